What follows belongs to an exercise in optimizing a design on an open flow for small area, a short achievable clock period and few clock cycles; a production flow would make more cautious choices. Where RTL was checked, it was by simulation tests only, not by an equivalence proof against the original. Order is by start time. A run may have started before the one above it ended, and the first run may already hold edits. The series may have gaps, and a smaller design here may also do less where the tests do not look. Function not checked in runs 3 to 6, 10, 11, 13, 19, 28 and 29: the RTL went through the layout flow alone. Power figures rest on the tool's default switching activity, not on a simulated workload.

### flow/design.v
module smc_digest (
    input  wire         clk,
    input  wire         rst,         
    input  wire         in_valid,
    output wire         in_ready,
    input  wire [31:0]  in_data,     
    input  wire         in_last,     
    input  wire [2:0]   in_nbytes,   
    output reg          out_valid,   
    output reg  [127:0] out_digest   
);
    localparam [31:0] IV0 = 32'h01234567;
    localparam [31:0] IV1 = 32'h89ABCDEF;
    localparam [31:0] IV2 = 32'hFEDCBA98;
    localparam [31:0] IV3 = 32'h76543210;
    localparam [1:0] S_LOAD = 2'd0;    
    localparam [1:0] S_PAD  = 2'd1;    
    localparam [1:0] S_COMP = 2'd2;    
    localparam [1:0] S_FFWD = 2'd3;    
    reg [1:0]   state;
    reg [511:0] wbuf;           
    reg [3:0]   wptr;           
    reg [11:0]  cnt;            
    reg         padding;        
    reg         mark_pending;   
    reg         final_chunk;    
    reg [31:0]  h0, h1, h2, h3;
    reg [31:0]  a, b, c, d;
    reg [5:0]   step;
    assign in_ready = (state == S_LOAD);
    wire take = in_valid && in_ready;
    reg [31:0] last_word;
    always @(*) begin
        case (in_nbytes)
            3'd0:    last_word = 32'h00000080;
            3'd1:    last_word = {16'h0000, 8'h80, in_data[7:0]};
            3'd2:    last_word = {8'h00, 8'h80, in_data[15:0]};
            3'd3:    last_word = {8'h80, in_data[23:0]};
            default: last_word = in_data;
        endcase
    end
    wire [1:0] rnd = step[5:4];
    wire [3:0] idx = step[3:0];
    reg [31:0] f;
    reg [3:0]  g;
    reg [31:0] rk;
    reg [4:0]  s;
    always @(*) begin
        case (rnd)
            2'd0: begin
                f  = (b & c) | (~b & d);
                g  = idx;
                rk = 32'h11111111;
            end
            2'd1: begin
                f  = (b & d) | (c & ~d);
                g  = 4'd5 * idx + 4'd1;
                rk = 32'h22222222;
            end
            2'd2: begin
                f  = b ^ c ^ d;
                g  = 4'd3 * idx + 4'd5;
                rk = 32'h44444444;
            end
            default: begin
                f  = c ^ (b | ~d);
                g  = 4'd7 * idx;
                rk = 32'h88888888;
            end
        endcase
    end
    always @(*) begin
        case ({rnd, idx[1:0]})
            4'h0: s = 5'd1;   4'h1: s = 5'd8;   4'h2: s = 5'd15;  4'h3: s = 5'd22;
            4'h4: s = 5'd2;   4'h5: s = 5'd9;   4'h6: s = 5'd16;  4'h7: s = 5'd23;
            4'h8: s = 5'd3;   4'h9: s = 5'd10;  4'hA: s = 5'd17;  4'hB: s = 5'd24;
            4'hC: s = 5'd4;   4'hD: s = 5'd11;  4'hE: s = 5'd18;  default: s = 5'd31;
        endcase
    end
    wire [31:0] mw  = wbuf[g*32 +: 32];
    wire [31:0] k   = rk + {28'd0, idx};
    wire [31:0] t   = a + f + mw + k;
    wire [31:0] rot = (t << s) | (t >> (6'd32 - {1'b0, s}));
    wire [31:0] nb  = b + rot;
    wire [63:0] bitlen = {49'd0, cnt, 3'd0};
    always @(posedge clk) begin
        out_valid <= 1'b0;
        if (rst) begin
            state        <= S_LOAD;
            wptr         <= 4'd0;
            cnt          <= 12'd0;
            padding      <= 1'b0;
            mark_pending <= 1'b0;
            final_chunk  <= 1'b0;
            h0 <= IV0; h1 <= IV1; h2 <= IV2; h3 <= IV3;
        end else begin
            case (state)
                S_LOAD: begin
                    if (take) begin
                        wptr <= wptr + 4'd1;
                        if (in_last) begin
                            wbuf[wptr*32 +: 32] <= last_word;
                            cnt          <= cnt + {9'd0, in_nbytes};
                            mark_pending <= (in_nbytes == 3'd4);
                            padding      <= 1'b1;
                        end else begin
                            wbuf[wptr*32 +: 32] <= in_data;
                            cnt <= cnt + 12'd4;
                        end
                        if (wptr == 4'd15) begin
                            state       <= S_COMP;
                            final_chunk <= 1'b0;
                            step        <= 6'd0;
                            a <= h0; b <= h1; c <= h2; d <= h3;
                        end else if (in_last) begin
                            state <= S_PAD;
                        end
                    end
                end
                S_PAD: begin
                    if (!mark_pending && wptr == 4'd14) begin
                        wbuf[14*32 +: 32] <= bitlen[31:0];
                        wbuf[15*32 +: 32] <= bitlen[63:32];
                        wptr        <= 4'd0;
                        state       <= S_COMP;
                        final_chunk <= 1'b1;
                        step        <= 6'd0;
                        a <= h0; b <= h1; c <= h2; d <= h3;
                    end else begin
                        wbuf[wptr*32 +: 32] <= mark_pending ? 32'h00000080 : 32'h0;
                        mark_pending <= 1'b0;
                        wptr         <= wptr + 4'd1;
                        if (wptr == 4'd15) begin
                            state       <= S_COMP;
                            final_chunk <= 1'b0;
                            step        <= 6'd0;
                            a <= h0; b <= h1; c <= h2; d <= h3;
                        end
                    end
                end
                S_COMP: begin
                    a <= d;
                    b <= nb;
                    c <= b;
                    d <= c;
                    step <= step + 6'd1;
                    if (step == 6'd63)
                        state <= S_FFWD;
                end
                default: begin   
                    if (final_chunk) begin
                        out_valid  <= 1'b1;
                        out_digest <= {h3 + d, h2 + c, h1 + b, h0 + a};
                        h0 <= IV0; h1 <= IV1; h2 <= IV2; h3 <= IV3;
                        cnt          <= 12'd0;
                        padding      <= 1'b0;
                        final_chunk  <= 1'b0;
                        state        <= S_LOAD;
                    end else begin
                        h0 <= h0 + a; h1 <= h1 + b; h2 <= h2 + c; h3 <= h3 + d;
                        state <= padding ? S_PAD : S_LOAD;
                    end
                end
            endcase
        end
    end
endmodule
### flow/run.sh
#!/bin/bash
# synth_recipe.tcl (not shown) runs the flow's synth.tcl, then flattens the netlist and writes it again
# the make line also repeats each setting of config.mk as NAME=value (left out here)
make -C /OpenROAD-flow-scripts/flow DESIGN_CONFIG=/design/flow/config.mk WORK_HOME=/design/flow/orfs CLKGATE_MAP_FILE= SYNTH_SCRIPT=/design/flow/synth_recipe.tcl finish
### flow/config.mk
export PLATFORM = sky130hd
export DESIGN_NAME = smc_digest
export DESIGN_NICKNAME = smc_digest
export VERILOG_FILES = /design/flow/design.v
export SDC_FILE = /design/flow/constraint.sdc
export NUM_CORES = 4
export LEC_CHECK = 0
export CAP_MARGIN = 20
export CORE_MARGIN = 2
export CORE_UTILIZATION = 40
export SLEW_MARGIN = 20
### flow/constraint.sdc
create_clock -name core_clock -period 12.0 [get_ports {clk}]
set_input_delay 2.4000 -clock core_clock [delete_from_list [all_inputs] [get_ports {clk}]]
set_output_delay 2.4000 -clock core_clock [all_outputs]
set_load 0.01 [all_outputs]
==> out/qor.json, run 1 <==
{
  "yosys": {
    "postSynthAreaPerCell_sq_um": 10.3,
    "synth_flop_cell": "edfxtp_1",
    "number_of_instances_in_the_synthesized_netlist": 5542,
    "synth-async-reset-ratio": 0,
    "ys_warn_count": 1,
    "total_of_flip_flops_plus_latches_after_synthesis": 929,
    "synth_top_cell_area_share": 0.405,
    "synth_cell_types": 89,
    "synth-edff-count": 774,
    "mappedNetlistArea_sq_um": 57400,
    "ys_top_cells_by_area": "edfxtp_1 (41%), mux4_2 (5.8%), o21ai_0 (5.8%), dfxtp_1 (5.4%), ha_1 (5.3%)",
    "synth_top_cell_by_area": "edfxtp_1",
    "fraction_of_the_yosys_area_taken_by_sequential_cells": 0.459
  },
  "timing": {
    "slew_headroom": 0.244,
    "rsz0062_at_grt": "no",
    "setup-tns-final_ns": 0,
    "worst_pin_slew_ns": 1.13,
    "timing_hold_violations_final": 0,
    "period_share": 0.941,
    "finalSetupViolCount": 0,
    "hold-worst-slack_ns": 0.499,
    "max_freq_mhz": 88.5,
    "maxSlewViolCount": 0,
    "finalClockSkew_ns": 0.0602,
    "finalWorstPathRequiredPeriod_ns": 11.29
  },
  "grt": {
    "grt_first_pass_wirelength_um": 282000,
    "initial_antenna_violation_count": 4,
    "groute.usage.overall": 0.253,
    "grt.overflow.total": 0,
    "grt_max_degree": 181,
    "vias_in_the_first_global_route": 43100
  },
  "die": {
    "std_cell_rows": 138,
    "num_io_pins": 169,
    "initial_core_util": 0.404,
    "dieArea_sq_um": 146000,
    "die_h_um": 383,
    "area_of_the_core_sq_um": 142000,
    "fp.dieW_um": 383
  },
  "clock_network": {
    "clockBufferDepth": 3,
    "clk_root_buffer_cell": "clkbuf_16",
    "clock-sinks": 929,
    "htreeDepth": 3,
    "hold_buffers": 0,
    "cts_inserted_buffers": 105,
    "cts.clk_slew.worst_paths_ns": 0.06,
    "tritoncts": "built",
    "clk_latency_ns": 0.76
  },
  "critical_path": {
    "r2r_path_end": "b[30]",
    "timing.critical_path.to": "b[30]",
    "slowest_stage": "mux4_2",
    "critical_path.reg2reg.startpoint": "step[1]",
    "worst_path_largest_cell_delay_ns": 0.54,
    "cp_data_required_time_ns": 12.46,
    "worst_ep_arrival_time_ns": 11.75,
    "timing.critical_path.fanout_max": 16,
    "critPathLaunch": "step[1]",
    "critPathLaunchType": "flip-flop",
    "regToRegSetupSlack_ns": 0.71,
    "reg2reg_depth": 42,
    "path_class": "reg -> reg",
    "critical_path.endpoint_type": "flip-flop"
  },
  "finish": {
    "final_core_utilization": 0.456,
    "design.final.nets": 5918,
    "final_layout_size_suffix_gt1_frac": 0.0917,
    "final_cell_mix": "edfxtp_1 (774), nand2_1 (671), o21ai_0 (661), a21oi_1 (378), nor2_1 (339)",
    "final_design_area_no_fill_sq_um": 64700,
    "syn_to_final_growth_pct": 12.7,
    "final_common_cell": "edfxtp_1"
  },
  "placed_design": {
    "detailedPlacementHpwl_um": 133000,
    "dpl-instance-area_sq_um": 61100,
    "place_congestion": 0.975,
    "port_buffers": 168
  },
  "run": {
    "max_cap_viol_count": 0
  },
  "detailed_routing": {
    "dr.max_layer_used": "met5",
    "routed_wire_length_per_instance_um": 25.1,
    "drt.antenna.violating_nets": 0,
    "routed-wl-met2_um": 85900,
    "detailed_routing_iteration_count_for_the_pre_antenna_repair_pass": 10,
    "vias_after_detailed_routing": 45500,
    "total_length_of_routed_met3_wires_um": 14300,
    "met1_length_um": 83300,
    "viasPerCell": 6.04,
    "dr.first_iter.drc_count": 5585,
    "route.final.wire_length_um": 189000,
    "detail_route.drc_violations": 0
  },
  "run_status": {
    "run_status": "complete, no violations"
  },
  "worst_hold_path": {
    "worst_hold_path_type": "reg -> reg"
  }
}
[metal layers]
layer	track usage	vias to the layer above
li1	-	20900
met1	0.360	22500
met2	0.396	1807
met3	0.0371	277
met4	0.0816	4
met5	0	-
[layout make-up]
type / count / area, sq um
repair buffers: 272 / 2580
multi-input cells: 4034 / 29100
clock inverters: 62 / 656
well taps: 1890 / 2360
inverters: 219 / 827
clock buffers: 133 / 2800
fillers: 13400 / 77300
flip-flops and latches: 929 / 26300
diodes: 4 / 10.0
[per-stage QoR]
stage | instances | worst slack, ns
finish | 7543 | 0.706
global route | 7539 | 0.00907
CTS | 7532 | 0.624
detailed placement | 7337 | 0.608
global placement | 7337 | 0.673
floorplan | 5542 | -1.84
[kinds of logic after synthesis]
group,share of synthesized area
and+or+nand+nor,0.109
AOI/OAI and AO/OA,0.198
xor gates and xnor gates,0.0351
adders and majority gates,0.0789
muxes,0.0813
DFF,0.459
buffers and inverters,0.0381
[flip-flops by register name, indices dropped and copies added (netlist names)]
register	count
h1	32
c	32
h2	32
out_digest	128
wbuf	512
state	2
a	32
final_chunk	1
d	32
s	5
wptr	4
mark_pending	1
h3	32
padding	1
step	6
cnt	12
out_valid	1
h0	32
b	32
[worst min-delay path by stage]
| stage | cells past startpoint | slack, ns | to | startpoint |
|---|---|---|---|---|
| finish | 2 | 0.50 | state[1] | state[1] |
| global route | 1 | 0.53 | h0[23] | h0[23] |
| global placement | 2 | 0.48 | padding | padding |
| detailed placement | 2 | 0.48 | padding | padding |
| CTS | 2 | 0.50 | padding | padding |
| floorplan | 2 | 0.44 | padding | padding |
[repair_timing]
| action | CTS | global route |
|---|---|---|
| endpoints found under the setup margin | 0 | 4 |
| setup buffers | 0 | 7 |
| gates resized for setup | 0 | 2 |
[synth_stat cells (29+ instances only)]
cell and count:
edfxtp_1 774, nand2_1 682, o21ai_0 661, a21oi_1 380, nor2_1 346, clkbuf_1 317, ha_1 245, inv_1 213
xnor2_1 156, dfxtp_1 155, mux4_2 148, a222oi_1 99, mux2i_1 97, a211oi_1 81, a22o_1 77, a21o_1 75
fa_1 73, nor2b_1 71, xor2_1 66, nand3_1 57, nor3_1 57, o22a_1 57, a31oi_1 56, nand2b_1 38
o22ai_1 38, or2_2 36, buf_1 35, a22oi_1 29, mux2_2 29
[worst max-delay path: cells and delay by family (launching register included)]
kind | cells | cell delay [ns]
flip-flops | 1 | 0.50
buffers and inverters | 4 | 0.63
adder cells (fa/ha/maj) | 7 | 2.66
multiplexers | 2 | 0.87
AO/OA/AOI/OAI | 20 | 4.53
AND/OR/NAND/NOR | 7 | 1.30
XOR/XNOR | 2 | 0.51
Testbench counts, summed over its fixed seeds: cycles 102,641.
Power of run 1 is left out: the tool's default activity adds up to more than one toggle a clock period on the data nets, which glitch-free logic cannot reach.
==> run 2: changes to the inputs <==
==> flow/design.v (replaced) <==
module smc_digest (
    input  wire         clk,
    input  wire         rst,         
    input  wire         in_valid,
    output wire         in_ready,
    input  wire [31:0]  in_data,     
    input  wire         in_last,     
    input  wire [2:0]   in_nbytes,   
    output reg          out_valid,   
    output wire [127:0] out_digest   
);
    localparam [31:0] IV0 = 32'h01234567;
    localparam [31:0] IV1 = 32'h89ABCDEF;
    localparam [31:0] IV2 = 32'hFEDCBA98;
    localparam [31:0] IV3 = 32'h76543210;
    reg [511:0] ring;           
    reg [31:0]  a, b, c, d;     
    reg [31:0]  p0, p1, p2, p3;  
    reg [31:0]  q;              
    reg [6:0]   k;              
    reg         qv;             
    reg [3:0]   ph;             
    reg [4:0]   nw;             
    reg         ld_first, ld_final;   
    reg         ex_first, ex_final;   
    reg         dummy;          
    reg         msg_done;       
    reg         mark_pending;   
    reg         late;           
    reg [11:0]  cnt;            
    wire [3:0] j       = nw[3:0];
    wire       ld_slot = !nw[4] && (ph == j);
    assign in_ready    = ld_slot && !msg_done;
    wire       take    = in_ready && in_valid;
    wire       pad_ld  = ld_slot && msg_done;
    reg [31:0] last_word;
    always @(*) begin
        case (in_nbytes)
            3'd0:    last_word = 32'h00000080;
            3'd1:    last_word = {16'h0000, 8'h80, in_data[7:0]};
            3'd2:    last_word = {8'h00, 8'h80, in_data[15:0]};
            3'd3:    last_word = {8'h80, in_data[23:0]};
            default: last_word = in_data;
        endcase
    end
    wire [31:0] pad_word = mark_pending ? 32'h00000080 :
                           (j == 4'd14 && !late) ? {17'd0, cnt, 3'd0} : 32'd0;
    wire [31:0] new_word = msg_done ? pad_word : (in_last ? last_word : in_data);
    wire        ld       = take || pad_ld;
    wire       step = qv && !k[6];
    wire       ffwd = qv && k[6];
    wire [1:0] rnd  = k[5:4];
    reg [31:0] f;
    always @(*) begin
        case (rnd)
            2'd0:    f = (b & c) | (~b & d);
            2'd1:    f = (b & d) | (c & ~d);
            2'd2:    f = b ^ c ^ d;
            default: f = c ^ (b | ~d);
        endcase
    end
    reg [4:0] s;
    always @(*) begin
        if (!step) s = 5'd0;
        else case ({rnd, k[1:0]})
            4'h0: s = 5'd1;   4'h1: s = 5'd8;   4'h2: s = 5'd15;  4'h3: s = 5'd22;
            4'h4: s = 5'd2;   4'h5: s = 5'd9;   4'h6: s = 5'd16;  4'h7: s = 5'd23;
            4'h8: s = 5'd3;   4'h9: s = 5'd10;  4'hA: s = 5'd17;  4'hB: s = 5'd24;
            4'hC: s = 5'd4;   4'hD: s = 5'd11;  4'hE: s = 5'd18;  default: s = 5'd31;
        endcase
    end
    wire [31:0] t   = q + (step ? f : 32'd0);
    wire [63:0] t2  = {t, t} << s;
    wire [31:0] rot = t2[63:32];
    wire [31:0] nb  = (step ? b : 32'd0) + rot;
    wire load_iv = qv && (k == 7'd67) && ex_final;
    wire [6:0] k1 = (k == 7'd67) ? 7'd0 : k + 7'd1;
    wire [6:0] kn = qv ? k1 : k;
    wire [3:0] ni = kn[3:0];
    wire       pf = (kn[6:4] != 3'd0) || (nw > {1'b0, ni} && ph == ni + 4'd1);
    reg [3:0] pos;
    always @(*) begin
        case (kn[5:4])
            2'd0:    pos = 4'd15;
            2'd1:    pos = {ni[1:0], 2'b00};
            2'd2:    pos = {ni[2:0], 1'b0} + 4'd4;
            default: pos = ni * 4'd6 + 4'd15;
        endcase
    end
    reg [31:0] rk;
    always @(*) begin
        case (kn[5:4])
            2'd0:    rk = 32'h11111111;
            2'd1:    rk = 32'h22222222;
            2'd2:    rk = 32'h44444444;
            default: rk = 32'h88888888;
        endcase
    end
    reg [31:0] ivw;
    always @(*) begin
        case (kn[1:0])
            2'd0:    ivw = IV0;
            2'd1:    ivw = IV3;
            2'd2:    ivw = IV2;
            default: ivw = IV1;
        endcase
    end
    wire [31:0] wr  = ring[pos*32 +: 32];
    wire [31:0] wsel = !pf ? 32'd0 :
                       kn[6] ? (ex_first ? ivw : p1) : wr;
    wire [31:0] ksel = (pf && !kn[6]) ? rk + {28'd0, ni} : 32'd0;
    wire [31:0] an   = load_iv ? IV0 : d;
    assign out_digest = {p1, p2, p3, p0};
    always @(posedge clk) begin
        ring <= {ld ? new_word : ring[31:0], ring[511:32]};
        p0 <= p1;
        p1 <= p2;
        p2 <= p3;
        p3 <= ffwd ? nb : p0;
        a <= load_iv ? IV0 : d;
        b <= load_iv ? IV1 : nb;
        c <= load_iv ? IV2 : b;
        d <= load_iv ? IV3 : c;
        q <= an + wsel + ksel;
    end
    always @(posedge clk) begin
        if (rst) begin
            out_valid    <= 1'b0;
            k            <= 7'd66;
            qv           <= 1'b1;
            ph           <= 4'd0;
            nw           <= 5'd0;
            ld_first     <= 1'b1;
            ld_final     <= 1'b0;
            ex_first     <= 1'b1;
            ex_final     <= 1'b1;
            dummy        <= 1'b1;
            msg_done     <= 1'b0;
            mark_pending <= 1'b0;
            late         <= 1'b0;
            cnt          <= 12'd0;
        end else begin
            out_valid <= load_iv && !dummy;
            if (load_iv) dummy <= 1'b0;
            k  <= kn;
            qv <= pf;
            if (qv && k == 7'd16) begin
                ex_first <= ld_first;
                ex_final <= ld_final;
            end
            if (qv && k == 7'd65) begin
                ph       <= 4'd0;
                nw       <= 5'd0;
                ld_first <= ex_final;
                ld_final <= 1'b0;
                late     <= 1'b0;
                if (ex_final) begin
                    msg_done     <= 1'b0;
                    mark_pending <= 1'b0;
                    cnt          <= 12'd0;
                end
            end else begin
                ph <= ph + 4'd1;
                if (ld) nw <= nw + 5'd1;
                if (take) begin
                    if (in_last) begin
                        cnt          <= cnt + {9'd0, in_nbytes};
                        msg_done     <= 1'b1;
                        mark_pending <= (in_nbytes == 3'd4);
                        if (in_nbytes < 3'd4 && j[3:1] == 3'b111) late <= 1'b1;
                    end else begin
                        cnt <= cnt + 12'd4;
                    end
                end
                if (pad_ld) begin
                    if (mark_pending) begin
                        mark_pending <= 1'b0;
                        if (j[3:1] == 3'b111) late <= 1'b1;
                    end else if (j == 4'd14 && !late) begin
                        ld_final <= 1'b1;
                    end
                end
            end
        end
    end
endmodule
==> run 2 against run 1 <==
Net effect: first-iteration DRC count down 65%; cell area shrank 39%; highest routed layer is now met4; wire length down 50%; register-to-register slack better by 2.7 ns; worst setup slack better by 2.7 ns.
==> out/qor.json, run 2 <==
{
  "clock_network": {
    "hold_buffers": {"value": 0, "change": "unchanged"},
    "cts-resized-gates": {"value": 0, "change": "unchanged"},
    "tritoncts": "built",
    "cts.clk_slew.worst_paths": {"value": 0.07, "unit": "ns", "change": "about the same"},
    "clk_root_buffer_cell": "clkbuf_16",
    "post-cts-setup-buffers": {"value": 0, "change": "unchanged"},
    "clock-sinks": {"value": 811, "change": "-13%"},
    "clk_latency": {"value": 0.63, "unit": "ns", "change": "-0.13 ns"},
    "cts_inserted_buffers": {"value": 79, "change": "-25%"},
    "htreeDepth": {"value": 3, "change": "unchanged"},
    "clockBufferDepth": {"value": 3, "change": "unchanged"}
  },
  "critical_path": {
    "critical_path.most_common_cell": "a21oi_1",
    "critical_path.endpoint_type": "flip-flop",
    "worst_path_dominant_cell_family": "compound AO/OA/AOI/OAI gates",
    "worst_path_largest_cell_delay": {"value": 0.79, "unit": "ns", "change": "+0.25 ns"},
    "timing.critical_path.fanout_max": {"value": 83, "change": "+67"},
    "worst_ep_arrival_time": {"value": 9.04, "unit": "ns", "change": "-2.71 ns"},
    "slowest_stage": "buf_4",
    "critPathLaunchType": "flip-flop",
    "number_of_buffer_and_inverter_stages_on_the_critical_path": {"value": 1, "change": "-3"},
    "path_class": "reg -> reg",
    "cp_data_required_time": {"value": 12.49, "unit": "ns", "change": "+0.03 ns"}
  },
  "yosys": {
    "number_of_instances_in_the_synthesized_netlist": {"value": 3244, "change": "-41%"},
    "synth_top_cell_by_area": "dfxtp_1",
    "synth-edff-count": {"value": 0, "change": "-100%"},
    "yosys.cell_count.top_type": "dfxtp_1",
    "mappedNetlistArea": {"value": 34300, "unit": "sq um", "change": "-40%"},
    "postSynthAreaPerCell": {"value": 10.6, "unit": "sq um", "change": "+2.1%"},
    "ys_top_cells_by_area": "dfxtp_1 (47%), mux4_2 (8.6%), ha_1 (4.5%), o21ai_0 (3.4%), nand2_1 (2.8%)",
    "synth_cell_types": {"value": 94, "change": "+5.6%"},
    "fraction_of_the_yosys_area_taken_by_sequential_cells": {"value": 0.474, "change": "+0.0143"},
    "ys_warn_count": {"value": 1, "change": "unchanged"},
    "synth.top_cells.by_count": "dfxtp_1 (811), nand2_1 (253), o21ai_0 (232), nor2_1 (189), a21oi_1 (183)",
    "synth_top_cell_area_share": {"value": 0.474, "change": "+0.0684"},
    "synth_flop_cell": "dfxtp_1",
    "total_of_flip_flops_plus_latches_after_synthesis": {"value": 811, "change": "-13%"},
    "synth-async-reset-ratio": {"value": 0, "change": "unchanged"}
  },
  "placed_design": {
    "port_buffers": {"value": 168, "change": "unchanged"},
    "dpl-instance-area": {"value": 36900, "unit": "sq um", "change": "-40%"},
    "placed_cells_incl_taps": {"value": 4410, "change": "-40%"},
    "detailedPlacementHpwl": {"value": 68900, "unit": "um", "change": "-48%"},
    "place_congestion": {"value": 0.927, "change": "-4.9%"}
  },
  "timing": {
    "finalClockSkew": {"value": 0.0221, "unit": "ns", "change": "-0.0381 ns"},
    "worst_pin_slew": {"value": 1.06, "unit": "ns", "change": "-0.0794 ns"},
    "finalWorstPathRequiredPeriod": {"value": 8.55, "unit": "ns", "change": "-2.75 ns"},
    "timing_hold_violations_final": {"value": 0, "change": "unchanged"},
    "rsz0062_at_grt": "no",
    "finalSetupViolCount": {"value": 0, "change": "unchanged"},
    "setup-tns-final": {"value": 0, "unit": "ns", "change": "unchanged"},
    "maxSlewViolCount": {"value": 0, "change": "unchanged"},
    "max_freq": {"value": 117, "unit": "MHz", "change": "+32%"},
    "slew_headroom": {"value": 0.296, "change": "+0.0529"},
    "period_share": {"value": 0.712, "change": "-0.229"}
  },
  "detailed_routing": {
    "detailed_routing_iteration_count_for_the_pre_antenna_repair_pass": {"value": 5, "change": "-5"},
    "viasPerCell": {"value": 5.39, "change": "-11%"},
    "routed_wire_length_per_instance": {"value": 20.7, "unit": "um", "change": "-18%"},
    "dr.first_iter.drc_count": {"value": 1971, "change": "-65%"},
    "drt.antenna.violating_nets": {"value": 0, "change": "unchanged"},
    "vias_after_detailed_routing": {"value": 24600, "change": "-46%"},
    "detail_route.drc_violations": {"value": 0, "change": "unchanged"},
    "route.final.wire_length": {"value": 94100, "unit": "um", "change": "-50%"}
  },
  "die": {
    "num_io_pins": {"value": 169, "change": "unchanged"},
    "std_cell_rows": {"value": 107, "change": "-22%"},
    "initial_core_util": {"value": 0.403, "change": "-0.000920"},
    "area_of_the_core": {"value": 85000, "unit": "sq um", "change": "-40%"},
    "dieArea": {"value": 88000, "unit": "sq um", "change": "-40%"},
    "fp.dieW": {"value": 297, "unit": "um", "change": "-22%"},
    "die_h": {"value": 297, "unit": "um", "change": "-22%"}
  },
  "run_status": {
    "run_status": "complete, no violations"
  },
  "finish": {
    "syn_to_final_growth_pct": 15.8,
    "final_core_utilization": {"value": 0.467, "change": "+0.0114"},
    "largest-register": "ring",
    "final_layout_size_suffix_gt1_frac": {"value": 0.121, "change": "+0.0291"},
    "fin_cells": {"value": 4557, "change": "-40%"},
    "design.final.nets": {"value": 3546, "change": "-40%"},
    "final_common_cell": "dfxtp_1",
    "final_cell_mix": "dfxtp_1 (809), nand2_1 (252), o21ai_0 (230), nor2_1 (189), a21oi_1 (182)",
    "largest_register_ffs": {"value": 512, "change": "unchanged"},
    "final_design_area_no_fill": {"value": 39700, "unit": "sq um", "change": "-39%"}
  },
  "grt": {
    "initial_antenna_violation_count": {"value": 4, "change": "unchanged"},
    "groute.usage.overall": {"value": 0.210, "change": "-0.0434"},
    "grt_first_pass_wirelength": {"value": 144000, "unit": "um", "change": "-49%"},
    "global_route.peak_usage_layer": "met2",
    "grt.overflow.total": {"value": 0, "change": "unchanged"},
    "vias_in_the_first_global_route": {"value": 23400, "change": "-46%"},
    "use_met3": {"value": 0.0215, "change": "-0.0156"},
    "global_route.usage.met1": {"value": 0.306, "change": "-0.0547"},
    "grt_max_degree": {"value": 109, "change": "-40%"},
    "grt_util_met2": {"value": 0.327, "change": "-0.0683"}
  },
  "worst_hold_path": {
    "worst_hold_path_type": "reg -> reg"
  },
  "run": {
    "max_cap_viol_count": {"value": 0, "change": "unchanged"}
  }
}
run 2: cell type report:
cell class	count	area (sq um)
multi-input cells	2170	17000
well taps	1144	1430
inverters	89	334
repair buffers	196	1920
clock inverters	32	413
clock buffers	114	2330
fillers	7911	45300
diodes	1	2.50
flip-flops and latches	811	16200
run 2: path summary, 6_finish.rpt:
| path | to | cells past startpoint | from | slack, ns |
|---|---|---|---|---|
| min reg2reg | ring[387] | 0 | ring[419] | 0.33 |
| max reg2reg | p3[31] | 29 | k[4] | 3.45 |
| max | p3[31] | 29 | k[4] | 3.45 |
| min | ring[387] | 0 | ring[419] | 0.33 |
run 2: cell families (layout without fill, tap and decap cells):
logic type      count (synthesis)  after routing  share of synthesized area
other cells                     0              1                          0
compound gates                797            797                      0.151
simple gates                  810            810                      0.114
flops                         811            811                      0.474
fa+ha+maj                     160            160                     0.0663
mux                           262            262                      0.126
buf+inv                       263            431                     0.0320
xor+xnor                      141            141                     0.0369
run 2: stage by stage:
step	hold WS [ns]	setup slack (ns)
final	0.329	3.45
after global routing	0.331	2.98
after CTS	0.332	3.56
after floorplan	0.326	4.78
after detailed placement	0.331	3.60
after global placement	0.326	3.73
run 2: metal layers:
layer | share of wire | vias to the layer above | routed length [um]
met4 | 0.025 | 0 | 2370
met1 | 0.48 | 12000 | 45400
met2 | 0.45 | 595 | 42200
li1 | - | 11900 | -
met5 | 0 | - | 0
met3 | 0.044 | 117 | 4170
Testbench counts for the RTL of run 2, summed over its fixed seeds: cycles 86,588.
Power of run 2 is left out for the same reason.
==> run 3: changes to the inputs <==
--- a/flow/design.v
+++ b/flow/design.v
@@ -49,29 +49,15 @@
     wire        ld       = take || pad_ld;
-    wire       step = qv && !k[6];
-    wire       ffwd = qv && k[6];
-    wire [1:0] rnd  = k[5:4];
-    reg [31:0] f;
-    always @(*) begin
-        case (rnd)
-            2'd0:    f = (b & c) | (~b & d);
-            2'd1:    f = (b & d) | (c & ~d);
-            2'd2:    f = b ^ c ^ d;
-            default: f = c ^ (b | ~d);
-        endcase
-    end
-    reg [4:0] s;
-    always @(*) begin
-        if (!step) s = 5'd0;
-        else case ({rnd, k[1:0]})
-            4'h0: s = 5'd1;   4'h1: s = 5'd8;   4'h2: s = 5'd15;  4'h3: s = 5'd22;
-            4'h4: s = 5'd2;   4'h5: s = 5'd9;   4'h6: s = 5'd16;  4'h7: s = 5'd23;
-            4'h8: s = 5'd3;   4'h9: s = 5'd10;  4'hA: s = 5'd17;  4'hB: s = 5'd24;
-            4'hC: s = 5'd4;   4'hD: s = 5'd11;  4'hE: s = 5'd18;  default: s = 5'd31;
-        endcase
-    end
-    wire [31:0] t   = q + (step ? f : 32'd0);
+    reg        step;            
+    reg        ffwd;            
+    reg [3:0]  fsel;            
+    reg [4:0]  s;               
+    reg        load_iv;         
+    wire [31:0] f = ({32{fsel[0]}} & ((b & c) | (~b & d)))
+                  | ({32{fsel[1]}} & ((b & d) | (c & ~d)))
+                  | ({32{fsel[2]}} & (b ^ c ^ d))
+                  | ({32{fsel[3]}} & (c ^ (b | ~d)));
+    wire [31:0] t = q + f;
     wire [63:0] t2  = {t, t} << s;
     wire [31:0] rot = t2[63:32];
-    wire [31:0] nb  = (step ? b : 32'd0) + rot;
-    wire load_iv = qv && (k == 7'd67) && ex_final;
+    wire [31:0] nb = (step ? b : 32'd0) + rot;
     wire [6:0] k1 = (k == 7'd67) ? 7'd0 : k + 7'd1;
@@ -80,2 +66,3 @@
     wire       pf = (kn[6:4] != 3'd0) || (nw > {1'b0, ni} && ph == ni + 4'd1);
+    wire [6:0] kn1 = (kn == 7'd67) ? 7'd0 : kn + 7'd1;
     reg [3:0] pos;
@@ -112,2 +99,10 @@
     wire [31:0] an   = load_iv ? IV0 : d;
+    function [4:0] rot_amt(input [1:0] r, input [1:0] i);
+        case ({r, i})
+            4'h0: rot_amt = 5'd1;   4'h1: rot_amt = 5'd8;   4'h2: rot_amt = 5'd15;  4'h3: rot_amt = 5'd22;
+            4'h4: rot_amt = 5'd2;   4'h5: rot_amt = 5'd9;   4'h6: rot_amt = 5'd16;  4'h7: rot_amt = 5'd23;
+            4'h8: rot_amt = 5'd3;   4'h9: rot_amt = 5'd10;  4'hA: rot_amt = 5'd17;  4'hB: rot_amt = 5'd24;
+            4'hC: rot_amt = 5'd4;   4'hD: rot_amt = 5'd11;  4'hE: rot_amt = 5'd18;  default: rot_amt = 5'd31;
+        endcase
+    endfunction
     assign out_digest = {p1, p2, p3, p0};
@@ -130,2 +125,7 @@
             qv           <= 1'b1;
+            step         <= 1'b0;
+            ffwd         <= 1'b1;
+            fsel         <= 4'b0000;
+            s            <= 5'd0;
+            load_iv      <= 1'b0;
             ph           <= 4'd0;
@@ -146,2 +146,7 @@
             qv <= pf;
+            step    <= pf && !kn[6];
+            ffwd    <= pf && kn[6];
+            fsel    <= (pf && !kn[6]) ? (4'b0001 << kn[5:4]) : 4'b0000;
+            s       <= (pf && !kn[6]) ? rot_amt(kn[5:4], kn[1:0]) : 5'd0;
+            load_iv <= pf && kn == 7'd67 && ex_final;
             if (qv && k == 7'd16) begin
--- a/flow/config.mk
+++ b/flow/config.mk
@@ -10,2 +10,4 @@
 export CORE_UTILIZATION = 40
+export SETUP_SLACK_MARGIN = 5
 export SLEW_MARGIN = 20
+export TNS_END_PERCENT = 100
==> run 3 against run 2 <==
Net effect: sequential cell count increased by 7; clock skew increased by 0.0072 ns; area after synthesis increased by 0.62%; register-to-register slack improved by 1.3 ns; count of clock-buffer cells in the layout increased by 2; worst setup slack improved by 1.3 ns; global-route usage increased by 0.89 points; cell count increased by 2.5%; die area increased by 0.61%.
==> out/qor.json, run 3 <==
{
  "timing": {
    "hold-worst-slack": {"value": 0.325, "unit": "ns", "change": "-0.00416 ns"},
    "period_share": {"value": 0.600, "change": "-0.112"},
    "slew_headroom": {"value": 0.233, "change": "-0.0638"},
    "rsz0062_at_grt": "yes",
    "finalClockSkew": {"value": 0.0293, "unit": "ns", "change": "+0.00718 ns"},
    "timing_hold_violations_final": {"value": 0, "change": "unchanged"},
    "maxSlewViolCount": {"value": 0, "change": "unchanged"},
    "setup-tns-final": {"value": 0, "unit": "ns", "change": "unchanged"},
    "max_freq": {"value": 139, "unit": "MHz", "change": "+19%"},
    "finalWorstPathRequiredPeriod": {"value": 7.20, "unit": "ns", "change": "-1.35 ns"},
    "finalSetupViolCount": {"value": 0, "change": "unchanged"},
    "worst_pin_slew": {"value": 1.14, "unit": "ns", "change": "+0.0875 ns"}
  },
  "clock_network": {
    "htreeDepth": {"value": 3, "change": "unchanged"},
    "clock-sinks": {"value": 818, "change": "+0.86%"},
    "clk_root_buffer_cell": "clkbuf_16",
    "cts_inserted_buffers": {"value": 80, "change": "+1.3%"},
    "clockBufferDepth": {"value": 3, "change": "unchanged"},
    "tritoncts": "built",
    "clk_latency": {"value": 0.63, "unit": "ns", "change": "about the same"},
    "cts.clk_slew.worst_paths": {"value": 0.06, "unit": "ns", "change": "about the same"},
    "hold_buffers": {"value": 0, "change": "unchanged"}
  },
  "die": {
    "dieArea": {"value": 88600, "unit": "sq um", "change": "+0.61%"},
    "fp.dieW": {"value": 298, "unit": "um", "change": "+0.30%"},
    "num_io_pins": {"value": 169, "change": "unchanged"},
    "area_of_the_core": {"value": 85300, "unit": "sq um", "change": "+0.31%"},
    "std_cell_rows": {"value": 107, "change": "unchanged"},
    "initial_core_util": {"value": 0.404, "change": "+0.00121"},
    "die_h": {"value": 298, "unit": "um", "change": "+0.30%"}
  },
  "detailed_routing": {
    "detail_route.drc_violations": {"value": 0, "change": "unchanged"},
    "dr.first_iter.drc_count": {"value": 2009, "change": "+1.9%"},
    "drt.antenna.violating_nets": {"value": 0, "change": "unchanged"},
    "routed_wire_length_per_instance": {"value": 21.4, "unit": "um", "change": "+3.7%"},
    "vias_after_detailed_routing": {"value": 25200, "change": "+2.4%"},
    "detailed_routing_iteration_count_for_the_pre_antenna_repair_pass": {"value": 5, "change": "unchanged"},
    "viasPerCell": {"value": 5.39, "change": "-0.11%"},
    "route.final.wire_length": {"value": 100000, "unit": "um", "change": "+6.3%"}
  },
  "yosys": {
    "synth-async-reset-ratio": {"value": 0, "change": "unchanged"},
    "fraction_of_the_yosys_area_taken_by_sequential_cells": {"value": 0.475, "change": "+0.00116"},
    "yosys.cell_count.top_type": "dfxtp_1",
    "synth.top_cells.by_count": "dfxtp_1 (818), nand2_1 (327), nor2_1 (173), clkbuf_1 (144), mux4_2 (142)",
    "postSynthAreaPerCell": {"value": 10.5, "unit": "sq um", "change": "-0.27%"},
    "ys_warn_count": {"value": 1, "change": "unchanged"},
    "ys_top_cells_by_area": "dfxtp_1 (47%), mux4_2 (9.3%), ha_1 (4.6%), xnor2_1 (3.6%), nand2_1 (3.6%)",
    "synth_cell_types": {"value": 84, "change": "-11%"},
    "synth_top_cell_by_area": "dfxtp_1",
    "synth_flop_cell": "dfxtp_1",
    "synth-edff-count": {"value": 0, "change": "unchanged"},
    "number_of_instances_in_the_synthesized_netlist": {"value": 3273, "change": "+0.89%"},
    "total_of_flip_flops_plus_latches_after_synthesis": {"value": 818, "change": "+0.86%"},
    "synth_top_cell_area_share": {"value": 0.475, "change": "+0.00116"},
    "mappedNetlistArea": {"value": 34500, "unit": "sq um", "change": "+0.62%"}
  },
  "finish": {
    "syn_to_final_growth_pct": 21.4,
    "design.final.nets": {"value": 3666, "change": "+3.4%"},
    "final_layout_size_suffix_gt1_frac": {"value": 0.185, "change": "+0.0644"},
    "largest-register": "ring",
    "final_cell_mix": "dfxtp_1 (804), nand2_1 (321), nor2_1 (171), clkdlybuf4s50_1 (168), mux4_2 (142)",
    "antenna_cells_inserted": {"value": 0, "change": "-1"},
    "largest_register_ffs": {"value": 512, "change": "unchanged"},
    "final_common_cell": "dfxtp_1"
  },
  "grt": {
    "groute.usage.overall": {"value": 0.219, "change": "+0.00893"},
    "initial_antenna_violation_count": {"value": 5, "change": "+1"},
    "grt_max_degree": {"value": 98, "change": "-10%"},
    "grt_first_pass_wirelength": {"value": 150000, "unit": "um", "change": "+4.0%"},
    "grt.overflow.total": {"value": 0, "change": "unchanged"},
    "vias_in_the_first_global_route": {"value": 24100, "change": "+3.2%"}
  },
  "placed_design": {
    "place_congestion": {"value": 0.891, "change": "-3.9%"},
    "port_buffers": {"value": 168, "change": "unchanged"},
    "detailedPlacementHpwl": {"value": 69900, "unit": "um", "change": "+1.5%"}
  },
  "critical_path": {
    "slowest_stage": "mux4_2",
    "worst_ep_arrival_time": {"value": 7.71, "unit": "ns", "change": "-1.33 ns"},
    "critPathLaunchType": "flip-flop",
    "critical_path.endpoint_type": "flip-flop",
    "timing.critical_path.fanout_max": {"value": 7, "change": "-92%"},
    "worst_path_largest_cell_delay": {"value": 0.52, "unit": "ns", "change": "-0.27 ns"},
    "path_class": "reg -> reg",
    "cp_data_required_time": {"value": 12.51, "unit": "ns", "change": "+0.02 ns"},
    "critical_path.most_common_cell": "o21ai_0"
  },
  "worst_hold_path": {
    "worst_hold_path_type": "reg -> reg"
  },
  "run": {
    "max_cap_viol_count": {"value": 0, "change": "unchanged"}
  },
  "run_status": {
    "run_status": "complete, no violations"
  }
}
## run 3: through the flow
stage                     cells  worst slack, ns  area, sq um   util
after floorplan            3273             5.00        34600      -
after global placement     4433             3.49        37300  0.437
after detailed placement   4433             3.37        37300  0.437
after CTS                  4637             4.89        41100  0.482
after global routing       4671             4.60        41900  0.491
final                      4671             4.80        41900  0.491
## run 3: layout make-up
class                   count  area [sq um]
multi-input cells        2137         17800
fillers                  7805         43400
well taps                1144          1430
clock buffers             116          2350
repair inverters            2          20.0
flip-flops and latches    818         16400
clock inverters            29           393
inverters                 134           519
repair buffers            291          2910
## run 3: path summary, 6_finish.rpt
| kind | startpoint | endpoint | slack [ns] | cells past startpoint |
|---|---|---|---|---|
| setup / recovery | fsel[3] | p3[30] | 4.80 | 32 |
| hold reg to reg | ring[215] | ring[183] | 0.32 | 0 |
| hold / removal | ring[215] | ring[183] | 0.32 | 0 |
| setup reg to reg | fsel[3] | p3[30] | 4.80 | 32 |
## run 3: routing by layer
metal,track usage,vias up,share of wire
met2,0.350,708,0.46
met4,0.0752,2,0.034
met3,0.0264,144,0.048
met5,0,-,0.00013
li1,-,11900,-
met1,0.305,12400,0.46
## run 3: timing repair
action | CTS | global route
setup buffers | 51 | 31
pin swaps | 53 | 46
resized for setup | 143 | 92
gates cloned | 8 | 3
setup endpoints to repair | 83 | 40
## run 3: critical path, delay by kind of cell (launching register included)
kind	cells	cell delay, ns
simple gates	3	0.38
compound gates	18	3.43
flops	1	0.43
buf+inv	3	0.45
mux	3	1.11
fa+ha+maj	3	0.95
xor+xnor	2	0.34
## run 3: cell families after synthesis
| family | count (synthesis) | share of synthesized area |
|---|---|---|
| buffers and inverters | 320 | 0.0360 |
| adder cells (fa/ha/maj) | 163 | 0.0670 |
| multiplexers | 307 | 0.143 |
| XOR/XNOR | 179 | 0.0455 |
| AO/OA/AOI/OAI | 622 | 0.116 |
| flip-flops | 818 | 0.475 |
| AND/OR/NAND/NOR | 864 | 0.118 |
Power of run 3 is left out for the same reason.
==> run 4: changes to the inputs <==
==> flow/flow/run.sh (new file) <==
#!/bin/bash
set -euo pipefail
bash standard.sh SETUP_SLACK_MARGIN=7 TNS_END_PERCENT=100 finish > run_standard.log 2>&1
==> flow/standard.sh (new file) <==
#!/bin/bash
# synth_recipe.tcl (not shown) runs the flow's synth.tcl, then flattens the netlist and writes it again
# the make line also repeats each setting of config.mk as NAME=value (left out here)
make -C /OpenROAD-flow-scripts/flow DESIGN_CONFIG=/design/flow/config.mk WORK_HOME=/design/flow/orfs CLKGATE_MAP_FILE= SYNTH_SCRIPT=/design/flow/synth_recipe.tcl "${@:-finish}"
--- a/flow/config.mk
+++ b/flow/config.mk
@@ -10,4 +10,2 @@
 export CORE_UTILIZATION = 40
-export SETUP_SLACK_MARGIN = 5
 export SLEW_MARGIN = 20
-export TNS_END_PERCENT = 100
removed: flow/run.sh
==> run 4 against run 3 <==
Net effect: still clean on timing, DRC and antenna; cell count grew 2.8%; wire length is 7.6% higher; sequential share of layout area down 2.4 points; first-iteration DRC count is 6.2% lower; worst hold slack better by 0.0082 ns; worst setup slack better by 0.079 ns; die area is the same; global-route usage rose by 1.7 points; cell area increased by 6.7%.
==> out/qor.json, run 4 <==
{
  "yosys": {
    "ys_warn_count": {"value": 1, "change": "unchanged"},
    "synth_flop_cell": "dfxtp_1",
    "combinational_family_with_the_most_area_after_synthesis": "multiplexers",
    "yosys.cell_count.top_type": "dfxtp_1",
    "yosys.area_share.xor_xnor": {"value": 0.0455, "change": "unchanged"},
    "number_of_instances_in_the_synthesized_netlist": {"value": 3273, "change": "unchanged"},
    "synth_top_cell_area_share": {"value": 0.475, "change": "unchanged"},
    "synth.area.mux_share": {"value": 0.143, "change": "unchanged"},
    "total_of_flip_flops_plus_latches_after_synthesis": {"value": 818, "change": "unchanged"},
    "synth.top_cells.by_count": "dfxtp_1 (818), nand2_1 (327), nor2_1 (173), clkbuf_1 (144), mux4_2 (142)",
    "synth-async-reset-ratio": {"value": 0, "change": "unchanged"},
    "postSynthAreaPerCell": {"value": 10.5, "unit": "sq um", "change": "unchanged"},
    "synth_fa_ha_area_frac": {"value": 0.0670, "change": "unchanged"},
    "synthSimpleGateAreaFrac": {"value": 0.118, "change": "unchanged"},
    "fraction_of_the_yosys_area_taken_by_sequential_cells": {"value": 0.475, "change": "unchanged"},
    "mappedNetlistArea": {"value": 34500, "unit": "sq um", "change": "unchanged"},
    "synth_top_cell_by_area": "dfxtp_1",
    "complex_gate_fraction_of_the_synthesized_area": {"value": 0.116, "change": "unchanged"},
    "synth-edff-count": {"value": 0, "change": "unchanged"},
    "ys_top_cells_by_area": "dfxtp_1 (47%), mux4_2 (9.3%), ha_1 (4.6%), xnor2_1 (3.6%), nand2_1 (3.6%)",
    "synth_cell_types": {"value": 84, "change": "unchanged"}
  },
  "grt": {
    "initial_antenna_violation_count": {"value": 3, "change": "-2"},
    "grt.overflow.total": {"value": 0, "change": "unchanged"},
    "vias_in_the_first_global_route": {"value": 25300, "change": "+4.8%"},
    "grt_max_degree": {"value": 69, "change": "-30%"},
    "groute.usage.overall": {"value": 0.236, "change": "+0.0170"},
    "grt_first_pass_wirelength": {"value": 160000, "unit": "um", "change": "+6.7%"}
  },
  "critical_path": {
    "number_of_buffer_and_inverter_stages_on_the_critical_path": {"value": 4, "change": "+1"},
    "reg2reg_depth": {"value": 31, "change": "-3.1%"},
    "worst_ep_arrival_time": {"value": 7.64, "unit": "ns", "change": "-0.07 ns"},
    "path_class": "reg -> reg",
    "r2r_path_end": "p3[30]",
    "critPathLaunchType": "flip-flop",
    "critical_path.endpoint_type": "flip-flop",
    "regToRegSetupSlack": {"value": 4.88, "unit": "ns", "change": "+0.08 ns"},
    "slowest_stage": "mux4_2",
    "critical_path.reg2reg.startpoint": "fsel[3]",
    "worst_path_dominant_cell_family": "compound AO/OA/AOI/OAI gates",
    "worst_path_largest_cell_delay": {"value": 0.49, "unit": "ns", "change": "-0.03 ns"},
    "timing.critical_path.fanout_max": {"value": 8, "change": "+1"},
    "cp_data_required_time": {"value": 12.52, "unit": "ns", "change": "about the same"}
  },
  "clock_network": {
    "clk_latency": {"value": 0.64, "unit": "ns", "change": "about the same"},
    "clk_root_buffer_cell": "clkbuf_16",
    "cts_inserted_buffers": {"value": 83, "change": "+3.8%"},
    "cts.clk_slew.worst_paths": {"value": 0.07, "unit": "ns", "change": "about the same"},
    "tritoncts": "built",
    "clockBufferDepth": {"value": 3, "change": "unchanged"},
    "hold_buffers": {"value": 0, "change": "unchanged"},
    "clock-sinks": {"value": 818, "change": "unchanged"},
    "htreeDepth": {"value": 3, "change": "unchanged"}
  },
  "die": {
    "dieArea": {"value": 88600, "unit": "sq um", "change": "unchanged"},
    "num_io_pins": {"value": 169, "change": "unchanged"},
    "initial_core_util": {"value": 0.404, "change": "unchanged"},
    "area_of_the_core": {"value": 85300, "unit": "sq um", "change": "unchanged"},
    "die_h": {"value": 298, "unit": "um", "change": "unchanged"},
    "std_cell_rows": {"value": 107, "change": "unchanged"},
    "fp.dieW": {"value": 298, "unit": "um", "change": "unchanged"}
  },
  "detailed_routing": {
    "dr.first_iter.drc_count": {"value": 1885, "change": "-6.2%"},
    "routed_wire_length_per_instance": {"value": 22.4, "unit": "um", "change": "+4.6%"},
    "detailed_routing_iteration_count_for_the_pre_antenna_repair_pass": {"value": 6, "change": "+1"},
    "vias_after_detailed_routing": {"value": 26100, "change": "+3.6%"},
    "detail_route.drc_violations": {"value": 0, "change": "unchanged"},
    "viasPerCell": {"value": 5.42, "change": "+0.69%"},
    "drt.antenna.violating_nets": {"value": 0, "change": "unchanged"},
    "route.final.wire_length": {"value": 108000, "unit": "um", "change": "+7.6%"}
  },
  "placed_design": {
    "detailedPlacementHpwl": {"value": 72300, "unit": "um", "change": "+3.4%"},
    "place_congestion": {"value": 0.959, "change": "+7.7%"},
    "port_buffers": {"value": 168, "change": "unchanged"}
  },
  "worst_hold_path": {
    "min_path_cells": {"value": 0, "change": "unchanged"},
    "min_delay_worst_endpoint": "ring[299]",
    "worst_hold_path_type": "reg -> reg",
    "timing.hold.worst.start": "ring[331]"
  },
  "finish": {
    "largest-register": "ring",
    "design.final.nets": {"value": 3796, "change": "+3.5%"},
    "final_core_utilization": {"value": 0.524, "change": "+0.0329"},
    "seqCellArea": {"value": 16400, "unit": "sq um", "change": "+0.11%"},
    "multiInputGateArea": {"value": 19100, "unit": "sq um", "change": "+6.9%"},
    "final_layout_size_suffix_gt1_frac": {"value": 0.262, "change": "+0.0773"},
    "syn_to_final_growth_pct": 29.5,
    "final_cell_mix": "dfxtp_1 (799), nand2_1 (309), clkdlybuf4s50_1 (168), buf_4 (167), nor2_1 (163)",
    "largest_register_ffs": {"value": 512, "change": "unchanged"},
    "final_common_cell": "dfxtp_1",
    "fillers": {"value": 7472, "change": "-4.3%"}
  },
  "timing": {
    "finalClockSkew": {"value": 0.0400, "unit": "ns", "change": "+0.0106 ns"},
    "setup-tns-final": {"value": 0, "unit": "ns", "change": "unchanged"},
    "max_freq": {"value": 140, "unit": "MHz", "change": "+1.1%"},
    "hold-worst-slack": {"value": 0.333, "unit": "ns", "change": "+0.00823 ns"},
    "rsz0062_at_grt": "yes",
    "period_share": {"value": 0.593, "change": "-0.00659"},
    "timing_hold_violations_final": {"value": 0, "change": "unchanged"},
    "slew_headroom": {"value": 0.238, "change": "+0.00552"},
    "finalSetupViolCount": {"value": 0, "change": "unchanged"},
    "maxSlewViolCount": {"value": 0, "change": "unchanged"},
    "worst_pin_slew": {"value": 1.14, "unit": "ns", "change": "-0.00692 ns"},
    "finalWorstPathRequiredPeriod": {"value": 7.12, "unit": "ns", "change": "-0.0791 ns"}
  },
  "run": {
    "max_cap_viol_count": {"value": 0, "change": "unchanged"}
  },
  "run_status": {
    "run_status": "complete, no violations"
  }
}
run 4: cell count changes in the layout (fill, tap and decap cells not counted), sizes merged, moves of 2 or more:
cell      before  now
buf          116  242
clkbuf       119  122
bufinv         6    4
clkinv        21   24
clkinvlp       6    4
or2           42   44
diode          0    2
run 4: worst max path at each step:
stage               startpoint      to  slack [ns]  cells after the start
global route           fsel[3]  p3[28]        4.64                     31
global placement       fsel[3]  p3[30]        3.92                     29
finish                 fsel[3]  p3[30]        4.88                     31
detailed placement     fsel[3]  p3[30]        3.84                     29
CTS                    fsel[3]  p3[30]        4.90                     31
floorplan              fsel[3]  p3[30]        5.16                     32
run 4: logic make-up after synthesis:
kind of cell / count (synthesis)
buffers and inverters: 320
multiplexers: 307
AO/OA/AOI/OAI: 622
AND/OR/NAND/NOR: 864
adder cells (fa/ha/maj): 163
flip-flops: 818
XOR/XNOR: 179
run 4: worst register-to-register path, delay by kind of cell, from the launching register on:
kind | cells | cell delay [ns]
buf+inv | 4 | 0.55
xor+xnor | 1 | 0.16
flops | 1 | 0.39
mux | 3 | 1.07
compound gates | 15 | 2.81
simple gates | 5 | 1.10
fa+ha+maj | 3 | 0.95
run 4: cell type report:
cell class                      count  share of cell area
Antenna cell                        2            0.000112
Clock buffer                      120              0.0546
Clock inverter                     29             0.00759
Inverter                          134              0.0116
Multi-Input combinational cell   2138               0.427
Sequential cell                   818               0.368
Tap cell                         1144              0.0321
Timing Repair Buffer              417              0.0990
Timing Repair inverter              2            0.000560
run 4: what timing repair did:
item                                    4_1_cts  5_1_grt
resized for setup                           334      151
gates cloned                                 21        2
endpoints found under the hold margin         0        0
endpoints found under the setup margin       97       92
pin swaps                                   157      112
setup buffers                               152       43
run 4: through the flow:
step | setup WS (ns) | instance area (sq um) | std cells
detailed placement | 3.84 | 37600 | 4435
CTS | 4.90 | 43600 | 4757
finish | 4.88 | 44700 | 4804
global placement | 3.92 | 37600 | 4435
floorplan | 5.16 | 35200 | 3273
global route | 4.64 | 44600 | 4802
run 4: layer usage:
metal | part of all wire | track usage
met5 | 0 | 0
met1 | 0.46 | 0.332
met2 | 0.46 | 0.374
met4 | 0.031 | 0.0722
met3 | 0.056 | 0.0343
Power of run 4 is left out for the same reason.
==> run 5: changes to the inputs <==
--- a/flow/design.v
+++ b/flow/design.v
@@ -15,17 +15,23 @@
     localparam [31:0] IV3 = 32'h76543210;
-    reg [511:0] ring;           
-    reg [31:0]  a, b, c, d;     
+    reg [511:0] ring;            
+    reg [31:0]  a, b, c, d;      
     reg [31:0]  p0, p1, p2, p3;  
-    reg [31:0]  q;              
-    reg [6:0]   k;              
-    reg         qv;             
-    reg [3:0]   ph;             
-    reg [4:0]   nw;             
+    reg [31:0]  q;               
+    reg [6:0]   kp;              
+    reg [3:0]   rpos;            
+    reg [3:0]   ph;              
+    reg [4:0]   nw;              
     reg         ld_first, ld_final;   
     reg         ex_first, ex_final;   
-    reg         dummy;          
-    reg         msg_done;       
-    reg         mark_pending;   
-    reg         late;           
-    reg [11:0]  cnt;            
+    reg         dummy;           
+    reg         msg_done;        
+    reg         mark_pending;    
+    reg         late;            
+    reg [11:0]  cnt;             
+    reg         step;            
+    reg         ffwd;            
+    reg [3:0]   fsel;            
+    reg [4:0]   s;               
+    reg         load_iv;         
+    reg         at16, at65;      
     wire [3:0] j       = nw[3:0];
@@ -47,9 +53,4 @@
                            (j == 4'd14 && !late) ? {17'd0, cnt, 3'd0} : 32'd0;
-    wire [31:0] new_word = msg_done ? pad_word : (in_last ? last_word : in_data);
-    wire        ld       = take || pad_ld;
-    reg        step;            
-    reg        ffwd;            
-    reg [3:0]  fsel;            
-    reg [4:0]  s;               
-    reg        load_iv;         
+    wire [31:0] in_word  = in_last ? last_word : in_data;
+    wire [31:0] lane15   = take ? in_word : (pad_ld ? pad_word : ring[31:0]);
     wire [31:0] f = ({32{fsel[0]}} & ((b & c) | (~b & d)))
@@ -58,43 +59,20 @@
                   | ({32{fsel[3]}} & (c ^ (b | ~d)));
-    wire [31:0] t = q + f;
+    wire [31:0] t;
+    smc_add32 u_add_t (.x(q), .y(f), .s(t));
     wire [63:0] t2  = {t, t} << s;
     wire [31:0] rot = t2[63:32];
-    wire [31:0] nb = (step ? b : 32'd0) + rot;
-    wire [6:0] k1 = (k == 7'd67) ? 7'd0 : k + 7'd1;
-    wire [6:0] kn = qv ? k1 : k;
-    wire [3:0] ni = kn[3:0];
-    wire       pf = (kn[6:4] != 3'd0) || (nw > {1'b0, ni} && ph == ni + 4'd1);
-    wire [6:0] kn1 = (kn == 7'd67) ? 7'd0 : kn + 7'd1;
-    reg [3:0] pos;
-    always @(*) begin
-        case (kn[5:4])
-            2'd0:    pos = 4'd15;
-            2'd1:    pos = {ni[1:0], 2'b00};
-            2'd2:    pos = {ni[2:0], 1'b0} + 4'd4;
-            default: pos = ni * 4'd6 + 4'd15;
-        endcase
-    end
-    reg [31:0] rk;
-    always @(*) begin
-        case (kn[5:4])
-            2'd0:    rk = 32'h11111111;
-            2'd1:    rk = 32'h22222222;
-            2'd2:    rk = 32'h44444444;
-            default: rk = 32'h88888888;
-        endcase
-    end
-    reg [31:0] ivw;
-    always @(*) begin
-        case (kn[1:0])
-            2'd0:    ivw = IV0;
-            2'd1:    ivw = IV3;
-            2'd2:    ivw = IV2;
-            default: ivw = IV1;
-        endcase
-    end
-    wire [31:0] wr  = ring[pos*32 +: 32];
-    wire [31:0] wsel = !pf ? 32'd0 :
-                       kn[6] ? (ex_first ? ivw : p1) : wr;
-    wire [31:0] ksel = (pf && !kn[6]) ? rk + {28'd0, ni} : 32'd0;
-    wire [31:0] an   = load_iv ? IV0 : d;
+    wire [31:0] nb;
+    smc_add32 u_add_nb (.x(step ? b : 32'd0), .y(rot), .s(nb));
+    wire [3:0] ni = kp[3:0];
+    wire       pf = (kp[6:4] != 3'd0) || (nw > {1'b0, ni} && ph == ni + 4'd1);
+    wire [6:0] kp1 = (kp == 7'd67) ? 7'd0 : kp + 7'd1;
+    wire [6:0] kpn = pf ? kp1 : kp;
+    function [3:0] lane_of(input [6:0] op);
+        case (op[5:4])
+            2'd0:    lane_of = 4'd15;
+            2'd1:    lane_of = {op[1:0], 2'b00};
+            2'd2:    lane_of = {op[2:0], 1'b0} + 4'd4;
+            default: lane_of = op[3:0] * 4'd6 + 4'd15;
+        endcase
+    endfunction
     function [4:0] rot_amt(input [1:0] r, input [1:0] i);
@@ -107,5 +85,28 @@
     endfunction
+    reg [31:0] rk;
+    always @(*) begin
+        case (kp[5:4])
+            2'd0:    rk = 32'h11111111;
+            2'd1:    rk = 32'h22222222;
+            2'd2:    rk = 32'h44444444;
+            default: rk = 32'h88888888;
+        endcase
+    end
+    reg [31:0] ivw;
+    always @(*) begin
+        case (kp[1:0])
+            2'd0:    ivw = IV0;
+            2'd1:    ivw = IV3;
+            2'd2:    ivw = IV2;
+            default: ivw = IV1;
+        endcase
+    end
+    wire [31:0] wr   = ring[rpos*32 +: 32];
+    wire [31:0] wsel = !pf ? 32'd0 :
+                       kp[6] ? (ex_first ? ivw : p1) : wr;
+    wire [31:0] ksel = (pf && !kp[6]) ? {rk[31:8], rk[7:0] + {4'd0, ni}} : 32'd0;
+    wire [31:0] an   = load_iv ? IV0 : d;
     assign out_digest = {p1, p2, p3, p0};
     always @(posedge clk) begin
-        ring <= {ld ? new_word : ring[31:0], ring[511:32]};
+        ring <= {lane15, ring[511:32]};
         p0 <= p1;
@@ -119,2 +120,3 @@
         q <= an + wsel + ksel;
+        rpos <= lane_of(kpn);
     end
@@ -123,4 +125,3 @@
             out_valid    <= 1'b0;
-            k            <= 7'd66;
-            qv           <= 1'b1;
+            kp           <= 7'd67;
             step         <= 1'b0;
@@ -130,2 +131,4 @@
             load_iv      <= 1'b0;
+            at16         <= 1'b0;
+            at65         <= 1'b0;
             ph           <= 4'd0;
@@ -144,10 +147,11 @@
             if (load_iv) dummy <= 1'b0;
-            k  <= kn;
-            qv <= pf;
-            step    <= pf && !kn[6];
-            ffwd    <= pf && kn[6];
-            fsel    <= (pf && !kn[6]) ? (4'b0001 << kn[5:4]) : 4'b0000;
-            s       <= (pf && !kn[6]) ? rot_amt(kn[5:4], kn[1:0]) : 5'd0;
-            load_iv <= pf && kn == 7'd67 && ex_final;
-            if (qv && k == 7'd16) begin
+            kp      <= kpn;
+            step    <= pf && !kp[6];
+            ffwd    <= pf && kp[6];
+            fsel    <= (pf && !kp[6]) ? (4'b0001 << kp[5:4]) : 4'b0000;
+            s       <= (pf && !kp[6]) ? rot_amt(kp[5:4], kp[1:0]) : 5'd0;
+            load_iv <= pf && kp == 7'd67 && ex_final;
+            at16    <= pf && kp == 7'd16;
+            at65    <= pf && kp == 7'd65;
+            if (at16) begin
                 ex_first <= ld_first;
@@ -155,3 +159,3 @@
             end
-            if (qv && k == 7'd65) begin
+            if (at65) begin
                 ph       <= 4'd0;
@@ -168,3 +172,3 @@
                 ph <= ph + 4'd1;
-                if (ld) nw <= nw + 5'd1;
+                if (take || pad_ld) nw <= nw + 5'd1;
                 if (take) begin
@@ -191 +195,8 @@
 endmodule
+module smc_add32 (
+    input  wire [31:0] x,
+    input  wire [31:0] y,
+    output wire [31:0] s
+);
+    assign s = x + y;
+endmodule
==> flow/run.sh (new file) <==
#!/bin/bash
# synth_recipe.tcl (not shown) runs the flow's synth.tcl, then flattens the netlist and writes it again
# the make line also repeats each setting of config.mk as NAME=value (left out here)
make -C /OpenROAD-flow-scripts/flow DESIGN_CONFIG=/design/flow/config.mk WORK_HOME=/design/flow/orfs CLKGATE_MAP_FILE= SYNTH_SCRIPT=/design/flow/synth_recipe.tcl finish
--- a/flow/config.mk
+++ b/flow/config.mk
@@ -10,2 +10,5 @@
 export CORE_UTILIZATION = 40
+export SETUP_SLACK_MARGIN = 5
 export SLEW_MARGIN = 20
+export SYNTH_HIERARCHICAL = 1
+export TNS_END_PERCENT = 100
removed: flow/flow/run.sh
removed: flow/standard.sh
==> run 5 against run 4 <==
Net effect: fmax up 6.1%; non-clock buffer count down 209; clock skew rose by 0.024 ns; worst hold slack worse by 0.055 ns; cell count down 7.9%; highest routed layer is now met5.
==> out/qor.json, run 5 <==
{
  "run_status": {
    "run_status": "complete, no violations"
  },
  "critical_path": {
    "path_class": "reg -> reg",
    "number_of_buffer_and_inverter_stages_on_the_critical_path": {"value": 3, "change": "-1"},
    "critical_path.endpoint_type": "flip-flop",
    "timing.critical_path.fanout_max": {"value": 33, "change": "+25"},
    "slowest_stage": "mux4_2",
    "critPathLaunch": "fsel[1]",
    "critPathLaunchType": "flip-flop",
    "worst_ep_arrival_time": {"value": 7.27, "unit": "ns", "change": "-0.37 ns"},
    "cp_data_required_time": {"value": 12.55, "unit": "ns", "change": "+0.03 ns"},
    "critical_path.reg2reg.startpoint": "fsel[1]",
    "worst_path_largest_cell_delay": {"value": 0.52, "unit": "ns", "change": "+0.03 ns"},
    "worst_path_dominant_cell_family": "compound AO/OA/AOI/OAI gates",
    "critical_path.most_common_cell": "a21o_1"
  },
  "timing": {
    "slew_headroom": {"value": 0.259, "change": "+0.0212"},
    "setup-tns-final": {"value": 0, "unit": "ns", "change": "unchanged"},
    "maxSlewViolCount": {"value": 0, "change": "unchanged"},
    "finalWorstPathRequiredPeriod": {"value": 6.71, "unit": "ns", "change": "-0.407 ns"},
    "rsz0062_at_grt": "no",
    "max_freq": {"value": 149, "unit": "MHz", "change": "+6.1%"},
    "period_share": {"value": 0.560, "change": "-0.0339"},
    "finalSetupViolCount": {"value": 0, "change": "unchanged"},
    "worst_pin_slew": {"value": 1.10, "unit": "ns", "change": "-0.0323 ns"},
    "timing_hold_violations_final": {"value": 0, "change": "unchanged"},
    "finalClockSkew": {"value": 0.0639, "unit": "ns", "change": "+0.0239 ns"}
  },
  "clock_network": {
    "clk_root_buffer_cell": "clkbuf_16",
    "clockBufferDepth": {"value": 3, "change": "unchanged"},
    "cts_inserted_buffers": {"value": 84, "change": "+1.2%"},
    "cts.clk_slew.worst_paths": {"value": 0.07, "unit": "ns", "change": "about the same"},
    "htreeDepth": {"value": 3, "change": "unchanged"},
    "clock-sinks": {"value": 823, "change": "+0.61%"},
    "tritoncts": "built",
    "clk_latency": {"value": 0.67, "unit": "ns", "change": "+0.03 ns"}
  },
  "yosys": {
    "synth-async-reset-ratio": {"value": 0, "change": "unchanged"},
    "synth_top_cell_area_share": {"value": 0.472, "change": "-0.00336"},
    "fraction_of_the_yosys_area_taken_by_sequential_cells": {"value": 0.472, "change": "-0.00336"},
    "synth.top_cells.by_count": "dfxtp_1 (823), nor2_1 (222), mux4_2 (191), a21oi_1 (148), nand2_1 (143)",
    "mappedNetlistArea": {"value": 34900, "unit": "sq um", "change": "+1.3%"},
    "synth_top_cell_by_area": "dfxtp_1",
    "synth_cell_types": {"value": 97, "change": "+15%"},
    "synth_flop_cell": "dfxtp_1",
    "synth-edff-count": {"value": 0, "change": "unchanged"},
    "yosys.cell_count.top_type": "dfxtp_1",
    "postSynthAreaPerCell": {"value": 11.3, "unit": "sq um", "change": "+7.5%"},
    "total_of_flip_flops_plus_latches_after_synthesis": {"value": 823, "change": "+0.61%"},
    "ys_warn_count": {"value": 7, "change": "+6"},
    "ys_top_cells_by_area": "dfxtp_1 (47%), mux4_2 (12%), ha_1 (4.3%), xnor2_1 (3.2%), mux2i_1 (2.7%)",
    "number_of_instances_in_the_synthesized_netlist": {"value": 3085, "change": "-5.7%"}
  },
  "finish": {
    "largest_register_ffs": {"value": 512, "change": "unchanged"},
    "seqCellArea": {"value": 16500, "unit": "sq um", "change": "+0.53%"},
    "final_layout_size_suffix_gt1_frac": {"value": 0.175, "change": "-0.0870"},
    "design.final.nets": {"value": 3388, "change": "-11%"},
    "multiInputGateArea": {"value": 17400, "unit": "sq um", "change": "-8.6%"},
    "final_cell_mix": "dfxtp_1 (812), nor2_1 (221), mux4_2 (191), clkdlybuf4s50_1 (168), a21oi_1 (148)",
    "fillers": {"value": 7871, "change": "+5.3%"},
    "syn_to_final_growth_pct": 16.8,
    "largest-register": "ring",
    "final_common_cell": "dfxtp_1"
  },
  "grt": {
    "initial_antenna_violation_count": {"value": 11, "change": "+8"},
    "global_route.peak_usage_layer": "met2",
    "grt_max_degree": {"value": 76, "change": "+10%"},
    "vias_in_the_first_global_route": {"value": 23100, "change": "-8.8%"},
    "grt.overflow.total": {"value": 0, "change": "unchanged"},
    "use_met3": {"value": 0.0381, "change": "+0.00380"},
    "groute.usage.overall": {"value": 0.207, "change": "-0.0285"},
    "grt_util_met2": {"value": 0.312, "change": "-0.0615"},
    "global_route.usage.met1": {"value": 0.295, "change": "-0.0364"},
    "grt_first_pass_wirelength": {"value": 142000, "unit": "um", "change": "-11%"}
  },
  "detailed_routing": {
    "route.final.wire_length": {"value": 94700, "unit": "um", "change": "-12%"},
    "detail_route.drc_violations": {"value": 0, "change": "unchanged"},
    "vias_after_detailed_routing": {"value": 23900, "change": "-8.3%"},
    "drt.antenna.violating_nets": {"value": 0, "change": "unchanged"},
    "detailed_routing_iteration_count_for_the_pre_antenna_repair_pass": {"value": 7, "change": "+1"},
    "dr.first_iter.drc_count": {"value": 1751, "change": "-7.1%"},
    "viasPerCell": {"value": 5.40, "change": "-0.49%"},
    "routed_wire_length_per_instance": {"value": 21.4, "unit": "um", "change": "-4.5%"}
  },
  "die": {
    "dieArea": {"value": 89700, "unit": "sq um", "change": "+1.3%"},
    "area_of_the_core": {"value": 86600, "unit": "sq um", "change": "+1.6%"},
    "fp.dieW": {"value": 300, "unit": "um", "change": "+0.65%"},
    "num_io_pins": {"value": 169, "change": "unchanged"},
    "die_h": {"value": 300, "unit": "um", "change": "+0.65%"},
    "std_cell_rows": {"value": 108, "change": "+0.93%"},
    "initial_core_util": {"value": 0.403, "change": "-0.000957"}
  },
  "placed_design": {
    "detailedPlacementHpwl": {"value": 69100, "unit": "um", "change": "-4.5%"},
    "port_buffers": {"value": 168, "change": "unchanged"},
    "place_congestion": {"value": 0.905, "change": "-5.6%"}
  },
  "run": {
    "max_cap_viol_count": {"value": 0, "change": "unchanged"}
  },
  "worst_hold_path": {
    "worst_hold_path_type": "reg -> reg",
    "timing.hold.worst.start": "p3[9]"
  }
}
[run 5: timing repair]
item	4_1_cts	5_1_grt
gates cloned	1	3
resized for setup	11	40
setup buffers	4	10
endpoints found under the setup margin	53	43
pin swaps	0	16
hold buffers	0	0
[run 5: metrics by stage]
stage | cells | utilization | hold slack [ns] | instance area (sq um) | worst slack, ns
after floorplan | 3085 | - | 0.326 | 34900 | 5.54
after global placement | 4250 | 0.433 | 0.326 | 37500 | 4.19
after detailed placement | 4250 | 0.433 | 0.331 | 37500 | 4.11
after CTS | 4408 | 0.467 | 0.279 | 40500 | 5.02
after global routing | 4421 | 0.471 | 0.289 | 40800 | 4.98
final | 4425 | 0.471 | 0.278 | 40800 | 5.29
[run 5: per-module statistics from Yosys, one instance, submodules excluded]
module      times used  cell area (sq um)  cells inside
smc_digest           1              30900          2535
smc_add32            2               2050           275
[run 5: path summary, 6_finish.rpt]
| check | to | slack (ns) | depth (start not counted) |
|---|---|---|---|
| max | p3[18] | 5.29 | 25 |
| max reg2reg | p3[18] | 5.29 | 25 |
| min | p2[9] | 0.28 | 0 |
| min reg2reg | p2[9] | 0.28 | 0 |
[run 5: layout make-up]
type,instances,share of cell area
clock inverters,45,0.0131
multi-input cells,1974,0.427
well taps,1155,0.0354
diodes,4,0.000245
clock buffers,108,0.0579
inverters,108,0.00993
repair buffers,208,0.0521
flip-flops and latches,823,0.404
[run 5: worst reg2reg max path: cells and delay by family (launching register included)]
kind / cells / cell delay, ns
AO/OA/AOI/OAI: 11 / 2.76
multiplexers: 4 / 1.31
adder cells (fa/ha/maj): 3 / 1.06
AND/OR/NAND/NOR: 3 / 0.54
buffers and inverters: 3 / 0.48
flip-flops: 1 / 0.36
XOR/XNOR: 1 / 0.13
[run 5: cell families after synthesis]
logic type | count (synthesis) | synth area share
adder cells (fa/ha/maj) | 150 | 0.0604
multiplexers | 339 | 0.167
AO/OA/AOI/OAI | 599 | 0.121
flip-flops | 823 | 0.472
XOR/XNOR | 168 | 0.0421
AND/OR/NAND/NOR | 718 | 0.103
buffers and inverters | 288 | 0.0346
[run 5: per-layer routing]
metal	share of wire	up-vias	wire length [um]
met2	0.44	666	41600
met5	0.000095	-	9
met3	0.061	153	5770
met4	0.034	2	3260
li1	-	11400	-
met1	0.47	11700	44100
Power of run 5 is left out for the same reason.
==> run 6: changes to the inputs <==
--- a/flow/config.mk
+++ b/flow/config.mk
@@ -7,2 +7,3 @@
 export LEC_CHECK = 0
+export ABC_AREA = 1
 export CAP_MARGIN = 20
==> run 6 against run 5 <==
Net effect: worst setup slack better by 0.55 ns; fmax up 8.9%; synthesized cell count up 61%; global-route usage up 3.7 points; cell area up 3.2%; critical endpoint is now q[22]; worst hold slack better by 0.060 ns; count of clock-buffer cells in the layout down 1; still clean on timing, DRC and antenna.
==> out/qor.json, run 6 <==
{
  "detailed_routing": {
    "dr.first_iter.drc_count": {"value": 2938, "change": "+68%"},
    "detailed_routing_iteration_count_for_the_pre_antenna_repair_pass": {"value": 6, "change": "-1"},
    "routed_wire_length_per_instance": {"value": 18.6, "unit": "um", "change": "-13%"},
    "viasPerCell": {"value": 5.08, "change": "-5.9%"},
    "met1_length": {"value": 54700, "unit": "um", "change": "+24%"},
    "total_length_of_routed_met3_wires": {"value": 6490, "unit": "um", "change": "+13%"},
    "route.final.wire_length": {"value": 117000, "unit": "um", "change": "+24%"},
    "dr.max_layer_used": "met4",
    "drt.antenna.violating_nets": {"value": 0, "change": "unchanged"},
    "vias_after_detailed_routing": {"value": 32000, "change": "+34%"},
    "detail_route.drc_violations": {"value": 0, "change": "unchanged"},
    "routed-wl-met2": {"value": 51000, "unit": "um", "change": "+23%"}
  },
  "critical_path": {
    "slowest_stage": "buf_4",
    "worst_ep_arrival_time": {"value": 6.75, "unit": "ns", "change": "-0.52 ns"},
    "cp_data_required_time": {"value": 12.58, "unit": "ns", "change": "+0.03 ns"},
    "path_class": "reg -> reg",
    "critPathLaunchType": "flip-flop",
    "path_cells": "buf_4 > buf_4 > a21oi_1 > a22o_1 > o21ai_0 > a21oi_1 > a31oi_1 > a21oi_1 > fa_1 > inv_1 > ha_1 > nand2_1 > nor2_1 > nand4_1 > o21ai_0 > a21boi_0 > o21ai_0 > xor2_1",
    "worst_path_dominant_cell_family": "compound AO/OA/AOI/OAI gates",
    "worst_path_largest_cell_delay": {"value": 0.83, "unit": "ns", "change": "+0.31 ns"},
    "timing.critical_path.fanout_max": {"value": 88, "change": "+170%"},
    "critical_path.endpoint_type": "flip-flop",
    "number_of_buffer_and_inverter_stages_on_the_critical_path": {"value": 3, "change": "unchanged"}
  },
  "placed_design": {
    "placed_cells_incl_taps": {"value": 6144, "change": "+45%"},
    "place_congestion": {"value": 0.971, "change": "+7.2%"},
    "port_buffers": {"value": 168, "change": "unchanged"},
    "detailedPlacementHpwl": {"value": 86700, "unit": "um", "change": "+25%"}
  },
  "yosys": {
    "postSynthAreaPerCell": {"value": 7.39, "unit": "sq um", "change": "-35%"},
    "synth_top_cell_area_share": {"value": 0.450, "change": "-0.0220"},
    "synth_flop_cell": "dfxtp_1",
    "ys_warn_count": {"value": 7, "change": "unchanged"},
    "total_of_flip_flops_plus_latches_after_synthesis": {"value": 823, "change": "unchanged"},
    "synth.top_cells.by_count": "nand2_1 (1368), dfxtp_1 (823), inv_1 (622), a21oi_1 (428), nor2_1 (416)",
    "synth-edff-count": {"value": 0, "change": "unchanged"},
    "synth.area.mux_share": {"value": 0.00901, "change": "-0.158"},
    "synth_fa_ha_area_frac": {"value": 0.0576, "change": "-0.00281"},
    "fraction_of_the_yosys_area_taken_by_sequential_cells": {"value": 0.450, "change": "-0.0220"},
    "complex_gate_fraction_of_the_synthesized_area": {"value": 0.144, "change": "+0.0231"},
    "yosys.area_share.xor_xnor": {"value": 0.0179, "change": "-0.0242"},
    "combinational_family_with_the_most_area_after_synthesis": "simple AND/OR/NAND/NOR gates",
    "synth_top_cell_by_area": "dfxtp_1",
    "synth_cell_types": {"value": 60, "change": "-38%"},
    "synthSimpleGateAreaFrac": {"value": 0.234, "change": "+0.131"},
    "mappedNetlistArea": {"value": 36700, "unit": "sq um", "change": "+4.9%"},
    "yosys.cell_count.top_type": "nand2_1",
    "synth-async-reset-ratio": {"value": 0, "change": "unchanged"},
    "number_of_instances_in_the_synthesized_netlist": {"value": 4958, "change": "+61%"},
    "ys_top_cells_by_area": "dfxtp_1 (45%), nand2_1 (14%), inv_1 (6.4%), a21oi_1 (5.8%), nor2_1 (4.3%)"
  },
  "finish": {
    "final_common_cell": "nand2_1",
    "fin_cells": {"value": 6300, "change": "+42%"},
    "final_layout_size_suffix_gt1_frac": {"value": 0.0542, "change": "-0.121"},
    "design.final.nets": {"value": 5233, "change": "+54%"},
    "largest_register_ffs": {"value": 512, "change": "unchanged"},
    "largest-register": "ring",
    "final_cell_mix": "nand2_1 (1368), dfxtp_1 (813), inv_1 (621), a21oi_1 (428), nor2_1 (416)",
    "syn_to_final_growth_pct": 14.9
  },
  "clock_network": {
    "clk_latency": {"value": 0.65, "unit": "ns", "change": "-0.02 ns"},
    "clockBufferDepth": {"value": 3, "change": "unchanged"},
    "clk_root_buffer_cell": "clkbuf_16",
    "cts.clk_slew.worst_paths": {"value": 0.06, "unit": "ns", "change": "about the same"},
    "tritoncts": "built",
    "cts_inserted_buffers": {"value": 84, "change": "unchanged"},
    "htreeDepth": {"value": 3, "change": "unchanged"},
    "hold_buffers": {"value": 0, "change": "unchanged"},
    "clock-sinks": {"value": 823, "change": "unchanged"},
    "post-cts-setup-buffers": {"value": 0, "change": "-4"},
    "cts-resized-gates": {"value": 0, "change": "-11"}
  },
  "run": {
    "max_cap_viol_count": {"value": 0, "change": "unchanged"}
  },
  "grt": {
    "initial_antenna_violation_count": {"value": 0, "change": "-11"},
    "groute.usage.overall": {"value": 0.244, "change": "+0.0370"},
    "vias_in_the_first_global_route": {"value": 29600, "change": "+29%"},
    "grt_first_pass_wirelength": {"value": 177000, "unit": "um", "change": "+24%"},
    "grt_max_degree": {"value": 93, "change": "+22%"},
    "grt.overflow.total": {"value": 0, "change": "unchanged"}
  },
  "worst_hold_path": {
    "worst_hold_path_type": "reg -> reg"
  },
  "timing": {
    "finalWorstPathRequiredPeriod": {"value": 6.16, "unit": "ns", "change": "-0.549 ns"},
    "period_share": {"value": 0.514, "change": "-0.0458"},
    "maxSlewViolCount": {"value": 0, "change": "unchanged"},
    "max_freq": {"value": 162, "unit": "MHz", "change": "+8.9%"},
    "finalClockSkew": {"value": 0.0254, "unit": "ns", "change": "-0.0384 ns"},
    "rsz0062_at_grt": "no",
    "worst_pin_slew": {"value": 1.05, "unit": "ns", "change": "-0.0495 ns"},
    "finalSetupViolCount": {"value": 0, "change": "unchanged"},
    "slew_headroom": {"value": 0.297, "change": "+0.0379"},
    "timing_hold_violations_final": {"value": 0, "change": "unchanged"},
    "setup-tns-final": {"value": 0, "unit": "ns", "change": "unchanged"}
  },
  "die": {
    "initial_core_util": {"value": 0.402, "change": "-0.00174"},
    "fp.dieW": {"value": 307, "unit": "um", "change": "+2.4%"},
    "std_cell_rows": {"value": 111, "change": "+2.8%"},
    "area_of_the_core": {"value": 91200, "unit": "sq um", "change": "+5.3%"},
    "dieArea": {"value": 94100, "unit": "sq um", "change": "+4.8%"},
    "die_h": {"value": 307, "unit": "um", "change": "+2.4%"},
    "num_io_pins": {"value": 169, "change": "unchanged"}
  },
  "run_status": {
    "run_status": "complete, no violations"
  }
}
-- run 6: cell type report --
cell class                 count  area [sq um]
multi-input combinational   3302         17000
fill                        8990         49100
tap                         1186          1480
inverter                     643          2420
timing repair buffer         190          1850
clock buffer                 107          2320
sequential                   823         16500
antenna                        1          2.50
clock inverter                48           587
-- run 6: cells by family (layout without fill, tap and decap cells) --
group,Yosys count,in the layout
flip-flops,823,823
adder cells (fa/ha/maj),150,150
AO/OA/AOI/OAI,929,929
buffers and inverters,833,988
multiplexers,33,33
XOR/XNOR,75,75
AND/OR/NAND/NOR,2115,2115
other,0,1
-- run 6: routing by layer --
metal	track usage	up-vias
li1	-	16100
met1	0.342	14800
met2	0.376	899
met3	0.0332	177
met4	0.104	0
met5	0	-
-- run 6: path summary, 6_finish.rpt --
kind / start / to / slack (ns) / cells past startpoint
setup / recovery: rpos[0] / q[22] / 5.84 / 18
hold / removal: ring[269] / ring[237] / 0.34 / 0
setup reg to reg: rpos[0] / q[22] / 5.84 / 18
hold reg to reg: ring[269] / ring[237] / 0.34 / 0
-- run 6: per-module statistics from Yosys, one instance, submodules excluded --
module	copies in the design	flip-flops and latches
smc_digest	1	823
smc_add32	2	0
-- run 6: metrics by stage --
step	util	hold WS (ns)	instance area (sq um)	setup slack, ns
5_1_grt	0.462	0.346	42100	5.35
3_5_place_dp	0.430	0.334	39200	5.91
2_1_floorplan	-	0.331	36700	7.65
3_3_place_gp	0.430	0.331	39200	6.04
4_1_cts	0.462	0.333	42100	5.92
6_report	0.462	0.338	42100	5.84
-- run 6: worst reg2reg max path, stage by stage (launching register included) --
cell      delay, ns
dfxtp_4        0.68
buf_4          0.70
buf_4          0.87
a21oi_1        0.21
a22o_1         0.25
o21ai_0        0.16
a21oi_1        0.06
a31oi_1        0.27
a21oi_1        0.22
fa_1           0.57
inv_1          0.05
ha_1           0.39
nand2_1        0.11
nor2_1         0.19
nand4_1        0.10
o21ai_0        0.53
a21boi_0       0.30
o21ai_0        0.28
xor2_1         0.16
Power of run 6 is not shown: the default activity estimate is doubtful for this run.
==> run 7: changes to the inputs <==
--- a/flow/design.v
+++ b/flow/design.v
@@ -20,3 +20,3 @@
     reg [6:0]   kp;              
-    reg [3:0]   rpos;            
+    reg [15:0]  rsel;            
     reg [3:0]   ph;              
@@ -29,3 +29,4 @@
     reg         late;            
-    reg [11:0]  cnt;             
+    reg [9:0]   nwords;          
+    reg [1:0]   lastnb;          
     reg         step;            
@@ -52,3 +53,3 @@
     wire [31:0] pad_word = mark_pending ? 32'h00000080 :
-                           (j == 4'd14 && !late) ? {17'd0, cnt, 3'd0} : 32'd0;
+                           (j == 4'd14 && !late) ? {17'd0, nwords, lastnb, 3'd0} : 32'd0;
     wire [31:0] in_word  = in_last ? last_word : in_data;
@@ -66,5 +67,12 @@
     wire [3:0] ni = kp[3:0];
-    wire       pf = (kp[6:4] != 3'd0) || (nw > {1'b0, ni} && ph == ni + 4'd1);
+    reg        pf;               
     wire [6:0] kp1 = (kp == 7'd67) ? 7'd0 : kp + 7'd1;
     wire [6:0] kpn = pf ? kp1 : kp;
+    wire [3:0] ph_n  = at65 ? 4'd0 : ph + 4'd1;
+    wire [3:0] x     = kpn[3:0];
+    wire       ph_ok = !at65 && ph_n == x + 4'd1;
+    wire       pf_s1 = (kpn[6:4] != 3'd0) ||
+                       (ph_ok && ((nw > {1'b0, x}) || (ld_slot && msg_done && nw == {1'b0, x})));
+    wire       pf_s2 = ph_ok && ld_slot && !msg_done && nw == {1'b0, x};
+    wire       pf_n  = pf_s1 || (pf_s2 && in_valid);
     function [3:0] lane_of(input [6:0] op);
@@ -103,3 +111,9 @@
     end
-    wire [31:0] wr   = ring[rpos*32 +: 32];
+    reg [31:0] wr;
+    integer li;
+    always @(*) begin
+        wr = 32'd0;
+        for (li = 0; li < 16; li = li + 1)
+            wr = wr | ({32{rsel[li]}} & ring[li*32 +: 32]);
+    end
     wire [31:0] wsel = !pf ? 32'd0 :
@@ -108,2 +122,6 @@
     wire [31:0] an   = load_iv ? IV0 : d;
+    wire [31:0] cs_s = an ^ wsel ^ ksel;
+    wire [31:0] cs_c = (an & wsel) | (an & ksel) | (wsel & ksel);
+    wire [31:0] qn;
+    smc_add32bk u_add_q (.x(cs_s), .y({cs_c[30:0], 1'b0}), .s(qn));
     assign out_digest = {p1, p2, p3, p0};
@@ -119,4 +137,4 @@
         d <= load_iv ? IV3 : c;
-        q <= an + wsel + ksel;
-        rpos <= lane_of(kpn);
+        q <= qn;
+        rsel <= 16'd1 << lane_of(kpn);
     end
@@ -126,2 +144,3 @@
             kp           <= 7'd67;
+            pf           <= 1'b1;
             step         <= 1'b0;
@@ -143,3 +162,4 @@
             late         <= 1'b0;
-            cnt          <= 12'd0;
+            nwords       <= 10'd0;
+            lastnb       <= 2'd0;
         end else begin
@@ -148,2 +168,3 @@
             kp      <= kpn;
+            pf      <= pf_n;
             step    <= pf && !kp[6];
@@ -168,3 +189,4 @@
                     mark_pending <= 1'b0;
-                    cnt          <= 12'd0;
+                    nwords       <= 10'd0;
+                    lastnb       <= 2'd0;
                 end
@@ -175,3 +197,4 @@
                     if (in_last) begin
-                        cnt          <= cnt + {9'd0, in_nbytes};
+                        if (in_nbytes[2]) nwords <= nwords + 10'd1;
+                        lastnb       <= in_nbytes[1:0];
                         msg_done     <= 1'b1;
@@ -180,3 +203,3 @@
                     end else begin
-                        cnt <= cnt + 12'd4;
+                        nwords <= nwords + 10'd1;
                     end
@@ -202 +225,35 @@
 endmodule
+module smc_add32bk (
+    input  wire [31:0] x,
+    input  wire [31:0] y,
+    output wire [31:0] s
+);
+  wire [31:0] g0 = x & y, p0 = x ^ y;
+  wire [31:0] g[0:9], p[0:9];
+  assign g[0] = g0; assign p[0] = p0;
+  genvar l, i;
+  generate for (l = 0; l < 5; l = l + 1) begin: up
+    for (i = 0; i < 32; i = i + 1) begin: b
+      if (((i + 1) % (2 << l)) == 0) begin
+        assign g[l+1][i] = g[l][i] | (p[l][i] & g[l][i - (1<<l)]);
+        assign p[l+1][i] = p[l][i] & p[l][i - (1<<l)];
+      end else begin
+        assign g[l+1][i] = g[l][i];
+        assign p[l+1][i] = p[l][i];
+      end
+    end
+  end
+  for (l = 0; l < 4; l = l + 1) begin: dn
+    for (i = 0; i < 32; i = i + 1) begin: b
+      localparam integer D = 8 >> l;
+      if (((i + 1) % (2*D)) == D && i >= 2*D - 1 + 0 && i > D) begin
+        assign g[l+6][i] = g[l+5][i] | (p[l+5][i] & g[l+5][i - D]);
+        assign p[l+6][i] = p[l+5][i] & p[l+5][i - D];
+      end else begin
+        assign g[l+6][i] = g[l+5][i];
+        assign p[l+6][i] = p[l+5][i];
+      end
+    end
+  end endgenerate
+  assign s = p0 ^ {g[9][30:0], 1'b0};
+endmodule
==> run 7 against run 6 <==
Net effect: still clean on timing, DRC and antenna; sequential cell count grew 13; worst hold slack worse by 0.0099 ns; die area down 3.3%; global-route usage up 0.37 points; sequential share of layout area increased by 1.5 points; synthesized cell count down 7.8%; utilization rose by 0.56 points; critical path depth grew 12; wire length decreased by 2.2%; register-to-register slack improved by 0.77 ns; largest cell class is now registers; highest routed layer unchanged.
==> out/qor.json, run 7 <==
{
  "run_status": {
    "run_status": "complete, no violations"
  },
  "critical_path": {
    "path_class": "reg -> reg",
    "regToRegSetupSlack": {"value": 6.61, "unit": "ns", "change": "+0.77 ns"},
    "critical_path.reg2reg.startpoint": "b[14]",
    "critPathLaunch": "b[14]",
    "timing.critical_path.fanout_max": {"value": 5, "change": "-94%"},
    "critPathLaunchType": "flip-flop",
    "critical_path.endpoint_type": "flip-flop",
    "slowest_stage": "dfxtp_1",
    "r2r_path_end": "p3[13]",
    "worst_ep_arrival_time": {"value": 5.92, "unit": "ns", "change": "-0.83 ns"},
    "cp_data_required_time": {"value": 12.52, "unit": "ns", "change": "-0.06 ns"},
    "worst_path_largest_cell_delay": {"value": 0.52, "unit": "ns", "change": "-0.31 ns"},
    "critical_path.most_common_cell": "nand2_1",
    "reg2reg_depth": {"value": 30, "change": "+12"}
  },
  "timing": {
    "max_freq": {"value": 185, "unit": "MHz", "change": "+14%"},
    "timing_hold_violations_final": {"value": 0, "change": "unchanged"},
    "period_share": {"value": 0.450, "change": "-0.0642"},
    "maxSlewViolCount": {"value": 0, "change": "unchanged"},
    "finalWorstPathRequiredPeriod": {"value": 5.39, "unit": "ns", "change": "-0.771 ns"},
    "finalSetupViolCount": {"value": 0, "change": "unchanged"},
    "slew_headroom": {"value": 0.334, "change": "+0.0365"},
    "rsz0062_at_grt": "no",
    "setup-tns-final": {"value": 0, "unit": "ns", "change": "unchanged"},
    "worst_pin_slew": {"value": 0.998, "unit": "ns", "change": "-0.0559 ns"},
    "finalClockSkew": {"value": 0.0451, "unit": "ns", "change": "+0.0197 ns"}
  },
  "yosys": {
    "total_of_flip_flops_plus_latches_after_synthesis": {"value": 836, "change": "+1.6%"},
    "postSynthAreaPerCell": {"value": 7.75, "unit": "sq um", "change": "+4.9%"},
    "synth_top_cell_by_area": "dfxtp_1",
    "synth-async-reset-ratio": {"value": 0, "change": "unchanged"},
    "synth.top_cells.by_count": "nand2_1 (1374), dfxtp_1 (836), inv_1 (564), nor2_1 (390), nand3_1 (197)",
    "synth_cell_types": {"value": 55, "change": "-8.3%"},
    "fraction_of_the_yosys_area_taken_by_sequential_cells": {"value": 0.472, "change": "+0.0229"},
    "synth_flop_cell": "dfxtp_1",
    "synth_top_cell_area_share": {"value": 0.472, "change": "+0.0229"},
    "ys_top_cells_by_area": "dfxtp_1 (47%), nand2_1 (15%), inv_1 (6.0%), nor2_1 (4.1%), ha_1 (4.1%)",
    "mappedNetlistArea": {"value": 35400, "unit": "sq um", "change": "-3.3%"},
    "synth-edff-count": {"value": 0, "change": "unchanged"},
    "ys_warn_count": {"value": 8, "change": "+1"},
    "number_of_instances_in_the_synthesized_netlist": {"value": 4570, "change": "-7.8%"},
    "yosys.cell_count.top_type": "nand2_1"
  },
  "finish": {
    "design.final.nets": {"value": 4925, "change": "-5.9%"},
    "largest-register": "ring",
    "syn_to_final_growth_pct": 16.2,
    "final_layout_size_suffix_gt1_frac": {"value": 0.0662, "change": "+0.0120"},
    "fillers": {"value": 8741, "change": "-2.8%"},
    "final_cell_mix": "nand2_1 (1374), dfxtp_1 (833), inv_1 (564), nor2_1 (390), nand3_1 (197)",
    "final_common_cell": "nand2_1",
    "largest_register_ffs": {"value": 512, "change": "unchanged"}
  },
  "placed_design": {
    "place_congestion": {"value": 0.945, "change": "-2.7%"},
    "detailedPlacementHpwl": {"value": 83900, "unit": "um", "change": "-3.2%"},
    "port_buffers": {"value": 168, "change": "unchanged"}
  },
  "grt": {
    "initial_antenna_violation_count": {"value": 1, "change": "+1"},
    "grt_first_pass_wirelength": {"value": 172000, "unit": "um", "change": "-2.9%"},
    "grt_max_degree": {"value": 65, "change": "-30%"},
    "groute.usage.overall": {"value": 0.248, "change": "+0.00372"},
    "vias_in_the_first_global_route": {"value": 28300, "change": "-4.4%"},
    "grt.overflow.total": {"value": 0, "change": "unchanged"}
  },
  "worst_hold_path": {
    "timing.hold.worst.start": "ring[174]",
    "min_path_cells": {"value": 0, "change": "unchanged"},
    "worst_hold_path_type": "reg -> reg",
    "min_delay_worst_endpoint": "ring[142]"
  },
  "die": {
    "initial_core_util": {"value": 0.402, "change": "+0.000431"},
    "fp.dieW": {"value": 302, "unit": "um", "change": "-1.7%"},
    "std_cell_rows": {"value": 109, "change": "-1.8%"},
    "dieArea": {"value": 91000, "unit": "sq um", "change": "-3.3%"},
    "die_h": {"value": 302, "unit": "um", "change": "-1.7%"},
    "area_of_the_core": {"value": 88100, "unit": "sq um", "change": "-3.4%"},
    "num_io_pins": {"value": 169, "change": "unchanged"}
  },
  "clock_network": {
    "cts-resized-gates": {"value": 0, "change": "unchanged"},
    "clockBufferDepth": {"value": 3, "change": "unchanged"},
    "hold_buffers": {"value": 0, "change": "unchanged"},
    "clk_root_buffer_cell": "clkbuf_16",
    "tritoncts": "built",
    "clock-sinks": {"value": 836, "change": "+1.6%"},
    "clk_latency": {"value": 0.65, "unit": "ns", "change": "about the same"},
    "post-cts-setup-buffers": {"value": 0, "change": "unchanged"},
    "cts_inserted_buffers": {"value": 86, "change": "+2.4%"},
    "cts.clk_slew.worst_paths": {"value": 0.06, "unit": "ns", "change": "about the same"},
    "htreeDepth": {"value": 3, "change": "unchanged"}
  },
  "detailed_routing": {
    "detailed_routing_iteration_count_for_the_pre_antenna_repair_pass": {"value": 5, "change": "-1"},
    "viasPerCell": {"value": 5.08, "change": "about the same"},
    "drt.antenna.violating_nets": {"value": 0, "change": "unchanged"},
    "dr.first_iter.drc_count": {"value": 2317, "change": "-21%"},
    "detail_route.drc_violations": {"value": 0, "change": "unchanged"},
    "vias_after_detailed_routing": {"value": 30200, "change": "-5.5%"},
    "route.final.wire_length": {"value": 115000, "unit": "um", "change": "-2.2%"},
    "routed_wire_length_per_instance": {"value": 19.3, "unit": "um", "change": "+3.5%"}
  },
  "run": {
    "max_cap_viol_count": {"value": 0, "change": "unchanged"}
  }
}
==> run 7: cell types whose count changed in the layout (fill, tap and decap cells not counted), sizes merged, moves of 20 or more <==
| cell | delta |
|---|---|
| a21oi | -298 |
| a221oi | +70 |
| a22oi | -55 |
| inv | -57 |
| mux2i | -33 |
| nand4 | +48 |
| o211ai | +71 |
| o21ai | -84 |
| or2 | +35 |
| xor2 | -20 |
==> run 7: worst max-delay path by stage <==
stage,slack (ns),cells past startpoint,endpoint
floorplan,7.74,36,p3[28]
global placement,6.81,34,p3[28]
detailed placement,6.79,30,p3[13]
CTS,6.75,37,p3[28]
global route,6.08,30,p3[13]
finish,6.61,30,p3[13]
==> run 7: routing by layer <==
| metal | GRT usage | wire length [um] | part of all wire |
|---|---|---|---|
| met4 | 0.0967 | 4570 | 0.040 |
| met2 | 0.410 | 53000 | 0.46 |
| met1 | 0.331 | 51300 | 0.45 |
| met5 | 0 | 0 | 0 |
| met3 | 0.0286 | 5770 | 0.050 |
==> run 7: layout make-up <==
class / instances / area [sq um] / share of cell area
antenna: 1 / 2.50 / 0.0000608
clock buffer: 120 / 2440 / 0.0593
clock inverter: 35 / 454 / 0.0110
inverter: 583 / 2190 / 0.0532
multi-input combinational: 3012 / 15900 / 0.387
sequential: 836 / 16700 / 0.407
tap: 1165 / 1460 / 0.0354
timing repair buffer: 202 / 1940 / 0.0471
==> run 7: kinds of logic after synthesis <==
family | synth area share
simple gates | 0.259
buf+inv | 0.0776
fa+ha+maj | 0.0689
xor+xnor | 0.0143
compound gates | 0.107
other cells | 0.000106
flops | 0.472
==> run 7: per-stage QoR <==
stage / instance area, sq um / std cells / setup WS [ns] / util / hold WS (ns)
2_1_floorplan: 35400 / 4570 / 7.74 / - / 0.331
3_3_place_gp: 38300 / 5798 / 6.81 / 0.434 / 0.331
3_5_place_dp: 38300 / 5798 / 6.79 / 0.434 / 0.335
4_1_cts: 41200 / 5953 / 6.75 / 0.467 / 0.320
5_1_grt: 41200 / 5953 / 6.08 / 0.467 / 0.334
6_report: 41200 / 5954 / 6.61 / 0.467 / 0.328
==> run 7: worst max-delay path, delay by kind of cell (launching register included) <==
| family | cells | cell delay, ns |
|---|---|---|
| AND/OR/NAND/NOR | 19 | 2.17 |
| AO/OA/AOI/OAI | 5 | 1.23 |
| adder cells (fa/ha/maj) | 2 | 0.86 |
| flip-flops | 1 | 0.52 |
| buffers and inverters | 3 | 0.32 |
| XOR/XNOR | 1 | 0.18 |
==> run 7: per-module statistics from Yosys (local to each module, per instance) <==
| module | cells inside | copies in the design |
|---|---|---|
| smc_digest | 3408 | 1 |
| smc_add32 | 494 | 2 |
| smc_add32bk | 174 | 1 |
Testbench counts for the RTL of run 7, summed over its fixed seeds: cycles 86,588.
Power of run 7 is not shown: the default activity estimate is doubtful for this run.
==> run 8: changes to the inputs <==
==> flow/flow/run.sh (new file) <==
#!/bin/bash
set -euo pipefail
bash standard.sh SETUP_SLACK_MARGIN=7 finish > run_standard.log 2>&1
==> flow/standard.sh (new file) <==
#!/bin/bash
# synth_recipe.tcl (not shown) runs the flow's synth.tcl, then flattens the netlist and writes it again
# the make line also repeats each setting of config.mk as NAME=value (left out here)
make -C /OpenROAD-flow-scripts/flow DESIGN_CONFIG=/design/flow/config.mk WORK_HOME=/design/flow/orfs CLKGATE_MAP_FILE= SYNTH_SCRIPT=/design/flow/synth_recipe.tcl "${@:-finish}"
--- a/flow/config.mk
+++ b/flow/config.mk
@@ -11,3 +11,2 @@
 export CORE_UTILIZATION = 40
-export SETUP_SLACK_MARGIN = 5
 export SLEW_MARGIN = 20
removed: flow/run.sh
==> run 8 against run 7 <==
Net effect: register-to-register slack gained 0.64 ns; via count is 0.45% higher; critical path depth up 7; cell area is 3.9% higher; highest routed layer is now met5; sequential cell count unchanged.
==> out/qor.json, run 8 <==
{
  "yosys": {
    "ys_warn_count": {"value": 8, "change": "unchanged"},
    "complex_gate_fraction_of_the_synthesized_area": {"value": 0.107, "change": "unchanged"},
    "yosys.cell_count.top_type": "nand2_1",
    "yosys.area_share.xor_xnor": {"value": 0.0143, "change": "unchanged"},
    "synth-edff-count": {"value": 0, "change": "unchanged"},
    "synth_top_cell_by_area": "dfxtp_1",
    "ys_top_cells_by_area": "dfxtp_1 (47%), nand2_1 (15%), inv_1 (6.0%), nor2_1 (4.1%), ha_1 (4.1%)",
    "fraction_of_the_yosys_area_taken_by_sequential_cells": {"value": 0.472, "change": "unchanged"},
    "synthSimpleGateAreaFrac": {"value": 0.259, "change": "unchanged"},
    "number_of_instances_in_the_synthesized_netlist": {"value": 4570, "change": "unchanged"},
    "synth.area.mux_share": {"value": 0, "change": "unchanged"},
    "synth_fa_ha_area_frac": {"value": 0.0689, "change": "unchanged"},
    "synth-async-reset-ratio": {"value": 0, "change": "unchanged"},
    "combinational_family_with_the_most_area_after_synthesis": "simple AND/OR/NAND/NOR gates",
    "postSynthAreaPerCell": {"value": 7.75, "unit": "sq um", "change": "unchanged"},
    "synth_cell_types": {"value": 55, "change": "unchanged"},
    "synth_top_cell_area_share": {"value": 0.472, "change": "unchanged"},
    "synth.top_cells.by_count": "nand2_1 (1374), dfxtp_1 (836), inv_1 (564), nor2_1 (390), nand3_1 (197)",
    "mappedNetlistArea": {"value": 35400, "unit": "sq um", "change": "unchanged"},
    "total_of_flip_flops_plus_latches_after_synthesis": {"value": 836, "change": "unchanged"},
    "synth_flop_cell": "dfxtp_1"
  },
  "timing": {
    "finalWorstPathRequiredPeriod": {"value": 4.76, "unit": "ns", "change": "-0.636 ns"},
    "timing_hold_violations_final": {"value": 0, "change": "unchanged"},
    "max_freq": {"value": 210, "unit": "MHz", "change": "+13%"},
    "setup-tns-final": {"value": 0, "unit": "ns", "change": "unchanged"},
    "finalSetupViolCount": {"value": 0, "change": "unchanged"},
    "worst_pin_slew": {"value": 0.994, "unit": "ns", "change": "-0.00431 ns"},
    "finalClockSkew": {"value": 0.0442, "unit": "ns", "change": "-0.000868 ns"},
    "period_share": {"value": 0.397, "change": "-0.0530"},
    "slew_headroom": {"value": 0.337, "change": "+0.00288"},
    "maxSlewViolCount": {"value": 0, "change": "unchanged"},
    "rsz0062_at_grt": "yes"
  },
  "critical_path": {
    "path_class": "reg -> reg",
    "critical_path.most_common_cell": "nand2_2",
    "worst_path_largest_cell_delay": {"value": 0.40, "unit": "ns", "change": "-0.12 ns"},
    "critical_path.endpoint_type": "flip-flop",
    "critPathLaunchType": "flip-flop",
    "worst_ep_arrival_time": {"value": 5.26, "unit": "ns", "change": "-0.66 ns"},
    "slowest_stage": "fa_2",
    "cp_data_required_time": {"value": 12.50, "unit": "ns", "change": "-0.02 ns"},
    "timing.critical_path.fanout_max": {"value": 5, "change": "unchanged"}
  },
  "die": {
    "area_of_the_core": {"value": 88100, "unit": "sq um", "change": "unchanged"},
    "initial_core_util": {"value": 0.402, "change": "unchanged"},
    "std_cell_rows": {"value": 109, "change": "unchanged"},
    "fp.dieW": {"value": 302, "unit": "um", "change": "unchanged"},
    "num_io_pins": {"value": 169, "change": "unchanged"},
    "dieArea": {"value": 91000, "unit": "sq um", "change": "unchanged"},
    "die_h": {"value": 302, "unit": "um", "change": "unchanged"}
  },
  "grt": {
    "groute.usage.overall": {"value": 0.248, "change": "+0.000294"},
    "grt.overflow.total": {"value": 0, "change": "unchanged"},
    "grt_max_degree": {"value": 65, "change": "unchanged"},
    "initial_antenna_violation_count": {"value": 2, "change": "+1"},
    "vias_in_the_first_global_route": {"value": 28400, "change": "+0.18%"},
    "grt_first_pass_wirelength": {"value": 172000, "unit": "um", "change": "+0.17%"}
  },
  "finish": {
    "largest-register": "ring",
    "final_cell_mix": "nand2_1 (1278), dfxtp_1 (793), inv_1 (548), nor2_1 (359), nand3_1 (184)",
    "final_common_cell": "nand2_1",
    "fillers": {"value": 8573, "change": "-1.9%"},
    "largest_register_ffs": {"value": 512, "change": "unchanged"},
    "final_core_utilization": {"value": 0.486, "change": "+0.0184"},
    "syn_to_final_growth_pct": 20.8,
    "final_layout_size_suffix_gt1_frac": {"value": 0.139, "change": "+0.0724"},
    "design.final.nets": {"value": 4950, "change": "+0.51%"}
  },
  "worst_hold_path": {
    "worst_hold_path_type": "reg -> reg"
  },
  "clock_network": {
    "clk_root_buffer_cell": "clkbuf_16",
    "htreeDepth": {"value": 3, "change": "unchanged"},
    "clockBufferDepth": {"value": 3, "change": "unchanged"},
    "hold_buffers": {"value": 0, "change": "unchanged"},
    "clk_latency": {"value": 0.65, "unit": "ns", "change": "about the same"},
    "tritoncts": "built",
    "clock-sinks": {"value": 836, "change": "unchanged"},
    "cts.clk_slew.worst_paths": {"value": 0.06, "unit": "ns", "change": "about the same"},
    "cts_inserted_buffers": {"value": 86, "change": "unchanged"}
  },
  "detailed_routing": {
    "drt.antenna.violating_nets": {"value": 0, "change": "unchanged"},
    "routed_wire_length_per_instance": {"value": 19.4, "unit": "um", "change": "+0.72%"},
    "vias_after_detailed_routing": {"value": 30400, "change": "+0.45%"},
    "dr.first_iter.drc_count": {"value": 2349, "change": "+1.4%"},
    "route.final.wire_length": {"value": 116000, "unit": "um", "change": "+1.1%"},
    "detailed_routing_iteration_count_for_the_pre_antenna_repair_pass": {"value": 5, "change": "unchanged"},
    "detail_route.drc_violations": {"value": 0, "change": "unchanged"},
    "viasPerCell": {"value": 5.08, "change": "about the same"}
  },
  "run_status": {
    "run_status": "complete, no violations"
  },
  "placed_design": {
    "port_buffers": {"value": 168, "change": "unchanged"},
    "detailedPlacementHpwl": {"value": 83900, "unit": "um", "change": "unchanged"},
    "place_congestion": {"value": 0.945, "change": "unchanged"}
  },
  "run": {
    "max_cap_viol_count": {"value": 0, "change": "unchanged"}
  }
}
[run 8: changes by cell type in the layout (fill, tap and decap cells not counted), sizes merged]
cell	change
buf	+25
[run 8: kinds of logic after synthesis]
kind of cell / count (synthesis)
simple gates: 2200
flops: 836
buf+inv: 722
compound gates: 588
fa+ha+maj: 165
xor+xnor: 58
other cells: 1
[run 8: critical path, delay by kind of cell, from the launching register on]
| kind | cells | cell delay (ns) |
|---|---|---|
| flops | 1 | 0.34 |
| compound gates | 6 | 0.74 |
| buf+inv | 2 | 0.17 |
| fa+ha+maj | 3 | 0.86 |
| simple gates | 26 | 2.50 |
[run 8: per-stage QoR]
step / instances / worst slack (ns) / area [sq um] / hold slack [ns]
after global routing: 5978 / 6.94 / 42800 / 0.334
after floorplan: 4570 / 7.74 / 35400 / 0.331
after detailed placement: 5798 / 6.79 / 38300 / 0.335
final: 5979 / 7.24 / 42800 / 0.327
after global placement: 5798 / 6.81 / 38300 / 0.331
after CTS: 5955 / 7.01 / 41200 / 0.320
[run 8: layer usage]
metal  vias up  track usage  routed length (um)
li1      15000            -                   -
met1     14300        0.330               51400
met2       839        0.412               54100
met3       209       0.0299                5760
met4         2       0.0937                4640
met5         -            0                  13
[run 8: final cells by class]
cell class,count,area [sq um],share of cell area
diodes,1,2.50,0.0000585
clock buffers,120,2440,0.0570
clock inverters,35,454,0.0106
inverters,583,2190,0.0512
multi-input cells,3012,17300,0.403
flip-flops and latches,836,16800,0.394
well taps,1165,1460,0.0341
repair buffers,227,2150,0.0502
[run 8: final timing paths]
check	start	endpoint	slack (ns)	depth (start not counted)
worst min register to register	ring[174]	ring[142]	0.33	0
worst min-delay path	ring[174]	ring[142]	0.33	0
worst max-delay path	b[0]	p3[27]	7.24	37
worst max register to register	b[0]	p3[27]	7.24	37
[run 8: timing repair]
action / in CTS / in global routing
resized for setup: 44 / 387
setup endpoints to repair: 41 / 63
pin swaps: 2 / 125
setup buffers: 2 / 23
[run 8: per-module statistics from Yosys (local to each module, per instance)]
module | copies in the design | cell area [sq um] | cells | flops+latches
smc_add32 | 2 | 2380 | 494 | 0
smc_add32bk | 1 | 1350 | 174 | 0
smc_digest | 1 | 29300 | 3408 | 836
Power of run 8 is not shown: the default activity estimate is doubtful for this run.
==> run 9: changes to the inputs <==
==> flow/flow/run.sh (replaced) <==
#!/bin/bash
set -euo pipefail
bash standard.sh SETUP_SLACK_MARGIN=8 finish > run_standard.log 2>&1
==> run 9 against run 8 <==
Net effect: synthesized cell count unchanged; worst hold slack better by 0.00060 ns; die area unchanged; first-iteration DRC count up 3.7%; non-clock buffer count up 142; still clean on timing, DRC and antenna; utilization up 3.8 points; clock skew down 0.00077 ns; register-to-register slack better by 0.06 ns; cell count up 2.4%.
==> out/qor.json, run 9 <==
{
  "critical_path": {
    "path_class": "reg -> reg",
    "critical_path.endpoint_type": "flip-flop",
    "worst_ep_arrival_time": {"value": 5.26, "unit": "ns", "change": "about the same"},
    "critPathLaunchType": "flip-flop",
    "timing.critical_path.fanout_max": {"value": 5, "change": "unchanged"},
    "worst_path_largest_cell_delay": {"value": 0.39, "unit": "ns", "change": "about the same"},
    "cp_data_required_time": {"value": 12.56, "unit": "ns", "change": "+0.06 ns"},
    "slowest_stage": "dfxtp_4",
    "critical_path.most_common_cell": "nand2_1"
  },
  "yosys": {
    "combinational_family_with_the_most_area_after_synthesis": "simple AND/OR/NAND/NOR gates",
    "postSynthAreaPerCell": {"value": 7.75, "unit": "sq um", "change": "unchanged"},
    "synth_top_cell_by_area": "dfxtp_1",
    "synth_fa_ha_area_frac": {"value": 0.0689, "change": "unchanged"},
    "fraction_of_the_yosys_area_taken_by_sequential_cells": {"value": 0.472, "change": "unchanged"},
    "complex_gate_fraction_of_the_synthesized_area": {"value": 0.107, "change": "unchanged"},
    "synth-async-reset-ratio": {"value": 0, "change": "unchanged"},
    "synth.area.mux_share": {"value": 0, "change": "unchanged"},
    "synth.top_cells.by_count": "nand2_1 (1374), dfxtp_1 (836), inv_1 (564), nor2_1 (390), nand3_1 (197)",
    "synth_cell_types": {"value": 55, "change": "unchanged"},
    "synthSimpleGateAreaFrac": {"value": 0.259, "change": "unchanged"},
    "synth-edff-count": {"value": 0, "change": "unchanged"},
    "total_of_flip_flops_plus_latches_after_synthesis": {"value": 836, "change": "unchanged"},
    "synth_flop_cell": "dfxtp_1",
    "ys_warn_count": {"value": 8, "change": "unchanged"},
    "yosys.area_share.xor_xnor": {"value": 0.0143, "change": "unchanged"},
    "yosys.cell_count.top_type": "nand2_1",
    "synth_top_cell_area_share": {"value": 0.472, "change": "unchanged"},
    "number_of_instances_in_the_synthesized_netlist": {"value": 4570, "change": "unchanged"},
    "mappedNetlistArea": {"value": 35400, "unit": "sq um", "change": "unchanged"},
    "ys_top_cells_by_area": "dfxtp_1 (47%), nand2_1 (15%), inv_1 (6.0%), nor2_1 (4.1%), ha_1 (4.1%)"
  },
  "placed_design": {
    "place_congestion": {"value": 0.974, "change": "+3.1%"},
    "detailedPlacementHpwl": {"value": 83800, "unit": "um", "change": "about the same"},
    "dpl_worst_slack": {"value": 6.67, "unit": "ns", "change": "-0.113 ns"},
    "port_buffers": {"value": 168, "change": "unchanged"}
  },
  "clock_network": {
    "clockBufferDepth": {"value": 3, "change": "unchanged"},
    "htreeDepth": {"value": 3, "change": "unchanged"},
    "clk_root_buffer_cell": "clkbuf_16",
    "tritoncts": "built",
    "cts_inserted_buffers": {"value": 85, "change": "-1.2%"},
    "hold_buffers": {"value": 0, "change": "unchanged"},
    "clock-sinks": {"value": 836, "change": "unchanged"},
    "cts.clk_slew.worst_paths": {"value": 0.07, "unit": "ns", "change": "about the same"},
    "clk_latency": {"value": 0.65, "unit": "ns", "change": "about the same"}
  },
  "detailed_routing": {
    "route.final.wire_length": {"value": 122000, "unit": "um", "change": "+4.8%"},
    "vias_after_detailed_routing": {"value": 31500, "change": "+3.6%"},
    "detail_route.drc_violations": {"value": 0, "change": "unchanged"},
    "viasPerCell": {"value": 5.14, "change": "+1.1%"},
    "detailed_routing_iteration_count_for_the_pre_antenna_repair_pass": {"value": 6, "change": "+1"},
    "drt.antenna.violating_nets": {"value": 0, "change": "unchanged"},
    "routed_wire_length_per_instance": {"value": 19.8, "unit": "um", "change": "+2.3%"},
    "dr.first_iter.drc_count": {"value": 2435, "change": "+3.7%"}
  },
  "finish": {
    "largest-register": "ring",
    "syn_to_final_growth_pct": 30.1,
    "final_common_cell": "nand2_1",
    "final_layout_size_suffix_gt1_frac": {"value": 0.229, "change": "+0.0908"},
    "design.final.nets": {"value": 5094, "change": "+2.9%"},
    "final_cell_mix": "nand2_1 (1159), dfxtp_1 (751), inv_1 (504), nor2_1 (333), nand2_2 (195)",
    "largest_register_ffs": {"value": 512, "change": "unchanged"},
    "fillers": {"value": 8290, "change": "-3.3%"}
  },
  "run_status": {
    "run_status": "complete, no violations"
  },
  "timing": {
    "finalSetupViolCount": {"value": 0, "change": "unchanged"},
    "finalWorstPathRequiredPeriod": {"value": 4.70, "unit": "ns", "change": "-0.0601 ns"},
    "timing_hold_violations_final": {"value": 0, "change": "unchanged"},
    "maxSlewViolCount": {"value": 0, "change": "unchanged"},
    "slew_headroom": {"value": 0.328, "change": "-0.00845"},
    "worst_pin_slew": {"value": 1.01, "unit": "ns", "change": "+0.0127 ns"},
    "finalClockSkew": {"value": 0.0434, "unit": "ns", "change": "-0.000772 ns"},
    "setup-tns-final": {"value": 0, "unit": "ns", "change": "unchanged"},
    "period_share": {"value": 0.392, "change": "-0.00501"},
    "final_critical_path_setup_slack": {"value": 7.30, "unit": "ns", "change": "+0.0601 ns"},
    "rsz0062_at_grt": "yes",
    "max_freq": {"value": 213, "unit": "MHz", "change": "+1.3%"}
  },
  "worst_hold_path": {
    "worst_hold_path_type": "reg -> reg"
  },
  "die": {
    "dieArea": {"value": 91000, "unit": "sq um", "change": "unchanged"},
    "die_h": {"value": 302, "unit": "um", "change": "unchanged"},
    "initial_core_util": {"value": 0.402, "change": "unchanged"},
    "area_of_the_core": {"value": 88100, "unit": "sq um", "change": "unchanged"},
    "fp.dieW": {"value": 302, "unit": "um", "change": "unchanged"},
    "num_io_pins": {"value": 169, "change": "unchanged"},
    "std_cell_rows": {"value": 109, "change": "unchanged"}
  },
  "grt": {
    "vias_in_the_first_global_route": {"value": 29500, "change": "+4.0%"},
    "grt_max_degree": {"value": 65, "change": "unchanged"},
    "initial_antenna_violation_count": {"value": 0, "change": "-2"},
    "grt.overflow.total": {"value": 0, "change": "unchanged"},
    "grt_first_pass_wirelength": {"value": 177000, "unit": "um", "change": "+3.1%"},
    "groute.usage.overall": {"value": 0.256, "change": "+0.00780"}
  },
  "run": {
    "max_cap_viol_count": {"value": 0, "change": "unchanged"}
  }
}
==> run 9: worst paths after layout <==
path              startpoint  cells after the start         to  slack (ns)
hold / removal     ring[346]                      0  ring[314]        0.33
setup reg to reg       b[20]                     32     p3[13]        7.30
hold reg to reg    ring[346]                      0  ring[314]        0.33
setup / recovery       b[20]                     32     p3[13]        7.30
==> run 9: what timing repair did <==
item	in CTS	in global routing
setup buffers	127	41
cloned	1	4
setup endpoints to repair	167	132
hold endpoints to repair	0	0
resized for setup	662	357
pin swaps	211	223
==> run 9: cell type report <==
class | count | area (sq um) | share of cell area
diodes | 2 | 5.00 | 0.000109
flip-flops and latches | 836 | 17000 | 0.368
multi-input cells | 3014 | 18900 | 0.409
repair buffers | 369 | 3520 | 0.0764
clock inverters | 48 | 733 | 0.0159
repair inverters | 1 | 5.00 | 0.000109
clock buffers | 106 | 2340 | 0.0507
well taps | 1165 | 1460 | 0.0316
inverters | 583 | 2230 | 0.0484
==> run 9: metrics by stage <==
step                      hold WS [ns]  cell area, sq um  cells  utilization
after detailed placement         0.335             38300   5795        0.435
after CTS                        0.332             44300   6077        0.503
after floorplan                  0.331             35500   4570            -
final                            0.328             46100   6124        0.523
after global routing             0.342             46100   6122        0.523
after global placement           0.332             38300   5795        0.435
==> run 9: cell families after synthesis <==
group / after synthesis
other: 1
flip-flops: 836
XOR/XNOR: 58
buffers and inverters: 722
AND/OR/NAND/NOR: 2200
adder cells (fa/ha/maj): 165
AO/OA/AOI/OAI: 588
==> run 9: Yosys stat by module, one instance, submodules excluded <==
module | copies in the design | flip-flops and latches | cell area [sq um] | cells
smc_digest | 1 | 836 | 29300 | 3408
smc_add32 | 2 | 0 | 2380 | 494
smc_add32bk | 1 | 0 | 1350 | 174
==> run 9: per-layer routing <==
layer	wire [um]	vias to the layer above	GRT usage
met5	0	-	0
met4	5350	0	0.0995
met3	5880	225	0.0282
met2	57300	897	0.427
met1	53000	15000	0.339
li1	-	15300	-
==> run 9: worst max-delay path, delay by kind of cell (launching register included) <==
family                     cells  cell delay, ns
and+or+nand+nor               17            1.73
AOI/OAI and AO/OA              8            1.26
adders and majority gates      2            0.70
DFF                            1            0.39
buffers and inverters          4            0.26
xor gates and xnor gates       1            0.25
Power of run 9 is not shown: the default activity estimate is doubtful for this run.
==> run 10: changes to the inputs <==
--- a/flow/design.v
+++ b/flow/design.v
@@ -21,2 +21,5 @@
     reg [15:0]  rsel;            
+    reg         sel_h;           
+    reg [3:0]   sel_iv;          
+    reg         sel_k;           
     reg [3:0]   ph;              
@@ -77,2 +80,3 @@
     wire       pf_n  = pf_s1 || (pf_s2 && in_valid);
+    wire       ex_first_n = at16 ? ld_first : ex_first;
     function [3:0] lane_of(input [6:0] op);
@@ -111,12 +115,12 @@
     end
-    reg [31:0] wr;
+    reg [31:0] wsel;
     integer li;
     always @(*) begin
-        wr = 32'd0;
+        wsel = ({32{sel_h}} & p1)
+             | ({32{sel_iv[0]}} & IV0) | ({32{sel_iv[1]}} & IV3)
+             | ({32{sel_iv[2]}} & IV2) | ({32{sel_iv[3]}} & IV1);
         for (li = 0; li < 16; li = li + 1)
-            wr = wr | ({32{rsel[li]}} & ring[li*32 +: 32]);
-    end
-    wire [31:0] wsel = !pf ? 32'd0 :
-                       kp[6] ? (ex_first ? ivw : p1) : wr;
-    wire [31:0] ksel = (pf && !kp[6]) ? {rk[31:8], rk[7:0] + {4'd0, ni}} : 32'd0;
+            wsel = wsel | ({32{rsel[li]}} & ring[li*32 +: 32]);
+    end
+    wire [31:0] ksel = sel_k ? {rk[31:8], rk[7:0] + {4'd0, ni}} : 32'd0;
     wire [31:0] an   = load_iv ? IV0 : d;
@@ -138,3 +142,6 @@
         q <= qn;
-        rsel <= 16'd1 << lane_of(kpn);
+        rsel   <= (pf_n && !kpn[6]) ? (16'd1 << lane_of(kpn)) : 16'd0;
+        sel_k  <= pf_n && !kpn[6];
+        sel_h  <= pf_n && kpn[6] && !ex_first_n;
+        sel_iv <= (pf_n && kpn[6] && ex_first_n) ? (4'd1 << kpn[1:0]) : 4'd0;
     end
==> flow/flow/run.sh (replaced) <==
#!/bin/bash
set -euo pipefail
bash standard.sh SETUP_SLACK_MARGIN=7 finish > run_standard.log 2>&1
==> run 10 against run 9 <==
Net effect: die area is 1.2% lower; still clean; wire length decreased by 3.7%; critical path type unchanged; fmax is 5.4% lower; non-clock buffer count down 75; area after synthesis fell by 1.2%; cell area fell by 5.1%.
==> out/qor.json, run 10 <==
{
  "grt": {
    "groute.usage.overall": {"value": 0.250, "change": "-0.00592"},
    "grt_first_pass_wirelength": {"value": 171000, "unit": "um", "change": "-3.8%"},
    "grt.overflow.total": {"value": 0, "change": "unchanged"},
    "grt_max_degree": {"value": 65, "change": "unchanged"},
    "initial_antenna_violation_count": {"value": 7, "change": "+7"},
    "vias_in_the_first_global_route": {"value": 27800, "change": "-5.9%"}
  },
  "yosys": {
    "yosys.area_share.xor_xnor": {"value": 0.0150, "change": "+0.000675"},
    "synth_flop_cell": "dfxtp_1",
    "number_of_instances_in_the_synthesized_netlist": {"value": 4480, "change": "-2.0%"},
    "ys_warn_count": {"value": 8, "change": "unchanged"},
    "total_of_flip_flops_plus_latches_after_synthesis": {"value": 842, "change": "+0.72%"},
    "yosys.cell_count.top_type": "nand2_1",
    "fraction_of_the_yosys_area_taken_by_sequential_cells": {"value": 0.482, "change": "+0.00919"},
    "synth.top_cells.by_count": "nand2_1 (1436), dfxtp_1 (842), inv_1 (559), nor2_1 (357), o21ai_0 (167)",
    "synthSimpleGateAreaFrac": {"value": 0.258, "change": "-0.00117"},
    "synth_cell_types": {"value": 55, "change": "unchanged"},
    "mappedNetlistArea": {"value": 35000, "unit": "sq um", "change": "-1.2%"},
    "synth-async-reset-ratio": {"value": 0, "change": "unchanged"},
    "ys_top_cells_by_area": "dfxtp_1 (48%), nand2_1 (15%), inv_1 (6.0%), ha_1 (4.0%), nor2_1 (3.8%)",
    "synth_top_cell_area_share": {"value": 0.482, "change": "+0.00919"},
    "synth-edff-count": {"value": 0, "change": "unchanged"},
    "synth.area.mux_share": {"value": 0.0137, "change": "+0.0137"},
    "synth_top_cell_by_area": "dfxtp_1",
    "synth_fa_ha_area_frac": {"value": 0.0690, "change": "+0.000125"},
    "postSynthAreaPerCell": {"value": 7.81, "unit": "sq um", "change": "+0.78%"},
    "combinational_family_with_the_most_area_after_synthesis": "simple AND/OR/NAND/NOR gates",
    "complex_gate_fraction_of_the_synthesized_area": {"value": 0.0876, "change": "-0.0199"}
  },
  "finish": {
    "design.final.nets": {"value": 4935, "change": "-3.1%"},
    "largest_register_ffs": {"value": 512, "change": "unchanged"},
    "final_cell_mix": "nand2_1 (1277), dfxtp_1 (798), inv_1 (529), nor2_1 (318)",
    "largest-register": "ring",
    "final_common_cell": "nand2_1",
    "syn_to_final_growth_pct": 25.0,
    "final_layout_size_suffix_gt1_frac": {"value": 0.177, "change": "-0.0525"}
  },
  "critical_path": {
    "timing.critical_path.fanout_max": {"value": 5, "change": "unchanged"},
    "number_of_buffer_and_inverter_stages_on_the_critical_path": {"value": 4, "change": "unchanged"},
    "critical_path.endpoint_type": "flip-flop",
    "cp_data_required_time": {"value": 12.48, "unit": "ns", "change": "-0.08 ns"},
    "critical_path.most_common_cell": "nand2_2",
    "path_class": "reg -> reg",
    "worst_path_largest_cell_delay": {"value": 0.41, "unit": "ns", "change": "+0.02 ns"},
    "worst_path_dominant_cell_family": "simple AND/OR/NAND/NOR gates",
    "critPathLaunchType": "flip-flop",
    "slowest_stage": "ha_1",
    "worst_ep_arrival_time": {"value": 5.44, "unit": "ns", "change": "+0.18 ns"}
  },
  "clock_network": {
    "clock-sinks": {"value": 842, "change": "+0.72%"},
    "clk_root_buffer_cell": "clkbuf_16",
    "hold_buffers": {"value": 0, "change": "unchanged"},
    "cts.clk_slew.worst_paths": {"value": 0.07, "unit": "ns", "change": "about the same"},
    "htreeDepth": {"value": 3, "change": "unchanged"},
    "tritoncts": "built",
    "clockBufferDepth": {"value": 3, "change": "unchanged"},
    "clk_latency": {"value": 0.67, "unit": "ns", "change": "+0.02 ns"},
    "cts_inserted_buffers": {"value": 84, "change": "-1.2%"}
  },
  "detailed_routing": {
    "route.final.wire_length": {"value": 117000, "unit": "um", "change": "-3.7%"},
    "routed_wire_length_per_instance": {"value": 19.6, "unit": "um", "change": "-1.1%"},
    "dr.first_iter.drc_count": {"value": 2185, "change": "-10%"},
    "viasPerCell": {"value": 5.06, "change": "-1.4%"},
    "drt.antenna.violating_nets": {"value": 0, "change": "unchanged"},
    "detail_route.drc_violations": {"value": 0, "change": "unchanged"},
    "detailed_routing_iteration_count_for_the_pre_antenna_repair_pass": {"value": 5, "change": "-1"},
    "vias_after_detailed_routing": {"value": 30200, "change": "-4.1%"}
  },
  "timing": {
    "slew_headroom": {"value": 0.0929, "change": "-0.235"},
    "period_share": {"value": 0.414, "change": "+0.0223"},
    "finalWorstPathRequiredPeriod": {"value": 4.97, "unit": "ns", "change": "+0.268 ns"},
    "setup-tns-final": {"value": 0, "unit": "ns", "change": "unchanged"},
    "finalClockSkew": {"value": 0.0541, "unit": "ns", "change": "+0.0107 ns"},
    "rsz0062_at_grt": "yes",
    "timing_hold_violations_final": {"value": 0, "change": "unchanged"},
    "hold-worst-slack": {"value": 0.315, "unit": "ns", "change": "-0.0130 ns"},
    "maxSlewViolCount": {"value": 0, "change": "unchanged"},
    "worst_pin_slew": {"value": 1.36, "unit": "ns", "change": "+0.354 ns"},
    "max_freq": {"value": 201, "unit": "MHz", "change": "-5.4%"},
    "finalSetupViolCount": {"value": 0, "change": "unchanged"}
  },
  "placed_design": {
    "detailedPlacementHpwl": {"value": 83700, "unit": "um", "change": "about the same"},
    "port_buffers": {"value": 168, "change": "unchanged"},
    "place_congestion": {"value": 0.967, "change": "-0.72%"}
  },
  "run_status": {
    "run_status": "complete, no violations"
  },
  "die": {
    "initial_core_util": {"value": 0.403, "change": "+0.00133"},
    "fp.dieW": {"value": 300, "unit": "um", "change": "-0.60%"},
    "dieArea": {"value": 89900, "unit": "sq um", "change": "-1.2%"},
    "num_io_pins": {"value": 169, "change": "unchanged"},
    "die_h": {"value": 300, "unit": "um", "change": "-0.60%"},
    "area_of_the_core": {"value": 86800, "unit": "sq um", "change": "-1.5%"},
    "std_cell_rows": {"value": 108, "change": "-0.92%"}
  },
  "worst_hold_path": {
    "worst_hold_path_type": "reg -> reg"
  },
  "run": {
    "max_cap_viol_count": {"value": 0, "change": "unchanged"}
  }
}
run 10: changes by cell type after synthesis, sizes merged, moves of 11 or more:
| cell | previous run | this run |
|---|---|---|
| inv | 580 | 568 |
| or2 | 50 | 16 |
| o211ai | 75 | 12 |
| nor2 | 408 | 369 |
| nand2 | 1417 | 1479 |
| a221oi | 79 | 51 |
| a2111oi | 0 | 11 |
| a22o | 27 | 39 |
| nand4 | 64 | 84 |
| nor3 | 48 | 65 |
| nand3 | 207 | 156 |
| o21ai | 201 | 169 |
| clkbuf | 117 | 105 |
| mux2i | 0 | 48 |
run 10: cells by family (layout without fill, tap and decap cells):
| logic type | count (synthesis) | count (layout) |
|---|---|---|
| buffers and inverters | 697 | 1017 |
| XOR/XNOR | 60 | 60 |
| multiplexers | 48 | 48 |
| other | 1 | 4 |
| AO/OA/AOI/OAI | 486 | 486 |
| AND/OR/NAND/NOR | 2183 | 2183 |
| adder cells (fa/ha/maj) | 163 | 163 |
| flip-flops | 842 | 842 |
run 10: cell type report:
| class | instances | area, sq um |
|---|---|---|
| repair buffers | 294 | 2730 |
| multi-input cells | 2941 | 17700 |
| inverters | 570 | 2160 |
| clock buffers | 120 | 2400 |
| well taps | 1155 | 1450 |
| diodes | 3 | 7.51 |
| flip-flops and latches | 842 | 17000 |
| clock inverters | 33 | 398 |
| fillers | 8248 | 43000 |
run 10: per-layer routing:
metal,GRT usage,part of all wire,up-vias
li1,-,-,14800
met1,0.350,0.46,14300
met2,0.400,0.45,929
met3,0.0355,0.060,183
met4,0.0749,0.033,0
met5,0,0,-
run 10: worst paths after layout:
path              from        end  slack [ns]  depth (start not counted)
max               b[8]      b[16]        7.03                         33
min          ring[197]  ring[165]        0.31                          0
max reg2reg       b[8]      b[16]        7.03                         33
min reg2reg  ring[197]  ring[165]        0.31                          0
run 10: per-module statistics from Yosys (local to each module, per instance):
module       cells  times used  flops+latches
smc_add32bk    174           1              0
smc_add32      494           2              0
smc_digest    3318           1            842
run 10: through the flow:
step / util / worst slack, ns / cells / instance area (sq um)
after floorplan: - / 7.68 / 4480 / 35000
after global placement: 0.437 / 6.17 / 5715 / 37900
after detailed placement: 0.437 / 6.18 / 5715 / 37900
after CTS: 0.476 / 6.98 / 5899 / 41300
after global routing: 0.504 / 6.84 / 5955 / 43700
final: 0.504 / 7.03 / 5958 / 43800
run 10: worst reg2reg max path, delay by kind of cell, from the launching register on:
| family | cells | cell delay (ns) |
|---|---|---|
| buffers and inverters | 4 | 0.46 |
| adders and majority gates | 3 | 1.05 |
| AOI/OAI and AO/OA | 4 | 0.56 |
| muxes | 2 | 0.40 |
| xor gates and xnor gates | 1 | 0.19 |
| DFF | 1 | 0.38 |
| and+or+nand+nor | 19 | 1.77 |
run 10: timing repair:
action                                  in CTS  in global routing
resized for setup                          132                537
setup buffers                               31                 56
cloned                                       0                  0
hold endpoints to repair                     0                  0
pin swaps                                   31                167
endpoints found under the setup margin      62                 55
Power of run 10 is not shown: the default activity estimate is doubtful for this run.
==> run 11: changes to the inputs <==
==> flow/flow/run.sh (replaced) <==
#!/bin/bash
set -euo pipefail
bash standard.sh SETUP_SLACK_MARGIN=7 "BUFFER_PORTS_ARGS=-buffer_cell sky130_fd_sc_hd__buf_1" finish > run_standard.log 2>&1
--- a/flow/config.mk
+++ b/flow/config.mk
@@ -11,2 +11,5 @@
 export CORE_UTILIZATION = 40
+export CTS_BUF_LIST = sky130_fd_sc_hd__clkbuf_8
+export CTS_CLUSTER_DIAMETER = 50
+export CTS_CLUSTER_SIZE = 14
 export SLEW_MARGIN = 20
==> run 11 against run 10 <==
Net effect: still clean; register-to-register slack gained 0.03 ns; non-clock buffer count is 34 lower; critical path depth is 3 higher; critical path type unchanged; critical endpoint is now p3[24].
==> out/qor.json, run 11 <==
{
  "run_status": {
    "run_status": "complete, no violations"
  },
  "yosys": {
    "synth.area.mux_share": {"value": 0.0137, "change": "unchanged"},
    "complex_gate_fraction_of_the_synthesized_area": {"value": 0.0876, "change": "unchanged"},
    "yosys.area_share.xor_xnor": {"value": 0.0150, "change": "unchanged"},
    "synth_cell_types": {"value": 55, "change": "unchanged"},
    "total_of_flip_flops_plus_latches_after_synthesis": {"value": 842, "change": "unchanged"},
    "combinational_family_with_the_most_area_after_synthesis": "simple AND/OR/NAND/NOR gates",
    "ys_top_cells_by_area": "dfxtp_1 (48%), nand2_1 (15%), inv_1 (6.0%), ha_1 (4.0%), nor2_1 (3.8%)",
    "synth_flop_cell": "dfxtp_1",
    "synth-edff-count": {"value": 0, "change": "unchanged"},
    "postSynthAreaPerCell": {"value": 7.81, "unit": "sq um", "change": "unchanged"},
    "ys_warn_count": {"value": 8, "change": "unchanged"},
    "synth_top_cell_by_area": "dfxtp_1",
    "mappedNetlistArea": {"value": 35000, "unit": "sq um", "change": "unchanged"},
    "synth_fa_ha_area_frac": {"value": 0.0690, "change": "unchanged"},
    "yosys.cell_count.top_type": "nand2_1",
    "fraction_of_the_yosys_area_taken_by_sequential_cells": {"value": 0.482, "change": "unchanged"},
    "synth_top_cell_area_share": {"value": 0.482, "change": "unchanged"},
    "synth-async-reset-ratio": {"value": 0, "change": "unchanged"},
    "synth.top_cells.by_count": "nand2_1 (1436), dfxtp_1 (842), inv_1 (559), nor2_1 (357), o21ai_0 (167)",
    "synthSimpleGateAreaFrac": {"value": 0.258, "change": "unchanged"},
    "number_of_instances_in_the_synthesized_netlist": {"value": 4480, "change": "unchanged"}
  },
  "timing": {
    "finalClockSkew": {"value": 0.0704, "unit": "ns", "change": "+0.0163 ns"},
    "period_share": {"value": 0.411, "change": "-0.00248"},
    "setup-tns-final": {"value": 0, "unit": "ns", "change": "unchanged"},
    "worst_pin_slew": {"value": 1.16, "unit": "ns", "change": "-0.204 ns"},
    "finalWorstPathRequiredPeriod": {"value": 4.94, "unit": "ns", "change": "-0.0298 ns"},
    "maxSlewViolCount": {"value": 0, "change": "unchanged"},
    "hold-worst-slack": {"value": 0.299, "unit": "ns", "change": "-0.0159 ns"},
    "timing_hold_violations_final": {"value": 0, "change": "unchanged"},
    "slew_headroom": {"value": 0.229, "change": "+0.136"},
    "rsz0062_at_grt": "yes",
    "finalSetupViolCount": {"value": 0, "change": "unchanged"},
    "max_freq": {"value": 203, "unit": "MHz", "change": "+0.60%"}
  },
  "clock_network": {
    "htreeDepth": {"value": 3, "change": "unchanged"},
    "cts_inserted_buffers": {"value": 93, "change": "+11%"},
    "cts.clk_slew.worst_paths": {"value": 0.09, "unit": "ns", "change": "+0.02 ns"},
    "clk_latency": {"value": 0.78, "unit": "ns", "change": "+0.11 ns"},
    "clock-sinks": {"value": 842, "change": "unchanged"},
    "tritoncts": "built",
    "hold_buffers": {"value": 0, "change": "unchanged"},
    "clk_root_buffer_cell": "clkbuf_8",
    "clockBufferDepth": {"value": 3, "change": "unchanged"}
  },
  "die": {
    "die_h": {"value": 300, "unit": "um", "change": "unchanged"},
    "area_of_the_core": {"value": 86800, "unit": "sq um", "change": "unchanged"},
    "dieArea": {"value": 89900, "unit": "sq um", "change": "unchanged"},
    "initial_core_util": {"value": 0.403, "change": "unchanged"},
    "num_io_pins": {"value": 169, "change": "unchanged"},
    "fp.dieW": {"value": 300, "unit": "um", "change": "unchanged"},
    "std_cell_rows": {"value": 108, "change": "unchanged"}
  },
  "detailed_routing": {
    "viasPerCell": {"value": 5.05, "change": "-0.20%"},
    "detail_route.drc_violations": {"value": 0, "change": "unchanged"},
    "route.final.wire_length": {"value": 113000, "unit": "um", "change": "-3.2%"},
    "routed_wire_length_per_instance": {"value": 19.1, "unit": "um", "change": "-2.5%"},
    "drt.antenna.violating_nets": {"value": 0, "change": "unchanged"},
    "detailed_routing_iteration_count_for_the_pre_antenna_repair_pass": {"value": 6, "change": "+1"},
    "dr.first_iter.drc_count": {"value": 2140, "change": "-2.1%"},
    "vias_after_detailed_routing": {"value": 29900, "change": "-0.91%"}
  },
  "finish": {
    "final_common_cell": "nand2_1",
    "largest_register_ffs": {"value": 512, "change": "unchanged"},
    "final_cell_mix": "nand2_1 (1378), dfxtp_1 (804), inv_1 (546), nor2_1 (336), buf_1 (168)",
    "multiInputGateArea": {"value": 16700, "unit": "sq um", "change": "-5.3%"},
    "seqCellArea": {"value": 16900, "unit": "sq um", "change": "-0.12%"},
    "fillers": {"value": 8660, "change": "+5.0%"},
    "syn_to_final_growth_pct": 15.8,
    "largest-register": "ring",
    "design.final.nets": {"value": 4910, "change": "-0.51%"},
    "final_layout_size_suffix_gt1_frac": {"value": 0.133, "change": "-0.0439"}
  },
  "placed_design": {
    "port_buffers": {"value": 168, "change": "unchanged"},
    "detailedPlacementHpwl": {"value": 82000, "unit": "um", "change": "-2.1%"},
    "place_congestion": {"value": 0.931, "change": "-3.8%"}
  },
  "critical_path": {
    "timing.critical_path.to": "p3[24]",
    "critPathLaunch": "b[1]",
    "critical_path.endpoint_type": "flip-flop",
    "worst_ep_arrival_time": {"value": 5.51, "unit": "ns", "change": "+0.07 ns"},
    "critical_path.most_common_cell": "nand2_2",
    "critical_path.reg2reg.startpoint": "b[1]",
    "worst_path_largest_cell_delay": {"value": 0.42, "unit": "ns", "change": "about the same"},
    "critPathLaunchType": "flip-flop",
    "timing.critical_path.fanout_max": {"value": 4, "change": "-1"},
    "reg2reg_depth": {"value": 36, "change": "+9.1%"},
    "r2r_path_end": "p3[24]",
    "slowest_stage": "fa_2",
    "regToRegSetupSlack": {"value": 7.06, "unit": "ns", "change": "+0.03 ns"},
    "cp_data_required_time": {"value": 12.58, "unit": "ns", "change": "+0.10 ns"},
    "path_class": "reg -> reg"
  },
  "grt": {
    "grt_first_pass_wirelength": {"value": 169000, "unit": "um", "change": "-1.2%"},
    "groute.usage.overall": {"value": 0.246, "change": "-0.00368"},
    "initial_antenna_violation_count": {"value": 8, "change": "+1"},
    "vias_in_the_first_global_route": {"value": 27700, "change": "-0.30%"},
    "grt_max_degree": {"value": 65, "change": "unchanged"},
    "grt.overflow.total": {"value": 0, "change": "unchanged"}
  },
  "run": {
    "max_cap_viol_count": {"value": 0, "change": "unchanged"}
  },
  "worst_hold_path": {
    "worst_hold_path_type": "reg -> reg",
    "min_path_cells": {"value": 0, "change": "unchanged"},
    "timing.hold.worst.start": "ring[138]"
  }
}
-- run 11: cell types whose count changed in the layout (fill, tap and decap cells not counted), sizes merged --
cell           before  now
buf               126  260
bufinv              3    5
clkbuf            120   98
clkdlybuf4s50     168    0
clkinv             25   10
diode               3    1
inv               569  598
-- run 11: critical path, delay by kind of cell, from the launching register on --
| family | cells | cell delay [ns] |
|---|---|---|
| fa+ha+maj | 3 | 1.03 |
| buf+inv | 3 | 0.33 |
| compound gates | 5 | 0.67 |
| mux | 2 | 0.44 |
| simple gates | 23 | 1.95 |
| flops | 1 | 0.37 |
-- run 11: cells by family after synthesis --
group           after synthesis
xor+xnor                     60
buf+inv                     697
mux                          48
compound gates              486
flops                       842
fa+ha+maj                   163
simple gates               2183
other cells                   1
-- run 11: modules after synthesis, one instance, submodules excluded --
| module | copies in the design | cells inside | flip-flops and latches |
|---|---|---|---|
| smc_digest | 1 | 3318 | 842 |
| smc_add32 | 2 | 494 | 0 |
| smc_add32bk | 1 | 174 | 0 |
-- run 11: metal layers --
layer,share of wire,GRT usage
met5,0.000097,0
met4,0.029,0.0742
met3,0.071,0.0396
met2,0.45,0.393
met1,0.45,0.342
-- run 11: area by class of cell --
class	instances	share of cell area
clock inverter	49	0.0143
sequential	842	0.418
timing repair buffer	260	0.0332
tap	1155	0.0357
multi-input combinational	2941	0.413
inverter	570	0.0529
clock buffer	98	0.0333
antenna	1	0.0000617
-- run 11: through the flow --
step / util / cells / instance area (sq um) / setup slack, ns
after global placement: 0.425 / 5712 / 36900 / 6.21
after global routing: 0.467 / 5916 / 40500 / 6.78
after floorplan: - / 4480 / 35000 / 7.68
after CTS: 0.450 / 5870 / 39100 / 7.00
final: 0.467 / 5916 / 40500 / 7.06
after detailed placement: 0.425 / 5712 / 36900 / 6.24
-- run 11: repair_timing --
action | CTS | global route
setup buffers | 11 | 45
resized for setup | 89 | 323
setup endpoints to repair | 56 | 62
pin swaps | 12 | 100
-- run 11: worst min-delay path by stage --
stage,slack (ns),end
final,0.30,ring[106]
after global routing,0.31,ring[170]
after CTS,0.30,ring[234]
after detailed placement,0.33,ring[9]
after global placement,0.33,ring[106]
after floorplan,0.33,ring[103]
Power of run 11 is not shown: the default activity estimate is doubtful for this run.
==> run 12: changes to the inputs <==
--- a/flow/design.v
+++ b/flow/design.v
@@ -21,5 +21,2 @@
     reg [15:0]  rsel;            
-    reg         sel_h;           
-    reg [3:0]   sel_iv;          
-    reg         sel_k;           
     reg [3:0]   ph;              
@@ -80,3 +77,2 @@
     wire       pf_n  = pf_s1 || (pf_s2 && in_valid);
-    wire       ex_first_n = at16 ? ld_first : ex_first;
     function [3:0] lane_of(input [6:0] op);
@@ -115,12 +111,12 @@
     end
-    reg [31:0] wsel;
+    reg [31:0] wr;
     integer li;
     always @(*) begin
-        wsel = ({32{sel_h}} & p1)
-             | ({32{sel_iv[0]}} & IV0) | ({32{sel_iv[1]}} & IV3)
-             | ({32{sel_iv[2]}} & IV2) | ({32{sel_iv[3]}} & IV1);
+        wr = 32'd0;
         for (li = 0; li < 16; li = li + 1)
-            wsel = wsel | ({32{rsel[li]}} & ring[li*32 +: 32]);
-    end
-    wire [31:0] ksel = sel_k ? {rk[31:8], rk[7:0] + {4'd0, ni}} : 32'd0;
+            wr = wr | ({32{rsel[li]}} & ring[li*32 +: 32]);
+    end
+    wire [31:0] wsel = !pf ? 32'd0 :
+                       kp[6] ? (ex_first ? ivw : p1) : wr;
+    wire [31:0] ksel = (pf && !kp[6]) ? {rk[31:8], rk[7:0] + {4'd0, ni}} : 32'd0;
     wire [31:0] an   = load_iv ? IV0 : d;
@@ -142,6 +138,3 @@
         q <= qn;
-        rsel   <= (pf_n && !kpn[6]) ? (16'd1 << lane_of(kpn)) : 16'd0;
-        sel_k  <= pf_n && !kpn[6];
-        sel_h  <= pf_n && kpn[6] && !ex_first_n;
-        sel_iv <= (pf_n && kpn[6] && ex_first_n) ? (4'd1 << kpn[1:0]) : 4'd0;
+        rsel <= 16'd1 << lane_of(kpn);
     end
==> run 12 against run 11 <==
Net effect: critical endpoint is now p3[13]; register-to-register slack better by 0.12 ns; clock skew down 0.0052 ns; via count up 1.5%; first-iteration DRC count up 5.7%; cell area up 0.79%.
==> out/qor.json, run 12 <==
{
  "run_status": {
    "run_status": "complete, no violations"
  },
  "clock_network": {
    "clock-sinks": {"value": 836, "change": "-0.71%"},
    "tritoncts": "built",
    "htreeDepth": {"value": 3, "change": "unchanged"},
    "clockBufferDepth": {"value": 3, "change": "unchanged"},
    "clk_root_buffer_cell": "clkbuf_8",
    "clk_latency": {"value": 0.75, "unit": "ns", "change": "-0.03 ns"},
    "cts_inserted_buffers": {"value": 90, "change": "-3.2%"},
    "cts.clk_slew.worst_paths": {"value": 0.09, "unit": "ns", "change": "about the same"}
  },
  "yosys": {
    "synth_top_cell_area_share": {"value": 0.472, "change": "-0.00919"},
    "number_of_instances_in_the_synthesized_netlist": {"value": 4570, "change": "+2.0%"},
    "yosys.cell_count.top_type": "nand2_1",
    "fraction_of_the_yosys_area_taken_by_sequential_cells": {"value": 0.472, "change": "-0.00919"},
    "synth.top_cells.by_count": "nand2_1 (1374), dfxtp_1 (836), inv_1 (564), nor2_1 (390), nand3_1 (197)",
    "synth_flop_cell": "dfxtp_1",
    "synth-async-reset-ratio": {"value": 0, "change": "unchanged"},
    "synth_top_cell_by_area": "dfxtp_1",
    "synth-edff-count": {"value": 0, "change": "unchanged"},
    "ys_top_cells_by_area": "dfxtp_1 (47%), nand2_1 (15%), inv_1 (6.0%), nor2_1 (4.1%), ha_1 (4.1%)",
    "synth_cell_types": {"value": 55, "change": "unchanged"},
    "total_of_flip_flops_plus_latches_after_synthesis": {"value": 836, "change": "-0.71%"},
    "postSynthAreaPerCell": {"value": 7.75, "unit": "sq um", "change": "-0.77%"},
    "mappedNetlistArea": {"value": 35400, "unit": "sq um", "change": "+1.2%"},
    "ys_warn_count": {"value": 8, "change": "unchanged"}
  },
  "placed_design": {
    "place_congestion": {"value": 0.944, "change": "+1.4%"},
    "port_buffers": {"value": 168, "change": "unchanged"},
    "placed_cells_incl_taps": {"value": 5800, "change": "+1.5%"},
    "dpl_worst_slack": {"value": 6.38, "unit": "ns", "change": "+0.145 ns"},
    "detailedPlacementHpwl": {"value": 82600, "unit": "um", "change": "+0.76%"}
  },
  "critical_path": {
    "reg2reg_depth": {"value": 32, "change": "-11%"},
    "critical_path.endpoint_type": "flip-flop",
    "timing.critical_path.fanout_max": {"value": 5, "change": "+1"},
    "path_class": "reg -> reg",
    "cp_data_required_time": {"value": 12.63, "unit": "ns", "change": "+0.05 ns"},
    "slowest_stage": "ha_2",
    "critPathLaunchType": "flip-flop",
    "r2r_path_end": "p3[13]",
    "regToRegSetupSlack": {"value": 7.18, "unit": "ns", "change": "+0.12 ns"},
    "critical_path.reg2reg.startpoint": "b[17]",
    "worst_ep_arrival_time": {"value": 5.45, "unit": "ns", "change": "-0.06 ns"},
    "critical_path.most_common_cell": "nand2_1",
    "worst_path_largest_cell_delay": {"value": 0.44, "unit": "ns", "change": "+0.02 ns"}
  },
  "finish": {
    "final_layout_size_suffix_gt1_frac": {"value": 0.139, "change": "+0.00581"},
    "final_core_utilization": {"value": 0.464, "change": "-0.00353"},
    "final_cell_mix": "nand2_1 (1281), dfxtp_1 (794), inv_1 (556), nor2_1 (368), nand3_1 (183)",
    "largest-register": "ring",
    "final_common_cell": "nand2_1",
    "fin_cells": {"value": 5980, "change": "+1.1%"},
    "syn_to_final_growth_pct": 15.3,
    "fillers": {"value": 8821, "change": "+1.9%"},
    "largest_register_ffs": {"value": 512, "change": "unchanged"},
    "design.final.nets": {"value": 4959, "change": "+1.0%"}
  },
  "grt": {
    "initial_antenna_violation_count": {"value": 2, "change": "-6"},
    "grt.overflow.total": {"value": 0, "change": "unchanged"},
    "grt_first_pass_wirelength": {"value": 169000, "unit": "um", "change": "+0.41%"},
    "groute.usage.overall": {"value": 0.243, "change": "-0.00300"},
    "grt_max_degree": {"value": 65, "change": "unchanged"},
    "vias_in_the_first_global_route": {"value": 28200, "change": "+2.0%"}
  },
  "die": {
    "initial_core_util": {"value": 0.402, "change": "-0.00133"},
    "dieArea": {"value": 91000, "unit": "sq um", "change": "+1.2%"},
    "area_of_the_core": {"value": 88100, "unit": "sq um", "change": "+1.6%"},
    "std_cell_rows": {"value": 109, "change": "+0.93%"},
    "die_h": {"value": 302, "unit": "um", "change": "+0.60%"},
    "fp.dieW": {"value": 302, "unit": "um", "change": "+0.60%"},
    "num_io_pins": {"value": 169, "change": "unchanged"}
  },
  "timing": {
    "timing_hold_violations_final": {"value": 0, "change": "unchanged"},
    "maxSlewViolCount": {"value": 0, "change": "unchanged"},
    "finalWorstPathRequiredPeriod": {"value": 4.82, "unit": "ns", "change": "-0.117 ns"},
    "period_share": {"value": 0.402, "change": "-0.00973"},
    "finalClockSkew": {"value": 0.0653, "unit": "ns", "change": "-0.00516 ns"},
    "rsz0062_at_grt": "yes",
    "worst_pin_slew": {"value": 0.980, "unit": "ns", "change": "-0.176 ns"},
    "slew_headroom": {"value": 0.346, "change": "+0.117"},
    "setup-tns-final": {"value": 0, "unit": "ns", "change": "unchanged"},
    "max_freq": {"value": 207, "unit": "MHz", "change": "+2.4%"},
    "finalSetupViolCount": {"value": 0, "change": "unchanged"},
    "final_critical_path_setup_slack": {"value": 7.18, "unit": "ns", "change": "+0.117 ns"}
  },
  "detailed_routing": {
    "routed_wire_length_per_instance": {"value": 19.1, "unit": "um", "change": "-0.44%"},
    "viasPerCell": {"value": 5.07, "change": "+0.39%"},
    "detail_route.drc_violations": {"value": 0, "change": "unchanged"},
    "drt.antenna.violating_nets": {"value": 0, "change": "unchanged"},
    "vias_after_detailed_routing": {"value": 30300, "change": "+1.5%"},
    "detailed_routing_iteration_count_for_the_pre_antenna_repair_pass": {"value": 6, "change": "unchanged"},
    "route.final.wire_length": {"value": 114000, "unit": "um", "change": "+0.64%"},
    "dr.first_iter.drc_count": {"value": 2262, "change": "+5.7%"}
  },
  "worst_hold_path": {
    "min_delay_worst_endpoint": "ring[187]",
    "timing.hold.worst.start": "ring[219]",
    "min_path_cells": {"value": 0, "change": "unchanged"},
    "worst_hold_path_type": "reg -> reg"
  },
  "run": {
    "max_cap_viol_count": {"value": 0, "change": "unchanged"}
  }
}
## run 12: per-stage QoR
step,instance area [sq um],hold slack (ns)
final,40900,0.308
after global routing,40900,0.324
after CTS,39300,0.318
after detailed placement,37200,0.334
after global placement,37200,0.332
after floorplan,35400,0.331
## run 12: cell type report
class / count / area, sq um / area share
Clock inverter: 52 / 577 / 0.0141
Antenna cell: 2 / 5.00 / 0.000123
Multi-Input combinational cell: 3012 / 17300 / 0.424
Tap cell: 1165 / 1460 / 0.0357
Inverter: 583 / 2190 / 0.0536
Sequential cell: 836 / 16800 / 0.412
Clock buffer: 98 / 1350 / 0.0330
Timing Repair Buffer: 232 / 1130 / 0.0276
## run 12: Yosys stat by module, one instance, submodules excluded
module	flip-flops and latches	cell area [sq um]	copies in the design	cells
smc_add32	0	2380	2	494
smc_digest	836	29300	1	3408
smc_add32bk	0	1350	1	174
## run 12: critical path: cells and delay by family, from the launching register on
kind | cells | cell delay, ns
adder cells (fa/ha/maj) | 2 | 0.68
AND/OR/NAND/NOR | 19 | 2.20
buffers and inverters | 4 | 0.36
AO/OA/AOI/OAI | 6 | 0.88
flip-flops | 1 | 0.39
XOR/XNOR | 1 | 0.19
## run 12: repair_timing
action,in CTS,in global routing
cloned,0,0
resized for setup,59,362
hold buffers,0,0
pin swaps,4,130
endpoints found under the setup margin,57,63
setup buffers,2,26
## run 12: worst max-delay path by stage
stage	start	end	slack (ns)
2_1_floorplan	b[0]	p3[28]	7.74
3_3_place_gp	fsel[3]	p3[30]	6.43
3_5_place_dp	fsel[3]	p3[30]	6.38
4_1_cts	b[12]	p3[31]	6.96
5_1_grt	b[10]	p3[29]	6.89
6_report	b[17]	p3[13]	7.18
## run 12: routing by layer
metal	GRT usage	wire length (um)	vias up
met5	0	0	-
met1	0.324	50500	14300
met2	0.404	53100	880
met3	0.0296	5850	199
met4	0.0902	4580	0
li1	-	-	15000
## run 12: cell families after synthesis
family | Yosys count | synth area share
adders and majority gates | 165 | 0.0689
DFF | 836 | 0.472
other | 1 | 0.000106
AOI/OAI and AO/OA | 588 | 0.107
buffers and inverters | 722 | 0.0776
xor gates and xnor gates | 58 | 0.0143
and+or+nand+nor | 2200 | 0.259
Testbench counts for the RTL of run 12, summed over its fixed seeds: cycles 86,588.
Power of run 12 is not shown: the default activity estimate is doubtful for this run.
==> run 13: changes to the inputs <==
--- a/flow/design.v
+++ b/flow/design.v
@@ -21,2 +21,5 @@
     reg [15:0]  rsel;            
+    reg         sel_h;           
+    reg [3:0]   sel_iv;          
+    reg         sel_k;           
     reg [3:0]   ph;              
@@ -77,2 +80,3 @@
     wire       pf_n  = pf_s1 || (pf_s2 && in_valid);
+    wire       ex_first_n = at16 ? ld_first : ex_first;
     function [3:0] lane_of(input [6:0] op);
@@ -111,12 +115,12 @@
     end
-    reg [31:0] wr;
+    reg [31:0] wsel;
     integer li;
     always @(*) begin
-        wr = 32'd0;
+        wsel = ({32{sel_h}} & p1)
+             | ({32{sel_iv[0]}} & IV0) | ({32{sel_iv[1]}} & IV3)
+             | ({32{sel_iv[2]}} & IV2) | ({32{sel_iv[3]}} & IV1);
         for (li = 0; li < 16; li = li + 1)
-            wr = wr | ({32{rsel[li]}} & ring[li*32 +: 32]);
-    end
-    wire [31:0] wsel = !pf ? 32'd0 :
-                       kp[6] ? (ex_first ? ivw : p1) : wr;
-    wire [31:0] ksel = (pf && !kp[6]) ? {rk[31:8], rk[7:0] + {4'd0, ni}} : 32'd0;
+            wsel = wsel | ({32{rsel[li]}} & ring[li*32 +: 32]);
+    end
+    wire [31:0] ksel = sel_k ? {rk[31:8], rk[7:0] + {4'd0, ni}} : 32'd0;
     wire [31:0] an   = load_iv ? IV0 : d;
@@ -138,3 +142,6 @@
         q <= qn;
-        rsel <= 16'd1 << lane_of(kpn);
+        rsel   <= (pf_n && !kpn[6]) ? (16'd1 << lane_of(kpn)) : 16'd0;
+        sel_k  <= pf_n && !kpn[6];
+        sel_h  <= pf_n && kpn[6] && !ex_first_n;
+        sel_iv <= (pf_n && kpn[6] && ex_first_n) ? (4'd1 << kpn[1:0]) : 4'd0;
     end
--- a/flow/config.mk
+++ b/flow/config.mk
@@ -10,3 +10,3 @@
 export CORE_MARGIN = 2
-export CORE_UTILIZATION = 40
+export CORE_UTILIZATION = 55
 export CTS_BUF_LIST = sky130_fd_sc_hd__clkbuf_8
==> run 13 against run 12 <==
Net effect: wire length decreased by 2.9%; synthesized cell count down 2.0%; via count down 1.9%; clock skew is 0.015 ns lower; global-route usage is 8.4 points higher; non-clock buffer count increased by 45; count of clock-buffer cells in the layout fell by 11; register-to-register slack worse by 0.06 ns; utilization grew 18 points; worst setup slack worse by 0.063 ns; largest cell class unchanged; fmax is 1.3% lower; sequential share of layout area up 0.62 points.
==> out/qor.json, run 13 <==
{
  "run_status": {
    "run_status": "complete, no violations"
  },
  "placed_design": {
    "port_buffers": {"value": 168, "change": "unchanged"},
    "place_congestion": {"value": 0.990, "change": "+4.9%"},
    "detailedPlacementHpwl": {"value": 80000, "unit": "um", "change": "-3.1%"}
  },
  "finish": {
    "final_common_cell": "nand2_1",
    "largest_register_ffs": {"value": 512, "change": "unchanged"},
    "syn_to_final_growth_pct": 15.7,
    "largest-register": "ring",
    "final_cell_mix": "nand2_1 (1352), dfxtp_1 (809), inv_1 (547), nor2_1 (331), buf_1 (168)",
    "design.final.nets": {"value": 4918, "change": "-0.83%"},
    "final_layout_size_suffix_gt1_frac": {"value": 0.141, "change": "+0.00208"}
  },
  "detailed_routing": {
    "drt.antenna.violating_nets": {"value": 0, "change": "unchanged"},
    "routed_wire_length_per_instance": {"value": 19.8, "unit": "um", "change": "+3.6%"},
    "detail_route.drc_violations": {"value": 0, "change": "unchanged"},
    "dr.first_iter.drc_count": {"value": 2104, "change": "-7.0%"},
    "detailed_routing_iteration_count_for_the_pre_antenna_repair_pass": {"value": 6, "change": "unchanged"},
    "viasPerCell": {"value": 5.31, "change": "+4.8%"},
    "vias_after_detailed_routing": {"value": 29800, "change": "-1.9%"},
    "route.final.wire_length": {"value": 111000, "unit": "um", "change": "-2.9%"}
  },
  "grt": {
    "grt.overflow.total": {"value": 0, "change": "unchanged"},
    "grt_max_degree": {"value": 65, "change": "unchanged"},
    "vias_in_the_first_global_route": {"value": 27600, "change": "-2.2%"},
    "grt_first_pass_wirelength": {"value": 164000, "unit": "um", "change": "-2.9%"},
    "groute.usage.overall": {"value": 0.328, "change": "+0.0843"},
    "initial_antenna_violation_count": {"value": 4, "change": "+2"}
  },
  "die": {
    "num_io_pins": {"value": 169, "change": "unchanged"},
    "fp.dieW": {"value": 256, "unit": "um", "change": "-15%"},
    "die_h": {"value": 256, "unit": "um", "change": "-15%"},
    "initial_core_util": {"value": 0.556, "change": "+0.154"},
    "std_cell_rows": {"value": 92, "change": "-16%"},
    "area_of_the_core": {"value": 63000, "unit": "sq um", "change": "-29%"},
    "dieArea": {"value": 65700, "unit": "sq um", "change": "-28%"}
  },
  "worst_hold_path": {
    "min_path_cells": {"value": 0, "change": "unchanged"},
    "worst_hold_path_type": "reg -> reg",
    "timing.hold.worst.start": "ring[450]",
    "min_delay_worst_endpoint": "ring[418]"
  },
  "timing": {
    "max_freq": {"value": 205, "unit": "MHz", "change": "-1.3%"},
    "rsz0062_at_grt": "yes",
    "finalClockSkew": {"value": 0.0499, "unit": "ns", "change": "-0.0154 ns"},
    "period_share": {"value": 0.407, "change": "+0.00523"},
    "finalSetupViolCount": {"value": 0, "change": "unchanged"},
    "worst_pin_slew": {"value": 1.11, "unit": "ns", "change": "+0.131 ns"},
    "finalWorstPathRequiredPeriod": {"value": 4.88, "unit": "ns", "change": "+0.0628 ns"},
    "timing_hold_violations_final": {"value": 0, "change": "unchanged"},
    "setup-tns-final": {"value": 0, "unit": "ns", "change": "unchanged"},
    "slew_headroom": {"value": 0.259, "change": "-0.0869"},
    "maxSlewViolCount": {"value": 0, "change": "unchanged"}
  },
  "critical_path": {
    "reg2reg_depth": {"value": 36, "change": "+13%"},
    "worst_ep_arrival_time": {"value": 5.45, "unit": "ns", "change": "about the same"},
    "critical_path.endpoint_type": "flip-flop",
    "cp_data_required_time": {"value": 12.57, "unit": "ns", "change": "-0.06 ns"},
    "worst_path_largest_cell_delay": {"value": 0.42, "unit": "ns", "change": "-0.02 ns"},
    "path_class": "reg -> reg",
    "timing.critical_path.fanout_max": {"value": 5, "change": "unchanged"},
    "slowest_stage": "dfxtp_2",
    "critPathLaunchType": "flip-flop",
    "critical_path.most_common_cell": "nand2_1",
    "regToRegSetupSlack": {"value": 7.12, "unit": "ns", "change": "-0.06 ns"},
    "r2r_path_end": "p3[28]",
    "critical_path.reg2reg.startpoint": "b[15]"
  },
  "clock_network": {
    "cts.clk_slew.worst_paths": {"value": 0.09, "unit": "ns", "change": "about the same"},
    "cts_inserted_buffers": {"value": 84, "change": "-6.7%"},
    "htreeDepth": {"value": 3, "change": "unchanged"},
    "clk_latency": {"value": 0.73, "unit": "ns", "change": "-0.02 ns"},
    "clock-sinks": {"value": 842, "change": "+0.72%"},
    "tritoncts": "built",
    "clockBufferDepth": {"value": 3, "change": "unchanged"},
    "clk_root_buffer_cell": "clkbuf_8"
  },
  "yosys": {
    "ys_top_cells_by_area": "dfxtp_1 (48%), nand2_1 (15%), inv_1 (6.0%), ha_1 (4.0%), nor2_1 (3.8%)",
    "synth.top_cells.by_count": "nand2_1 (1436), dfxtp_1 (842), inv_1 (559), nor2_1 (357), o21ai_0 (167)",
    "number_of_instances_in_the_synthesized_netlist": {"value": 4480, "change": "-2.0%"},
    "total_of_flip_flops_plus_latches_after_synthesis": {"value": 842, "change": "+0.72%"},
    "synth_cell_types": {"value": 55, "change": "unchanged"},
    "synth_top_cell_by_area": "dfxtp_1",
    "synth_flop_cell": "dfxtp_1",
    "synth-edff-count": {"value": 0, "change": "unchanged"},
    "synth-async-reset-ratio": {"value": 0, "change": "unchanged"},
    "yosys.cell_count.top_type": "nand2_1",
    "synth_top_cell_area_share": {"value": 0.482, "change": "+0.00919"},
    "fraction_of_the_yosys_area_taken_by_sequential_cells": {"value": 0.482, "change": "+0.00919"},
    "mappedNetlistArea": {"value": 35000, "unit": "sq um", "change": "-1.2%"},
    "postSynthAreaPerCell": {"value": 7.81, "unit": "sq um", "change": "+0.78%"},
    "ys_warn_count": {"value": 8, "change": "unchanged"}
  },
  "run": {
    "max_cap_viol_count": {"value": 0, "change": "unchanged"}
  }
}
run 13: cell types whose count changed after synthesis, sizes merged, moves of 28 or more:
cell | previous run | this run
o211ai | 75 | 12
nor2 | 408 | 369
nand2 | 1417 | 1479
o21ai | 201 | 169
a221oi | 79 | 51
nand3 | 207 | 156
mux2i | 0 | 48
or2 | 50 | 16
run 13: area by class of cell:
class,instances,area [sq um]
tap,846,1060
multi-input combinational,2941,17100
clock buffer,87,1200
clock inverter,39,562
sequential,842,16900
timing repair buffer,277,1500
inverter,570,2160
antenna,1,2.50
fill,5695,22500
run 13: worst max path at each step:
stage               slack, ns  depth (start not counted)   from     end
finish                   7.12                         36  b[15]  p3[28]
global route             6.74                         34  b[28]  p3[28]
CTS                      7.00                         36  b[11]   b[22]
detailed placement       6.40                         35  b[14]  p3[27]
global placement         6.45                         33  b[16]  p3[20]
floorplan                7.68                         37   b[0]  p3[28]
run 13: per-layer routing:
metal	vias to the layer above	track usage	wire (um)
met5	-	0	0
met4	0	0.116	4110
met3	188	0.0375	5700
met2	846	0.550	52100
met1	14000	0.438	48700
li1	14700	-	-
run 13: worst max-delay path: cells and delay by family, from the launching register on:
family / cells / cell delay [ns]
buffers and inverters: 2 / 0.14
and+or+nand+nor: 23 / 1.92
DFF: 1 / 0.42
adders and majority gates: 3 / 1.02
muxes: 2 / 0.37
AOI/OAI and AO/OA: 6 / 0.85
run 13: stage by stage:
| step | worst slack (ns) | util | cell area, sq um | hold WS, ns | instances |
|---|---|---|---|---|---|
| floorplan | 7.68 | - | 35000 | 0.327 | 4480 |
| global placement | 6.45 | 0.580 | 36500 | 0.330 | 5405 |
| detailed placement | 6.40 | 0.580 | 36500 | 0.335 | 5405 |
| CTS | 7.00 | 0.617 | 38900 | 0.329 | 5559 |
| global route | 6.74 | 0.643 | 40500 | 0.326 | 5603 |
| finish | 7.12 | 0.643 | 40500 | 0.326 | 5603 |
run 13: logic make-up after synthesis:
kind of cell | after synthesis | synth area share
AND/OR/NAND/NOR | 2183 | 0.258
flip-flops | 842 | 0.482
buffers and inverters | 697 | 0.0749
AO/OA/AOI/OAI | 486 | 0.0876
adder cells (fa/ha/maj) | 163 | 0.0690
XOR/XNOR | 60 | 0.0150
multiplexers | 48 | 0.0137
other | 1 | 0.000107
run 13: modules after synthesis, one instance, submodules excluded:
module / times used / flip-flops and latches / area, sq um
smc_add32bk: 1 / 0 / 1350
smc_add32: 2 / 0 / 2380
smc_digest: 1 / 842 / 28900
run 13: timing repair:
action | in CTS | in global routing
hold buffers | 0 | 0
gates cloned | 0 | 0
setup endpoints to repair | 57 | 54
pin swaps | 31 | 126
setup buffers | 28 | 42
resized for setup | 148 | 325
Power of run 13 is not shown: the default activity estimate is doubtful for this run.
==> run 14: changes to the inputs <==
--- a/flow/design.v
+++ b/flow/design.v
@@ -21,5 +21,2 @@
     reg [15:0]  rsel;            
-    reg         sel_h;           
-    reg [3:0]   sel_iv;          
-    reg         sel_k;           
     reg [3:0]   ph;              
@@ -80,3 +77,2 @@
     wire       pf_n  = pf_s1 || (pf_s2 && in_valid);
-    wire       ex_first_n = at16 ? ld_first : ex_first;
     function [3:0] lane_of(input [6:0] op);
@@ -115,12 +111,12 @@
     end
-    reg [31:0] wsel;
+    reg [31:0] wr;
     integer li;
     always @(*) begin
-        wsel = ({32{sel_h}} & p1)
-             | ({32{sel_iv[0]}} & IV0) | ({32{sel_iv[1]}} & IV3)
-             | ({32{sel_iv[2]}} & IV2) | ({32{sel_iv[3]}} & IV1);
+        wr = 32'd0;
         for (li = 0; li < 16; li = li + 1)
-            wsel = wsel | ({32{rsel[li]}} & ring[li*32 +: 32]);
-    end
-    wire [31:0] ksel = sel_k ? {rk[31:8], rk[7:0] + {4'd0, ni}} : 32'd0;
+            wr = wr | ({32{rsel[li]}} & ring[li*32 +: 32]);
+    end
+    wire [31:0] wsel = !pf ? 32'd0 :
+                       kp[6] ? (ex_first ? ivw : p1) : wr;
+    wire [31:0] ksel = (pf && !kp[6]) ? {rk[31:8], rk[7:0] + {4'd0, ni}} : 32'd0;
     wire [31:0] an   = load_iv ? IV0 : d;
@@ -142,6 +138,3 @@
         q <= qn;
-        rsel   <= (pf_n && !kpn[6]) ? (16'd1 << lane_of(kpn)) : 16'd0;
-        sel_k  <= pf_n && !kpn[6];
-        sel_h  <= pf_n && kpn[6] && !ex_first_n;
-        sel_iv <= (pf_n && kpn[6] && ex_first_n) ? (4'd1 << kpn[1:0]) : 4'd0;
+        rsel <= 16'd1 << lane_of(kpn);
     end
--- a/flow/config.mk
+++ b/flow/config.mk
@@ -8,5 +8,5 @@
 export ABC_AREA = 1
-export CAP_MARGIN = 20
+export CAP_MARGIN = 5
 export CORE_MARGIN = 2
-export CORE_UTILIZATION = 55
+export CORE_UTILIZATION = 40
 export CTS_BUF_LIST = sky130_fd_sc_hd__clkbuf_8
@@ -14,4 +14,4 @@
 export CTS_CLUSTER_SIZE = 14
-export SLEW_MARGIN = 20
+export SLEW_MARGIN = 5
 export SYNTH_HIERARCHICAL = 1
-export TNS_END_PERCENT = 100
+export TNS_END_PERCENT = 0
==> run 14 against run 13 <==
Net effect: cell count rose by 6.7%; wire length rose by 2.8%; critical endpoint is now p3[9]; sequential share of layout area fell by 0.46 points; non-clock buffer count fell by 48; cell area rose by 0.44%; register-to-register slack improved by 0.09 ns; still clean on timing, DRC and antenna; count of clock-buffer cells in the layout rose by 11; utilization fell by 18 points; fmax rose by 2.0%; synthesized cell count rose by 2.0%.
==> out/qor.json, run 14 <==
{
  "finish": {
    "final_common_cell": "nand2_1",
    "fillers": {"value": 8841, "change": "+55%"},
    "largest-register": "ring",
    "largest_register_ffs": {"value": 512, "change": "unchanged"},
    "seqCellArea": {"value": 16800, "unit": "sq um", "change": "-0.68%"},
    "syn_to_final_growth_pct": 14.8,
    "design.final.nets": {"value": 4956, "change": "+0.77%"},
    "multiInputGateArea": {"value": 17200, "unit": "sq um", "change": "+0.50%"},
    "final_cell_mix": "nand2_1 (1295), dfxtp_1 (797), inv_1 (557), nor2_1 (368), nand3_1 (186)",
    "final_layout_size_suffix_gt1_frac": {"value": 0.133, "change": "-0.00740"}
  },
  "clock_network": {
    "clk_root_buffer_cell": "clkbuf_8",
    "hold_buffers": {"value": 0, "change": "unchanged"},
    "cts.clk_slew.worst_paths": {"value": 0.09, "unit": "ns", "change": "about the same"},
    "cts_inserted_buffers": {"value": 90, "change": "+7.1%"},
    "clk_latency": {"value": 0.76, "unit": "ns", "change": "+0.03 ns"},
    "htreeDepth": {"value": 3, "change": "unchanged"},
    "tritoncts": "built",
    "clockBufferDepth": {"value": 3, "change": "unchanged"},
    "clock-sinks": {"value": 836, "change": "-0.71%"}
  },
  "timing": {
    "slew_headroom": {"value": 0.351, "change": "+0.0921"},
    "finalWorstPathRequiredPeriod": {"value": 4.79, "unit": "ns", "change": "-0.0941 ns"},
    "finalClockSkew": {"value": 0.0703, "unit": "ns", "change": "+0.0204 ns"},
    "setup-tns-final": {"value": 0, "unit": "ns", "change": "unchanged"},
    "timing_hold_violations_final": {"value": 0, "change": "unchanged"},
    "max_freq": {"value": 209, "unit": "MHz", "change": "+2.0%"},
    "period_share": {"value": 0.399, "change": "-0.00784"},
    "maxSlewViolCount": {"value": 0, "change": "unchanged"},
    "finalSetupViolCount": {"value": 0, "change": "unchanged"},
    "worst_pin_slew": {"value": 0.972, "unit": "ns", "change": "-0.139 ns"},
    "rsz0062_at_grt": "yes"
  },
  "yosys": {
    "total_of_flip_flops_plus_latches_after_synthesis": {"value": 836, "change": "-0.71%"},
    "synth.top_cells.by_count": "nand2_1 (1374), dfxtp_1 (836), inv_1 (564), nor2_1 (390), nand3_1 (197)",
    "fraction_of_the_yosys_area_taken_by_sequential_cells": {"value": 0.472, "change": "-0.00919"},
    "synth_top_cell_area_share": {"value": 0.472, "change": "-0.00919"},
    "postSynthAreaPerCell": {"value": 7.75, "unit": "sq um", "change": "-0.77%"},
    "synth-edff-count": {"value": 0, "change": "unchanged"},
    "mappedNetlistArea": {"value": 35400, "unit": "sq um", "change": "+1.2%"},
    "number_of_instances_in_the_synthesized_netlist": {"value": 4570, "change": "+2.0%"},
    "synth_top_cell_by_area": "dfxtp_1",
    "yosys.cell_count.top_type": "nand2_1",
    "ys_top_cells_by_area": "dfxtp_1 (47%), nand2_1 (15%), inv_1 (6.0%), nor2_1 (4.1%), ha_1 (4.1%)",
    "ys_warn_count": {"value": 8, "change": "unchanged"},
    "synth_cell_types": {"value": 55, "change": "unchanged"},
    "synth_flop_cell": "dfxtp_1",
    "synth-async-reset-ratio": {"value": 0, "change": "unchanged"}
  },
  "detailed_routing": {
    "route.final.wire_length": {"value": 114000, "unit": "um", "change": "+2.8%"},
    "drt.antenna.violating_nets": {"value": 0, "change": "unchanged"},
    "dr.first_iter.drc_count": {"value": 2238, "change": "+6.4%"},
    "routed_wire_length_per_instance": {"value": 19.0, "unit": "um", "change": "-3.7%"},
    "vias_after_detailed_routing": {"value": 30300, "change": "+1.8%"},
    "viasPerCell": {"value": 5.07, "change": "-4.6%"},
    "detailed_routing_iteration_count_for_the_pre_antenna_repair_pass": {"value": 5, "change": "-1"},
    "detail_route.drc_violations": {"value": 0, "change": "unchanged"}
  },
  "critical_path": {
    "critPathLaunchType": "flip-flop",
    "timing.critical_path.to": "p3[9]",
    "worst_ep_arrival_time": {"value": 5.42, "unit": "ns", "change": "-0.03 ns"},
    "regToRegSetupSlack": {"value": 7.21, "unit": "ns", "change": "+0.09 ns"},
    "critical_path.reg2reg.startpoint": "b[17]",
    "critical_path.endpoint_type": "flip-flop",
    "cp_data_required_time": {"value": 12.63, "unit": "ns", "change": "+0.06 ns"},
    "path_class": "reg -> reg",
    "reg2reg_depth": {"value": 32, "change": "-11%"},
    "critical_path.most_common_cell": "nand2_1",
    "r2r_path_end": "p3[9]",
    "worst_path_largest_cell_delay": {"value": 0.44, "unit": "ns", "change": "+0.02 ns"},
    "critPathLaunch": "b[17]",
    "timing.critical_path.fanout_max": {"value": 5, "change": "unchanged"},
    "slowest_stage": "ha_2"
  },
  "run_status": {
    "run_status": "complete, no violations"
  },
  "die": {
    "num_io_pins": {"value": 169, "change": "unchanged"},
    "initial_core_util": {"value": 0.402, "change": "-0.154"},
    "area_of_the_core": {"value": 88100, "unit": "sq um", "change": "+40%"},
    "dieArea": {"value": 91000, "unit": "sq um", "change": "+39%"},
    "fp.dieW": {"value": 302, "unit": "um", "change": "+18%"},
    "die_h": {"value": 302, "unit": "um", "change": "+18%"},
    "std_cell_rows": {"value": 109, "change": "+18%"}
  },
  "worst_hold_path": {
    "worst_hold_path_type": "reg -> reg"
  },
  "run": {
    "max_cap_viol_count": {"value": 0, "change": "unchanged"}
  },
  "grt": {
    "grt_first_pass_wirelength": {"value": 169000, "unit": "um", "change": "+2.8%"},
    "initial_antenna_violation_count": {"value": 3, "change": "-1"},
    "groute.usage.overall": {"value": 0.243, "change": "-0.0845"},
    "vias_in_the_first_global_route": {"value": 28200, "change": "+2.2%"},
    "grt.overflow.total": {"value": 0, "change": "unchanged"},
    "grt_max_degree": {"value": 65, "change": "unchanged"}
  },
  "placed_design": {
    "port_buffers": {"value": 168, "change": "unchanged"},
    "detailedPlacementHpwl": {"value": 82600, "unit": "um", "change": "+3.2%"},
    "place_congestion": {"value": 0.944, "change": "-4.7%"}
  }
}
[run 14: worst min-delay path by stage]
stage	from	to	slack (ns)	cells after the start
2_1_floorplan	ring[189]	ring[157]	0.33	0
3_3_place_gp	ring[34]	ring[2]	0.33	0
3_5_place_dp	p2[30]	p1[30]	0.33	0
4_1_cts	ring[219]	ring[187]	0.32	0
5_1_grt	ring[219]	ring[187]	0.32	0
6_report	ring[219]	ring[187]	0.31	0
[run 14: Yosys stat by module, one instance, submodules excluded]
| module | area (sq um) | cells inside |
|---|---|---|
| smc_add32 | 2380 | 494 |
| smc_digest | 29300 | 3408 |
| smc_add32bk | 1350 | 174 |
[run 14: metrics by stage]
stage	hold WS, ns	util	instances	worst slack, ns	instance area (sq um)
2_1_floorplan	0.331	-	4570	7.74	35400
3_3_place_gp	0.332	0.423	5800	6.43	37200
3_5_place_dp	0.334	0.423	5800	6.38	37200
4_1_cts	0.318	0.445	5950	6.92	39200
5_1_grt	0.324	0.462	5977	6.88	40700
6_report	0.312	0.462	5978	7.21	40700
[run 14: worst max-delay path: cells and delay by family (launching register included)]
family / cells / cell delay, ns
AND/OR/NAND/NOR: 20 / 2.23
AO/OA/AOI/OAI: 5 / 0.72
adder cells (fa/ha/maj): 2 / 0.69
flip-flops: 1 / 0.39
buffers and inverters: 4 / 0.34
XOR/XNOR: 1 / 0.31
[run 14: cells by family (layout without fill, tap and decap cells)]
kind of cell               Yosys count  count (layout)  synth area share
other                                1               4          0.000106
buffers and inverters              722             962            0.0776
adders and majority gates          165             165            0.0689
DFF                                836             836             0.472
xor gates and xnor gates            58              58            0.0143
AOI/OAI and AO/OA                  588             588             0.107
and+or+nand+nor                   2200            2200             0.259
[run 14: what timing repair did]
| action | in CTS | in global routing |
|---|---|---|
| pin swaps | 1 | 111 |
| endpoints found under the setup margin | 57 | 69 |
| gates cloned | 0 | 0 |
| setup buffers | 0 | 25 |
| gates resized for setup | 45 | 340 |
[run 14: layout make-up]
type | instances | share of cell area
sequential | 836 | 0.413
clock buffer | 98 | 0.0332
multi-input combinational | 3012 | 0.422
inverter | 583 | 0.0538
clock inverter | 52 | 0.0142
tap | 1165 | 0.0358
timing repair buffer | 229 | 0.0272
antenna | 3 | 0.000185
[run 14: layer usage]
metal | vias up | global-route usage | wire length [um]
met5 | - | 0 | 15
met4 | 2 | 0.0913 | 4240
met3 | 186 | 0.0302 | 5820
met2 | 841 | 0.404 | 53400
met1 | 14300 | 0.323 | 50300
li1 | 15000 | - | -
Testbench counts for the RTL of run 14, summed over its fixed seeds: cycles 86,588.
Power of run 14 is not shown: the default activity estimate is doubtful for this run.
==> run 15: changes to the inputs <==
==> flow/flow/run.sh (replaced) <==
#!/bin/bash
# The standard layout; ORFS's timing repair aims 7 ns below the clock
# period only at clock tree synthesis.
set -euo pipefail
B="BUFFER_PORTS_ARGS=-buffer_cell sky130_fd_sc_hd__buf_1"
bash standard.sh SETUP_SLACK_MARGIN=0 "$B" synth floorplan place > run_standard_1.log 2>&1
bash standard.sh SETUP_SLACK_MARGIN=7 "$B" cts > run_standard_2.log 2>&1
bash standard.sh SETUP_SLACK_MARGIN=0 "$B" finish > run_standard_3.log 2>&1
--- a/flow/config.mk
+++ b/flow/config.mk
@@ -8,3 +8,3 @@
 export ABC_AREA = 1
-export CAP_MARGIN = 5
+export CAP_MARGIN = 20
 export CORE_MARGIN = 2
@@ -14,3 +14,3 @@
 export CTS_CLUSTER_SIZE = 14
-export SLEW_MARGIN = 5
+export SLEW_MARGIN = 20
 export SYNTH_HIERARCHICAL = 1
==> run 15 against run 14 <==
Net effect: still clean; sequential cell count unchanged; global-route usage stayed put; worst setup slack got worse by 0.44 ns; via count is 0.72% lower; area after synthesis did not move; sequential share of layout area grew 1.4 points; cell area down 3.6%; largest cell class is now registers; highest routed layer unchanged.
==> out/qor.json, run 15 <==
{
  "run_status": {
    "run_status": "complete, no violations"
  },
  "grt": {
    "vias_in_the_first_global_route": {"value": 28200, "change": "unchanged"},
    "grt_max_degree": {"value": 65, "change": "unchanged"},
    "grt.overflow.total": {"value": 0, "change": "unchanged"},
    "groute.usage.overall": {"value": 0.243, "change": "unchanged"},
    "initial_antenna_violation_count": {"value": 3, "change": "unchanged"},
    "grt_first_pass_wirelength": {"value": 169000, "unit": "um", "change": "unchanged"}
  },
  "critical_path": {
    "critical_path.endpoint_type": "flip-flop",
    "cp_data_required_time": {"value": 12.60, "unit": "ns", "change": "-0.03 ns"},
    "critPathLaunchType": "flip-flop",
    "worst_ep_arrival_time": {"value": 5.82, "unit": "ns", "change": "+0.40 ns"},
    "path_class": "reg -> reg",
    "timing.critical_path.fanout_max": {"value": 5, "change": "unchanged"},
    "critical_path.most_common_cell": "nand2_1",
    "worst_path_largest_cell_delay": {"value": 0.44, "unit": "ns", "change": "about the same"},
    "slowest_stage": "ha_1"
  },
  "yosys": {
    "synth_cell_types": {"value": 55, "change": "unchanged"},
    "synth_top_cell_by_area": "dfxtp_1",
    "mappedNetlistArea": {"value": 35400, "unit": "sq um", "change": "unchanged"},
    "synth.top_cells.by_count": "nand2_1 (1374), dfxtp_1 (836), inv_1 (564), nor2_1 (390), nand3_1 (197)",
    "ys_top_cells_by_area": "dfxtp_1 (47%), nand2_1 (15%), inv_1 (6.0%), nor2_1 (4.1%), ha_1 (4.1%)",
    "synth-edff-count": {"value": 0, "change": "unchanged"},
    "postSynthAreaPerCell": {"value": 7.75, "unit": "sq um", "change": "unchanged"},
    "synth_top_cell_area_share": {"value": 0.472, "change": "unchanged"},
    "ys_warn_count": {"value": 8, "change": "unchanged"},
    "total_of_flip_flops_plus_latches_after_synthesis": {"value": 836, "change": "unchanged"},
    "yosys.cell_count.top_type": "nand2_1",
    "fraction_of_the_yosys_area_taken_by_sequential_cells": {"value": 0.472, "change": "unchanged"},
    "number_of_instances_in_the_synthesized_netlist": {"value": 4570, "change": "unchanged"},
    "synth_flop_cell": "dfxtp_1",
    "synth-async-reset-ratio": {"value": 0, "change": "unchanged"}
  },
  "timing": {
    "rsz0062_at_grt": "no",
    "worst_pin_slew": {"value": 0.968, "unit": "ns", "change": "-0.00468 ns"},
    "timing_hold_violations_final": {"value": 0, "change": "unchanged"},
    "finalClockSkew": {"value": 0.0695, "unit": "ns", "change": "-0.000834 ns"},
    "slew_headroom": {"value": 0.354, "change": "+0.00312"},
    "setup-tns-final": {"value": 0, "unit": "ns", "change": "unchanged"},
    "finalWorstPathRequiredPeriod": {"value": 5.22, "unit": "ns", "change": "+0.436 ns"},
    "hold-worst-slack": {"value": 0.309, "unit": "ns", "change": "-0.00314 ns"},
    "finalSetupViolCount": {"value": 0, "change": "unchanged"},
    "period_share": {"value": 0.435, "change": "+0.0363"},
    "max_freq": {"value": 191, "unit": "MHz", "change": "-8.3%"},
    "final_critical_path_setup_slack": {"value": 6.78, "unit": "ns", "change": "-0.436 ns"},
    "maxSlewViolCount": {"value": 0, "change": "unchanged"}
  },
  "worst_hold_path": {
    "worst_hold_path_type": "reg -> reg"
  },
  "die": {
    "std_cell_rows": {"value": 109, "change": "unchanged"},
    "initial_core_util": {"value": 0.402, "change": "unchanged"},
    "dieArea": {"value": 91000, "unit": "sq um", "change": "unchanged"},
    "area_of_the_core": {"value": 88100, "unit": "sq um", "change": "unchanged"},
    "die_h": {"value": 302, "unit": "um", "change": "unchanged"},
    "num_io_pins": {"value": 169, "change": "unchanged"},
    "fp.dieW": {"value": 302, "unit": "um", "change": "unchanged"}
  },
  "finish": {
    "largest-register": "ring",
    "design.final.nets": {"value": 4931, "change": "-0.50%"},
    "largest_register_ffs": {"value": 512, "change": "unchanged"},
    "seqCellArea": {"value": 16800, "unit": "sq um", "change": "-0.30%"},
    "fin_cells": {"value": 5952, "change": "-0.43%"},
    "multiInputGateArea": {"value": 16000, "unit": "sq um", "change": "-7.0%"},
    "syn_to_final_growth_pct": 10.7,
    "final_layout_size_suffix_gt1_frac": {"value": 0.0738, "change": "-0.0597"},
    "fillers": {"value": 8993, "change": "+1.7%"},
    "final_common_cell": "nand2_1",
    "final_cell_mix": "nand2_1 (1374), dfxtp_1 (813), inv_1 (574), nor2_1 (389), nand3_1 (197)"
  },
  "clock_network": {
    "tritoncts": "built",
    "clk_latency": {"value": 0.75, "unit": "ns", "change": "about the same"},
    "clockBufferDepth": {"value": 3, "change": "unchanged"},
    "clk_root_buffer_cell": "clkbuf_8",
    "clock-sinks": {"value": 836, "change": "unchanged"},
    "post-cts-setup-buffers": {"value": 0, "change": "unchanged"},
    "cts.clk_slew.worst_paths": {"value": 0.08, "unit": "ns", "change": "about the same"},
    "htreeDepth": {"value": 3, "change": "unchanged"},
    "cts_inserted_buffers": {"value": 90, "change": "unchanged"},
    "hold_buffers": {"value": 0, "change": "unchanged"}
  },
  "run": {
    "max_cap_viol_count": {"value": 0, "change": "unchanged"}
  },
  "detailed_routing": {
    "viasPerCell": {"value": 5.05, "change": "-0.29%"},
    "routed_wire_length_per_instance": {"value": 18.9, "unit": "um", "change": "-0.71%"},
    "vias_after_detailed_routing": {"value": 30100, "change": "-0.72%"},
    "dr.first_iter.drc_count": {"value": 2325, "change": "+3.9%"},
    "drt.antenna.violating_nets": {"value": 0, "change": "unchanged"},
    "detail_route.drc_violations": {"value": 0, "change": "unchanged"},
    "route.final.wire_length": {"value": 112000, "unit": "um", "change": "-1.1%"},
    "detailed_routing_iteration_count_for_the_pre_antenna_repair_pass": {"value": 6, "change": "+1"}
  },
  "placed_design": {
    "port_buffers": {"value": 168, "change": "unchanged"},
    "detailedPlacementHpwl": {"value": 82600, "unit": "um", "change": "unchanged"},
    "dpl_worst_slack": {"value": 6.38, "unit": "ns", "change": "unchanged"},
    "place_congestion": {"value": 0.944, "change": "unchanged"},
    "placed_cells_incl_taps": {"value": 5800, "change": "unchanged"}
  }
}
run 15: cell types whose count changed in the layout (fill, tap and decap cells not counted), sizes merged:
cell / before / now
buf: 229 / 204
diode: 3 / 2
run 15: worst max-delay path: cells and delay by family, from the launching register on:
kind	cells	cell delay [ns]
AOI/OAI and AO/OA	6	1.24
adders and majority gates	2	0.82
buffers and inverters	4	0.25
DFF	1	0.39
and+or+nand+nor	23	2.38
run 15: area by class of cell:
type                            instances  area share
Timing Repair Buffer                  204      0.0232
Clock inverter                         52      0.0147
Multi-Input combinational cell       3012       0.407
Tap cell                             1165      0.0372
Antenna cell                            2    0.000128
Clock buffer                           98      0.0344
Sequential cell                       836       0.427
Inverter                              583      0.0558
run 15: logic make-up (layout without fill, tap and decap cells):
kind of cell,after synthesis,in the layout,share of synthesized area
buf+inv,722,937,0.0776
simple gates,2200,2200,0.259
compound gates,588,588,0.107
xor+xnor,58,58,0.0143
fa+ha+maj,165,165,0.0689
other cells,1,3,0.000106
flops,836,836,0.472
run 15: path summary, 6_finish.rpt:
path | startpoint | end | slack (ns) | cells after the start
worst max-delay path | b[10] | p3[31] | 6.78 | 35
worst min register to register | ring[219] | ring[187] | 0.31 | 0
worst min-delay path | ring[219] | ring[187] | 0.31 | 0
worst max register to register | b[10] | p3[31] | 6.78 | 35
run 15: routing by layer:
metal / vias to the layer above / track usage / routed length, um / part of all wire
met4: 2 / 0.0913 / 4210 / 0.037
met2: 857 / 0.404 / 52200 / 0.46
li1: 14900 / - / - / -
met5: - / 0 / 16 / 0.00014
met3: 183 / 0.0302 / 5930 / 0.053
met1: 14100 / 0.323 / 50000 / 0.45
run 15: Yosys stat by module (local to each module, per instance):
module | cell area (sq um) | flops+latches
smc_add32 | 2380 | 0
smc_add32bk | 1350 | 0
smc_digest | 29300 | 836
run 15: timing repair:
item	CTS	global route
hold endpoints to repair	0	0
endpoints found under the setup margin	57	0
gates resized for setup	45	0
run 15: through the flow:
| step | cell area [sq um] | utilization |
|---|---|---|
| after floorplan | 35400 | - |
| after global placement | 37200 | 0.423 |
| after detailed placement | 37200 | 0.423 |
| after CTS | 39200 | 0.445 |
| after global routing | 39200 | 0.445 |
| final | 39200 | 0.445 |
Power of run 15 is not shown: the default activity estimate is doubtful for this run.
==> run 16: changes to the inputs <==
==> flow/flow/run.sh (replaced) <==
#!/bin/bash
# The standard layout; ORFS's timing repair aims 7 ns below the clock
# period from clock tree synthesis on (not at floorplan).
set -euo pipefail
B="BUFFER_PORTS_ARGS=-buffer_cell sky130_fd_sc_hd__buf_1"
bash standard.sh SETUP_SLACK_MARGIN=0 "$B" synth floorplan place > run_standard_1.log 2>&1
bash standard.sh SETUP_SLACK_MARGIN=7 "$B" finish > run_standard_2.log 2>&1
==> run 16 against run 15 <==
Net effect: clock skew rose by 0.00083 ns; sequential share of layout area is 1.4 points lower; cell area up 3.7%; non-clock buffer count grew 25; utilization is 1.6 points higher; global-route usage unchanged; fmax increased by 9.1%; first-iteration DRC count down 3.7%; count of clock-buffer cells in the layout is the same; via count grew 0.72%; critical path depth is 3 lower; die area stayed put; critical path type unchanged.
==> out/qor.json, run 16 <==
{
  "placed_design": {
    "dpl_worst_slack": {"value": 6.38, "unit": "ns", "change": "unchanged"},
    "port_buffers": {"value": 168, "change": "unchanged"},
    "detailedPlacementHpwl": {"value": 82600, "unit": "um", "change": "unchanged"},
    "place_congestion": {"value": 0.944, "change": "unchanged"}
  },
  "die": {
    "die_h": {"value": 302, "unit": "um", "change": "unchanged"},
    "num_io_pins": {"value": 169, "change": "unchanged"},
    "area_of_the_core": {"value": 88100, "unit": "sq um", "change": "unchanged"},
    "std_cell_rows": {"value": 109, "change": "unchanged"},
    "fp.dieW": {"value": 302, "unit": "um", "change": "unchanged"},
    "dieArea": {"value": 91000, "unit": "sq um", "change": "unchanged"},
    "initial_core_util": {"value": 0.402, "change": "unchanged"}
  },
  "yosys": {
    "yosys.area_share.xor_xnor": {"value": 0.0143, "change": "unchanged"},
    "ys_warn_count": {"value": 8, "change": "unchanged"},
    "synth_fa_ha_area_frac": {"value": 0.0689, "change": "unchanged"},
    "synth-async-reset-ratio": {"value": 0, "change": "unchanged"},
    "synth.top_cells.by_count": "nand2_1 (1374), dfxtp_1 (836), inv_1 (564), nor2_1 (390), nand3_1 (197)",
    "synth_top_cell_area_share": {"value": 0.472, "change": "unchanged"},
    "synth_flop_cell": "dfxtp_1",
    "number_of_instances_in_the_synthesized_netlist": {"value": 4570, "change": "unchanged"},
    "ys_top_cells_by_area": "dfxtp_1 (47%), nand2_1 (15%), inv_1 (6.0%), nor2_1 (4.1%), ha_1 (4.1%)",
    "mappedNetlistArea": {"value": 35400, "unit": "sq um", "change": "unchanged"},
    "postSynthAreaPerCell": {"value": 7.75, "unit": "sq um", "change": "unchanged"},
    "synthSimpleGateAreaFrac": {"value": 0.259, "change": "unchanged"},
    "synth-edff-count": {"value": 0, "change": "unchanged"},
    "fraction_of_the_yosys_area_taken_by_sequential_cells": {"value": 0.472, "change": "unchanged"},
    "total_of_flip_flops_plus_latches_after_synthesis": {"value": 836, "change": "unchanged"},
    "synth_top_cell_by_area": "dfxtp_1",
    "yosys.cell_count.top_type": "nand2_1",
    "synth_cell_types": {"value": 55, "change": "unchanged"},
    "combinational_family_with_the_most_area_after_synthesis": "simple AND/OR/NAND/NOR gates",
    "synth.area.mux_share": {"value": 0, "change": "unchanged"},
    "complex_gate_fraction_of_the_synthesized_area": {"value": 0.107, "change": "unchanged"}
  },
  "grt": {
    "grt_util_met2": {"value": 0.404, "change": "unchanged"},
    "initial_antenna_violation_count": {"value": 3, "change": "unchanged"},
    "global_route.peak_usage_layer": "met2",
    "global_route.usage.met1": {"value": 0.323, "change": "unchanged"},
    "grt.overflow.total": {"value": 0, "change": "unchanged"},
    "groute.usage.overall": {"value": 0.243, "change": "unchanged"},
    "use_met3": {"value": 0.0302, "change": "unchanged"},
    "vias_in_the_first_global_route": {"value": 28200, "change": "unchanged"},
    "grt_first_pass_wirelength": {"value": 169000, "unit": "um", "change": "unchanged"},
    "grt_max_degree": {"value": 65, "change": "unchanged"}
  },
  "clock_network": {
    "cts.clk_slew.worst_paths": {"value": 0.09, "unit": "ns", "change": "about the same"},
    "clk_root_buffer_cell": "clkbuf_8",
    "clockBufferDepth": {"value": 3, "change": "unchanged"},
    "clock-sinks": {"value": 836, "change": "unchanged"},
    "clk_latency": {"value": 0.76, "unit": "ns", "change": "about the same"},
    "tritoncts": "built",
    "cts_inserted_buffers": {"value": 90, "change": "unchanged"},
    "htreeDepth": {"value": 3, "change": "unchanged"}
  },
  "worst_hold_path": {
    "worst_hold_path_type": "reg -> reg",
    "min_path_cells": {"value": 0, "change": "unchanged"}
  },
  "critical_path": {
    "critPathLaunchType": "flip-flop",
    "slowest_stage": "ha_2",
    "worst_ep_arrival_time": {"value": 5.42, "unit": "ns", "change": "-0.40 ns"},
    "path_class": "reg -> reg",
    "reg2reg_depth": {"value": 32, "change": "-8.6%"},
    "cp_data_required_time": {"value": 12.63, "unit": "ns", "change": "+0.03 ns"},
    "worst_path_largest_cell_delay": {"value": 0.44, "unit": "ns", "change": "about the same"},
    "critical_path.endpoint_type": "flip-flop",
    "timing.critical_path.fanout_max": {"value": 5, "change": "unchanged"},
    "critical_path.most_common_cell": "nand2_1"
  },
  "timing": {
    "period_share": {"value": 0.399, "change": "-0.0363"},
    "final_critical_path_setup_slack": {"value": 7.21, "unit": "ns", "change": "+0.436 ns"},
    "setup-tns-final": {"value": 0, "unit": "ns", "change": "unchanged"},
    "finalSetupViolCount": {"value": 0, "change": "unchanged"},
    "max_freq": {"value": 209, "unit": "MHz", "change": "+9.1%"},
    "hold-worst-slack": {"value": 0.312, "unit": "ns", "change": "+0.00314 ns"},
    "finalWorstPathRequiredPeriod": {"value": 4.79, "unit": "ns", "change": "-0.436 ns"},
    "timing_hold_violations_final": {"value": 0, "change": "unchanged"},
    "worst_pin_slew": {"value": 0.972, "unit": "ns", "change": "+0.00468 ns"},
    "finalClockSkew": {"value": 0.0703, "unit": "ns", "change": "+0.000834 ns"},
    "slew_headroom": {"value": 0.351, "change": "-0.00312"},
    "rsz0062_at_grt": "yes",
    "maxSlewViolCount": {"value": 0, "change": "unchanged"}
  },
  "detailed_routing": {
    "detail_route.drc_violations": {"value": 0, "change": "unchanged"},
    "viasPerCell": {"value": 5.07, "change": "+0.29%"},
    "detailed_routing_iteration_count_for_the_pre_antenna_repair_pass": {"value": 5, "change": "-1"},
    "route.final.wire_length": {"value": 114000, "unit": "um", "change": "+1.2%"},
    "drt.antenna.violating_nets": {"value": 0, "change": "unchanged"},
    "vias_after_detailed_routing": {"value": 30300, "change": "+0.72%"},
    "routed_wire_length_per_instance": {"value": 19.0, "unit": "um", "change": "+0.72%"},
    "dr.first_iter.drc_count": {"value": 2238, "change": "-3.7%"}
  },
  "finish": {
    "final_cell_mix": "nand2_1 (1295), dfxtp_1 (797), inv_1 (557), nor2_1 (368), nand3_1 (186)",
    "fillers": {"value": 8841, "change": "-1.7%"},
    "syn_to_final_growth_pct": 14.8,
    "largest_register_ffs": {"value": 512, "change": "unchanged"},
    "final_layout_size_suffix_gt1_frac": {"value": 0.133, "change": "+0.0597"},
    "largest-register": "ring",
    "final_common_cell": "nand2_1",
    "design.final.nets": {"value": 4956, "change": "+0.51%"}
  },
  "run": {
    "max_cap_viol_count": {"value": 0, "change": "unchanged"}
  },
  "run_status": {
    "run_status": "complete, no violations"
  }
}
run 16: per-layer routing:
metal	up-vias	routed length, um
li1	15000	-
met1	14300	50300
met2	841	53400
met3	186	5820
met4	2	4240
met5	-	15
run 16: path summary, 6_finish.rpt:
kind                                 from         to  slack, ns
worst max-delay path                b[17]      p3[9]       7.21
worst min-delay path            ring[219]  ring[187]       0.31
worst max register to register      b[17]      p3[9]       7.21
worst min register to register  ring[219]  ring[187]       0.31
run 16: cells by family after synthesis:
| family | count (synthesis) |
|---|---|
| and+or+nand+nor | 2200 |
| xor gates and xnor gates | 58 |
| other | 1 |
| adders and majority gates | 165 |
| buffers and inverters | 722 |
| AOI/OAI and AO/OA | 588 |
| DFF | 836 |
run 16: timing repair:
| action | 4_1_cts | 5_1_grt |
|---|---|---|
| pin swaps | 1 | 111 |
| hold buffers | 0 | 0 |
| setup endpoints to repair | 57 | 69 |
| resized for setup | 45 | 340 |
| setup buffers | 0 | 25 |
run 16: through the flow:
stage                     cell area (sq um)   util  cells
after floorplan                       35400      -   4570
after global placement                37200  0.423   5800
final                                 40700  0.462   5978
after detailed placement              37200  0.423   5800
after global routing                  40700  0.462   5977
after CTS                             39200  0.445   5950
run 16: final cells by class:
class / instances / area, sq um / area share
Multi-Input combinational cell: 3012 / 17200 / 0.422
Sequential cell: 836 / 16800 / 0.413
Inverter: 583 / 2190 / 0.0538
Tap cell: 1165 / 1460 / 0.0358
Clock buffer: 98 / 1350 / 0.0332
Timing Repair Buffer: 229 / 1100 / 0.0272
Clock inverter: 52 / 577 / 0.0142
Antenna cell: 3 / 7.51 / 0.000185
run 16: per-module statistics from Yosys, one instance, submodules excluded:
module	area, sq um	cells inside
smc_add32bk	1350	174
smc_digest	29300	3408
smc_add32	2380	494
run 16: worst max-delay path, delay by kind of cell (launching register included):
kind | cells | cell delay [ns]
simple gates | 20 | 2.23
xor+xnor | 1 | 0.31
fa+ha+maj | 2 | 0.69
flops | 1 | 0.39
compound gates | 5 | 0.72
buf+inv | 4 | 0.34
Power of run 16 is not shown: the default activity estimate is doubtful for this run.
==> run 17: changes to the inputs <==
==> flow/flow/run.sh (replaced) <==
#!/bin/bash
set -euo pipefail
bash standard.sh SETUP_SLACK_MARGIN=7 "BUFFER_PORTS_ARGS=-buffer_cell sky130_fd_sc_hd__buf_1" finish > run_standard.log 2>&1
==> run 17 against run 16 <==
Net effect: still clean; sequential share of layout area unchanged; register-to-register slack barely moved; worst setup slack did not move; critical endpoint unchanged; highest routed layer unchanged.
==> out/qor.json, run 17 <==
{
  "run_status": {
    "run_status": "complete, no violations"
  },
  "timing": {
    "period_share": {"value": 0.399, "change": "unchanged"},
    "finalSetupViolCount": {"value": 0, "change": "unchanged"},
    "maxSlewViolCount": {"value": 0, "change": "unchanged"},
    "max_freq": {"value": 209, "unit": "MHz", "change": "unchanged"},
    "finalClockSkew": {"value": 0.0703, "unit": "ns", "change": "unchanged"},
    "setup-tns-final": {"value": 0, "unit": "ns", "change": "unchanged"},
    "rsz0062_at_grt": "yes",
    "finalWorstPathRequiredPeriod": {"value": 4.79, "unit": "ns", "change": "unchanged"},
    "worst_pin_slew": {"value": 0.972, "unit": "ns", "change": "unchanged"},
    "timing_hold_violations_final": {"value": 0, "change": "unchanged"},
    "slew_headroom": {"value": 0.351, "change": "unchanged"}
  },
  "grt": {
    "use_met3": {"value": 0.0302, "change": "unchanged"},
    "grt_util_met2": {"value": 0.404, "change": "unchanged"},
    "grt_first_pass_wirelength": {"value": 169000, "unit": "um", "change": "unchanged"},
    "groute.usage.overall": {"value": 0.243, "change": "unchanged"},
    "grt_max_degree": {"value": 65, "change": "unchanged"},
    "global_route.usage.met1": {"value": 0.323, "change": "unchanged"},
    "grt.overflow.total": {"value": 0, "change": "unchanged"},
    "initial_antenna_violation_count": {"value": 3, "change": "unchanged"},
    "global_route.peak_usage_layer": "met2",
    "vias_in_the_first_global_route": {"value": 28200, "change": "unchanged"}
  },
  "clock_network": {
    "cts_inserted_buffers": {"value": 90, "change": "unchanged"},
    "cts.clk_slew.worst_paths": {"value": 0.09, "unit": "ns", "change": "about the same"},
    "htreeDepth": {"value": 3, "change": "unchanged"},
    "clockBufferDepth": {"value": 3, "change": "unchanged"},
    "tritoncts": "built",
    "clk_root_buffer_cell": "clkbuf_8",
    "hold_buffers": {"value": 0, "change": "unchanged"},
    "clock-sinks": {"value": 836, "change": "unchanged"},
    "clk_latency": {"value": 0.76, "unit": "ns", "change": "about the same"}
  },
  "yosys": {
    "number_of_instances_in_the_synthesized_netlist": {"value": 4570, "change": "unchanged"},
    "synth_top_cell_by_area": "dfxtp_1",
    "total_of_flip_flops_plus_latches_after_synthesis": {"value": 836, "change": "unchanged"},
    "mappedNetlistArea": {"value": 35400, "unit": "sq um", "change": "unchanged"},
    "ys_top_cells_by_area": "dfxtp_1 (47%), nand2_1 (15%), inv_1 (6.0%), nor2_1 (4.1%), ha_1 (4.1%)",
    "ys_warn_count": {"value": 8, "change": "unchanged"},
    "postSynthAreaPerCell": {"value": 7.75, "unit": "sq um", "change": "unchanged"},
    "synth_cell_types": {"value": 55, "change": "unchanged"},
    "synth_flop_cell": "dfxtp_1",
    "synth.top_cells.by_count": "nand2_1 (1374), dfxtp_1 (836), inv_1 (564), nor2_1 (390), nand3_1 (197)",
    "synth-edff-count": {"value": 0, "change": "unchanged"},
    "synth-async-reset-ratio": {"value": 0, "change": "unchanged"},
    "synth_top_cell_area_share": {"value": 0.472, "change": "unchanged"},
    "yosys.cell_count.top_type": "nand2_1",
    "fraction_of_the_yosys_area_taken_by_sequential_cells": {"value": 0.472, "change": "unchanged"}
  },
  "detailed_routing": {
    "drt.antenna.violating_nets": {"value": 0, "change": "unchanged"},
    "detail_route.drc_violations": {"value": 0, "change": "unchanged"},
    "detailed_routing_iteration_count_for_the_pre_antenna_repair_pass": {"value": 5, "change": "unchanged"},
    "vias_after_detailed_routing": {"value": 30300, "change": "unchanged"},
    "route.final.wire_length": {"value": 114000, "unit": "um", "change": "unchanged"},
    "dr.first_iter.drc_count": {"value": 2238, "change": "unchanged"},
    "viasPerCell": {"value": 5.07, "change": "unchanged"},
    "routed_wire_length_per_instance": {"value": 19.0, "unit": "um", "change": "unchanged"}
  },
  "critical_path": {
    "critical_path.endpoint_type": "flip-flop",
    "number_of_buffer_and_inverter_stages_on_the_critical_path": {"value": 4, "change": "unchanged"},
    "cp_data_required_time": {"value": 12.63, "unit": "ns", "change": "about the same"},
    "worst_ep_arrival_time": {"value": 5.42, "unit": "ns", "change": "about the same"},
    "slowest_stage": "ha_2",
    "critPathLaunchType": "flip-flop",
    "timing.critical_path.fanout_max": {"value": 5, "change": "unchanged"},
    "critical_path.most_common_cell": "nand2_1",
    "worst_path_dominant_cell_family": "simple AND/OR/NAND/NOR gates",
    "worst_path_largest_cell_delay": {"value": 0.44, "unit": "ns", "change": "about the same"},
    "path_class": "reg -> reg"
  },
  "finish": {
    "multiInputGateArea": {"value": 17200, "unit": "sq um", "change": "unchanged"},
    "final_common_cell": "nand2_1",
    "final_cell_mix": "nand2_1 (1295), dfxtp_1 (797), inv_1 (557), nor2_1 (368), nand3_1 (186)",
    "largest-register": "ring",
    "largest_register_ffs": {"value": 512, "change": "unchanged"},
    "fillers": {"value": 8841, "change": "unchanged"},
    "final_layout_size_suffix_gt1_frac": {"value": 0.133, "change": "unchanged"},
    "design.final.nets": {"value": 4956, "change": "unchanged"},
    "seqCellArea": {"value": 16800, "unit": "sq um", "change": "unchanged"},
    "syn_to_final_growth": {"value": 14.8, "unit": "%", "change": "unchanged"}
  },
  "placed_design": {
    "detailedPlacementHpwl": {"value": 82600, "unit": "um", "change": "unchanged"},
    "place_congestion": {"value": 0.944, "change": "unchanged"},
    "port_buffers": {"value": 168, "change": "unchanged"}
  },
  "die": {
    "area_of_the_core": {"value": 88100, "unit": "sq um", "change": "unchanged"},
    "dieArea": {"value": 91000, "unit": "sq um", "change": "unchanged"},
    "die_h": {"value": 302, "unit": "um", "change": "unchanged"},
    "fp.dieW": {"value": 302, "unit": "um", "change": "unchanged"},
    "std_cell_rows": {"value": 109, "change": "unchanged"},
    "num_io_pins": {"value": 169, "change": "unchanged"},
    "initial_core_util": {"value": 0.402, "change": "unchanged"}
  },
  "worst_hold_path": {
    "worst_hold_path_type": "reg -> reg"
  },
  "run": {
    "max_cap_viol_count": {"value": 0, "change": "unchanged"}
  }
}
## run 17: cell counts in the layout (fill, tap and decap cells not counted)
No cell type changed its count.
## run 17: stage by stage
| stage | setup WS [ns] | hold WS (ns) | util | instance area (sq um) | instances |
|---|---|---|---|---|---|
| after global placement | 6.43 | 0.332 | 0.423 | 37200 | 5800 |
| after floorplan | 7.74 | 0.331 | - | 35400 | 4570 |
| final | 7.21 | 0.312 | 0.462 | 40700 | 5978 |
| after detailed placement | 6.38 | 0.334 | 0.423 | 37200 | 5800 |
| after CTS | 6.92 | 0.318 | 0.445 | 39200 | 5950 |
| after global routing | 6.88 | 0.324 | 0.462 | 40700 | 5977 |
## run 17: area by class of cell
class / count / area share
Tap cell: 1165 / 0.0358
Multi-Input combinational cell: 3012 / 0.422
Clock inverter: 52 / 0.0142
Antenna cell: 3 / 0.000185
Timing Repair Buffer: 229 / 0.0272
Inverter: 583 / 0.0538
Clock buffer: 98 / 0.0332
Sequential cell: 836 / 0.413
## run 17: Yosys stat by module, one instance, submodules excluded
module       times used  flip-flops and latches  area (sq um)
smc_digest            1                     836         29300
smc_add32             2                       0          2380
smc_add32bk           1                       0          1350
## run 17: cell families after synthesis
kind of cell,after synthesis,share of synthesized area
adders and majority gates,165,0.0689
other,1,0.000106
xor gates and xnor gates,58,0.0143
and+or+nand+nor,2200,0.259
AOI/OAI and AO/OA,588,0.107
buffers and inverters,722,0.0776
DFF,836,0.472
## run 17: routing by layer
layer	vias to the layer above	share of wire
li1	15000	-
met1	14300	0.44
met2	841	0.47
met3	186	0.051
met4	2	0.037
met5	-	0.00013
## run 17: timing repair
| action | in CTS | in global routing |
|---|---|---|
| gates resized for setup | 45 | 340 |
| setup buffers | 0 | 25 |
| setup endpoints to repair | 57 | 69 |
| pin swaps | 1 | 111 |
## run 17: worst paths after layout
check,from,to,slack (ns),cells after the start
worst min-delay path,ring[219],ring[187],0.31,0
worst max-delay path,b[17],p3[9],7.21,32
worst max register to register,b[17],p3[9],7.21,32
worst min register to register,ring[219],ring[187],0.31,0
Power of run 17 is not shown: the default activity estimate is doubtful for this run.
==> run 18: changes to the inputs <==
--- a/flow/config.mk
+++ b/flow/config.mk
@@ -11,5 +11,5 @@
 export CORE_UTILIZATION = 40
-export CTS_BUF_LIST = sky130_fd_sc_hd__clkbuf_8
-export CTS_CLUSTER_DIAMETER = 50
-export CTS_CLUSTER_SIZE = 14
+export CTS_BUF_LIST = sky130_fd_sc_hd__clkbuf_4
+export CTS_CLUSTER_DIAMETER = 40
+export CTS_CLUSTER_SIZE = 8
 export SLEW_MARGIN = 20
==> run 18 against run 17 <==
Net effect: still clean; worst hold slack got worse by 0.017 ns; fmax decreased by 1.4%; first-iteration DRC count decreased by 2.7%; count of clock-buffer cells in the layout increased by 42; critical path depth increased by 4; sequential cell count unchanged; synthesized cell count unchanged; sequential share of layout area increased by 0.19 points; wire length increased by 0.49%; register-to-register slack got worse by 0.07 ns; die area unchanged; critical endpoint is now p3[21].
==> out/qor.json, run 18 <==
{
  "timing": {
    "finalClockSkew": {"value": 0.0891, "unit": "ns", "change": "+0.0187 ns"},
    "slew_headroom": {"value": 0.357, "change": "+0.00592"},
    "finalWorstPathRequiredPeriod": {"value": 4.85, "unit": "ns", "change": "+0.0661 ns"},
    "final_critical_path_setup_slack": {"value": 7.15, "unit": "ns", "change": "-0.0661 ns"},
    "timing_hold_violations_final": {"value": 0, "change": "unchanged"},
    "rsz0062_at_grt": "yes",
    "max_freq": {"value": 206, "unit": "MHz", "change": "-1.4%"},
    "maxSlewViolCount": {"value": 0, "change": "unchanged"},
    "period_share": {"value": 0.405, "change": "+0.00551"},
    "setup-tns-final": {"value": 0, "unit": "ns", "change": "unchanged"},
    "finalSetupViolCount": {"value": 0, "change": "unchanged"},
    "worst_pin_slew": {"value": 0.963, "unit": "ns", "change": "-0.00888 ns"}
  },
  "yosys": {
    "synth_top_cell_area_share": {"value": 0.472, "change": "unchanged"},
    "fraction_of_the_yosys_area_taken_by_sequential_cells": {"value": 0.472, "change": "unchanged"},
    "synth-edff-count": {"value": 0, "change": "unchanged"},
    "mappedNetlistArea": {"value": 35400, "unit": "sq um", "change": "unchanged"},
    "complex_gate_fraction_of_the_synthesized_area": {"value": 0.107, "change": "unchanged"},
    "combinational_family_with_the_most_area_after_synthesis": "simple AND/OR/NAND/NOR gates",
    "yosys.area_share.xor_xnor": {"value": 0.0143, "change": "unchanged"},
    "synth.top_cells.by_count": "nand2_1 (1374), dfxtp_1 (836), inv_1 (564), nor2_1 (390), nand3_1 (197)",
    "ys_warn_count": {"value": 8, "change": "unchanged"},
    "synth_top_cell_by_area": "dfxtp_1",
    "postSynthAreaPerCell": {"value": 7.75, "unit": "sq um", "change": "unchanged"},
    "total_of_flip_flops_plus_latches_after_synthesis": {"value": 836, "change": "unchanged"},
    "ys_top_cells_by_area": "dfxtp_1 (47%), nand2_1 (15%), inv_1 (6.0%), nor2_1 (4.1%), ha_1 (4.1%)",
    "number_of_instances_in_the_synthesized_netlist": {"value": 4570, "change": "unchanged"},
    "synth_fa_ha_area_frac": {"value": 0.0689, "change": "unchanged"},
    "synth_flop_cell": "dfxtp_1",
    "synthSimpleGateAreaFrac": {"value": 0.259, "change": "unchanged"},
    "synth-async-reset-ratio": {"value": 0, "change": "unchanged"},
    "synth.area.mux_share": {"value": 0, "change": "unchanged"},
    "yosys.cell_count.top_type": "nand2_1",
    "synth_cell_types": {"value": 55, "change": "unchanged"}
  },
  "clock_network": {
    "htreeDepth": {"value": 4, "change": "+1"},
    "clk_root_buffer_cell": "clkbuf_4",
    "clockBufferDepth": {"value": 3, "change": "unchanged"},
    "clk_latency": {"value": 1.02, "unit": "ns", "change": "+0.26 ns"},
    "cts_inserted_buffers": {"value": 134, "change": "+49%"},
    "cts.clk_slew.worst_paths": {"value": 0.09, "unit": "ns", "change": "about the same"},
    "tritoncts": "built",
    "clock-sinks": {"value": 836, "change": "unchanged"}
  },
  "finish": {
    "final_core_utilization": {"value": 0.460, "change": "-0.00202"},
    "final_layout_size_suffix_gt1_frac": {"value": 0.148, "change": "+0.0144"},
    "multiInputGateArea": {"value": 17400, "unit": "sq um", "change": "+1.0%"},
    "fin_cells": {"value": 6013, "change": "+0.59%"},
    "largest-register": "ring",
    "largest_register_ffs": {"value": 512, "change": "unchanged"},
    "seqCellArea": {"value": 16800, "unit": "sq um", "change": "about the same"},
    "final_common_cell": "nand2_1",
    "final_cell_mix": "nand2_1 (1277), dfxtp_1 (789), inv_1 (545), nor2_1 (370), nand3_1 (182)",
    "fillers": {"value": 8851, "change": "+0.11%"},
    "syn_to_final_growth_pct": 14.3,
    "design.final.nets": {"value": 5003, "change": "+0.95%"}
  },
  "critical_path": {
    "path_class": "reg -> reg",
    "critical_path.most_common_cell": "nand2_1",
    "timing.critical_path.fanout_max": {"value": 4, "change": "-1"},
    "critPathLaunchType": "flip-flop",
    "worst_path_largest_cell_delay": {"value": 0.38, "unit": "ns", "change": "-0.06 ns"},
    "slowest_stage": "fa_2",
    "cp_data_required_time": {"value": 12.82, "unit": "ns", "change": "+0.19 ns"},
    "worst_ep_arrival_time": {"value": 5.67, "unit": "ns", "change": "+0.25 ns"},
    "critical_path.endpoint_type": "flip-flop"
  },
  "grt": {
    "grt.overflow.total": {"value": 0, "change": "unchanged"},
    "initial_antenna_violation_count": {"value": 4, "change": "+1"},
    "grt_max_degree": {"value": 65, "change": "unchanged"},
    "vias_in_the_first_global_route": {"value": 28500, "change": "+1.2%"},
    "groute.usage.overall": {"value": 0.245, "change": "+0.00239"},
    "grt_first_pass_wirelength": {"value": 170000, "unit": "um", "change": "+0.57%"}
  },
  "die": {
    "dieArea": {"value": 91000, "unit": "sq um", "change": "unchanged"},
    "fp.dieW": {"value": 302, "unit": "um", "change": "unchanged"},
    "num_io_pins": {"value": 169, "change": "unchanged"},
    "std_cell_rows": {"value": 109, "change": "unchanged"},
    "area_of_the_core": {"value": 88100, "unit": "sq um", "change": "unchanged"},
    "die_h": {"value": 302, "unit": "um", "change": "unchanged"},
    "initial_core_util": {"value": 0.402, "change": "unchanged"}
  },
  "placed_design": {
    "port_buffers": {"value": 168, "change": "unchanged"},
    "place_congestion": {"value": 0.944, "change": "unchanged"},
    "dpl_worst_slack": {"value": 6.38, "unit": "ns", "change": "unchanged"},
    "detailedPlacementHpwl": {"value": 82600, "unit": "um", "change": "unchanged"},
    "placed_cells_incl_taps": {"value": 5800, "change": "unchanged"}
  },
  "run": {
    "max_cap_viol_count": {"value": 0, "change": "unchanged"}
  },
  "detailed_routing": {
    "vias_after_detailed_routing": {"value": 30600, "change": "+1.1%"},
    "routed_wire_length_per_instance": {"value": 19.0, "unit": "um", "change": "about the same"},
    "detail_route.drc_violations": {"value": 0, "change": "unchanged"},
    "drt.antenna.violating_nets": {"value": 0, "change": "unchanged"},
    "viasPerCell": {"value": 5.10, "change": "+0.52%"},
    "dr.first_iter.drc_count": {"value": 2178, "change": "-2.7%"},
    "detailed_routing_iteration_count_for_the_pre_antenna_repair_pass": {"value": 6, "change": "+1"},
    "route.final.wire_length": {"value": 114000, "unit": "um", "change": "+0.49%"}
  },
  "worst_hold_path": {
    "worst_hold_path_type": "reg -> reg"
  },
  "run_status": {
    "run_status": "complete, no violations"
  }
}
run 18: cell counts after synthesis:
Identical to the previous run, type by type.
run 18: path summary, 6_finish.rpt:
path	from	end	slack, ns	cells after the start
worst max-delay path	c[0]	p3[21]	7.15	36
worst max register to register	c[0]	p3[21]	7.15	36
worst min register to register	ring[219]	ring[187]	0.30	0
worst min-delay path	ring[219]	ring[187]	0.30	0
run 18: per-module statistics from Yosys (local to each module, per instance):
module | copies in the design | cells inside | area (sq um)
smc_add32 | 2 | 494 | 2380
smc_digest | 1 | 3408 | 29300
smc_add32bk | 1 | 174 | 1350
run 18: critical path: cells and delay by family (launching register included):
| family | cells | cell delay (ns) |
|---|---|---|
| AO/OA/AOI/OAI | 6 | 0.81 |
| adder cells (fa/ha/maj) | 3 | 0.84 |
| buffers and inverters | 5 | 0.47 |
| flip-flops | 1 | 0.37 |
| AND/OR/NAND/NOR | 22 | 2.15 |
run 18: timing repair:
item | in CTS | in global routing
pin swaps | 2 | 133
setup endpoints to repair | 57 | 70
hold endpoints to repair | 0 | 0
resized for setup | 55 | 380
setup buffers | 1 | 27
gates cloned | 0 | 0
hold buffers | 0 | 0
run 18: area by class of cell:
| type | count | share of cell area |
|---|---|---|
| flip-flops and latches | 836 | 0.415 |
| clock buffers | 140 | 0.0259 |
| diodes | 5 | 0.000309 |
| repair buffers | 232 | 0.0279 |
| multi-input cells | 3012 | 0.429 |
| well taps | 1165 | 0.0360 |
| inverters | 583 | 0.0541 |
| clock inverters | 40 | 0.0119 |
run 18: kinds of logic after synthesis:
family | count (synthesis)
AOI/OAI and AO/OA | 588
xor gates and xnor gates | 58
adders and majority gates | 165
buffers and inverters | 722
DFF | 836
other | 1
and+or+nand+nor | 2200
run 18: per-stage QoR:
stage	cell area, sq um	hold WS (ns)
6_report	40500	0.295
5_1_grt	40500	0.273
4_1_cts	38900	0.296
3_5_place_dp	37200	0.334
3_3_place_gp	37200	0.332
2_1_floorplan	35400	0.331
run 18: metal layers:
metal / vias to the layer above / share of wire / wire [um] / GRT usage
li1: 15100 / - / - / -
met2: 868 / 0.47 / 53700 / 0.401
met3: 190 / 0.053 / 6050 / 0.0365
met5: - / 0.00011 / 12 / 0
met4: 2 / 0.037 / 4250 / 0.100
met1: 14500 / 0.44 / 50200 / 0.324
Power of run 18 is not shown: the default activity estimate is doubtful for this run.
==> run 19: changes to the inputs <==
--- a/flow/design.v
+++ b/flow/design.v
@@ -21,2 +21,5 @@
     reg [15:0]  rsel;            
+    reg         sel_h;           
+    reg [3:0]   sel_iv;          
+    reg         sel_k;           
     reg [3:0]   ph;              
@@ -35,3 +38,3 @@
     reg [4:0]   s;               
-    reg         load_iv;         
+    reg [3:0]   inj;             
     reg         at16, at65;      
@@ -77,2 +80,3 @@
     wire       pf_n  = pf_s1 || (pf_s2 && in_valid);
+    wire       ex_first_n = at16 ? ld_first : ex_first;
     function [3:0] lane_of(input [6:0] op);
@@ -102,24 +106,14 @@
     end
-    reg [31:0] ivw;
-    always @(*) begin
-        case (kp[1:0])
-            2'd0:    ivw = IV0;
-            2'd1:    ivw = IV3;
-            2'd2:    ivw = IV2;
-            default: ivw = IV1;
-        endcase
-    end
-    reg [31:0] wr;
+    reg [31:0] wsel;
     integer li;
     always @(*) begin
-        wr = 32'd0;
+        wsel = ({32{sel_h}} & p1)
+             | ({32{sel_iv[0]}} & IV0) | ({32{sel_iv[1]}} & IV3)
+             | ({32{sel_iv[2]}} & IV2) | ({32{sel_iv[3]}} & IV1);
         for (li = 0; li < 16; li = li + 1)
-            wr = wr | ({32{rsel[li]}} & ring[li*32 +: 32]);
-    end
-    wire [31:0] wsel = !pf ? 32'd0 :
-                       kp[6] ? (ex_first ? ivw : p1) : wr;
-    wire [31:0] ksel = (pf && !kp[6]) ? {rk[31:8], rk[7:0] + {4'd0, ni}} : 32'd0;
-    wire [31:0] an   = load_iv ? IV0 : d;
-    wire [31:0] cs_s = an ^ wsel ^ ksel;
-    wire [31:0] cs_c = (an & wsel) | (an & ksel) | (wsel & ksel);
+            wsel = wsel | ({32{rsel[li]}} & ring[li*32 +: 32]);
+    end
+    wire [31:0] ksel = sel_k ? {rk[31:8], rk[7:0] + {4'd0, ni}} : 32'd0;
+    wire [31:0] cs_s = d ^ wsel ^ ksel;
+    wire [31:0] cs_c = (d & wsel) | (d & ksel) | (wsel & ksel);
     wire [31:0] qn;
@@ -133,8 +127,13 @@
         p3 <= ffwd ? nb : p0;
-        a <= load_iv ? IV0 : d;
-        b <= load_iv ? IV1 : nb;
-        c <= load_iv ? IV2 : b;
-        d <= load_iv ? IV3 : c;
+        a <= d;
+        b <= (inj == 4'd0) ? nb :
+             ({32{inj[0]}} & IV0) | ({32{inj[1]}} & IV3) |
+             ({32{inj[2]}} & IV2) | ({32{inj[3]}} & IV1);
+        c <= b;
+        d <= c;
         q <= qn;
-        rsel <= 16'd1 << lane_of(kpn);
+        rsel   <= (pf_n && !kpn[6]) ? (16'd1 << lane_of(kpn)) : 16'd0;
+        sel_k  <= pf_n && !kpn[6];
+        sel_h  <= pf_n && kpn[6] && !ex_first_n;
+        sel_iv <= (pf_n && kpn[6] && ex_first_n) ? (4'd1 << kpn[1:0]) : 4'd0;
     end
@@ -143,3 +142,3 @@
             out_valid    <= 1'b0;
-            kp           <= 7'd67;
+            kp           <= 7'd65;
             pf           <= 1'b1;
@@ -149,3 +148,3 @@
             s            <= 5'd0;
-            load_iv      <= 1'b0;
+            inj          <= 4'b0001;
             at16         <= 1'b0;
@@ -153,3 +152,3 @@
             ph           <= 4'd0;
-            nw           <= 5'd0;
+            nw           <= 5'd16;    
             ld_first     <= 1'b1;
@@ -165,4 +164,4 @@
         end else begin
-            out_valid <= load_iv && !dummy;
-            if (load_iv) dummy <= 1'b0;
+            out_valid <= inj[3] && !dummy;
+            if (inj[3]) dummy <= 1'b0;
             kp      <= kpn;
@@ -173,3 +172,3 @@
             s       <= (pf && !kp[6]) ? rot_amt(kp[5:4], kp[1:0]) : 5'd0;
-            load_iv <= pf && kp == 7'd67 && ex_final;
+            inj     <= (pf && kp[6] && ex_final) ? (4'd1 << kp[1:0]) : 4'd0;
             at16    <= pf && kp == 7'd16;
--- a/flow/config.mk
+++ b/flow/config.mk
@@ -11,5 +11,5 @@
 export CORE_UTILIZATION = 40
-export CTS_BUF_LIST = sky130_fd_sc_hd__clkbuf_4
-export CTS_CLUSTER_DIAMETER = 40
-export CTS_CLUSTER_SIZE = 8
+export CTS_BUF_LIST = sky130_fd_sc_hd__clkbuf_8
+export CTS_CLUSTER_DIAMETER = 50
+export CTS_CLUSTER_SIZE = 14
 export SLEW_MARGIN = 20
==> run 19 against run 18 <==
Net effect: area after synthesis down 1.7%; global-route usage rose by 0.11 points; critical path depth is 2 lower; synthesized cell count decreased by 5.5%; via count decreased by 3.5%; sequential share of layout area shrank 0.19 points; register-to-register slack lost 0.18 ns; wire length decreased by 0.70%; clock skew is 0.0053 ns higher; utilization grew 1.6 points; die area down 1.7%; largest cell class unchanged.
==> out/qor.json, run 19 <==
{
  "grt": {
    "grt.overflow.total": {"value": 0, "change": "unchanged"},
    "initial_antenna_violation_count": {"value": 6, "change": "+2"},
    "grt_max_degree": {"value": 65, "change": "unchanged"},
    "grt_util_met2": {"value": 0.387, "change": "-0.0148"},
    "grt_first_pass_wirelength": {"value": 167000, "unit": "um", "change": "-1.7%"},
    "vias_in_the_first_global_route": {"value": 27300, "change": "-4.2%"},
    "use_met3": {"value": 0.0312, "change": "-0.00521"},
    "global_route.usage.met1": {"value": 0.355, "change": "+0.0303"},
    "global_route.peak_usage_layer": "met2",
    "groute.usage.overall": {"value": 0.247, "change": "+0.00111"}
  },
  "timing": {
    "finalClockSkew": {"value": 0.0944, "unit": "ns", "change": "+0.00530 ns"},
    "worst_pin_slew": {"value": 1.36, "unit": "ns", "change": "+0.392 ns"},
    "timing_hold_violations_final": {"value": 0, "change": "unchanged"},
    "slew_headroom": {"value": 0.0966, "change": "-0.260"},
    "finalWorstPathRequiredPeriod": {"value": 5.04, "unit": "ns", "change": "+0.182 ns"},
    "maxSlewViolCount": {"value": 0, "change": "unchanged"},
    "period_share": {"value": 0.420, "change": "+0.0151"},
    "setup-tns-final": {"value": 0, "unit": "ns", "change": "unchanged"},
    "rsz0062_at_grt": "yes",
    "max_freq": {"value": 199, "unit": "MHz", "change": "-3.6%"},
    "finalSetupViolCount": {"value": 0, "change": "unchanged"}
  },
  "yosys": {
    "synth-edff-count": {"value": 0, "change": "unchanged"},
    "synth-async-reset-ratio": {"value": 0, "change": "unchanged"},
    "ys_warn_count": {"value": 8, "change": "unchanged"},
    "postSynthAreaPerCell": {"value": 8.06, "unit": "sq um", "change": "+4.0%"},
    "synth_flop_cell": "dfxtp_1",
    "synth.top_cells.by_count": "nand2_1 (1409), dfxtp_1 (845), inv_1 (510), nor2_1 (267), nand3_1 (174)",
    "ys_top_cells_by_area": "dfxtp_1 (49%), nand2_1 (15%), inv_1 (5.5%), ha_1 (4.1%), nor2_1 (2.9%)",
    "total_of_flip_flops_plus_latches_after_synthesis": {"value": 845, "change": "+1.1%"},
    "synth_top_cell_by_area": "dfxtp_1",
    "number_of_instances_in_the_synthesized_netlist": {"value": 4319, "change": "-5.5%"},
    "synth_cell_types": {"value": 62, "change": "+13%"},
    "fraction_of_the_yosys_area_taken_by_sequential_cells": {"value": 0.486, "change": "+0.0134"},
    "mappedNetlistArea": {"value": 34800, "unit": "sq um", "change": "-1.7%"},
    "synth_top_cell_area_share": {"value": 0.486, "change": "+0.0134"},
    "yosys.cell_count.top_type": "nand2_1"
  },
  "finish": {
    "largest-register": "ring",
    "design.final.nets": {"value": 4772, "change": "-4.6%"},
    "largest_register_ffs": {"value": 512, "change": "unchanged"},
    "final_core_utilization": {"value": 0.476, "change": "+0.0164"},
    "fillers": {"value": 8502, "change": "-3.9%"},
    "final_common_cell": "nand2_1",
    "final_cell_mix": "nand2_1 (1307), dfxtp_1 (795), inv_1 (495), nor2_1 (229), buf_1 (168)",
    "final_layout_size_suffix_gt1_frac": {"value": 0.171, "change": "+0.0232"},
    "syn_to_final_growth_pct": 18.3
  },
  "detailed_routing": {
    "route.final.wire_length": {"value": 113000, "unit": "um", "change": "-0.70%"},
    "drt.antenna.violating_nets": {"value": 0, "change": "unchanged"},
    "detailed_routing_iteration_count_for_the_pre_antenna_repair_pass": {"value": 6, "change": "unchanged"},
    "routed_wire_length_per_instance": {"value": 19.6, "unit": "um", "change": "+3.4%"},
    "vias_after_detailed_routing": {"value": 29600, "change": "-3.5%"},
    "detail_route.drc_violations": {"value": 0, "change": "unchanged"},
    "viasPerCell": {"value": 5.12, "change": "+0.42%"},
    "dr.first_iter.drc_count": {"value": 2515, "change": "+15%"}
  },
  "worst_hold_path": {
    "worst_hold_path_type": "reg -> reg"
  },
  "clock_network": {
    "clock-sinks": {"value": 845, "change": "+1.1%"},
    "cts_inserted_buffers": {"value": 91, "change": "-32%"},
    "hold_buffers": {"value": 0, "change": "unchanged"},
    "clockBufferDepth": {"value": 3, "change": "unchanged"},
    "tritoncts": "built",
    "clk_latency": {"value": 0.79, "unit": "ns", "change": "-0.23 ns"},
    "htreeDepth": {"value": 3, "change": "-1"},
    "cts.clk_slew.worst_paths": {"value": 0.09, "unit": "ns", "change": "about the same"},
    "clk_root_buffer_cell": "clkbuf_8"
  },
  "run": {
    "max_cap_viol_count": {"value": 0, "change": "unchanged"}
  },
  "power_and_ir_drop": {
    "power.leakage_nw": 19.0,
    "power.ir.vdd_worst_v": 0.000167,
    "pwr_density_cell_nw_per_um2": 293
  },
  "critical_path": {
    "critical_path.endpoint_type": "flip-flop",
    "timing.critical_path.fanout_max": {"value": 4, "change": "unchanged"},
    "worst_path_dominant_cell_family": "simple AND/OR/NAND/NOR gates",
    "worst_ep_arrival_time": {"value": 5.67, "unit": "ns", "change": "about the same"},
    "critical_path.most_common_cell": "nand2_1",
    "number_of_buffer_and_inverter_stages_on_the_critical_path": {"value": 5, "change": "unchanged"},
    "path_class": "reg -> reg",
    "critPathLaunchType": "flip-flop",
    "worst_path_largest_cell_delay": {"value": 0.42, "unit": "ns", "change": "+0.04 ns"},
    "cp_data_required_time": {"value": 12.63, "unit": "ns", "change": "-0.19 ns"},
    "slowest_stage": "ha_2"
  },
  "placed_design": {
    "place_congestion": {"value": 0.970, "change": "+2.8%"},
    "detailedPlacementHpwl": {"value": 81500, "unit": "um", "change": "-1.4%"},
    "port_buffers": {"value": 168, "change": "unchanged"}
  },
  "die": {
    "die_h": {"value": 299, "unit": "um", "change": "-0.85%"},
    "num_io_pins": {"value": 169, "change": "unchanged"},
    "dieArea": {"value": 89400, "unit": "sq um", "change": "-1.7%"},
    "fp.dieW": {"value": 299, "unit": "um", "change": "-0.85%"},
    "std_cell_rows": {"value": 108, "change": "-0.92%"},
    "initial_core_util": {"value": 0.403, "change": "+0.000482"},
    "area_of_the_core": {"value": 86500, "unit": "sq um", "change": "-1.8%"}
  },
  "run_status": {
    "run_status": "complete, no violations"
  }
}
[run 19: area by class of cell]
type | instances | area [sq um] | area share
antenna | 3 | 7.51 | 0.000182
inverter | 525 | 1980 | 0.0480
multi-input combinational | 2833 | 17300 | 0.421
clock inverter | 48 | 616 | 0.0149
tap | 1155 | 1450 | 0.0351
timing repair buffer | 274 | 1480 | 0.0360
sequential | 845 | 17000 | 0.413
clock buffer | 94 | 1290 | 0.0314
[run 19: path summary, 6_finish.rpt]
path              from        end  slack [ns]  depth (start not counted)
min          ring[311]  ring[279]        0.31                          0
max reg2reg      c[10]     p3[13]        6.96                         34
min reg2reg  ring[311]  ring[279]        0.31                          0
max              c[10]     p3[13]        6.96                         34
[run 19: cells by family (layout without fill, tap and decap cells)]
logic type,count (synthesis),in the layout,synth area share
xor gates and xnor gates,64,64,0.0161
buffers and inverters,641,941,0.0703
other,1,4,0.000108
and+or+nand+nor,2080,2080,0.250
adders and majority gates,163,163,0.0694
AOI/OAI and AO/OA,446,446,0.0848
muxes,79,79,0.0238
DFF,845,845,0.486
[run 19: Yosys stat by module, one instance, submodules excluded]
module,flops+latches,cell area [sq um]
smc_digest,845,28700
smc_add32,0,2380
smc_add32bk,0,1350
[run 19: what timing repair did]
action	CTS	global route
setup buffers	31	45
endpoints found under the setup margin	65	61
pin swaps	46	161
resized for setup	211	383
[run 19: metal layers]
layer	vias to the layer above	routed length [um]
met4	0	3610
met3	194	7010
met1	14000	53100
li1	14400	-
met5	-	0
met2	965	49800
[run 19: through the flow]
step	setup slack (ns)	area (sq um)	instances	hold slack, ns	total power [mW]
floorplan	7.46	34800	4319	0.327	7.23
global placement	6.03	36700	5555	0.332	9.02
detailed placement	6.03	36700	5556	0.335	9.06
CTS	6.92	39500	5729	0.297	11.4
global route	6.70	41200	5775	0.310	12.8
finish	6.96	41200	5777	0.305	12.1
[run 19: power breakdown]
group | switching, mW | total [mW] | internal (mW)
Sequential | 0.773 | 4.53 | 3.76
Clock | 1.13 | 2.00 | 0.874
Combinational | 3.54 | 5.55 | 2.01
Total | 5.44 | 12.1 | 6.64
==> run 20: changes to the inputs <==
==> flow/design.v: back to that of run 7 <==
--- a/flow/config.mk
+++ b/flow/config.mk
@@ -14,2 +14,3 @@
 export CTS_CLUSTER_SIZE = 14
+export PLACE_DENSITY = 0.75
 export SLEW_MARGIN = 20
==> run 20 against run 19 <==
Net effect: wire length is 0.39% lower; utilization is 1.5 points lower; non-clock buffer count is 31 lower; area after synthesis is 1.8% higher; first-iteration DRC count is 18% higher; worst hold slack better by 0.010 ns; critical path type unchanged.
==> out/qor.json, run 20 <==
{
  "die": {
    "area_of_the_core": {"value": 88100, "unit": "sq um", "change": "+1.9%"},
    "dieArea": {"value": 91000, "unit": "sq um", "change": "+1.7%"},
    "die_h": {"value": 302, "unit": "um", "change": "+0.86%"},
    "initial_core_util": {"value": 0.402, "change": "-0.000482"},
    "std_cell_rows": {"value": 109, "change": "+0.93%"},
    "num_io_pins": {"value": 169, "change": "unchanged"},
    "fp.dieW": {"value": 302, "unit": "um", "change": "+0.86%"}
  },
  "yosys": {
    "synth_top_cell_by_area": "dfxtp_1",
    "synth_top_cell_area_share": {"value": 0.472, "change": "-0.0134"},
    "ys_top_cells_by_area": "dfxtp_1 (47%), nand2_1 (15%), inv_1 (6.0%), nor2_1 (4.1%), ha_1 (4.1%)",
    "synth_flop_cell": "dfxtp_1",
    "mappedNetlistArea": {"value": 35400, "unit": "sq um", "change": "+1.8%"},
    "fraction_of_the_yosys_area_taken_by_sequential_cells": {"value": 0.472, "change": "-0.0134"},
    "synth-edff-count": {"value": 0, "change": "unchanged"},
    "synth-async-reset-ratio": {"value": 0, "change": "unchanged"},
    "synth.top_cells.by_count": "nand2_1 (1374), dfxtp_1 (836), inv_1 (564), nor2_1 (390), nand3_1 (197)",
    "postSynthAreaPerCell": {"value": 7.75, "unit": "sq um", "change": "-3.8%"},
    "synth_cell_types": {"value": 55, "change": "-11%"},
    "yosys.cell_count.top_type": "nand2_1",
    "number_of_instances_in_the_synthesized_netlist": {"value": 4570, "change": "+5.8%"},
    "ys_warn_count": {"value": 8, "change": "unchanged"},
    "total_of_flip_flops_plus_latches_after_synthesis": {"value": 836, "change": "-1.1%"}
  },
  "placed_design": {
    "detailedPlacementHpwl": {"value": 81300, "unit": "um", "change": "-0.21%"},
    "place_congestion": {"value": 1.01, "change": "+4.4%"},
    "port_buffers": {"value": 168, "change": "unchanged"},
    "dpl_worst_slack": {"value": 6.15, "unit": "ns", "change": "+0.114 ns"},
    "dpl-instance-area": {"value": 37200, "unit": "sq um", "change": "+1.5%"}
  },
  "clock_network": {
    "cts_inserted_buffers": {"value": 81, "change": "-11%"},
    "clk_root_buffer_cell": "clkbuf_8",
    "cts.clk_slew.worst_paths": {"value": 0.09, "unit": "ns", "change": "about the same"},
    "clk_latency": {"value": 0.73, "unit": "ns", "change": "-0.06 ns"},
    "tritoncts": "built",
    "clock-sinks": {"value": 836, "change": "-1.1%"},
    "clockBufferDepth": {"value": 3, "change": "unchanged"},
    "htreeDepth": {"value": 3, "change": "unchanged"},
    "hold_buffers": {"value": 0, "change": "unchanged"}
  },
  "finish": {
    "final_common_cell": "nand2_1",
    "final_layout_size_suffix_gt1_frac": {"value": 0.137, "change": "-0.0337"},
    "final_design_area_no_fill": {"value": 40600, "unit": "sq um", "change": "-1.3%"},
    "largest-register": "ring",
    "final_cell_mix": "nand2_1 (1259), dfxtp_1 (801), inv_1 (552), nor2_1 (363), nand3_1 (181)",
    "syn_to_final_growth_pct": 14.7,
    "design.final.nets": {"value": 4961, "change": "+4.0%"},
    "largest_register_ffs": {"value": 512, "change": "unchanged"}
  },
  "timing": {
    "setup-tns-final": {"value": 0, "unit": "ns", "change": "unchanged"},
    "finalClockSkew": {"value": 0.0774, "unit": "ns", "change": "-0.0170 ns"},
    "worst_pin_slew": {"value": 0.990, "unit": "ns", "change": "-0.365 ns"},
    "rsz0062_at_grt": "yes",
    "period_share": {"value": 0.407, "change": "-0.0129"},
    "max_freq": {"value": 205, "unit": "MHz", "change": "+3.2%"},
    "finalWorstPathRequiredPeriod": {"value": 4.88, "unit": "ns", "change": "-0.154 ns"},
    "slew_headroom": {"value": 0.336, "change": "+0.240"},
    "finalSetupViolCount": {"value": 0, "change": "unchanged"},
    "timing_hold_violations_final": {"value": 0, "change": "unchanged"},
    "maxSlewViolCount": {"value": 0, "change": "unchanged"},
    "final_critical_path_setup_slack": {"value": 7.12, "unit": "ns", "change": "+0.154 ns"}
  },
  "critical_path": {
    "critPathLaunchType": "flip-flop",
    "timing.critical_path.fanout_max": {"value": 5, "change": "+1"},
    "critical_path.endpoint_type": "flip-flop",
    "critical_path.most_common_cell": "nand2_1",
    "worst_ep_arrival_time": {"value": 5.47, "unit": "ns", "change": "-0.20 ns"},
    "cp_data_required_time": {"value": 12.59, "unit": "ns", "change": "-0.04 ns"},
    "worst_path_largest_cell_delay": {"value": 0.37, "unit": "ns", "change": "-0.05 ns"},
    "slowest_stage": "dfxtp_2",
    "path_class": "reg -> reg"
  },
  "detailed_routing": {
    "routed_wire_length_per_instance": {"value": 19.0, "unit": "um", "change": "-3.4%"},
    "detail_route.drc_violations": {"value": 0, "change": "unchanged"},
    "vias_after_detailed_routing": {"value": 31300, "change": "+5.9%"},
    "dr.first_iter.drc_count": {"value": 2963, "change": "+18%"},
    "drt.antenna.violating_nets": {"value": 0, "change": "unchanged"},
    "detailed_routing_iteration_count_for_the_pre_antenna_repair_pass": {"value": 10, "change": "+4"},
    "viasPerCell": {"value": 5.25, "change": "+2.7%"},
    "route.final.wire_length": {"value": 113000, "unit": "um", "change": "-0.39%"}
  },
  "worst_hold_path": {
    "worst_hold_path_type": "reg -> reg"
  },
  "grt": {
    "vias_in_the_first_global_route": {"value": 29000, "change": "+6.2%"},
    "initial_antenna_violation_count": {"value": 2, "change": "-4"},
    "groute.usage.overall": {"value": 0.239, "change": "-0.00783"},
    "grt_first_pass_wirelength": {"value": 168000, "unit": "um", "change": "+0.31%"},
    "grt.overflow.total": {"value": 0, "change": "unchanged"},
    "grt_max_degree": {"value": 79, "change": "+22%"}
  },
  "run_status": {
    "run_status": "complete, no violations"
  },
  "run": {
    "max_cap_viol_count": {"value": 0, "change": "unchanged"}
  }
}
==> run 20: changes by cell type after synthesis, moves of 24 or more <==
cell      change
nor2_1      +123
o211ai_1     +66
inv_1        +54
mux2i_1      -48
a21oi_1      +45
nand2_1      -35
or2_2        +33
mux2_2       -31
o21ai_0      +29
a22o_1       -24
==> run 20: final timing paths <==
check	start	endpoint	slack, ns	cells past startpoint
setup reg to reg	b[12]	b[20]	7.12	35
hold reg to reg	ring[184]	ring[152]	0.32	0
setup / recovery	b[12]	b[20]	7.12	35
hold / removal	ring[184]	ring[152]	0.32	0
==> run 20: modules after synthesis (local to each module, per instance) <==
module	flops+latches	cells inside	times used	area, sq um
smc_digest	836	3408	1	29300
smc_add32	0	494	2	2380
smc_add32bk	0	174	1	1350
==> run 20: worst max-delay path: cells and delay by family, from the launching register on <==
kind,cells,cell delay [ns]
simple gates,24,2.47
buf+inv,2,0.11
flops,1,0.37
fa+ha+maj,3,0.79
compound gates,5,0.72
xor+xnor,1,0.30
==> run 20: routing by layer <==
layer / up-vias / global-route usage / part of all wire
met1: 14700 / 0.308 / 0.41
met3: 281 / 0.0408 / 0.086
met2: 1374 / 0.387 / 0.46
li1: 15000 / - / -
met5: - / 0 / 0.00024
met4: 4 / 0.117 / 0.052
==> run 20: cell type report <==
class	count	area, sq um
Fill cell	8499	47500
Multi-Input combinational cell	3012	17400
Sequential cell	836	16800
Inverter	583	2190
Tap cell	1165	1460
Timing Repair Buffer	243	1240
Clock buffer	85	1170
Clock inverter	32	377
Antenna cell	1	2.50
==> run 20: cell families after synthesis <==
group	count (synthesis)	synth area share
flip-flops	836	0.472
AO/OA/AOI/OAI	588	0.107
AND/OR/NAND/NOR	2200	0.259
other	1	0.000106
adder cells (fa/ha/maj)	165	0.0689
XOR/XNOR	58	0.0143
buffers and inverters	722	0.0776
==> run 20: stage by stage <==
stage	instances	hold WS, ns	util
2_1_floorplan	4570	0.331	-
3_3_place_gp	5793	0.332	0.422
3_5_place_dp	5794	0.334	0.422
4_1_cts	5925	0.316	0.443
5_1_grt	5956	0.326	0.461
6_report	5957	0.315	0.461
==> run 20: repair_timing <==
action                                  in CTS  in global routing
endpoints found under the setup margin      55                 61
setup buffers                               14                 31
pin swaps                                   18                145
gates resized for setup                     75                361
Testbench counts for the RTL of run 20, summed over its fixed seeds: cycles 86,588.
Power of run 20 is not shown: the default activity estimate is doubtful for this run.
==> run 21: changes to the inputs <==
==> flow/flow/run.sh (replaced) <==
#!/bin/bash
# The standard layout with three changes: synthesis leaves adders to ABC
# (no half/full-adder cell extraction), the ports get the smallest buffer, and
# ORFS's timing repair aims 7 ns below the clock period.
set -euo pipefail
bash standard.sh ADDER_MAP_FILE= SETUP_SLACK_MARGIN=7 "BUFFER_PORTS_ARGS=-buffer_cell sky130_fd_sc_hd__buf_1" finish > run_standard.log 2>&1
--- a/flow/config.mk
+++ b/flow/config.mk
@@ -14,3 +14,2 @@
 export CTS_CLUSTER_SIZE = 14
-export PLACE_DENSITY = 0.75
 export SLEW_MARGIN = 20
==> run 21 against run 20 <==
Net effect: fmax is 2.8% higher; worst setup slack better by 0.13 ns; cell area is 2.4% higher; synthesized cell count is 16% higher; global-route usage is 1.4 points higher; register-to-register slack better by 0.13 ns; critical endpoint is now p3[24]; highest routed layer unchanged; non-clock buffer count is 19 lower; sequential cell count stayed put.
==> out/qor.json, run 21 <==
{
  "placed_design": {
    "detailedPlacementHpwl": {"value": 89100, "unit": "um", "change": "+9.6%"},
    "dpl-instance-area": {"value": 38300, "unit": "sq um", "change": "+3.0%"},
    "place_congestion": {"value": 0.984, "change": "-2.9%"},
    "port_buffers": {"value": 168, "change": "unchanged"}
  },
  "yosys": {
    "synth.area.mux_share": {"value": 0, "change": "unchanged"},
    "synth_top_cell_area_share": {"value": 0.458, "change": "-0.0146"},
    "yosys.cell_count.top_type": "nand2_1",
    "fraction_of_the_yosys_area_taken_by_sequential_cells": {"value": 0.458, "change": "-0.0146"},
    "ys_warn_count": {"value": 8, "change": "unchanged"},
    "combinational_family_with_the_most_area_after_synthesis": "simple AND/OR/NAND/NOR gates",
    "synth_top_cell_by_area": "dfxtp_1",
    "synth_cell_types": {"value": 58, "change": "+5.5%"},
    "synth-edff-count": {"value": 0, "change": "unchanged"},
    "synth-async-reset-ratio": {"value": 0, "change": "unchanged"},
    "synth.top_cells.by_count": "nand2_1 (2026), dfxtp_1 (836), inv_1 (574), nor2_1 (537), nand3_1 (192)",
    "mappedNetlistArea": {"value": 36600, "unit": "sq um", "change": "+3.2%"},
    "total_of_flip_flops_plus_latches_after_synthesis": {"value": 836, "change": "unchanged"},
    "synth_flop_cell": "dfxtp_1",
    "ys_top_cells_by_area": "dfxtp_1 (46%), nand2_1 (21%), inv_1 (5.9%), nor2_1 (5.5%), nand3_1 (2.6%)",
    "complex_gate_fraction_of_the_synthesized_area": {"value": 0.0755, "change": "-0.0320"},
    "postSynthAreaPerCell": {"value": 6.87, "unit": "sq um", "change": "-11%"},
    "yosys.area_share.xor_xnor": {"value": 0.0213, "change": "+0.00695"},
    "synthSimpleGateAreaFrac": {"value": 0.367, "change": "+0.108"},
    "number_of_instances_in_the_synthesized_netlist": {"value": 5324, "change": "+16%"},
    "synth_fa_ha_area_frac": {"value": 0.000274, "change": "-0.0686"}
  },
  "critical_path": {
    "critPathLaunchType": "flip-flop",
    "critical_path.most_common_cell": "nand2_1",
    "path_class": "reg -> reg",
    "worst_path_largest_cell_delay": {"value": 0.47, "unit": "ns", "change": "+0.10 ns"},
    "cp_data_required_time": {"value": 12.58, "unit": "ns", "change": "about the same"},
    "timing.critical_path.fanout_max": {"value": 5, "change": "unchanged"},
    "worst_ep_arrival_time": {"value": 5.33, "unit": "ns", "change": "-0.14 ns"},
    "critical_path.endpoint_type": "flip-flop",
    "slowest_stage": "dfxtp_1"
  },
  "detailed_routing": {
    "detail_route.drc_violations": {"value": 0, "change": "unchanged"},
    "drt.antenna.violating_nets": {"value": 0, "change": "unchanged"},
    "viasPerCell": {"value": 5.02, "change": "-4.5%"},
    "routed_wire_length_per_instance": {"value": 18.2, "unit": "um", "change": "-3.9%"},
    "vias_after_detailed_routing": {"value": 33800, "change": "+7.8%"},
    "route.final.wire_length": {"value": 123000, "unit": "um", "change": "+8.6%"},
    "detailed_routing_iteration_count_for_the_pre_antenna_repair_pass": {"value": 5, "change": "-5"},
    "dr.first_iter.drc_count": {"value": 3176, "change": "+7.2%"}
  },
  "grt": {
    "groute.usage.overall": {"value": 0.253, "change": "+0.0144"},
    "grt_first_pass_wirelength": {"value": 182000, "unit": "um", "change": "+8.7%"},
    "grt.overflow.total": {"value": 0, "change": "unchanged"},
    "initial_antenna_violation_count": {"value": 7, "change": "+5"},
    "vias_in_the_first_global_route": {"value": 30600, "change": "+5.3%"},
    "grt_max_degree": {"value": 65, "change": "-18%"}
  },
  "timing": {
    "max_freq": {"value": 211, "unit": "MHz", "change": "+2.8%"},
    "worst_pin_slew": {"value": 1.15, "unit": "ns", "change": "+0.155 ns"},
    "setup-tns-final": {"value": 0, "unit": "ns", "change": "unchanged"},
    "timing_hold_violations_final": {"value": 0, "change": "unchanged"},
    "period_share": {"value": 0.396, "change": "-0.0111"},
    "finalWorstPathRequiredPeriod": {"value": 4.75, "unit": "ns", "change": "-0.133 ns"},
    "rsz0062_at_grt": "yes",
    "finalClockSkew": {"value": 0.0538, "unit": "ns", "change": "-0.0236 ns"},
    "finalSetupViolCount": {"value": 0, "change": "unchanged"},
    "slew_headroom": {"value": 0.228, "change": "-0.108"},
    "maxSlewViolCount": {"value": 0, "change": "unchanged"}
  },
  "die": {
    "area_of_the_core": {"value": 90300, "unit": "sq um", "change": "+2.5%"},
    "dieArea": {"value": 93800, "unit": "sq um", "change": "+3.1%"},
    "initial_core_util": {"value": 0.405, "change": "+0.00278"},
    "num_io_pins": {"value": 169, "change": "unchanged"},
    "std_cell_rows": {"value": 110, "change": "+0.92%"},
    "fp.dieW": {"value": 306, "unit": "um", "change": "+1.6%"},
    "die_h": {"value": 306, "unit": "um", "change": "+1.6%"}
  },
  "finish": {
    "design.final.nets": {"value": 5534, "change": "+12%"},
    "final_design_area_no_fill": {"value": 41600, "unit": "sq um", "change": "+2.4%"},
    "syn_to_final_growth_pct": 13.8,
    "largest_register_ffs": {"value": 512, "change": "unchanged"},
    "largest-register": "ring",
    "final_common_cell": "nand2_1",
    "final_cell_mix": "nand2_1 (1944), dfxtp_1 (802), inv_1 (576), nor2_1 (502), nand3_1 (182)",
    "final_layout_size_suffix_gt1_frac": {"value": 0.133, "change": "-0.00468"}
  },
  "clock_network": {
    "clk_root_buffer_cell": "clkbuf_8",
    "hold_buffers": {"value": 0, "change": "unchanged"},
    "clk_latency": {"value": 0.77, "unit": "ns", "change": "+0.04 ns"},
    "cts_inserted_buffers": {"value": 86, "change": "+6.2%"},
    "cts.clk_slew.worst_paths": {"value": 0.09, "unit": "ns", "change": "about the same"},
    "clock-sinks": {"value": 836, "change": "unchanged"},
    "htreeDepth": {"value": 3, "change": "unchanged"},
    "clockBufferDepth": {"value": 3, "change": "unchanged"},
    "tritoncts": "built"
  },
  "run": {
    "max_cap_viol_count": {"value": 0, "change": "unchanged"}
  },
  "worst_hold_path": {
    "worst_hold_path_type": "reg -> reg"
  },
  "run_status": {
    "run_status": "complete, no violations"
  }
}
-- run 21: cell count changes after synthesis, sizes merged, moves of 28 or more --
cell,change
nand2,+720
nor2,+221
ha,-115
a221oi,-77
o211ai,-60
fa,-50
nand4,+38
xor2,+28
-- run 21: through the flow --
step / hold WS (ns) / std cells / setup slack (ns) / utilization
4_1_cts: 0.326 / 6697 / 7.00 / 0.446
2_1_floorplan: 0.331 / 5325 / 8.34 / -
5_1_grt: 0.317 / 6728 / 6.89 / 0.461
3_3_place_gp: 0.332 / 6555 / 6.70 / 0.424
6_report: 0.323 / 6729 / 7.25 / 0.461
3_5_place_dp: 0.335 / 6555 / 6.65 / 0.424
-- run 21: logic make-up (layout without fill, tap and decap cells) --
kind of cell,count (synthesis),in the layout
adders and majority gates,1,1
buffers and inverters,752,975
other,1,7
and+or+nand+nor,3167,3167
xor gates and xnor gates,88,88
DFF,836,836
AOI/OAI and AO/OA,479,479
-- run 21: worst paths after layout --
path                                start         to  slack [ns]  depth (start not counted)
worst min register to register  ring[282]  ring[250]        0.32                          0
worst max-delay path                 b[9]     p3[24]        7.25                         35
worst min-delay path            ring[282]  ring[250]        0.32                          0
worst max register to register       b[9]     p3[24]        7.25                         35
-- run 21: timing repair --
item                                    4_1_cts  5_1_grt
cloned                                        0        0
endpoints found under the hold margin         0        0
endpoints found under the setup margin       55       61
setup buffers                                 1       27
gates resized for setup                      12      344
pin swaps                                     0       90
-- run 21: per-module statistics from Yosys, one instance, submodules excluded --
module | cells inside | copies in the design
smc_digest | 3838 | 1
smc_add32 | 613 | 2
smc_add32bk | 260 | 1
-- run 21: critical path: cells and delay by family (launching register included) --
family,cells,cell delay [ns]
simple gates,26,2.70
compound gates,6,1.11
buf+inv,3,0.31
flops,1,0.47
-- run 21: layout make-up --
class | count | area, sq um
Multi-Input combinational cell | 3737 | 18000
Fill cell | 9329 | 48700
Clock inverter | 51 | 651
Clock buffer | 90 | 1240
Tap cell | 1176 | 1470
Antenna cell | 5 | 12.5
Sequential cell | 836 | 16800
Inverter | 610 | 2290
Timing Repair Buffer | 224 | 1100
-- run 21: layer usage --
metal	GRT usage	up-vias	wire length [um]
li1	-	16800	-
met1	0.367	15600	57300
met2	0.384	1134	51800
met3	0.0384	201	9500
met4	0.0820	4	4120
met5	0	-	27
Power of run 21 is not shown: the default activity estimate is doubtful for this run.
==> run 22: changes to the inputs <==
==> flow/flow/run.sh (replaced) <==
#!/bin/bash
# The standard layout with three changes: synthesis leaves adders to ABC
# (no half/full-adder cell extraction), the ports get the smallest buffer, and
# ORFS's timing repair aims 8 ns below the clock period.
set -euo pipefail
bash standard.sh ADDER_MAP_FILE= SETUP_SLACK_MARGIN=8 "BUFFER_PORTS_ARGS=-buffer_cell sky130_fd_sc_hd__buf_1" finish > run_standard.log 2>&1
==> run 22 against run 21 <==
Net effect: register-to-register slack improved by 0.24 ns; utilization is 3.7 points higher; die area unchanged; synthesized cell count did not move; still clean on timing, DRC and antenna; critical endpoint is now b[19]; highest routed layer unchanged.
==> out/qor.json, run 22 <==
{
  "yosys": {
    "synth_flop_cell": "dfxtp_1",
    "synth-async-reset-ratio": {"value": 0, "change": "unchanged"},
    "ys_warn_count": {"value": 8, "change": "unchanged"},
    "number_of_instances_in_the_synthesized_netlist": {"value": 5324, "change": "unchanged"},
    "synth_top_cell_area_share": {"value": 0.458, "change": "unchanged"},
    "postSynthAreaPerCell": {"value": 6.87, "unit": "sq um", "change": "unchanged"},
    "synth.top_cells.by_count": "nand2_1 (2026), dfxtp_1 (836), inv_1 (574), nor2_1 (537), nand3_1 (192)",
    "fraction_of_the_yosys_area_taken_by_sequential_cells": {"value": 0.458, "change": "unchanged"},
    "synth_top_cell_by_area": "dfxtp_1",
    "ys_top_cells_by_area": "dfxtp_1 (46%), nand2_1 (21%), inv_1 (5.9%), nor2_1 (5.5%), nand3_1 (2.6%)",
    "mappedNetlistArea": {"value": 36600, "unit": "sq um", "change": "unchanged"},
    "total_of_flip_flops_plus_latches_after_synthesis": {"value": 836, "change": "unchanged"},
    "synth-edff-count": {"value": 0, "change": "unchanged"},
    "yosys.cell_count.top_type": "nand2_1",
    "synth_cell_types": {"value": 58, "change": "unchanged"}
  },
  "die": {
    "fp.dieW": {"value": 306, "unit": "um", "change": "unchanged"},
    "initial_core_util": {"value": 0.405, "change": "unchanged"},
    "num_io_pins": {"value": 169, "change": "unchanged"},
    "area_of_the_core": {"value": 90300, "unit": "sq um", "change": "unchanged"},
    "die_h": {"value": 306, "unit": "um", "change": "unchanged"},
    "std_cell_rows": {"value": 110, "change": "unchanged"},
    "dieArea": {"value": 93800, "unit": "sq um", "change": "unchanged"}
  },
  "critical_path": {
    "critPathLaunch": "b[10]",
    "critical_path.reg2reg.startpoint": "b[10]",
    "worstSetupPathDepth": {"value": 41, "change": "+17%"},
    "number_of_buffer_and_inverter_stages_on_the_critical_path": {"value": 7, "change": "+4"},
    "path_class": "reg -> reg",
    "critical_path.endpoint_type": "flip-flop",
    "r2r_path_end": "b[19]",
    "worst_ep_arrival_time": {"value": 5.08, "unit": "ns", "change": "-0.25 ns"},
    "reg2reg_depth": {"value": 41, "change": "+17%"},
    "critPathLaunchType": "flip-flop",
    "regToRegSetupSlack": {"value": 7.49, "unit": "ns", "change": "+0.24 ns"},
    "timing.critical_path.to": "b[19]",
    "timing.critical_path.fanout_max": {"value": 5, "change": "unchanged"},
    "cp_data_required_time": {"value": 12.58, "unit": "ns", "change": "about the same"},
    "worst_path_dominant_cell_family": "simple AND/OR/NAND/NOR gates",
    "slowest_stage": "dfxtp_4",
    "worst_path_largest_cell_delay": {"value": 0.39, "unit": "ns", "change": "-0.08 ns"}
  },
  "clock_network": {
    "htreeDepth": {"value": 3, "change": "unchanged"},
    "cts.clk_slew.worst_paths": {"value": 0.08, "unit": "ns", "change": "about the same"},
    "tritoncts": "built",
    "clock-sinks": {"value": 836, "change": "unchanged"},
    "clk_root_buffer_cell": "clkbuf_8",
    "clockBufferDepth": {"value": 3, "change": "unchanged"},
    "cts_inserted_buffers": {"value": 86, "change": "unchanged"},
    "clk_latency": {"value": 0.77, "unit": "ns", "change": "about the same"}
  },
  "timing": {
    "slew_headroom": {"value": 0.200, "change": "-0.0288"},
    "worst_pin_slew": {"value": 1.20, "unit": "ns", "change": "+0.0540 ns"},
    "max_freq": {"value": 222, "unit": "MHz", "change": "+5.4%"},
    "maxSlewViolCount": {"value": 0, "change": "unchanged"},
    "rsz0062_at_grt": "yes",
    "period_share": {"value": 0.375, "change": "-0.0202"},
    "finalWorstPathRequiredPeriod": {"value": 4.51, "unit": "ns", "change": "-0.243 ns"},
    "finalSetupViolCount": {"value": 0, "change": "unchanged"},
    "finalClockSkew": {"value": 0.0492, "unit": "ns", "change": "-0.00461 ns"},
    "timing_hold_violations_final": {"value": 0, "change": "unchanged"},
    "setup-tns-final": {"value": 0, "unit": "ns", "change": "unchanged"}
  },
  "detailed_routing": {
    "detailed_routing_iteration_count_for_the_pre_antenna_repair_pass": {"value": 8, "change": "+3"},
    "viasPerCell": {"value": 5.09, "change": "+1.5%"},
    "dr.first_iter.drc_count": {"value": 3055, "change": "-3.8%"},
    "route.final.wire_length": {"value": 127000, "unit": "um", "change": "+3.7%"},
    "vias_after_detailed_routing": {"value": 34700, "change": "+2.8%"},
    "routed_wire_length_per_instance": {"value": 18.7, "unit": "um", "change": "+2.3%"},
    "detail_route.drc_violations": {"value": 0, "change": "unchanged"},
    "drt.antenna.violating_nets": {"value": 0, "change": "unchanged"}
  },
  "grt": {
    "grt.overflow.total": {"value": 0, "change": "unchanged"},
    "grt_max_degree": {"value": 65, "change": "unchanged"},
    "grt_first_pass_wirelength": {"value": 188000, "unit": "um", "change": "+3.3%"},
    "groute.usage.overall": {"value": 0.261, "change": "+0.00757"},
    "initial_antenna_violation_count": {"value": 7, "change": "unchanged"},
    "vias_in_the_first_global_route": {"value": 31800, "change": "+3.9%"}
  },
  "finish": {
    "final_common_cell": "nand2_1",
    "largest-register": "ring",
    "largest_register_ffs": {"value": 512, "change": "unchanged"},
    "final_cell_mix": "nand2_1 (1708), dfxtp_1 (778), inv_1 (506), nor2_1 (413), nand2_2 (314)",
    "final_layout_size_suffix_gt1_frac": {"value": 0.242, "change": "+0.110"},
    "syn_to_final_growth_pct": 23.0,
    "design.final.nets": {"value": 5625, "change": "+1.6%"}
  },
  "run_status": {
    "run_status": "complete, no violations"
  },
  "placed_design": {
    "detailedPlacementHpwl": {"value": 89100, "unit": "um", "change": "unchanged"},
    "place_congestion": {"value": 0.984, "change": "unchanged"},
    "port_buffers": {"value": 168, "change": "unchanged"}
  },
  "run": {
    "max_cap_viol_count": {"value": 0, "change": "unchanged"}
  },
  "worst_hold_path": {
    "worst_hold_path_type": "reg -> reg"
  }
}
## run 22: cell types whose count changed in the layout (fill, tap and decap cells not counted), sizes merged
cell | previous run | this run
buf | 224 | 315
## run 22: timing repair
action / 4_1_cts / 5_1_grt
pin swaps: 217 / 389
hold buffers: 0 / 0
setup buffers: 75 / 43
endpoints found under the setup margin: 80 / 85
resized for setup: 504 / 637
cloned: 0 / 0
## run 22: kinds of logic (layout without fill, tap and decap cells)
| logic type | count (synthesis) | after routing | synth area share |
|---|---|---|---|
| buffers and inverters | 752 | 1066 | 0.0781 |
| xor gates and xnor gates | 88 | 88 | 0.0213 |
| other | 1 | 7 | 0.000103 |
| adders and majority gates | 1 | 1 | 0.000274 |
| DFF | 836 | 836 | 0.458 |
| and+or+nand+nor | 3167 | 3167 | 0.367 |
| AOI/OAI and AO/OA | 479 | 479 | 0.0755 |
## run 22: Yosys stat by module, one instance, submodules excluded
module       times used  flops+latches
smc_digest            1            836
smc_add32             2              0
smc_add32bk           1              0
## run 22: routing by layer
metal	vias up	part of all wire	global-route usage
li1	17000	-	-
met1	16300	0.46	0.373
met2	1147	0.43	0.402
met3	237	0.069	0.0393
met4	2	0.036	0.0833
met5	-	0.00010	0
## run 22: layout make-up
class	count	area (sq um)
repair buffers	315	1920
flip-flops and latches	836	16900
diodes	5	12.5
inverters	610	2310
clock buffers	90	1240
clock inverters	51	651
fillers	8924	45300
multi-input cells	3737	20500
well taps	1176	1470
## run 22: how the worst min path moves through the flow
stage,startpoint,endpoint,depth (start not counted)
final,ring[282],ring[250],0
after global routing,ring[191],ring[159],0
after CTS,p3[24],p2[24],0
after detailed placement,p2[15],p1[15],0
after global placement,p2[30],p1[30],0
after floorplan,ring[157],ring[125],0
## run 22: worst register-to-register path, delay by kind of cell, from the launching register on
| kind | cells | cell delay (ns) |
|---|---|---|
| AOI/OAI and AO/OA | 6 | 0.97 |
| buffers and inverters | 7 | 0.60 |
| DFF | 1 | 0.39 |
| and+or+nand+nor | 28 | 2.39 |
## run 22: stage by stage
| stage | cell area, sq um | worst slack, ns | utilization | hold slack (ns) | instances |
|---|---|---|---|---|---|
| 2_1_floorplan | 36600 | 8.34 | - | 0.331 | 5325 |
| 5_1_grt | 45000 | 7.24 | 0.498 | 0.315 | 6820 |
| 6_report | 45000 | 7.49 | 0.498 | 0.329 | 6820 |
| 3_3_place_gp | 38300 | 6.70 | 0.424 | 0.332 | 6555 |
| 4_1_cts | 42500 | 7.62 | 0.470 | 0.326 | 6771 |
| 3_5_place_dp | 38300 | 6.65 | 0.424 | 0.335 | 6555 |
Power of run 22 is not shown: the default activity estimate is doubtful for this run.
==> run 23: changes to the inputs <==
==> flow/flow/run.sh (replaced) <==
#!/bin/bash
# The standard layout with three changes: synthesis leaves adders to ABC
# (no half/full-adder cell extraction), the ports get the smallest buffer, and
# ORFS's timing repair aims 7.5 ns below the clock period.
set -euo pipefail
bash standard.sh ADDER_MAP_FILE= SETUP_SLACK_MARGIN=7.5 "BUFFER_PORTS_ARGS=-buffer_cell sky130_fd_sc_hd__buf_1" finish > run_standard.log 2>&1
==> run 23 against run 22 <==
Net effect: cell area down 5.1%; worst setup slack lost 0.091 ns; wire length is 2.1% lower; cell count down 0.89%; first-iteration DRC count grew 4.3%.
==> out/qor.json, run 23 <==
{
  "placed_design": {
    "dpl-instance-area": {"value": 38300, "unit": "sq um", "change": "unchanged"},
    "detailedPlacementHpwl": {"value": 89100, "unit": "um", "change": "unchanged"},
    "port_buffers": {"value": 168, "change": "unchanged"},
    "place_congestion": {"value": 0.984, "change": "unchanged"}
  },
  "detailed_routing": {
    "routed_wire_length_per_instance": {"value": 18.4, "unit": "um", "change": "-1.3%"},
    "detail_route.drc_violations": {"value": 0, "change": "unchanged"},
    "dr.first_iter.drc_count": {"value": 3185, "change": "+4.3%"},
    "drt.antenna.violating_nets": {"value": 0, "change": "unchanged"},
    "vias_after_detailed_routing": {"value": 34200, "change": "-1.4%"},
    "route.final.wire_length": {"value": 125000, "unit": "um", "change": "-2.1%"},
    "viasPerCell": {"value": 5.06, "change": "-0.48%"},
    "detailed_routing_iteration_count_for_the_pre_antenna_repair_pass": {"value": 6, "change": "-2"}
  },
  "critical_path": {
    "timing.critical_path.fanout_max": {"value": 16, "change": "+11"},
    "path_class": "reg -> reg",
    "worst_path_largest_cell_delay": {"value": 0.39, "unit": "ns", "change": "about the same"},
    "worst_ep_arrival_time": {"value": 5.26, "unit": "ns", "change": "+0.18 ns"},
    "worstSetupPathDepth": {"value": 34, "change": "-17%"},
    "critical_path.endpoint_type": "flip-flop",
    "critPathLaunchType": "flip-flop",
    "critical_path.most_common_cell": "nand2_1",
    "reg2reg_depth": {"value": 34, "change": "-17%"},
    "worst_path_dominant_cell_family": "simple AND/OR/NAND/NOR gates",
    "slowest_stage": "dfxtp_4",
    "number_of_buffer_and_inverter_stages_on_the_critical_path": {"value": 6, "change": "-1"},
    "cp_data_required_time": {"value": 12.66, "unit": "ns", "change": "+0.08 ns"}
  },
  "run_status": {
    "run_status": "complete, no violations"
  },
  "yosys": {
    "synth_top_cell_area_share": {"value": 0.458, "change": "unchanged"},
    "synth_cell_types": {"value": 58, "change": "unchanged"},
    "ys_warn_count": {"value": 8, "change": "unchanged"},
    "postSynthAreaPerCell": {"value": 6.87, "unit": "sq um", "change": "unchanged"},
    "synth-async-reset-ratio": {"value": 0, "change": "unchanged"},
    "number_of_instances_in_the_synthesized_netlist": {"value": 5324, "change": "unchanged"},
    "yosys.cell_count.top_type": "nand2_1",
    "mappedNetlistArea": {"value": 36600, "unit": "sq um", "change": "unchanged"},
    "synth.top_cells.by_count": "nand2_1 (2026), dfxtp_1 (836), inv_1 (574), nor2_1 (537), nand3_1 (192)",
    "total_of_flip_flops_plus_latches_after_synthesis": {"value": 836, "change": "unchanged"},
    "synth_flop_cell": "dfxtp_1",
    "synth-edff-count": {"value": 0, "change": "unchanged"},
    "ys_top_cells_by_area": "dfxtp_1 (46%), nand2_1 (21%), inv_1 (5.9%), nor2_1 (5.5%), nand3_1 (2.6%)",
    "fraction_of_the_yosys_area_taken_by_sequential_cells": {"value": 0.458, "change": "unchanged"},
    "synth_top_cell_by_area": "dfxtp_1"
  },
  "finish": {
    "syn_to_final_growth_pct": 16.8,
    "design.final.nets": {"value": 5565, "change": "-1.1%"},
    "largest_register_ffs": {"value": 512, "change": "unchanged"},
    "final_cell_mix": "nand2_1 (1883), dfxtp_1 (794), inv_1 (569), nor2_1 (482), nand2_2 (211)",
    "final_common_cell": "nand2_1",
    "final_design_area_no_fill": {"value": 42700, "unit": "sq um", "change": "-5.1%"},
    "final_layout_size_suffix_gt1_frac": {"value": 0.167, "change": "-0.0757"},
    "largest-register": "ring"
  },
  "clock_network": {
    "tritoncts": "built",
    "cts_inserted_buffers": {"value": 86, "change": "unchanged"},
    "hold_buffers": {"value": 0, "change": "unchanged"},
    "clockBufferDepth": {"value": 3, "change": "unchanged"},
    "htreeDepth": {"value": 3, "change": "unchanged"},
    "clk_root_buffer_cell": "clkbuf_8",
    "clk_latency": {"value": 0.78, "unit": "ns", "change": "about the same"},
    "cts.clk_slew.worst_paths": {"value": 0.08, "unit": "ns", "change": "about the same"},
    "clock-sinks": {"value": 836, "change": "unchanged"}
  },
  "timing": {
    "maxSlewViolCount": {"value": 0, "change": "unchanged"},
    "finalClockSkew": {"value": 0.0529, "unit": "ns", "change": "+0.00375 ns"},
    "max_freq": {"value": 218, "unit": "MHz", "change": "-2.0%"},
    "finalSetupViolCount": {"value": 0, "change": "unchanged"},
    "rsz0062_at_grt": "yes",
    "finalWorstPathRequiredPeriod": {"value": 4.60, "unit": "ns", "change": "+0.0912 ns"},
    "setup-tns-final": {"value": 0, "unit": "ns", "change": "unchanged"},
    "period_share": {"value": 0.383, "change": "+0.00760"},
    "timing_hold_violations_final": {"value": 0, "change": "unchanged"},
    "slew_headroom": {"value": 0.0953, "change": "-0.104"},
    "worst_pin_slew": {"value": 1.36, "unit": "ns", "change": "+0.158 ns"}
  },
  "grt": {
    "grt_first_pass_wirelength": {"value": 186000, "unit": "um", "change": "-1.3%"},
    "initial_antenna_violation_count": {"value": 8, "change": "+1"},
    "vias_in_the_first_global_route": {"value": 31200, "change": "-1.7%"},
    "groute.usage.overall": {"value": 0.258, "change": "-0.00291"},
    "grt.overflow.total": {"value": 0, "change": "unchanged"},
    "grt_max_degree": {"value": 65, "change": "unchanged"}
  },
  "worst_hold_path": {
    "worst_hold_path_type": "reg -> reg",
    "min_path_cells": {"value": 0, "change": "unchanged"}
  },
  "run": {
    "max_cap_viol_count": {"value": 0, "change": "unchanged"}
  },
  "die": {
    "initial_core_util": {"value": 0.405, "change": "unchanged"},
    "area_of_the_core": {"value": 90300, "unit": "sq um", "change": "unchanged"},
    "die_h": {"value": 306, "unit": "um", "change": "unchanged"},
    "num_io_pins": {"value": 169, "change": "unchanged"},
    "std_cell_rows": {"value": 110, "change": "unchanged"},
    "dieArea": {"value": 93800, "unit": "sq um", "change": "unchanged"},
    "fp.dieW": {"value": 306, "unit": "um", "change": "unchanged"}
  }
}
[run 23: cell count changes in the layout (fill, tap and decap cells not counted), moves of 12 or more]
cell	delta
nand2_1	+175
nor2_1	+69
dfxtp_1	+16
nand2_4	-71
buf_4	-49
inv_1	+63
nor2_4	-58
nand3_2	-12
inv_2	-57
o21ai_0	+13
a21oi_1	+15
nand3_1	+14
nand2_2	-103
[run 23: stage by stage]
stage	setup WS [ns]	cells	hold slack (ns)	utilization
finish	7.40	6759	0.332	0.473
global route	7.03	6759	0.315	0.473
CTS	7.48	6732	0.326	0.458
detailed placement	6.65	6555	0.335	0.424
global placement	6.70	6555	0.332	0.424
floorplan	8.34	5325	0.331	-
[run 23: Yosys stat by module, one instance, submodules excluded]
module,cells inside,flip-flops and latches,cell area [sq um],copies in the design
smc_add32,613,0,2730,2
smc_add32bk,260,0,1350,1
smc_digest,3838,836,29800,1
[run 23: logic make-up after synthesis]
family	share of synthesized area
DFF	0.458
AOI/OAI and AO/OA	0.0755
adders and majority gates	0.000274
xor gates and xnor gates	0.0213
buffers and inverters	0.0781
other	0.000103
and+or+nand+nor	0.367
[run 23: metal layers]
metal	up-vias	routed length, um	GRT usage
met5	-	55	0
met4	8	4020	0.0830
met3	210	9400	0.0381
met2	1164	53100	0.394
met1	15900	58000	0.372
li1	16900	-	-
[run 23: final timing paths]
kind / startpoint / end / slack, ns
setup / recovery: fsel[3] / p3[14] / 7.40
hold / removal: ring[282] / ring[250] / 0.33
setup reg to reg: fsel[3] / p3[14] / 7.40
hold reg to reg: ring[282] / ring[250] / 0.33
[run 23: worst register-to-register path, delay by kind of cell, from the launching register on]
family	cells	cell delay, ns
compound gates	5	1.00
flops	1	0.39
simple gates	22	2.34
buf+inv	6	0.65
xor+xnor	1	0.15
[run 23: area by class of cell]
type / instances / area (sq um)
diodes: 4 / 10.0
clock buffers: 90 / 1240
clock inverters: 51 / 651
fillers: 9195 / 47600
inverters: 610 / 2300
multi-input cells: 3737 / 18800
flip-flops and latches: 836 / 16900
well taps: 1176 / 1470
repair buffers: 255 / 1400
[run 23: repair_timing]
| action | CTS | global route |
|---|---|---|
| gates resized for setup | 251 | 330 |
| setup endpoints to repair | 64 | 75 |
| setup buffers | 36 | 23 |
| pin swaps | 79 | 145 |
Power of run 23 is not shown: the default activity estimate is doubtful for this run.
==> run 24: changes to the inputs <==
--- a/flow/design.v
+++ b/flow/design.v
@@ -56,6 +56,4 @@
     wire [31:0] lane15   = take ? in_word : (pad_ld ? pad_word : ring[31:0]);
-    wire [31:0] f = ({32{fsel[0]}} & ((b & c) | (~b & d)))
-                  | ({32{fsel[1]}} & ((b & d) | (c & ~d)))
-                  | ({32{fsel[2]}} & (b ^ c ^ d))
-                  | ({32{fsel[3]}} & (c ^ (b | ~d)));
+    reg  [31:0] f1, f0;
+    wire [31:0] f = (b & f1) | (~b & f0);
     wire [31:0] t;
@@ -122,2 +120,5 @@
     wire [31:0] an   = load_iv ? IV0 : d;
+    wire [31:0] cn   = load_iv ? IV2 : b;    
+    wire [31:0] dn   = load_iv ? IV3 : c;
+    wire [3:0]  fsel_n = rst ? 4'b0000 : (pf && !kp[6]) ? (4'b0001 << kp[5:4]) : 4'b0000;
     wire [31:0] cs_s = an ^ wsel ^ ksel;
@@ -135,4 +136,8 @@
         b <= load_iv ? IV1 : nb;
-        c <= load_iv ? IV2 : b;
-        d <= load_iv ? IV3 : c;
+        c <= cn;
+        d <= dn;
+        f1 <= ({32{fsel_n[0]}} & cn) | ({32{fsel_n[1]}} & (cn | dn))
+            | ({32{fsel_n[2]}} & ~(cn ^ dn)) | ({32{fsel_n[3]}} & ~cn);
+        f0 <= ({32{fsel_n[0]}} & dn) | ({32{fsel_n[1]}} & (cn & ~dn))
+            | ({32{fsel_n[2]}} & (cn ^ dn)) | ({32{fsel_n[3]}} & ~(cn ^ dn));
         q <= qn;
==> flow/flow/run.sh (replaced) <==
#!/bin/bash
# The standard layout with three changes: synthesis leaves adders to ABC
# (no half/full-adder cell extraction), the ports get the smallest buffer, and
# ORFS's timing repair aims 8 ns below the clock period.
set -euo pipefail
bash standard.sh ADDER_MAP_FILE= SETUP_SLACK_MARGIN=8 "BUFFER_PORTS_ARGS=-buffer_cell sky130_fd_sc_hd__buf_1" finish > run_standard.log 2>&1
==> run 24 against run 23 <==
Net effect: sequential cell count increased by 60; cell area grew 1.3%; global-route usage down 1.4 points; critical endpoint is now p3[12]; utilization fell by 0.95 points; fmax rose by 6.9%; cell count decreased by 0.77%; non-clock buffer count down 6.
==> out/qor.json, run 24 <==
{
  "yosys": {
    "synthSimpleGateAreaFrac": {"value": 0.343, "change": "-0.0238"},
    "number_of_instances_in_the_synthesized_netlist": {"value": 5231, "change": "-1.7%"},
    "yosys.cell_count.top_type": "nand2_1",
    "synth-async-reset-ratio": {"value": 0, "change": "unchanged"},
    "fraction_of_the_yosys_area_taken_by_sequential_cells": {"value": 0.476, "change": "+0.0181"},
    "ys_warn_count": {"value": 8, "change": "unchanged"},
    "synth_flop_cell": "dfxtp_1",
    "total_of_flip_flops_plus_latches_after_synthesis": {"value": 896, "change": "+7.2%"},
    "yosys.area_share.xor_xnor": {"value": 0.0257, "change": "+0.00437"},
    "synth_cell_types": {"value": 60, "change": "+3.4%"},
    "complex_gate_fraction_of_the_synthesized_area": {"value": 0.0730, "change": "-0.00244"},
    "synth-edff-count": {"value": 0, "change": "unchanged"},
    "synth_top_cell_by_area": "dfxtp_1",
    "mappedNetlistArea": {"value": 37700, "unit": "sq um", "change": "+3.1%"},
    "synth.top_cells.by_count": "nand2_1 (1965), dfxtp_1 (896), inv_1 (522), nor2_1 (452), nand3_1 (242)",
    "synth.area.mux_share": {"value": 0.00568, "change": "+0.00568"},
    "synth_fa_ha_area_frac": {"value": 0.00256, "change": "+0.00228"},
    "postSynthAreaPerCell": {"value": 7.21, "unit": "sq um", "change": "+4.9%"},
    "synth_top_cell_area_share": {"value": 0.476, "change": "+0.0181"},
    "combinational_family_with_the_most_area_after_synthesis": "simple AND/OR/NAND/NOR gates",
    "ys_top_cells_by_area": "dfxtp_1 (48%), nand2_1 (20%), inv_1 (5.2%), nor2_1 (4.5%), nand3_1 (3.2%)"
  },
  "timing": {
    "setup-tns-final": {"value": 0, "unit": "ns", "change": "unchanged"},
    "finalSetupViolCount": {"value": 0, "change": "unchanged"},
    "worst_pin_slew": {"value": 1.36, "unit": "ns", "change": "+0.00658 ns"},
    "finalClockSkew": {"value": 0.0541, "unit": "ns", "change": "+0.00115 ns"},
    "timing_hold_violations_final": {"value": 0, "change": "unchanged"},
    "rsz0062_at_grt": "yes",
    "period_share": {"value": 0.358, "change": "-0.0247"},
    "max_freq": {"value": 233, "unit": "MHz", "change": "+6.9%"},
    "maxSlewViolCount": {"value": 0, "change": "unchanged"},
    "finalWorstPathRequiredPeriod": {"value": 4.30, "unit": "ns", "change": "-0.296 ns"},
    "slew_headroom": {"value": 0.0910, "change": "-0.00439"}
  },
  "detailed_routing": {
    "drt.antenna.violating_nets": {"value": 0, "change": "unchanged"},
    "detailed_routing_iteration_count_for_the_pre_antenna_repair_pass": {"value": 6, "change": "unchanged"},
    "route.final.wire_length": {"value": 122000, "unit": "um", "change": "-1.8%"},
    "routed_wire_length_per_instance": {"value": 18.2, "unit": "um", "change": "-0.99%"},
    "detail_route.drc_violations": {"value": 0, "change": "unchanged"},
    "vias_after_detailed_routing": {"value": 33800, "change": "-1.3%"},
    "dr.first_iter.drc_count": {"value": 2752, "change": "-14%"},
    "viasPerCell": {"value": 5.04, "change": "-0.51%"}
  },
  "finish": {
    "fillers": {"value": 9429, "change": "+2.5%"},
    "final_cell_mix": "nand2_1 (1815), dfxtp_1 (859), inv_1 (506), nor2_1 (387), nand3_1 (223)",
    "syn_to_final_growth_pct": 14.7,
    "design.final.nets": {"value": 5451, "change": "-2.0%"},
    "final_common_cell": "nand2_1",
    "largest-register": "ring",
    "final_layout_size_suffix_gt1_frac": {"value": 0.166, "change": "-0.000795"},
    "largest_register_ffs": {"value": 512, "change": "unchanged"}
  },
  "critical_path": {
    "worst_path_largest_cell_delay": {"value": 0.40, "unit": "ns", "change": "about the same"},
    "critical_path.endpoint_type": "flip-flop",
    "worst_ep_arrival_time": {"value": 4.95, "unit": "ns", "change": "-0.31 ns"},
    "cp_data_required_time": {"value": 12.65, "unit": "ns", "change": "about the same"},
    "critPathLaunchType": "flip-flop",
    "critical_path.most_common_cell": "nand2_1",
    "critical_path.reg2reg.startpoint": "b[9]",
    "regToRegSetupSlack": {"value": 7.70, "unit": "ns", "change": "+0.30 ns"},
    "timing.critical_path.fanout_max": {"value": 3, "change": "-13"},
    "r2r_path_end": "p3[12]",
    "critPathLaunch": "b[9]",
    "path_class": "reg -> reg",
    "slowest_stage": "dfxtp_4",
    "timing.critical_path.to": "p3[12]",
    "reg2reg_depth": {"value": 31, "change": "-8.8%"}
  },
  "placed_design": {
    "detailedPlacementHpwl": {"value": 87400, "unit": "um", "change": "-1.9%"},
    "place_congestion": {"value": 0.959, "change": "-2.6%"},
    "port_buffers": {"value": 168, "change": "unchanged"}
  },
  "grt": {
    "vias_in_the_first_global_route": {"value": 31500, "change": "+0.83%"},
    "grt_first_pass_wirelength": {"value": 183000, "unit": "um", "change": "-1.5%"},
    "initial_antenna_violation_count": {"value": 2, "change": "-6"},
    "grt.overflow.total": {"value": 0, "change": "unchanged"},
    "grt_max_degree": {"value": 65, "change": "unchanged"},
    "groute.usage.overall": {"value": 0.244, "change": "-0.0138"}
  },
  "die": {
    "initial_core_util": {"value": 0.404, "change": "-0.00101"},
    "area_of_the_core": {"value": 93300, "unit": "sq um", "change": "+3.4%"},
    "dieArea": {"value": 96700, "unit": "sq um", "change": "+3.1%"},
    "die_h": {"value": 311, "unit": "um", "change": "+1.5%"},
    "fp.dieW": {"value": 311, "unit": "um", "change": "+1.5%"},
    "std_cell_rows": {"value": 112, "change": "+1.8%"},
    "num_io_pins": {"value": 169, "change": "unchanged"}
  },
  "clock_network": {
    "tritoncts": "built",
    "clock-sinks": {"value": 896, "change": "+7.2%"},
    "clk_latency": {"value": 0.75, "unit": "ns", "change": "-0.03 ns"},
    "cts_inserted_buffers": {"value": 84, "change": "-2.3%"},
    "clk_root_buffer_cell": "clkbuf_8",
    "htreeDepth": {"value": 3, "change": "unchanged"},
    "clockBufferDepth": {"value": 3, "change": "unchanged"},
    "cts.clk_slew.worst_paths": {"value": 0.09, "unit": "ns", "change": "about the same"},
    "hold_buffers": {"value": 0, "change": "unchanged"}
  },
  "worst_hold_path": {
    "worst_hold_path_type": "reg -> reg",
    "timing.hold.worst.start": "ring[157]"
  },
  "run": {
    "max_cap_viol_count": {"value": 0, "change": "unchanged"}
  },
  "run_status": {
    "run_status": "complete, no violations"
  }
}
## run 24: changes by cell type after synthesis, sizes merged, moves of 24 or more
cell   previous run  this run
nor2            629       549
nand3           197       246
o21ai           221       126
dfxtp           836       896
inv             607       570
or2              31         7
nand2          2137      2081
## run 24: what timing repair did
action | 4_1_cts | 5_1_grt
gates resized for setup | 187 | 352
pin swaps | 25 | 136
cloned | 0 | 0
setup endpoints to repair | 127 | 139
setup buffers | 11 | 35
## run 24: metal layers
layer	vias up	wire length, um	GRT usage
met4	0	3420	0.0696
met5	-	0	0
met3	175	8530	0.0329
li1	16700	-	-
met1	15800	56100	0.345
met2	1093	54300	0.388
## run 24: final cells by class
| cell class | count | area, sq um | area share |
|---|---|---|---|
| multi-input cells | 3610 | 18600 | 0.429 |
| repair buffers | 249 | 1250 | 0.0289 |
| flip-flops and latches | 896 | 18000 | 0.417 |
| diodes | 4 | 10.0 | 0.000231 |
| inverters | 571 | 2160 | 0.0499 |
| well taps | 1254 | 1570 | 0.0363 |
| clock buffers | 85 | 1170 | 0.0271 |
| clock inverters | 38 | 474 | 0.0110 |
## run 24: cell families (layout without fill, tap and decap cells)
kind of cell	after synthesis	in the layout
fa+ha+maj	9	9
compound gates	446	446
buf+inv	726	943
xor+xnor	97	97
other cells	1	6
simple gates	3037	3037
mux	19	19
flops	896	896
## run 24: worst min-delay path by stage
stage / slack (ns) / cells after the start / to
floorplan: 0.33 / 0 / ring[125]
global placement: 0.33 / 0 / ring[391]
detailed placement: 0.33 / 0 / p1[17]
CTS: 0.32 / 0 / ring[405]
global route: 0.32 / 0 / ring[63]
finish: 0.33 / 0 / ring[125]
## run 24: critical path, delay by kind of cell (launching register included)
kind,cells,cell delay (ns)
simple gates,20,2.07
compound gates,5,0.73
buf+inv,4,0.41
flops,1,0.40
mux,1,0.35
xor+xnor,1,0.22
## run 24: stage by stage
step           cell area (sq um)  hold WS (ns)  setup WS, ns   util  instances
2_1_floorplan              37700         0.331          8.47      -       5232
3_3_place_gp               39500         0.332          7.10  0.424       6534
3_5_place_dp               39500         0.335          7.07  0.424       6534
4_1_cts                    41800         0.324          7.73  0.448       6668
5_1_grt                    43200         0.324          7.50  0.463       6704
6_report                   43200         0.328          7.70  0.463       6707
## run 24: per-module statistics from Yosys, one instance, submodules excluded
module / times used / cells inside / flip-flops and latches
smc_add32: 2 / 613 / 0
smc_add32bk: 1 / 260 / 0
smc_digest: 1 / 3745 / 896
Testbench counts for the RTL of run 24, summed over its fixed seeds: cycles 86,588.
Power of run 24 is not shown: the default activity estimate is doubtful for this run.
==> run 25: changes to the inputs <==
==> flow/flow/run.sh (replaced) <==
#!/bin/bash
# The standard layout with three changes: synthesis leaves adders to ABC
# (no half/full-adder cell extraction), the ports get the smallest buffer, and
# ORFS's timing repair aims 7.5 ns below the clock period.
set -euo pipefail
bash standard.sh ADDER_MAP_FILE= SETUP_SLACK_MARGIN=7.5 "BUFFER_PORTS_ARGS=-buffer_cell sky130_fd_sc_hd__buf_1" finish > run_standard.log 2>&1
==> run 25 against run 24 <==
Net effect: worst hold slack better by 0.0012 ns; via count down 0.28%; fmax down 0.46%; clock skew down 0.00075 ns; still clean; largest cell class unchanged; first-iteration DRC count up 3.8%; cell area down 1.2%; highest routed layer unchanged.
==> out/qor.json, run 25 <==
{
  "clock_network": {
    "clk_latency": {"value": 0.74, "unit": "ns", "change": "about the same"},
    "clock-sinks": {"value": 896, "change": "unchanged"},
    "clk_root_buffer_cell": "clkbuf_8",
    "clockBufferDepth": {"value": 3, "change": "unchanged"},
    "htreeDepth": {"value": 3, "change": "unchanged"},
    "tritoncts": "built",
    "cts_inserted_buffers": {"value": 84, "change": "unchanged"},
    "cts.clk_slew.worst_paths": {"value": 0.09, "unit": "ns", "change": "about the same"}
  },
  "yosys": {
    "ys_warn_count": {"value": 8, "change": "unchanged"},
    "synthSimpleGateAreaFrac": {"value": 0.343, "change": "unchanged"},
    "postSynthAreaPerCell": {"value": 7.21, "unit": "sq um", "change": "unchanged"},
    "number_of_instances_in_the_synthesized_netlist": {"value": 5231, "change": "unchanged"},
    "fraction_of_the_yosys_area_taken_by_sequential_cells": {"value": 0.476, "change": "unchanged"},
    "combinational_family_with_the_most_area_after_synthesis": "simple AND/OR/NAND/NOR gates",
    "synth_flop_cell": "dfxtp_1",
    "synth-async-reset-ratio": {"value": 0, "change": "unchanged"},
    "ys_top_cells_by_area": "dfxtp_1 (48%), nand2_1 (20%), inv_1 (5.2%), nor2_1 (4.5%), nand3_1 (3.2%)",
    "synth_top_cell_by_area": "dfxtp_1",
    "total_of_flip_flops_plus_latches_after_synthesis": {"value": 896, "change": "unchanged"},
    "synth.area.mux_share": {"value": 0.00568, "change": "unchanged"},
    "yosys.area_share.xor_xnor": {"value": 0.0257, "change": "unchanged"},
    "mappedNetlistArea": {"value": 37700, "unit": "sq um", "change": "unchanged"},
    "complex_gate_fraction_of_the_synthesized_area": {"value": 0.0730, "change": "unchanged"},
    "synth-edff-count": {"value": 0, "change": "unchanged"},
    "synth.top_cells.by_count": "nand2_1 (1965), dfxtp_1 (896), inv_1 (522), nor2_1 (452), nand3_1 (242)",
    "synth_cell_types": {"value": 60, "change": "unchanged"},
    "synth_top_cell_area_share": {"value": 0.476, "change": "unchanged"},
    "synth_fa_ha_area_frac": {"value": 0.00256, "change": "unchanged"},
    "yosys.cell_count.top_type": "nand2_1"
  },
  "detailed_routing": {
    "dr.first_iter.drc_count": {"value": 2857, "change": "+3.8%"},
    "detail_route.drc_violations": {"value": 0, "change": "unchanged"},
    "routed-wl-met2": {"value": 53700, "unit": "um", "change": "-1.2%"},
    "detailed_routing_iteration_count_for_the_pre_antenna_repair_pass": {"value": 6, "change": "unchanged"},
    "dr.max_layer_used": "met4",
    "drt.antenna.violating_nets": {"value": 0, "change": "unchanged"},
    "vias_after_detailed_routing": {"value": 33700, "change": "-0.28%"},
    "total_length_of_routed_met3_wires": {"value": 8380, "unit": "um", "change": "-1.9%"},
    "route.final.wire_length": {"value": 122000, "unit": "um", "change": "-0.61%"},
    "viasPerCell": {"value": 5.04, "change": "about the same"},
    "met1_length": {"value": 55900, "unit": "um", "change": "-0.41%"},
    "routed_wire_length_per_instance": {"value": 18.2, "unit": "um", "change": "-0.39%"}
  },
  "timing": {
    "period_share": {"value": 0.360, "change": "+0.00167"},
    "finalSetupViolCount": {"value": 0, "change": "unchanged"},
    "timing_hold_violations_final": {"value": 0, "change": "unchanged"},
    "final_critical_path_setup_slack": {"value": 7.68, "unit": "ns", "change": "-0.0200 ns"},
    "maxSlewViolCount": {"value": 0, "change": "unchanged"},
    "finalWorstPathRequiredPeriod": {"value": 4.32, "unit": "ns", "change": "+0.0200 ns"},
    "setup-tns-final": {"value": 0, "unit": "ns", "change": "unchanged"},
    "hold-worst-slack": {"value": 0.329, "unit": "ns", "change": "+0.00123 ns"},
    "max_freq": {"value": 231, "unit": "MHz", "change": "-0.46%"},
    "rsz0062_at_grt": "yes",
    "finalClockSkew": {"value": 0.0533, "unit": "ns", "change": "-0.000753 ns"},
    "worst_pin_slew": {"value": 1.26, "unit": "ns", "change": "-0.108 ns"},
    "slew_headroom": {"value": 0.162, "change": "+0.0708"}
  },
  "placed_design": {
    "detailedPlacementHpwl": {"value": 87400, "unit": "um", "change": "unchanged"},
    "dpl_worst_slack": {"value": 7.07, "unit": "ns", "change": "unchanged"},
    "place_congestion": {"value": 0.959, "change": "unchanged"},
    "port_buffers": {"value": 168, "change": "unchanged"}
  },
  "critical_path": {
    "worst_ep_arrival_time": {"value": 1.92, "unit": "ns", "change": "-3.03 ns"},
    "timing.critical_path.fanout_max": {"value": 7, "change": "+4"},
    "critPathLaunchType": "flip-flop",
    "critical_path.reg2reg.startpoint": "b[30]",
    "path_class": "reg -> out",
    "critPathLaunch": "ph[0]",
    "critical_path.endpoint_type": "output pin",
    "cp_data_required_time": {"value": 9.60, "unit": "ns", "change": "-3.05 ns"}
  },
  "die": {
    "num_io_pins": {"value": 169, "change": "unchanged"},
    "std_cell_rows": {"value": 112, "change": "unchanged"},
    "area_of_the_core": {"value": 93300, "unit": "sq um", "change": "unchanged"},
    "dieArea": {"value": 96700, "unit": "sq um", "change": "unchanged"},
    "fp.dieW": {"value": 311, "unit": "um", "change": "unchanged"},
    "die_h": {"value": 311, "unit": "um", "change": "unchanged"},
    "initial_core_util": {"value": 0.404, "change": "unchanged"}
  },
  "worst_hold_path": {
    "timing.hold.worst.start": "ring[437]",
    "worst_hold_path_type": "reg -> reg"
  },
  "grt": {
    "initial_antenna_violation_count": {"value": 4, "change": "+2"},
    "grt.overflow.total": {"value": 0, "change": "unchanged"},
    "groute.usage.overall": {"value": 0.243, "change": "-0.00128"},
    "grt_first_pass_wirelength": {"value": 182000, "unit": "um", "change": "-0.53%"},
    "grt_max_degree": {"value": 65, "change": "unchanged"},
    "vias_in_the_first_global_route": {"value": 31300, "change": "-0.53%"}
  },
  "finish": {
    "final_cell_mix": "nand2_1 (1868), dfxtp_1 (863), inv_1 (510), nor2_1 (399), nand3_1 (230)",
    "seqCellArea": {"value": 18000, "unit": "sq um", "change": "about the same"},
    "syn_to_final_growth_pct": 13.3,
    "largest-register": "ring",
    "design.final.nets": {"value": 5438, "change": "-0.24%"},
    "multiInputGateArea": {"value": 18200, "unit": "sq um", "change": "-2.2%"},
    "final_layout_size_suffix_gt1_frac": {"value": 0.146, "change": "-0.0195"},
    "largest_register_ffs": {"value": 512, "change": "unchanged"},
    "fillers": {"value": 9496, "change": "+0.71%"},
    "final_common_cell": "nand2_1"
  },
  "run_status": {
    "run_status": "complete, no violations"
  },
  "run": {
    "max_cap_viol_count": {"value": 0, "change": "unchanged"}
  }
}
## run 25: cell types whose count changed in the layout (fill, tap and decap cells not counted), moves of 5 or more
cell	before	now
nand2_4	52	36
buf_4	80	67
nand3_1	223	230
nor2_1	387	399
nor2_2	85	78
nand2_2	214	177
nand3_2	21	14
nand2_1	1815	1868
nor2_4	74	69
## run 25: final cells by class
type	count	share of cell area
diodes	2	0.000117
clock buffers	85	0.0274
clock inverters	38	0.0111
inverters	571	0.0505
multi-input cells	3610	0.425
flip-flops and latches	896	0.422
well taps	1254	0.0367
repair buffers	236	0.0268
## run 25: per-layer routing
layer / up-vias / track usage
met4: 0 / 0.0673
met5: - / 0
met3: 196 / 0.0350
met1: 15700 / 0.342
met2: 1127 / 0.387
li1: 16700 / -
## run 25: final timing paths
kind | to | slack, ns | cells after the start
worst max register to register | b[25] | 7.73 | 32
worst max-delay path | in_ready | 7.68 | 7
worst min-delay path | ring[405] | 0.33 | 0
worst min register to register | ring[405] | 0.33 | 0
## run 25: per-stage QoR
| step | cell area, sq um | util | cells |
|---|---|---|---|
| global placement | 39500 | 0.424 | 6534 |
| finish | 42700 | 0.458 | 6692 |
| floorplan | 37700 | - | 5232 |
| CTS | 41300 | 0.442 | 6657 |
| global route | 42700 | 0.458 | 6691 |
| detailed placement | 39500 | 0.424 | 6534 |
## run 25: modules after synthesis (local to each module, per instance)
module | times used | cells
smc_add32bk | 1 | 260
smc_add32 | 2 | 613
smc_digest | 1 | 3745
## run 25: repair_timing
| item | CTS | global route |
|---|---|---|
| cloned | 0 | 0 |
| setup buffers | 0 | 33 |
| pin swaps | 0 | 88 |
| gates resized for setup | 39 | 374 |
| endpoints found under the setup margin | 47 | 59 |
| hold buffers | 0 | 0 |
## run 25: cells by family (layout without fill, tap and decap cells)
kind of cell,count (synthesis),count (layout)
AOI/OAI and AO/OA,446,446
xor gates and xnor gates,97,97
adders and majority gates,9,9
buffers and inverters,726,930
DFF,896,896
muxes,19,19
other,1,4
and+or+nand+nor,3037,3037
## run 25: worst max-delay path: stages, from the launching register on
cell and delay [ns]:
dfxtp_2 0.41, inv_2 0.07, nand2_1 0.07, nand3_2 0.09, nor2_4 0.16, nand2_4 0.09
nor2_8 0.12, clkbuf_2 0.19
Power of run 25 is not shown: the default activity estimate is doubtful for this run.
==> run 26: changes to the inputs <==
==> flow/flow/run.sh (replaced) <==
#!/bin/bash
# The standard layout with three changes: synthesis leaves adders to ABC
# (no half/full-adder cell extraction), the ports get the smallest buffer, and
# ORFS's timing repair aims 8.5 ns below the clock period.
set -euo pipefail
bash standard.sh ADDER_MAP_FILE= SETUP_SLACK_MARGIN=8.5 "BUFFER_PORTS_ARGS=-buffer_cell sky130_fd_sc_hd__buf_1" finish > run_standard.log 2>&1
--- a/flow/config.mk
+++ b/flow/config.mk
@@ -15,3 +15,2 @@
 export SLEW_MARGIN = 20
-export SYNTH_HIERARCHICAL = 1
 export TNS_END_PERCENT = 0
==> run 26 against run 25 <==
Net effect: sequential share of layout area increased by 0.29 points; utilization down 1.1 points; worst setup slack better by 0.046 ns; first-iteration DRC count up 38%.
==> out/qor.json, run 26 <==
{
  "grt": {
    "grt_first_pass_wirelength": {"value": 199000, "unit": "um", "change": "+9.4%"},
    "vias_in_the_first_global_route": {"value": 31800, "change": "+1.5%"},
    "global_route.peak_usage_layer": "met2",
    "grt_util_met2": {"value": 0.399, "change": "+0.0116"},
    "groute.usage.overall": {"value": 0.268, "change": "+0.0255"},
    "use_met3": {"value": 0.0412, "change": "+0.00622"},
    "initial_antenna_violation_count": {"value": 3, "change": "-1"},
    "grt_max_degree": {"value": 72, "change": "+11%"},
    "global_route.usage.met1": {"value": 0.390, "change": "+0.0479"},
    "grt.overflow.total": {"value": 0, "change": "unchanged"}
  },
  "yosys": {
    "number_of_instances_in_the_synthesized_netlist": {"value": 5069, "change": "-3.1%"},
    "synth_top_cell_area_share": {"value": 0.471, "change": "-0.00488"},
    "synth_cell_types": {"value": 61, "change": "+1.7%"},
    "mappedNetlistArea": {"value": 38100, "unit": "sq um", "change": "+1.0%"},
    "fraction_of_the_yosys_area_taken_by_sequential_cells": {"value": 0.471, "change": "-0.00488"},
    "complex_gate_fraction_of_the_synthesized_area": {"value": 0.0940, "change": "+0.0210"},
    "synth.top_cells.by_count": "nand2_1 (1602), dfxtp_1 (896), nand3_1 (568), inv_1 (419), nor2_1 (279)",
    "combinational_family_with_the_most_area_after_synthesis": "simple AND/OR/NAND/NOR gates",
    "ys_top_cells_by_area": "dfxtp_1 (47%), nand2_1 (16%), nand3_1 (7.5%), inv_1 (4.1%), nor2_1 (2.7%)",
    "synth_top_cell_by_area": "dfxtp_1",
    "synth_fa_ha_area_frac": {"value": 0.000263, "change": "-0.00229"},
    "synth-async-reset-ratio": {"value": 0, "change": "unchanged"},
    "synth.area.mux_share": {"value": 0, "change": "-0.00568"},
    "synth_flop_cell": "dfxtp_1",
    "yosys.area_share.xor_xnor": {"value": 0.0219, "change": "-0.00375"},
    "yosys.cell_count.top_type": "nand2_1",
    "synth-edff-count": {"value": 0, "change": "unchanged"},
    "ys_warn_count": {"value": 2, "change": "-6"},
    "synthSimpleGateAreaFrac": {"value": 0.345, "change": "+0.00233"},
    "total_of_flip_flops_plus_latches_after_synthesis": {"value": 896, "change": "unchanged"},
    "postSynthAreaPerCell": {"value": 7.51, "unit": "sq um", "change": "+4.3%"}
  },
  "detailed_routing": {
    "vias_after_detailed_routing": {"value": 35000, "change": "+3.9%"},
    "viasPerCell": {"value": 5.38, "change": "+6.8%"},
    "routed_wire_length_per_instance": {"value": 20.8, "unit": "um", "change": "+15%"},
    "detailed_routing_iteration_count_for_the_pre_antenna_repair_pass": {"value": 8, "change": "+2"},
    "drt.antenna.violating_nets": {"value": 0, "change": "unchanged"},
    "dr.first_iter.drc_count": {"value": 3930, "change": "+38%"},
    "route.final.wire_length": {"value": 136000, "unit": "um", "change": "+11%"},
    "detail_route.drc_violations": {"value": 0, "change": "unchanged"}
  },
  "clock_network": {
    "clk_latency": {"value": 0.74, "unit": "ns", "change": "about the same"},
    "clockBufferDepth": {"value": 3, "change": "unchanged"},
    "clock-sinks": {"value": 896, "change": "unchanged"},
    "cts.clk_slew.worst_paths": {"value": 0.10, "unit": "ns", "change": "about the same"},
    "clk_root_buffer_cell": "clkbuf_8",
    "hold_buffers": {"value": 0, "change": "unchanged"},
    "cts_inserted_buffers": {"value": 82, "change": "-2.4%"},
    "htreeDepth": {"value": 3, "change": "unchanged"},
    "tritoncts": "built"
  },
  "timing": {
    "maxSlewViolCount": {"value": 0, "change": "unchanged"},
    "max_freq": {"value": 234, "unit": "MHz", "change": "+1.1%"},
    "timing_hold_violations_final": {"value": 0, "change": "unchanged"},
    "worst_pin_slew": {"value": 0.996, "unit": "ns", "change": "-0.260 ns"},
    "period_share": {"value": 0.356, "change": "-0.00382"},
    "finalWorstPathRequiredPeriod": {"value": 4.27, "unit": "ns", "change": "-0.0459 ns"},
    "rsz0062_at_grt": "yes",
    "hold-worst-slack": {"value": 0.329, "unit": "ns", "change": "-0.000572 ns"},
    "setup-tns-final": {"value": 0, "unit": "ns", "change": "unchanged"},
    "finalClockSkew": {"value": 0.0636, "unit": "ns", "change": "+0.0102 ns"},
    "slew_headroom": {"value": 0.327, "change": "+0.165"},
    "finalSetupViolCount": {"value": 0, "change": "unchanged"}
  },
  "die": {
    "num_io_pins": {"value": 169, "change": "unchanged"},
    "std_cell_rows": {"value": 113, "change": "+0.89%"},
    "dieArea": {"value": 97700, "unit": "sq um", "change": "+1.0%"},
    "die_h": {"value": 313, "unit": "um", "change": "+0.51%"},
    "fp.dieW": {"value": 313, "unit": "um", "change": "+0.51%"},
    "initial_core_util": {"value": 0.402, "change": "-0.00184"},
    "area_of_the_core": {"value": 94700, "unit": "sq um", "change": "+1.5%"}
  },
  "worst_hold_path": {
    "worst_hold_path_type": "reg -> reg"
  },
  "finish": {
    "final_cell_mix": "nand2_1 (1579), dfxtp_1 (863), nand3_1 (527), inv_1 (419), nor2_1 (260)",
    "final_common_cell": "nand2_1",
    "multiInputGateArea": {"value": 18300, "unit": "sq um", "change": "+0.70%"},
    "largest_register_ffs": {"value": 512, "change": "unchanged"},
    "design.final.nets": {"value": 5247, "change": "-3.5%"},
    "final_layout_size_suffix_gt1_frac": {"value": 0.132, "change": "-0.0140"},
    "largest-register": "ring",
    "fillers": {"value": 9749, "change": "+2.7%"},
    "syn_to_final_growth_pct": 11.2,
    "seqCellArea": {"value": 18000, "unit": "sq um", "change": "-0.17%"}
  },
  "critical_path": {
    "critical_path.endpoint_type": "output pin",
    "cp_data_required_time": {"value": 9.60, "unit": "ns", "change": "about the same"},
    "critPathLaunchType": "flip-flop",
    "path_class": "reg -> out",
    "worst_ep_arrival_time": {"value": 1.87, "unit": "ns", "change": "-0.05 ns"},
    "timing.critical_path.fanout_max": {"value": 3, "change": "-4"}
  },
  "run_status": {
    "run_status": "complete, no violations"
  },
  "placed_design": {
    "place_congestion": {"value": 1.01, "change": "+5.4%"},
    "detailedPlacementHpwl": {"value": 99000, "unit": "um", "change": "+13%"},
    "port_buffers": {"value": 168, "change": "unchanged"}
  },
  "run": {
    "max_cap_viol_count": {"value": 0, "change": "unchanged"}
  }
}
## run 26: cell count changes after synthesis, sizes merged, moves of 18 or more
| cell | delta |
|---|---|
| a21oi | -52 |
| inv | -96 |
| nand4 | -47 |
| a221oi | +87 |
| o21ai | +18 |
| nand3 | +387 |
| nand2 | -342 |
| nand3b | +24 |
| a22o | +36 |
| buf | +39 |
| mux2 | -19 |
| clkbuf | -23 |
| nor2 | -199 |
## run 26: logic make-up after synthesis
logic type	Yosys count
and+or+nand+nor	2897
DFF	896
buffers and inverters	654
AOI/OAI and AO/OA	530
xor gates and xnor gates	91
adders and majority gates	1
## run 26: critical path, stage by stage, from the launching register on
cell and delay [ns]:
dfxtp_2 0.33, inv_2 0.08, buf_6 0.09, o22ai_2 0.04
a21oi_1 0.12, nand4_1 0.18, nor2_2 0.15, buf_2 0.15
## run 26: final timing paths
check                           startpoint        to  slack, ns  cells past startpoint
worst max-delay path                 nw[1]  in_ready       7.73                      7
worst min-delay path             ring[130]  ring[98]       0.33                      0
worst max register to register        b[2]    p3[21]       7.79                     29
worst min register to register   ring[130]  ring[98]       0.33                      0
## run 26: timing repair
item	CTS	global route
cloned	0	1
setup endpoints to repair	284	290
gates resized for setup	22	162
pin swaps	3	19
setup buffers	5	9
## run 26: routing by layer
layer	wire length, um	part of all wire
met2	57100	0.42
met3	11200	0.082
met1	62100	0.46
met5	0	0
met4	5220	0.038
## run 26: layout make-up
type | count | share of cell area
Inverter | 483 | 0.0435
Multi-Input combinational cell | 3520 | 0.432
Clock buffer | 89 | 0.0289
Sequential cell | 896 | 0.425
Clock inverter | 29 | 0.00795
Tap cell | 1265 | 0.0374
Timing Repair Buffer | 225 | 0.0253
Antenna cell | 1 | 0.0000591
## run 26: metrics by stage
step	area, sq um	setup WS [ns]	utilization	instances
CTS	41600	7.59	0.439	6497
global placement	40000	6.68	0.422	6374
global route	42400	7.59	0.447	6508
finish	42400	7.73	0.447	6508
floorplan	38200	8.45	-	5069
detailed placement	40000	6.60	0.422	6374
Power of run 26 is not shown: the default activity estimate is doubtful for this run.
==> run 27: changes to the inputs <==
==> flow/flow/run.sh (replaced) <==
#!/bin/bash
# The standard layout with three changes: synthesis leaves adders to ABC
# (no half/full-adder cell extraction), the ports get the smallest buffer, and
# ORFS's timing repair aims 8 ns below the clock period.
set -euo pipefail
bash standard.sh ADDER_MAP_FILE= SETUP_SLACK_MARGIN=8 "BUFFER_PORTS_ARGS=-buffer_cell sky130_fd_sc_hd__buf_1" finish > run_standard.log 2>&1
==> run 27 against run 26 <==
Net effect: still clean on timing, DRC and antenna; cell count barely moved; area after synthesis unchanged; sequential cell count unchanged; global-route usage shrank 0.11 points; via count is 0.20% lower; critical path depth unchanged; synthesized cell count did not move; utilization is 0.39 points higher; worst hold slack better by 0.014 ns; critical endpoint unchanged.
==> out/qor.json, run 27 <==
{
  "detailed_routing": {
    "met1_length": {"value": 62100, "unit": "um", "change": "+0.13%"},
    "dr.first_iter.drc_count": {"value": 3720, "change": "-5.3%"},
    "dr.max_layer_used": "met5",
    "viasPerCell": {"value": 5.37, "change": "-0.29%"},
    "drt.antenna.violating_nets": {"value": 0, "change": "unchanged"},
    "route.final.wire_length": {"value": 135000, "unit": "um", "change": "-0.64%"},
    "routed_wire_length_per_instance": {"value": 20.7, "unit": "um", "change": "-0.73%"},
    "routed-wl-met2": {"value": 56100, "unit": "um", "change": "-1.8%"},
    "detailed_routing_iteration_count_for_the_pre_antenna_repair_pass": {"value": 6, "change": "-2"},
    "detail_route.drc_violations": {"value": 0, "change": "unchanged"},
    "total_length_of_routed_met3_wires": {"value": 11700, "unit": "um", "change": "+4.8%"},
    "vias_after_detailed_routing": {"value": 35000, "change": "-0.20%"}
  },
  "critical_path": {
    "cp_data_required_time": {"value": 9.60, "unit": "ns", "change": "about the same"},
    "critPathLaunchType": "flip-flop",
    "worst_ep_arrival_time": {"value": 1.85, "unit": "ns", "change": "-0.02 ns"},
    "regToRegSetupSlack": {"value": 7.79, "unit": "ns", "change": "about the same"},
    "critical_path.endpoint_type": "output pin",
    "timing.critical_path.fanout_max": {"value": 3, "change": "unchanged"},
    "path_class": "reg -> out"
  },
  "timing": {
    "max_freq": {"value": 235, "unit": "MHz", "change": "+0.55%"},
    "slew_headroom": {"value": 0.269, "change": "-0.0584"},
    "worst_pin_slew": {"value": 1.09, "unit": "ns", "change": "+0.0966 ns"},
    "rsz0062_at_grt": "yes",
    "maxSlewViolCount": {"value": 0, "change": "unchanged"},
    "timing_hold_violations_final": {"value": 0, "change": "unchanged"},
    "finalClockSkew": {"value": 0.0579, "unit": "ns", "change": "-0.00569 ns"},
    "period_share": {"value": 0.354, "change": "-0.00196"},
    "finalSetupViolCount": {"value": 0, "change": "unchanged"},
    "hold-worst-slack": {"value": 0.343, "unit": "ns", "change": "+0.0140 ns"},
    "setup-tns-final": {"value": 0, "unit": "ns", "change": "unchanged"},
    "finalWorstPathRequiredPeriod": {"value": 4.25, "unit": "ns", "change": "-0.0235 ns"}
  },
  "yosys": {
    "synth-edff-count": {"value": 0, "change": "unchanged"},
    "yosys.cell_count.top_type": "nand2_1",
    "postSynthAreaPerCell": {"value": 7.51, "unit": "sq um", "change": "unchanged"},
    "number_of_instances_in_the_synthesized_netlist": {"value": 5069, "change": "unchanged"},
    "ys_warn_count": {"value": 2, "change": "unchanged"},
    "synth-async-reset-ratio": {"value": 0, "change": "unchanged"},
    "synth_flop_cell": "dfxtp_1",
    "fraction_of_the_yosys_area_taken_by_sequential_cells": {"value": 0.471, "change": "unchanged"},
    "total_of_flip_flops_plus_latches_after_synthesis": {"value": 896, "change": "unchanged"},
    "ys_top_cells_by_area": "dfxtp_1 (47%), nand2_1 (16%), nand3_1 (7.5%), inv_1 (4.1%), nor2_1 (2.7%)",
    "synth.top_cells.by_count": "nand2_1 (1602), dfxtp_1 (896), nand3_1 (568), inv_1 (419), nor2_1 (279)",
    "synth_top_cell_by_area": "dfxtp_1",
    "synth_top_cell_area_share": {"value": 0.471, "change": "unchanged"},
    "synth_cell_types": {"value": 61, "change": "unchanged"},
    "mappedNetlistArea": {"value": 38100, "unit": "sq um", "change": "unchanged"}
  },
  "finish": {
    "syn_to_final_growth_pct": 12.2,
    "seqCellArea": {"value": 18000, "unit": "sq um", "change": "+0.12%"},
    "final_design_area_no_fill": {"value": 42700, "unit": "sq um", "change": "+0.87%"},
    "largest-register": "ring",
    "multiInputGateArea": {"value": 18500, "unit": "sq um", "change": "+1.4%"},
    "fillers": {"value": 9561, "change": "-1.9%"},
    "final_cell_mix": "nand2_1 (1578), dfxtp_1 (856), nand3_1 (481), inv_1 (416), nor2_1 (263)",
    "final_layout_size_suffix_gt1_frac": {"value": 0.142, "change": "+0.00959"},
    "largest_register_ffs": {"value": 512, "change": "unchanged"},
    "final_common_cell": "nand2_1",
    "design.final.nets": {"value": 5256, "change": "+0.17%"},
    "fin_cells": {"value": 6514, "change": "+0.092%"}
  },
  "die": {
    "initial_core_util": {"value": 0.402, "change": "unchanged"},
    "std_cell_rows": {"value": 113, "change": "unchanged"},
    "dieArea": {"value": 97700, "unit": "sq um", "change": "unchanged"},
    "die_h": {"value": 313, "unit": "um", "change": "unchanged"},
    "num_io_pins": {"value": 169, "change": "unchanged"},
    "fp.dieW": {"value": 313, "unit": "um", "change": "unchanged"},
    "area_of_the_core": {"value": 94700, "unit": "sq um", "change": "unchanged"}
  },
  "placed_design": {
    "detailedPlacementHpwl": {"value": 98900, "unit": "um", "change": "-0.16%"},
    "dpl-instance-area": {"value": 39900, "unit": "sq um", "change": "-0.18%"},
    "port_buffers": {"value": 168, "change": "unchanged"},
    "placed_cells_incl_taps": {"value": 6371, "change": "-0.047%"},
    "place_congestion": {"value": 1.02, "change": "+0.82%"}
  },
  "clock_network": {
    "clk_latency": {"value": 0.73, "unit": "ns", "change": "about the same"},
    "tritoncts": "built",
    "htreeDepth": {"value": 3, "change": "unchanged"},
    "cts.clk_slew.worst_paths": {"value": 0.08, "unit": "ns", "change": "-0.02 ns"},
    "clockBufferDepth": {"value": 3, "change": "unchanged"},
    "clock-sinks": {"value": 896, "change": "unchanged"},
    "clk_root_buffer_cell": "clkbuf_8",
    "cts_inserted_buffers": {"value": 84, "change": "+2.4%"}
  },
  "grt": {
    "grt_max_degree": {"value": 72, "change": "unchanged"},
    "grt.overflow.total": {"value": 0, "change": "unchanged"},
    "vias_in_the_first_global_route": {"value": 31700, "change": "-0.19%"},
    "grt_first_pass_wirelength": {"value": 199000, "unit": "um", "change": "about the same"},
    "groute.usage.overall": {"value": 0.267, "change": "-0.00107"},
    "initial_antenna_violation_count": {"value": 5, "change": "+2"}
  },
  "run": {
    "max_cap_viol_count": {"value": 0, "change": "unchanged"}
  },
  "run_status": {
    "run_status": "complete, no violations"
  },
  "worst_hold_path": {
    "worst_hold_path_type": "reg -> reg"
  }
}
run 27: per-layer routing:
layer / vias up / track usage
met2: 1464 / 0.390
met5: - / 0
met1: 16500 / 0.394
li1: 16800 / -
met4: 2 / 0.0945
met3: 185 / 0.0453
run 27: worst paths after layout:
kind / start / to / depth (start not counted)
max: nw[1] / in_ready / 7
min: ring[391] / ring[359] / 0
min reg2reg: ring[391] / ring[359] / 0
max reg2reg: b[7] / b[27] / 29
run 27: cell families (layout without fill, tap and decap cells):
kind of cell / after synthesis / count (layout) / synth area share
flops: 896 / 896 / 0.471
buf+inv: 654 / 832 / 0.0674
compound gates: 530 / 530 / 0.0940
simple gates: 2897 / 2897 / 0.345
xor+xnor: 91 / 91 / 0.0219
fa+ha+maj: 1 / 1 / 0.000263
other cells: 0 / 2 / 0
run 27: critical path, stage by stage, from the launching register on:
cell and delay, ns:
dfxtp_2 0.36, inv_4 0.04, nand2_2 0.06, o21ai_2 0.05, a211oi_2 0.13, nand4_1 0.17
nor2_2 0.17, buf_2 0.15
run 27: area by class of cell:
type | instances | share of cell area
Antenna cell | 2 | 0.000117
Multi-Input combinational cell | 3519 | 0.434
Timing Repair Buffer | 233 | 0.0270
Sequential cell | 896 | 0.422
Clock buffer | 90 | 0.0290
Inverter | 483 | 0.0427
Clock inverter | 26 | 0.00805
Tap cell | 1265 | 0.0370
run 27: timing repair:
| action | 4_1_cts | 5_1_grt |
|---|---|---|
| endpoints found under the hold margin | 0 | 0 |
| gates resized for setup | 22 | 238 |
| setup endpoints to repair | 88 | 153 |
| hold buffers | 0 | 0 |
| setup buffers | 3 | 22 |
| pin swaps | 3 | 31 |
run 27: through the flow:
step                       util  worst slack [ns]
after floorplan               -              8.00
after global placement    0.421              7.22
after detailed placement  0.421              7.18
after CTS                 0.439              7.59
after global routing      0.451              7.63
final                     0.451              7.75
Power of run 27 is not shown: the default activity estimate is doubtful for this run.
==> run 28: changes to the inputs <==
--- a/flow/design.v
+++ b/flow/design.v
@@ -39,4 +39,5 @@
     wire       ld_slot = !nw[4] && (ph == j);
-    assign in_ready    = ld_slot && !msg_done;
-    wire       take    = in_ready && in_valid;
+    reg        in_ready_r;       
+    assign in_ready    = in_ready_r;
+    wire       take    = in_ready_r && in_valid;
     wire       pad_ld  = ld_slot && msg_done;
@@ -55,3 +56,3 @@
     wire [31:0] in_word  = in_last ? last_word : in_data;
-    wire [31:0] lane15   = take ? in_word : (pad_ld ? pad_word : ring[31:0]);
+    wire [31:0] lane15   = ld_slot ? (msg_done ? pad_word : in_word) : ring[31:0];
     reg  [31:0] f1, f0;
@@ -75,2 +76,8 @@
     wire       pf_n  = pf_s1 || (pf_s2 && in_valid);
+    wire [4:0] nw_p1 = nw + 5'd1;
+    wire [4:0] nw_nt = pad_ld ? nw_p1 : nw;
+    wire       rdy_nt = at65 ? !(msg_done && !ex_final)
+                             : (!nw_nt[4] && ph_n == nw_nt[3:0] && !msg_done);
+    wire       rdy_tk = !at65 && !nw_p1[4] && ph_n == nw_p1[3:0] && !msg_done;
+    wire       rdy_n  = (in_ready_r && in_valid) ? (rdy_tk && !in_last) : rdy_nt;
     function [3:0] lane_of(input [6:0] op);
@@ -122,3 +129,3 @@
     wire [31:0] dn   = load_iv ? IV3 : c;
-    wire [3:0]  fsel_n = rst ? 4'b0000 : (pf && !kp[6]) ? (4'b0001 << kp[5:4]) : 4'b0000;
+    wire [3:0]  fsel_n = (pf && !kp[6]) ? (4'b0001 << kp[5:4]) : 4'b0000;
     wire [31:0] cs_s = an ^ wsel ^ ksel;
@@ -150,2 +157,3 @@
             pf           <= 1'b1;
+            in_ready_r   <= 1'b1;
             step         <= 1'b0;
@@ -174,2 +182,3 @@
             pf      <= pf_n;
+            in_ready_r <= rdy_n;
             step    <= pf && !kp[6];
@@ -199,3 +208,3 @@
                 ph <= ph + 4'd1;
-                if (take || pad_ld) nw <= nw + 5'd1;
+                if (take || pad_ld) nw <= nw_p1;
                 if (take) begin
==> flow/flow/run.sh (replaced) <==
#!/bin/bash
# The standard layout with three changes: synthesis leaves adders to ABC
# (no half/full-adder cell extraction), the ports get the smallest buffer, and
# ORFS's timing repair aims 8.5 ns below the clock period.
set -euo pipefail
bash standard.sh ADDER_MAP_FILE= SETUP_SLACK_MARGIN=8.5 "BUFFER_PORTS_ARGS=-buffer_cell sky130_fd_sc_hd__buf_1" finish > run_standard.log 2>&1
==> run 28 against run 27 <==
Net effect: still clean; count of clock-buffer cells in the layout up 4; worst hold slack worse by 0.031 ns; global-route usage down 0.094 points; register-to-register slack better by 0.28 ns; wire length up 0.74%; sequential share of layout area down 1.8 points; die area up 1.0%; worst setup slack better by 0.32 ns; first-iteration DRC count down 8.1%; cell count up 2.0%; highest routed layer is now met4.
==> out/qor.json, run 28 <==
{
  "clock_network": {
    "htreeDepth": {"value": 3, "change": "unchanged"},
    "cts.clk_slew.worst_paths": {"value": 0.09, "unit": "ns", "change": "about the same"},
    "tritoncts": "built",
    "hold_buffers": {"value": 0, "change": "unchanged"},
    "clk_latency": {"value": 0.73, "unit": "ns", "change": "about the same"},
    "clk_root_buffer_cell": "clkbuf_8",
    "clock-sinks": {"value": 897, "change": "+0.11%"},
    "clockBufferDepth": {"value": 3, "change": "unchanged"},
    "cts_inserted_buffers": {"value": 86, "change": "+2.4%"}
  },
  "critical_path": {
    "number_of_buffer_and_inverter_stages_on_the_critical_path": {"value": 4, "change": "+2"},
    "worst_path_largest_cell_delay": {"value": 0.43, "unit": "ns", "change": "+0.07 ns"},
    "worst_path_dominant_cell_family": "simple AND/OR/NAND/NOR gates",
    "critical_path.endpoint_type": "flip-flop",
    "critPathLaunchType": "flip-flop",
    "regToRegSetupSlack": {"value": 8.07, "unit": "ns", "change": "+0.28 ns"},
    "path_class": "reg -> reg",
    "worst_ep_arrival_time": {"value": 4.55, "unit": "ns", "change": "+2.70 ns"},
    "slowest_stage": "dfxtp_4",
    "timing.critical_path.fanout_max": {"value": 5, "change": "+2"},
    "cp_data_required_time": {"value": 12.62, "unit": "ns", "change": "+3.02 ns"}
  },
  "finish": {
    "final_layout_size_suffix_gt1_frac": {"value": 0.190, "change": "+0.0485"},
    "fillers": {"value": 9433, "change": "-1.3%"},
    "largest-register": "ring",
    "final_core_utilization": {"value": 0.471, "change": "+0.0199"},
    "final_common_cell": "nand2_1",
    "syn_to_final_growth_pct": 16.5,
    "largest_register_ffs": {"value": 512, "change": "unchanged"},
    "final_cell_mix": "nand2_1 (1527), dfxtp_1 (837), inv_1 (452), nand3_1 (360), nor2_1 (266)",
    "multiInputGateArea": {"value": 20200, "unit": "sq um", "change": "+9.1%"},
    "design.final.nets": {"value": 5374, "change": "+2.2%"},
    "seqCellArea": {"value": 18100, "unit": "sq um", "change": "+0.35%"}
  },
  "detailed_routing": {
    "dr.first_iter.drc_count": {"value": 3419, "change": "-8.1%"},
    "detailed_routing_iteration_count_for_the_pre_antenna_repair_pass": {"value": 6, "change": "unchanged"},
    "drt.antenna.violating_nets": {"value": 0, "change": "unchanged"},
    "viasPerCell": {"value": 5.38, "change": "+0.32%"},
    "detail_route.drc_violations": {"value": 0, "change": "unchanged"},
    "vias_after_detailed_routing": {"value": 35800, "change": "+2.3%"},
    "routed_wire_length_per_instance": {"value": 20.4, "unit": "um", "change": "-1.2%"},
    "route.final.wire_length": {"value": 136000, "unit": "um", "change": "+0.74%"}
  },
  "placed_design": {
    "place_congestion": {"value": 0.997, "change": "-2.1%"},
    "detailedPlacementHpwl": {"value": 97200, "unit": "um", "change": "-1.7%"},
    "port_buffers": {"value": 168, "change": "unchanged"}
  },
  "timing": {
    "finalSetupViolCount": {"value": 0, "change": "unchanged"},
    "finalClockSkew": {"value": 0.0816, "unit": "ns", "change": "+0.0237 ns"},
    "period_share": {"value": 0.327, "change": "-0.0270"},
    "hold-worst-slack": {"value": 0.311, "unit": "ns", "change": "-0.0314 ns"},
    "rsz0062_at_grt": "yes",
    "setup-tns-final": {"value": 0, "unit": "ns", "change": "unchanged"},
    "slew_headroom": {"value": 0.320, "change": "+0.0511"},
    "finalWorstPathRequiredPeriod": {"value": 3.93, "unit": "ns", "change": "-0.324 ns"},
    "maxSlewViolCount": {"value": 0, "change": "unchanged"},
    "timing_hold_violations_final": {"value": 0, "change": "unchanged"},
    "max_freq": {"value": 255, "unit": "MHz", "change": "+8.2%"},
    "worst_pin_slew": {"value": 1.01, "unit": "ns", "change": "-0.0788 ns"}
  },
  "yosys": {
    "synth.top_cells.by_count": "nand2_1 (1638), dfxtp_1 (897), nand3_1 (565), inv_1 (451), nor2_1 (297)",
    "total_of_flip_flops_plus_latches_after_synthesis": {"value": 897, "change": "+0.11%"},
    "complex_gate_fraction_of_the_synthesized_area": {"value": 0.0949, "change": "+0.000864"},
    "synth-edff-count": {"value": 0, "change": "unchanged"},
    "number_of_instances_in_the_synthesized_netlist": {"value": 5180, "change": "+2.2%"},
    "yosys.area_share.xor_xnor": {"value": 0.0216, "change": "-0.000353"},
    "ys_top_cells_by_area": "dfxtp_1 (47%), nand2_1 (16%), nand3_1 (7.3%), inv_1 (4.4%), nor2_1 (2.9%)",
    "synth_cell_types": {"value": 61, "change": "unchanged"},
    "synth_top_cell_area_share": {"value": 0.467, "change": "-0.00427"},
    "combinational_family_with_the_most_area_after_synthesis": "simple AND/OR/NAND/NOR gates",
    "yosys.cell_count.top_type": "nand2_1",
    "fraction_of_the_yosys_area_taken_by_sequential_cells": {"value": 0.467, "change": "-0.00427"},
    "synth_fa_ha_area_frac": {"value": 0, "change": "-0.000263"},
    "postSynthAreaPerCell": {"value": 7.43, "unit": "sq um", "change": "-1.1%"},
    "synth-async-reset-ratio": {"value": 0, "change": "unchanged"},
    "synth_flop_cell": "dfxtp_1",
    "synth.area.mux_share": {"value": 0, "change": "unchanged"},
    "mappedNetlistArea": {"value": 38500, "unit": "sq um", "change": "+1.0%"},
    "synthSimpleGateAreaFrac": {"value": 0.345, "change": "about the same"},
    "ys_warn_count": {"value": 2, "change": "unchanged"},
    "synth_top_cell_by_area": "dfxtp_1"
  },
  "run_status": {
    "run_status": "complete, no violations"
  },
  "grt": {
    "groute.usage.overall": {"value": 0.266, "change": "-0.000936"},
    "vias_in_the_first_global_route": {"value": 33400, "change": "+5.4%"},
    "grt.overflow.total": {"value": 0, "change": "unchanged"},
    "initial_antenna_violation_count": {"value": 1, "change": "-4"},
    "grt_first_pass_wirelength": {"value": 201000, "unit": "um", "change": "+1.2%"},
    "grt_max_degree": {"value": 68, "change": "-5.6%"}
  },
  "die": {
    "dieArea": {"value": 98700, "unit": "sq um", "change": "+1.0%"},
    "initial_core_util": {"value": 0.404, "change": "+0.00232"},
    "std_cell_rows": {"value": 113, "change": "unchanged"},
    "num_io_pins": {"value": 169, "change": "unchanged"},
    "fp.dieW": {"value": 314, "unit": "um", "change": "+0.51%"},
    "area_of_the_core": {"value": 95200, "unit": "sq um", "change": "+0.45%"},
    "die_h": {"value": 314, "unit": "um", "change": "+0.51%"}
  },
  "run": {
    "max_cap_viol_count": {"value": 0, "change": "unchanged"}
  },
  "worst_hold_path": {
    "worst_hold_path_type": "reg -> reg"
  }
}
-- run 28: cell count changes after synthesis, sizes merged, moves of 8 or more --
cell / before / now
nor3: 39 / 25
nor2: 350 / 358
o211ai: 19 / 31
o21ai: 144 / 174
nand2: 1739 / 1775
inv: 474 / 520
a22o: 46 / 23
a22oi: 1 / 15
buf: 89 / 106
-- run 28: final cells by class --
type | count | share of cell area
antenna | 1 | 0.0000559
clock buffer | 94 | 0.0289
clock inverter | 36 | 0.00748
inverter | 523 | 0.0440
multi-input combinational | 3580 | 0.452
sequential | 897 | 0.404
tap | 1265 | 0.0353
timing repair buffer | 247 | 0.0290
-- run 28: final timing paths --
| kind | cells past startpoint | to | from |
|---|---|---|---|
| setup / recovery | 32 | b[28] | b[24] |
| setup reg to reg | 32 | b[28] | b[24] |
| hold / removal | 0 | ring[345] | ring[377] |
| hold reg to reg | 0 | ring[345] | ring[377] |
-- run 28: routing by layer --
metal / GRT usage / share of wire / up-vias
met1: 0.372 / 0.44 / 16900
met3: 0.0430 / 0.080 / 248
met5: 0 / 0 / -
met4: 0.0838 / 0.035 / 0
met2: 0.420 / 0.44 / 1520
li1: - / - / 17100
-- run 28: kinds of logic (layout without fill, tap and decap cells) --
family	after synthesis	count (layout)
xor gates and xnor gates	93	93
other	0	1
AOI/OAI and AO/OA	552	552
DFF	897	897
and+or+nand+nor	2934	2935
buffers and inverters	704	900
-- run 28: repair_timing --
item | 4_1_cts | 5_1_grt
resized for setup | 454 | 169
setup buffers | 30 | 9
pin swaps | 119 | 103
cloned | 1 | 0
setup endpoints to repair | 219 | 234
-- run 28: metrics by stage --
stage	worst slack, ns	std cells	area (sq um)
floorplan	8.51	5180	38500
finish	8.07	6643	44800
global placement	7.49	6472	40200
detailed placement	7.52	6472	40200
CTS	8.23	6633	44000
global route	7.88	6643	44800
Power of run 28 is not shown: the default activity estimate is doubtful for this run.
==> run 29: changes to the inputs <==
--- a/flow/config.mk
+++ b/flow/config.mk
@@ -10,3 +10,3 @@
 export CORE_MARGIN = 2
-export CORE_UTILIZATION = 40
+export CORE_UTILIZATION = 50
 export CTS_BUF_LIST = sky130_fd_sc_hd__clkbuf_8
@@ -14,2 +14,3 @@
 export CTS_CLUSTER_SIZE = 14
+export PLACE_DENSITY = 0.7
 export SLEW_MARGIN = 20
==> run 29 against run 28 <==
Net effect: still clean; area after synthesis stayed put; fmax decreased by 6.9%; clock skew down 0.042 ns; utilization rose by 14 points; cell area up 3.4%; sequential share of layout area down 1.3 points; count of clock-buffer cells in the layout fell by 11; die area decreased by 20%; highest routed layer is now met5.
==> out/qor.json, run 29 <==
{
  "grt": {
    "groute.usage.overall": {"value": 0.326, "change": "+0.0600"},
    "grt.overflow.total": {"value": 0, "change": "unchanged"},
    "grt_max_degree": {"value": 87, "change": "+28%"},
    "vias_in_the_first_global_route": {"value": 34000, "change": "+1.9%"},
    "grt_first_pass_wirelength": {"value": 198000, "unit": "um", "change": "-1.6%"},
    "initial_antenna_violation_count": {"value": 4, "change": "+3"}
  },
  "die": {
    "area_of_the_core": {"value": 76100, "unit": "sq um", "change": "-20%"},
    "dieArea": {"value": 79200, "unit": "sq um", "change": "-20%"},
    "std_cell_rows": {"value": 101, "change": "-11%"},
    "die_h": {"value": 281, "unit": "um", "change": "-10%"},
    "initial_core_util": {"value": 0.506, "change": "+0.101"},
    "fp.dieW": {"value": 281, "unit": "um", "change": "-10%"},
    "num_io_pins": {"value": 169, "change": "unchanged"}
  },
  "timing": {
    "maxSlewViolCount": {"value": 0, "change": "unchanged"},
    "worst_pin_slew": {"value": 1.26, "unit": "ns", "change": "+0.242 ns"},
    "finalWorstPathRequiredPeriod": {"value": 4.22, "unit": "ns", "change": "+0.292 ns"},
    "timing_hold_violations_final": {"value": 0, "change": "unchanged"},
    "rsz0062_at_grt": "yes",
    "period_share": {"value": 0.352, "change": "+0.0243"},
    "finalSetupViolCount": {"value": 0, "change": "unchanged"},
    "setup-tns-final": {"value": 0, "unit": "ns", "change": "unchanged"},
    "max_freq": {"value": 237, "unit": "MHz", "change": "-6.9%"},
    "slew_headroom": {"value": 0.153, "change": "-0.166"},
    "finalClockSkew": {"value": 0.0394, "unit": "ns", "change": "-0.0422 ns"},
    "final_critical_path_setup_slack": {"value": 7.78, "unit": "ns", "change": "-0.292 ns"}
  },
  "placed_design": {
    "dpl_worst_slack": {"value": 7.40, "unit": "ns", "change": "-0.126 ns"},
    "place_congestion": {"value": 1.01, "change": "+1.5%"},
    "port_buffers": {"value": 168, "change": "unchanged"},
    "detailedPlacementHpwl": {"value": 92800, "unit": "um", "change": "-4.5%"}
  },
  "clock_network": {
    "clockBufferDepth": {"value": 3, "change": "unchanged"},
    "cts.clk_slew.worst_paths": {"value": 0.09, "unit": "ns", "change": "about the same"},
    "clk_latency": {"value": 0.71, "unit": "ns", "change": "-0.02 ns"},
    "clock-sinks": {"value": 897, "change": "unchanged"},
    "clk_root_buffer_cell": "clkbuf_8",
    "tritoncts": "built",
    "cts_inserted_buffers": {"value": 80, "change": "-7.0%"},
    "htreeDepth": {"value": 3, "change": "unchanged"}
  },
  "yosys": {
    "synth.top_cells.by_count": "nand2_1 (1638), dfxtp_1 (897), nand3_1 (565), inv_1 (451), nor2_1 (297)",
    "synth_flop_cell": "dfxtp_1",
    "synth-async-reset-ratio": {"value": 0, "change": "unchanged"},
    "ys_warn_count": {"value": 2, "change": "unchanged"},
    "synth_cell_types": {"value": 61, "change": "unchanged"},
    "yosys.cell_count.top_type": "nand2_1",
    "synth_top_cell_by_area": "dfxtp_1",
    "synth_top_cell_area_share": {"value": 0.467, "change": "unchanged"},
    "total_of_flip_flops_plus_latches_after_synthesis": {"value": 897, "change": "unchanged"},
    "number_of_instances_in_the_synthesized_netlist": {"value": 5180, "change": "unchanged"},
    "ys_top_cells_by_area": "dfxtp_1 (47%), nand2_1 (16%), nand3_1 (7.3%), inv_1 (4.4%), nor2_1 (2.9%)",
    "fraction_of_the_yosys_area_taken_by_sequential_cells": {"value": 0.467, "change": "unchanged"},
    "synth-edff-count": {"value": 0, "change": "unchanged"},
    "mappedNetlistArea": {"value": 38500, "unit": "sq um", "change": "unchanged"},
    "postSynthAreaPerCell": {"value": 7.43, "unit": "sq um", "change": "unchanged"}
  },
  "finish": {
    "final_common_cell": "nand2_1",
    "syn_to_final_growth_pct": 20.4,
    "final_layout_size_suffix_gt1_frac": {"value": 0.246, "change": "+0.0552"},
    "fillers": {"value": 6754, "change": "-28%"},
    "final_cell_mix": "nand2_1 (1419), dfxtp_1 (821), inv_1 (438), nand3_1 (274), nand3_2 (269)",
    "design.final.nets": {"value": 5422, "change": "+0.89%"},
    "largest-register": "ring",
    "largest_register_ffs": {"value": 512, "change": "unchanged"}
  },
  "worst_hold_path": {
    "worst_hold_path_type": "reg -> reg"
  },
  "detailed_routing": {
    "detail_route.drc_violations": {"value": 0, "change": "unchanged"},
    "drt.antenna.violating_nets": {"value": 0, "change": "unchanged"},
    "vias_after_detailed_routing": {"value": 36700, "change": "+2.7%"},
    "route.final.wire_length": {"value": 135000, "unit": "um", "change": "-0.80%"},
    "dr.first_iter.drc_count": {"value": 3842, "change": "+12%"},
    "routed_wire_length_per_instance": {"value": 20.9, "unit": "um", "change": "+2.3%"},
    "detailed_routing_iteration_count_for_the_pre_antenna_repair_pass": {"value": 7, "change": "+1"},
    "viasPerCell": {"value": 5.71, "change": "+6.0%"}
  },
  "run_status": {
    "run_status": "complete, no violations"
  },
  "critical_path": {
    "timing.critical_path.fanout_max": {"value": 4, "change": "-1"},
    "slowest_stage": "o21ai_0",
    "cp_data_required_time": {"value": 12.52, "unit": "ns", "change": "-0.10 ns"},
    "critical_path.endpoint_type": "flip-flop",
    "path_class": "reg -> reg",
    "worst_path_largest_cell_delay": {"value": 0.94, "unit": "ns", "change": "+0.51 ns"},
    "critical_path.most_common_cell": "nand2_1",
    "critPathLaunchType": "flip-flop",
    "regToRegSetupSlack": {"value": 7.78, "unit": "ns", "change": "-0.29 ns"},
    "worst_ep_arrival_time": {"value": 4.74, "unit": "ns", "change": "+0.19 ns"}
  },
  "run": {
    "max_cap_viol_count": {"value": 0, "change": "unchanged"}
  }
}
## run 29: per-layer routing
layer	vias up	track usage	wire length, um
met1	17100	0.450	56600
met5	-	0	40
met2	1952	0.509	58800
met3	416	0.0593	13200
met4	6	0.123	6000
li1	17200	-	-
## run 29: kinds of logic after synthesis
group,synth area share
and+or+nand+nor,0.345
DFF,0.467
buffers and inverters,0.0714
AOI/OAI and AO/OA,0.0949
xor gates and xnor gates,0.0216
## run 29: path summary, 6_finish.rpt
| kind | startpoint | to | depth (start not counted) |
|---|---|---|---|
| max | b[1] | b[27] | 25 |
| min | ring[153] | ring[121] | 0 |
| max reg2reg | b[1] | b[27] | 25 |
| min reg2reg | ring[153] | ring[121] | 0 |
## run 29: repair_timing
| item | CTS | global route |
|---|---|---|
| setup buffers | 56 | 33 |
| hold buffers | 0 | 0 |
| setup endpoints to repair | 217 | 229 |
| cloned | 2 | 1 |
| pin swaps | 226 | 204 |
| resized for setup | 690 | 339 |
## run 29: critical path: cells and delay by family, from the launching register on
family | cells | cell delay (ns)
and+or+nand+nor | 19 | 2.16
AOI/OAI and AO/OA | 3 | 1.28
DFF | 1 | 0.34
buffers and inverters | 2 | 0.12
xor gates and xnor gates | 1 | 0.12
## run 29: layout make-up
class / instances / area [sq um] / share of cell area
timing repair inverter: 1 / 7.51 / 0.000162
inverter: 523 / 1990 / 0.0430
tap: 1030 / 1290 / 0.0278
clock inverter: 23 / 254 / 0.00548
sequential: 897 / 18100 / 0.391
timing repair buffer: 301 / 1830 / 0.0395
antenna: 2 / 5.00 / 0.000108
clock buffer: 83 / 1140 / 0.0247
multi-input combinational: 3579 / 21700 / 0.468
## run 29: per-stage QoR
step / std cells / instance area, sq um / util / hold slack [ns]
floorplan: 5180 / 38500 / - / 0.331
global placement: 6238 / 40000 / 0.525 / 0.333
detailed placement: 6238 / 40000 / 0.525 / 0.335
CTS: 6402 / 44500 / 0.585 / 0.330
global route: 6438 / 46300 / 0.609 / 0.335
finish: 6439 / 46300 / 0.609 / 0.336
Power of run 29 is not shown: the default activity estimate is doubtful for this run.
==> run 30: changes to the inputs <==
--- a/flow/design.v
+++ b/flow/design.v
@@ -34,3 +34,4 @@
     reg [3:0]   fsel;            
-    reg [4:0]   s;               
+    reg [3:0]   ra;              
+    reg [5:0]   rb;              
     reg         load_iv;         
@@ -61,4 +62,7 @@
     smc_add32 u_add_t (.x(q), .y(f), .s(t));
-    wire [63:0] t2  = {t, t} << s;
-    wire [31:0] rot = t2[63:32];
+    wire [31:0] ta  = ({32{ra[0]}} & t) | ({32{ra[1]}} & {t[30:0], t[31]})
+                    | ({32{ra[2]}} & {t[29:0], t[31:30]}) | ({32{ra[3]}} & {t[28:0], t[31:29]});
+    wire [31:0] rot = ({32{rb[0]}} & ta) | ({32{rb[1]}} & {ta[30:0], ta[31]})
+                    | ({32{rb[2]}} & {ta[23:0], ta[31:24]}) | ({32{rb[3]}} & {ta[16:0], ta[31:17]})
+                    | ({32{rb[4]}} & {ta[9:0], ta[31:10]}) | ({32{rb[5]}} & {ta[3:0], ta[31:4]});
     wire [31:0] nb;
@@ -88,10 +92,2 @@
             default: lane_of = op[3:0] * 4'd6 + 4'd15;
-        endcase
-    endfunction
-    function [4:0] rot_amt(input [1:0] r, input [1:0] i);
-        case ({r, i})
-            4'h0: rot_amt = 5'd1;   4'h1: rot_amt = 5'd8;   4'h2: rot_amt = 5'd15;  4'h3: rot_amt = 5'd22;
-            4'h4: rot_amt = 5'd2;   4'h5: rot_amt = 5'd9;   4'h6: rot_amt = 5'd16;  4'h7: rot_amt = 5'd23;
-            4'h8: rot_amt = 5'd3;   4'h9: rot_amt = 5'd10;  4'hA: rot_amt = 5'd17;  4'hB: rot_amt = 5'd24;
-            4'hC: rot_amt = 5'd4;   4'hD: rot_amt = 5'd11;  4'hE: rot_amt = 5'd18;  default: rot_amt = 5'd31;
         endcase
@@ -161,3 +157,4 @@
             fsel         <= 4'b0000;
-            s            <= 5'd0;
+            ra           <= 4'b0001;
+            rb           <= 6'b000001;
             load_iv      <= 1'b0;
@@ -186,3 +183,6 @@
             fsel    <= (pf && !kp[6]) ? (4'b0001 << kp[5:4]) : 4'b0000;
-            s       <= (pf && !kp[6]) ? rot_amt(kp[5:4], kp[1:0]) : 5'd0;
+            ra      <= (pf && !kp[6]) ? (4'b0001 << kp[5:4]) : 4'b0001;
+            rb      <= !(pf && !kp[6])          ? 6'b000001 :
+                       ({kp[5:4], kp[1:0]} == 4'hF) ? 6'b100000 :
+                       (6'b000010 << kp[1:0]);
             load_iv <= pf && kp == 7'd67 && ex_final;
==> flow/flow/run.sh (replaced) <==
#!/bin/bash
# The standard layout with three changes: synthesis leaves adders to ABC
# (no half/full-adder cell extraction), the ports get the smallest buffer, and
# ORFS's timing repair aims 8 ns below the clock period.
set -euo pipefail
bash standard.sh ADDER_MAP_FILE= SETUP_SLACK_MARGIN=8 "BUFFER_PORTS_ARGS=-buffer_cell sky130_fd_sc_hd__buf_1" finish > run_standard.log 2>&1
--- a/flow/config.mk
+++ b/flow/config.mk
@@ -10,3 +10,3 @@
 export CORE_MARGIN = 2
-export CORE_UTILIZATION = 50
+export CORE_UTILIZATION = 40
 export CTS_BUF_LIST = sky130_fd_sc_hd__clkbuf_8
@@ -14,3 +14,2 @@
 export CTS_CLUSTER_SIZE = 14
-export PLACE_DENSITY = 0.7
 export SLEW_MARGIN = 20
==> run 30 against run 29 <==
Net effect: cell count up 3.3%; highest routed layer is now met4; largest cell class unchanged; critical path type unchanged; count of clock-buffer cells in the layout up 12; utilization down 15 points; global-route usage down 6.7 points; register-to-register slack better by 0.34 ns; first-iteration DRC count down 19%; fmax up 8.8%; critical endpoint is now p3[24].
==> out/qor.json, run 30 <==
{
  "run_status": {
    "run_status": "complete, no violations"
  },
  "grt": {
    "global_route.usage.met1": {"value": 0.355, "change": "-0.0955"},
    "groute.usage.overall": {"value": 0.260, "change": "-0.0666"},
    "grt.overflow.total": {"value": 0, "change": "unchanged"},
    "global_route.peak_usage_layer": "met2",
    "grt_max_degree": {"value": 72, "change": "-17%"},
    "vias_in_the_first_global_route": {"value": 32400, "change": "-4.8%"},
    "grt_first_pass_wirelength": {"value": 194000, "unit": "um", "change": "-2.1%"},
    "initial_antenna_violation_count": {"value": 4, "change": "unchanged"},
    "grt_util_met2": {"value": 0.419, "change": "-0.0896"},
    "use_met3": {"value": 0.0459, "change": "-0.0135"}
  },
  "yosys": {
    "total_of_flip_flops_plus_latches_after_synthesis": {"value": 902, "change": "+0.56%"},
    "postSynthAreaPerCell": {"value": 7.33, "unit": "sq um", "change": "-1.3%"},
    "ys_top_cells_by_area": "dfxtp_1 (48%), nand2_1 (18%), nand3_1 (5.7%), inv_1 (4.7%), nor2_1 (3.6%)",
    "synth.top_cells.by_count": "nand2_1 (1763), dfxtp_1 (902), inv_1 (472), nand3_1 (427), nor2_1 (364)",
    "synth_cell_types": {"value": 61, "change": "unchanged"},
    "synth_top_cell_area_share": {"value": 0.478, "change": "+0.0113"},
    "number_of_instances_in_the_synthesized_netlist": {"value": 5154, "change": "-0.50%"},
    "fraction_of_the_yosys_area_taken_by_sequential_cells": {"value": 0.478, "change": "+0.0113"},
    "synth_flop_cell": "dfxtp_1",
    "yosys.cell_count.top_type": "nand2_1",
    "ys_warn_count": {"value": 2, "change": "unchanged"},
    "synth-edff-count": {"value": 0, "change": "unchanged"},
    "synth_top_cell_by_area": "dfxtp_1",
    "mappedNetlistArea": {"value": 37800, "unit": "sq um", "change": "-1.8%"},
    "synth-async-reset-ratio": {"value": 0, "change": "unchanged"}
  },
  "detailed_routing": {
    "viasPerCell": {"value": 5.25, "change": "-8.0%"},
    "detail_route.drc_violations": {"value": 0, "change": "unchanged"},
    "drt.antenna.violating_nets": {"value": 0, "change": "unchanged"},
    "vias_after_detailed_routing": {"value": 34900, "change": "-5.0%"},
    "route.final.wire_length": {"value": 131000, "unit": "um", "change": "-2.6%"},
    "detailed_routing_iteration_count_for_the_pre_antenna_repair_pass": {"value": 6, "change": "-1"},
    "dr.first_iter.drc_count": {"value": 3094, "change": "-19%"},
    "routed_wire_length_per_instance": {"value": 19.7, "unit": "um", "change": "-5.8%"}
  },
  "clock_network": {
    "cts_inserted_buffers": {"value": 91, "change": "+14%"},
    "clock-sinks": {"value": 902, "change": "+0.56%"},
    "htreeDepth": {"value": 3, "change": "unchanged"},
    "clk_latency": {"value": 0.76, "unit": "ns", "change": "+0.05 ns"},
    "hold_buffers": {"value": 0, "change": "unchanged"},
    "clk_root_buffer_cell": "clkbuf_8",
    "cts.clk_slew.worst_paths": {"value": 0.09, "unit": "ns", "change": "about the same"},
    "clockBufferDepth": {"value": 3, "change": "unchanged"},
    "tritoncts": "built"
  },
  "finish": {
    "fillers": {"value": 9514, "change": "+41%"},
    "largest-register": "ring",
    "final_layout_size_suffix_gt1_frac": {"value": 0.140, "change": "-0.105"},
    "design.final.nets": {"value": 5379, "change": "-0.79%"},
    "final_cell_mix": "nand2_1 (1696), dfxtp_1 (857), inv_1 (476), nand3_1 (384), nor2_1 (314)",
    "final_common_cell": "nand2_1",
    "largest_register_ffs": {"value": 512, "change": "unchanged"},
    "syn_to_final_growth_pct": 14.5
  },
  "timing": {
    "timing_hold_violations_final": {"value": 0, "change": "unchanged"},
    "slew_headroom": {"value": 0.0983, "change": "-0.0552"},
    "max_freq": {"value": 258, "unit": "MHz", "change": "+8.8%"},
    "finalWorstPathRequiredPeriod": {"value": 3.88, "unit": "ns", "change": "-0.342 ns"},
    "finalClockSkew": {"value": 0.0900, "unit": "ns", "change": "+0.0505 ns"},
    "final_critical_path_setup_slack": {"value": 8.12, "unit": "ns", "change": "+0.342 ns"},
    "worst_pin_slew": {"value": 1.34, "unit": "ns", "change": "+0.0819 ns"},
    "finalSetupViolCount": {"value": 0, "change": "unchanged"},
    "maxSlewViolCount": {"value": 0, "change": "unchanged"},
    "setup-tns-final": {"value": 0, "unit": "ns", "change": "unchanged"},
    "rsz0062_at_grt": "yes",
    "period_share": {"value": 0.323, "change": "-0.0285"}
  },
  "placed_design": {
    "place_congestion": {"value": 0.980, "change": "-3.1%"},
    "port_buffers": {"value": 168, "change": "unchanged"},
    "dpl_worst_slack": {"value": 7.22, "unit": "ns", "change": "-0.175 ns"},
    "detailedPlacementHpwl": {"value": 93400, "unit": "um", "change": "+0.63%"}
  },
  "critical_path": {
    "path_class": "reg -> reg",
    "critical_path.most_common_cell": "nand2_1",
    "worst_ep_arrival_time": {"value": 4.48, "unit": "ns", "change": "-0.26 ns"},
    "critical_path.reg2reg.startpoint": "b[5]",
    "critPathLaunch": "b[5]",
    "slowest_stage": "dfxtp_4",
    "cp_data_required_time": {"value": 12.60, "unit": "ns", "change": "+0.08 ns"},
    "timing.critical_path.fanout_max": {"value": 6, "change": "+2"},
    "worst_path_dominant_cell_family": "simple AND/OR/NAND/NOR gates",
    "critical_path.endpoint_type": "flip-flop",
    "number_of_buffer_and_inverter_stages_on_the_critical_path": {"value": 1, "change": "-1"},
    "worst_path_largest_cell_delay": {"value": 0.38, "unit": "ns", "change": "-0.56 ns"},
    "critPathLaunchType": "flip-flop"
  },
  "worst_hold_path": {
    "worst_hold_path_type": "reg -> reg",
    "timing.hold.worst.start": "ring[128]"
  },
  "die": {
    "dieArea": {"value": 96900, "unit": "sq um", "change": "+22%"},
    "fp.dieW": {"value": 311, "unit": "um", "change": "+11%"},
    "area_of_the_core": {"value": 93500, "unit": "sq um", "change": "+23%"},
    "die_h": {"value": 311, "unit": "um", "change": "+11%"},
    "std_cell_rows": {"value": 112, "change": "+11%"},
    "initial_core_util": {"value": 0.404, "change": "-0.102"},
    "num_io_pins": {"value": 169, "change": "unchanged"}
  },
  "run": {
    "max_cap_viol_count": {"value": 0, "change": "unchanged"}
  }
}
## run 30: cell families after synthesis
family	after synthesis	synth area share
xor+xnor	76	0.0176
flops	902	0.478
compound gates	553	0.0947
buf+inv	680	0.0693
simple gates	2943	0.340
## run 30: path summary, 6_finish.rpt
check                   to  slack (ns)  cells after the start
hold / removal    ring[96]        0.30                      0
hold reg to reg   ring[96]        0.30                      0
setup reg to reg    p3[24]        8.12                     27
setup / recovery    p3[24]        8.12                     27
## run 30: per-layer routing
| layer | up-vias | part of all wire |
|---|---|---|
| li1 | 17000 | - |
| met1 | 16400 | 0.44 |
| met2 | 1320 | 0.45 |
| met3 | 218 | 0.081 |
| met4 | 0 | 0.030 |
| met5 | - | 0 |
## run 30: final cells by class
cell class / count / area [sq um] / area share
inverter: 527 / 1990 / 0.0460
multi-input combinational: 3573 / 18300 / 0.423
clock buffer: 95 / 1310 / 0.0302
sequential: 902 / 18200 / 0.420
tap: 1254 / 1570 / 0.0363
clock inverter: 54 / 651 / 0.0150
timing repair buffer: 245 / 1280 / 0.0296
antenna: 4 / 10.0 / 0.000231
## run 30: metrics by stage
step	area (sq um)	std cells	util	hold slack [ns]
5_1_grt	43200	6651	0.463	0.302
4_1_cts	41900	6620	0.448	0.310
3_5_place_dp	39700	6460	0.424	0.335
2_1_floorplan	37800	5154	-	0.331
6_report	43200	6654	0.463	0.299
3_3_place_gp	39700	6460	0.424	0.332
## run 30: what timing repair did
action / in CTS / in global routing
setup endpoints to repair: 78 / 75
gates cloned: 1 / 0
gates resized for setup: 53 / 316
pin swaps: 8 / 82
endpoints found under the hold margin: 0 / 0
setup buffers: 10 / 29
Testbench counts for the RTL of run 30, summed over its fixed seeds: cycles 86,588.
Power of run 30 is not shown: the default activity estimate is doubtful for this run.
==> run 31: changes to the inputs <==
==> flow/flow/run.sh (replaced) <==
#!/bin/bash
# The standard layout with three changes: synthesis leaves adders to ABC
# (no half/full-adder cell extraction), the ports get the smallest buffer, and
# ORFS's timing repair aims 8.5 ns below the clock period.
set -euo pipefail
bash standard.sh ADDER_MAP_FILE= SETUP_SLACK_MARGIN=8.5 "BUFFER_PORTS_ARGS=-buffer_cell sky130_fd_sc_hd__buf_1" finish > run_standard.log 2>&1
==> run 31 against run 30 <==
Net effect: still clean on timing, DRC and antenna; utilization grew 1.0 points; wire length increased by 0.50%; critical path depth is 3 higher; cell area up 2.2%.
==> out/qor.json, run 31 <==
{
  "timing": {
    "rsz0062_at_grt": "yes",
    "worst_pin_slew": {"value": 1.23, "unit": "ns", "change": "-0.109 ns"},
    "setup-tns-final": {"value": 0, "unit": "ns", "change": "unchanged"},
    "slew_headroom": {"value": 0.172, "change": "+0.0735"},
    "period_share": {"value": 0.317, "change": "-0.00646"},
    "finalSetupViolCount": {"value": 0, "change": "unchanged"},
    "finalWorstPathRequiredPeriod": {"value": 3.80, "unit": "ns", "change": "-0.0775 ns"},
    "timing_hold_violations_final": {"value": 0, "change": "unchanged"},
    "final_critical_path_setup_slack": {"value": 8.20, "unit": "ns", "change": "+0.0775 ns"},
    "max_freq": {"value": 263, "unit": "MHz", "change": "+2.0%"},
    "finalClockSkew": {"value": 0.0577, "unit": "ns", "change": "-0.0323 ns"},
    "maxSlewViolCount": {"value": 0, "change": "unchanged"},
    "hold-worst-slack": {"value": 0.333, "unit": "ns", "change": "+0.0342 ns"}
  },
  "run_status": {
    "run_status": "complete, no violations"
  },
  "die": {
    "num_io_pins": {"value": 169, "change": "unchanged"},
    "die_h": {"value": 311, "unit": "um", "change": "unchanged"},
    "initial_core_util": {"value": 0.404, "change": "unchanged"},
    "dieArea": {"value": 96900, "unit": "sq um", "change": "unchanged"},
    "fp.dieW": {"value": 311, "unit": "um", "change": "unchanged"},
    "area_of_the_core": {"value": 93500, "unit": "sq um", "change": "unchanged"},
    "std_cell_rows": {"value": 112, "change": "unchanged"}
  },
  "yosys": {
    "mappedNetlistArea": {"value": 37800, "unit": "sq um", "change": "unchanged"},
    "complex_gate_fraction_of_the_synthesized_area": {"value": 0.0947, "change": "unchanged"},
    "synth-async-reset-ratio": {"value": 0, "change": "unchanged"},
    "synth_cell_types": {"value": 61, "change": "unchanged"},
    "fraction_of_the_yosys_area_taken_by_sequential_cells": {"value": 0.478, "change": "unchanged"},
    "combinational_family_with_the_most_area_after_synthesis": "simple AND/OR/NAND/NOR gates",
    "synth.area.mux_share": {"value": 0, "change": "unchanged"},
    "yosys.cell_count.top_type": "nand2_1",
    "synthSimpleGateAreaFrac": {"value": 0.340, "change": "unchanged"},
    "yosys.area_share.xor_xnor": {"value": 0.0176, "change": "unchanged"},
    "number_of_instances_in_the_synthesized_netlist": {"value": 5154, "change": "unchanged"},
    "synth-edff-count": {"value": 0, "change": "unchanged"},
    "synth_top_cell_by_area": "dfxtp_1",
    "ys_warn_count": {"value": 2, "change": "unchanged"},
    "total_of_flip_flops_plus_latches_after_synthesis": {"value": 902, "change": "unchanged"},
    "synth_fa_ha_area_frac": {"value": 0, "change": "unchanged"},
    "synth.top_cells.by_count": "nand2_1 (1763), dfxtp_1 (902), inv_1 (472), nand3_1 (427), nor2_1 (364)",
    "postSynthAreaPerCell": {"value": 7.33, "unit": "sq um", "change": "unchanged"},
    "synth_top_cell_area_share": {"value": 0.478, "change": "unchanged"},
    "synth_flop_cell": "dfxtp_1",
    "ys_top_cells_by_area": "dfxtp_1 (48%), nand2_1 (18%), nand3_1 (5.7%), inv_1 (4.7%), nor2_1 (3.6%)"
  },
  "detailed_routing": {
    "dr.first_iter.drc_count": {"value": 3012, "change": "-2.7%"},
    "vias_after_detailed_routing": {"value": 35000, "change": "+0.31%"},
    "detailed_routing_iteration_count_for_the_pre_antenna_repair_pass": {"value": 6, "change": "unchanged"},
    "viasPerCell": {"value": 5.25, "change": "+0.12%"},
    "route.final.wire_length": {"value": 132000, "unit": "um", "change": "+0.50%"},
    "detail_route.drc_violations": {"value": 0, "change": "unchanged"},
    "drt.antenna.violating_nets": {"value": 0, "change": "unchanged"},
    "routed_wire_length_per_instance": {"value": 19.8, "unit": "um", "change": "+0.30%"}
  },
  "clock_network": {
    "tritoncts": "built",
    "clockBufferDepth": {"value": 3, "change": "unchanged"},
    "clock-sinks": {"value": 902, "change": "unchanged"},
    "cts_inserted_buffers": {"value": 89, "change": "-2.2%"},
    "clk_latency": {"value": 0.74, "unit": "ns", "change": "-0.02 ns"},
    "clk_root_buffer_cell": "clkbuf_8",
    "cts.clk_slew.worst_paths": {"value": 0.09, "unit": "ns", "change": "about the same"},
    "htreeDepth": {"value": 3, "change": "unchanged"}
  },
  "critical_path": {
    "worst_path_largest_cell_delay": {"value": 0.37, "unit": "ns", "change": "about the same"},
    "critPathLaunchType": "flip-flop",
    "slowest_stage": "dfxtp_4",
    "path_class": "reg -> reg",
    "critical_path.most_common_cell": "nand2_2",
    "cp_data_required_time": {"value": 12.58, "unit": "ns", "change": "-0.02 ns"},
    "worst_ep_arrival_time": {"value": 4.38, "unit": "ns", "change": "-0.10 ns"},
    "timing.critical_path.fanout_max": {"value": 5, "change": "-1"},
    "critical_path.endpoint_type": "flip-flop"
  },
  "grt": {
    "grt_first_pass_wirelength": {"value": 196000, "unit": "um", "change": "+0.94%"},
    "vias_in_the_first_global_route": {"value": 32500, "change": "+0.33%"},
    "grt_max_degree": {"value": 71, "change": "-1.4%"},
    "groute.usage.overall": {"value": 0.262, "change": "+0.00196"},
    "grt.overflow.total": {"value": 0, "change": "unchanged"},
    "initial_antenna_violation_count": {"value": 4, "change": "unchanged"}
  },
  "finish": {
    "final_cell_mix": "nand2_1 (1653), dfxtp_1 (819), inv_1 (478), nand3_1 (338), nor2_1 (296)",
    "final_design_area_no_fill": {"value": 44200, "unit": "sq um", "change": "+2.2%"},
    "final_common_cell": "nand2_1",
    "syn_to_final_growth_pct": 17.0,
    "design.final.nets": {"value": 5393, "change": "+0.26%"},
    "largest_register_ffs": {"value": 512, "change": "unchanged"},
    "largest-register": "ring",
    "final_layout_size_suffix_gt1_frac": {"value": 0.178, "change": "+0.0376"}
  },
  "run": {
    "max_cap_viol_count": {"value": 0, "change": "unchanged"}
  },
  "placed_design": {
    "port_buffers": {"value": 168, "change": "unchanged"},
    "detailedPlacementHpwl": {"value": 92800, "unit": "um", "change": "-0.67%"},
    "dpl-instance-area": {"value": 39700, "unit": "sq um", "change": "about the same"},
    "dpl_worst_slack": {"value": 7.33, "unit": "ns", "change": "+0.105 ns"},
    "place_congestion": {"value": 0.997, "change": "+1.7%"}
  },
  "worst_hold_path": {
    "worst_hold_path_type": "reg -> reg"
  }
}
## run 31: cell type report
type                    instances  area, sq um
diodes                          5         12.5
clock buffers                  94         1290
clock inverters                51          551
fillers                      9362        49300
inverters                     527         2000
multi-input cells            3573        18900
flip-flops and latches        902        18300
well taps                    1254         1570
repair buffers                261         1550
## run 31: layer usage
layer	GRT usage	part of all wire
met1	0.354	0.44
met2	0.419	0.45
met3	0.0536	0.083
met4	0.0795	0.030
met5	0	0.00020
## run 31: what timing repair did
action                                  4_1_cts  5_1_grt
hold buffers                                  0        0
endpoints found under the setup margin      221      225
setup buffers                                31       24
gates resized for setup                     385      262
cloned                                        1        2
pin swaps                                    55      101
## run 31: worst max-delay path: cells and delay by family (launching register included)
family	cells	cell delay, ns
flip-flops	1	0.37
AND/OR/NAND/NOR	26	2.94
AO/OA/AOI/OAI	1	0.18
buffers and inverters	3	0.16
## run 31: worst paths after layout
kind | startpoint | end | slack (ns) | cells past startpoint
worst max register to register | b[3] | p3[26] | 8.20 | 30
worst min-delay path | ring[60] | ring[28] | 0.33 | 0
worst max-delay path | b[3] | p3[26] | 8.20 | 30
worst min register to register | ring[60] | ring[28] | 0.33 | 0
## run 31: cell families after synthesis
kind of cell,count (synthesis)
buf+inv,680
simple gates,2943
compound gates,553
flops,902
xor+xnor,76
## run 31: through the flow
step	utilization	instances
after global placement	0.424	6457
final	0.473	6667
after detailed placement	0.425	6458
after CTS	0.460	6635
after floorplan	-	5154
after global routing	0.473	6663
Power of run 31 is not shown: the default activity estimate is doubtful for this run.
==> run 32: changes to the inputs <==
--- a/flow/config.mk
+++ b/flow/config.mk
@@ -11,5 +11,5 @@
 export CORE_UTILIZATION = 40
-export CTS_BUF_LIST = sky130_fd_sc_hd__clkbuf_8
-export CTS_CLUSTER_DIAMETER = 50
-export CTS_CLUSTER_SIZE = 14
+export CTS_BUF_LIST = sky130_fd_sc_hd__clkbuf_4
+export CTS_CLUSTER_DIAMETER = 40
+export CTS_CLUSTER_SIZE = 8
 export SLEW_MARGIN = 20
==> run 32 against run 31 <==
Net effect: critical path type is now reg -> out; non-clock buffer count is 3 higher; critical path depth is 29 lower; first-iteration DRC count increased by 6.1%; critical endpoint is now out_digest[100]; clock skew is 0.035 ns higher.
==> out/qor.json, run 32 <==
{
  "run_status": {
    "run_status": "complete, no violations"
  },
  "critical_path": {
    "critical_path.reg2reg.startpoint": "b[2]",
    "regToRegSetupSlack": {"value": 8.12, "unit": "ns", "change": "-0.08 ns"},
    "number_of_buffer_and_inverter_stages_on_the_critical_path": {"value": 1, "change": "-2"},
    "worst_ep_arrival_time": {"value": 1.53, "unit": "ns", "change": "-2.85 ns"},
    "timing.critical_path.to": "out_digest[100]",
    "reg2reg_depth": {"value": 28, "change": "-6.7%"},
    "path_cells": "buf_6",
    "critPathLaunch": "p1[4]",
    "critPathLaunchType": "flip-flop",
    "cp_data_required_time": {"value": 9.60, "unit": "ns", "change": "-2.98 ns"},
    "path_class": "reg -> out",
    "worst_path_largest_cell_delay": {"value": 0.41, "unit": "ns", "change": "+0.04 ns"},
    "slowest_stage": "dfxtp_4",
    "timing.critical_path.fanout_max": {"value": 2, "change": "-3"},
    "r2r_path_end": "p3[31]",
    "worst_path_dominant_cell_family": "flip-flops",
    "critical_path.endpoint_type": "output pin",
    "worstSetupPathDepth": {"value": 1, "change": "-97%"}
  },
  "die": {
    "die_h": {"value": 311, "unit": "um", "change": "unchanged"},
    "fp.dieW": {"value": 311, "unit": "um", "change": "unchanged"},
    "dieArea": {"value": 96900, "unit": "sq um", "change": "unchanged"},
    "area_of_the_core": {"value": 93500, "unit": "sq um", "change": "unchanged"},
    "num_io_pins": {"value": 169, "change": "unchanged"},
    "std_cell_rows": {"value": 112, "change": "unchanged"},
    "initial_core_util": {"value": 0.404, "change": "unchanged"}
  },
  "clock_network": {
    "cts.clk_slew.worst_paths": {"value": 0.08, "unit": "ns", "change": "about the same"},
    "clockBufferDepth": {"value": 3, "change": "unchanged"},
    "clk_root_buffer_cell": "clkbuf_4",
    "tritoncts": "built",
    "htreeDepth": {"value": 4, "change": "+1"},
    "clock-sinks": {"value": 902, "change": "unchanged"},
    "clk_latency": {"value": 1.05, "unit": "ns", "change": "+0.31 ns"},
    "cts_inserted_buffers": {"value": 143, "change": "+61%"}
  },
  "yosys": {
    "total_of_flip_flops_plus_latches_after_synthesis": {"value": 902, "change": "unchanged"},
    "synth_flop_cell": "dfxtp_1",
    "ys_top_cells_by_area": "dfxtp_1 (48%), nand2_1 (18%), nand3_1 (5.7%), inv_1 (4.7%), nor2_1 (3.6%)",
    "yosys.cell_count.top_type": "nand2_1",
    "fraction_of_the_yosys_area_taken_by_sequential_cells": {"value": 0.478, "change": "unchanged"},
    "ys_warn_count": {"value": 2, "change": "unchanged"},
    "synth_cell_types": {"value": 61, "change": "unchanged"},
    "synth_top_cell_area_share": {"value": 0.478, "change": "unchanged"},
    "synth.top_cells.by_count": "nand2_1 (1763), dfxtp_1 (902), inv_1 (472), nand3_1 (427), nor2_1 (364)",
    "mappedNetlistArea": {"value": 37800, "unit": "sq um", "change": "unchanged"},
    "postSynthAreaPerCell": {"value": 7.33, "unit": "sq um", "change": "unchanged"},
    "synth-edff-count": {"value": 0, "change": "unchanged"},
    "number_of_instances_in_the_synthesized_netlist": {"value": 5154, "change": "unchanged"},
    "synth-async-reset-ratio": {"value": 0, "change": "unchanged"},
    "synth_top_cell_by_area": "dfxtp_1"
  },
  "grt": {
    "grt.overflow.total": {"value": 0, "change": "unchanged"},
    "groute.usage.overall": {"value": 0.262, "change": "about the same"},
    "initial_antenna_violation_count": {"value": 2, "change": "-2"},
    "grt_first_pass_wirelength": {"value": 195000, "unit": "um", "change": "-0.51%"},
    "grt_max_degree": {"value": 71, "change": "unchanged"},
    "vias_in_the_first_global_route": {"value": 32600, "change": "+0.26%"}
  },
  "timing": {
    "timing_hold_violations_final": {"value": 0, "change": "unchanged"},
    "finalSetupViolCount": {"value": 0, "change": "unchanged"},
    "rsz0062_at_grt": "yes",
    "worst_pin_slew": {"value": 1.21, "unit": "ns", "change": "-0.0220 ns"},
    "maxSlewViolCount": {"value": 0, "change": "unchanged"},
    "finalClockSkew": {"value": 0.0924, "unit": "ns", "change": "+0.0347 ns"},
    "max_freq": {"value": 255, "unit": "MHz", "change": "-3.3%"},
    "finalWorstPathRequiredPeriod": {"value": 3.93, "unit": "ns", "change": "+0.129 ns"},
    "period_share": {"value": 0.327, "change": "+0.0108"},
    "setup-tns-final": {"value": 0, "unit": "ns", "change": "unchanged"},
    "slew_headroom": {"value": 0.187, "change": "+0.0148"}
  },
  "finish": {
    "design.final.nets": {"value": 5450, "change": "+1.1%"},
    "final_layout_size_suffix_gt1_frac": {"value": 0.185, "change": "+0.00698"},
    "fillers": {"value": 9381, "change": "+0.20%"},
    "final_cell_mix": "nand2_1 (1677), dfxtp_1 (800), inv_1 (468), nand3_1 (369), nor2_1 (306)",
    "final_common_cell": "nand2_1",
    "largest_register_ffs": {"value": 512, "change": "unchanged"},
    "multiInputGateArea": {"value": 18500, "unit": "sq um", "change": "-2.3%"},
    "largest-register": "ring",
    "seqCellArea": {"value": 18300, "unit": "sq um", "change": "+0.25%"},
    "syn_to_final_growth_pct": 15.5
  },
  "detailed_routing": {
    "dr.first_iter.drc_count": {"value": 3197, "change": "+6.1%"},
    "routed_wire_length_per_instance": {"value": 19.6, "unit": "um", "change": "-0.97%"},
    "detail_route.drc_violations": {"value": 0, "change": "unchanged"},
    "viasPerCell": {"value": 5.25, "change": "-0.13%"},
    "route.final.wire_length": {"value": 132000, "unit": "um", "change": "-0.20%"},
    "detailed_routing_iteration_count_for_the_pre_antenna_repair_pass": {"value": 6, "change": "unchanged"},
    "drt.antenna.violating_nets": {"value": 0, "change": "unchanged"},
    "vias_after_detailed_routing": {"value": 35300, "change": "+0.65%"}
  },
  "placed_design": {
    "detailedPlacementHpwl": {"value": 92800, "unit": "um", "change": "unchanged"},
    "place_congestion": {"value": 0.997, "change": "unchanged"},
    "port_buffers": {"value": 168, "change": "unchanged"}
  },
  "run": {
    "max_cap_viol_count": {"value": 0, "change": "unchanged"}
  },
  "worst_hold_path": {
    "worst_hold_path_type": "reg -> reg"
  }
}
run 32: cell counts after synthesis:
No cell type changed its count.
run 32: through the flow:
step                std cells  instance area, sq um   util  setup slack [ns]  hold slack [ns]
finish                   6719                 43600  0.467              8.07            0.289
global route             6717                 43600  0.467              7.94            0.307
CTS                      6665                 41700  0.446              7.98            0.297
detailed placement       6458                 39700  0.425              7.33            0.334
global placement         6457                 39600  0.424              7.36            0.332
floorplan                5154                 37800      -              8.51            0.331
run 32: layout make-up:
class	count	share of cell area
multi-input combinational	3573	0.424
sequential	902	0.420
inverter	527	0.0458
timing repair buffer	264	0.0377
tap	1254	0.0360
clock buffer	151	0.0260
clock inverter	41	0.0102
antenna	7	0.000402
run 32: cells by family after synthesis:
group / count (synthesis) / share of synthesized area
buffers and inverters: 680 / 0.0693
flip-flops: 902 / 0.478
XOR/XNOR: 76 / 0.0176
AND/OR/NAND/NOR: 2943 / 0.340
AO/OA/AOI/OAI: 553 / 0.0947
run 32: layer usage:
metal	GRT usage	wire length, um	vias to the layer above
met5	0	0	-
met4	0.0907	4610	0
met3	0.0610	11000	240
met2	0.412	58300	1325
met1	0.351	57600	16500
li1	-	-	17200
run 32: how the worst min path moves through the flow:
stage	start	to	slack, ns	cells after the start
after floorplan	ring[32]	ring[0]	0.33	0
after global placement	ring[307]	ring[275]	0.33	0
after detailed placement	p2[24]	p1[24]	0.33	0
after CTS	ring[471]	ring[439]	0.30	0
after global routing	ring[471]	ring[439]	0.31	0
final	ring[471]	ring[439]	0.29	0
run 32: repair_timing:
action / in CTS / in global routing
pin swaps: 3 / 92
endpoints found under the setup margin: 220 / 219
hold buffers: 0 / 0
setup buffers: 14 / 44
gates resized for setup: 175 / 456
cloned: 1 / 2
Power of run 32 is not shown: the default activity estimate is doubtful for this run.
==> run 33: changes to the inputs <==
==> flow/flow/run.sh (replaced) <==
#!/bin/bash
# The standard layout with three changes: synthesis leaves adders to ABC
# (no half/full-adder cell extraction), the ports get the smallest buffer, and
# ORFS's timing repair aims 8.5 ns below the clock period, after global
# routing only (no setup repair before that).
set -euo pipefail
A="ADDER_MAP_FILE="
B="BUFFER_PORTS_ARGS=-buffer_cell sky130_fd_sc_hd__buf_1"
bash standard.sh "$A" "$B" SETUP_SLACK_MARGIN=0 cts > run_standard_1.log 2>&1
bash standard.sh "$A" "$B" SETUP_SLACK_MARGIN=8.5 finish > run_standard_2.log 2>&1
--- a/flow/config.mk
+++ b/flow/config.mk
@@ -11,5 +11,5 @@
 export CORE_UTILIZATION = 40
-export CTS_BUF_LIST = sky130_fd_sc_hd__clkbuf_4
-export CTS_CLUSTER_DIAMETER = 40
-export CTS_CLUSTER_SIZE = 8
+export CTS_BUF_LIST = sky130_fd_sc_hd__clkbuf_8
+export CTS_CLUSTER_DIAMETER = 50
+export CTS_CLUSTER_SIZE = 14
 export SLEW_MARGIN = 20
==> run 33 against run 32 <==
Net effect: critical endpoint is now p3[24]; register-to-register slack worse by 0.06 ns; fmax down 0.27%; worst hold slack better by 0.020 ns; worst setup slack worse by 0.010 ns; synthesized cell count unchanged; wire length up 0.88%; largest cell class unchanged; cell count down 0.61%; die area unchanged; count of clock-buffer cells in the layout down 56; critical path depth up 26; area after synthesis unchanged; highest routed layer unchanged; via count about the same.
==> out/qor.json, run 33 <==
{
  "yosys": {
    "ys_top_cells_by_area": "dfxtp_1 (48%), nand2_1 (18%), nand3_1 (5.7%), inv_1 (4.7%), nor2_1 (3.6%)",
    "synth_top_cell_area_share": {"value": 0.478, "change": "unchanged"},
    "mappedNetlistArea": {"value": 37800, "unit": "sq um", "change": "unchanged"},
    "number_of_instances_in_the_synthesized_netlist": {"value": 5154, "change": "unchanged"},
    "synth_cell_types": {"value": 61, "change": "unchanged"},
    "synth_top_cell_by_area": "dfxtp_1",
    "synth-edff-count": {"value": 0, "change": "unchanged"},
    "ys_warn_count": {"value": 2, "change": "unchanged"},
    "fraction_of_the_yosys_area_taken_by_sequential_cells": {"value": 0.478, "change": "unchanged"},
    "synth_flop_cell": "dfxtp_1",
    "synth.top_cells.by_count": "nand2_1 (1763), dfxtp_1 (902), inv_1 (472), nand3_1 (427), nor2_1 (364)",
    "total_of_flip_flops_plus_latches_after_synthesis": {"value": 902, "change": "unchanged"},
    "synth-async-reset-ratio": {"value": 0, "change": "unchanged"},
    "yosys.cell_count.top_type": "nand2_1",
    "postSynthAreaPerCell": {"value": 7.33, "unit": "sq um", "change": "unchanged"}
  },
  "timing": {
    "finalClockSkew": {"value": 0.0924, "unit": "ns", "change": "-0.0000281 ns"},
    "finalWorstPathRequiredPeriod": {"value": 3.94, "unit": "ns", "change": "+0.0105 ns"},
    "max_freq": {"value": 254, "unit": "MHz", "change": "-0.27%"},
    "final_critical_path_setup_slack": {"value": 8.06, "unit": "ns", "change": "-0.0105 ns"},
    "timing_hold_violations_final": {"value": 0, "change": "unchanged"},
    "period_share": {"value": 0.328, "change": "+0.000873"},
    "maxSlewViolCount": {"value": 0, "change": "unchanged"},
    "slew_headroom": {"value": 0.0988, "change": "-0.0878"},
    "setup-tns-final": {"value": 0, "unit": "ns", "change": "unchanged"},
    "rsz0062_at_grt": "yes",
    "finalSetupViolCount": {"value": 0, "change": "unchanged"},
    "worst_pin_slew": {"value": 1.34, "unit": "ns", "change": "+0.130 ns"}
  },
  "finish": {
    "multiInputGateArea": {"value": 18900, "unit": "sq um", "change": "+1.9%"},
    "seqCellArea": {"value": 18200, "unit": "sq um", "change": "-0.78%"},
    "largest_register_ffs": {"value": 512, "change": "unchanged"},
    "design.final.nets": {"value": 5405, "change": "-0.83%"},
    "final_cell_mix": "nand2_1 (1656), dfxtp_1 (856), inv_1 (470), nand3_1 (350), nor2_1 (300)",
    "final_layout_size_suffix_gt1_frac": {"value": 0.164, "change": "-0.0213"},
    "syn_to_final_growth_pct": 16.7,
    "fillers": {"value": 9426, "change": "+0.48%"},
    "final_common_cell": "nand2_1",
    "largest-register": "ring"
  },
  "critical_path": {
    "critical_path.endpoint_type": "flip-flop",
    "worst_ep_arrival_time": {"value": 4.60, "unit": "ns", "change": "+3.07 ns"},
    "critical_path.most_common_cell": "nand2_2",
    "path_class": "reg -> reg",
    "timing.critical_path.fanout_max": {"value": 5, "change": "+3"},
    "cp_data_required_time": {"value": 12.66, "unit": "ns", "change": "+3.06 ns"},
    "worst_path_largest_cell_delay": {"value": 0.40, "unit": "ns", "change": "about the same"},
    "critPathLaunchType": "flip-flop",
    "slowest_stage": "dfxtp_4",
    "regToRegSetupSlack": {"value": 8.06, "unit": "ns", "change": "-0.06 ns"}
  },
  "die": {
    "num_io_pins": {"value": 169, "change": "unchanged"},
    "dieArea": {"value": 96900, "unit": "sq um", "change": "unchanged"},
    "fp.dieW": {"value": 311, "unit": "um", "change": "unchanged"},
    "initial_core_util": {"value": 0.404, "change": "unchanged"},
    "std_cell_rows": {"value": 112, "change": "unchanged"},
    "area_of_the_core": {"value": 93500, "unit": "sq um", "change": "unchanged"},
    "die_h": {"value": 311, "unit": "um", "change": "unchanged"}
  },
  "grt": {
    "groute.usage.overall": {"value": 0.258, "change": "-0.00311"},
    "grt_first_pass_wirelength": {"value": 193000, "unit": "um", "change": "-0.88%"},
    "initial_antenna_violation_count": {"value": 4, "change": "+2"},
    "grt.overflow.total": {"value": 0, "change": "unchanged"},
    "vias_in_the_first_global_route": {"value": 32300, "change": "-0.76%"},
    "grt_max_degree": {"value": 72, "change": "+1.4%"}
  },
  "clock_network": {
    "tritoncts": "built",
    "cts_inserted_buffers": {"value": 91, "change": "-36%"},
    "clockBufferDepth": {"value": 3, "change": "unchanged"},
    "cts.clk_slew.worst_paths": {"value": 0.09, "unit": "ns", "change": "about the same"},
    "clk_latency": {"value": 0.76, "unit": "ns", "change": "-0.29 ns"},
    "htreeDepth": {"value": 3, "change": "-1"},
    "clock-sinks": {"value": 902, "change": "unchanged"},
    "clk_root_buffer_cell": "clkbuf_8"
  },
  "detailed_routing": {
    "routed_wire_length_per_instance": {"value": 19.9, "unit": "um", "change": "+1.5%"},
    "dr.first_iter.drc_count": {"value": 3153, "change": "-1.4%"},
    "viasPerCell": {"value": 5.28, "change": "+0.63%"},
    "drt.antenna.violating_nets": {"value": 0, "change": "unchanged"},
    "detail_route.drc_violations": {"value": 0, "change": "unchanged"},
    "route.final.wire_length": {"value": 133000, "unit": "um", "change": "+0.88%"},
    "vias_after_detailed_routing": {"value": 35300, "change": "+0.014%"},
    "detailed_routing_iteration_count_for_the_pre_antenna_repair_pass": {"value": 6, "change": "unchanged"}
  },
  "placed_design": {
    "port_buffers": {"value": 168, "change": "unchanged"},
    "detailedPlacementHpwl": {"value": 93400, "unit": "um", "change": "+0.67%"},
    "place_congestion": {"value": 0.980, "change": "-1.7%"},
    "dpl_worst_slack": {"value": 7.22, "unit": "ns", "change": "-0.105 ns"}
  },
  "worst_hold_path": {
    "worst_hold_path_type": "reg -> reg"
  },
  "run": {
    "max_cap_viol_count": {"value": 0, "change": "unchanged"}
  },
  "run_status": {
    "run_status": "complete, no violations"
  }
}
-- run 33: cell counts after synthesis --
Identical to the previous run, type by type.
-- run 33: stage by stage --
step	hold WS (ns)	instances	instance area, sq um	util
after floorplan	0.331	5154	37800	-
after global placement	0.332	6460	39700	0.424
after detailed placement	0.335	6460	39700	0.424
after CTS	0.310	6609	41600	0.445
after global routing	0.302	6677	44100	0.472
final	0.308	6678	44100	0.472
-- run 33: critical path, delay by kind of cell, from the launching register on --
kind / cells / cell delay [ns]
and+or+nand+nor: 23 / 2.99
buffers and inverters: 4 / 0.46
DFF: 1 / 0.40
-- run 33: path summary, 6_finish.rpt --
check / start / to / cells past startpoint
min: ring[42] / ring[10] / 0
max: b[3] / p3[24] / 27
max reg2reg: b[3] / p3[24] / 27
min reg2reg: ring[42] / ring[10] / 0
-- run 33: cell families (layout without fill, tap and decap cells) --
kind of cell	after synthesis	count (layout)	synth area share
AND/OR/NAND/NOR	2943	2944	0.340
flip-flops	902	902	0.478
buffers and inverters	680	947	0.0693
AO/OA/AOI/OAI	553	553	0.0947
XOR/XNOR	76	76	0.0176
other	0	2	0
-- run 33: what timing repair did --
| item | in CTS | in global routing |
|---|---|---|
| gates resized for setup | 0 | 538 |
| hold buffers | 0 | 0 |
| setup endpoints to repair | 0 | 245 |
| setup buffers | 0 | 63 |
-- run 33: area by class of cell --
type	count	area share
Multi-Input combinational cell	3573	0.428
Inverter	527	0.0452
Clock buffer	95	0.0297
Tap cell	1254	0.0356
Sequential cell	902	0.412
Timing Repair Buffer	271	0.0352
Clock inverter	54	0.0148
Antenna cell	2	0.000113
-- run 33: routing by layer --
metal | share of wire | GRT usage | vias up | routed length (um)
met2 | 0.45 | 0.417 | 1409 | 59300
met4 | 0.028 | 0.0758 | 0 | 3710
met5 | 0 | 0 | - | 0
li1 | - | - | 17000 | -
met3 | 0.080 | 0.0457 | 199 | 10600
met1 | 0.44 | 0.353 | 16600 | 59000
Power of run 33 is not shown: the default activity estimate is doubtful for this run.
==> run 34: changes to the inputs <==
==> flow/flow/run.sh (replaced) <==
#!/bin/bash
# The standard layout with three changes: synthesis leaves adders to ABC
# (no half/full-adder cell extraction), the ports get the smallest buffer, and
# ORFS's timing repair aims 8.5 ns below the clock period.
set -euo pipefail
bash standard.sh ADDER_MAP_FILE= SETUP_SLACK_MARGIN=8.5 "BUFFER_PORTS_ARGS=-buffer_cell sky130_fd_sc_hd__buf_1" finish > run_standard.log 2>&1
--- a/flow/config.mk
+++ b/flow/config.mk
@@ -10,3 +10,3 @@
 export CORE_MARGIN = 2
-export CORE_UTILIZATION = 40
+export CORE_UTILIZATION = 35
 export CTS_BUF_LIST = sky130_fd_sc_hd__clkbuf_8
==> run 34 against run 33 <==
Net effect: area after synthesis unchanged; via count decreased by 0.84%; count of clock-buffer cells in the layout shrank 2; still clean; global-route usage down 2.7 points; critical path depth fell by 1; sequential share of layout area is 0.37 points higher; largest cell class unchanged; critical path type unchanged; clock skew is 0.014 ns lower; worst setup slack improved by 0.16 ns; sequential cell count stayed put; cell area shrank 0.37%; synthesized cell count unchanged; worst hold slack improved by 0.026 ns; highest routed layer is now met5.
==> out/qor.json, run 34 <==
{
  "run_status": {
    "run_status": "complete, no violations"
  },
  "placed_design": {
    "port_buffers": {"value": 168, "change": "unchanged"},
    "detailedPlacementHpwl": {"value": 93500, "unit": "um", "change": "about the same"},
    "placed_cells_incl_taps": {"value": 6610, "change": "+2.3%"},
    "place_congestion": {"value": 0.981, "change": "about the same"},
    "dpl_worst_slack": {"value": 7.28, "unit": "ns", "change": "+0.0563 ns"}
  },
  "critical_path": {
    "timing.critical_path.fanout_max": {"value": 4, "change": "-1"},
    "worst_ep_arrival_time": {"value": 4.36, "unit": "ns", "change": "-0.24 ns"},
    "critPathLaunchType": "flip-flop",
    "cp_data_required_time": {"value": 12.58, "unit": "ns", "change": "-0.08 ns"},
    "critical_path.endpoint_type": "flip-flop",
    "worst_path_largest_cell_delay": {"value": 0.37, "unit": "ns", "change": "-0.03 ns"},
    "path_class": "reg -> reg",
    "slowest_stage": "dfxtp_4",
    "critical_path.most_common_cell": "nand2_2"
  },
  "die": {
    "num_io_pins": {"value": 169, "change": "unchanged"},
    "area_of_the_core": {"value": 107000, "unit": "sq um", "change": "+15%"},
    "dieArea": {"value": 111000, "unit": "sq um", "change": "+14%"},
    "fp.dieW": {"value": 333, "unit": "um", "change": "+6.8%"},
    "std_cell_rows": {"value": 120, "change": "+7.1%"},
    "initial_core_util": {"value": 0.353, "change": "-0.0513"},
    "die_h": {"value": 333, "unit": "um", "change": "+6.8%"}
  },
  "finish": {
    "final_cell_mix": "nand2_1 (1666), dfxtp_1 (822), inv_1 (480), nand3_1 (372), nor2_1 (296)",
    "final_common_cell": "nand2_1",
    "largest-register": "ring",
    "final_layout_size_suffix_gt1_frac": {"value": 0.168, "change": "+0.00422"},
    "fin_cells": {"value": 6798, "change": "+1.8%"},
    "largest_register_ffs": {"value": 512, "change": "unchanged"},
    "syn_to_final_growth_pct": 16.3,
    "final_core_utilization": {"value": 0.410, "change": "-0.0614"},
    "design.final.nets": {"value": 5385, "change": "-0.37%"}
  },
  "timing": {
    "final_critical_path_setup_slack": {"value": 8.22, "unit": "ns", "change": "+0.159 ns"},
    "maxSlewViolCount": {"value": 0, "change": "unchanged"},
    "period_share": {"value": 0.315, "change": "-0.0132"},
    "timing_hold_violations_final": {"value": 0, "change": "unchanged"},
    "max_freq": {"value": 264, "unit": "MHz", "change": "+4.2%"},
    "finalClockSkew": {"value": 0.0786, "unit": "ns", "change": "-0.0138 ns"},
    "worst_pin_slew": {"value": 1.22, "unit": "ns", "change": "-0.117 ns"},
    "slew_headroom": {"value": 0.178, "change": "+0.0790"},
    "finalWorstPathRequiredPeriod": {"value": 3.78, "unit": "ns", "change": "-0.159 ns"},
    "rsz0062_at_grt": "yes",
    "setup-tns-final": {"value": 0, "unit": "ns", "change": "unchanged"},
    "finalSetupViolCount": {"value": 0, "change": "unchanged"}
  },
  "yosys": {
    "total_of_flip_flops_plus_latches_after_synthesis": {"value": 902, "change": "unchanged"},
    "synth_top_cell_by_area": "dfxtp_1",
    "ys_top_cells_by_area": "dfxtp_1 (48%), nand2_1 (18%), nand3_1 (5.7%), inv_1 (4.7%), nor2_1 (3.6%)",
    "synth-async-reset-ratio": {"value": 0, "change": "unchanged"},
    "synth_flop_cell": "dfxtp_1",
    "synth.top_cells.by_count": "nand2_1 (1763), dfxtp_1 (902), inv_1 (472), nand3_1 (427), nor2_1 (364)",
    "synth-edff-count": {"value": 0, "change": "unchanged"},
    "ys_warn_count": {"value": 2, "change": "unchanged"},
    "fraction_of_the_yosys_area_taken_by_sequential_cells": {"value": 0.478, "change": "unchanged"},
    "postSynthAreaPerCell": {"value": 7.33, "unit": "sq um", "change": "unchanged"},
    "yosys.cell_count.top_type": "nand2_1",
    "number_of_instances_in_the_synthesized_netlist": {"value": 5154, "change": "unchanged"},
    "mappedNetlistArea": {"value": 37800, "unit": "sq um", "change": "unchanged"},
    "synth_cell_types": {"value": 61, "change": "unchanged"},
    "synth_top_cell_area_share": {"value": 0.478, "change": "unchanged"}
  },
  "clock_network": {
    "htreeDepth": {"value": 3, "change": "unchanged"},
    "cts.clk_slew.worst_paths": {"value": 0.09, "unit": "ns", "change": "about the same"},
    "tritoncts": "built",
    "clk_latency": {"value": 0.73, "unit": "ns", "change": "-0.03 ns"},
    "clock-sinks": {"value": 902, "change": "unchanged"},
    "clk_root_buffer_cell": "clkbuf_8",
    "clockBufferDepth": {"value": 3, "change": "unchanged"},
    "hold_buffers": {"value": 0, "change": "unchanged"},
    "cts_inserted_buffers": {"value": 87, "change": "-4.4%"}
  },
  "worst_hold_path": {
    "worst_hold_path_type": "reg -> reg"
  },
  "grt": {
    "vias_in_the_first_global_route": {"value": 32900, "change": "+1.7%"},
    "initial_antenna_violation_count": {"value": 4, "change": "unchanged"},
    "grt_max_degree": {"value": 87, "change": "+21%"},
    "grt_first_pass_wirelength": {"value": 198000, "unit": "um", "change": "+2.4%"},
    "grt.overflow.total": {"value": 0, "change": "unchanged"},
    "groute.usage.overall": {"value": 0.231, "change": "-0.0270"}
  },
  "detailed_routing": {
    "dr.first_iter.drc_count": {"value": 2908, "change": "-7.8%"},
    "detailed_routing_iteration_count_for_the_pre_antenna_repair_pass": {"value": 6, "change": "unchanged"},
    "routed_wire_length_per_instance": {"value": 19.4, "unit": "um", "change": "-2.1%"},
    "vias_after_detailed_routing": {"value": 35000, "change": "-0.84%"},
    "detail_route.drc_violations": {"value": 0, "change": "unchanged"},
    "viasPerCell": {"value": 5.14, "change": "-2.6%"},
    "drt.antenna.violating_nets": {"value": 0, "change": "unchanged"},
    "route.final.wire_length": {"value": 132000, "unit": "um", "change": "-0.34%"}
  },
  "run": {
    "max_cap_viol_count": {"value": 0, "change": "unchanged"}
  }
}
## run 34: area by class of cell
class,instances,area (sq um)
diodes,2,5.00
clock buffers,93,1280
clock inverters,43,444
fillers,11100,63100
inverters,527,1990
multi-input cells,3574,18700
flip-flops and latches,902,18300
well taps,1403,1760
repair buffers,254,1470
## run 34: layer usage
metal	share of wire	up-vias	GRT usage
li1	-	17000	-
met1	0.45	16400	0.315
met2	0.44	1324	0.366
met3	0.074	215	0.0392
met4	0.037	4	0.0872
met5	0.00020	-	0
## run 34: path summary, 6_finish.rpt
kind               start  endpoint  slack (ns)  cells past startpoint
setup / recovery    b[2]    p3[17]        8.22                     26
hold / removal    p3[16]    p2[16]        0.33                      0
setup reg to reg    b[2]    p3[17]        8.22                     26
hold reg to reg   p3[16]    p2[16]        0.33                      0
## run 34: logic make-up (layout without fill, tap and decap cells)
logic type	after synthesis	after routing	share of synthesized area
AOI/OAI and AO/OA	553	553	0.0947
xor gates and xnor gates	76	76	0.0176
buffers and inverters	680	917	0.0693
DFF	902	902	0.478
other	0	2	0
and+or+nand+nor	2943	2945	0.340
## run 34: stage by stage
step	area [sq um]	hold slack [ns]
after floorplan	37800	0.331
after global placement	39900	0.332
after detailed placement	39900	0.335
after CTS	43200	0.326
after global routing	43900	0.328
final	43900	0.334
## run 34: critical path, delay by kind of cell (launching register included)
family / cells / cell delay, ns
simple gates: 22 / 2.92
flops: 1 / 0.37
buf+inv: 3 / 0.24
compound gates: 1 / 0.12
## run 34: what timing repair did
action	4_1_cts	5_1_grt
gates resized for setup	422	172
pin swaps	73	75
endpoints found under the setup margin	220	230
setup buffers	36	11
gates cloned	2	0
Power of run 34 is not shown: the default activity estimate is doubtful for this run.
==> run 35: changes to the inputs <==
--- a/flow/config.mk
+++ b/flow/config.mk
@@ -10,3 +10,3 @@
 export CORE_MARGIN = 2
-export CORE_UTILIZATION = 35
+export CORE_UTILIZATION = 40
 export CTS_BUF_LIST = sky130_fd_sc_hd__clkbuf_8
@@ -14,2 +14,3 @@
 export CTS_CLUSTER_SIZE = 14
+export GPL_ROUTABILITY_DRIVEN = 0
 export SLEW_MARGIN = 20
==> run 35 against run 34 <==
Net effect: sequential share of layout area shrank 0.28 points; global-route usage grew 2.8 points; register-to-register slack lost 0.11 ns; fmax shrank 2.9%; non-clock buffer count grew 27; worst setup slack lost 0.11 ns.
==> out/qor.json, run 35 <==
{
  "detailed_routing": {
    "viasPerCell": {"value": 5.26, "change": "+2.3%"},
    "dr.first_iter.drc_count": {"value": 3413, "change": "+17%"},
    "vias_after_detailed_routing": {"value": 35100, "change": "+0.41%"},
    "routed_wire_length_per_instance": {"value": 19.8, "unit": "um", "change": "+1.8%"},
    "detail_route.drc_violations": {"value": 0, "change": "unchanged"},
    "detailed_routing_iteration_count_for_the_pre_antenna_repair_pass": {"value": 9, "change": "+3"},
    "drt.antenna.violating_nets": {"value": 0, "change": "unchanged"},
    "route.final.wire_length": {"value": 132000, "unit": "um", "change": "about the same"}
  },
  "grt": {
    "grt_first_pass_wirelength": {"value": 194000, "unit": "um", "change": "-1.6%"},
    "initial_antenna_violation_count": {"value": 2, "change": "-2"},
    "grt.overflow.total": {"value": 0, "change": "unchanged"},
    "vias_in_the_first_global_route": {"value": 32700, "change": "-0.70%"},
    "grt_max_degree": {"value": 54, "change": "-38%"},
    "groute.usage.overall": {"value": 0.260, "change": "+0.0281"}
  },
  "yosys": {
    "postSynthAreaPerCell": {"value": 7.33, "unit": "sq um", "change": "unchanged"},
    "synth_top_cell_by_area": "dfxtp_1",
    "fraction_of_the_yosys_area_taken_by_sequential_cells": {"value": 0.478, "change": "unchanged"},
    "synth-edff-count": {"value": 0, "change": "unchanged"},
    "synth_top_cell_area_share": {"value": 0.478, "change": "unchanged"},
    "number_of_instances_in_the_synthesized_netlist": {"value": 5154, "change": "unchanged"},
    "yosys.cell_count.top_type": "nand2_1",
    "ys_warn_count": {"value": 2, "change": "unchanged"},
    "total_of_flip_flops_plus_latches_after_synthesis": {"value": 902, "change": "unchanged"},
    "synth_flop_cell": "dfxtp_1",
    "synth.top_cells.by_count": "nand2_1 (1763), dfxtp_1 (902), inv_1 (472), nand3_1 (427), nor2_1 (364)",
    "ys_top_cells_by_area": "dfxtp_1 (48%), nand2_1 (18%), nand3_1 (5.7%), inv_1 (4.7%), nor2_1 (3.6%)",
    "synth_cell_types": {"value": 61, "change": "unchanged"},
    "synth-async-reset-ratio": {"value": 0, "change": "unchanged"},
    "mappedNetlistArea": {"value": 37800, "unit": "sq um", "change": "unchanged"}
  },
  "finish": {
    "largest_register_ffs": {"value": 512, "change": "unchanged"},
    "final_core_utilization": {"value": 0.474, "change": "+0.0632"},
    "design.final.nets": {"value": 5409, "change": "+0.45%"},
    "syn_to_final_growth_pct": 17.2,
    "final_layout_size_suffix_gt1_frac": {"value": 0.181, "change": "+0.0132"},
    "final_common_cell": "nand2_1",
    "final_cell_mix": "nand2_1 (1644), dfxtp_1 (823), inv_1 (474), nand3_1 (345), nor2_1 (300)",
    "largest-register": "ring"
  },
  "timing": {
    "maxSlewViolCount": {"value": 0, "change": "unchanged"},
    "finalClockSkew": {"value": 0.0505, "unit": "ns", "change": "-0.0281 ns"},
    "timing_hold_violations_final": {"value": 0, "change": "unchanged"},
    "period_share": {"value": 0.325, "change": "+0.00947"},
    "max_freq": {"value": 257, "unit": "MHz", "change": "-2.9%"},
    "slew_headroom": {"value": 0.132, "change": "-0.0455"},
    "worst_pin_slew": {"value": 1.29, "unit": "ns", "change": "+0.0675 ns"},
    "finalSetupViolCount": {"value": 0, "change": "unchanged"},
    "setup-tns-final": {"value": 0, "unit": "ns", "change": "unchanged"},
    "final_critical_path_setup_slack": {"value": 8.11, "unit": "ns", "change": "-0.114 ns"},
    "finalWorstPathRequiredPeriod": {"value": 3.89, "unit": "ns", "change": "+0.114 ns"},
    "rsz0062_at_grt": "yes"
  },
  "die": {
    "fp.dieW": {"value": 311, "unit": "um", "change": "-6.4%"},
    "area_of_the_core": {"value": 93500, "unit": "sq um", "change": "-13%"},
    "dieArea": {"value": 96900, "unit": "sq um", "change": "-12%"},
    "initial_core_util": {"value": 0.404, "change": "+0.0513"},
    "die_h": {"value": 311, "unit": "um", "change": "-6.4%"},
    "std_cell_rows": {"value": 112, "change": "-6.7%"},
    "num_io_pins": {"value": 169, "change": "unchanged"}
  },
  "clock_network": {
    "tritoncts": "built",
    "clk_latency": {"value": 0.74, "unit": "ns", "change": "about the same"},
    "hold_buffers": {"value": 0, "change": "unchanged"},
    "clock-sinks": {"value": 902, "change": "unchanged"},
    "cts.clk_slew.worst_paths": {"value": 0.10, "unit": "ns", "change": "about the same"},
    "htreeDepth": {"value": 3, "change": "unchanged"},
    "clockBufferDepth": {"value": 3, "change": "unchanged"},
    "clk_root_buffer_cell": "clkbuf_8",
    "cts_inserted_buffers": {"value": 85, "change": "-2.3%"}
  },
  "placed_design": {
    "port_buffers": {"value": 168, "change": "unchanged"},
    "detailedPlacementHpwl": {"value": 92500, "unit": "um", "change": "-1.1%"},
    "dpl_worst_slack": {"value": 7.26, "unit": "ns", "change": "-0.0178 ns"}
  },
  "critical_path": {
    "critPathLaunchType": "flip-flop",
    "timing.critical_path.fanout_max": {"value": 5, "change": "+1"},
    "path_class": "reg -> reg",
    "critical_path.endpoint_type": "flip-flop",
    "cp_data_required_time": {"value": 12.60, "unit": "ns", "change": "+0.02 ns"},
    "worst_ep_arrival_time": {"value": 4.49, "unit": "ns", "change": "+0.13 ns"}
  },
  "run": {
    "max_cap_viol_count": {"value": 0, "change": "unchanged"}
  },
  "run_status": {
    "run_status": "complete, no violations"
  },
  "worst_hold_path": {
    "worst_hold_path_type": "reg -> reg"
  }
}
[run 35: area by class of cell]
type / count / area, sq um
clock buffer: 98 / 1350
multi-input combinational: 3573 / 19000
tap: 1254 / 1570
inverter: 527 / 1990
timing repair buffer: 281 / 1700
clock inverter: 34 / 398
antenna: 3 / 7.51
sequential: 902 / 18300
fill: 9321 / 49200
[run 35: cells by family (layout without fill, tap and decap cells)]
family          after synthesis  in the layout  share of synthesized area
simple gates               2943           2944                      0.340
compound gates              553            553                     0.0947
buf+inv                     680            940                     0.0693
xor+xnor                     76             76                     0.0176
other cells                   0              3                          0
flops                       902            902                      0.478
[run 35: per-layer routing]
layer | routed length (um) | track usage
met2 | 59500 | 0.419
met3 | 10800 | 0.0515
met5 | 0 | 0
met4 | 3900 | 0.0798
met1 | 57800 | 0.349
[run 35: final timing paths]
check / from / to / slack, ns / cells after the start
worst max-delay path: b[9] / p3[7] / 8.11 / 25
worst max register to register: b[9] / p3[7] / 8.11 / 25
worst min-delay path: ring[331] / ring[299] / 0.31 / 0
worst min register to register: ring[331] / ring[299] / 0.31 / 0
[run 35: timing repair]
| action | CTS | global route |
|---|---|---|
| setup buffers | 45 | 30 |
| pin swaps | 61 | 124 |
| gates cloned | 1 | 2 |
| gates resized for setup | 375 | 288 |
| endpoints found under the hold margin | 0 | 0 |
| endpoints found under the setup margin | 221 | 233 |
[run 35: critical path: stages (launching register included)]
cell and delay [ns]:
dfxtp_4 0.41, inv_2 0.06, nand2_1 0.07, nand3b_1 0.18, nand2_4 0.18, nor2_4 0.06, nand2_1 0.08, nand2_2 0.10
inv_2 0.09, nand4_1 0.23, buf_4 0.23, nand3_2 0.08, nand4_4 0.20, nand2_2 0.12, nand2_1 0.06, nor2_2 0.16
nand3_1 0.10, nand2_2 0.13, nand2_4 0.09, nor2_4 0.12, nand2_1 0.08, inv_1 0.07, nand3_1 0.12, nand2_2 0.10
xor2_1 0.47, o21ai_0 0.14
[run 35: per-stage QoR]
step                std cells  area, sq um  hold slack (ns)
finish                   6672        44300            0.307
global route             6670        44300            0.327
CTS                      6637        42900            0.310
detailed placement       6459        39700            0.335
global placement         6459        39700            0.333
floorplan                5154        37800            0.331
Power of run 35 is not shown: the default activity estimate is doubtful for this run.

## afterwards: timing with drivers on the ports
The flow's constraints put no driver on any port. The routed layouts listed below were extracted and timed again, unchanged, in two steps.
Step 1, drivers: a clkbuf_16 drives clk and a buf_2 each remaining input, both assumed.
Step 2, shift: input delay + t, output delay - t, t = (earliest + latest rising clock arrival at the registers) / 2. This alone moves slack from input paths to output paths.
a / b / c = no drivers / after step 1 / after step 2; a / b = the first two.
| run | t (ns) | setup slack, ns | clock arrival spread, ns | worst register clock-pin slew, ns | pins driven straight from the clock port |
|---|---|---|---|---|---|
| run 1 | 0.817 | 0.706 / 0.706 / 0.706 | 0.069 / 0.069 | 0.08 / 0.08 | 1 |
| run 2 | 0.684 | 3.453 / 3.453 / 3.453 | 0.023 / 0.024 | 0.07 / 0.07 | 1 |
| run 3 | 0.681 | 4.800 / 4.800 / 4.800 | 0.031 / 0.032 | 0.07 / 0.07 | 1 |
| run 4 | 0.684 | 4.879 / 4.879 / 4.879 | 0.040 / 0.041 | 0.07 / 0.07 | 1 |
| run 5 | 0.704 | 5.286 / 5.286 / 5.286 | 0.073 / 0.073 | 0.07 / 0.07 | 1 |
| run 6 | 0.714 | 5.835 / 5.835 / 5.835 | 0.028 / 0.028 | 0.07 / 0.07 | 1 |
| run 7 | 0.699 | 6.606 / 6.606 / 6.606 | 0.051 / 0.050 | 0.06 / 0.06 | 1 |
| run 8 | 0.696 | 7.242 / 7.242 / 7.242 | 0.048 / 0.048 | 0.07 / 0.07 | 1 |
| run 9 | 0.695 | 7.302 / 7.302 / 7.302 | 0.044 / 0.044 | 0.07 / 0.07 | 1 |
| run 10 | 0.712 | 7.034 / 7.034 / 6.981 | 0.056 / 0.056 | 0.07 / 0.07 | 1 |
| run 11 | 0.812 | 7.064 / 7.064 / 7.064 | 0.075 / 0.075 | 0.10 / 0.10 | 1 |
| run 12 | 0.772 | 7.180 / 7.180 / 7.180 | 0.075 / 0.075 | 0.09 / 0.09 | 1 |
| run 13 | 0.764 | 7.118 / 7.118 / 7.118 | 0.056 / 0.056 | 0.09 / 0.09 | 1 |
| run 14 | 0.776 | 7.212 / 7.212 / 7.212 | 0.081 / 0.082 | 0.09 / 0.09 | 1 |
| run 15 | 0.774 | 6.776 / 6.776 / 6.776 | 0.080 / 0.080 | 0.09 / 0.09 | 1 |
| run 16 | 0.776 | 7.212 / 7.212 / 7.212 | 0.081 / 0.082 | 0.09 / 0.09 | 1 |
| run 17 | 0.776 | 7.212 / 7.212 / 7.212 | 0.081 / 0.082 | 0.09 / 0.09 | 1 |
| run 18 | 1.030 | 7.146 / 7.146 / 7.146 | 0.099 / 0.099 | 0.10 / 0.10 | 1 |
| run 19 | 0.808 | 6.964 / 6.964 / 6.964 | 0.095 / 0.095 | 0.09 / 0.09 | 1 |
| run 20 | 0.746 | 7.119 / 7.119 / 7.119 | 0.078 / 0.079 | 0.09 / 0.09 | 1 |
| run 21 | 0.809 | 7.252 / 7.252 / 7.252 | 0.064 / 0.063 | 0.09 / 0.09 | 1 |
| run 22 | 0.804 | 7.495 / 7.495 / 7.495 | 0.060 / 0.060 | 0.09 / 0.09 | 1 |
| run 23 | 0.814 | 7.404 / 7.404 / 7.404 | 0.059 / 0.059 | 0.10 / 0.10 | 1 |
| run 24 | 0.774 | 7.700 / 7.700 / 7.007 | 0.059 / 0.059 | 0.10 / 0.10 | 1 |
| run 25 | 0.770 | 7.680 / 7.623 / 6.992 | 0.059 / 0.059 | 0.10 / 0.10 | 1 |
| run 26 | 0.774 | 7.726 / 7.663 / 7.056 | 0.064 / 0.064 | 0.10 / 0.10 | 1 |
| run 27 | 0.768 | 7.749 / 7.682 / 7.129 | 0.063 / 0.062 | 0.10 / 0.10 | 1 |
| run 28 | 0.748 | 8.073 / 8.073 / 7.813 | 0.082 / 0.082 | 0.10 / 0.10 | 1 |
| run 29 | 0.754 | 7.781 / 7.781 / 7.781 | 0.039 / 0.039 | 0.10 / 0.10 | 1 |
| run 30 | 0.779 | 8.123 / 8.065 / 7.757 | 0.110 / 0.110 | 0.10 / 0.10 | 1 |
| run 31 | 0.770 | 8.200 / 8.200 / 7.650 | 0.058 / 0.058 | 0.09 / 0.09 | 1 |
| run 32 | 1.055 | 8.071 / 8.011 / 7.603 | 0.114 / 0.114 | 0.10 / 0.10 | 1 |
| run 33 | 0.772 | 8.060 / 8.045 / 7.782 | 0.100 / 0.100 | 0.09 / 0.09 | 1 |
| run 34 | 0.744 | 8.219 / 8.219 / 7.731 | 0.078 / 0.078 | 0.09 / 0.09 | 1 |
| run 35 | 0.770 | 8.105 / 8.105 / 7.756 | 0.051 / 0.052 | 0.10 / 0.10 | 1 |
After both steps setup and hold are still met in every run listed. For run 24, which loses most, drivers alone change the setup slack by 0.000 ns; drivers and shift together by -0.693 ns.
